Context: an optimization exercise on an open-source flow, tuned for small area, a short achievable clock period and few clock cycles per item. The choices shown serve that exercise and are no tape-out recipe. Where RTL was checked, it was by simulation tests only, not by an equivalence proof against the original. The runs stand in the order in which they began. Some may have run side by side, so a run need not build on the results above it, and the first need not be the original design. Some runs may be left out. An edit can pass the tests and still lose a function that they never use. No functional check of the RTL was part of runs 6 to 13, 17, 28 and 39. No activity file was given, so power comes from the tool's default toggle rates.

==> flow/design.v <==
module dtl_hdr_codec (
    input  wire         clk,
    input  wire         rst,
    input  wire         cmd_valid,
    output wire         cmd_ready,
    input  wire         cmd_op,        
    input  wire         cmd_scr_en,    
    input  wire [11:0]  b_plen,
    input  wire [11:0]  b_seq,
    input  wire [3:0]   b_mod,
    input  wire [3:0]   b_fec,
    input  wire [7:0]   b_flen,
    input  wire [7:0]   b_cwid,
    input  wire [13:0]  b_off,
    input  wire [13:0]  b_short,
    input  wire [3:0]   b_emod,
    input  wire [3:0]   b_efec,
    input  wire [767:0] hdr_in,
    output wire         res_valid,
    output wire [95:0]  hdr_out,       
    output wire         res_ok,        
    output wire [11:0]  r_plen,
    output wire [11:0]  r_seq,
    output wire [3:0]   r_mod,
    output wire [3:0]   r_fec,
    output wire [7:0]   r_flen,
    output wire [7:0]   r_cwid,
    output wire [13:0]  r_off,
    output wire [13:0]  r_short,
    output wire [3:0]   r_emod,
    output wire [3:0]   r_efec
);
    localparam HB = 96;
    localparam [95:0] SCR_SEQ = 96'h542de72b306d746440934f70;
    localparam [7:0]  SCR_CRC = 8'h85;
    reg [HB-1:0] body_bits;    
    reg [HB-1:0] sign_bits;    
    integer k;
    always @* begin
        body_bits = {HB{1'b0}};
        for (k = 0; k < 12; k = k + 1) body_bits[ 0 + k] = b_plen [11 - k];
        for (k = 0; k < 12; k = k + 1) body_bits[12 + k] = b_seq  [11 - k];
        for (k = 0; k < 4;  k = k + 1) body_bits[24 + k] = b_mod  [3 - k];
        for (k = 0; k < 4;  k = k + 1) body_bits[28 + k] = b_fec  [3 - k];
        for (k = 0; k < 8;  k = k + 1) body_bits[32 + k] = b_flen [7 - k];
        for (k = 0; k < 8;  k = k + 1) body_bits[40 + k] = b_cwid [7 - k];
        for (k = 0; k < 14; k = k + 1) body_bits[48 + k] = b_off  [13 - k];
        for (k = 0; k < 14; k = k + 1) body_bits[62 + k] = b_short[13 - k];
        for (k = 0; k < 4;  k = k + 1) body_bits[76 + k] = b_emod [3 - k];
        for (k = 0; k < 4;  k = k + 1) body_bits[80 + k] = b_efec [3 - k];
    end
    always @* begin
        for (k = 0; k < HB; k = k + 1) sign_bits[k] = hdr_in[8*k + 7];
    end
    assign cmd_ready = 1'b1;
    reg          a_v;
    reg [HB-1:0] a_y;
    reg          a_bc;          
    always @(posedge clk) begin
        if (rst) a_v <= 1'b0;
        else     a_v <= cmd_valid;
        a_y  <= (cmd_op ? sign_bits : body_bits) ^ (cmd_scr_en ? SCR_SEQ : {HB{1'b0}});
        a_bc <= !cmd_op && cmd_scr_en;
    end
    reg [7:0] c;
    reg [7:0] t;                
    always @* begin
        c = 8'h00;
        for (k = 0; k < 88; k = k + 1)
            c = {c[6:0], 1'b0} ^ ((c[7] ^ a_y[k]) ? 8'h07 : 8'h00);
        if (a_bc) c = c ^ SCR_CRC;
        for (k = 0; k < 8; k = k + 1) t[k] = c[7 - k] ^ a_y[88 + k];
    end
    reg          b_v;
    reg [83:0]   b_y;
    reg          b_r85;         
    reg [7:0]    b_t;
    reg          b_ok;
    always @(posedge clk) begin
        if (rst) b_v <= 1'b0;
        else     b_v <= a_v;
        b_y   <= a_y[83:0];
        b_r85 <= a_y[85];
        b_t   <= t;
        b_ok  <= (t == 8'h00);
    end
    assign res_valid = b_v;
    assign hdr_out   = {b_t, 2'b00, b_r85, 1'b0, b_y};
    assign res_ok    = b_ok;
    genvar g;
    generate
        for (g = 0; g < 12; g = g + 1) begin : g_plen
            assign r_plen[11 - g] = b_y[ 0 + g];
            assign r_seq [11 - g] = b_y[12 + g];
        end
        for (g = 0; g < 4; g = g + 1) begin : g_id
            assign r_mod [3 - g] = b_y[24 + g];
            assign r_fec [3 - g] = b_y[28 + g];
            assign r_emod[3 - g] = b_y[76 + g];
            assign r_efec[3 - g] = b_y[80 + g];
        end
        for (g = 0; g < 8; g = g + 1) begin : g_byte
            assign r_flen[7 - g] = b_y[32 + g];
            assign r_cwid[7 - g] = b_y[40 + g];
        end
        for (g = 0; g < 14; g = g + 1) begin : g_wide
            assign r_off  [13 - g] = b_y[48 + g];
            assign r_short[13 - g] = b_y[62 + g];
        end
    endgenerate
endmodule
==> flow/run.sh <==
#!/bin/bash
# synth_recipe.tcl (not shown) runs the flow's synth.tcl, then flattens the netlist and writes it again
# the make line also repeats each setting of config.mk as NAME=value (left out here)
make -C /OpenROAD-flow-scripts/flow DESIGN_CONFIG=/design/flow/config.mk WORK_HOME=/design/flow/orfs CLKGATE_MAP_FILE= SYNTH_SCRIPT=/design/flow/synth_recipe.tcl finish
==> flow/config.mk <==
export PLATFORM = sky130hd
export DESIGN_NAME = dtl_hdr_codec
export DESIGN_NICKNAME = dtl_hdr_codec
export VERILOG_FILES = /design/flow/design.v
export SDC_FILE = /design/flow/constraint.sdc
export NUM_CORES = 4
export LEC_CHECK = 0
export ABC_CLOCK_PERIOD_IN_PS = 1500
export CAP_MARGIN = 20
export CORE_MARGIN = 2
export CORE_UTILIZATION = 40
export SETUP_SLACK_MARGIN = 3.3
export SLEW_MARGIN = 20
==> flow/constraint.sdc <==
create_clock -name core_clock -period 5.0 [get_ports {clk}]
set_input_delay 1.0000 -clock core_clock [delete_from_list [all_inputs] [get_ports {clk}]]
set_output_delay 1.0000 -clock core_clock [all_outputs]
set_load 0.01 [all_outputs]
==> results of run 1 <==
==> Yosys cell counts, drive strengths merged <==
library cell    n  area, sq um
dfxtp         193         3860
xnor2         156         1420
buf            95          698
xnor3          73         1650
xor2           51          480
mux2           44          495
mux2i          40          400
clkbuf         12         45.0
and2            8         50.1
xor3            6          144
nand2           4         15.0
inv             3         11.3
nor2b           3         18.8
conb            2         7.51
nand2b          2         12.5
nor4            1         12.5
or3b            1         8.76
==> kinds of logic after synthesis <==
logic type / Yosys count / synth area share [%]
muxes: 84 / 9.60
xor gates and xnor gates: 286 / 39.6
buffers and inverters: 110 / 8.08
other: 2 / 0.0805
DFF: 193 / 41.4
and+or+nand+nor: 19 / 1.26
==> results.tsv, run 1 <==
metric	value	unit
sequential element share of the synthesized area	41.4	%
die width	157	microns
stop err	[ERROR PPL-0024] Number of IO pins (1040) exceeds maximum number of available positions (560). Increase the die perimeter from 627.02um to 1414.40um.	
num rows	55	
post-synth cell types	25	
failing step	3_2_place_iop	
Yosys reg bits	193	
synthesis warning total	1	
die height	157	microns
post-synthesis cell area	9330	sq um
Syn Area/Cell	13.4	sq um
Initial Util	41.0	%
status	did not finish	
Synth Instances	694	
Testbench counts, summed over its fixed seeds: cycles 976, items 960.
==> inputs of run 2 (changes only) <==
==> flow/config.mk (replaced) <==
export PLATFORM = sky130hd
export DESIGN_NAME = dtl_hdr_codec
export DESIGN_NICKNAME = dtl_hdr_codec
export VERILOG_FILES = /design/flow/design.v
export SDC_FILE = /design/flow/constraint.sdc
export NUM_CORES = 4
export LEC_CHECK = 0
export CAP_MARGIN = 20
export CORE_AREA = 10 10 290 290
export DIE_AREA = 0 0 300 300
export SLEW_MARGIN = 20
==> run 2 against run 1 <==
Against the previous run:
- the run now finishes clean
- synthesized cell count unchanged
- area after synthesis stayed put
==> results.tsv, run 2 <==
metric	value	unit	change
status	no timing/DRC/antenna violations		
DR vias/cell	2.94		
WL/cell	21.5	microns	
Worst-Margin Slew	0.957	ns	
num rows	102		+85%
Regs by FF count	a_y (96), b_y (84), b_t (8)		
RSZ-0062 raised after global routing	true		
top post-synthesis cells by area	dfxtp_1 (41%), xnor3_1 (16%), xnor2_1 (14%), buf_4 (7.2%), mux2_2 (5.3%)		
residual DRC count	0		
first-pass GRT wire length	61800	microns	
r2r setup slk	0.08	ns	
met3 routed WL	3300	microns	
Setup TNS	0	ns	
Crit Path Category	reg -> reg		
hold_sp	a_y[61]		
DRT met1 WL	23500	microns	
crit path DAT	5.33	ns	
Pre-antenna DRT Iters	4		
CP endpoint kind	register		
Async S/R FF share, synth	0	%	unchanged
# IOs	1040		
Yosys reg bits	193		unchanged
clk buf depth	2		
Synth-to-Final Area Change	65.8	%	
hold path depth	0		
Hold Slack	0.365	ns	
largest net degree at the start of global routing	66		
Placer Congestion	0.799		
worst r2r path cells	16		
max reg flops	96		
R2R Path Start	a_y[3]		
Core ar.	77600	sq um	
worst min path class	reg -> reg		
antenna violations before repair	6		
sequential element share of the synthesized area	41.4	%	unchanged
post-synthesis cell area	9330	sq um	unchanged
Top reg by flops	a_y		
die area	90000	sq um	
CTS tree	built		
Syn Area/Cell	13.4	sq um	unchanged
Hold Path End	b_y[61]		
Post-synth top cells	dfxtp_1 (193), xnor2_1 (152), buf_4 (89)		
GRT Util Overall	10.2	%	
r2r endpoint	b_ok		
number of flops mapped to enable cells by yosys	0		unchanged
Layout Skew	0.0325	ns	
PortBufs	363		
Post-Route WL	46400	microns	
clock root buffer	clkbuf_16		
Worst Path Max Fanout	5		
share of cells above drive strength 1	23.4	%	
area leader, netlist	dfxtp_1		
startpoint types	register		
top routing layer used	met5		
Tmin final	4.92	ns	
synthesis warning total	1		unchanged
CTS sink cnt	193		
most frequent cells in the layout	clkdlybuf4s50_1 (361), dfxtp_1 (185), xnor2_1 (144)		
H-tree Lvls	4		
Inserted Clock Buffers	17		
total grt overflow	0		
max-cap violations	0		
Synth Instances	694		unchanged
Final HPWL DP	38600	microns	
final hold violation count	0		
top-count cell post-synth	dfxtp_1		
die width	300	microns	+91%
maximum clock rate	0.203	GHz	
Slew headroom	36.2	%	
via count	6333		
Detail Route Antenna Nets	0		
Initial DRC Count	159		
DR WL met2	19000	microns	
pins over their slew limit	0		
commonest non-fill, non-tap cell in the layout	clkdlybuf4s50_1		
worst-skew pair later-pin latency	0.51	ns	
number of setup violations in the final report	0		
Critical Path RT	5.41	ns	
Initial Util	12.0	%	-29 points
die height	300	microns	+91%
post-synth top area share	41.4	%	unchanged
nets	1955		
ys flop type	dfxtp_1		
post-synth cell types	25		unchanged
Clock transition at path regs	0.11	ns	
fin crit share	98.4	%	
vias in the first global route	7361		
[run 2: metal layers]
metal / GRT usage [%] / vias up
met3: 3.68 / 31
li1: - / 2964
met5: 0 / -
met1: 14.3 / 3009
met2: 14.6 / 327
met4: 2.19 / 2
[run 2: final cells by class]
type	count	area (sq um)
Clock buffer	17	425
Fill cell	8487	62100
Timing Repair Buffer	490	4730
Tap cell	1040	1300
Sequential cell	193	3880
Multi-Input combinational cell	393	4910
Inverter	3	11.3
Clock inverter	15	219
Antenna cell	2	5.00
[run 2: worst max path at each step]
stage,start,to,slack [ns],cells past startpoint
global route,a_y[3],b_ok,-0.06,18
finish,a_y[3],b_ok,0.08,16
floorplan,a_y[6],b_ok,0.12,13
detailed placement,a_y[13],b_ok,-0.32,13
CTS,a_y[3],b_ok,-0.002,18
global placement,a_y[13],b_ok,-0.35,13
[run 2: cell families after synthesis]
kind of cell,synth area share [%]
flip-flops,41.4
XOR/XNOR,39.6
multiplexers,9.60
other,0.0805
AND/OR/NAND/NOR,1.26
buffers and inverters,8.08
[run 2: per-stage QoR]
| stage | worst slack [ns] | cell area, sq um | utilization, % | instances |
|---|---|---|---|---|
| 2_1_floorplan | 0.115 | 9340 | - | 696 |
| 3_3_place_gp | -0.354 | 14500 | 18.7 | 2108 |
| 3_5_place_dp | -0.320 | 14500 | 18.7 | 2108 |
| 4_1_cts | -0.00164 | 15400 | 19.8 | 2148 |
| 5_1_grt | -0.0605 | 15500 | 19.9 | 2151 |
| 6_report | 0.0784 | 15500 | 19.9 | 2153 |
[run 2: worst max-delay path: stages (launching register included)]
cell and delay [ns]:
dfxtp_2 0.35, buf_12 0.13, xnor2_1 0.15, buf_4 0.14, xnor3_2 0.43, buf_4 0.19, xnor3_1 0.35, xnor3_1 0.29
xnor3_1 0.39, xnor3_1 0.43, buf_4 0.17, xnor3_2 0.42, xnor2_2 0.17, xnor3_2 0.31, xnor3_1 0.39, or3b_1 0.37
nor4_2 0.13
[run 2: repair_timing]
item,4_1_cts,5_1_grt
setup buffers,8,3
resized for setup,41,11
pin swaps,26,14
setup endpoints to repair,4,2
hold buffers,0,0
Power of run 2 is left out: the tool's default activity adds up to more than one toggle a clock period on the data nets, which glitch-free logic cannot reach.
==> inputs of run 3 (changes only) <==
--- a/flow/config.mk
+++ b/flow/config.mk
@@ -5,7 +5,9 @@
 export SDC_FILE = /design/flow/constraint.sdc
 export NUM_CORES = 4
 export LEC_CHECK = 0
+export ABC_CLOCK_PERIOD_IN_PS = 1500
 export CAP_MARGIN = 20
 export CORE_AREA = 10 10 290 290
 export DIE_AREA = 0 0 300 300
+export SETUP_SLACK_MARGIN = 3.3
 export SLEW_MARGIN = 20
==> run 3 against run 2 <==
Against the previous run:
- synthesized cell count unchanged
- count of clock-buffer cells in the layout up 1
- critical path depth down 2
- flip-flop and latch count unchanged
- core utilization up 1.4 points
- global-route usage about the same
- via count down 0.35%
- register-to-register slack better by 0.08 ns
- routed wire length up 3.1%
- clock skew down 0.015 ns
- fmax up 1.7%
- setup slack better by 0.081 ns
==> results.tsv, run 3 <==
metric	value	unit	change
status	no timing/DRC/antenna violations		
Regs by FF count	a_y (96), b_y (84), b_t (8)		
clk buf depth	2		unchanged
Final HPWL DP	38700	microns	+0.23%
WL/cell	22.3	microns	+3.5%
residual DRC count	0		unchanged
Clock transition at path regs	0.09	ns	-0.02 ns
# IOs	1040		unchanged
Post-DP Area	14200	sq um	-2.0%
ys flop type	dfxtp_1		
die width	300	microns	unchanged
Slew headroom	52.5	%	+16 points
Pre-antenna DRT Iters	4		unchanged
max-cap violations	0		unchanged
synthesis warning total	1		unchanged
via count	6311		-0.35%
Post-synth top cells	dfxtp_1 (193), xnor2_1 (152), buf_4 (89)		
Hold-fix buffers, CTS	0		unchanged
CP endpoint kind	register		
GRT Util Overall	10.2	%	+0.017 points
Async S/R FF share, synth	0	%	unchanged
top post-synthesis cells by area	dfxtp_1 (41%), xnor3_1 (16%), xnor2_1 (14%), buf_4 (7.2%), mux2_2 (5.3%)		
Critical Path RT	5.35	ns	-0.06 ns
Finished Cell Area	16500	sq um	+6.8%
post-layout util	21.3	%	+1.4 points
first-pass GRT wire length	62300	microns	+0.86%
CTS tree	built		
CTS sink cnt	193		unchanged
DR vias/cell	2.94		about the same
most frequent cells in the layout	buf_6 (196), clkdlybuf4s50_1 (182), xnor2_1 (123)		
die height	300	microns	unchanged
Detail Route Antenna Nets	0		unchanged
total grt overflow	0		unchanged
Worst Path Max Fanout	4		-1
worst-skew pair later-pin latency	0.46	ns	-0.05 ns
fin crit share	96.8	%	-1.6 points
pins over their slew limit	0		unchanged
sequential element share of the synthesized area	41.4	%	unchanged
vias in the first global route	7373		+0.16%
RSZ-0062 raised after global routing	true		
Placer Congestion	0.822		+2.8%
Initial DRC Count	236		+48%
number of setup violations in the final report	0		unchanged
commonest non-fill, non-tap cell in the layout	buf_6		
share of cells above drive strength 1	52.5	%	+29 points
num rows	102		unchanged
antenna violations before repair	17		+11
nets	1944		-0.56%
Core ar.	77600	sq um	unchanged
Setup TNS	0	ns	unchanged
H-tree Lvls	4		unchanged
Top reg by flops	a_y		
largest net degree at the start of global routing	69		+4.5%
post-synth cell types	25		unchanged
Synth-to-Final Area Change	77.1	%	
area leader, netlist	dfxtp_1		
Yosys reg bits	193		unchanged
post-synthesis cell area	9330	sq um	unchanged
Initial Util	12.0	%	unchanged
startpoint types	register		
Hold Slack	0.358	ns	-0.00677 ns
Layout Skew	0.0175	ns	-0.0149 ns
Crit Path Category	reg -> reg		
crit path DAT	5.19	ns	-0.14 ns
die area	90000	sq um	unchanged
post-synth top area share	41.4	%	unchanged
Inserted Clock Buffers	17		unchanged
final hold violation count	0		unchanged
max reg flops	96		unchanged
worst min path class	reg -> reg		
Worst-Margin Slew	0.712	ns	-0.244 ns
clock root buffer	clkbuf_16		
PortBufs	363		unchanged
Synth Instances	694		unchanged
Post-Route WL	47800	microns	+3.1%
number of flops mapped to enable cells by yosys	0		unchanged
maximum clock rate	0.207	GHz	+1.7%
Tmin final	4.84	ns	-0.0809 ns
Syn Area/Cell	13.4	sq um	unchanged
top-count cell post-synth	dfxtp_1		
-- run 3: stage by stage --
stage | setup WS [ns] | instances
final | 0.159 | 2146
after global placement | -0.0314 | 2034
after floorplan | 0.712 | 696
after global routing | 0.0406 | 2141
after detailed placement | -0.0820 | 2034
after CTS | 0.159 | 2128
-- run 3: logic make-up (layout without fill, tap and decap cells) --
kind of cell	count (synthesis)	after routing	synth area share, %
DFF	193	193	41.4
xor gates and xnor gates	286	286	39.6
buffers and inverters	110	514	8.08
muxes	84	84	9.60
other	2	10	0.0805
and+or+nand+nor	19	19	1.26
-- run 3: final timing paths --
kind | startpoint | end | slack [ns] | cells past startpoint
worst max-delay path | a_y[4] | b_ok | 0.16 | 14
worst min register to register | a_y[75] | b_y[75] | 0.36 | 0
worst min-delay path | a_y[75] | b_y[75] | 0.36 | 0
worst max register to register | a_y[4] | b_ok | 0.16 | 14
-- run 3: final cells by class --
| type | instances | area, sq um |
|---|---|---|
| clock inverters | 14 | 195 |
| well taps | 1040 | 1300 |
| inverters | 3 | 11.3 |
| fillers | 8315 | 61100 |
| repair buffers | 479 | 4920 |
| diodes | 6 | 15.0 |
| clock buffers | 18 | 439 |
| flip-flops and latches | 193 | 4090 |
| multi-input cells | 393 | 5550 |
-- run 3: timing repair --
item,in CTS,in global routing
gates cloned,0,2
pin swaps,42,6
setup buffers,62,10
endpoints found under the setup margin,279,279
resized for setup,687,418
-- run 3: critical path, cell delays in order (launching register included) --
cell and delay [ns]:
dfxtp_4 0.38, xnor2_2 0.18, buf_4 0.14, xnor3_2 0.50, xnor2_4 0.22, buf_6 0.13
xor3_2 0.32, xnor3_2 0.54, xnor2_2 0.23, xnor3_1 0.39, xnor2_2 0.28, xnor3_1 0.38
xnor3_1 0.43, or3b_1 0.43, nor4_4 0.19
-- run 3: layer usage --
| metal | part of all wire (%) | track usage (%) | up-vias |
|---|---|---|---|
| met3 | 8.9 | 4.36 | 29 |
| met4 | 0.95 | 1.93 | 6 |
| met1 | 47 | 13.7 | 3002 |
| met5 | 0.096 | 0 | - |
| li1 | - | - | 2933 |
| met2 | 43 | 15.1 | 341 |
Power of run 3 is left out for the same reason.
==> inputs of run 4 (changes only) <==
==> flow/flow/run.sh (new file) <==
#!/bin/bash
set -euo pipefail
cd "$(dirname "$0")/.."
bash standard.sh BUFFER_PORTS_ARGS="-buffer_cell sky130_fd_sc_hd__buf_1" finish > flow_make.log 2>&1
==> flow/standard.sh (new file) <==
#!/bin/bash
# synth_recipe.tcl (not shown) runs the flow's synth.tcl, then flattens the netlist and writes it again
# the make line also repeats each setting of config.mk as NAME=value (left out here)
make -C /OpenROAD-flow-scripts/flow DESIGN_CONFIG=/design/flow/config.mk WORK_HOME=/design/flow/orfs CLKGATE_MAP_FILE= SYNTH_SCRIPT=/design/flow/synth_recipe.tcl "${@:-finish}"
removed: flow/run.sh
==> run 4 against run 3 <==
Against the previous run:
- setup slack improved by 0.0073 ns
- sequential share of layout area is 2.3 points higher
- fmax up 0.15%
- clock skew grew 0.0020 ns
- via count decreased by 1.1%
- flip-flop and latch count is the same
- count of clock-buffer cells in the layout stayed put
- first-iteration DRC count decreased by 2.1%
- hold slack lost 0.0069 ns
- synthesized cell count is the same
- critical path type unchanged
- highest routed layer unchanged
==> results.tsv, run 4 <==
metric	value	unit	change
status	no timing/DRC/antenna violations		
share of cells above drive strength 1	50.7	%	-1.9 points
DR vias/cell	2.93		-0.40%
area leader, netlist	dfxtp_1		
die width	300	microns	unchanged
CTS tree	built		
die height	300	microns	unchanged
final hold violation count	0		unchanged
synthesis warning total	1		unchanged
fin crit share	96.7	%	-0.15 points
RSZ-0062 raised after global routing	true		
Yosys reg bits	193		unchanged
H-tree Lvls	4		unchanged
Regs by FF count	a_y (96), b_y (84), b_t (8)		
Initial Util	12.0	%	unchanged
ys flop type	dfxtp_1		
Syn Area/Cell	13.4	sq um	unchanged
Critical Path Stages	13		-1
Tmin final	4.83	ns	-0.00727 ns
Worst-Margin Slew	0.707	ns	-0.00547 ns
Core ar.	77600	sq um	unchanged
max-cap violations	0		unchanged
pins over their slew limit	0		unchanged
first-pass GRT wire length	62500	microns	+0.32%
WL/cell	22.3	microns	-0.17%
Hold-fix buffers, CTS	0		unchanged
post-synth top area share	41.4	%	unchanged
Post-Route WL	47400	microns	-0.87%
post-synth cell types	25		unchanged
R2R Path Start	a_y[10]		
Pre-antenna DRT Iters	4		unchanged
number of setup violations in the final report	0		unchanged
most frequent cells in the layout	buf_1 (182), buf_6 (177), xnor2_1 (123)		
# IOs	1040		unchanged
CP top delay family	XOR/XNOR gates		
critical path's slowest cell	xnor3_2		
fillers	8405		+1.1%
WP buf/inv	1		-1
max reg flops	96		unchanged
maximum clock rate	0.207	GHz	+0.15%
Setup TNS	0	ns	unchanged
Initial DRC Count	231		-2.1%
Slew headroom	51.5	%	-0.98 points
Critical Path RT	5.37	ns	+0.02 ns
Synth Instances	694		unchanged
worst setup path start	a_y[10]		
Placer Congestion	0.809		-1.6%
Final HPWL DP	38700	microns	-0.12%
Worst Path Max Fanout	4		unchanged
commonest non-fill, non-tap cell in the layout	buf_1		
multi-input logic area	5430	sq um	-2.3%
nets	1929		-0.77%
PortBufs	363		unchanged
Layout Skew	0.0195	ns	+0.00199 ns
startpoint types	register		
post-layout util	19.4	%	-1.9 points
hold_sp	a_y[79]		
sequential element share of the synthesized area	41.4	%	unchanged
CP peak stage delay	0.53	ns	about the same
register area	4070	sq um	-0.55%
worst-skew pair later-pin latency	0.46	ns	about the same
GRT Util Overall	10.4	%	+0.17 points
crit path DAT	5.20	ns	about the same
CP endpoint kind	register		
Top reg by flops	a_y		
number of flops mapped to enable cells by yosys	0		unchanged
Post-synth top cells	dfxtp_1 (193), xnor2_1 (152), buf_4 (89)		
Detail Route Antenna Nets	0		unchanged
hold path depth	0		unchanged
vias in the first global route	7169		-2.8%
Crit Path Category	reg -> reg		
residual DRC count	0		unchanged
largest net degree at the start of global routing	27		-61%
post-synthesis cell area	9330	sq um	unchanged
num rows	102		unchanged
crit-path most repeated cell	xnor3_2		
worst min path class	reg -> reg		
worst r2r path cells	13		-1
Inserted Clock Buffers	17		unchanged
die area	90000	sq um	unchanged
cell chain of the critical path	xnor2_2 -> buf_4 -> xnor3_2 -> xor2_4 -> xnor3_2 -> xnor3_1 -> xnor3_1 -> xnor3_2 -> xnor2_1 -> xnor3_2 -> xnor3_2 -> or3b_1 -> nor4_4		
clock root buffer	clkbuf_16		
top post-synthesis cells by area	dfxtp_1 (41%), xnor3_1 (16%), xnor2_1 (14%), buf_4 (7.2%), mux2_2 (5.3%)		
Synth-to-Final Area Change	61.3	%	
via count	6242		-1.1%
clk buf depth	2		unchanged
Async S/R FF share, synth	0	%	unchanged
antenna violations before repair	14		-3
Clock transition at path regs	0.09	ns	about the same
total grt overflow	0		unchanged
top-count cell post-synth	dfxtp_1		
CTS sink cnt	193		unchanged
==> run 4: cell count changes in the layout (fill, tap and decap cells not counted), sizes merged <==
cell and delta:
bufbuf +1, clkdlybuf4s50 -182, clkdlybuf4s15 -7, clkinv -2
buf +173, clkinvlp +2
==> run 4: timing repair <==
item                                    CTS  global route
hold endpoints to repair                  0             0
gates resized for setup                 553            33
pin swaps                                18            12
endpoints found under the setup margin  266           204
cloned                                    2             0
setup buffers                            29             9
==> run 4: worst paths after layout <==
check,to,slack (ns)
setup / recovery,b_ok,0.17
hold / removal,b_y[79],0.35
setup reg to reg,b_ok,0.17
hold reg to reg,b_y[79],0.35
==> run 4: cells by family (layout without fill, tap and decap cells) <==
group                     count (synthesis)  count (layout)  synth area share (%)
and+or+nand+nor                          19              19                  1.26
DFF                                     193             193                  41.4
buffers and inverters                   110             499                  8.08
muxes                                    84              84                  9.60
xor gates and xnor gates                286             286                  39.6
other                                     2              10                0.0805
==> run 4: layer usage <==
layer	vias to the layer above	global-route usage, %	routed length (microns)
li1	2915	-	-
met1	2948	14.2	23000
met2	339	15.4	19900
met3	36	3.52	3660
met4	4	2.39	762
met5	-	0	27
==> run 4: final cells by class <==
| class | instances | area share, % |
|---|---|---|
| multi-input cells | 393 | 36.1 |
| flip-flops and latches | 193 | 27.0 |
| repair buffers | 464 | 24.1 |
| well taps | 1040 | 8.64 |
| clock buffers | 18 | 2.92 |
| clock inverters | 14 | 1.05 |
| diodes | 6 | 0.0997 |
| inverters | 3 | 0.0748 |
==> run 4: per-stage QoR <==
| step | worst slack, ns | instance area (sq um) | instances | hold slack (ns) |
|---|---|---|---|---|
| 2_1_floorplan | 0.712 | 9930 | 696 | 0.332 |
| 3_3_place_gp | 0.0308 | 12200 | 2053 | 0.352 |
| 3_5_place_dp | 0.0293 | 12200 | 2053 | 0.346 |
| 4_1_cts | 0.175 | 14800 | 2116 | 0.354 |
| 5_1_grt | 0.0166 | 15000 | 2126 | 0.361 |
| 6_report | 0.167 | 15100 | 2131 | 0.351 |
Power of run 4 is left out for the same reason.
==> inputs of run 5 (changes only) <==
--- a/flow/design.v
+++ b/flow/design.v
@@ -62,15 +62,230 @@
         a_y  <= (cmd_op ? sign_bits : body_bits) ^ (cmd_scr_en ? SCR_SEQ : {HB{1'b0}});
         a_bc <= !cmd_op && cmd_scr_en;
     end
-    reg [7:0] c;
-    reg [7:0] t;                
-    always @* begin
-        c = 8'h00;
-        for (k = 0; k < 88; k = k + 1)
-            c = {c[6:0], 1'b0} ^ ((c[7] ^ a_y[k]) ? 8'h07 : 8'h00);
-        if (a_bc) c = c ^ SCR_CRC;
-        for (k = 0; k < 8; k = k + 1) t[k] = c[7 - k] ^ a_y[88 + k];
-    end
+    wire n0 = a_y[24] ^ a_y[3];
+    wire n1 = a_y[25] ^ a_y[39];
+    wire n2 = a_y[59] ^ a_y[75];
+    wire n3 = a_y[26] ^ a_y[40];
+    wire n4 = a_y[22] ^ a_y[70];
+    wire n5 = a_y[35] ^ a_y[48];
+    wire n6 = a_y[13] ^ a_y[27];
+    wire n7 = a_y[5] ^ a_y[6];
+    wire n8 = a_y[43] ^ a_y[58];
+    wire n9 = a_y[21] ^ a_y[71];
+    wire n10 = a_y[53] ^ a_y[74];
+    wire n11 = a_y[42] ^ a_y[73];
+    wire n12 = a_y[36] ^ a_y[4];
+    wire n13 = a_y[38] ^ a_y[57];
+    wire n14 = a_y[1] ^ a_y[37];
+    wire n15 = a_y[41] ^ a_y[72];
+    wire n16 = a_y[0] ^ a_y[2];
+    wire n17 = a_y[44] ^ a_y[7];
+    wire n18 = a_y[23] ^ a_y[83];
+    wire n19 = a_y[34] ^ a_y[69];
+    wire n20 = a_y[20] ^ a_y[81];
+    wire n21 = a_bc ^ a_y[19];
+    wire n22 = a_y[16] ^ a_y[84];
+    wire n23 = a_y[10] ^ a_y[30];
+    wire n24 = a_y[23] ^ a_y[52];
+    wire n25 = a_y[55] ^ a_y[66];
+    wire n26 = a_y[12] ^ a_y[80];
+    wire n27 = a_y[68] ^ a_y[79];
+    wire n28 = a_y[15] ^ a_y[82];
+    wire n29 = a_y[62] ^ a_y[86];
+    wire n30 = a_y[50] ^ a_y[54];
+    wire n31 = a_y[18] ^ a_y[85];
+    wire n32 = a_y[29] ^ a_y[77];
+    wire n33 = a_y[14] ^ a_y[61];
+    wire n34 = a_y[11] ^ a_y[28];
+    wire n35 = a_y[17] ^ a_y[69];
+    wire n36 = a_y[51] ^ a_y[67];
+    wire n37 = a_y[46] ^ a_y[9];
+    wire n38 = a_y[63] ^ a_y[65];
+    wire n39 = a_y[32] ^ a_y[78];
+    wire n40 = a_y[47] ^ a_y[64];
+    wire n41 = a_y[33] ^ a_y[87];
+    wire n42 = a_y[31] ^ a_y[39];
+    wire n43 = a_y[49] ^ a_y[8];
+    wire n44 = a_y[60] ^ a_y[76];
+    wire n45 = a_y[67] ^ a_y[80];
+    wire n46 = a_y[32] ^ a_y[65];
+    wire n47 = a_y[13] ^ a_y[82];
+    wire n48 = a_y[54] ^ a_y[72];
+    wire n49 = a_y[45] ^ a_y[88];
+    wire n50 = a_y[21] ^ a_y[14];
+    wire n51 = a_y[1] ^ a_y[40];
+    wire n52 = a_y[12] ^ a_y[89];
+    wire n53 = a_y[68] ^ a_y[41];
+    wire n54 = a_y[5] ^ a_y[58];
+    wire n55 = a_y[33] ^ a_y[73];
+    wire n56 = a_y[44] ^ a_y[2];
+    wire n57 = a_y[49] ^ a_y[35];
+    wire n58 = a_y[59] ^ a_y[45];
+    wire n59 = a_y[56] ^ a_y[47];
+    wire n60 = a_y[74] ^ a_y[55];
+    wire n61 = a_y[37] ^ a_y[42];
+    wire n62 = a_y[90] ^ a_y[50];
+    wire n63 = a_y[62] ^ a_y[78];
+    wire n64 = a_y[22] ^ a_y[38];
+    wire n65 = a_y[51] ^ a_y[60];
+    wire n66 = a_y[7] ^ a_y[52];
+    wire n67 = a_y[43] ^ a_y[27];
+    wire n68 = a_y[46] ^ a_y[75];
+    wire n69 = a_y[4] ^ a_y[77];
+    wire n70 = a_y[63] ^ a_y[91];
+    wire n71 = a_y[85] ^ a_y[56];
+    wire n72 = a_y[17] ^ a_y[31];
+    wire n73 = a_y[28] ^ a_y[76];
+    wire n74 = a_y[29] ^ a_y[24];
+    wire n75 = a_y[92] ^ a_y[84];
+    wire n76 = a_y[61] ^ a_y[71];
+    wire n77 = a_y[9] ^ a_y[45];
+    wire n78 = a_y[81] ^ a_y[30];
+    wire n79 = a_y[8] ^ a_y[16];
+    wire n80 = a_y[70] ^ a_y[0];
+    wire n81 = a_y[93] ^ a_y[48];
+    wire n82 = a_y[26] ^ a_y[94];
+    wire n83 = a_y[81] ^ a_y[6];
+    wire n84 = a_y[57] ^ a_y[64];
+    wire n85 = a_y[36] ^ a_y[87];
+    wire n86 = a_y[86] ^ a_y[11];
+    wire n87 = a_y[10] ^ a_y[66];
+    wire n88 = a_y[53] ^ a_y[18];
+    wire n89 = a_y[56] ^ a_y[95];
+    wire n90 = n0 ^ n6;
+    wire n91 = n10 ^ n8;
+    wire n92 = n15 ^ n7;
+    wire n93 = n13 ^ n16;
+    wire n94 = n1 ^ n14;
+    wire n95 = n12 ^ n3;
+    wire n96 = n2 ^ n9;
+    wire n97 = n11 ^ n5;
+    wire n98 = n17 ^ n24;
+    wire n99 = n33 ^ n4;
+    wire n100 = n1 ^ n43;
+    wire n101 = n35 ^ n39;
+    wire n102 = n21 ^ n41;
+    wire n103 = n19 ^ n20;
+    wire n104 = n23 ^ n36;
+    wire n105 = n25 ^ n37;
+    wire n106 = n17 ^ n38;
+    wire n107 = n26 ^ n40;
+    wire n108 = n18 ^ n28;
+    wire n109 = n0 ^ n34;
+    wire n110 = n29 ^ n31;
+    wire n111 = n30 ^ n32;
+    wire n112 = n12 ^ n49;
+    wire n113 = n21 ^ n51;
+    wire n114 = n44 ^ n4;
+    wire n115 = n47 ^ n48;
+    wire n116 = n46 ^ n5;
+    wire n117 = n45 ^ n50;
+    wire n118 = n52 ^ n55;
+    wire n119 = n53 ^ n56;
+    wire n120 = a_y[3] ^ n54;
+    wire n121 = n57 ^ n20;
+    wire n122 = n61 ^ n59;
+    wire n123 = n64 ^ n9;
+    wire n124 = n44 ^ n22;
+    wire n125 = n58 ^ n62;
+    wire n126 = n19 ^ n16;
+    wire n127 = n63 ^ n60;
+    wire n128 = n18 ^ n27;
+    wire n129 = n65 ^ n22;
+    wire n130 = n66 ^ n72;
+    wire n131 = n68 ^ n71;
+    wire n132 = n13 ^ n70;
+    wire n133 = n67 ^ n69;
+    wire n134 = a_y[15] ^ n76;
+    wire n135 = n73 ^ n74;
+    wire n136 = n75 ^ n7;
+    wire n137 = n78 ^ n80;
+    wire n138 = n2 ^ a_y[79];
+    wire n139 = n77 ^ n81;
+    wire n140 = n79 ^ n3;
+    wire n141 = n82 ^ n42;
+    wire n142 = n83 ^ n86;
+    wire n143 = n84 ^ n15;
+    wire n144 = n85 ^ n4;
+    wire n145 = n87 ^ n14;
+    wire n146 = n27 ^ n42;
+    wire n147 = n88 ^ n89;
+    wire n148 = n100 ^ n91;
+    wire n149 = n108 ^ n95;
+    wire n150 = n106 ^ n91;
+    wire n151 = n102 ^ n90;
+    wire n152 = n92 ^ n94;
+    wire n153 = n93 ^ n98;
+    wire n154 = n105 ^ n96;
+    wire n155 = n104 ^ n90;
+    wire n156 = n113 ^ n112;
+    wire n157 = n103 ^ n117;
+    wire n158 = n115 ^ n109;
+    wire n159 = n93 ^ n116;
+    wire n160 = n99 ^ n120;
+    wire n161 = n118 ^ n111;
+    wire n162 = n94 ^ n121;
+    wire n163 = n126 ^ n127;
+    wire n164 = n125 ^ n122;
+    wire n165 = n124 ^ n123;
+    wire n166 = n109 ^ n132;
+    wire n167 = n129 ^ n99;
+    wire n168 = n131 ^ n133;
+    wire n169 = n130 ^ n97;
+    wire n170 = n135 ^ n134;
+    wire n171 = n95 ^ n136;
+    wire n172 = n110 ^ n101;
+    wire n173 = n107 ^ n11;
+    wire n174 = n140 ^ n139;
+    wire n175 = n110 ^ n138;
+    wire n176 = n137 ^ n111;
+    wire n177 = n97 ^ n101;
+    wire n178 = n141 ^ n144;
+    wire n179 = n142 ^ n143;
+    wire n180 = n107 ^ n96;
+    wire n181 = n145 ^ n97;
+    wire n182 = n146 ^ n147;
+    wire n183 = n159 ^ n156;
+    wire n184 = n158 ^ n148;
+    wire n185 = n114 ^ n157;
+    wire n186 = n161 ^ n154;
+    wire n187 = n162 ^ n119;
+    wire n188 = n160 ^ n149;
+    wire n189 = n92 ^ n163;
+    wire n190 = n164 ^ n155;
+    wire n191 = n149 ^ n165;
+    wire n192 = n166 ^ n168;
+    wire n193 = n167 ^ n169;
+    wire n194 = n128 ^ n152;
+    wire n195 = n170 ^ n153;
+    wire n196 = n148 ^ n173;
+    wire n197 = n171 ^ n172;
+    wire n198 = n175 ^ n151;
+    wire n199 = n174 ^ n150;
+    wire n200 = n152 ^ n176;
+    wire n201 = n177 ^ n155;
+    wire n202 = n178 ^ n150;
+    wire n203 = n154 ^ n179;
+    wire n204 = n151 ^ n103;
+    wire n205 = n180 ^ n182;
+    wire n206 = n153 ^ n181;
+    wire n207 = n184 ^ n183;
+    wire n208 = n187 ^ n188;
+    wire n209 = n189 ^ n191;
+    wire n210 = n193 ^ n192;
+    wire n211 = n195 ^ n197;
+    wire n212 = n200 ^ n198;
+    wire n213 = n202 ^ n201;
+    wire n214 = n204 ^ n206;
+    wire n215 = n207 ^ n185;
+    wire n216 = n186 ^ n208;
+    wire n217 = n209 ^ n190;
+    wire n218 = n210 ^ n194;
+    wire n219 = n211 ^ n196;
+    wire n220 = n212 ^ n199;
+    wire n221 = n203 ^ n213;
+    wire n222 = n205 ^ n214;
+    wire [7:0] t = {n222, n221, n220, n219, n218, n217, n216, n215};
     reg          b_v;
     reg [83:0]   b_y;
     reg          b_r85;         
--- a/flow/config.mk
+++ b/flow/config.mk
@@ -5,9 +5,10 @@
 export SDC_FILE = /design/flow/constraint.sdc
 export NUM_CORES = 4
 export LEC_CHECK = 0
-export ABC_CLOCK_PERIOD_IN_PS = 1500
+export ABC_CLOCK_PERIOD_IN_PS = 2000
 export CAP_MARGIN = 20
 export CORE_AREA = 10 10 290 290
 export DIE_AREA = 0 0 300 300
-export SETUP_SLACK_MARGIN = 3.3
+export SETUP_SLACK_MARGIN = 2.9
 export SLEW_MARGIN = 20
+export TNS_END_PERCENT = 10
==> run 5 against run 4 <==
Against the previous run:
- still clean on timing, DRC and antenna
- register-to-register slack better by 2.3 ns
- global-route usage down 1.2 points
- setup slack better by 2.3 ns
- final cell count down 6.9%
- routed wire length down 12%
- die area unchanged
- core utilization down 5.3 points
- critical path depth down 6
- fmax up 93%
- non-clock buffer count down 91
- critical path type unchanged
- largest cell class is now flip-flops and latches
- highest routed layer unchanged
==> results.tsv, run 5 <==
metric	value	unit	change
status	no timing/DRC/antenna violations		
post-layout util	14.2	%	-5.3 points
Critical Path RT	5.37	ns	about the same
Peak VDD IR	272	uV	
Synth Instances	634		-8.6%
DR vias/cell	2.69		-8.1%
die width	300	microns	unchanged
num rows	102		unchanged
maximum clock rate	0.399	GHz	+93%
Layout Skew	0.0276	ns	+0.00807 ns
CP peak stage delay	0.41	ns	-0.12 ns
Crit Path Category	reg -> reg		
Top reg by flops	a_y		
Clock Power Share	25.7	%	
ys flop type	dfxtp_1		
fin crit share	50.1	%	-47 points
worst min path class	reg -> reg		
Detail Route Antenna Nets	0		unchanged
grt met1 use	11.5	%	-2.7 points
Placer Congestion	0.837		+3.4%
Syn Area/Cell	12.5	sq um	-7.2%
pins over their slew limit	0		unchanged
CP endpoint	b_ok		
grt peak-use layer	met2		
antenna violations before repair	14		unchanged
Post-Route WL	41900	microns	-12%
Hold Slack	0.365	ns	+0.0144 ns
vias in the first global route	6105		-15%
worst setup path start	a_y[15]		
Slew headroom	40.6	%	-11 points
CP top delay family	XOR/XNOR gates		
top post-synthesis cells by area	dfxtp_1 (49%), xnor2_1 (20%), buf_4 (8.4%), mux2_2 (6.3%), xnor3_1 (5.7%)		
Core ar.	77600	sq um	unchanged
critical path's slowest cell	xnor3_1		
clk buf depth	2		unchanged
leak pwr	3.88	nW	
Setup TNS	0	ns	unchanged
Clock transition at path regs	0.09	ns	about the same
combinational share of power	40.6	%	
Pre-antenna DRT Iters	4		unchanged
CTS sink cnt	193		unchanged
nets	1780		-7.7%
Synth-to-Final Area Change	38.8	%	
max-cap violations	0		unchanged
Tmin final	2.51	ns	-2.33 ns
max reg flops	96		unchanged
Pint	3.67	mW	
routing usage on met2	14.1	%	-1.3 points
Worst Path Max Fanout	3		-1
Yosys reg bits	193		unchanged
Inserted Clock Buffers	17		unchanged
worst r2r path cells	7		-6
Worst-Margin Slew	0.891	ns	+0.184 ns
r2r endpoint	b_ok		
share of cells above drive strength 1	16.9	%	-34 points
Post-synth top cells	dfxtp_1 (193), xnor2_1 (180), buf_4 (89)		
total grt overflow	0		unchanged
post-synth cell types	19		-24%
Initial Util	10.2	%	-1.8 points
via count	5338		-14%
number of flops mapped to enable cells by yosys	0		unchanged
residual DRC count	0		unchanged
synthesis warning total	1		unchanged
switching power	2.16	mW	
CP endpoint kind	register		
die height	300	microns	unchanged
top-count cell post-synth	dfxtp_1		
startpoint types	register		
WL/cell	21.1	microns	-5.0%
WP buf/inv	0		-1
number of setup violations in the final report	0		unchanged
Regs by FF count	a_y (96), b_y (84), b_t (8)		
post-synthesis cell area	7910	sq um	-15%
pre-CTS setup slack	2.06	ns	+2.03 ns
final hold violation count	0		unchanged
Critical Path Stages	7		-6
CTS tree	built		
PnR worst setup slack	2.49	ns	+2.33 ns
sequential element share of the synthesized area	48.8	%	+7.4 points
RSZ-0062 raised after global routing	true		
Hold-fix buffers, CTS	0		unchanged
Initial DRC Count	230		-0.43%
area leader, netlist	dfxtp_1		
# IOs	1040		unchanged
cell chain of the critical path	xnor2_4 -> xnor2_1 -> xnor3_1 -> xnor3_1 -> xnor2_1 -> or3_1 -> a2111oi_4		
crit path DAT	2.88	ns	-2.32 ns
most frequent cells in the layout	buf_1 (358), dfxtp_1 (162), xnor2_1 (156)		
R2R Path Start	a_y[15]		
post-synth top area share	48.8	%	+7.4 points
PortBufs	363		unchanged
Async S/R FF share, synth	0	%	unchanged
switching share of power	37.0	%	
power per cell area	531	nW/um^2	
first-pass GRT wire length	53700	microns	-14%
Seq pwr share	33.7	%	
r2r setup slk	2.49	ns	+2.33 ns
commonest non-fill, non-tap cell in the layout	buf_1		
clock root buffer	clkbuf_16		
Final HPWL DP	36100	microns	-6.6%
GRT Util Overall	9.12	%	-1.2 points
final std cells w/o fill	1984		-6.9%
largest net degree at the start of global routing	46		+70%
die area	90000	sq um	unchanged
H-tree Lvls	4		unchanged
worst-skew pair later-pin latency	0.48	ns	+0.02 ns
grt met3 use	3.63	%	+0.11 points
DP Cell Count	1937		-5.7%
-- run 5: cell types whose count changed after synthesis, moves of 3 or more --
| cell | previous run | this run |
|---|---|---|
| xnor3_1 | 67 | 20 |
| xnor2_1 | 152 | 180 |
| xor2_1 | 48 | 28 |
| xnor3_2 | 6 | 0 |
| xor3_1 | 5 | 0 |
| clkbuf_1 | 12 | 9 |
-- run 5: what timing repair did --
action,CTS,global route
pin swaps,13,4
gates resized for setup,63,24
setup endpoints to repair,82,78
setup buffers,5,2
-- run 5: worst min-delay path by stage --
stage / cells past startpoint / start / slack, ns / endpoint
CTS: 0 / a_y[8] / 0.36 / b_y[8]
detailed placement: 0 / a_y[8] / 0.35 / b_y[8]
finish: 0 / a_y[8] / 0.37 / b_y[8]
floorplan: 0 / a_y[31] / 0.33 / b_y[31]
global route: 0 / a_y[9] / 0.37 / b_y[9]
global placement: 0 / a_y[8] / 0.34 / b_y[8]
-- run 5: worst reg2reg max path, stage by stage (launching register included) --
cell and delay (ns):
dfxtp_2 0.40, xnor2_4 0.27, xnor2_1 0.18, xnor3_1 0.41, xnor3_1 0.22, xnor2_1 0.18
or3_1 0.41, a2111oi_4 0.36
-- run 5: power groups by stage --
stage                     sequential, mW  combinational (mW)  clock, mW
after floorplan                     1.95                1.62          0
after global placement              1.99                2.19          0
after detailed placement            1.98                2.19          0
after CTS                           1.96                2.33       1.55
after global routing                1.99                2.51       1.60
final                               1.96                2.37       1.50
-- run 5: cells by family (layout without fill, tap and decap cells) --
| family | count (synthesis) | in the layout | share of synthesized area, % |
|---|---|---|---|
| xor+xnor | 229 | 229 | 28.9 |
| other cells | 2 | 12 | 0.0949 |
| buf+inv | 107 | 407 | 9.30 |
| compound gates | 1 | 1 | 0.190 |
| flops | 193 | 193 | 48.8 |
| simple gates | 18 | 18 | 1.34 |
| mux | 84 | 84 | 11.3 |
-- run 5: per-stage QoR --
step	power, mW	instance area [sq um]
after floorplan	3.57	7940
after global placement	4.18	9910
after detailed placement	4.17	9910
after CTS	5.85	10900
after global routing	6.09	11000
final	5.83	11000
-- run 5: layout make-up --
class                           instances  area, sq um
Inverter                                2         7.51
Multi-Input combinational cell        336         3610
Tap cell                             1040         1300
Sequential cell                       193         3920
Clock inverter                         15          203
Antenna cell                            8         20.0
Timing Repair Buffer                  373         1490
Clock buffer                           17          425
Fill cell                            8910        66600
-- run 5: layer usage --
layer	vias up	wire length, microns
met2	335	18300
met1	2432	19200
met5	-	23
met3	41	3490
li1	2526	-
met4	4	901
Testbench counts for the RTL of run 5, summed over its fixed seeds: cycles 976, items 960.
==> inputs of run 6 (changes only) <==
==> flow/design.v (replaced) <==
module dtl_hdr_codec (
    input  wire         clk,
    input  wire         rst,
    input  wire         cmd_valid,
    output wire         cmd_ready,
    input  wire         cmd_op,        
    input  wire         cmd_scr_en,    
    input  wire [11:0]  b_plen,
    input  wire [11:0]  b_seq,
    input  wire [3:0]   b_mod,
    input  wire [3:0]   b_fec,
    input  wire [7:0]   b_flen,
    input  wire [7:0]   b_cwid,
    input  wire [13:0]  b_off,
    input  wire [13:0]  b_short,
    input  wire [3:0]   b_emod,
    input  wire [3:0]   b_efec,
    input  wire [767:0] hdr_in,
    output wire         res_valid,
    output wire [95:0]  hdr_out,       
    output wire         res_ok,        
    output wire [11:0]  r_plen,
    output wire [11:0]  r_seq,
    output wire [3:0]   r_mod,
    output wire [3:0]   r_fec,
    output wire [7:0]   r_flen,
    output wire [7:0]   r_cwid,
    output wire [13:0]  r_off,
    output wire [13:0]  r_short,
    output wire [3:0]   r_emod,
    output wire [3:0]   r_efec
);
    localparam HB = 96;
    localparam [95:0] SCR_SEQ = 96'h542de72b306d746440934f70;
    reg [HB-1:0] body_bits;    
    reg [HB-1:0] sign_bits;    
    integer k;
    always @* begin
        body_bits = {HB{1'b0}};
        for (k = 0; k < 12; k = k + 1) body_bits[ 0 + k] = b_plen [11 - k];
        for (k = 0; k < 12; k = k + 1) body_bits[12 + k] = b_seq  [11 - k];
        for (k = 0; k < 4;  k = k + 1) body_bits[24 + k] = b_mod  [3 - k];
        for (k = 0; k < 4;  k = k + 1) body_bits[28 + k] = b_fec  [3 - k];
        for (k = 0; k < 8;  k = k + 1) body_bits[32 + k] = b_flen [7 - k];
        for (k = 0; k < 8;  k = k + 1) body_bits[40 + k] = b_cwid [7 - k];
        for (k = 0; k < 14; k = k + 1) body_bits[48 + k] = b_off  [13 - k];
        for (k = 0; k < 14; k = k + 1) body_bits[62 + k] = b_short[13 - k];
        for (k = 0; k < 4;  k = k + 1) body_bits[76 + k] = b_emod [3 - k];
        for (k = 0; k < 4;  k = k + 1) body_bits[80 + k] = b_efec [3 - k];
    end
    always @* begin
        for (k = 0; k < HB; k = k + 1) sign_bits[k] = hdr_in[8*k + 7];
    end
    assign cmd_ready = 1'b1;
    wire [87:0] m  = cmd_op ? sign_bits[87:0] : body_bits[87:0];
    wire [7:0]  mx = cmd_op ? sign_bits[95:88] : 8'h00;
    wire        pe = cmd_op && cmd_scr_en;
    wire n0 = m[24] ^ m[3];
    wire n1 = m[39] ^ m[58];
    wire n2 = m[44] ^ m[7];
    wire n3 = m[26] ^ m[6];
    wire n4 = m[43] ^ m[53];
    wire n5 = m[23] ^ m[38];
    wire n6 = m[71] ^ m[73];
    wire n7 = m[4] ^ m[40];
    wire n8 = m[27] ^ m[41];
    wire n9 = m[13] ^ m[21];
    wire n10 = m[1] ^ m[37];
    wire n11 = m[69] ^ m[74];
    wire n12 = m[75] ^ m[81];
    wire n13 = m[25] ^ m[70];
    wire n14 = m[48] ^ m[57];
    wire n15 = m[2] ^ m[36];
    wire n16 = m[22] ^ m[72];
    wire n17 = m[35] ^ m[46];
    wire n18 = m[10] ^ m[42];
    wire n19 = m[0] ^ m[8];
    wire n20 = m[55] ^ m[59];
    wire n21 = m[5] ^ m[77];
    wire n22 = m[19] ^ pe;
    wire n23 = cmd_scr_en ^ m[78];
    wire n24 = m[17] ^ m[28];
    wire n25 = m[14] ^ m[20];
    wire n26 = m[56] ^ m[83];
    wire n27 = m[18] ^ m[52];
    wire n28 = m[16] ^ m[45];
    wire n29 = m[33] ^ m[79];
    wire n30 = m[42] ^ m[85];
    wire n31 = m[32] ^ m[49];
    wire n32 = m[61] ^ m[84];
    wire n33 = m[12] ^ m[47];
    wire n34 = m[11] ^ m[51];
    wire n35 = m[87] ^ m[9];
    wire n36 = m[34] ^ m[82];
    wire n37 = m[64] ^ m[66];
    wire n38 = m[31] ^ m[63];
    wire n39 = m[65] ^ m[86];
    wire n40 = m[60] ^ m[76];
    wire n41 = m[50] ^ m[62];
    wire n42 = m[29] ^ m[54];
    wire n43 = m[15] ^ m[5];
    wire n44 = m[30] ^ m[67];
    wire n45 = m[35] ^ m[80];
    wire n46 = m[39] ^ m[68];
    wire n47 = m[11] ^ m[67];
    wire n48 = m[54] ^ m[45];
    wire n49 = m[81] ^ mx[0];
    wire n50 = m[65] ^ m[28];
    wire n51 = m[38] ^ m[1];
    wire n52 = mx[1] ^ m[83];
    wire n53 = m[9] ^ m[41];
    wire n54 = m[12] ^ m[23];
    wire n55 = m[66] ^ m[33];
    wire n56 = m[61] ^ m[21];
    wire n57 = m[15] ^ m[44];
    wire n58 = m[50] ^ m[49];
    wire n59 = m[3] ^ m[26];
    wire n60 = m[22] ^ m[82];
    wire n61 = m[71] ^ m[84];
    wire n62 = m[51] ^ mx[2];
    wire n63 = m[47] ^ m[37];
    wire n64 = m[52] ^ m[6];
    wire n65 = m[60] ^ m[16];
    wire n66 = m[75] ^ m[14];
    wire n67 = m[73] ^ m[7];
    wire n68 = m[79] ^ m[43];
    wire n69 = mx[3] ^ m[4];
    wire n70 = m[24] ^ m[29];
    wire n71 = m[64] ^ mx[4];
    wire n72 = m[80] ^ m[57];
    wire n73 = m[86] ^ m[76];
    wire n74 = m[62] ^ m[25];
    wire n75 = m[48] ^ m[13];
    wire n76 = m[85] ^ m[30];
    wire n77 = m[18] ^ m[59];
    wire n78 = m[40] ^ m[74];
    wire n79 = m[63] ^ mx[5];
    wire n80 = m[70] ^ m[32];
    wire n81 = m[36] ^ m[17];
    wire n82 = m[0] ^ m[27];
    wire n83 = mx[7] ^ m[2];
    wire n84 = m[69] ^ m[20];
    wire n85 = m[87] ^ m[59];
    wire n86 = m[34] ^ m[56];
    wire n87 = m[53] ^ m[31];
    wire n88 = n0 ^ n8;
    wire n89 = n1 ^ n4;
    wire n90 = n15 ^ n7;
    wire n91 = n16 ^ n9;
    wire n92 = n11 ^ n3;
    wire n93 = n12 ^ n6;
    wire n94 = n13 ^ n21;
    wire n95 = n18 ^ n23;
    wire n96 = n10 ^ n5;
    wire n97 = n2 ^ n33;
    wire n98 = n34 ^ n38;
    wire n99 = n0 ^ n45;
    wire n100 = n36 ^ n40;
    wire n101 = n35 ^ n39;
    wire n102 = n24 ^ n30;
    wire n103 = n14 ^ n17;
    wire n104 = n43 ^ n5;
    wire n105 = n14 ^ n22;
    wire n106 = n19 ^ n31;
    wire n107 = n20 ^ n44;
    wire n108 = n10 ^ n42;
    wire n109 = n28 ^ n41;
    wire n110 = n47 ^ n49;
    wire n111 = n48 ^ n51;
    wire n112 = n25 ^ n50;
    wire n113 = n11 ^ n13;
    wire n114 = n60 ^ n17;
    wire n115 = n54 ^ n57;
    wire n116 = n20 ^ n53;
    wire n117 = n58 ^ n52;
    wire n118 = n56 ^ n55;
    wire n119 = n1 ^ n59;
    wire n120 = m[68] ^ n25;
    wire n121 = n26 ^ n61;
    wire n122 = m[0] ^ n62;
    wire n123 = n68 ^ n65;
    wire n124 = n16 ^ n64;
    wire n125 = n66 ^ n32;
    wire n126 = n67 ^ n69;
    wire n127 = n26 ^ n46;
    wire n128 = n23 ^ n74;
    wire n129 = n71 ^ n27;
    wire n130 = n72 ^ n32;
    wire n131 = n6 ^ n73;
    wire n132 = n79 ^ n78;
    wire n133 = n77 ^ n76;
    wire n134 = n29 ^ n2;
    wire n135 = n12 ^ n19;
    wire n136 = n75 ^ m[72];
    wire n137 = n3 ^ n22;
    wire n138 = n37 ^ n2;
    wire n139 = n80 ^ mx[6];
    wire n140 = n29 ^ n27;
    wire n141 = n37 ^ n85;
    wire n142 = n87 ^ n82;
    wire n143 = n9 ^ n83;
    wire n144 = n84 ^ n46;
    wire n145 = n86 ^ n18;
    wire n146 = n101 ^ n89;
    wire n147 = n91 ^ n95;
    wire n148 = n108 ^ n94;
    wire n149 = n107 ^ n92;
    wire n150 = n105 ^ n99;
    wire n151 = n106 ^ n90;
    wire n152 = n103 ^ n98;
    wire n153 = n109 ^ n88;
    wire n154 = n111 ^ n91;
    wire n155 = n112 ^ n113;
    wire n156 = n110 ^ n100;
    wire n157 = n114 ^ n118;
    wire n158 = n116 ^ n90;
    wire n159 = n117 ^ n93;
    wire n160 = n119 ^ n115;
    wire n161 = n121 ^ n122;
    wire n162 = n100 ^ n63;
    wire n163 = n104 ^ n90;
    wire n164 = n102 ^ n124;
    wire n165 = n126 ^ n125;
    wire n166 = n94 ^ n96;
    wire n167 = n123 ^ n88;
    wire n168 = n70 ^ n102;
    wire n169 = n129 ^ n97;
    wire n170 = n89 ^ n130;
    wire n171 = n131 ^ n128;
    wire n172 = n104 ^ n92;
    wire n173 = n136 ^ n134;
    wire n174 = n133 ^ n137;
    wire n175 = n135 ^ n132;
    wire n176 = n139 ^ n93;
    wire n177 = n88 ^ n81;
    wire n178 = n141 ^ n143;
    wire n179 = n96 ^ n142;
    wire n180 = n97 ^ n140;
    wire n181 = n145 ^ n93;
    wire n182 = n147 ^ n149;
    wire n183 = n156 ^ n154;
    wire n184 = n89 ^ n155;
    wire n185 = n150 ^ n151;
    wire n186 = n157 ^ n158;
    wire n187 = n148 ^ n120;
    wire n188 = n159 ^ n160;
    wire n189 = n163 ^ n162;
    wire n190 = n161 ^ n153;
    wire n191 = n127 ^ n165;
    wire n192 = n164 ^ n166;
    wire n193 = n152 ^ n167;
    wire n194 = n169 ^ n151;
    wire n195 = n171 ^ n172;
    wire n196 = n170 ^ n168;
    wire n197 = n173 ^ n148;
    wire n198 = n175 ^ n174;
    wire n199 = n146 ^ n153;
    wire n200 = n177 ^ n138;
    wire n201 = n152 ^ n176;
    wire n202 = n144 ^ n180;
    wire n203 = n179 ^ n150;
    wire n204 = n178 ^ n181;
    wire n205 = n185 ^ n183;
    wire n206 = n186 ^ n187;
    wire n207 = n190 ^ n182;
    wire n208 = n192 ^ n193;
    wire n209 = n195 ^ n194;
    wire n210 = n197 ^ n198;
    wire n211 = n200 ^ n182;
    wire n212 = n146 ^ n201;
    wire n213 = n204 ^ n202;
    wire [15:0] p_d = {n213, n212, n211, n210, n209, n208, n207, n206, n205, n203, n199, n196, n191, n189, n188, n184};
    reg                v_q;
    reg  [83:0]        y_q;
    reg                e_q;        
    reg  [16-1:0] p_q;
    always @(posedge clk) begin
        if (rst) v_q <= 1'b0;
        else     v_q <= cmd_valid;
        y_q <= m[83:0] ^ (cmd_scr_en ? SCR_SEQ[83:0] : 84'd0);
        e_q <= cmd_scr_en;
        p_q <= p_d;
    end
    wire q0 = p_q[7] ^ p_q[0];
    wire q1 = p_q[1] ^ p_q[8];
    wire q2 = p_q[9] ^ p_q[2];
    wire q3 = p_q[3] ^ p_q[10];
    wire q4 = p_q[4] ^ p_q[11];
    wire q5 = p_q[5] ^ p_q[12];
    wire q6 = p_q[13] ^ p_q[14];
    wire q7 = p_q[15] ^ p_q[6];
    wire [7:0] t = {q7, q6, q5, q4, q3, q2, q1, q0};
    assign res_valid = v_q;
    assign hdr_out   = {t, 2'b00, e_q, 1'b0, y_q};
    assign res_ok    = (t == 8'h00);
    genvar g;
    generate
        for (g = 0; g < 12; g = g + 1) begin : g_plen
            assign r_plen[11 - g] = y_q[ 0 + g];
            assign r_seq [11 - g] = y_q[12 + g];
        end
        for (g = 0; g < 4; g = g + 1) begin : g_id
            assign r_mod [3 - g] = y_q[24 + g];
            assign r_fec [3 - g] = y_q[28 + g];
            assign r_emod[3 - g] = y_q[76 + g];
            assign r_efec[3 - g] = y_q[80 + g];
        end
        for (g = 0; g < 8; g = g + 1) begin : g_byte
            assign r_flen[7 - g] = y_q[32 + g];
            assign r_cwid[7 - g] = y_q[40 + g];
        end
        for (g = 0; g < 14; g = g + 1) begin : g_wide
            assign r_off  [13 - g] = y_q[48 + g];
            assign r_short[13 - g] = y_q[62 + g];
        end
    endgenerate
endmodule
--- a/flow/config.mk
+++ b/flow/config.mk
@@ -9,6 +9,6 @@
 export CAP_MARGIN = 20
 export CORE_AREA = 10 10 290 290
 export DIE_AREA = 0 0 300 300
-export SETUP_SLACK_MARGIN = 2.9
+export SETUP_SLACK_MARGIN = 2.6
 export SLEW_MARGIN = 20
 export TNS_END_PERCENT = 10
==> run 6 against run 5 <==
Against the previous run:
- final area down 8.5%
- combinational power down 24%
- via count up 10%
- clock power down 51%
- critical path type is now in -> reg
==> results.tsv, run 6 <==
metric	value	unit	change
leak pwr	3.54	nW	-8.6%
PortBufs	363		unchanged
WP buf/inv	2		+2
CTS tree	built		
grt peak-use layer	met2		
GRT Util Overall	10.7	%	+1.6 points
Tmin final	2.69	ns	+0.183 ns
synthesis warning total	1		unchanged
Syn Area/Cell	10.5	sq um	-16%
status	no timing/DRC/antenna violations		
antenna violations before repair	42		+28
Worst-Margin Slew	0.792	ns	-0.0985 ns
post-synth cell types	28		+9
Post-synth top cells	xnor2_1 (189), buf_4 (102), dfxtp_1 (102)		
Worst Path Max Fanout	10		+7
Yosys reg bits	102		-47%
sequential element share of the synthesized area	28.2	%	-21 points
clock root buffer	clkbuf_16		
startpoint types	primary input		
Inserted Clock Buffers	9		-8
largest net degree at the start of global routing	42		-8.7%
routing usage on met2	15.5	%	+1.4 points
Critical Path RT	5.26	ns	-0.11 ns
RSZ-0062 raised after global routing	true		
number of flops mapped to enable cells by yosys	0		unchanged
first-pass GRT wire length	62800	microns	+17%
commonest non-fill, non-tap cell in the layout	buf_1		
die height	300	microns	unchanged
grt met1 use	15.1	%	+3.6 points
Initial DRC Count	250		+8.7%
grt met3 use	3.36	%	-0.27 points
cell chain of the critical path	clkbuf_16 -> buf_6 -> mux2i_4 -> xnor3_2 -> xor2_1 -> xnor3_1 -> xnor2_1		
WL/cell	24.6	microns	+16%
Slew headroom	47.2	%	+6.6 points
Placer Congestion	0.812		-3.0%
CP endpoint kind	register		
Crit Path Category	in -> reg		
Critical Path Stages	7		unchanged
Synth Instances	691		+9.0%
Initial Util	9.33	%	-0.87 points
area leader, netlist	dfxtp_1		
Async S/R FF share, synth	0	%	unchanged
crit path DAT	2.95	ns	+0.07 ns
Regs by FF count	y_q (84), p_q (16)		
most frequent cells in the layout	buf_1 (360), xnor2_1 (173), dfxtp_1 (102)		
maximum clock rate	0.372	GHz	-6.8%
# IOs	1040		unchanged
die width	300	microns	unchanged
CP endpoint	p_q[12]		
share of cells above drive strength 1	13.4	%	-3.5 points
final hold violation count	0		unchanged
die area	90000	sq um	unchanged
vias in the first global route	6389		+4.7%
num rows	102		unchanged
nets	1838		+3.3%
Detail Route Antenna Nets	0		unchanged
Post-Route WL	49900	microns	+19%
PnR worst setup slack	2.31	ns	-0.183 ns
pins over their slew limit	0		unchanged
Pre-antenna DRT Iters	4		unchanged
max-cap violations	0		unchanged
critical path's slowest cell	xnor3_2		
Peak VDD IR	250	uV	-8.1%
CTS sink cnt	102		-47%
worst min path class	in -> reg		
max reg flops	84		-13%
H-tree Lvls	3		-1
DR vias/cell	2.89		+7.4%
Synth-to-Final Area Change	38.7	%	about the same
top post-synthesis cells by area	dfxtp_1 (28%), xnor2_1 (23%), xor2_1 (11%), mux2i_1 (11%), buf_4 (11%)		
power per cell area	357	nW/um^2	-33%
worst setup path start	cmd_op		
via count	5870		+10%
residual DRC count	0		unchanged
post-synthesis cell area	7240	sq um	-8.5%
CP top delay family	XOR/XNOR gates		
Top reg by flops	y_q		
pre-CTS setup slack	1.01	ns	-1.05 ns
fin crit share	53.8	%	+3.7 points
Final HPWL DP	44000	microns	+22%
total grt overflow	0		unchanged
top-count cell post-synth	xnor2_1		
CP peak stage delay	0.50	ns	+0.09 ns
ys flop type	dfxtp_1		
number of setup violations in the final report	0		unchanged
Clock transition at path regs	0.08	ns	about the same
post-synth top area share	28.2	%	-21 points
Core ar.	77600	sq um	unchanged
Setup TNS	0	ns	unchanged
clk buf depth	2		unchanged
run 6: timing repair:
action,CTS,global route
endpoints found under the setup margin,36,17
setup buffers,10,0
pin swaps,6,4
resized for setup,61,6
cloned,4,0
hold buffers,0,0
run 6: worst min-delay path by stage:
stage / start / endpoint / slack [ns] / cells after the start
floorplan: cmd_scr_en / e_q / 1.03 / 0
global placement: rst / v_q / 1.16 / 2
detailed placement: rst / v_q / 1.17 / 2
CTS: rst / v_q / 0.76 / 2
global route: rst / v_q / 0.79 / 2
finish: rst / v_q / 0.78 / 2
run 6: metal layers:
layer,part of all wire [%],wire (microns)
met5,0.14,71
met4,1.5,728
met3,10,5010
met2,41,20200
met1,48,23900
run 6: through the flow:
stage	std cells	util [%]	hold slack (ns)	area (sq um)	power, mW
after floorplan	693	-	1.03	7330	2.28
after global placement	1996	11.8	1.16	9190	2.77
after detailed placement	1996	11.8	1.17	9190	2.77
after CTS	2026	12.9	0.764	10000	3.64
after global routing	2026	12.9	0.789	10000	3.76
final	2032	12.9	0.784	10000	3.58
run 6: cell families (layout without fill, tap and decap cells):
family	after synthesis	after routing	synth area share, %
compound gates	23	23	1.68
simple gates	23	23	1.47
other cells	2	10	0.104
flops	102	102	28.2
mux	113	113	16.6
buf+inv	131	424	13.3
xor+xnor	297	297	38.7
run 6: cell type report:
class | instances | area [sq um]
fill | 9028 | 67500
timing repair buffer | 396 | 1760
sequential | 102 | 2040
tap | 1040 | 1300
multi-input combinational | 460 | 4590
clock inverter | 7 | 62.6
inverter | 12 | 45.0
antenna | 6 | 15.0
clock buffer | 9 | 225
run 6: where the power goes:
| group | switching [mW] | internal (mW) | total [mW] |
|---|---|---|---|
| combinational | 0.997 | 0.789 | 1.79 |
| clock | 0.386 | 0.352 | 0.738 |
| sequential | 0.0914 | 0.969 | 1.06 |
==> inputs of run 7 (changes only) <==
==> flow/design.v (replaced) <==
module dtl_hdr_codec (
    input  wire         clk,
    input  wire         rst,
    input  wire         cmd_valid,
    output wire         cmd_ready,
    input  wire         cmd_op,        
    input  wire         cmd_scr_en,    
    input  wire [11:0]  b_plen,
    input  wire [11:0]  b_seq,
    input  wire [3:0]   b_mod,
    input  wire [3:0]   b_fec,
    input  wire [7:0]   b_flen,
    input  wire [7:0]   b_cwid,
    input  wire [13:0]  b_off,
    input  wire [13:0]  b_short,
    input  wire [3:0]   b_emod,
    input  wire [3:0]   b_efec,
    input  wire [767:0] hdr_in,
    output wire         res_valid,
    output wire [95:0]  hdr_out,       
    output wire         res_ok,        
    output wire [11:0]  r_plen,
    output wire [11:0]  r_seq,
    output wire [3:0]   r_mod,
    output wire [3:0]   r_fec,
    output wire [7:0]   r_flen,
    output wire [7:0]   r_cwid,
    output wire [13:0]  r_off,
    output wire [13:0]  r_short,
    output wire [3:0]   r_emod,
    output wire [3:0]   r_efec
);
    localparam HB = 96;
    localparam [95:0] SCR_SEQ = 96'h542de72b306d746440934f70;
    reg [HB-1:0] body_bits;    
    reg [HB-1:0] sign_bits;    
    integer k;
    always @* begin
        body_bits = {HB{1'b0}};
        for (k = 0; k < 12; k = k + 1) body_bits[ 0 + k] = b_plen [11 - k];
        for (k = 0; k < 12; k = k + 1) body_bits[12 + k] = b_seq  [11 - k];
        for (k = 0; k < 4;  k = k + 1) body_bits[24 + k] = b_mod  [3 - k];
        for (k = 0; k < 4;  k = k + 1) body_bits[28 + k] = b_fec  [3 - k];
        for (k = 0; k < 8;  k = k + 1) body_bits[32 + k] = b_flen [7 - k];
        for (k = 0; k < 8;  k = k + 1) body_bits[40 + k] = b_cwid [7 - k];
        for (k = 0; k < 14; k = k + 1) body_bits[48 + k] = b_off  [13 - k];
        for (k = 0; k < 14; k = k + 1) body_bits[62 + k] = b_short[13 - k];
        for (k = 0; k < 4;  k = k + 1) body_bits[76 + k] = b_emod [3 - k];
        for (k = 0; k < 4;  k = k + 1) body_bits[80 + k] = b_efec [3 - k];
    end
    always @* begin
        for (k = 0; k < HB; k = k + 1) sign_bits[k] = hdr_in[8*k + 7];
    end
    assign cmd_ready = 1'b1;
    wire [87:0] m  = cmd_op ? sign_bits[87:0] : body_bits[87:0];
    wire [7:0]  mx = cmd_op ? sign_bits[95:88] : 8'h00;
    wire        pe = cmd_op && cmd_scr_en;
    wire n0;
    dtl_xor2 u_n0 (.a(m[24]), .b(m[3]), .y(n0));
    wire n1;
    dtl_xor2 u_n1 (.a(m[39]), .b(m[58]), .y(n1));
    wire n2;
    dtl_xor2 u_n2 (.a(m[44]), .b(m[7]), .y(n2));
    wire n3;
    dtl_xor2 u_n3 (.a(m[26]), .b(m[6]), .y(n3));
    wire n4;
    dtl_xor2 u_n4 (.a(m[43]), .b(m[53]), .y(n4));
    wire n5;
    dtl_xor2 u_n5 (.a(m[23]), .b(m[38]), .y(n5));
    wire n6;
    dtl_xor2 u_n6 (.a(m[71]), .b(m[73]), .y(n6));
    wire n7;
    dtl_xor2 u_n7 (.a(m[4]), .b(m[40]), .y(n7));
    wire n8;
    dtl_xor2 u_n8 (.a(m[27]), .b(m[41]), .y(n8));
    wire n9;
    dtl_xor2 u_n9 (.a(m[13]), .b(m[21]), .y(n9));
    wire n10;
    dtl_xor2 u_n10 (.a(m[1]), .b(m[37]), .y(n10));
    wire n11;
    dtl_xor2 u_n11 (.a(m[69]), .b(m[74]), .y(n11));
    wire n12;
    dtl_xor2 u_n12 (.a(m[75]), .b(m[81]), .y(n12));
    wire n13;
    dtl_xor2 u_n13 (.a(m[25]), .b(m[70]), .y(n13));
    wire n14;
    dtl_xor2 u_n14 (.a(m[48]), .b(m[57]), .y(n14));
    wire n15;
    dtl_xor2 u_n15 (.a(m[2]), .b(m[36]), .y(n15));
    wire n16;
    dtl_xor2 u_n16 (.a(m[22]), .b(m[72]), .y(n16));
    wire n17;
    dtl_xor2 u_n17 (.a(m[35]), .b(m[46]), .y(n17));
    wire n18;
    dtl_xor2 u_n18 (.a(m[10]), .b(m[42]), .y(n18));
    wire n19;
    dtl_xor2 u_n19 (.a(m[0]), .b(m[8]), .y(n19));
    wire n20;
    dtl_xor2 u_n20 (.a(m[55]), .b(m[59]), .y(n20));
    wire n21;
    dtl_xor2 u_n21 (.a(m[5]), .b(m[77]), .y(n21));
    wire n22;
    dtl_xor2 u_n22 (.a(m[19]), .b(pe), .y(n22));
    wire n23;
    dtl_xor2 u_n23 (.a(cmd_scr_en), .b(m[78]), .y(n23));
    wire n24;
    dtl_xor2 u_n24 (.a(m[17]), .b(m[28]), .y(n24));
    wire n25;
    dtl_xor2 u_n25 (.a(m[14]), .b(m[20]), .y(n25));
    wire n26;
    dtl_xor2 u_n26 (.a(m[56]), .b(m[83]), .y(n26));
    wire n27;
    dtl_xor2 u_n27 (.a(m[18]), .b(m[52]), .y(n27));
    wire n28;
    dtl_xor2 u_n28 (.a(m[16]), .b(m[45]), .y(n28));
    wire n29;
    dtl_xor2 u_n29 (.a(m[33]), .b(m[79]), .y(n29));
    wire n30;
    dtl_xor2 u_n30 (.a(m[42]), .b(m[85]), .y(n30));
    wire n31;
    dtl_xor2 u_n31 (.a(m[32]), .b(m[49]), .y(n31));
    wire n32;
    dtl_xor2 u_n32 (.a(m[61]), .b(m[84]), .y(n32));
    wire n33;
    dtl_xor2 u_n33 (.a(m[12]), .b(m[47]), .y(n33));
    wire n34;
    dtl_xor2 u_n34 (.a(m[11]), .b(m[51]), .y(n34));
    wire n35;
    dtl_xor2 u_n35 (.a(m[87]), .b(m[9]), .y(n35));
    wire n36;
    dtl_xor2 u_n36 (.a(m[34]), .b(m[82]), .y(n36));
    wire n37;
    dtl_xor2 u_n37 (.a(m[64]), .b(m[66]), .y(n37));
    wire n38;
    dtl_xor2 u_n38 (.a(m[31]), .b(m[63]), .y(n38));
    wire n39;
    dtl_xor2 u_n39 (.a(m[65]), .b(m[86]), .y(n39));
    wire n40;
    dtl_xor2 u_n40 (.a(m[60]), .b(m[76]), .y(n40));
    wire n41;
    dtl_xor2 u_n41 (.a(m[50]), .b(m[62]), .y(n41));
    wire n42;
    dtl_xor2 u_n42 (.a(m[29]), .b(m[54]), .y(n42));
    wire n43;
    dtl_xor2 u_n43 (.a(m[15]), .b(m[5]), .y(n43));
    wire n44;
    dtl_xor2 u_n44 (.a(m[30]), .b(m[67]), .y(n44));
    wire n45;
    dtl_xor2 u_n45 (.a(m[35]), .b(m[80]), .y(n45));
    wire n46;
    dtl_xor2 u_n46 (.a(m[39]), .b(m[68]), .y(n46));
    wire n47;
    dtl_xor2 u_n47 (.a(m[11]), .b(m[67]), .y(n47));
    wire n48;
    dtl_xor2 u_n48 (.a(m[54]), .b(m[45]), .y(n48));
    wire n49;
    dtl_xor2 u_n49 (.a(m[81]), .b(mx[0]), .y(n49));
    wire n50;
    dtl_xor2 u_n50 (.a(m[65]), .b(m[28]), .y(n50));
    wire n51;
    dtl_xor2 u_n51 (.a(m[38]), .b(m[1]), .y(n51));
    wire n52;
    dtl_xor2 u_n52 (.a(mx[1]), .b(m[83]), .y(n52));
    wire n53;
    dtl_xor2 u_n53 (.a(m[9]), .b(m[41]), .y(n53));
    wire n54;
    dtl_xor2 u_n54 (.a(m[12]), .b(m[23]), .y(n54));
    wire n55;
    dtl_xor2 u_n55 (.a(m[66]), .b(m[33]), .y(n55));
    wire n56;
    dtl_xor2 u_n56 (.a(m[61]), .b(m[21]), .y(n56));
    wire n57;
    dtl_xor2 u_n57 (.a(m[15]), .b(m[44]), .y(n57));
    wire n58;
    dtl_xor2 u_n58 (.a(m[50]), .b(m[49]), .y(n58));
    wire n59;
    dtl_xor2 u_n59 (.a(m[3]), .b(m[26]), .y(n59));
    wire n60;
    dtl_xor2 u_n60 (.a(m[22]), .b(m[82]), .y(n60));
    wire n61;
    dtl_xor2 u_n61 (.a(m[71]), .b(m[84]), .y(n61));
    wire n62;
    dtl_xor2 u_n62 (.a(m[51]), .b(mx[2]), .y(n62));
    wire n63;
    dtl_xor2 u_n63 (.a(m[47]), .b(m[37]), .y(n63));
    wire n64;
    dtl_xor2 u_n64 (.a(m[52]), .b(m[6]), .y(n64));
    wire n65;
    dtl_xor2 u_n65 (.a(m[60]), .b(m[16]), .y(n65));
    wire n66;
    dtl_xor2 u_n66 (.a(m[75]), .b(m[14]), .y(n66));
    wire n67;
    dtl_xor2 u_n67 (.a(m[73]), .b(m[7]), .y(n67));
    wire n68;
    dtl_xor2 u_n68 (.a(m[79]), .b(m[43]), .y(n68));
    wire n69;
    dtl_xor2 u_n69 (.a(mx[3]), .b(m[4]), .y(n69));
    wire n70;
    dtl_xor2 u_n70 (.a(m[24]), .b(m[29]), .y(n70));
    wire n71;
    dtl_xor2 u_n71 (.a(m[64]), .b(mx[4]), .y(n71));
    wire n72;
    dtl_xor2 u_n72 (.a(m[80]), .b(m[57]), .y(n72));
    wire n73;
    dtl_xor2 u_n73 (.a(m[86]), .b(m[76]), .y(n73));
    wire n74;
    dtl_xor2 u_n74 (.a(m[62]), .b(m[25]), .y(n74));
    wire n75;
    dtl_xor2 u_n75 (.a(m[48]), .b(m[13]), .y(n75));
    wire n76;
    dtl_xor2 u_n76 (.a(m[85]), .b(m[30]), .y(n76));
    wire n77;
    dtl_xor2 u_n77 (.a(m[18]), .b(m[59]), .y(n77));
    wire n78;
    dtl_xor2 u_n78 (.a(m[40]), .b(m[74]), .y(n78));
    wire n79;
    dtl_xor2 u_n79 (.a(m[63]), .b(mx[5]), .y(n79));
    wire n80;
    dtl_xor2 u_n80 (.a(m[70]), .b(m[32]), .y(n80));
    wire n81;
    dtl_xor2 u_n81 (.a(m[36]), .b(m[17]), .y(n81));
    wire n82;
    dtl_xor2 u_n82 (.a(m[0]), .b(m[27]), .y(n82));
    wire n83;
    dtl_xor2 u_n83 (.a(mx[7]), .b(m[2]), .y(n83));
    wire n84;
    dtl_xor2 u_n84 (.a(m[69]), .b(m[20]), .y(n84));
    wire n85;
    dtl_xor2 u_n85 (.a(m[87]), .b(m[59]), .y(n85));
    wire n86;
    dtl_xor2 u_n86 (.a(m[34]), .b(m[56]), .y(n86));
    wire n87;
    dtl_xor2 u_n87 (.a(m[53]), .b(m[31]), .y(n87));
    wire n88;
    dtl_xor2 u_n88 (.a(n0), .b(n8), .y(n88));
    wire n89;
    dtl_xor2 u_n89 (.a(n1), .b(n4), .y(n89));
    wire n90;
    dtl_xor2 u_n90 (.a(n15), .b(n7), .y(n90));
    wire n91;
    dtl_xor2 u_n91 (.a(n16), .b(n9), .y(n91));
    wire n92;
    dtl_xor2 u_n92 (.a(n11), .b(n3), .y(n92));
    wire n93;
    dtl_xor2 u_n93 (.a(n12), .b(n6), .y(n93));
    wire n94;
    dtl_xor2 u_n94 (.a(n13), .b(n21), .y(n94));
    wire n95;
    dtl_xor2 u_n95 (.a(n18), .b(n23), .y(n95));
    wire n96;
    dtl_xor2 u_n96 (.a(n10), .b(n5), .y(n96));
    wire n97;
    dtl_xor2 u_n97 (.a(n2), .b(n33), .y(n97));
    wire n98;
    dtl_xor2 u_n98 (.a(n34), .b(n38), .y(n98));
    wire n99;
    dtl_xor2 u_n99 (.a(n0), .b(n45), .y(n99));
    wire n100;
    dtl_xor2 u_n100 (.a(n36), .b(n40), .y(n100));
    wire n101;
    dtl_xor2 u_n101 (.a(n35), .b(n39), .y(n101));
    wire n102;
    dtl_xor2 u_n102 (.a(n24), .b(n30), .y(n102));
    wire n103;
    dtl_xor2 u_n103 (.a(n14), .b(n17), .y(n103));
    wire n104;
    dtl_xor2 u_n104 (.a(n43), .b(n5), .y(n104));
    wire n105;
    dtl_xor2 u_n105 (.a(n14), .b(n22), .y(n105));
    wire n106;
    dtl_xor2 u_n106 (.a(n19), .b(n31), .y(n106));
    wire n107;
    dtl_xor2 u_n107 (.a(n20), .b(n44), .y(n107));
    wire n108;
    dtl_xor2 u_n108 (.a(n10), .b(n42), .y(n108));
    wire n109;
    dtl_xor2 u_n109 (.a(n28), .b(n41), .y(n109));
    wire n110;
    dtl_xor2 u_n110 (.a(n47), .b(n49), .y(n110));
    wire n111;
    dtl_xor2 u_n111 (.a(n48), .b(n51), .y(n111));
    wire n112;
    dtl_xor2 u_n112 (.a(n25), .b(n50), .y(n112));
    wire n113;
    dtl_xor2 u_n113 (.a(n11), .b(n13), .y(n113));
    wire n114;
    dtl_xor2 u_n114 (.a(n60), .b(n17), .y(n114));
    wire n115;
    dtl_xor2 u_n115 (.a(n54), .b(n57), .y(n115));
    wire n116;
    dtl_xor2 u_n116 (.a(n20), .b(n53), .y(n116));
    wire n117;
    dtl_xor2 u_n117 (.a(n58), .b(n52), .y(n117));
    wire n118;
    dtl_xor2 u_n118 (.a(n56), .b(n55), .y(n118));
    wire n119;
    dtl_xor2 u_n119 (.a(n1), .b(n59), .y(n119));
    wire n120;
    dtl_xor2 u_n120 (.a(m[68]), .b(n25), .y(n120));
    wire n121;
    dtl_xor2 u_n121 (.a(n26), .b(n61), .y(n121));
    wire n122;
    dtl_xor2 u_n122 (.a(m[0]), .b(n62), .y(n122));
    wire n123;
    dtl_xor2 u_n123 (.a(n68), .b(n65), .y(n123));
    wire n124;
    dtl_xor2 u_n124 (.a(n16), .b(n64), .y(n124));
    wire n125;
    dtl_xor2 u_n125 (.a(n66), .b(n32), .y(n125));
    wire n126;
    dtl_xor2 u_n126 (.a(n67), .b(n69), .y(n126));
    wire n127;
    dtl_xor2 u_n127 (.a(n26), .b(n46), .y(n127));
    wire n128;
    dtl_xor2 u_n128 (.a(n23), .b(n74), .y(n128));
    wire n129;
    dtl_xor2 u_n129 (.a(n71), .b(n27), .y(n129));
    wire n130;
    dtl_xor2 u_n130 (.a(n72), .b(n32), .y(n130));
    wire n131;
    dtl_xor2 u_n131 (.a(n6), .b(n73), .y(n131));
    wire n132;
    dtl_xor2 u_n132 (.a(n79), .b(n78), .y(n132));
    wire n133;
    dtl_xor2 u_n133 (.a(n77), .b(n76), .y(n133));
    wire n134;
    dtl_xor2 u_n134 (.a(n29), .b(n2), .y(n134));
    wire n135;
    dtl_xor2 u_n135 (.a(n12), .b(n19), .y(n135));
    wire n136;
    dtl_xor2 u_n136 (.a(n75), .b(m[72]), .y(n136));
    wire n137;
    dtl_xor2 u_n137 (.a(n3), .b(n22), .y(n137));
    wire n138;
    dtl_xor2 u_n138 (.a(n37), .b(n2), .y(n138));
    wire n139;
    dtl_xor2 u_n139 (.a(n80), .b(mx[6]), .y(n139));
    wire n140;
    dtl_xor2 u_n140 (.a(n29), .b(n27), .y(n140));
    wire n141;
    dtl_xor2 u_n141 (.a(n37), .b(n85), .y(n141));
    wire n142;
    dtl_xor2 u_n142 (.a(n87), .b(n82), .y(n142));
    wire n143;
    dtl_xor2 u_n143 (.a(n9), .b(n83), .y(n143));
    wire n144;
    dtl_xor2 u_n144 (.a(n84), .b(n46), .y(n144));
    wire n145;
    dtl_xor2 u_n145 (.a(n86), .b(n18), .y(n145));
    wire n146;
    dtl_xor2 u_n146 (.a(n101), .b(n89), .y(n146));
    wire n147;
    dtl_xor2 u_n147 (.a(n91), .b(n95), .y(n147));
    wire n148;
    dtl_xor2 u_n148 (.a(n108), .b(n94), .y(n148));
    wire n149;
    dtl_xor2 u_n149 (.a(n107), .b(n92), .y(n149));
    wire n150;
    dtl_xor2 u_n150 (.a(n105), .b(n99), .y(n150));
    wire n151;
    dtl_xor2 u_n151 (.a(n106), .b(n90), .y(n151));
    wire n152;
    dtl_xor2 u_n152 (.a(n103), .b(n98), .y(n152));
    wire n153;
    dtl_xor2 u_n153 (.a(n109), .b(n88), .y(n153));
    wire n154;
    dtl_xor2 u_n154 (.a(n111), .b(n91), .y(n154));
    wire n155;
    dtl_xor2 u_n155 (.a(n112), .b(n113), .y(n155));
    wire n156;
    dtl_xor2 u_n156 (.a(n110), .b(n100), .y(n156));
    wire n157;
    dtl_xor2 u_n157 (.a(n114), .b(n118), .y(n157));
    wire n158;
    dtl_xor2 u_n158 (.a(n116), .b(n90), .y(n158));
    wire n159;
    dtl_xor2 u_n159 (.a(n117), .b(n93), .y(n159));
    wire n160;
    dtl_xor2 u_n160 (.a(n119), .b(n115), .y(n160));
    wire n161;
    dtl_xor2 u_n161 (.a(n121), .b(n122), .y(n161));
    wire n162;
    dtl_xor2 u_n162 (.a(n100), .b(n63), .y(n162));
    wire n163;
    dtl_xor2 u_n163 (.a(n104), .b(n90), .y(n163));
    wire n164;
    dtl_xor2 u_n164 (.a(n102), .b(n124), .y(n164));
    wire n165;
    dtl_xor2 u_n165 (.a(n126), .b(n125), .y(n165));
    wire n166;
    dtl_xor2 u_n166 (.a(n94), .b(n96), .y(n166));
    wire n167;
    dtl_xor2 u_n167 (.a(n123), .b(n88), .y(n167));
    wire n168;
    dtl_xor2 u_n168 (.a(n70), .b(n102), .y(n168));
    wire n169;
    dtl_xor2 u_n169 (.a(n129), .b(n97), .y(n169));
    wire n170;
    dtl_xor2 u_n170 (.a(n89), .b(n130), .y(n170));
    wire n171;
    dtl_xor2 u_n171 (.a(n131), .b(n128), .y(n171));
    wire n172;
    dtl_xor2 u_n172 (.a(n104), .b(n92), .y(n172));
    wire n173;
    dtl_xor2 u_n173 (.a(n136), .b(n134), .y(n173));
    wire n174;
    dtl_xor2 u_n174 (.a(n133), .b(n137), .y(n174));
    wire n175;
    dtl_xor2 u_n175 (.a(n135), .b(n132), .y(n175));
    wire n176;
    dtl_xor2 u_n176 (.a(n139), .b(n93), .y(n176));
    wire n177;
    dtl_xor2 u_n177 (.a(n88), .b(n81), .y(n177));
    wire n178;
    dtl_xor2 u_n178 (.a(n141), .b(n143), .y(n178));
    wire n179;
    dtl_xor2 u_n179 (.a(n96), .b(n142), .y(n179));
    wire n180;
    dtl_xor2 u_n180 (.a(n97), .b(n140), .y(n180));
    wire n181;
    dtl_xor2 u_n181 (.a(n145), .b(n93), .y(n181));
    wire n182;
    dtl_xor2 u_n182 (.a(n147), .b(n149), .y(n182));
    wire n183;
    dtl_xor2 u_n183 (.a(n156), .b(n154), .y(n183));
    wire n184;
    dtl_xor2 u_n184 (.a(n89), .b(n155), .y(n184));
    wire n185;
    dtl_xor2 u_n185 (.a(n150), .b(n151), .y(n185));
    wire n186;
    dtl_xor2 u_n186 (.a(n157), .b(n158), .y(n186));
    wire n187;
    dtl_xor2 u_n187 (.a(n148), .b(n120), .y(n187));
    wire n188;
    dtl_xor2 u_n188 (.a(n159), .b(n160), .y(n188));
    wire n189;
    dtl_xor2 u_n189 (.a(n163), .b(n162), .y(n189));
    wire n190;
    dtl_xor2 u_n190 (.a(n161), .b(n153), .y(n190));
    wire n191;
    dtl_xor2 u_n191 (.a(n127), .b(n165), .y(n191));
    wire n192;
    dtl_xor2 u_n192 (.a(n164), .b(n166), .y(n192));
    wire n193;
    dtl_xor2 u_n193 (.a(n152), .b(n167), .y(n193));
    wire n194;
    dtl_xor2 u_n194 (.a(n169), .b(n151), .y(n194));
    wire n195;
    dtl_xor2 u_n195 (.a(n171), .b(n172), .y(n195));
    wire n196;
    dtl_xor2 u_n196 (.a(n170), .b(n168), .y(n196));
    wire n197;
    dtl_xor2 u_n197 (.a(n173), .b(n148), .y(n197));
    wire n198;
    dtl_xor2 u_n198 (.a(n175), .b(n174), .y(n198));
    wire n199;
    dtl_xor2 u_n199 (.a(n146), .b(n153), .y(n199));
    wire n200;
    dtl_xor2 u_n200 (.a(n177), .b(n138), .y(n200));
    wire n201;
    dtl_xor2 u_n201 (.a(n152), .b(n176), .y(n201));
    wire n202;
    dtl_xor2 u_n202 (.a(n144), .b(n180), .y(n202));
    wire n203;
    dtl_xor2 u_n203 (.a(n179), .b(n150), .y(n203));
    wire n204;
    dtl_xor2 u_n204 (.a(n178), .b(n181), .y(n204));
    wire n205;
    dtl_xor2 u_n205 (.a(n185), .b(n183), .y(n205));
    wire n206;
    dtl_xor2 u_n206 (.a(n186), .b(n187), .y(n206));
    wire n207;
    dtl_xor2 u_n207 (.a(n190), .b(n182), .y(n207));
    wire n208;
    dtl_xor2 u_n208 (.a(n192), .b(n193), .y(n208));
    wire n209;
    dtl_xor2 u_n209 (.a(n195), .b(n194), .y(n209));
    wire n210;
    dtl_xor2 u_n210 (.a(n197), .b(n198), .y(n210));
    wire n211;
    dtl_xor2 u_n211 (.a(n200), .b(n182), .y(n211));
    wire n212;
    dtl_xor2 u_n212 (.a(n146), .b(n201), .y(n212));
    wire n213;
    dtl_xor2 u_n213 (.a(n204), .b(n202), .y(n213));
    wire [15:0] p_d = {n213, n212, n211, n210, n209, n208, n207, n206, n205, n203, n199, n196, n191, n189, n188, n184};
    reg                v_q;
    reg  [83:0]        y_q;
    reg                e_q;        
    reg  [16-1:0] p_q;
    always @(posedge clk) begin
        if (rst) v_q <= 1'b0;
        else     v_q <= cmd_valid;
        y_q <= m[83:0] ^ (cmd_scr_en ? SCR_SEQ[83:0] : 84'd0);
        e_q <= cmd_scr_en;
        p_q <= p_d;
    end
    wire q0;
    dtl_xor2 u_q0 (.a(p_q[7]), .b(p_q[0]), .y(q0));
    wire q1;
    dtl_xor2 u_q1 (.a(p_q[1]), .b(p_q[8]), .y(q1));
    wire q2;
    dtl_xor2 u_q2 (.a(p_q[9]), .b(p_q[2]), .y(q2));
    wire q3;
    dtl_xor2 u_q3 (.a(p_q[3]), .b(p_q[10]), .y(q3));
    wire q4;
    dtl_xor2 u_q4 (.a(p_q[4]), .b(p_q[11]), .y(q4));
    wire q5;
    dtl_xor2 u_q5 (.a(p_q[5]), .b(p_q[12]), .y(q5));
    wire q6;
    dtl_xor2 u_q6 (.a(p_q[13]), .b(p_q[14]), .y(q6));
    wire q7;
    dtl_xor2 u_q7 (.a(p_q[15]), .b(p_q[6]), .y(q7));
    wire [7:0] t = {q7, q6, q5, q4, q3, q2, q1, q0};
    assign res_valid = v_q;
    assign hdr_out   = {t, 2'b00, e_q, 1'b0, y_q};
    assign res_ok    = (t == 8'h00);
    genvar g;
    generate
        for (g = 0; g < 12; g = g + 1) begin : g_plen
            assign r_plen[11 - g] = y_q[ 0 + g];
            assign r_seq [11 - g] = y_q[12 + g];
        end
        for (g = 0; g < 4; g = g + 1) begin : g_id
            assign r_mod [3 - g] = y_q[24 + g];
            assign r_fec [3 - g] = y_q[28 + g];
            assign r_emod[3 - g] = y_q[76 + g];
            assign r_efec[3 - g] = y_q[80 + g];
        end
        for (g = 0; g < 8; g = g + 1) begin : g_byte
            assign r_flen[7 - g] = y_q[32 + g];
            assign r_cwid[7 - g] = y_q[40 + g];
        end
        for (g = 0; g < 14; g = g + 1) begin : g_wide
            assign r_off  [13 - g] = y_q[48 + g];
            assign r_short[13 - g] = y_q[62 + g];
        end
    endgenerate
endmodule
module dtl_xor2 (input wire a, input wire b, output wire y);
    assign y = a ^ b;
endmodule
--- a/flow/config.mk
+++ b/flow/config.mk
@@ -11,4 +11,6 @@
 export DIE_AREA = 0 0 300 300
 export SETUP_SLACK_MARGIN = 2.6
 export SLEW_MARGIN = 20
+export SYNTH_HIERARCHICAL = 1
+export SYNTH_MINIMUM_KEEP_SIZE = 0
 export TNS_END_PERCENT = 10
==> run 7 against run 6 <==
Against the previous run:
- core utilization decreased by 0.48 points
- largest cell class unchanged
- count of clock-buffer cells in the layout increased by 1
- critical path depth increased by 1
- largest power group unchanged
- final area decreased by 3.7%
==> results.tsv, run 7 <==
metric	value	unit	change
Inserted Clock Buffers	9		unchanged
Initial DRC Count	182		-27%
area leader, netlist	xor2_1		
die height	300	microns	unchanged
number of setup violations in the final report	0		unchanged
Final HPWL DP	39700	microns	-9.6%
maximum clock rate	0.362	GHz	-2.6%
Tmin final	2.76	ns	+0.0724 ns
num rows	102		unchanged
crit path DAT	3.06	ns	+0.11 ns
post-synth cell types	14		-50%
Critical Path RT	5.29	ns	+0.03 ns
status	no timing/DRC/antenna violations		
top-count cell post-synth	xor2_1		
post-layout util	12.5	%	-0.48 points
die area	90000	sq um	unchanged
first-pass GRT wire length	57500	microns	-8.5%
Core ar.	77600	sq um	unchanged
CTS tree	built		
Top reg by flops	y_q		
Synth Instances	580		-16%
RSZ-0062 raised after global routing	true		
leak pwr	3.58	nW	+1.2%
GRT Util Overall	9.76	%	-0.92 points
Syn Area/Cell	11.2	sq um	+6.7%
top post-synthesis cells by area	xor2_1 (35%), dfxtp_1 (31%), mux2_4 (13%), buf_4 (11%), mux2_2 (4.3%)		
Setup TNS	0	ns	unchanged
share of cells above drive strength 1	21.5	%	+8.1 points
H-tree Lvls	3		unchanged
worst min path class	in -> reg		
Yosys reg bits	102		unchanged
Initial Util	8.35	%	-0.98 points
max reg flops	84		unchanged
sequential element share of the synthesized area	31.5	%	+3.3 points
Regs by FF count	y_q (84), p_q (16)		
clock root buffer	clkbuf_16		
Synth-to-Final Area Change	49.3	%	
Detail Route Antenna Nets	0		unchanged
Worst-Margin Slew	0.592	ns	-0.201 ns
Crit Path Category	in -> reg		
PortBufs	363		unchanged
vias in the first global route	5917		-7.4%
nets	1728		-6.0%
largest net degree at the start of global routing	31		-26%
final hold violation count	0		unchanged
residual DRC count	0		unchanged
# IOs	1040		unchanged
Placer Congestion	0.878		+8.1%
max-cap violations	0		unchanged
antenna violations before repair	16		-62%
Async S/R FF share, synth	0	%	unchanged
most frequent cells in the layout	buf_1 (360), xor2_1 (205), dfxtp_1 (102)		
total grt overflow	0		unchanged
pins over their slew limit	0		unchanged
post-synth top area share	35.4	%	+7.2 points
Post-synth top cells	xor2_1 (262), dfxtp_1 (102), buf_4 (97)		
die width	300	microns	unchanged
ys flop type	dfxtp_1		
startpoint types	primary input		
post-synthesis cell area	6480	sq um	-10%
Finished Cell Area	9680	sq um	-3.7%
Pre-antenna DRT Iters	6		+2
clk buf depth	2		unchanged
DR vias/cell	2.67		-7.5%
Post-DP Area	8410	sq um	-8.5%
CP endpoint kind	register		
fin crit share	55.2	%	+1.4 points
Peak VDD IR	211	uV	-16%
CTS sink cnt	102		unchanged
number of flops mapped to enable cells by yosys	0		unchanged
commonest non-fill, non-tap cell in the layout	buf_1		
Clock transition at path regs	0.08	ns	about the same
Worst Path Max Fanout	15		+5
via count	5123		-13%
WL/cell	24.6	microns	about the same
power per cell area	366	nW/um^2	+2.6%
Slew headroom	60.6	%	+13 points
post-layout power	3.54	mW	-1.2%
Post-Route WL	47100	microns	-5.6%
synthesis warning total	7		+6
run 7: final cells by class:
cell class	instances	area [sq um]
Tap cell	1040	1300
Fill cell	8974	67900
Timing Repair Buffer	391	1780
Clock inverter	6	62.6
Clock buffer	10	229
Multi-Input combinational cell	367	4260
Sequential cell	102	2040
Antenna cell	2	5.00
run 7: per-stage QoR:
step / setup WS [ns] / cells / hold WS, ns
2_1_floorplan: 2.19 / 582 / 1.03
3_3_place_gp: 1.48 / 1875 / 1.19
3_5_place_dp: 1.46 / 1875 / 1.18
4_1_cts: 2.27 / 1906 / 0.790
5_1_grt: 2.25 / 1916 / 0.797
6_report: 2.24 / 1918 / 0.804
run 7: per-module statistics from Yosys (local to each module, per instance):
module,flops+latches,cells,cell area (sq um)
dtl_xor2,0,1,8.76
dtl_hdr_codec,102,358,4540
run 7: cells by family (layout without fill, tap and decap cells):
logic type             after synthesis  in the layout  synth area share [%]
AND/OR/NAND/NOR                     17             17                  1.64
flip-flops                         102            102                  31.5
XOR/XNOR                           262            262                  35.4
other                                2              6                 0.116
multiplexers                        84             84                  18.0
buffers and inverters              113            407                  13.4
run 7: worst max-delay path: stages:
cell	delay, ns
buf_6	0.19
buf_16	0.21
mux2_4	0.35
xor2_1	0.34
xor2_1	0.23
xor2_1	0.22
xor2_1	0.31
xor2_1	0.20
run 7: worst paths after layout:
path / start / endpoint / depth (start not counted)
max: cmd_op / p_q[11] / 8
min: rst / v_q / 2
run 7: timing repair:
item	4_1_cts	5_1_grt
gates cloned	4	4
pin swaps	9	18
setup endpoints to repair	17	17
setup buffers	11	6
resized for setup	63	27
hold buffers	0	0
run 7: routing by layer:
| layer | GRT usage [%] | part of all wire, % |
|---|---|---|
| met4 | 2.23 | 1.9 |
| met5 | 0 | 0.028 |
| met3 | 2.69 | 7.1 |
| met2 | 17.4 | 50 |
| met1 | 11.4 | 41 |
run 7: report_power, final:
part,switching [mW],internal [mW]
Clock,0.375,0.353
Sequential,0.0798,0.973
Combinational,1.11,0.655
Total,1.56,1.98
## Run 8: large edit since run 7, in outline
flow/design.v: 542 -> 552 lines; modules unchanged: 1
  dtl_hdr_codec: edited, 539 -> 549 lines, not shown
--- a/flow/config.mk
+++ b/flow/config.mk
@@ -9,7 +9,7 @@
 export CAP_MARGIN = 20
 export CORE_AREA = 10 10 290 290
 export DIE_AREA = 0 0 300 300
-export SETUP_SLACK_MARGIN = 2.6
+export SETUP_SLACK_MARGIN = 2.9
 export SLEW_MARGIN = 20
 export SYNTH_HIERARCHICAL = 1
 export SYNTH_MINIMUM_KEEP_SIZE = 0
==> run 8 against run 7 <==
Against the previous run:
- area after synthesis increased by 24%
- still clean on timing, DRC and antenna
- largest cell class unchanged
- synthesized cell count increased by 15%
- flip-flop and latch count increased by 91
- highest routed layer unchanged
==> results.tsv, run 8 <==
metric	value	unit	change
cell chain of the critical path	xor2_4 -> xor2_1 -> xor2_2 -> xor2_1 -> xor2_1 -> xor2_1 -> or4_4 -> nor2_2		
Worst-Margin Slew	0.714	ns	+0.122 ns
synthesis warning total	7		unchanged
nets	1832		+6.0%
max-cap violations	0		unchanged
Worst Path Max Fanout	3		-12
compound-gate portion of the synthesized area	0	%	unchanged
via count	5567		+8.7%
multiplexer share of the synthesized area	11.9	%	-6.0 points
CP top delay family	XOR/XNOR gates		
final hold violation count	0		unchanged
leak pwr	4.23	nW	+18%
Initial DRC Count	211		+16%
H-tree Lvls	4		+1
worst min path class	reg -> reg		
Post-Route WL	43600	microns	-7.4%
number of setup violations in the final report	0		unchanged
top post-synthesis cells by area	dfxtp_1 (48%), xor2_1 (24%), buf_4 (8.7%), mux2i_1 (5.0%), xnor2_1 (4.8%)		
largest family of logic cells by synthesized area	XOR/XNOR gates		
crit-path most repeated cell	xor2_1		
CTS tree	built		
power per cell area	498	nW/um^2	+36%
WP buf/inv	0		-2
first-pass GRT wire length	56300	microns	-2.1%
ys flop type	dfxtp_1		
startpoint types	register		
Slew headroom	52.4	%	-8.1 points
worst-skew pair later-pin latency	0.47	ns	
Async S/R FF share, synth	0	%	unchanged
# IOs	1040		unchanged
Clock transition at path regs	0.09	ns	about the same
most frequent cells in the layout	buf_1 (351), xor2_1 (158), dfxtp_1 (132)		
num rows	102		unchanged
fillers	8859		-1.3%
Crit Path Category	reg -> reg		
CP endpoint kind	register		
worst setup path start	a_y[70]		
post-synthesis adder-cell area fraction	0	%	unchanged
Critical Path RT	5.41	ns	+0.12 ns
r2r setup slk	2.52	ns	
die area	90000	sq um	unchanged
WL/cell	21.5	microns	-13%
Syn Area/Cell	12.0	sq um	+7.7%
Initial Util	10.4	%	+2.0 points
fin crit share	49.5	%	-5.7 points
GRT Util Overall	9.50	%	-0.26 points
Synth Instances	669		+15%
hold_sp	a_y[34]		
DP Cell Count	1974		+5.3%
post-synth cell types	15		+1
final std cells w/o fill	2033		+6.0%
CTS sink cnt	193		+89%
Post-synth top cells	xor2_1 (223), dfxtp_1 (193), buf_4 (93)		
status	no timing/DRC/antenna violations		
die height	300	microns	unchanged
number of flops mapped to enable cells by yosys	0		unchanged
Hold Path End	b_y[34]		
R2R Path Start	a_y[70]		
Placer Congestion	0.820		-6.5%
share of cells above drive strength 1	24.5	%	+3.1 points
Final HPWL DP	37600	microns	-5.3%
Peak VDD IR	256	uV	+21%
Detail Route Antenna Nets	0		unchanged
post-synth top area share	48.0	%	+13 points
Hold-fix buffers, CTS	0		unchanged
total grt overflow	0		unchanged
critical path's slowest cell	dfxtp_2		
max reg flops	96		+14%
Yosys reg bits	193		+89%
worst r2r path cells	8		
simple-gate share of the synthesized area	1.27	%	-0.37 points
vias in the first global route	6341		+7.2%
clk buf depth	2		unchanged
Inserted Clock Buffers	17		+8
Tmin final	2.48	ns	-0.286 ns
Pre-antenna DRT Iters	4		-2
Regs by FF count	a_y (96), b_y (84), b_t (8)		
commonest non-fill, non-tap cell in the layout	buf_1		
CP peak stage delay	0.46	ns	+0.11 ns
crit path DAT	2.89	ns	-0.17 ns
maximum clock rate	0.404	GHz	+12%
hold path depth	0		-2
XOR/XNOR share of the synthesized area	29.0	%	-6.4 points
PortBufs	363		unchanged
RSZ-0062 raised after global routing	true		
pins over their slew limit	0		unchanged
area leader, netlist	dfxtp_1		
r2r endpoint	b_ok		
DR vias/cell	2.74		+2.5%
post-synthesis cell area	8060	sq um	+24%
Synth-to-Final Area Change	44.1	%	
Top reg by flops	a_y		
antenna violations before repair	24		+8
Core ar.	77600	sq um	unchanged
clock root buffer	clkbuf_16		
sequential element share of the synthesized area	48.0	%	+16 points
residual DRC count	0		unchanged
Setup TNS	0	ns	unchanged
largest net degree at the start of global routing	39		+26%
Layout Skew	0.0181	ns	
top-count cell post-synth	xor2_1		
die width	300	microns	unchanged
-- run 8: cell types whose count changed in the layout (fill, tap and decap cells not counted), moves of 9 or more --
cell | before | now
dfxtp_1 | 102 | 132
buf_1 | 360 | 351
mux2_2 | 13 | 27
xor2_1 | 205 | 158
xnor2_1 | 0 | 44
mux2_4 | 71 | 17
dfxtp_2 | 0 | 39
xor2_2 | 39 | 48
dfxtp_4 | 0 | 22
mux2i_1 | 0 | 40
buf_4 | 19 | 30
-- run 8: power by group --
part / switching (mW) / leakage [nW] / internal [mW]
clock network: 0.730 / 0.283 / 0.714
registers: 0.243 / 1.64 / 1.77
logic: 1.39 / 2.31 / 0.941
total: 2.36 / 4.23 / 3.42
-- run 8: kinds of logic after synthesis --
kind of cell | Yosys count
xor gates and xnor gates | 267
buffers and inverters | 105
DFF | 193
muxes | 84
other | 2
and+or+nand+nor | 18
-- run 8: area by class of cell --
type / count / area, sq um / area share [%]
antenna: 6 / 15.0 / 0.129
clock buffer: 17 / 425 / 3.66
clock inverter: 14 / 164 / 1.41
multi-input combinational: 373 / 4100 / 35.3
sequential: 193 / 4000 / 34.4
tap: 1040 / 1300 / 11.2
timing repair buffer: 390 / 1610 / 13.8
-- run 8: worst register-to-register path, cell delays in order, from the launching register on --
cell and delay, ns:
dfxtp_2 0.46, xor2_4 0.26, xor2_1 0.27, xor2_2 0.28, xor2_1 0.21, xor2_1 0.23, xor2_1 0.14, or4_4 0.45
nor2_2 0.12
-- run 8: per-layer routing --
layer / GRT usage [%] / wire length (microns) / up-vias
met1: 11.7 / 19400 / 2575
met3: 3.36 / 3150 / 54
met4: 3.41 / 1170 / 4
met2: 15.2 / 19900 / 362
li1: - / - / 2572
met5: 0 / 27 / -
-- run 8: stage by stage --
stage	hold WS (ns)	setup slack (ns)	cell area (sq um)	util [%]	total power, mW
finish	0.363	2.52	11600	15.0	5.78
detailed placement	0.357	2.22	10100	13.0	3.93
global placement	0.358	2.22	10100	13.0	3.94
global route	0.377	2.44	11600	14.9	6.03
CTS	0.365	2.56	11500	14.8	5.79
floorplan	0.349	2.88	8180	-	3.22
-- run 8: Yosys stat by module (local to each module, per instance) --
| module | cells inside | flip-flops and latches | area, sq um | times used |
|---|---|---|---|---|
| dtl_xor2 | 1 | 0 | 8.76 | 223 |
| dtl_hdr_codec | 446 | 193 | 6100 | 1 |
-- run 8: timing repair --
action / 4_1_cts / 5_1_grt
endpoints found under the setup margin: 70 / 73
resized for setup: 123 / 26
pin swaps: 40 / 20
setup buffers: 19 / 3
-- run 8: how the worst max path moves through the flow --
stage,endpoint,slack (ns),depth (start not counted)
after floorplan,b_ok,2.88,8
after global placement,b_ok,2.22,8
after detailed placement,b_ok,2.22,8
after CTS,b_ok,2.56,8
after global routing,b_ok,2.44,9
final,b_ok,2.52,8
--- run 9: outline of the changes from run 8 ---
flow/design.v: 552 -> 556 lines; modules unchanged: 1
  dtl_hdr_codec: edited, 549 -> 547 lines, shown in part
  dtl_nor2: new, 3 lines
  dtl_nand2: new, 3 lines
==> module dtl_hdr_codec, changes in run 9, first 35 of 779 lines <==
@@ -32,7 +32,6 @@
 );
     localparam HB = 96;
     localparam [95:0] SCR_SEQ = 96'h542de72b306d746440934f70;
-    localparam [7:0]  SCR_CRC = 8'h85;
     reg [HB-1:0] body_bits;    
     reg [HB-1:0] sign_bits;    
     integer k;
@@ -53,497 +52,496 @@
         for (k = 0; k < HB; k = k + 1) sign_bits[k] = hdr_in[8*k + 7];
     end
     assign cmd_ready = 1'b1;
-    reg          a_v;
-    reg [HB-1:0] a_y;
-    reg          a_bc;          
-    always @(posedge clk) begin
-        if (rst) a_v <= 1'b0;
-        else     a_v <= cmd_valid;
-        a_y  <= (cmd_op ? sign_bits : body_bits) ^ (cmd_scr_en ? SCR_SEQ : {HB{1'b0}});
-        a_bc <= !cmd_op && cmd_scr_en;
-    end
+    wire [87:0] m  = cmd_op ? sign_bits[87:0] : body_bits[87:0];
+    wire [7:0]  mx = cmd_op ? sign_bits[95:88] : 8'h00;
+    wire        pe = cmd_op && cmd_scr_en;
     wire n0;
-    dtl_xor2 u_n0 (.a(a_y[24]), .b(a_y[3]), .y(n0));
+    dtl_xor2 u_n0 (.a(m[24]), .b(m[3]), .y(n0));
     wire n1;
-    dtl_xor2 u_n1 (.a(a_y[25]), .b(a_y[39]), .y(n1));
+    dtl_xor2 u_n1 (.a(m[39]), .b(m[58]), .y(n1));
     wire n2;
-    dtl_xor2 u_n2 (.a(a_y[59]), .b(a_y[75]), .y(n2));
+    dtl_xor2 u_n2 (.a(m[44]), .b(m[7]), .y(n2));
     wire n3;
-    dtl_xor2 u_n3 (.a(a_y[26]), .b(a_y[40]), .y(n3));
==> module dtl_nor2 as of run 9 <==
module dtl_nor2 (input wire a, input wire b, output wire y);
    assign y = ~(a | b);
endmodule
==> module dtl_nand2 as of run 9 <==
module dtl_nand2 (input wire a, input wire b, output wire y);
    assign y = ~(a & b);
endmodule
--- a/flow/config.mk
+++ b/flow/config.mk
@@ -5,11 +5,11 @@
 export SDC_FILE = /design/flow/constraint.sdc
 export NUM_CORES = 4
 export LEC_CHECK = 0
-export ABC_CLOCK_PERIOD_IN_PS = 2000
+export ABC_AREA = 1
 export CAP_MARGIN = 20
 export CORE_AREA = 10 10 290 290
 export DIE_AREA = 0 0 300 300
-export SETUP_SLACK_MARGIN = 2.9
+export SETUP_SLACK_MARGIN = 2.7
 export SLEW_MARGIN = 20
 export SYNTH_HIERARCHICAL = 1
 export SYNTH_MINIMUM_KEEP_SIZE = 0
==> run 9 against run 8 <==
Against the previous run:
- power down 40%
- die area unchanged
- hold slack gained 0.41 ns
- setup slack worse by 0.046 ns
- first-iteration DRC count increased to 3.4 times the previous value
- critical endpoint is now res_ok
==> results.tsv, run 9 <==
metric	value	unit	change
top-count cell post-synth	nand2_1		
nets	3058		+67%
power per cell area	278	nW/um^2	-44%
total grt overflow	0		unchanged
CTS sink cnt	110		-43%
die width	300	microns	unchanged
GRT Util Overall	12.3	%	+2.8 points
Pint	1.86	mW	-46%
via count	11200		+100%
hold_sp	rst		
vias in the first global route	10400		+64%
combinational share of power	46.3	%	+6.0 points
Final HPWL DP	47500	microns	+26%
Detail Route Antenna Nets	0		unchanged
Seq pwr share	32.0	%	-2.7 points
# IOs	1040		unchanged
max-cap violations	0		unchanged
Async S/R FF share, synth	0	%	unchanged
Clock transition at path regs	0.09	ns	about the same
sequential element share of the synthesized area	23.1	%	-25 points
post-synth cell types	10		-5
grt met3 use	2.93	%	-0.43 points
CTS tree	built		
switching power	1.63	mW	-31%
commonest non-fill, non-tap cell in the layout	nand2_1		
hold path depth	2		+2
post-synth top area share	41.4	%	-6.5 points
residual DRC count	0		unchanged
area leader, netlist	nand2_1		
clock root buffer	clkbuf_16		
Worst-Margin Slew	0.664	ns	-0.0501 ns
grt met1 use	14.8	%	+3.1 points
Post-synth top cells	nand2_1 (1053), inv_1 (539), dfxtp_1 (110)		
H-tree Lvls	3		-1
number of flops mapped to enable cells by yosys	0		unchanged
synthesis warning total	7		unchanged
final hold violation count	0		unchanged
Peak VDD IR	215	uV	-16%
Worst Path Max Fanout	2		-1
number of setup violations in the final report	0		unchanged
most frequent cells in the layout	nand2_1 (964), inv_1 (532), buf_1 (360)		
die height	300	microns	unchanged
routing usage on met2	20.4	%	+5.2 points
clk buf depth	2		unchanged
worst setup path start	p_q[22]		
PortBufs	363		unchanged
Setup TNS	0	ns	unchanged
Finished Cell Area	12600	sq um	+8.4%
antenna violations before repair	13		-46%
Core ar.	77600	sq um	unchanged
num rows	102		unchanged
post-synthesis cell area	9540	sq um	+18%
RSZ-0062 raised after global routing	true		
maximum clock rate	0.396	GHz	-1.8%
CP endpoint kind	primary output		
Tmin final	2.52	ns	+0.0464 ns
Clock Power Share	21.7	%	-3.3 points
DR vias/cell	3.44		+26%
Placer Congestion	0.898		+9.5%
largest net degree at the start of global routing	41		+5.1%
switching share of power	46.7	%	+5.9 points
Crit Path Category	reg -> out		
PnR worst setup slack	2.48	ns	-0.0464 ns
Top reg by flops	y_q		
Regs by FF count	y_q (84), p_q (24)		
grt peak-use layer	met2		
final std cells w/o fill	3252		+60%
leak pwr	7.69	nW	+82%
Pre-antenna DRT Iters	5		+1
Post-DP Area	11400	sq um	+12%
Hold-fix buffers, CTS	0		unchanged
Initial Util	12.3	%	+1.9 points
Slew headroom	55.9	%	+3.5 points
pre-CTS setup slack	1.20	ns	-1.02 ns
Synth Instances	1925		+190%
Inserted Clock Buffers	9		-8
fin crit share	50.5	%	+0.93 points
die area	90000	sq um	unchanged
first-pass GRT wire length	76900	microns	+37%
WL/cell	17.9	microns	-16%
Initial DRC Count	711		+240%
fillers	9121		+3.0%
status	no timing/DRC/antenna violations		
Yosys reg bits	110		-43%
DP Cell Count	3205		+62%
ys flop type	dfxtp_1		
Critical Path RT	4.00	ns	-1.41 ns
worst min path class	in -> reg		
Post-Route WL	58300	microns	+34%
startpoint types	register		
share of cells above drive strength 1	7.07	%	-17 points
post-layout power	3.50	mW	-40%
max reg flops	84		-13%
crit path DAT	1.52	ns	-1.37 ns
Syn Area/Cell	4.95	sq um	-59%
pins over their slew limit	0		unchanged
top post-synthesis cells by area	nand2_1 (41%), dfxtp_1 (23%), inv_1 (21%), buf_4 (8.3%), nand3_1 (4.2%)		
Synth-to-Final Area Change	31.9	%	
[run 9: cell count changes after synthesis, moves of 27 or more]
cell     delta
dfxtp_1    -83
inv_1     +539
mux2_2     -27
mux2i_1    -40
nand2_1  +1049
nand3_1    +80
xnor2_1    -44
xor2_1    -223
[run 9: cells by family (layout without fill, tap and decap cells)]
| family | Yosys count | after routing | synth area share [%] |
|---|---|---|---|
| AND/OR/NAND/NOR | 1139 | 1139 | 45.9 |
| buffers and inverters | 674 | 953 | 31.0 |
| flip-flops | 110 | 110 | 23.1 |
| other | 2 | 10 | 0.0787 |
[run 9: modules after synthesis, one instance, submodules excluded]
module         copies in the design  cells  area, sq um  flops+latches
dtl_nor2                          5      1         3.75              0
dtl_nand2                         2      1         3.75              0
dtl_xor2                        222      5         18.8              0
dtl_hdr_codec                     1    808         5350            110
[run 9: stage by stage]
| step | utilization, % | hold WS (ns) |
|---|---|---|
| after global routing | 16.2 | 0.761 |
| after detailed placement | 14.6 | 1.17 |
| after CTS | 15.7 | 0.761 |
| after floorplan | - | 1.03 |
| final | 16.2 | 0.777 |
| after global placement | 14.6 | 1.17 |
[run 9: worst max-delay path: stages (launching register included)]
cell and delay (ns):
dfxtp_2 0.34, inv_1 0.04, nand2_1 0.06, nand2_2 0.07
nand2_1 0.08, nand2_2 0.09, nor2_1 0.11, nand2_1 0.06
nor2_1 0.13, buf_2 0.17
[run 9: power by group through the flow]
stage / registers (mW) / logic, mW / clock network (mW)
after floorplan: 1.12 / 1.00 / 0
after global placement: 1.13 / 1.45 / 0
after detailed placement: 1.13 / 1.47 / 0
after CTS: 1.11 / 1.57 / 0.780
after global routing: 1.13 / 1.83 / 0.802
final: 1.12 / 1.62 / 0.758
[run 9: layout make-up]
type                            count  area (sq um)  area share (%)
Clock inverter                      7          63.8           0.507
Clock buffer                        9           225            1.79
Tap cell                         1040          1300            10.3
Antenna cell                        6          15.0           0.119
Timing Repair Buffer              394          1890            15.1
Sequential cell                   110          2210            17.6
Timing Repair inverter              3          70.1           0.557
Inverter                          540          2050            16.3
Multi-Input combinational cell   1143          4750            37.8
[run 9: final timing paths]
path,endpoint
max,res_ok
min,v_q
[run 9: layer usage]
| metal | up-vias | wire length [microns] |
|---|---|---|
| li1 | 5770 | - |
| met1 | 4908 | 25200 |
| met2 | 451 | 25800 |
| met3 | 61 | 4350 |
| met4 | 6 | 3000 |
| met5 | - | 41 |
[run 9: repair_timing]
item,CTS,global route
setup buffers,5,7
setup endpoints to repair,95,37
gates resized for setup,91,77
cloned,9,4
pin swaps,10,18
==> inputs of run 10 (changes only) <==
--- a/flow/design.v
+++ b/flow/design.v
@@ -465,11 +465,29 @@
     dtl_xor2 u_n203 (.a(n179), .b(n150), .y(n203));
     wire n204;
     dtl_xor2 u_n204 (.a(n178), .b(n181), .y(n204));
-    wire [23:0] p_d = {n204, n203, n202, n201, n200, n199, n198, n197, n196, n195, n194, n193, n192, n191, n190, n189, n188, n187, n186, n185, n184, n183, n182, n146};
+    wire n205;
+    dtl_xor2 u_n205 (.a(n185), .b(n183), .y(n205));
+    wire n206;
+    dtl_xor2 u_n206 (.a(n186), .b(n187), .y(n206));
+    wire n207;
+    dtl_xor2 u_n207 (.a(n190), .b(n182), .y(n207));
+    wire n208;
+    dtl_xor2 u_n208 (.a(n192), .b(n193), .y(n208));
+    wire n209;
+    dtl_xor2 u_n209 (.a(n195), .b(n194), .y(n209));
+    wire n210;
+    dtl_xor2 u_n210 (.a(n197), .b(n198), .y(n210));
+    wire n211;
+    dtl_xor2 u_n211 (.a(n200), .b(n182), .y(n211));
+    wire n212;
+    dtl_xor2 u_n212 (.a(n146), .b(n201), .y(n212));
+    wire n213;
+    dtl_xor2 u_n213 (.a(n204), .b(n202), .y(n213));
+    wire [15:0] p_d = {n213, n212, n211, n210, n209, n208, n207, n206, n205, n203, n199, n196, n191, n189, n188, n184};
     reg                v_q;
     reg  [83:0]        y_q;
     reg                e_q;        
-    reg  [24-1:0] p_q;
+    reg  [16-1:0] p_q;
     always @(posedge clk) begin
         if (rst) v_q <= 1'b0;
         else     v_q <= cmd_valid;
@@ -478,40 +496,22 @@
         p_q <= p_d;
     end
     wire q0;
-    dtl_xor2 u_q0 (.a(p_q[2]), .b(p_q[3]), .y(q0));
+    dtl_xor2 u_q0 (.a(p_q[7]), .b(p_q[0]), .y(q0));
     wire q1;
-    dtl_xor2 u_q1 (.a(p_q[7]), .b(p_q[5]), .y(q1));
+    dtl_xor2 u_q1 (.a(p_q[1]), .b(p_q[8]), .y(q1));
     wire q2;
-    dtl_xor2 u_q2 (.a(p_q[8]), .b(p_q[9]), .y(q2));
+    dtl_xor2 u_q2 (.a(p_q[9]), .b(p_q[2]), .y(q2));
     wire q3;
-    dtl_xor2 u_q3 (.a(p_q[11]), .b(p_q[10]), .y(q3));
+    dtl_xor2 u_q3 (.a(p_q[3]), .b(p_q[10]), .y(q3));
     wire q4;
-    dtl_xor2 u_q4 (.a(p_q[13]), .b(p_q[14]), .y(q4));
+    dtl_xor2 u_q4 (.a(p_q[4]), .b(p_q[11]), .y(q4));
     wire q5;
-    dtl_xor2 u_q5 (.a(p_q[16]), .b(p_q[18]), .y(q5));
+    dtl_xor2 u_q5 (.a(p_q[5]), .b(p_q[12]), .y(q5));
     wire q6;
-    dtl_xor2 u_q6 (.a(p_q[20]), .b(p_q[19]), .y(q6));
+    dtl_xor2 u_q6 (.a(p_q[13]), .b(p_q[14]), .y(q6));
     wire q7;
-    dtl_xor2 u_q7 (.a(p_q[1]), .b(p_q[0]), .y(q7));
-    wire q8;
-    dtl_xor2 u_q8 (.a(p_q[21]), .b(p_q[22]), .y(q8));
-    wire q9;
-    dtl_xor2 u_q9 (.a(p_q[4]), .b(q0), .y(q9));
-    wire q10;
-    dtl_xor2 u_q10 (.a(q1), .b(p_q[6]), .y(q10));
-    wire q11;
-    dtl_xor2 u_q11 (.a(q2), .b(p_q[1]), .y(q11));
-    wire q12;
-    dtl_xor2 u_q12 (.a(q3), .b(p_q[12]), .y(q12));
-    wire q13;
-    dtl_xor2 u_q13 (.a(q4), .b(p_q[15]), .y(q13));
-    wire q14;
-    dtl_xor2 u_q14 (.a(p_q[17]), .b(q5), .y(q14));
-    wire q15;
-    dtl_xor2 u_q15 (.a(q7), .b(q6), .y(q15));
-    wire q16;
-    dtl_xor2 u_q16 (.a(p_q[23]), .b(q8), .y(q16));
-    wire [7:0] t = {q16, q15, q14, q13, q12, q11, q10, q9};
+    dtl_xor2 u_q7 (.a(p_q[15]), .b(p_q[6]), .y(q7));
+    wire [7:0] t = {q7, q6, q5, q4, q3, q2, q1, q0};
     assign res_valid = v_q;
     assign hdr_out   = {t, 2'b00, e_q, 1'b0, y_q};
     wire [3:0] ok_a;
==> run 10 against run 9 <==
Against the previous run:
- flip-flop and latch count is 8 lower
- still clean on timing, DRC and antenna
- setup slack better by 0.13 ns
- synthesized cell count is 0.42% lower
- fmax is 5.4% higher
- core utilization is 0.20 points higher
- hold slack hardly changed
- critical path type is now in -> reg
- first-iteration DRC count is 3.4% higher
- routed wire length is 2.4% higher
- final area is 1.2% higher
- non-clock buffer count is 1 lower
==> results.tsv, run 10 <==
metric	value	unit	change
Pre-antenna DRT Iters	5		unchanged
GRT Util Overall	12.7	%	+0.42 points
DR vias/cell	3.43		-0.24%
synthesis warning total	7		unchanged
crit path DAT	2.67	ns	+1.15 ns
number of flops mapped to enable cells by yosys	0		unchanged
DP Cell Count	3193		-0.37%
RSZ-0062 raised after global routing	true		
Post-synth top cells	nand2_1 (1053), inv_1 (539), buf_4 (105)		
via count	11200		-0.27%
Setup TNS	0	ns	unchanged
vias in the first global route	10400		-0.36%
Hold Slack	0.777	ns	+0.000253 ns
Core ar.	77600	sq um	unchanged
CP endpoint kind	register		
largest family of logic cells by synthesized area	simple AND/OR/NAND/NOR gates		
top routing layer used	met5		
max reg flops	84		unchanged
startpoint types	primary input		
compound-gate portion of the synthesized area	0	%	unchanged
DR WL met2	26100	microns	+1.2%
Top reg by flops	y_q		
number of setup violations in the final report	0		unchanged
clk buf depth	2		unchanged
Slew headroom	54.3	%	-1.6 points
post-synth top area share	42.1	%	+0.71 points
# IOs	1040		unchanged
Post-Route WL	59700	microns	+2.4%
Initial Util	12.1	%	-0.21 points
Synth Instances	1917		-0.42%
top-count cell post-synth	nand2_1		
post-synth cell types	10		unchanged
worst min path class	in -> reg		
maximum clock rate	0.418	GHz	+5.4%
clock root buffer	clkbuf_16		
Worst Path Max Fanout	7		+5
top post-synthesis cells by area	nand2_1 (42%), dfxtp_1 (22%), inv_1 (22%), buf_4 (8.4%), nand3_1 (4.3%)		
power per cell area	269	nW/um^2	-3.3%
ys flop type	dfxtp_1		
H-tree Lvls	3		unchanged
pins over their slew limit	0		unchanged
Placer Congestion	0.895		-0.39%
area leader, netlist	nand2_1		
nets	3055		-0.098%
WL/cell	18.4	microns	+2.4%
die height	300	microns	unchanged
Initial DRC Count	735		+3.4%
status	no timing/DRC/antenna violations		
die width	300	microns	unchanged
Crit Path Category	in -> reg		
share of cells above drive strength 1	8.76	%	+1.7 points
final hold violation count	0		unchanged
Synth-to-Final Area Change	35.8	%	
Worst-Margin Slew	0.688	ns	+0.0248 ns
largest net degree at the start of global routing	63		+54%
Yosys reg bits	102		-7.3%
post-synthesis adder-cell area fraction	0	%	unchanged
DRT met1 WL	26300	microns	+4.5%
antenna violations before repair	15		+2
sequential element share of the synthesized area	21.8	%	-1.3 points
Syn Area/Cell	4.89	sq um	-1.3%
most frequent cells in the layout	nand2_1 (923), inv_1 (536), buf_1 (359)		
Clock transition at path regs	0.08	ns	about the same
Regs by FF count	y_q (84), p_q (16)		
CTS tree	built		
Final HPWL DP	45200	microns	-4.9%
met3 routed WL	4340	microns	-0.21%
residual DRC count	0		unchanged
CTS sink cnt	102		-7.3%
total grt overflow	0		unchanged
num rows	102		unchanged
Tmin final	2.39	ns	-0.129 ns
fin crit share	47.9	%	-2.6 points
PortBufs	363		unchanged
final std cells w/o fill	3251		-0.031%
commonest non-fill, non-tap cell in the layout	nand2_1		
die area	90000	sq um	unchanged
Detail Route Antenna Nets	0		unchanged
XOR/XNOR share of the synthesized area	0	%	unchanged
first-pass GRT wire length	79000	microns	+2.7%
hold path depth	2		unchanged
Async S/R FF share, synth	0	%	unchanged
Critical Path RT	5.28	ns	+1.28 ns
simple-gate share of the synthesized area	46.7	%	+0.78 points
post-synthesis cell area	9380	sq um	-1.7%
leak pwr	7.71	nW	+0.27%
multiplexer share of the synthesized area	0	%	unchanged
Peak VDD IR	191	uV	-11%
Inserted Clock Buffers	9		unchanged
max-cap violations	0		unchanged
-- run 10: final cells by class --
cell class	count	area, sq um
Sequential cell	102	2040
Inverter	540	2050
Clock inverter	7	63.8
Clock buffer	9	225
Tap cell	1040	1300
Antenna cell	8	20.0
Fill cell	9125	64900
Timing Repair inverter	9	183
Multi-Input combinational cell	1143	4970
Timing Repair Buffer	393	1880
-- run 10: cell families after synthesis --
kind of cell,Yosys count
and+or+nand+nor,1139
buffers and inverters,674
DFF,102
other,2
-- run 10: stage by stage --
step                power, mW  cell area (sq um)  utilization [%]  setup WS, ns
detailed placement       2.51              11300             14.5          1.49
finish                   3.42              12700             16.4          2.61
global route             3.68              12700             16.4          2.47
floorplan                2.05               9590                -          2.71
CTS                      3.41              12400             16.0          2.61
global placement         2.49              11300             14.5          1.52
-- run 10: path summary, 6_finish.rpt --
| path | from | end | slack (ns) |
|---|---|---|---|
| setup / recovery | cmd_op | p_q[12] | 2.61 |
| hold / removal | rst | v_q | 0.78 |
-- run 10: per-layer routing --
| layer | global-route usage (%) | vias to the layer above |
|---|---|---|
| li1 | - | 5770 |
| met2 | 20.7 | 507 |
| met1 | 15.8 | 4812 |
| met3 | 2.96 | 71 |
| met5 | 0 | - |
| met4 | 5.64 | 6 |
-- run 10: per-module statistics from Yosys (local to each module, per instance) --
module	times used	area (sq um)	cells inside	flops+latches
dtl_nor2	5	3.75	1	0
dtl_nand2	2	3.75	1	0
dtl_hdr_codec	1	5180	800	102
dtl_xor2	222	18.8	5	0
-- run 10: power breakdown --
part	switching, mW	total, mW	internal (mW)	leakage (nW)
combinational	1.15	1.64	0.493	6.71
sequential	0.0886	1.02	0.935	0.860
clock	0.406	0.759	0.353	0.142
total	1.64	3.42	1.78	7.71
-- run 10: critical path: stages --
cell and delay, ns:
clkbuf_16 0.17, buf_12 0.15, buf_16 0.18, nand2_2 0.08, nand2_2 0.11, inv_1 0.05
nand2_1 0.05, nand2_1 0.08, inv_1 0.06, nand2_1 0.06, nand2_2 0.09, inv_1 0.05
nand2_1 0.06, nand2_2 0.09, inv_1 0.06, nand2_1 0.05, nand2_2 0.11, inv_1 0.05
nand2_1 0.05, nand2_1 0.06
-- run 10: repair_timing --
item,CTS,global route
hold endpoints to repair,0,0
pin swaps,19,17
setup buffers,4,10
resized for setup,130,57
gates cloned,19,1
hold buffers,0,0
setup endpoints to repair,22,20
==> inputs of run 11 (changes only) <==
==> flow/design.v: back to that of run 6 <==
==> flow/flow/run.sh (replaced) <==
#!/bin/bash
# The standard layout, with two changes to how the cells are sized:
#  - the port buffers are made from the smallest buffer cell (buf_1);
#  - after floorplan, every combinational cell is set to the smallest drive
#    strength of its footprint, so that the later timing repair sizes up
#    only what the timing needs.
# Each tool's output goes to a log of its own in the work folder.
set -euo pipefail
cd "$(dirname "$0")/.."
W=$PWD
R=$W/orfs/results/${FLOW_PLATFORM:-sky130hd}/dtl_hdr_codec/base
PB="BUFFER_PORTS_ARGS=-buffer_cell sky130_fd_sc_hd__buf_1"
bash standard.sh "$PB" floorplan > flow_make_floorplan.log 2>&1
RESULTS=$R openroad -no_init -exit flow/downsize.tcl > flow_downsize.log 2>&1
bash standard.sh "$PB" finish > flow_make_finish.log 2>&1
==> flow/flow/downsize.tcl (new file) <==
# Set every combinational cell of 2_floorplan.odb to the smallest drive
# strength (_1) of its footprint. Registers, clock cells and tie cells stay.
set lib $::env(FLOW_HOME)/platforms/sky130hd/lib/sky130_fd_sc_hd__tt_025C_1v80.lib
read_liberty $lib
read_db $::env(RESULTS)/2_floorplan.odb
set db [ord::get_db]
set n 0
foreach inst [[ord::get_db_block] getInsts] {
  set m [[$inst getMaster] getName]
  if {![regexp {^(sky130_fd_sc_hd__[a-z0-9]+)_([0-9]+)$} $m -> base size]} { continue }
  if {$size == 1} { continue }
  if {[regexp {__(df|sdf|edf|dl|clk|conb|tap|fill|decap|diode|probe|lpflow)} $base]} { continue }
  set target ${base}_1
  set tm [$db findMaster $target]
  if {$tm == "NULL" || $tm == ""} { continue }
  puts "downsize [$inst getName] $m -> $target"
  $inst swapMaster $tm
  incr n
}
puts "downsized $n cells"
write_db $::env(RESULTS)/2_floorplan.odb
==> flow/config.mk (replaced) <==
export PLATFORM = sky130hd
export DESIGN_NAME = dtl_hdr_codec
export DESIGN_NICKNAME = dtl_hdr_codec
export VERILOG_FILES = /design/flow/design.v
export SDC_FILE = /design/flow/constraint.sdc
export NUM_CORES = 4
export LEC_CHECK = 0
export ABC_CLOCK_PERIOD_IN_PS = 2000
export CAP_MARGIN = 20
export CORE_AREA = 10 10 290 290
export DIE_AREA = 0 0 300 300
export SETUP_SLACK_MARGIN = 2.7
export SLEW_MARGIN = 20
export TNS_END_PERCENT = 10
==> run 11 against run 10 <==
Against the previous run:
- still clean on timing, DRC and antenna
- clock power decreased by 2%
- synthesized cell count decreased by 64%
- flip-flop and latch count unchanged
- power increased by 8.4%
- count of clock-buffer cells in the layout unchanged
- final cell count decreased by 37%
- non-clock buffer count increased by 22
- core utilization decreased by 2.9 points
- hold slack improved by 0.0025 ns
- routed wire length decreased by 16%
- fmax decreased by 9.6%
- sequential share of layout area increased by 3.5 points
- largest cell class unchanged
- highest routed layer unchanged
==> results.tsv, run 11 <==
metric	value	unit	change
status	no timing/DRC/antenna violations		
nets	1857		-39%
Initial DRC Count	278		-62%
Detail Route Antenna Nets	0		unchanged
grt peak-use layer	met2		
number of setup violations in the final report	0		unchanged
crit path DAT	1.65	ns	-1.02 ns
Final HPWL DP	43400	microns	-4.1%
via count	5999		-46%
hold_sp	rst		
Post-synth top cells	xnor2_1 (189), buf_4 (102), dfxtp_1 (102)		
startpoint types	register		
die height	300	microns	unchanged
final hold violation count	0		unchanged
Synth Instances	691		-64%
Worst-Margin Slew	0.810	ns	+0.122 ns
clk buf depth	2		unchanged
sequential element share of the synthesized area	28.2	%	+6.4 points
clock root buffer	clkbuf_16		
residual DRC count	0		unchanged
PortBufs	363		unchanged
maximum clock rate	0.378	GHz	-9.6%
top-count cell post-synth	xnor2_1		
post-synth cell types	28		+18
Syn Area/Cell	10.5	sq um	+110%
CTS sink cnt	102		unchanged
post-synthesis cell area	7240	sq um	-23%
num rows	102		unchanged
Peak VDD IR	209	uV	+9.4%
CTS tree	built		
# IOs	1040		unchanged
share of cells above drive strength 1	13.5	%	+4.8 points
Synth-to-Final Area Change	44.3	%	
Post-DP Area	9110	sq um	-19%
grt met1 use	14.5	%	-1.3 points
Finished Cell Area	10500	sq um	-18%
RSZ-0062 raised after global routing	true		
Crit Path Category	reg -> out		
Worst Path Max Fanout	2		-5
leak pwr	3.72	nW	-52%
Regs by FF count	y_q (84), p_q (16)		
worst setup path start	p_q[12]		
Slew headroom	44.5	%	-9.8 points
commonest non-fill, non-tap cell in the layout	buf_1		
hold path depth	2		unchanged
top post-synthesis cells by area	dfxtp_1 (28%), xnor2_1 (23%), xor2_1 (11%), mux2i_1 (11%), buf_4 (11%)		
ys flop type	dfxtp_1		
most frequent cells in the layout	buf_1 (360), xnor2_1 (165), dfxtp_1 (102)		
Pre-antenna DRT Iters	4		-1
die width	300	microns	unchanged
Hold-fix buffers, CTS	0		unchanged
Async S/R FF share, synth	0	%	unchanged
max-cap violations	0		unchanged
CP endpoint kind	primary output		
DR vias/cell	2.92		-15%
die area	90000	sq um	unchanged
WL/cell	24.3	microns	+33%
Tmin final	2.65	ns	+0.255 ns
largest net degree at the start of global routing	42		-33%
Yosys reg bits	102		unchanged
GRT Util Overall	10.8	%	-1.9 points
total grt overflow	0		unchanged
area leader, netlist	dfxtp_1		
grt met3 use	3.61	%	+0.65 points
Placer Congestion	0.843		-5.7%
vias in the first global route	6625		-36%
Top reg by flops	y_q		
worst min path class	in -> reg		
Setup TNS	0	ns	unchanged
number of flops mapped to enable cells by yosys	0		unchanged
Post-Route WL	50100	microns	-16%
antenna violations before repair	36		+21
max reg flops	84		unchanged
Initial Util	9.33	%	-2.8 points
post-synth top area share	28.2	%	-14 points
Critical Path RT	4.00	ns	-1.28 ns
routing usage on met2	15.7	%	-5.0 points
pins over their slew limit	0		unchanged
Core ar.	77600	sq um	unchanged
power per cell area	355	nW/um^2	+32%
Hold Path End	v_q		
H-tree Lvls	3		unchanged
fillers	8979		-1.6%
Clock transition at path regs	0.08	ns	about the same
Inserted Clock Buffers	9		unchanged
fin crit share	53.0	%	+5.1 points
first-pass GRT wire length	63400	microns	-20%
synthesis warning total	1		-6
## run 11: cell count changes after synthesis, moves of 6 or more
cell | before | now
nor2_1 | 6 | 12
buf_2 | 23 | 4
nand3_1 | 80 | 0
xnor2_1 | 0 | 189
mux2i_1 | 0 | 79
mux2_2 | 0 | 31
xor2_1 | 0 | 92
xnor3_1 | 0 | 12
inv_1 | 539 | 12
a21oi_1 | 0 | 19
nand2_1 | 1053 | 3
## run 11: kinds of logic after synthesis
family	synth area share [%]
simple gates	1.47
xor+xnor	38.7
mux	16.6
flops	28.2
buf+inv	13.3
compound gates	1.68
other cells	0.104
## run 11: through the flow
| stage | hold WS (ns) | std cells | setup slack, ns | power, mW | utilization, % |
|---|---|---|---|---|---|
| after floorplan | 1.03 | 693 | 2.30 | 2.28 | - |
| after global placement | 1.16 | 1999 | 0.904 | 2.72 | 11.7 |
| after detailed placement | 1.17 | 1999 | 0.858 | 2.72 | 11.7 |
| after CTS | 0.767 | 2040 | 2.35 | 3.71 | 13.2 |
| after global routing | 0.787 | 2048 | 2.34 | 3.91 | 13.4 |
| final | 0.779 | 2056 | 2.35 | 3.71 | 13.5 |
## run 11: repair_timing
item / 4_1_cts / 5_1_grt
pin swaps: 18 / 9
gates cloned: 6 / 0
gates resized for setup: 94 / 24
setup endpoints to repair: 61 / 20
setup buffers: 19 / 5
## run 11: power breakdown
group	internal (mW)	switching, mW
Sequential	0.969	0.0923
Clock	0.356	0.389
Combinational	0.879	1.03
Total	2.20	1.51
## run 11: area by class of cell
cell class,count,area (sq um),share of cell area (%)
Antenna cell,11,27.5,0.263
Clock buffer,9,225,2.15
Clock inverter,7,76.3,0.730
Inverter,12,45.0,0.431
Multi-Input combinational cell,460,4720,45.2
Sequential cell,102,2040,19.5
Tap cell,1040,1300,12.5
Timing Repair Buffer,415,2010,19.3
## run 11: routing by layer
metal,vias to the layer above,share of wire [%]
met3,61,9.5
met5,-,0.10
li1,2754,-
met1,2796,46
met2,378,41
met4,10,2.9
## run 11: how the worst max path moves through the flow
| stage | end | slack [ns] | cells past startpoint |
|---|---|---|---|
| 5_1_grt | res_ok | 2.34 | 4 |
| 2_1_floorplan | p_q[8] | 2.30 | 9 |
| 4_1_cts | p_q[9] | 2.35 | 9 |
| 3_5_place_dp | p_q[7] | 0.86 | 7 |
| 3_3_place_gp | p_q[7] | 0.90 | 7 |
| 6_report | res_ok | 2.35 | 4 |
## run 11: critical path: stages, from the launching register on
cell	delay [ns]
dfxtp_1	0.31
xor2_1	0.20
nor4_2	0.38
and2_1	0.20
buf_2	0.19
--- run 12: outline of the changes from run 11 ---
flow/design.v: 317 -> 576 lines; modules unchanged: 0
  dtl_hdr_codec: edited, 317 -> 561 lines, shown in part
  dtl_nor2: new, 3 lines
  dtl_nand2: new, 3 lines
  dtl_xnor2: new, 3 lines
  dtl_aoi22: new, 3 lines
  dtl_xor2: new, 3 lines
==> module dtl_hdr_codec as of run 12, first 26 of 561 lines <==
module dtl_hdr_codec (
    input  wire         clk,
    input  wire         rst,
    input  wire         cmd_valid,
    output wire         cmd_ready,
    input  wire         cmd_op,        
    input  wire         cmd_scr_en,    
    input  wire [11:0]  b_plen,
    input  wire [11:0]  b_seq,
    input  wire [3:0]   b_mod,
    input  wire [3:0]   b_fec,
    input  wire [7:0]   b_flen,
    input  wire [7:0]   b_cwid,
    input  wire [13:0]  b_off,
    input  wire [13:0]  b_short,
    input  wire [3:0]   b_emod,
    input  wire [3:0]   b_efec,
    input  wire [767:0] hdr_in,
    output wire         res_valid,
    output wire [95:0]  hdr_out,       
    output wire         res_ok,        
    output wire [11:0]  r_plen,
    output wire [11:0]  r_seq,
    output wire [3:0]   r_mod,
    output wire [3:0]   r_fec,
    output wire [7:0]   r_flen,
==> module dtl_nor2 as of run 12 <==
module dtl_nor2 (input wire a, input wire b, output wire y);
    assign y = ~(a | b);
endmodule
==> module dtl_nand2 as of run 12 <==
module dtl_nand2 (input wire a, input wire b, output wire y);
    assign y = ~(a & b);
endmodule
==> module dtl_xnor2 as of run 12 <==
module dtl_xnor2 (input wire a, input wire b, output wire y);
    assign y = ~(a ^ b);
endmodule
==> module dtl_aoi22 as of run 12 <==
module dtl_aoi22 (input wire a1, input wire a2, input wire b1, input wire b2, output wire y);
    assign y = ~((a1 & a2) | (b1 & b2));
endmodule
==> module dtl_xor2 as of run 12 <==
module dtl_xor2 (input wire a, input wire b, output wire y);
    assign y = a ^ b;
endmodule
==> flow/config.mk (replaced) <==
export PLATFORM = sky130hd
export DESIGN_NAME = dtl_hdr_codec
export DESIGN_NICKNAME = dtl_hdr_codec
export VERILOG_FILES = /design/flow/design.v
export SDC_FILE = /design/flow/constraint.sdc
export NUM_CORES = 4
export LEC_CHECK = 0
export CAP_MARGIN = 20
export CORE_AREA = 10 10 290 290
export DIE_AREA = 0 0 300 300
export SETUP_SLACK_MARGIN = 2.9
export SLEW_MARGIN = 20
export SYNTH_HIERARCHICAL = 1
export SYNTH_MINIMUM_KEEP_SIZE = 0
export TNS_END_PERCENT = 100
==> run 12 against run 11 <==
Against the previous run:
- still clean on timing, DRC and antenna
- critical path type is now in -> reg
- die area unchanged
- first-iteration DRC count down 0.36%
- final area up 6.7%
- critical endpoint is now p_q[7]
- via count down 2.1%
==> results.tsv, run 12 <==
metric	value	unit	change
die area	90000	sq um	unchanged
num rows	102		unchanged
residual DRC count	0		unchanged
power per cell area	354	nW/um^2	-0.21%
first-pass GRT wire length	61900	microns	-2.3%
post-synth top area share	31.8	%	+3.6 points
Synth-to-Final Area Change	73.5	%	
synthesis warning total	7		+6
die height	300	microns	unchanged
post-synthesis cell area	6430	sq um	-11%
hold path depth	2		unchanged
Final HPWL DP	39800	microns	-8.2%
CP endpoint kind	register		
CTS sink cnt	102		unchanged
Critical Path Stages	11		+7
cell chain of the critical path	clkbuf_16 -> clkinvlp_4 -> buf_8 -> bufbuf_16 -> a22oi_2 -> buf_4 -> xor2_1 -> xor2_1 -> xor2_1 -> xor2_1 -> xor2_1		
top post-synthesis cells by area	dfxtp_1 (32%), xor2_1 (29%), a22oi_2 (16%), buf_4 (11%), xnor2_1 (6.3%)		
area leader, netlist	dfxtp_1		
Worst-Margin Slew	0.785	ns	-0.0251 ns
share of cells above drive strength 1	33.1	%	+20 points
post-layout util	14.4	%	+0.90 points
total grt overflow	0		unchanged
maximum clock rate	0.344	GHz	-9.0%
Initial DRC Count	277		-0.36%
Post-synth top cells	xor2_1 (216), dfxtp_1 (102), buf_4 (97)		
Inserted Clock Buffers	9		unchanged
fin crit share	58.2	%	+5.2 points
# IOs	1040		unchanged
sequential element share of the synthesized area	31.8	%	+3.6 points
Initial Util	8.28	%	-1.0 points
Worst Path Max Fanout	5		+3
pins over their slew limit	0		unchanged
CP peak stage delay	0.29	ns	-0.09 ns
Yosys reg bits	102		unchanged
grt peak-use layer	met2		
ys flop type	dfxtp_1		
commonest non-fill, non-tap cell in the layout	buf_1		
leak pwr	4.11	nW	+10%
top-count cell post-synth	xor2_1		
Hold Slack	0.779	ns	-0.0000540 ns
number of flops mapped to enable cells by yosys	0		unchanged
max-cap violations	0		unchanged
crit-path most repeated cell	xor2_1		
Slew headroom	47.7	%	+3.2 points
grt met1 use	12.9	%	-1.6 points
CP top delay family	XOR/XNOR gates		
die width	300	microns	unchanged
Peak VDD IR	294	uV	+41%
Tmin final	2.91	ns	+0.261 ns
PortBufs	363		unchanged
most frequent cells in the layout	buf_1 (339), xor2_1 (126), dfxtp_1 (98)		
WL/cell	23.5	microns	-3.4%
status	no timing/DRC/antenna violations		
startpoint types	primary input		
Syn Area/Cell	10.5	sq um	about the same
Core ar.	77600	sq um	unchanged
critical path's slowest cell	bufbuf_16		
H-tree Lvls	3		unchanged
largest net degree at the start of global routing	57		+36%
post-synth cell types	13		-54%
DR vias/cell	2.82		-3.3%
worst min path class	in -> reg		
Post-Route WL	48900	microns	-2.2%
Placer Congestion	0.812		-3.7%
grt met3 use	3.12	%	-0.50 points
Crit Path Category	in -> reg		
number of setup violations in the final report	0		unchanged
WP buf/inv	5		+4
Synth Instances	614		-11%
clk buf depth	2		unchanged
CTS tree	built		
Pre-antenna DRT Iters	4		unchanged
worst setup path start	cmd_op		
Top reg by flops	y_q		
CP endpoint	p_q[7]		
final hold violation count	0		unchanged
clock root buffer	clkbuf_16		
antenna violations before repair	10		-72%
Setup TNS	0	ns	unchanged
crit path DAT	3.20	ns	+1.55 ns
max reg flops	84		unchanged
nets	1887		+1.6%
Critical Path RT	5.29	ns	+1.29 ns
fillers	8831		-1.6%
routing usage on met2	17.5	%	+1.8 points
vias in the first global route	6711		+1.3%
Detail Route Antenna Nets	0		unchanged
via count	5874		-2.1%
Async S/R FF share, synth	0	%	unchanged
Regs by FF count	y_q (84), p_q (16)		
GRT Util Overall	10.4	%	-0.35 points
RSZ-0062 raised after global routing	true		
Clock transition at path regs	0.08	ns	about the same
-- run 12: cell count changes after synthesis, sizes merged, moves of 18 or more --
| cell | previous run | this run |
|---|---|---|
| a21oi | 19 | 0 |
| a22oi | 0 | 84 |
| buf | 116 | 98 |
| inv | 12 | 45 |
| mux2 | 31 | 0 |
| mux2i | 82 | 0 |
| xnor2 | 192 | 46 |
| xor2 | 92 | 216 |
-- run 12: modules after synthesis, one instance, submodules excluded --
module / cells / area [sq um]
dtl_nand2: 1 / 3.75
dtl_hdr_codec: 261 / 3060
dtl_xnor2: 1 / 8.76
dtl_nor2: 1 / 3.75
dtl_xor2: 1 / 8.76
dtl_aoi22: 1 / 12.5
-- run 12: repair_timing --
item                                    in CTS  in global routing
pin swaps                                   96                 39
hold buffers                                 0                  0
setup buffers                               80                 15
cloned                                       8                  1
endpoints found under the setup margin     118                 34
gates resized for setup                    221                 49
-- run 12: kinds of logic after synthesis --
logic type,count (synthesis),share of synthesized area [%]
compound gates,84,16.3
other cells,2,0.117
buf+inv,143,14.1
simple gates,21,1.95
xor+xnor,262,35.7
flops,102,31.8
-- run 12: report_power, final --
part           switching, mW  leakage, nW  internal [mW]  total [mW]
sequential             0.109        0.860          0.977        1.09
combinational           1.22         3.10          0.872        2.09
clock                  0.374        0.151          0.402       0.776
-- run 12: how the worst min path moves through the flow --
stage	startpoint	to	slack, ns
global placement	rst	v_q	1.15
finish	rst	v_q	0.78
global route	rst	v_q	0.77
CTS	rst	v_q	0.76
floorplan	cmd_scr_en	e_q	1.03
detailed placement	rst	v_q	1.16
-- run 12: through the flow --
stage / worst slack, ns / instance area (sq um) / std cells / power [mW]
floorplan: 0.856 / 6440 / 616 / 2.15
global placement: 0.720 / 8220 / 1955 / 2.65
detailed placement: 0.676 / 8220 / 1955 / 2.65
CTS: 2.11 / 10700 / 2059 / 3.84
global route: 1.99 / 11100 / 2075 / 4.13
finish: 2.09 / 11200 / 2081 / 3.95
-- run 12: layer usage --
layer  wire, microns  vias up
met5               0        -
met4             858        0
met3            3840       30
met2           23100      367
met1           21200     2832
li1                -     2645
-- run 12: area by class of cell --
cell class | instances | area, sq um | area share, %
multi-input combinational | 371 | 4340 | 38.9
inverter | 45 | 173 | 1.55
clock buffer | 9 | 225 | 2.02
tap | 1040 | 1300 | 11.7
clock inverter | 7 | 86.3 | 0.774
sequential | 102 | 2050 | 18.4
antenna | 6 | 15.0 | 0.135
timing repair buffer | 501 | 2970 | 26.6
==> inputs of run 13 (changes only) <==
--- a/flow/design.v
+++ b/flow/design.v
@@ -434,39 +434,39 @@
     wire n181;
     dtl_xor2  u_n181 (.a(n145), .b(n93), .y(n181));
     wire n182;
-    dtl_xor2  u_n182 (.a(n147), .b(n149), .y(n182));
+    dtl_xnor2 u_n182 (.a(n147), .b(n149), .y(n182));
     wire n183;
-    dtl_xor2  u_n183 (.a(n156), .b(n154), .y(n183));
+    dtl_xnor2 u_n183 (.a(n156), .b(n154), .y(n183));
     wire n184;
     dtl_xor2  u_n184 (.a(n89), .b(n155), .y(n184));
     wire n185;
-    dtl_xor2  u_n185 (.a(n150), .b(n151), .y(n185));
+    dtl_xnor2 u_n185 (.a(n150), .b(n151), .y(n185));
     wire n186;
     dtl_xor2  u_n186 (.a(n157), .b(n158), .y(n186));
     wire n187;
-    dtl_xor2  u_n187 (.a(n148), .b(n120), .y(n187));
+    dtl_xnor2 u_n187 (.a(n148), .b(n120), .y(n187));
     wire n188;
     dtl_xnor2 u_n188 (.a(n159), .b(n160), .y(n188));
     wire n189;
     dtl_xor2  u_n189 (.a(n163), .b(n162), .y(n189));
     wire n190;
-    dtl_xor2  u_n190 (.a(n161), .b(n153), .y(n190));
+    dtl_xnor2 u_n190 (.a(n161), .b(n153), .y(n190));
     wire n191;
     dtl_xor2  u_n191 (.a(n127), .b(n165), .y(n191));
     wire n192;
-    dtl_xor2  u_n192 (.a(n164), .b(n166), .y(n192));
+    dtl_xnor2 u_n192 (.a(n164), .b(n166), .y(n192));
     wire n193;
     dtl_xor2  u_n193 (.a(n152), .b(n167), .y(n193));
     wire n194;
-    dtl_xor2  u_n194 (.a(n169), .b(n151), .y(n194));
+    dtl_xnor2 u_n194 (.a(n169), .b(n151), .y(n194));
     wire n195;
     dtl_xor2  u_n195 (.a(n171), .b(n172), .y(n195));
     wire n196;
     dtl_xor2  u_n196 (.a(n170), .b(n168), .y(n196));
     wire n197;
-    dtl_xor2  u_n197 (.a(n173), .b(n148), .y(n197));
+    dtl_xnor2 u_n197 (.a(n173), .b(n148), .y(n197));
     wire n198;
-    dtl_xor2  u_n198 (.a(n175), .b(n174), .y(n198));
+    dtl_xnor2 u_n198 (.a(n175), .b(n174), .y(n198));
     wire n199;
     dtl_xor2  u_n199 (.a(n146), .b(n153), .y(n199));
     wire n200;
@@ -479,29 +479,11 @@
     dtl_xnor2 u_n203 (.a(n179), .b(n150), .y(n203));
     wire n204;
     dtl_xor2  u_n204 (.a(n178), .b(n181), .y(n204));
-    wire n205;
-    dtl_xor2  u_n205 (.a(n185), .b(n183), .y(n205));
-    wire n206;
-    dtl_xnor2 u_n206 (.a(n186), .b(n187), .y(n206));
-    wire n207;
-    dtl_xor2  u_n207 (.a(n190), .b(n182), .y(n207));
-    wire n208;
-    dtl_xnor2 u_n208 (.a(n192), .b(n193), .y(n208));
-    wire n209;
-    dtl_xnor2 u_n209 (.a(n195), .b(n194), .y(n209));
-    wire n210;
-    dtl_xor2  u_n210 (.a(n197), .b(n198), .y(n210));
-    wire n211;
-    dtl_xnor2 u_n211 (.a(n200), .b(n182), .y(n211));
-    wire n212;
-    dtl_xor2  u_n212 (.a(n146), .b(n201), .y(n212));
-    wire n213;
-    dtl_xor2  u_n213 (.a(n204), .b(n202), .y(n213));
-    wire [15:0] p_d = {n213, n212, n211, n210, n209, n208, n207, n206, n205, n203, n199, n196, n191, n189, n188, n184};
+    wire [23:0] p_d = {n204, n203, n202, n201, n200, n199, n198, n197, n196, n195, n194, n193, n192, n191, n190, n189, n188, n187, n186, n185, n184, n183, n182, n146};
     reg                v_q;
     reg  [83:0]        y_q;
     reg                e_q;        
-    reg  [16-1:0] p_q;
+    reg  [24-1:0] p_q;
     always @(posedge clk) begin
         if (rst) v_q <= 1'b0;
         else     v_q <= cmd_valid;
@@ -510,22 +492,40 @@
         p_q <= p_d;
     end
     wire q0;
-    dtl_xor2  u_q0 (.a(p_q[7]), .b(p_q[0]), .y(q0));
+    dtl_xor2  u_q0 (.a(p_q[2]), .b(p_q[3]), .y(q0));
     wire q1;
-    dtl_xor2  u_q1 (.a(p_q[1]), .b(p_q[8]), .y(q1));
+    dtl_xor2  u_q1 (.a(p_q[7]), .b(p_q[5]), .y(q1));
     wire q2;
-    dtl_xor2  u_q2 (.a(p_q[9]), .b(p_q[2]), .y(q2));
+    dtl_xor2  u_q2 (.a(p_q[8]), .b(p_q[9]), .y(q2));
     wire q3;
-    dtl_xor2  u_q3 (.a(p_q[3]), .b(p_q[10]), .y(q3));
+    dtl_xor2  u_q3 (.a(p_q[11]), .b(p_q[10]), .y(q3));
     wire q4;
-    dtl_xor2  u_q4 (.a(p_q[4]), .b(p_q[11]), .y(q4));
+    dtl_xor2  u_q4 (.a(p_q[13]), .b(p_q[14]), .y(q4));
     wire q5;
-    dtl_xor2  u_q5 (.a(p_q[5]), .b(p_q[12]), .y(q5));
+    dtl_xor2  u_q5 (.a(p_q[16]), .b(p_q[18]), .y(q5));
     wire q6;
-    dtl_xor2  u_q6 (.a(p_q[13]), .b(p_q[14]), .y(q6));
+    dtl_xor2  u_q6 (.a(p_q[20]), .b(p_q[19]), .y(q6));
     wire q7;
-    dtl_xor2  u_q7 (.a(p_q[15]), .b(p_q[6]), .y(q7));
-    wire [7:0] t = {q7, q6, q5, q4, q3, q2, q1, q0};
+    dtl_xor2  u_q7 (.a(p_q[1]), .b(p_q[0]), .y(q7));
+    wire q8;
+    dtl_xor2  u_q8 (.a(p_q[21]), .b(p_q[22]), .y(q8));
+    wire q9;
+    dtl_xor2  u_q9 (.a(p_q[4]), .b(q0), .y(q9));
+    wire q10;
+    dtl_xor2  u_q10 (.a(q1), .b(p_q[6]), .y(q10));
+    wire q11;
+    dtl_xor2  u_q11 (.a(q2), .b(p_q[1]), .y(q11));
+    wire q12;
+    dtl_xor2  u_q12 (.a(q3), .b(p_q[12]), .y(q12));
+    wire q13;
+    dtl_xor2  u_q13 (.a(q4), .b(p_q[15]), .y(q13));
+    wire q14;
+    dtl_xor2  u_q14 (.a(p_q[17]), .b(q5), .y(q14));
+    wire q15;
+    dtl_xor2  u_q15 (.a(q7), .b(q6), .y(q15));
+    wire q16;
+    dtl_xor2  u_q16 (.a(p_q[23]), .b(q8), .y(q16));
+    wire [7:0] t = {q16, q15, q14, q13, q12, q11, q10, q9};
     assign res_valid = v_q;
     assign hdr_out   = {t, 2'b00, e_q, 1'b0, y_q};
     wire [3:0] ok_a;
==> run 13 against run 12 <==
Against the previous run:
- critical path depth fell by 1
- area after synthesis rose by 2.5%
- synthesized cell count rose by 1.3%
- largest power group unchanged
- setup slack improved by 0.21 ns
- sequential power rose by 12%
- power rose by 7.4%
==> results.tsv, run 13 <==
metric	value	unit	change
Hold Slack	0.787	ns	+0.00790 ns
WP buf/inv	5		unchanged
Regs by FF count	y_q (84), p_q (24)		
multi-input logic area	4470	sq um	+3.1%
post-synth cell types	13		unchanged
status	no timing/DRC/antenna violations		
residual DRC count	0		unchanged
commonest non-fill, non-tap cell in the layout	buf_1		
Initial Util	8.49	%	+0.21 points
antenna violations before repair	11		+1
crit path DAT	2.96	ns	-0.24 ns
WL/cell	23.1	microns	-1.7%
Syn Area/Cell	10.6	sq um	+1.2%
die width	300	microns	unchanged
CP endpoint kind	register		
CTS sink cnt	110		+7.8%
CP peak stage delay	0.27	ns	-0.02 ns
Crit Path Category	in -> reg		
die area	90000	sq um	unchanged
Critical Path RT	5.26	ns	-0.03 ns
max reg flops	84		unchanged
synthesis warning total	7		unchanged
first-pass GRT wire length	59500	microns	-3.9%
vias in the first global route	6723		+0.18%
Hold Path End	v_q		
PnR worst setup slack	2.30	ns	+0.213 ns
clk buf depth	2		unchanged
RSZ-0062 raised after global routing	true		
Clock transition at path regs	0.08	ns	about the same
final hold violation count	0		unchanged
Peak VDD IR	367	uV	+25%
number of flops mapped to enable cells by yosys	0		unchanged
Slew headroom	57.8	%	+10 points
Yosys reg bits	110		+7.8%
Core ar.	77600	sq um	unchanged
Placer Congestion	0.806		-0.70%
pre-CTS setup slack	0.621	ns	-0.0551 ns
critical path's slowest cell	xor2_1		
Async S/R FF share, synth	0	%	unchanged
post-synthesis cell area	6590	sq um	+2.5%
die height	300	microns	unchanged
Final HPWL DP	39100	microns	-1.9%
hold path depth	2		unchanged
DR vias/cell	2.87		+1.6%
CP top delay family	buffers and inverters		
clock root buffer	clkbuf_16		
final std cells w/o fill	2098		+0.82%
most frequent cells in the layout	buf_1 (338), xor2_1 (118), dfxtp_1 (98)		
Tmin final	2.70	ns	-0.213 ns
maximum clock rate	0.371	GHz	+7.9%
# IOs	1040		unchanged
top-count cell post-synth	xor2_1		
Worst-Margin Slew	0.634	ns	-0.151 ns
Pre-antenna DRT Iters	4		unchanged
Initial DRC Count	225		-19%
startpoint types	primary input		
post-synth top area share	33.4	%	+1.7 points
max-cap violations	0		unchanged
H-tree Lvls	3		unchanged
num rows	102		unchanged
CTS tree	built		
via count	6018		+2.5%
Setup TNS	0	ns	unchanged
cell chain of the critical path	clkbuf_16 -> buf_4 -> buf_8 -> a22oi_2 -> buf_6 -> xor2_4 -> xor2_2 -> buf_4 -> xor2_2 -> xor2_1		
share of cells above drive strength 1	35.2	%	+2.0 points
leak pwr	4.16	nW	+1.3%
post-layout power	4.24	mW	+7.4%
Synth-to-Final Area Change	73.2	%	
number of setup violations in the final report	0		unchanged
Inserted Clock Buffers	9		unchanged
fillers	8813		-0.20%
Post-Route WL	48500	microns	-0.94%
power per cell area	372	nW/um^2	+4.9%
pins over their slew limit	0		unchanged
fin crit share	53.9	%	-4.3 points
Synth Instances	622		+1.3%
sequential element share of the synthesized area	33.4	%	+1.7 points
post-layout util	14.7	%	+0.34 points
Top reg by flops	y_q		
area leader, netlist	dfxtp_1		
Detail Route Antenna Nets	0		unchanged
largest net degree at the start of global routing	37		-35%
total grt overflow	0		unchanged
worst min path class	in -> reg		
Post-DP Area	8360	sq um	+1.7%
GRT Util Overall	9.97	%	-0.46 points
Post-synth top cells	xor2_1 (211), dfxtp_1 (110), buf_4 (97)		
register area	2220	sq um	+8.4%
Worst Path Max Fanout	10		+5
hold_sp	rst		
Finished Cell Area	11400	sq um	+2.3%
PortBufs	363		unchanged
ys flop type	dfxtp_1		
DP Cell Count	1962		+0.36%
top post-synthesis cells by area	dfxtp_1 (33%), xor2_1 (28%), a22oi_2 (16%), buf_4 (11%), xnor2_1 (6.8%)		
nets	1904		+0.90%
==> run 13: cell types whose count changed in the layout (fill, tap and decap cells not counted), moves of 3 or more <==
| cell | previous run | this run |
|---|---|---|
| dfxtp_2 | 4 | 11 |
| xor2_4 | 23 | 30 |
| a22oi_1 | 17 | 8 |
| xor2_1 | 126 | 118 |
| buf_16 | 7 | 3 |
| xor2_2 | 67 | 63 |
| buf_6 | 32 | 41 |
| clkinv_4 | 0 | 3 |
| buf_4 | 87 | 94 |
| buf_12 | 14 | 10 |
| xnor2_1 | 44 | 51 |
| inv_6 | 3 | 0 |
| a22oi_2 | 67 | 76 |
==> run 13: how the worst max path moves through the flow <==
stage / endpoint / slack (ns) / start / cells past startpoint
after floorplan: p_q[18] / 1.03 / cmd_op / 7
after global placement: p_q[16] / 0.65 / cmd_op / 8
after detailed placement: p_q[16] / 0.62 / cmd_op / 8
after CTS: p_q[18] / 2.39 / cmd_op / 10
after global routing: p_q[18] / 2.25 / cmd_op / 11
final: p_q[18] / 2.30 / cmd_op / 10
==> run 13: kinds of logic after synthesis <==
| family | synth area share (%) |
|---|---|
| other | 0.114 |
| AOI/OAI and AO/OA | 16.0 |
| buffers and inverters | 13.8 |
| DFF | 33.4 |
| xor gates and xnor gates | 34.8 |
| and+or+nand+nor | 1.90 |
==> run 13: layer usage <==
metal	GRT usage, %	share of wire (%)	wire (microns)	vias up
met2	16.2	46	22300	374
met1	12.8	44	21500	2921
li1	-	-	-	2682
met3	2.85	7.7	3730	37
met4	2.42	1.8	868	4
met5	0	0.052	25	-
==> run 13: area by class of cell <==
cell class | instances | area share [%]
clock buffers | 10 | 2.01
repair buffers | 510 | 25.8
clock inverters | 6 | 0.493
diodes | 6 | 0.132
flip-flops and latches | 110 | 19.4
inverters | 45 | 1.51
well taps | 1040 | 11.4
multi-input cells | 371 | 39.2
==> run 13: timing repair <==
item,4_1_cts,5_1_grt
resized for setup,219,76
pin swaps,76,50
setup buffers,94,14
endpoints found under the setup margin,130,35
cloned,2,4
hold buffers,0,0
==> run 13: modules after synthesis, one instance, submodules excluded <==
module / cells / times used / area (sq um)
dtl_aoi22: 1 / 84 / 12.5
dtl_hdr_codec: 269 / 1 / 3220
dtl_nand2: 1 / 2 / 3.75
dtl_nor2: 1 / 5 / 3.75
dtl_xnor2: 1 / 51 / 8.76
dtl_xor2: 1 / 211 / 8.76
==> run 13: where the power goes <==
| group | switching [mW] | internal, mW | leakage [nW] | total [mW] |
|---|---|---|---|---|
| Combinational | 1.30 | 1.01 | 3.10 | 2.31 |
| Sequential | 0.135 | 1.08 | 0.928 | 1.22 |
| Clock | 0.373 | 0.349 | 0.137 | 0.722 |
--- run 14: outline of the changes from run 13 ---
flow/design.v: 576 -> 585 lines; modules unchanged: 3
  dtl_hdr_codec: edited, 561 -> 573 lines, shown in part
  dtl_mux2: new, 3 lines
  removed: dtl_xnor2, dtl_aoi22
==> module dtl_hdr_codec, changes in run 14, first 39 of 804 lines <==
@@ -32,6 +32,7 @@
 );
     localparam HB = 96;
     localparam [95:0] SCR_SEQ = 96'h542de72b306d746440934f70;
+    localparam [7:0]  SCR_CRC = 8'h85;
     reg [HB-1:0] body_bits;    
     reg [HB-1:0] sign_bits;    
     integer k;
@@ -52,510 +53,521 @@
         for (k = 0; k < HB; k = k + 1) sign_bits[k] = hdr_in[8*k + 7];
     end
     assign cmd_ready = 1'b1;
-    wire        op_n = ~cmd_op;
-    wire [83:0] mn;
-    wire [83:0] y_d;
+    reg          a_v;
+    reg [HB-1:0] a_y;
+    wire [83:0] a_m;
+    wire [HB-1:0] a_d;
     genvar gi;
     generate
         for (gi = 0; gi < 84; gi = gi + 1) begin : g_sel
-            dtl_aoi22 u_m (.a1(cmd_op), .a2(sign_bits[gi]), .b1(op_n), .b2(body_bits[gi]), .y(mn[gi]));
+            dtl_mux2 u_m (.s(cmd_op), .a(body_bits[gi]), .b(sign_bits[gi]), .y(a_m[gi]));
             if (SCR_SEQ[gi]) begin : g_scr
-                dtl_xnor2 u_s (.a(mn[gi]), .b(cmd_scr_en), .y(y_d[gi]));
+                dtl_xor2 u_s (.a(a_m[gi]), .b(cmd_scr_en), .y(a_d[gi]));
             end else begin : g_pass
-                assign y_d[gi] = ~mn[gi];
+                assign a_d[gi] = a_m[gi];
             end
         end
     endgenerate
-    wire [3:0]  m_hi = cmd_op ? sign_bits[87:84] : 4'h0;
-    wire [7:0]  mx   = cmd_op ? sign_bits[95:88] : 8'h00;
-    wire        pe   = cmd_op && cmd_scr_en;
+    assign a_d[95:84] = (cmd_op ? sign_bits[95:84] : 12'h000) ^ (cmd_scr_en ? SCR_SEQ[95:84] : 12'h000);
+    reg          a_bc;          
+    always @(posedge clk) begin
==> module dtl_mux2 as of run 14 <==
module dtl_mux2 (input wire s, input wire a, input wire b, output wire y);
    assign y = s ? b : a;
endmodule
--- a/flow/config.mk
+++ b/flow/config.mk
@@ -8,8 +8,8 @@
 export CAP_MARGIN = 20
 export CORE_AREA = 10 10 290 290
 export DIE_AREA = 0 0 300 300
-export SETUP_SLACK_MARGIN = 2.9
+export SETUP_SLACK_MARGIN = 2.8
 export SLEW_MARGIN = 20
 export SYNTH_HIERARCHICAL = 1
 export SYNTH_MINIMUM_KEEP_SIZE = 0
-export TNS_END_PERCENT = 100
+export TNS_END_PERCENT = 10
==> run 14 against run 13 <==
Against the previous run:
- final area about the same
- non-clock buffer count down 125
- fmax up 21%
- hold slack worse by 0.40 ns
- largest cell class unchanged
- largest power group unchanged
==> results.tsv, run 14 <==
metric	value	unit	change
nets	1831		-3.8%
vias in the first global route	6297		-6.3%
Placer Congestion	0.834		+3.4%
ys flop type	dfxtp_1		
Post-Route WL	41900	microns	-14%
Pre-antenna DRT Iters	4		unchanged
die area	90000	sq um	unchanged
largest net degree at the start of global routing	57		+54%
H-tree Lvls	4		+1
top post-synthesis cells by area	dfxtp_1 (47%), xor2_1 (28%), mux2_4 (15%), buf_4 (8.1%), and2_1 (0.60%)		
Peak VDD IR	378	uV	+2.9%
area leader, netlist	dfxtp_1		
# IOs	1040		unchanged
die width	300	microns	unchanged
Core ar.	77600	sq um	unchanged
Yosys reg bits	193		+75%
CTS tree	built		
clk buf depth	2		unchanged
status	no timing/DRC/antenna violations		
RSZ-0062 raised after global routing	true		
Setup TNS	0	ns	unchanged
Post-DP Area	9960	sq um	+19%
Finished Cell Area	11400	sq um	about the same
most frequent cells in the layout	buf_1 (361), xor2_1 (201), dfxtp_1 (151)		
Top reg by flops	a_y		
worst-skew pair later-pin latency	0.45	ns	
leak pwr	4.12	nW	-0.95%
pins over their slew limit	0		unchanged
PnR worst setup slack	2.78	ns	+0.474 ns
Layout Skew	0.00836	ns	
final hold violation count	0		unchanged
power per cell area	517	nW/um^2	+39%
first-pass GRT wire length	54000	microns	-9.2%
share of cells above drive strength 1	16.1	%	-19 points
DP Cell Count	1974		+0.61%
Critical Path RT	5.34	ns	+0.08 ns
synthesis warning total	7		unchanged
PortBufs	363		unchanged
final std cells w/o fill	2028		-3.3%
Regs by FF count	a_y (96), b_y (84), b_t (8)		
max reg flops	96		+14%
via count	5549		-7.8%
fin crit share	44.4	%	-9.5 points
Synth-to-Final Area Change	37.9	%	
total grt overflow	0		unchanged
Hold-fix buffers, CTS	0		unchanged
Initial Util	10.7	%	+2.2 points
commonest non-fill, non-tap cell in the layout	buf_1		
GRT Util Overall	9.01	%	-0.96 points
clock root buffer	clkbuf_16		
antenna violations before repair	13		+2
DR vias/cell	2.74		-4.6%
top-count cell post-synth	xor2_1		
Initial DRC Count	167		-26%
number of setup violations in the final report	0		unchanged
startpoint types	register		
Clock transition at path regs	0.08	ns	about the same
sequential element share of the synthesized area	46.7	%	+13 points
worst min path class	reg -> reg		
pre-CTS setup slack	2.24	ns	+1.62 ns
Inserted Clock Buffers	17		+8
post-synth cell types	14		+1
WL/cell	20.7	microns	-11%
Worst-Margin Slew	0.880	ns	+0.247 ns
Slew headroom	41.3	%	-16 points
num rows	102		unchanged
residual DRC count	0		unchanged
post-synthesis cell area	8280	sq um	+26%
post-synth top area share	46.7	%	+13 points
Detail Route Antenna Nets	0		unchanged
Syn Area/Cell	12.6	sq um	+19%
CTS sink cnt	193		+75%
CP endpoint kind	register		
Tmin final	2.22	ns	-0.474 ns
Synth Instances	659		+5.9%
number of flops mapped to enable cells by yosys	0		unchanged
maximum clock rate	0.450	GHz	+21%
Async S/R FF share, synth	0	%	unchanged
crit path DAT	2.57	ns	-0.39 ns
max-cap violations	0		unchanged
Crit Path Category	reg -> reg		
die height	300	microns	unchanged
Worst Path Max Fanout	3		-7
Post-synth top cells	xor2_1 (263), dfxtp_1 (193), buf_4 (89)		
Final HPWL DP	36100	microns	-7.5%
==> run 14: cell count changes in the layout (fill, tap and decap cells not counted), moves of 14 or more <==
cell     before  now
dfxtp_1      98  151
dfxtp_2      11   36
buf_6        41    0
xnor2_1      51    4
xor2_4       30   13
inv_1        44    0
mux2_1        0   84
xor2_1      118  201
buf_1       338  361
buf_4        94   21
a22oi_2      76    0
xor2_2       63   49
buf_2        16    0
==> run 14: through the flow <==
stage	util [%]	power, mW	hold slack [ns]
after floorplan	-	3.27	0.349
after global placement	12.8	3.96	0.355
after detailed placement	12.8	3.95	0.356
after CTS	14.2	5.76	0.364
after global routing	14.7	6.16	0.399
final	14.7	5.90	0.389
==> run 14: power by group <==
part,internal [mW],switching (mW),total [mW]
registers,1.76,0.212,1.98
logic,1.04,1.45,2.49
clock network,0.772,0.661,1.43
total,3.58,2.32,5.90
==> run 14: modules after synthesis (local to each module, per instance) <==
module | cells inside | flip-flops and latches | cell area [sq um]
dtl_hdr_codec | 305 | 193 | 4690
dtl_mux2 | 1 | 0 | 15.0
dtl_nand2 | 1 | 0 | 3.75
dtl_nor2 | 1 | 0 | 3.75
dtl_xor2 | 1 | 0 | 8.76
==> run 14: cell type report <==
cell class              count  area [sq um]
multi-input cells         377          4020
diodes                      1          2.50
repair buffers            385          1550
clock buffers              19           443
clock inverters            13           165
well taps                1040          1300
fillers                  8887         66200
flip-flops and latches    193          3930
==> run 14: metal layers <==
| layer | wire length [microns] | track usage, % | vias up |
|---|---|---|---|
| met2 | 19100 | 14.7 | 315 |
| met3 | 3140 | 3.03 | 41 |
| met1 | 18900 | 11.2 | 2622 |
| li1 | - | - | 2565 |
| met4 | 783 | 2.36 | 6 |
| met5 | 35 | 0 | - |
==> run 14: timing repair <==
item | 4_1_cts | 5_1_grt
endpoints found under the setup margin | 35 | 12
setup buffers | 12 | 9
pin swaps | 14 | 30
resized for setup | 55 | 69
endpoints found under the hold margin | 0 | 0
==> run 14: cell families (layout without fill, tap and decap cells) <==
kind of cell | after synthesis | count (layout) | share of synthesized area (%)
XOR/XNOR | 267 | 267 | 28.3
buffers and inverters | 91 | 417 | 8.27
flip-flops | 193 | 193 | 46.7
multiplexers | 84 | 84 | 15.2
other | 2 | 5 | 0.0907
AND/OR/NAND/NOR | 22 | 22 | 1.42
==> run 14: path summary, 6_finish.rpt <==
path                start  cells after the start  slack (ns)       to
setup / recovery  a_y[43]                     10        2.78     b_ok
hold reg to reg   a_y[19]                      0        0.39  b_y[19]
setup reg to reg  a_y[43]                     10        2.78     b_ok
hold / removal    a_y[19]                      0        0.39  b_y[19]
==> run 14: critical path: stages, from the launching register on <==
cell and delay [ns]:
dfxtp_4 0.41, xor2_4 0.30, xor2_4 0.23, xor2_2 0.14, buf_4 0.16, xor2_1 0.17
xor2_1 0.20, xor2_1 0.24, nor2_1 0.12, nand2_1 0.10, nor2_1 0.04
Testbench counts for the RTL of run 14, summed over its fixed seeds: cycles 976, items 960.
==> inputs of run 15 (changes only) <==
--- a/flow/config.mk
+++ b/flow/config.mk
@@ -12,4 +12,4 @@
 export SLEW_MARGIN = 20
 export SYNTH_HIERARCHICAL = 1
 export SYNTH_MINIMUM_KEEP_SIZE = 0
-export TNS_END_PERCENT = 10
+export TNS_END_PERCENT = 100
==> run 15 against run 14 <==
Against the previous run:
- still clean
- fmax down 0.18%
- synthesized cell count unchanged
- first-iteration DRC count shrank 3.0%
- clock skew is 0.0027 ns higher
- via count is 0.79% lower
- hold slack worse by 0.0030 ns
- register-to-register slack about the same
- combinational power grew 3%
- power is 1.4% higher
- critical path type unchanged
- largest cell class unchanged
- largest power group unchanged
==> results.tsv, run 15 <==
metric	value	unit	change
Layout Skew	0.0111	ns	+0.00273 ns
Setup TNS	0	ns	unchanged
# IOs	1040		unchanged
nets	1832		+0.055%
Regs by FF count	a_y (96), b_y (84), b_t (8)		
vias in the first global route	6298		+0.016%
ys flop type	dfxtp_1		
Critical Path RT	5.35	ns	about the same
post-synth cell types	14		unchanged
WP buf/inv	1		unchanged
die width	300	microns	unchanged
total grt overflow	0		unchanged
top-count cell post-synth	xor2_1		
Tmin final	2.23	ns	+0.00405 ns
clk buf depth	2		unchanged
RSZ-0062 raised after global routing	true		
Crit Path Category	reg -> reg		
CTS tree	built		
residual DRC count	0		unchanged
num rows	102		unchanged
CTS sink cnt	193		unchanged
sequential element share of the synthesized area	46.7	%	unchanged
Worst-Margin Slew	0.871	ns	-0.00891 ns
crit path DAT	2.57	ns	about the same
Finished Cell Area	11500	sq um	+0.40%
final hold violation count	0		unchanged
critical path's slowest cell	dfxtp_4		
worst min path class	reg -> reg		
Core ar.	77600	sq um	unchanged
H-tree Lvls	4		unchanged
fillers	8883		-0.045%
die area	90000	sq um	unchanged
Synth-to-Final Area Change	38.5	%	
synthesis warning total	7		unchanged
GRT Util Overall	9.01	%	about the same
Detail Route Antenna Nets	0		unchanged
WL/cell	20.7	microns	about the same
top post-synthesis cells by area	dfxtp_1 (47%), xor2_1 (28%), mux2_4 (15%), buf_4 (8.1%), and2_1 (0.60%)		
commonest non-fill, non-tap cell in the layout	buf_1		
post-synthesis cell area	8280	sq um	unchanged
Slew headroom	41.9	%	+0.59 points
CP top delay family	XOR/XNOR gates		
die height	300	microns	unchanged
Post-DP Area	9960	sq um	unchanged
Async S/R FF share, synth	0	%	unchanged
Initial Util	10.7	%	unchanged
status	no timing/DRC/antenna violations		
most frequent cells in the layout	buf_1 (352), xor2_1 (199), dfxtp_1 (150)		
leak pwr	4.16	nW	+0.83%
Clock transition at path regs	0.08	ns	about the same
Pre-antenna DRT Iters	4		unchanged
cell chain of the critical path	xor2_4 -> xor2_2 -> xor2_2 -> buf_4 -> xor2_1 -> xor2_1 -> xor2_1 -> nor2_1 -> nand2_1 -> nor2_1		
post-synth top area share	46.7	%	unchanged
CP endpoint kind	register		
Final HPWL DP	36100	microns	unchanged
maximum clock rate	0.449	GHz	-0.18%
antenna violations before repair	13		unchanged
number of flops mapped to enable cells by yosys	0		unchanged
largest net degree at the start of global routing	57		unchanged
Initial DRC Count	162		-3.0%
pins over their slew limit	0		unchanged
via count	5505		-0.79%
number of setup violations in the final report	0		unchanged
max-cap violations	0		unchanged
DR vias/cell	2.71		-0.84%
worst-skew pair later-pin latency	0.45	ns	about the same
clock root buffer	clkbuf_16		
Post-Route WL	41900	microns	about the same
Top reg by flops	a_y		
startpoint types	register		
Placer Congestion	0.834		unchanged
fin crit share	44.5	%	+0.081 points
Yosys reg bits	193		unchanged
PortBufs	363		unchanged
Syn Area/Cell	12.6	sq um	unchanged
first-pass GRT wire length	54100	microns	about the same
share of cells above drive strength 1	17.4	%	+1.3 points
power per cell area	522	nW/um^2	+1.0%
Inserted Clock Buffers	17		unchanged
area leader, netlist	dfxtp_1		
max reg flops	96		unchanged
Worst Path Max Fanout	3		unchanged
CP peak stage delay	0.42	ns	about the same
Synth Instances	659		unchanged
Peak VDD IR	375	uV	-0.82%
crit-path most repeated cell	xor2_1		
Post-synth top cells	xor2_1 (263), dfxtp_1 (193), buf_4 (89)		
[run 15: logic make-up after synthesis]
| group | synth area share, % |
|---|---|
| buffers and inverters | 8.27 |
| and+or+nand+nor | 1.42 |
| muxes | 15.2 |
| DFF | 46.7 |
| other | 0.0907 |
| xor gates and xnor gates | 28.3 |
[run 15: final timing paths]
path              to     from  depth (start not counted)  slack [ns]
min reg2reg  b_y[19]  a_y[19]                          0        0.39
max             b_ok  a_y[39]                         10        2.77
min          b_y[19]  a_y[19]                          0        0.39
max reg2reg     b_ok  a_y[39]                         10        2.77
[run 15: Yosys stat by module, one instance, submodules excluded]
module         cells inside  flip-flops and latches  copies in the design
dtl_hdr_codec           305                     193                     1
dtl_mux2                  1                       0                    84
dtl_xor2                  1                       0                   263
dtl_nand2                 1                       0                     2
dtl_nor2                  1                       0                     5
[run 15: routing by layer]
metal  routed length [microns]  up-vias  global-route usage (%)
met5                        35        -                       0
met4                       810        6                    2.36
met3                      3120       44                    3.03
met2                     19000      314                    14.7
met1                     18900     2572                    11.2
li1                          -     2569                       -
[run 15: what timing repair did]
item	in CTS	in global routing
setup buffers	12	10
endpoints found under the setup margin	35	6
pin swaps	15	30
gates resized for setup	64	73
hold buffers	0	0
[run 15: cell type report]
| type | count | area [sq um] | share of cell area, % |
|---|---|---|---|
| well taps | 1040 | 1300 | 11.4 |
| repair buffers | 386 | 1570 | 13.7 |
| clock buffers | 19 | 443 | 3.86 |
| diodes | 1 | 2.50 | 0.0218 |
| multi-input cells | 377 | 4050 | 35.3 |
| flip-flops and latches | 193 | 3930 | 34.3 |
| clock inverters | 13 | 165 | 1.44 |
[run 15: power by group]
part	switching [mW]	internal [mW]
registers	0.210	1.76
logic	1.47	1.10
clock network	0.667	0.772
total	2.35	3.64
[run 15: through the flow]
| stage | hold slack [ns] | cells | worst slack, ns | total power [mW] | util [%] |
|---|---|---|---|---|---|
| after floorplan | 0.349 | 661 | 3.13 | 3.27 | - |
| after global placement | 0.355 | 1974 | 2.25 | 3.96 | 12.8 |
| after detailed placement | 0.356 | 1974 | 2.24 | 3.95 | 12.8 |
| after CTS | 0.364 | 2018 | 2.73 | 5.76 | 14.2 |
| after global routing | 0.399 | 2028 | 2.71 | 6.24 | 14.8 |
| final | 0.386 | 2029 | 2.77 | 5.98 | 14.8 |
## Run 16: large edit since run 15, in outline
flow/design.v: 585 -> 572 lines; modules unchanged: 4
  dtl_hdr_codec: edited, 573 -> 560 lines, shown in part
==> module dtl_hdr_codec, changes in run 16, first 45 of 793 lines <==
@@ -32,7 +32,6 @@
 );
     localparam HB = 96;
     localparam [95:0] SCR_SEQ = 96'h542de72b306d746440934f70;
-    localparam [7:0]  SCR_CRC = 8'h85;
     reg [HB-1:0] body_bits;    
     reg [HB-1:0] sign_bits;    
     integer k;
@@ -53,521 +52,509 @@
         for (k = 0; k < HB; k = k + 1) sign_bits[k] = hdr_in[8*k + 7];
     end
     assign cmd_ready = 1'b1;
-    reg          a_v;
-    reg [HB-1:0] a_y;
-    wire [83:0] a_m;
-    wire [HB-1:0] a_d;
+    wire [87:0] m;
+    wire [83:0] y_d;
     genvar gi;
     generate
         for (gi = 0; gi < 84; gi = gi + 1) begin : g_sel
-            dtl_mux2 u_m (.s(cmd_op), .a(body_bits[gi]), .b(sign_bits[gi]), .y(a_m[gi]));
+            dtl_mux2 u_m (.s(cmd_op), .a(body_bits[gi]), .b(sign_bits[gi]), .y(m[gi]));
             if (SCR_SEQ[gi]) begin : g_scr
-                dtl_xor2 u_s (.a(a_m[gi]), .b(cmd_scr_en), .y(a_d[gi]));
+                dtl_xor2 u_s (.a(m[gi]), .b(cmd_scr_en), .y(y_d[gi]));
             end else begin : g_pass
-                assign a_d[gi] = a_m[gi];
+                assign y_d[gi] = m[gi];
             end
         end
     endgenerate
-    assign a_d[95:84] = (cmd_op ? sign_bits[95:84] : 12'h000) ^ (cmd_scr_en ? SCR_SEQ[95:84] : 12'h000);
-    reg          a_bc;          
-    always @(posedge clk) begin
-        if (rst) a_v <= 1'b0;
-        else     a_v <= cmd_valid;
-        a_y  <= a_d;
-        a_bc <= !cmd_op && cmd_scr_en;
-    end
+    assign m[87:84] = cmd_op ? sign_bits[87:84] : 4'h0;
+    wire [7:0]  mx = cmd_op ? sign_bits[95:88] : 8'h00;
+    wire        pe = cmd_op && cmd_scr_en;
     wire n0;
-    dtl_xor2 u_n0 (.a(a_y[24]), .b(a_y[3]), .y(n0));
--- a/flow/config.mk
+++ b/flow/config.mk
@@ -8,8 +8,8 @@
 export CAP_MARGIN = 20
 export CORE_AREA = 10 10 290 290
 export DIE_AREA = 0 0 300 300
-export SETUP_SLACK_MARGIN = 2.8
+export SETUP_SLACK_MARGIN = 2.7
 export SLEW_MARGIN = 20
 export SYNTH_HIERARCHICAL = 1
 export SYNTH_MINIMUM_KEEP_SIZE = 0
-export TNS_END_PERCENT = 100
+export TNS_END_PERCENT = 10
==> run 16 against run 15 <==
Against the previous run:
- synthesized cell count is 14% lower
- via count fell by 8.3%
- setup slack got worse by 0.41 ns
- power decreased by 40%
- largest cell class unchanged
==> results.tsv, run 16 <==
metric	value	unit	change
status	no timing/DRC/antenna violations		
post-synthesis cell area	6470	sq um	-22%
crit path DAT	2.94	ns	+0.37 ns
routing usage on met2	14.4	%	-0.31 points
worst min path class	in -> reg		
Hold Slack	0.794	ns	+0.409 ns
Peak VDD IR	364	uV	-3.0%
antenna violations before repair	17		+4
die width	300	microns	unchanged
leak pwr	3.53	nW	-15%
startpoint types	primary input		
first-pass GRT wire length	53700	microns	-0.73%
grt met3 use	3.39	%	+0.37 points
grt peak-use layer	met2		
Pre-antenna DRT Iters	4		unchanged
CTS sink cnt	102		-47%
grt met1 use	11.7	%	+0.47 points
vias in the first global route	5907		-6.2%
# IOs	1040		unchanged
H-tree Lvls	3		-1
Detail Route Antenna Nets	0		unchanged
residual DRC count	0		unchanged
sequential element share of the synthesized area	31.6	%	-15 points
number of flops mapped to enable cells by yosys	0		unchanged
Initial Util	8.34	%	-2.3 points
maximum clock rate	0.379	GHz	-16%
GRT Util Overall	9.09	%	+0.078 points
area leader, netlist	xor2_1		
Placer Congestion	0.839		+0.56%
share of cells above drive strength 1	22.3	%	+4.9 points
post-layout power	3.57	mW	-40%
Setup TNS	0	ns	unchanged
hold_sp	rst		
clock root buffer	clkbuf_16		
final hold violation count	0		unchanged
Synth Instances	569		-14%
Final HPWL DP	37000	microns	+2.4%
ys flop type	dfxtp_1		
DR vias/cell	2.61		-3.7%
clk buf depth	2		unchanged
fillers	8940		+0.64%
Post-Route WL	42900	microns	+2.4%
via count	5047		-8.3%
CP endpoint kind	register		
WL/cell	22.2	microns	+7.6%
nets	1738		-5.1%
Async S/R FF share, synth	0	%	unchanged
top post-synthesis cells by area	xor2_1 (35%), dfxtp_1 (32%), mux2_4 (19%), buf_4 (11%), and2_2 (1.0%)		
total grt overflow	0		unchanged
Initial DRC Count	173		+6.8%
max reg flops	84		-13%
max-cap violations	0		unchanged
Worst-Margin Slew	0.566	ns	-0.305 ns
Hold Path End	v_q		
Top reg by flops	y_q		
die area	90000	sq um	unchanged
CTS tree	built		
hold path depth	2		+2
Crit Path Category	in -> reg		
num rows	102		unchanged
fin crit share	52.7	%	+8.2 points
Post-synth top cells	xor2_1 (262), dfxtp_1 (102), buf_4 (97)		
post-synth top area share	35.5	%	-11 points
Core ar.	77600	sq um	unchanged
largest net degree at the start of global routing	33		-42%
commonest non-fill, non-tap cell in the layout	buf_1		
Slew headroom	62.3	%	+20 points
top-count cell post-synth	xor2_1		
Regs by FF count	y_q (84), p_q (16)		
Synth-to-Final Area Change	51.8	%	
Hold-fix buffers, CTS	0		unchanged
pins over their slew limit	0		unchanged
die height	300	microns	unchanged
PortBufs	363		unchanged
Inserted Clock Buffers	9		-8
Worst Path Max Fanout	12		+9
number of setup violations in the final report	0		unchanged
Yosys reg bits	102		-47%
power per cell area	364	nW/um^2	-30%
Syn Area/Cell	11.4	sq um	-9.5%
RSZ-0062 raised after global routing	true		
Clock transition at path regs	0.09	ns	about the same
most frequent cells in the layout	buf_1 (361), xor2_1 (188), dfxtp_1 (102)		
Tmin final	2.64	ns	+0.411 ns
synthesis warning total	7		unchanged
post-synth cell types	11		-3
Critical Path RT	5.31	ns	-0.04 ns
[run 16: logic make-up (layout without fill, tap and decap cells)]
| family | after synthesis | count (layout) | synth area share (%) |
|---|---|---|---|
| DFF | 102 | 102 | 31.6 |
| xor gates and xnor gates | 262 | 262 | 35.5 |
| other | 2 | 10 | 0.116 |
| buffers and inverters | 98 | 413 | 11.4 |
| muxes | 84 | 84 | 19.5 |
| and+or+nand+nor | 21 | 21 | 1.93 |
[run 16: worst max-delay path, stage by stage]
cell and delay [ns]:
clkbuf_16 0.19, buf_16 0.17, mux2_2 0.41, xor2_4 0.20, xor2_1 0.21, xor2_1 0.33
xor2_1 0.23, xor2_1 0.18
[run 16: power breakdown]
part / switching [mW] / internal (mW)
clock network: 0.365 / 0.396
logic: 1.07 / 0.680
registers: 0.0876 / 0.973
[run 16: layout make-up]
cell class,instances,area [sq um],share of cell area (%)
clock inverters,7,80.1,0.816
well taps,1040,1300,13.3
multi-input cells,371,4360,44.4
diodes,6,15.0,0.153
clock buffers,9,225,2.29
repair buffers,397,1790,18.3
flip-flops and latches,102,2040,20.8
[run 16: what timing repair did]
action | 4_1_cts | 5_1_grt
gates cloned | 4 | 2
setup endpoints to repair | 23 | 18
setup buffers | 17 | 4
resized for setup | 189 | 41
hold endpoints to repair | 0 | 0
pin swaps | 42 | 26
[run 16: worst max-delay path by stage]
stage	startpoint	to	cells after the start
2_1_floorplan	cmd_op	p_q[7]	6
3_3_place_gp	cmd_op	p_q[8]	8
3_5_place_dp	cmd_op	p_q[9]	8
4_1_cts	cmd_op	p_q[12]	8
5_1_grt	cmd_op	p_q[12]	8
6_report	cmd_op	p_q[11]	8
[run 16: routing by layer]
layer  share of wire [%]  vias up
met1                  45     2399
met3                 9.4       32
met2                  44      345
li1                    -     2269
met5               0.030        -
met4                 1.5        2
[run 16: stage by stage]
stage	instances	cell area [sq um]	util [%]	setup slack [ns]
2_1_floorplan	571	6550	-	2.58
3_3_place_gp	1883	8160	10.5	1.03
3_5_place_dp	1883	8160	10.5	1.02
4_1_cts	1920	9490	12.2	2.34
5_1_grt	1926	9800	12.6	2.32
6_report	1932	9820	12.7	2.36
[run 16: Yosys stat by module (local to each module, per instance)]
module,area (sq um),flip-flops and latches,cells,times used
dtl_hdr_codec,2890,102,216,1
dtl_mux2,15.0,0,1,84
dtl_xor2,8.76,0,1,262
dtl_nand2,3.75,0,1,2
dtl_nor2,3.75,0,1,5
Testbench counts for the RTL of run 16, summed over its fixed seeds: cycles 968, items 960.
==> inputs of run 17 (changes only) <==
--- a/flow/design.v
+++ b/flow/design.v
@@ -52,12 +52,16 @@
         for (k = 0; k < HB; k = k + 1) sign_bits[k] = hdr_in[8*k + 7];
     end
     assign cmd_ready = 1'b1;
+    wire        op_n = ~cmd_op;
     wire [87:0] m;
     wire [83:0] y_d;
     genvar gi;
     generate
         for (gi = 0; gi < 84; gi = gi + 1) begin : g_sel
-            dtl_mux2 u_m (.s(cmd_op), .a(body_bits[gi]), .b(sign_bits[gi]), .y(m[gi]));
+            wire s_n, b_n;
+            dtl_nand2 u_ms (.a(cmd_op), .b(sign_bits[gi]), .y(s_n));
+            dtl_nand2 u_mb (.a(op_n),   .b(body_bits[gi]), .y(b_n));
+            dtl_nand2 u_m  (.a(s_n),    .b(b_n),           .y(m[gi]));
             if (SCR_SEQ[gi]) begin : g_scr
                 dtl_xor2 u_s (.a(m[gi]), .b(cmd_scr_en), .y(y_d[gi]));
             end else begin : g_pass
@@ -558,9 +562,6 @@
         end
     endgenerate
 endmodule
-module dtl_mux2 (input wire s, input wire a, input wire b, output wire y);
-    assign y = s ? b : a;
-endmodule
 module dtl_nor2 (input wire a, input wire b, output wire y);
     assign y = ~(a | b);
 endmodule
--- a/flow/config.mk
+++ b/flow/config.mk
@@ -12,4 +12,4 @@
 export SLEW_MARGIN = 20
 export SYNTH_HIERARCHICAL = 1
 export SYNTH_MINIMUM_KEEP_SIZE = 0
-export TNS_END_PERCENT = 10
+export TNS_END_PERCENT = 30
==> run 17 against run 16 <==
Against the previous run:
- die area unchanged
- final area increased by 0.99%
- count of clock-buffer cells in the layout is the same
- non-clock buffer count is 1 lower
- flip-flop and latch count unchanged
- first-iteration DRC count up 65%
- sequential share of layout area down 0.20 points
- clock power shrank 3.8%
- routed wire length grew 6.5%
==> results.tsv, run 17 <==
metric	value	unit	change
Regs by FF count	y_q (84), p_q (16)		
Worst Path Max Fanout	19		+7
nets	1906		+9.7%
final hold violation count	0		unchanged
post-synth top area share	37.3	%	+1.8 points
DR vias/cell	2.75		+5.1%
final std cells w/o fill	2102		+8.8%
max-cap violations	0		unchanged
Top reg by flops	y_q		
num rows	102		unchanged
Critical Path RT	5.29	ns	-0.02 ns
startpoint types	primary input		
post-synthesis adder-cell area fraction	0	%	unchanged
Worst-Margin Slew	0.657	ns	+0.0909 ns
Peak VDD IR	194	uV	-47%
status	no timing/DRC/antenna violations		
most frequent cells in the layout	buf_1 (361), xor2_1 (193), nand2_1 (188)		
power per cell area	363	nW/um^2	-0.27%
largest net degree at the start of global routing	36		+9.1%
Crit Path Category	in -> reg		
Pre-antenna DRT Iters	4		unchanged
antenna violations before repair	13		-4
top-count cell post-synth	xor2_1		
Finished Cell Area	9920	sq um	+0.99%
cell chain of the critical path	clkbuf_16 -> clkinvlp_4 -> buf_12 -> buf_16 -> nand2_1 -> nand2_2 -> xor2_4 -> xor2_2 -> buf_4 -> xor2_1 -> xor2_1		
Hold Slack	0.813	ns	+0.0184 ns
Yosys reg bits	102		unchanged
multiplexer share of the synthesized area	0	%	-19 points
die width	300	microns	unchanged
GRT Util Overall	9.83	%	+0.74 points
Detail Route Antenna Nets	0		unchanged
number of setup violations in the final report	0		unchanged
Slew headroom	56.2	%	-6.1 points
pins over their slew limit	0		unchanged
Inserted Clock Buffers	9		unchanged
clock root buffer	clkbuf_16		
Syn Area/Cell	8.34	sq um	-27%
CP endpoint kind	register		
fin crit share	57.0	%	+4.3 points
sequential element share of the synthesized area	33.2	%	+1.6 points
# IOs	1040		unchanged
Synth-to-Final Area Change	61.0	%	
residual DRC count	0		unchanged
H-tree Lvls	3		unchanged
Post-synth top cells	xor2_1 (262), nand2_1 (254), dfxtp_1 (102)		
leak pwr	3.83	nW	+8.5%
top post-synthesis cells by area	xor2_1 (37%), dfxtp_1 (33%), nand2_1 (15%), buf_4 (12%), and2_2 (1.1%)		
number of flops mapped to enable cells by yosys	0		unchanged
largest family of logic cells by synthesized area	XOR/XNOR gates		
vias in the first global route	6423		+8.7%
ys flop type	dfxtp_1		
DP Cell Count	2050		+8.9%
critical path's slowest cell	xor2_4		
first-pass GRT wire length	58000	microns	+8.2%
Synth Instances	738		+30%
Clock transition at path regs	0.08	ns	about the same
CP peak stage delay	0.30	ns	-0.11 ns
worst setup path start	cmd_op		
Final HPWL DP	39200	microns	+6.0%
compound-gate portion of the synthesized area	0	%	unchanged
crit-path most repeated cell	xor2_1		
max reg flops	84		unchanged
post-synth cell types	11		unchanged
die height	300	microns	unchanged
die area	90000	sq um	unchanged
post-synthesis cell area	6160	sq um	-4.8%
CTS sink cnt	102		unchanged
Post-Route WL	45700	microns	+6.5%
CTS tree	built		
crit path DAT	3.14	ns	+0.20 ns
Placer Congestion	0.857		+2.2%
Post-DP Area	8150	sq um	about the same
total grt overflow	0		unchanged
Setup TNS	0	ns	unchanged
XOR/XNOR share of the synthesized area	37.3	%	+1.8 points
PortBufs	363		unchanged
synthesis warning total	7		unchanged
Hold-fix buffers, CTS	0		unchanged
WL/cell	21.8	microns	-2.1%
simple-gate share of the synthesized area	17.4	%	+15 points
Initial DRC Count	286		+65%
Tmin final	2.85	ns	+0.214 ns
worst min path class	in -> reg		
commonest non-fill, non-tap cell in the layout	buf_1		
Core ar.	77600	sq um	unchanged
share of cells above drive strength 1	17.7	%	-4.6 points
via count	5770		+14%
RSZ-0062 raised after global routing	true		
post-layout util	12.8	%	+0.13 points
clk buf depth	2		unchanged
area leader, netlist	xor2_1		
Initial Util	7.94	%	-0.40 points
maximum clock rate	0.351	GHz	-7.5%
Async S/R FF share, synth	0	%	unchanged
CP endpoint	p_q[4]		
run 17: cell count changes after synthesis, sizes merged:
cell / previous run / this run
nand2: 2 / 254
mux2: 84 / 0
inv: 0 / 1
run 17: per-layer routing:
layer	vias to the layer above	GRT usage [%]	routed length (microns)
met2	369	15.8	20400
li1	2705	-	-
met4	2	2.42	1080
met5	-	0	13
met1	2651	12.2	20000
met3	43	3.67	4180
run 17: final cells by class:
cell class	instances	area (sq um)
Clock buffer	9	225
Tap cell	1040	1300
Antenna cell	8	20.0
Fill cell	8970	67700
Sequential cell	102	2040
Inverter	1	7.51
Clock inverter	7	72.6
Multi-Input combinational cell	539	4470
Timing Repair Buffer	396	1780
run 17: report_power, final:
part	internal (mW)	switching [mW]	total (mW)
combinational	0.651	1.15	1.80
clock	0.355	0.378	0.732
sequential	0.973	0.0910	1.06
total	1.98	1.62	3.60
run 17: how the worst min path moves through the flow:
stage | cells after the start | to | startpoint | slack (ns)
2_1_floorplan | 0 | e_q | cmd_scr_en | 1.03
3_3_place_gp | 2 | v_q | rst | 1.19
3_5_place_dp | 2 | v_q | rst | 1.19
4_1_cts | 2 | v_q | rst | 0.80
5_1_grt | 2 | v_q | rst | 0.81
6_report | 2 | v_q | rst | 0.81
run 17: per-module statistics from Yosys (local to each module, per instance):
module         flip-flops and latches  copies in the design
dtl_hdr_codec                     102                     1
dtl_nor2                            0                     5
dtl_nand2                           0                   254
dtl_xor2                            0                   262
run 17: cells by family (layout without fill, tap and decap cells):
group / after synthesis / in the layout
other: 2 / 12
and+or+nand+nor: 273 / 273
DFF: 102 / 102
buffers and inverters: 99 / 413
xor gates and xnor gates: 262 / 262
run 17: through the flow:
| step | power [mW] | worst slack (ns) |
|---|---|---|
| 3_5_place_dp | 2.60 | 1.14 |
| 3_3_place_gp | 2.59 | 1.15 |
| 6_report | 3.60 | 2.15 |
| 2_1_floorplan | 2.12 | 1.73 |
| 4_1_cts | 3.56 | 2.21 |
| 5_1_grt | 3.80 | 2.12 |
run 17: repair_timing:
action / 4_1_cts / 5_1_grt
cloned: 3 / 0
endpoints found under the setup margin: 18 / 20
setup buffers: 17 / 8
gates resized for setup: 163 / 35
pin swaps: 45 / 20
endpoints found under the hold margin: 0 / 0
run 17: worst max-delay path, delay by kind of cell:
kind | cells | cell delay [ns]
xor+xnor | 4 | 0.91
buf+inv | 5 | 0.85
simple gates | 2 | 0.34
==> inputs of run 18 (changes only) <==
--- a/flow/design.v
+++ b/flow/design.v
@@ -52,16 +52,12 @@
         for (k = 0; k < HB; k = k + 1) sign_bits[k] = hdr_in[8*k + 7];
     end
     assign cmd_ready = 1'b1;
-    wire        op_n = ~cmd_op;
     wire [87:0] m;
     wire [83:0] y_d;
     genvar gi;
     generate
         for (gi = 0; gi < 84; gi = gi + 1) begin : g_sel
-            wire s_n, b_n;
-            dtl_nand2 u_ms (.a(cmd_op), .b(sign_bits[gi]), .y(s_n));
-            dtl_nand2 u_mb (.a(op_n),   .b(body_bits[gi]), .y(b_n));
-            dtl_nand2 u_m  (.a(s_n),    .b(b_n),           .y(m[gi]));
+            dtl_mux2 u_m (.s(cmd_op), .a(body_bits[gi]), .b(sign_bits[gi]), .y(m[gi]));
             if (SCR_SEQ[gi]) begin : g_scr
                 dtl_xor2 u_s (.a(m[gi]), .b(cmd_scr_en), .y(y_d[gi]));
             end else begin : g_pass
@@ -562,6 +558,9 @@
         end
     endgenerate
 endmodule
+module dtl_mux2 (input wire s, input wire a, input wire b, output wire y);
+    assign y = s ? b : a;
+endmodule
 module dtl_nor2 (input wire a, input wire b, output wire y);
     assign y = ~(a | b);
 endmodule
--- a/flow/config.mk
+++ b/flow/config.mk
@@ -8,8 +8,9 @@
 export CAP_MARGIN = 20
 export CORE_AREA = 10 10 290 290
 export DIE_AREA = 0 0 300 300
+export PLACE_DENSITY = 0.9
 export SETUP_SLACK_MARGIN = 2.7
 export SLEW_MARGIN = 20
 export SYNTH_HIERARCHICAL = 1
 export SYNTH_MINIMUM_KEEP_SIZE = 0
-export TNS_END_PERCENT = 30
+export TNS_END_PERCENT = 10
==> run 18 against run 17 <==
Against the previous run:
- non-clock buffer count is 2 lower
- flip-flop and latch count unchanged
- fmax grew 1.5%
- critical endpoint is now p_q[13]
==> results.tsv, run 18 <==
metric	value	unit	change
Yosys reg bits	102		unchanged
WL/cell	26.2	microns	+20%
Async S/R FF share, synth	0	%	unchanged
synthesis warning total	7		unchanged
CP peak stage delay	0.49	ns	+0.19 ns
critical path's slowest cell	mux2_1		
share of cells above drive strength 1	20.0	%	+2.3 points
Worst-Margin Slew	0.602	ns	-0.0545 ns
clk buf depth	2		unchanged
startpoint types	primary input		
CTS sink cnt	102		unchanged
worst min path class	in -> reg		
fin crit share	56.2	%	-0.82 points
commonest non-fill, non-tap cell in the layout	buf_1		
die area	90000	sq um	unchanged
post-synth top area share	35.5	%	-1.8 points
Crit Path Category	in -> reg		
most frequent cells in the layout	buf_1 (361), xor2_1 (193), dfxtp_1 (102)		
Synth Instances	569		-23%
Synth-to-Final Area Change	50.4	%	
vias in the first global route	6426		+0.047%
Inserted Clock Buffers	9		unchanged
top routing layer used	met5		
switching share of power	46.3	%	+1.2 points
Initial DRC Count	332		+16%
CTS tree	built		
H-tree Lvls	3		unchanged
total grt overflow	0		unchanged
die height	300	microns	unchanged
met3 routed WL	4660	microns	+11%
crit path DAT	3.10	ns	-0.04 ns
CP endpoint kind	register		
combinational share of power	50.9	%	+0.8 points
Hold-fix buffers, CTS	0		unchanged
Core ar.	77600	sq um	unchanged
register area	2040	sq um	unchanged
switching power	1.70	mW	+5.1%
Detail Route Antenna Nets	0		unchanged
crit-path most repeated cell	xor2_2		
Setup TNS	0	ns	unchanged
Pint	1.98	mW	+0.15%
area leader, netlist	xor2_1		
hold path depth	2		unchanged
via count	5626		-2.5%
pre-CTS setup slack	1.02	ns	-0.125 ns
fillers	8777		-2.2%
final hold violation count	0		unchanged
Tmin final	2.81	ns	-0.0409 ns
DP Cell Count	1879		-8.3%
DRT met1 WL	21700	microns	+8.2%
power per cell area	379	nW/um^2	+4.3%
multi-input logic area	4290	sq um	-4.1%
Clock transition at path regs	0.09	ns	about the same
Hold Path End	v_q		
Finished Cell Area	9730	sq um	-1.9%
first-pass GRT wire length	62300	microns	+7.3%
GRT Util Overall	10.5	%	+0.70 points
pins over their slew limit	0		unchanged
Worst Path Max Fanout	12		-7
top-count cell post-synth	xor2_1		
Peak VDD IR	475	uV	+140%
post-synthesis cell area	6470	sq um	+5.1%
max reg flops	84		unchanged
DR vias/cell	2.92		+6.3%
status	no timing/DRC/antenna violations		
maximum clock rate	0.356	GHz	+1.5%
Placer Congestion	0.835		-2.6%
Post-DP Area	8120	sq um	-0.43%
hold_sp	rst		
die width	300	microns	unchanged
final std cells w/o fill	1928		-8.3%
Post-synth top cells	xor2_1 (262), dfxtp_1 (102), buf_4 (97)		
Syn Area/Cell	11.4	sq um	+36%
Regs by FF count	y_q (84), p_q (16)		
sequential element share of the synthesized area	31.6	%	-1.6 points
PortBufs	363		unchanged
WP buf/inv	1		-4
number of flops mapped to enable cells by yosys	0		unchanged
Pre-antenna DRT Iters	5		+1
antenna violations before repair	16		+3
DR WL met2	22000	microns	+7.6%
Post-Route WL	50500	microns	+10%
num rows	102		unchanged
post-layout util	12.5	%	-0.24 points
ys flop type	dfxtp_1		
worst setup path start	cmd_op		
Clock Power Share	19.9	%	-0.4 points
PnR worst setup slack	2.19	ns	+0.0409 ns
top post-synthesis cells by area	xor2_1 (35%), dfxtp_1 (32%), mux2_4 (19%), buf_4 (11%), and2_2 (1.0%)		
residual DRC count	0		unchanged
largest net degree at the start of global routing	28		-22%
leak pwr	3.47	nW	-9.3%
Top reg by flops	y_q		
cell chain of the critical path	clkbuf_8 -> mux2_1 -> xor2_4 -> xor2_2 -> xor2_2 -> xor2_2 -> xor2_1		
number of setup violations in the final report	0		unchanged
# IOs	1040		unchanged
Slew headroom	59.8	%	+3.6 points
CP top delay family	XOR/XNOR gates		
Initial Util	8.34	%	+0.40 points
clock root buffer	clkbuf_16		
RSZ-0062 raised after global routing	true		
Critical Path RT	5.29	ns	about the same
Seq pwr share	29.2	%	-0.3 points
Final HPWL DP	39800	microns	+1.5%
nets	1735		-9.0%
max-cap violations	0		unchanged
post-synth cell types	11		unchanged
==> run 18: cell types whose count changed after synthesis, sizes merged <==
cell / before / now
nand2: 254 / 2
mux2: 0 / 84
inv: 1 / 0
==> run 18: cell type report <==
type | count | area share (%)
flip-flops and latches | 102 | 21.0
well taps | 1040 | 13.4
diodes | 5 | 0.129
repair buffers | 394 | 18.5
multi-input cells | 371 | 44.0
clock buffers | 9 | 2.31
clock inverters | 7 | 0.694
==> run 18: through the flow <==
step | hold WS, ns | power [mW]
floorplan | 1.03 | 2.15
global placement | 1.16 | 2.56
detailed placement | 1.16 | 2.60
CTS | 0.759 | 3.54
global route | 0.758 | 3.82
finish | 0.773 | 3.69
==> run 18: Yosys stat by module (local to each module, per instance) <==
module	cell area [sq um]	copies in the design	flip-flops and latches	cells
dtl_nand2	3.75	2	0	1
dtl_xor2	8.76	262	0	1
dtl_nor2	3.75	5	0	1
dtl_mux2	15.0	84	0	1
dtl_hdr_codec	2890	1	102	216
==> run 18: kinds of logic (layout without fill, tap and decap cells) <==
family / count (synthesis) / after routing / share of synthesized area [%]
buf+inv: 98 / 410 / 11.4
simple gates: 21 / 21 / 1.93
flops: 102 / 102 / 31.6
mux: 84 / 84 / 19.5
xor+xnor: 262 / 262 / 35.5
other cells: 2 / 9 / 0.116
==> run 18: worst max path at each step <==
stage / to / cells past startpoint
after floorplan: p_q[7] / 6
after global placement: p_q[8] / 8
after detailed placement: p_q[8] / 8
after CTS: p_q[7] / 8
after global routing: p_q[8] / 7
final: p_q[13] / 7
==> run 18: repair_timing <==
item | 4_1_cts | 5_1_grt
setup buffers | 15 | 4
setup endpoints to repair | 32 | 19
resized for setup | 170 | 30
pin swaps | 37 | 25
cloned | 9 | 0
==> run 18: power groups by stage <==
stage,Combinational [mW],Sequential [mW],Clock [mW]
after floorplan,1.06,1.08,0
after global placement,1.48,1.08,0
after detailed placement,1.51,1.08,0
after CTS,1.73,1.07,0.735
after global routing,1.97,1.08,0.767
final,1.88,1.08,0.735
==> run 18: routing by layer <==
layer	track usage (%)	vias to the layer above
li1	-	2273
met1	13.3	2693
met2	16.7	548
met3	3.21	110
met4	3.92	2
met5	0	-
Testbench counts for the RTL of run 18, summed over its fixed seeds: cycles 968, items 960.
==> inputs of run 19 (changes only) <==
--- a/flow/config.mk
+++ b/flow/config.mk
@@ -8,9 +8,8 @@
 export CAP_MARGIN = 20
 export CORE_AREA = 10 10 290 290
 export DIE_AREA = 0 0 300 300
-export PLACE_DENSITY = 0.9
-export SETUP_SLACK_MARGIN = 2.7
+export SETUP_SLACK_MARGIN = 3.0
 export SLEW_MARGIN = 20
 export SYNTH_HIERARCHICAL = 1
 export SYNTH_MINIMUM_KEEP_SIZE = 0
-export TNS_END_PERCENT = 10
+export TNS_END_PERCENT = 20
==> run 19 against run 18 <==
Against the previous run:
- still clean on timing, DRC and antenna
- flip-flop and latch count is the same
- final area grew 8.2%
- core utilization grew 1.0 points
- largest cell class unchanged
==> results.tsv, run 19 <==
metric	value	unit	change
antenna violations before repair	8		-8
Synth Instances	569		unchanged
Worst-Margin Slew	0.665	ns	+0.0622 ns
Async S/R FF share, synth	0	%	unchanged
via count	5220		-7.2%
number of flops mapped to enable cells by yosys	0		unchanged
fin crit share	54.7	%	-1.4 points
post-synth top area share	35.5	%	unchanged
number of setup violations in the final report	0		unchanged
XOR/XNOR share of the synthesized area	35.5	%	unchanged
switching power	1.64	mW	-4.1%
Clock Power Share	19.2	%	-0.7 points
Hold-fix buffers, CTS	0		unchanged
first-pass GRT wire length	56500	microns	-9.3%
Synth-to-Final Area Change	62.7	%	
Placer Congestion	0.863		+3.4%
status	no timing/DRC/antenna violations		
startpoint types	primary input		
Yosys reg bits	102		unchanged
DR vias/cell	2.67		-8.5%
Critical Path RT	5.30	ns	about the same
ys flop type	dfxtp_1		
maximum clock rate	0.365	GHz	+2.6%
Post-Route WL	45100	microns	-11%
share of cells above drive strength 1	29.0	%	+8.9 points
GRT Util Overall	9.57	%	-0.95 points
clock root buffer	clkbuf_16		
final std cells w/o fill	1955		+1.4%
leak pwr	3.82	nW	+10%
H-tree Lvls	3		unchanged
clk buf depth	2		unchanged
pins over their slew limit	0		unchanged
Detail Route Antenna Nets	0		unchanged
Final HPWL DP	37500	microns	-5.7%
Tmin final	2.74	ns	-0.0718 ns
combinational share of power	52.2	%	+1.3 points
commonest non-fill, non-tap cell in the layout	buf_1		
Pint	2.09	mW	+5.7%
final hold violation count	0		unchanged
CTS tree	built		
Setup TNS	0	ns	unchanged
max reg flops	84		unchanged
critical path's slowest cell	mux2_1		
vias in the first global route	6175		-3.9%
RSZ-0062 raised after global routing	true		
pre-CTS setup slack	1.24	ns	+0.227 ns
Clock transition at path regs	0.08	ns	about the same
Pre-antenna DRT Iters	4		-1
WP buf/inv	3		+2
top-count cell post-synth	xor2_1		
WL/cell	23.1	microns	-12%
multi-input logic area	4670	sq um	+9.0%
Worst Path Max Fanout	6		-6
die width	300	microns	unchanged
worst setup path start	cmd_op		
Initial Util	8.34	%	unchanged
top post-synthesis cells by area	xor2_1 (35%), dfxtp_1 (32%), mux2_4 (19%), buf_4 (11%), and2_2 (1.0%)		
switching share of power	43.9	%	-2.4 points
num rows	102		unchanged
crit-path most repeated cell	xor2_1		
sequential element share of the synthesized area	31.6	%	unchanged
fillers	8793		+0.18%
Seq pwr share	28.6	%	-0.6 points
total grt overflow	0		unchanged
largest family of logic cells by synthesized area	XOR/XNOR gates		
multiplexer share of the synthesized area	19.5	%	unchanged
max-cap violations	0		unchanged
CTS sink cnt	102		unchanged
Initial DRC Count	225		-32%
post-synthesis cell area	6470	sq um	unchanged
nets	1763		+1.6%
CP peak stage delay	0.39	ns	-0.10 ns
DP Cell Count	1880		+0.053%
hold_sp	rst		
Peak VDD IR	258	uV	-46%
PortBufs	363		unchanged
Syn Area/Cell	11.4	sq um	unchanged
cell chain of the critical path	clkbuf_16 -> buf_16 -> buf_12 -> mux2_1 -> xor2_1 -> xor2_1 -> xor2_1 -> xor2_1 -> xor2_1		
power per cell area	354	nW/um^2	-6.5%
most frequent cells in the layout	buf_1 (356), xor2_1 (163), dfxtp_1 (102)		
Regs by FF count	y_q (84), p_q (16)		
Post-synth top cells	xor2_1 (262), dfxtp_1 (102), buf_4 (97)		
area leader, netlist	xor2_1		
PnR worst setup slack	2.26	ns	+0.0718 ns
die area	90000	sq um	unchanged
Top reg by flops	y_q		
Hold Slack	0.789	ns	+0.0168 ns
largest net degree at the start of global routing	36		+29%
crit path DAT	3.03	ns	-0.07 ns
post-synthesis adder-cell area fraction	0	%	unchanged
worst min path class	in -> reg		
residual DRC count	0		unchanged
post-synth cell types	11		unchanged
Core ar.	77600	sq um	unchanged
compound-gate portion of the synthesized area	0	%	unchanged
CP top delay family	XOR/XNOR gates		
simple-gate share of the synthesized area	1.93	%	unchanged
register area	2040	sq um	unchanged
CP endpoint kind	register		
Slew headroom	55.7	%	-4.1 points
Crit Path Category	in -> reg		
# IOs	1040		unchanged
Inserted Clock Buffers	9		unchanged
synthesis warning total	7		unchanged
die height	300	microns	unchanged
-- run 19: cell counts after synthesis --
No cell type changed its count.
-- run 19: stage by stage --
step	util [%]	cell area (sq um)	total power [mW]
floorplan	-	6590	2.15
detailed placement	10.5	8140	2.58
CTS	13.1	10100	3.67
global placement	10.5	8140	2.58
finish	13.6	10500	3.73
global route	13.6	10500	3.91
-- run 19: cell families after synthesis --
kind of cell	Yosys count
DFF	102
buffers and inverters	98
xor gates and xnor gates	262
other	2
and+or+nand+nor	21
muxes	84
-- run 19: cell type report --
type	instances	share of cell area, %
well taps	1040	12.4
multi-input cells	371	44.4
clock inverters	7	0.535
diodes	4	0.0951
repair buffers	422	21.1
flip-flops and latches	102	19.4
clock buffers	9	2.14
-- run 19: modules after synthesis, one instance, submodules excluded --
| module | times used | cells | cell area, sq um |
|---|---|---|---|
| dtl_hdr_codec | 1 | 216 | 2890 |
| dtl_nor2 | 5 | 1 | 3.75 |
| dtl_mux2 | 84 | 1 | 15.0 |
| dtl_xor2 | 262 | 1 | 8.76 |
| dtl_nand2 | 2 | 1 | 3.75 |
-- run 19: path summary, 6_finish.rpt --
check	depth (start not counted)	endpoint	slack [ns]
hold / removal	2	v_q	0.79
setup / recovery	9	p_q[9]	2.26
-- run 19: what timing repair did --
| action | CTS | global route |
|---|---|---|
| setup endpoints to repair | 115 | 85 |
| gates resized for setup | 268 | 38 |
| gates cloned | 8 | 1 |
| setup buffers | 36 | 10 |
| pin swaps | 56 | 27 |
-- run 19: metal layers --
metal  routed length [microns]  vias up  part of all wire [%]  GRT usage, %
met5                         0        -                     0             0
met4                      1430        0                   3.2          2.45
met3                      3920       49                   8.7          3.15
met2                     20100      363                    44          15.5
met1                     19700     2508                    44          12.0
li1                          -     2300                     -             -
-- run 19: power by group through the flow --
stage | clock, mW | combinational (mW) | sequential, mW
floorplan | 0 | 1.07 | 1.08
global placement | 0 | 1.51 | 1.07
detailed placement | 0 | 1.51 | 1.07
CTS | 0.733 | 1.88 | 1.06
global route | 0.759 | 2.08 | 1.08
finish | 0.715 | 1.95 | 1.07
==> inputs of run 20 (changes only) <==
==> flow/flow/run.sh (replaced) <==
#!/bin/bash
# The standard layout, with two changes to how the cells are sized:
#  - the port buffers are made from the smallest buffer cell (buf_1);
#  - the pins of each header bit sit side by side (flow/io.tcl);
#  - after floorplan, every combinational cell is set to the smallest drive
#    strength of its footprint, so that the later timing repair sizes up
#    only what the timing needs.
# Each tool's output goes to a log of its own in the work folder.
set -euo pipefail
cd "$(dirname "$0")/.."
W=$PWD
R=$W/orfs/results/${FLOW_PLATFORM:-sky130hd}/dtl_hdr_codec/base
PB="BUFFER_PORTS_ARGS=-buffer_cell sky130_fd_sc_hd__buf_1"
IO="PRE_IO_PLACEMENT_TCL=$W/flow/io.tcl"
bash standard.sh "$PB" "$IO" floorplan > flow_make_floorplan.log 2>&1
RESULTS=$R openroad -no_init -exit flow/downsize.tcl > flow_downsize.log 2>&1
bash standard.sh "$PB" "$IO" finish > flow_make_finish.log 2>&1
==> flow/flow/io.tcl (new file) <==
# Pin order: each header bit's sample sign, field input and both outputs side
# by side, bits in order around the die, in the middle part of each edge.
set_io_pin_constraint -group -order -region bottom:60-240 -pin_names {hdr_in[7] b_plen[11] hdr_out[0] r_plen[11] hdr_in[15] b_plen[10] hdr_out[1] r_plen[10] hdr_in[23] b_plen[9] hdr_out[2] r_plen[9] hdr_in[31] b_plen[8] hdr_out[3] r_plen[8] hdr_in[39] b_plen[7] hdr_out[4] r_plen[7] hdr_in[47] b_plen[6] hdr_out[5] r_plen[6] hdr_in[55] b_plen[5] hdr_out[6] r_plen[5] hdr_in[63] b_plen[4] hdr_out[7] r_plen[4] hdr_in[71] b_plen[3] hdr_out[8] r_plen[3] hdr_in[79] b_plen[2] hdr_out[9] r_plen[2] hdr_in[87] b_plen[1] hdr_out[10] r_plen[1] hdr_in[95] b_plen[0] hdr_out[11] r_plen[0] hdr_in[103] b_seq[11] hdr_out[12] r_seq[11] hdr_in[111] b_seq[10] hdr_out[13] r_seq[10] hdr_in[119] b_seq[9] hdr_out[14] r_seq[9] hdr_in[127] b_seq[8] hdr_out[15] r_seq[8] hdr_in[135] b_seq[7] hdr_out[16] r_seq[7] hdr_in[143] b_seq[6] hdr_out[17] r_seq[6] hdr_in[151] b_seq[5] hdr_out[18] r_seq[5] hdr_in[159] b_seq[4] hdr_out[19] r_seq[4] hdr_in[167] b_seq[3] hdr_out[20] r_seq[3] hdr_in[679] hdr_out[84] hdr_in[687] hdr_out[85] hdr_in[695] hdr_out[86] cmd_op cmd_scr_en}
set_io_pin_constraint -group -order -region right:60-240 -pin_names {hdr_in[175] b_seq[2] hdr_out[21] r_seq[2] hdr_in[183] b_seq[1] hdr_out[22] r_seq[1] hdr_in[191] b_seq[0] hdr_out[23] r_seq[0] hdr_in[199] b_mod[3] hdr_out[24] r_mod[3] hdr_in[207] b_mod[2] hdr_out[25] r_mod[2] hdr_in[215] b_mod[1] hdr_out[26] r_mod[1] hdr_in[223] b_mod[0] hdr_out[27] r_mod[0] hdr_in[231] b_fec[3] hdr_out[28] r_fec[3] hdr_in[239] b_fec[2] hdr_out[29] r_fec[2] hdr_in[247] b_fec[1] hdr_out[30] r_fec[1] hdr_in[255] b_fec[0] hdr_out[31] r_fec[0] hdr_in[263] b_flen[7] hdr_out[32] r_flen[7] hdr_in[271] b_flen[6] hdr_out[33] r_flen[6] hdr_in[279] b_flen[5] hdr_out[34] r_flen[5] hdr_in[287] b_flen[4] hdr_out[35] r_flen[4] hdr_in[295] b_flen[3] hdr_out[36] r_flen[3] hdr_in[303] b_flen[2] hdr_out[37] r_flen[2] hdr_in[311] b_flen[1] hdr_out[38] r_flen[1] hdr_in[319] b_flen[0] hdr_out[39] r_flen[0] hdr_in[327] b_cwid[7] hdr_out[40] r_cwid[7] hdr_in[335] b_cwid[6] hdr_out[41] r_cwid[6] hdr_in[703] hdr_out[87] hdr_in[711] hdr_out[88] hdr_in[719] hdr_out[89] cmd_valid rst}
set_io_pin_constraint -group -order -region top:60-240 -pin_names {hdr_in[343] b_cwid[5] hdr_out[42] r_cwid[5] hdr_in[351] b_cwid[4] hdr_out[43] r_cwid[4] hdr_in[359] b_cwid[3] hdr_out[44] r_cwid[3] hdr_in[367] b_cwid[2] hdr_out[45] r_cwid[2] hdr_in[375] b_cwid[1] hdr_out[46] r_cwid[1] hdr_in[383] b_cwid[0] hdr_out[47] r_cwid[0] hdr_in[391] b_off[13] hdr_out[48] r_off[13] hdr_in[399] b_off[12] hdr_out[49] r_off[12] hdr_in[407] b_off[11] hdr_out[50] r_off[11] hdr_in[415] b_off[10] hdr_out[51] r_off[10] hdr_in[423] b_off[9] hdr_out[52] r_off[9] hdr_in[431] b_off[8] hdr_out[53] r_off[8] hdr_in[439] b_off[7] hdr_out[54] r_off[7] hdr_in[447] b_off[6] hdr_out[55] r_off[6] hdr_in[455] b_off[5] hdr_out[56] r_off[5] hdr_in[463] b_off[4] hdr_out[57] r_off[4] hdr_in[471] b_off[3] hdr_out[58] r_off[3] hdr_in[479] b_off[2] hdr_out[59] r_off[2] hdr_in[487] b_off[1] hdr_out[60] r_off[1] hdr_in[495] b_off[0] hdr_out[61] r_off[0] hdr_in[503] b_short[13] hdr_out[62] r_short[13] hdr_in[727] hdr_out[90] hdr_in[735] hdr_out[91] hdr_in[743] hdr_out[92] clk res_ok}
set_io_pin_constraint -group -order -region left:60-240 -pin_names {hdr_in[511] b_short[12] hdr_out[63] r_short[12] hdr_in[519] b_short[11] hdr_out[64] r_short[11] hdr_in[527] b_short[10] hdr_out[65] r_short[10] hdr_in[535] b_short[9] hdr_out[66] r_short[9] hdr_in[543] b_short[8] hdr_out[67] r_short[8] hdr_in[551] b_short[7] hdr_out[68] r_short[7] hdr_in[559] b_short[6] hdr_out[69] r_short[6] hdr_in[567] b_short[5] hdr_out[70] r_short[5] hdr_in[575] b_short[4] hdr_out[71] r_short[4] hdr_in[583] b_short[3] hdr_out[72] r_short[3] hdr_in[591] b_short[2] hdr_out[73] r_short[2] hdr_in[599] b_short[1] hdr_out[74] r_short[1] hdr_in[607] b_short[0] hdr_out[75] r_short[0] hdr_in[615] b_emod[3] hdr_out[76] r_emod[3] hdr_in[623] b_emod[2] hdr_out[77] r_emod[2] hdr_in[631] b_emod[1] hdr_out[78] r_emod[1] hdr_in[639] b_emod[0] hdr_out[79] r_emod[0] hdr_in[647] b_efec[3] hdr_out[80] r_efec[3] hdr_in[655] b_efec[2] hdr_out[81] r_efec[2] hdr_in[663] b_efec[1] hdr_out[82] r_efec[1] hdr_in[671] b_efec[0] hdr_out[83] r_efec[0] hdr_in[751] hdr_out[93] hdr_in[759] hdr_out[94] hdr_in[767] hdr_out[95] res_valid cmd_ready}
--- a/flow/config.mk
+++ b/flow/config.mk
@@ -8,8 +8,8 @@
 export CAP_MARGIN = 20
 export CORE_AREA = 10 10 290 290
 export DIE_AREA = 0 0 300 300
-export SETUP_SLACK_MARGIN = 3.0
+export SETUP_SLACK_MARGIN = 2.7
 export SLEW_MARGIN = 20
 export SYNTH_HIERARCHICAL = 1
 export SYNTH_MINIMUM_KEEP_SIZE = 0
-export TNS_END_PERCENT = 20
+export TNS_END_PERCENT = 10
==> run 20 against run 19 <==
Against the previous run:
- final cell count fell by 1.3%
- via count fell by 7.7%
- fmax rose by 0.96%
- count of clock-buffer cells in the layout rose by 2
- non-clock buffer count fell by 26
- final area fell by 9.0%
- synthesized cell count did not move
- sequential power fell by 4%
- hold slack got worse by 0.010 ns
- sequential share of layout area rose by 1.9 points
- power fell by 7.5%
- area after synthesis did not move
- critical path type unchanged
- critical endpoint is now p_q[11]
- largest cell class unchanged
- largest power group unchanged
==> results.tsv, run 20 <==
metric	value	unit	change
status	no timing/DRC/antenna violations		
sequential element share of the synthesized area	31.6	%	unchanged
Placer Congestion	0.839		-2.8%
Pint	1.98	mW	-5.6%
Tmin final	2.71	ns	-0.0261 ns
top-count cell post-synth	xor2_1		
H-tree Lvls	3		unchanged
Worst Path Max Fanout	12		+6
ys flop type	dfxtp_1		
die area	90000	sq um	unchanged
Post-Route WL	36100	microns	-20%
Synth Instances	569		unchanged
leak pwr	3.48	nW	-9.0%
GRT Util Overall	7.62	%	-2.0 points
Post-DP Area	8130	sq um	-0.12%
PnR worst setup slack	2.29	ns	+0.0261 ns
Core ar.	77600	sq um	unchanged
Clock transition at path regs	0.08	ns	about the same
Inserted Clock Buffers	9		unchanged
combinational share of power	49.1	%	-3.1 points
DP Cell Count	1880		unchanged
most frequent cells in the layout	buf_1 (361), xor2_1 (208), dfxtp_1 (102)		
switching power	1.47	mW	-10%
clk buf depth	2		unchanged
Top reg by flops	y_q		
max-cap violations	0		unchanged
area leader, netlist	xor2_1		
crit path DAT	3.02	ns	about the same
top post-synthesis cells by area	xor2_1 (35%), dfxtp_1 (32%), mux2_4 (19%), buf_4 (11%), and2_2 (1.0%)		
Regs by FF count	y_q (84), p_q (16)		
post-synth cell types	11		unchanged
Seq pwr share	30.0	%	+1.4 points
vias in the first global route	5429		-12%
via count	4816		-7.7%
worst min path class	in -> reg		
synthesis warning total	7		unchanged
Post-synth top cells	xor2_1 (262), dfxtp_1 (102), buf_4 (97)		
final std cells w/o fill	1930		-1.3%
number of setup violations in the final report	0		unchanged
commonest non-fill, non-tap cell in the layout	buf_1		
number of flops mapped to enable cells by yosys	0		unchanged
residual DRC count	0		unchanged
Clock Power Share	20.9	%	+1.7 points
post-synth top area share	35.5	%	unchanged
max reg flops	84		unchanged
die width	300	microns	unchanged
# IOs	1040		unchanged
post-layout util	12.3	%	-1.2 points
Worst-Margin Slew	0.507	ns	-0.157 ns
CTS tree	built		
CTS sink cnt	102		unchanged
num rows	102		unchanged
startpoint types	primary input		
Slew headroom	66.3	%	+11 points
antenna violations before repair	14		+6
final hold violation count	0		unchanged
Synth-to-Final Area Change	48.0	%	
Initial Util	8.34	%	unchanged
nets	1737		-1.5%
Critical Path RT	5.31	ns	about the same
Yosys reg bits	102		unchanged
Pre-antenna DRT Iters	4		unchanged
Crit Path Category	in -> reg		
first-pass GRT wire length	45200	microns	-20%
Final HPWL DP	28900	microns	-23%
Async S/R FF share, synth	0	%	unchanged
post-synthesis cell area	6470	sq um	unchanged
pre-CTS setup slack	1.19	ns	-0.0484 ns
post-layout power	3.45	mW	-7.5%
Syn Area/Cell	11.4	sq um	unchanged
RSZ-0062 raised after global routing	true		
Detail Route Antenna Nets	0		unchanged
DR vias/cell	2.50		-6.5%
Initial DRC Count	159		-29%
pins over their slew limit	0		unchanged
Peak VDD IR	191	uV	-26%
largest net degree at the start of global routing	26		-28%
die height	300	microns	unchanged
CP endpoint kind	register		
switching share of power	42.7	%	-1.2 points
Setup TNS	0	ns	unchanged
Finished Cell Area	9580	sq um	-9.0%
fin crit share	54.2	%	-0.52 points
total grt overflow	0		unchanged
PortBufs	363		unchanged
WL/cell	18.7	microns	-19%
clock root buffer	clkbuf_16		
power per cell area	360	nW/um^2	+1.6%
share of cells above drive strength 1	18.8	%	-10 points
Hold Slack	0.779	ns	-0.0104 ns
maximum clock rate	0.369	GHz	+0.96%
-- run 20: layer usage --
metal	vias to the layer above	routed length (microns)	part of all wire (%)	track usage, %
met3	36	3090	8.6	2.30
met5	-	17	0.047	0
met2	260	17600	49	13.0
met1	2225	14500	40	8.81
met4	2	881	2.4	3.04
li1	2293	-	-	-
-- run 20: what timing repair did --
action / in CTS / in global routing
pin swaps: 22 / 22
setup buffers: 15 / 5
resized for setup: 138 / 50
setup endpoints to repair: 21 / 22
gates cloned: 7 / 2
hold buffers: 0 / 0
-- run 20: worst paths after layout --
check,startpoint,endpoint,depth (start not counted)
worst min-delay path,rst,v_q,2
worst max-delay path,cmd_op,p_q[11],8
-- run 20: worst max-delay path, cell delays in order --
cell,delay [ns]
clkbuf_16,0.17
bufbuf_16,0.32
mux2_2,0.41
xor2_1,0.21
xor2_1,0.24
xor2_1,0.24
xor2_1,0.22
xor2_1,0.18
-- run 20: Yosys stat by module (local to each module, per instance) --
module         cell area (sq um)  cells  flops+latches
dtl_nand2                   3.75      1              0
dtl_xor2                    8.76      1              0
dtl_nor2                    3.75      1              0
dtl_hdr_codec               2890    216            102
dtl_mux2                    15.0      1              0
-- run 20: cells by family after synthesis --
kind of cell | after synthesis | share of synthesized area, %
xor+xnor | 262 | 35.5
mux | 84 | 19.5
flops | 102 | 31.6
simple gates | 21 | 1.93
buf+inv | 98 | 11.4
other cells | 2 | 0.116
-- run 20: final cells by class --
class,instances,area (sq um)
antenna,6,15.0
clock buffer,11,243
clock inverter,4,32.5
fill,8911,68000
multi-input combinational,371,4120
sequential,102,2040
tap,1040,1300
timing repair buffer,396,1820
-- run 20: power by group through the flow --
stage | Sequential [mW] | Combinational [mW] | Clock [mW]
after floorplan | 1.08 | 1.06 | 0
after global placement | 1.05 | 1.46 | 0
final | 1.03 | 1.69 | 0.721
after detailed placement | 1.05 | 1.46 | 0
after global routing | 1.05 | 1.85 | 0.791
after CTS | 1.04 | 1.65 | 0.765
==> inputs of run 21 (changes only) <==
==> flow/design.v: back to that of run 14 <==
--- a/flow/config.mk
+++ b/flow/config.mk
@@ -8,7 +8,7 @@
 export CAP_MARGIN = 20
 export CORE_AREA = 10 10 290 290
 export DIE_AREA = 0 0 300 300
-export SETUP_SLACK_MARGIN = 2.7
+export SETUP_SLACK_MARGIN = 2.8
 export SLEW_MARGIN = 20
 export SYNTH_HIERARCHICAL = 1
 export SYNTH_MINIMUM_KEEP_SIZE = 0
==> run 21 against run 20 <==
Against the previous run:
- combinational power grew 22%
- power rose by 57%
- fmax up 21%
- sequential share of layout area rose by 14 points
- non-clock buffer count down 21
- final cell count up 4.8%
- global-route usage fell by 0.40 points
- core utilization increased by 1.9 points
- hold slack lost 0.36 ns
==> results.tsv, run 21 <==
metric	value	unit	change
Placer Congestion	0.827		-1.5%
CP endpoint kind	register		
PortBufs	363		unchanged
WL/cell	16.5	microns	-12%
max reg flops	96		+14%
fillers	8808		-1.2%
power per cell area	492	nW/um^2	+37%
Async S/R FF share, synth	0	%	unchanged
final hold violation count	0		unchanged
H-tree Lvls	4		+1
post-synthesis cell area	8280	sq um	+28%
leak pwr	4.00	nW	+15%
Peak VDD IR	260	uV	+36%
pins over their slew limit	0		unchanged
top post-synthesis cells by area	dfxtp_1 (47%), xor2_1 (28%), mux2_4 (15%), buf_4 (8.1%), and2_1 (0.60%)		
worst-skew pair later-pin latency	0.49	ns	
Synth-to-Final Area Change	33.2	%	
top-count cell post-synth	xor2_1		
Syn Area/Cell	12.6	sq um	+11%
area leader, netlist	dfxtp_1		
Post-synth top cells	xor2_1 (263), dfxtp_1 (193), buf_4 (89)		
via count	5209		+8.2%
multi-input logic area	3740	sq um	-9.4%
Yosys reg bits	193		+89%
clock root buffer	clkbuf_16		
nets	1821		+4.8%
antenna violations before repair	9		-5
max-cap violations	0		unchanged
Final HPWL DP	28700	microns	-0.64%
Post-Route WL	33400	microns	-7.4%
Tmin final	2.24	ns	-0.471 ns
CTS tree	built		
Layout Skew	0.0185	ns	
Detail Route Antenna Nets	0		unchanged
Finished Cell Area	11000	sq um	+15%
Inserted Clock Buffers	17		+8
die height	300	microns	unchanged
fin crit share	44.8	%	-9.4 points
die area	90000	sq um	unchanged
ys flop type	dfxtp_1		
RSZ-0062 raised after global routing	true		
register area	3940	sq um	+93%
post-synth cell types	14		+3
startpoint types	register		
worst min path class	reg -> reg		
first-pass GRT wire length	43600	microns	-3.5%
Top reg by flops	a_y		
Pre-antenna DRT Iters	4		unchanged
Post-DP Area	9970	sq um	+23%
Synth Instances	659		+16%
die width	300	microns	unchanged
CTS sink cnt	193		+89%
post-synth top area share	46.7	%	+11 points
num rows	102		unchanged
most frequent cells in the layout	buf_1 (360), xor2_1 (227), dfxtp_1 (143)		
# IOs	1040		unchanged
status	no timing/DRC/antenna violations		
Worst Path Max Fanout	3		-9
Regs by FF count	a_y (96), b_y (84), b_t (8)		
crit path DAT	2.63	ns	-0.39 ns
Critical Path RT	5.39	ns	+0.08 ns
commonest non-fill, non-tap cell in the layout	buf_1		
synthesis warning total	7		unchanged
Setup TNS	0	ns	unchanged
Worst-Margin Slew	0.625	ns	+0.118 ns
total grt overflow	0		unchanged
vias in the first global route	5749		+5.9%
number of flops mapped to enable cells by yosys	0		unchanged
sequential element share of the synthesized area	46.7	%	+15 points
post-layout util	14.2	%	+1.9 points
GRT Util Overall	7.22	%	-0.40 points
Core ar.	77600	sq um	unchanged
Clock transition at path regs	0.08	ns	about the same
maximum clock rate	0.446	GHz	+21%
share of cells above drive strength 1	13.5	%	-5.3 points
Initial Util	10.7	%	+2.3 points
Initial DRC Count	231		+45%
number of setup violations in the final report	0		unchanged
Crit Path Category	reg -> reg		
largest net degree at the start of global routing	55		+110%
Slew headroom	58.3	%	-8.0 points
clk buf depth	2		unchanged
residual DRC count	0		unchanged
DR vias/cell	2.58		+3.2%
==> run 21: cell types whose count changed after synthesis <==
cell	previous run	this run
buf_2	0	1
and2_2	9	0
xnor2_2	0	1
buf_4	97	89
xor2_1	262	263
and2_1	4	8
xnor2_1	0	3
dfxtp_1	102	193
nand2_1	2	5
nand2_4	0	1
nor2b_1	1	3
==> run 21: cells by family (layout without fill, tap and decap cells) <==
family | after synthesis | count (layout) | synth area share, %
XOR/XNOR | 267 | 267 | 28.3
flip-flops | 193 | 193 | 46.7
buffers and inverters | 91 | 406 | 8.27
multiplexers | 84 | 84 | 15.2
AND/OR/NAND/NOR | 22 | 22 | 1.42
other | 2 | 10 | 0.0907
==> run 21: final cells by class <==
class / instances / area share, %
multi-input combinational: 377 / 33.9
clock buffer: 17 / 3.86
tap: 1040 / 11.8
sequential: 193 / 35.7
timing repair buffer: 375 / 13.3
clock inverter: 14 / 1.37
antenna: 6 / 0.136
==> run 21: final timing paths <==
path / cells after the start / slack [ns] / endpoint / start
hold / removal: 0 / 0.42 / b_y[36] / a_y[36]
hold reg to reg: 0 / 0.42 / b_y[36] / a_y[36]
setup / recovery: 10 / 2.76 / b_ok / a_y[3]
setup reg to reg: 10 / 2.76 / b_ok / a_y[3]
==> run 21: modules after synthesis, one instance, submodules excluded <==
| module | cells inside | flip-flops and latches |
|---|---|---|
| dtl_hdr_codec | 305 | 193 |
| dtl_nor2 | 1 | 0 |
| dtl_mux2 | 1 | 0 |
| dtl_nand2 | 1 | 0 |
| dtl_xor2 | 1 | 0 |
==> run 21: layer usage <==
layer	global-route usage [%]	part of all wire (%)	up-vias
met5	0	0.081	-
met2	12.1	48	234
met3	2.39	7.0	29
li1	-	-	2582
met1	8.52	43	2360
met4	2.62	1.5	4
==> run 21: critical path, stage by stage, from the launching register on <==
cell	delay, ns
dfxtp_2	0.45
xor2_4	0.23
xor2_2	0.22
buf_4	0.16
xor2_2	0.24
xor2_1	0.22
xor2_1	0.19
xor2_1	0.26
nor2_1	0.07
nand2_1	0.06
nor2_1	0.04
==> run 21: power by group <==
part / total (mW) / switching, mW / internal, mW
Sequential: 2.01 / 0.243 / 1.77
Clock: 1.35 / 0.688 / 0.660
Combinational: 2.07 / 1.18 / 0.888
==> run 21: through the flow <==
stage / instances / total power [mW] / setup slack (ns) / hold slack, ns
finish: 2022 / 5.42 / 2.76 / 0.417
global route: 2016 / 5.78 / 2.66 / 0.433
CTS: 2010 / 5.28 / 2.61 / 0.436
detailed placement: 1977 / 3.85 / 2.15 / 0.445
global placement: 1977 / 3.85 / 2.15 / 0.435
floorplan: 661 / 3.27 / 3.13 / 0.349
==> run 21: timing repair <==
| action | in CTS | in global routing |
|---|---|---|
| hold buffers | 0 | 0 |
| setup endpoints to repair | 32 | 38 |
| pin swaps | 4 | 11 |
| gates resized for setup | 30 | 68 |
| setup buffers | 2 | 6 |
Testbench counts for the RTL of run 21, summed over its fixed seeds: cycles 976, items 960.
==> inputs of run 22 (changes only) <==
--- a/flow/config.mk
+++ b/flow/config.mk
@@ -8,8 +8,8 @@
 export CAP_MARGIN = 20
 export CORE_AREA = 10 10 290 290
 export DIE_AREA = 0 0 300 300
-export SETUP_SLACK_MARGIN = 2.8
+export SETUP_SLACK_MARGIN = 2.9
 export SLEW_MARGIN = 20
 export SYNTH_HIERARCHICAL = 1
 export SYNTH_MINIMUM_KEEP_SIZE = 0
-export TNS_END_PERCENT = 10
+export TNS_END_PERCENT = 30
==> run 22 against run 21 <==
Against the previous run:
- still clean on timing, DRC and antenna
- final cell count up 0.30%
- via count up 1.1%
- flip-flop and latch count is the same
- power increased by 1.2%
- sequential power about the same
- routed wire length increased by 0.67%
- synthesized cell count is the same
- largest power group unchanged
==> results.tsv, run 22 <==
metric	value	unit	change
status	no timing/DRC/antenna violations		
die area	90000	sq um	unchanged
fin crit share	43.7	%	-1.1 points
final std cells w/o fill	2028		+0.30%
Synth Instances	659		unchanged
area leader, netlist	dfxtp_1		
post-synth cell types	14		unchanged
Placer Congestion	0.827		unchanged
max-cap violations	0		unchanged
residual DRC count	0		unchanged
Pre-antenna DRT Iters	4		unchanged
Crit Path Category	reg -> out		
most frequent cells in the layout	buf_1 (360), xor2_1 (225), dfxtp_1 (126)		
Hold Slack	0.414	ns	-0.00267 ns
die height	300	microns	unchanged
switching power	2.14	mW	+1.4%
PortBufs	363		unchanged
RSZ-0062 raised after global routing	true		
leak pwr	4.04	nW	+0.93%
Setup TNS	0	ns	unchanged
startpoint types	register		
commonest non-fill, non-tap cell in the layout	buf_1		
Synth-to-Final Area Change	35.3	%	
Post-synth top cells	xor2_1 (263), dfxtp_1 (193), buf_4 (89)		
crit path DAT	1.18	ns	-1.45 ns
Yosys reg bits	193		unchanged
post-layout util	14.4	%	+0.22 points
Seq pwr share	36.8	%	-0.2 points
Post-Route WL	33600	microns	+0.67%
sequential element share of the synthesized area	46.7	%	unchanged
Finished Cell Area	11200	sq um	+1.5%
final hold violation count	0		unchanged
grt met3 use	2.67	%	+0.28 points
Tmin final	2.18	ns	-0.0565 ns
critical path's slowest cell	buf_1		
post-synthesis cell area	8280	sq um	unchanged
WP buf/inv	1		unchanged
Peak VDD IR	272	uV	+4.6%
WL/cell	16.6	microns	+0.37%
worst r2r path cells	9		-1
die width	300	microns	unchanged
cell chain of the critical path	buf_1		
DR vias/cell	2.60		+0.78%
worst min path class	reg -> reg		
hold_sp	a_y[74]		
total grt overflow	0		unchanged
pre-CTS setup slack	2.15	ns	unchanged
Async S/R FF share, synth	0	%	unchanged
ys flop type	dfxtp_1		
first-pass GRT wire length	43900	microns	+0.71%
Clock Power Share	24.6	%	-0.3 points
multi-input logic area	3810	sq um	+2.0%
Final HPWL DP	28700	microns	unchanged
Worst Path Max Fanout	1		-2
routing usage on met2	12.2	%	+0.12 points
Initial Util	10.7	%	unchanged
post-synth top area share	46.7	%	unchanged
max reg flops	96		unchanged
# IOs	1040		unchanged
DP Cell Count	1977		unchanged
CP endpoint kind	primary output		
Post-DP Area	9970	sq um	unchanged
CP top delay family	buffers and inverters		
Inserted Clock Buffers	17		unchanged
GRT Util Overall	7.26	%	+0.042 points
pins over their slew limit	0		unchanged
combinational share of power	38.7	%	+0.6 points
Regs by FF count	a_y (96), b_y (84), b_t (8)		
share of cells above drive strength 1	15.9	%	+2.4 points
top-count cell post-synth	xor2_1		
Detail Route Antenna Nets	0		unchanged
Initial DRC Count	214		-7.4%
fillers	8799		-0.10%
vias in the first global route	5797		+0.83%
Hold Path End	b_y[74]		
H-tree Lvls	4		unchanged
register area	3990	sq um	+1.4%
CTS tree	built		
CP peak stage delay	0.38	ns	-0.07 ns
R2R Path Start	a_y[77]		
Critical Path RT	4.00	ns	-1.39 ns
synthesis warning total	7		unchanged
Core ar.	77600	sq um	unchanged
post-layout power	5.49	mW	+1.2%
Layout Skew	0.0208	ns	+0.00225 ns
antenna violations before repair	9		unchanged
Syn Area/Cell	12.6	sq um	unchanged
CTS sink cnt	193		unchanged
top post-synthesis cells by area	dfxtp_1 (47%), xor2_1 (28%), mux2_4 (15%), buf_4 (8.1%), and2_1 (0.60%)		
number of flops mapped to enable cells by yosys	0		unchanged
Slew headroom	63.2	%	+4.9 points
hold path depth	0		unchanged
grt peak-use layer	met2		
num rows	102		unchanged
grt met1 use	8.39	%	-0.14 points
Worst-Margin Slew	0.552	ns	-0.0735 ns
PnR worst setup slack	2.82	ns	+0.0565 ns
Top reg by flops	a_y		
via count	5265		+1.1%
r2r setup slk	2.84	ns	+0.08 ns
r2r endpoint	b_ok		
number of setup violations in the final report	0		unchanged
clk buf depth	2		unchanged
maximum clock rate	0.458	GHz	+2.6%
nets	1825		+0.22%
worst-skew pair later-pin latency	0.49	ns	about the same
Clock transition at path regs	0.09	ns	about the same
power per cell area	490	nW/um^2	-0.36%
Pint	3.35	mW	+1.0%
switching share of power	39.0	%	+0.10 points
largest net degree at the start of global routing	55		unchanged
clock root buffer	clkbuf_16		
run 22: cell counts after synthesis:
No cell type changed its count.
run 22: cell type report:
cell class | count | share of cell area (%)
Antenna cell | 8 | 0.179
Clock buffer | 17 | 3.80
Clock inverter | 14 | 1.35
Multi-Input combinational cell | 377 | 34.0
Sequential cell | 193 | 35.6
Tap cell | 1040 | 11.6
Timing Repair Buffer | 379 | 13.4
run 22: how the worst max path moves through the flow:
stage,startpoint,endpoint,cells after the start
after detailed placement,cmd_op,a_y[72],4
after global placement,cmd_op,a_y[69],4
after CTS,a_y[18],b_ok,9
after global routing,a_y[41],b_ok,9
after floorplan,a_y[1],b_ok,9
final,b_t[6],hdr_out[94],1
run 22: timing repair:
item                       4_1_cts  5_1_grt
pin swaps                       11       14
setup endpoints to repair       48       15
hold buffers                     0        0
resized for setup               70       67
setup buffers                    8        4
run 22: layer usage:
metal	vias up	routed length (microns)
met4	4	518
met5	-	27
li1	2595	-
met1	2398	14100
met2	238	16200
met3	30	2720
run 22: cells by family (layout without fill, tap and decap cells):
family                    count (synthesis)  after routing  synth area share [%]
xor gates and xnor gates                267            267                  28.3
and+or+nand+nor                          22             22                  1.42
DFF                                     193            193                  46.7
buffers and inverters                    91            410                  8.27
muxes                                    84             84                  15.2
other                                     2             12                0.0907
run 22: modules after synthesis, one instance, submodules excluded:
module         copies in the design  cell area [sq um]  flops+latches  cells inside
dtl_hdr_codec                     1               4690            193           305
dtl_mux2                         84               15.0              0             1
dtl_nand2                         2               3.75              0             1
dtl_nor2                          5               3.75              0             1
dtl_xor2                        263               8.76              0             1
run 22: power groups by stage:
stage          Clock, mW  Combinational (mW)  Sequential [mW]
2_1_floorplan          0                1.32             1.95
3_3_place_gp           0                1.81             2.05
3_5_place_dp           0                1.81             2.05
4_1_cts             1.42                1.98             2.03
5_1_grt             1.47                2.32             2.05
6_report            1.35                2.12             2.02
==> inputs of run 23 (changes only) <==
--- a/flow/config.mk
+++ b/flow/config.mk
@@ -7,6 +7,8 @@
 export LEC_CHECK = 0
 export CAP_MARGIN = 20
 export CORE_AREA = 10 10 290 290
+export CTS_BUF_LIST = sky130_fd_sc_hd__clkbuf_8
+export CTS_CLUSTER_SIZE = 6
 export DIE_AREA = 0 0 300 300
 export SETUP_SLACK_MARGIN = 2.9
 export SLEW_MARGIN = 20
==> run 23 against run 22 <==
Against the previous run:
- still clean on timing, DRC and antenna
- setup slack improved by 0.020 ns
- sequential power is 2% higher
- die area stayed put
- count of clock-buffer cells in the layout did not move
- flip-flop and latch count stayed put
- via count grew 0.42%
- power fell by 1.5%
- final area rose by 5.2%
- largest cell class unchanged
==> results.tsv, run 23 <==
metric	value	unit	change
RSZ-0062 raised after global routing	true		
Worst Path Max Fanout	3		+2
Hold Slack	0.409	ns	-0.00547 ns
GRT Util Overall	7.32	%	+0.057 points
Synth Instances	659		unchanged
Hold-fix buffers, CTS	0		unchanged
PortBufs	363		unchanged
die width	300	microns	unchanged
Initial DRC Count	213		-0.47%
Async S/R FF share, synth	0	%	unchanged
critical path's slowest cell	dfxtp_2		
worst min path class	reg -> reg		
Slew headroom	62.8	%	-0.41 points
Worst-Margin Slew	0.558	ns	+0.00615 ns
die area	90000	sq um	unchanged
die height	300	microns	unchanged
number of flops mapped to enable cells by yosys	0		unchanged
Core ar.	77600	sq um	unchanged
largest net degree at the start of global routing	55		unchanged
leak pwr	4.36	nW	+7.8%
commonest non-fill, non-tap cell in the layout	buf_1		
pins over their slew limit	0		unchanged
residual DRC count	0		unchanged
final hold violation count	0		unchanged
maximum clock rate	0.462	GHz	+0.93%
CP top delay family	XOR/XNOR gates		
DR vias/cell	2.61		+0.37%
Setup TNS	0	ns	unchanged
nets	1826		+0.055%
Yosys reg bits	193		unchanged
Synth-to-Final Area Change	42.3	%	
WL/cell	16.7	microns	+0.98%
vias in the first global route	5881		+1.4%
Layout Skew	0.0238	ns	+0.00298 ns
most frequent cells in the layout	buf_1 (277), xor2_1 (216), dfxtp_2 (93)		
Regs by FF count	a_y (96), b_y (84), b_t (8)		
Peak VDD IR	190	uV	-30%
post-synthesis cell area	8280	sq um	unchanged
Detail Route Antenna Nets	0		unchanged
antenna violations before repair	11		+2
max-cap violations	0		unchanged
via count	5287		+0.42%
CP peak stage delay	0.47	ns	+0.09 ns
Pre-antenna DRT Iters	4		unchanged
CTS tree	built		
post-synth top area share	46.7	%	unchanged
startpoint types	register		
Tmin final	2.16	ns	-0.0200 ns
worst-skew pair later-pin latency	0.55	ns	+0.06 ns
area leader, netlist	dfxtp_1		
Critical Path RT	5.47	ns	+1.47 ns
Post-Route WL	34000	microns	+1.0%
clock root buffer	clkbuf_8		
post-synth cell types	14		unchanged
Placer Congestion	0.827		unchanged
sequential element share of the synthesized area	46.7	%	unchanged
number of setup violations in the final report	0		unchanged
top post-synthesis cells by area	dfxtp_1 (47%), xor2_1 (28%), mux2_4 (15%), buf_4 (8.1%), and2_1 (0.60%)		
Initial Util	10.7	%	unchanged
share of cells above drive strength 1	31.2	%	+15 points
CTS sink cnt	193		unchanged
fin crit share	43.3	%	-0.40 points
top-count cell post-synth	xor2_1		
first-pass GRT wire length	44300	microns	+1.0%
status	no timing/DRC/antenna violations		
crit path DAT	2.63	ns	+1.45 ns
Post-synth top cells	xor2_1 (263), dfxtp_1 (193), buf_4 (89)		
power per cell area	459	nW/um^2	-6.3%
Crit Path Category	reg -> reg		
cell chain of the critical path	xor2_2 -> xor2_1 -> xor2_1 -> xor2_1 -> xor2_1 -> xor2_1 -> nor2_1 -> nand2_1 -> nor2_1		
Inserted Clock Buffers	17		unchanged
CP endpoint kind	register		
Final HPWL DP	28700	microns	unchanged
Top reg by flops	a_y		
crit-path most repeated cell	xor2_1		
ys flop type	dfxtp_1		
num rows	102		unchanged
clk buf depth	2		unchanged
# IOs	1040		unchanged
max reg flops	96		unchanged
WP buf/inv	0		-1
total grt overflow	0		unchanged
Clock transition at path regs	0.12	ns	+0.03 ns
H-tree Lvls	4		unchanged
Syn Area/Cell	12.6	sq um	unchanged
synthesis warning total	7		unchanged
run 23: cell count changes in the layout (fill, tap and decap cells not counted), sizes merged:
cell / previous run / this run
buf: 377 / 368
clkbuf: 19 / 29
run 23: per-layer routing:
layer	vias up	GRT usage (%)	part of all wire, %
met3	30	3.10	8.4
met1	2428	8.22	41
met4	4	3.18	2.4
li1	2580	-	-
met5	-	0	0.079
met2	245	12.0	48
run 23: logic make-up after synthesis:
group / Yosys count / share of synthesized area (%)
buffers and inverters: 91 / 8.27
other: 2 / 0.0907
and+or+nand+nor: 22 / 1.42
xor gates and xnor gates: 267 / 28.3
muxes: 84 / 15.2
DFF: 193 / 46.7
run 23: layout make-up:
class | count | area [sq um]
diodes | 8 | 20.0
clock buffers | 17 | 234
clock inverters | 14 | 151
fillers | 8733 | 65800
multi-input cells | 377 | 3960
flip-flops and latches | 193 | 4100
well taps | 1040 | 1300
repair buffers | 380 | 2020
run 23: path summary, 6_finish.rpt:
| check | start | to | cells after the start | slack (ns) |
|---|---|---|---|---|
| max | a_y[31] | b_ok | 9 | 2.84 |
| min | a_y[36] | b_y[36] | 0 | 0.41 |
| max reg2reg | a_y[31] | b_ok | 9 | 2.84 |
| min reg2reg | a_y[36] | b_y[36] | 0 | 0.41 |
run 23: power breakdown:
group / switching (mW) / total [mW] / internal (mW)
registers: 0.274 / 2.06 / 1.78
logic: 1.22 / 2.34 / 1.11
clock network: 0.646 / 1.01 / 0.367
total: 2.14 / 5.41 / 3.26
run 23: per-module statistics from Yosys, one instance, submodules excluded:
| module | flops+latches | cells |
|---|---|---|
| dtl_mux2 | 0 | 1 |
| dtl_nor2 | 0 | 1 |
| dtl_nand2 | 0 | 1 |
| dtl_xor2 | 0 | 1 |
| dtl_hdr_codec | 193 | 305 |
run 23: metrics by stage:
stage               util, %  total power [mW]  setup WS (ns)  instances  area (sq um)
finish                 15.2              5.41           2.84       2029         11800
global route           15.2              5.77           2.74       2022         11800
CTS                    14.3              5.26           2.79       2016         11100
detailed placement     12.9              3.85           2.15       1977          9970
global placement       12.9              3.85           2.15       1977          9970
floorplan                 -              3.27           3.13        661          8290
run 23: timing repair:
action                     4_1_cts  5_1_grt
pin swaps                       16       22
resized for setup              205      209
setup endpoints to repair      208      176
setup buffers                    8        5
==> inputs of run 24 (changes only) <==
--- a/flow/config.mk
+++ b/flow/config.mk
@@ -7,8 +7,8 @@
 export LEC_CHECK = 0
 export CAP_MARGIN = 20
 export CORE_AREA = 10 10 290 290
-export CTS_BUF_LIST = sky130_fd_sc_hd__clkbuf_8
-export CTS_CLUSTER_SIZE = 6
+export CTS_CLUSTER_DIAMETER = 120
+export CTS_CLUSTER_SIZE = 30
 export DIE_AREA = 0 0 300 300
 export SETUP_SLACK_MARGIN = 2.9
 export SLEW_MARGIN = 20
==> run 24 against run 23 <==
Against the previous run:
- still clean
- hold slack better by 0.0055 ns
- register-to-register slack is essentially flat
- via count down 0.42%
- critical path type is now reg -> out
- largest cell class unchanged
- largest power group unchanged
==> results.tsv, run 24 <==
metric	value	unit	change
nets	1825		-0.055%
CP peak stage delay	0.38	ns	-0.09 ns
combinational share of power	38.7	%	-4.5 points
Placer Congestion	0.827		unchanged
Core ar.	77600	sq um	unchanged
die area	90000	sq um	unchanged
Worst Path Max Fanout	1		-2
WP buf/inv	1		+1
Initial Util	10.7	%	unchanged
Peak VDD IR	272	uV	+43%
max-cap violations	0		unchanged
die width	300	microns	unchanged
vias in the first global route	5797		-1.4%
first-pass GRT wire length	43900	microns	-1.0%
power per cell area	490	nW/um^2	+6.8%
fin crit share	43.7	%	+0.40 points
max reg flops	96		unchanged
switching share of power	39.0	%	-0.64 points
critical path's slowest cell	buf_1		
pins over their slew limit	0		unchanged
die height	300	microns	unchanged
status	no timing/DRC/antenna violations		
multi-input logic area	3810	sq um	-3.7%
Synth Instances	659		unchanged
Clock Power Share	24.6	%	+5.9 points
Regs by FF count	a_y (96), b_y (84), b_t (8)		
worst min path class	reg -> reg		
Post-Route WL	33600	microns	-1.0%
worst-skew pair later-pin latency	0.49	ns	-0.06 ns
Synth-to-Final Area Change	35.3	%	
Syn Area/Cell	12.6	sq um	unchanged
cell chain of the critical path	buf_1		
Pre-antenna DRT Iters	4		unchanged
crit path DAT	1.18	ns	-1.45 ns
residual DRC count	0		unchanged
RSZ-0062 raised after global routing	true		
sequential element share of the synthesized area	46.7	%	unchanged
num rows	102		unchanged
largest net degree at the start of global routing	55		unchanged
Detail Route Antenna Nets	0		unchanged
pre-CTS setup slack	2.15	ns	unchanged
CTS tree	built		
clk buf depth	2		unchanged
Yosys reg bits	193		unchanged
ys flop type	dfxtp_1		
Worst-Margin Slew	0.552	ns	-0.00615 ns
top-count cell post-synth	xor2_1		
CP top delay family	buffers and inverters		
Layout Skew	0.0208	ns	-0.00298 ns
fillers	8799		+0.76%
commonest non-fill, non-tap cell in the layout	buf_1		
PnR worst setup slack	2.82	ns	-0.0200 ns
GRT Util Overall	7.26	%	-0.057 points
Tmin final	2.18	ns	+0.0200 ns
CTS sink cnt	193		unchanged
total grt overflow	0		unchanged
via count	5265		-0.42%
WL/cell	16.6	microns	-0.97%
post-synthesis cell area	8280	sq um	unchanged
post-synth cell types	14		unchanged
number of setup violations in the final report	0		unchanged
Seq pwr share	36.8	%	-1.3 points
synthesis warning total	7		unchanged
most frequent cells in the layout	buf_1 (360), xor2_1 (225), dfxtp_1 (126)		
Pint	3.35	mW	+2.6%
Post-synth top cells	xor2_1 (263), dfxtp_1 (193), buf_4 (89)		
leak pwr	4.04	nW	-7.3%
number of flops mapped to enable cells by yosys	0		unchanged
Initial DRC Count	214		+0.47%
share of cells above drive strength 1	15.9	%	-15 points
area leader, netlist	dfxtp_1		
top post-synthesis cells by area	dfxtp_1 (47%), xor2_1 (28%), mux2_4 (15%), buf_4 (8.1%), and2_1 (0.60%)		
register area	3990	sq um	-2.5%
CP endpoint kind	primary output		
Clock transition at path regs	0.09	ns	-0.03 ns
maximum clock rate	0.458	GHz	-0.92%
H-tree Lvls	4		unchanged
Final HPWL DP	28700	microns	unchanged
final hold violation count	0		unchanged
startpoint types	register		
switching power	2.14	mW	-0.15%
Setup TNS	0	ns	unchanged
Inserted Clock Buffers	17		unchanged
post-synth top area share	46.7	%	unchanged
Async S/R FF share, synth	0	%	unchanged
Critical Path RT	4.00	ns	-1.47 ns
Top reg by flops	a_y		
DR vias/cell	2.60		-0.37%
Slew headroom	63.2	%	+0.41 points
clock root buffer	clkbuf_16		
PortBufs	363		unchanged
Crit Path Category	reg -> out		
antenna violations before repair	9		-2
# IOs	1040		unchanged
==> run 24: power groups by stage <==
stage          registers (mW)  logic (mW)  clock network, mW
6_report                 2.02        2.12               1.35
5_1_grt                  2.05        2.32               1.47
4_1_cts                  2.03        1.98               1.42
3_5_place_dp             2.05        1.81                  0
3_3_place_gp             2.05        1.81                  0
2_1_floorplan            1.95        1.32                  0
==> run 24: what timing repair did <==
item | 4_1_cts | 5_1_grt
cloned | 0 | 0
resized for setup | 70 | 67
setup buffers | 8 | 4
pin swaps | 11 | 14
hold buffers | 0 | 0
setup endpoints to repair | 48 | 15
==> run 24: layer usage <==
layer | up-vias | GRT usage, % | part of all wire (%)
met2 | 238 | 12.2 | 48
li1 | 2595 | - | -
met5 | - | 0 | 0.080
met3 | 30 | 2.67 | 8.1
met4 | 4 | 2.60 | 1.5
met1 | 2398 | 8.39 | 42
==> run 24: cell type report <==
| type | instances | area share (%) |
|---|---|---|
| clock inverter | 14 | 1.35 |
| antenna | 8 | 0.179 |
| multi-input combinational | 377 | 34.0 |
| tap | 1040 | 11.6 |
| sequential | 193 | 35.6 |
| clock buffer | 17 | 3.80 |
| timing repair buffer | 379 | 13.4 |
==> run 24: modules after synthesis, one instance, submodules excluded <==
module / copies in the design / flip-flops and latches / cells inside / cell area [sq um]
dtl_mux2: 84 / 0 / 1 / 15.0
dtl_nor2: 5 / 0 / 1 / 3.75
dtl_hdr_codec: 1 / 193 / 305 / 4690
dtl_xor2: 263 / 0 / 1 / 8.76
dtl_nand2: 2 / 0 / 1 / 3.75
==> run 24: cell families after synthesis <==
family                    Yosys count  synth area share (%)
other                               2                0.0907
and+or+nand+nor                    22                  1.42
muxes                              84                  15.2
buffers and inverters              91                  8.27
xor gates and xnor gates          267                  28.3
DFF                               193                  46.7
==> run 24: final timing paths <==
kind / from / to / slack (ns) / cells after the start
max: b_t[6] / hdr_out[94] / 2.82 / 1
min: a_y[74] / b_y[74] / 0.41 / 0
max reg2reg: a_y[77] / b_ok / 2.84 / 9
min reg2reg: a_y[74] / b_y[74] / 0.41 / 0
==> run 24: stage by stage <==
step	std cells	power, mW	hold WS [ns]	cell area [sq um]	util, %
2_1_floorplan	661	3.27	0.349	8290	-
3_3_place_gp	1977	3.85	0.435	9970	12.9
3_5_place_dp	1977	3.85	0.445	9970	12.9
4_1_cts	2016	5.42	0.435	10800	14.0
5_1_grt	2020	5.85	0.418	11200	14.4
6_report	2028	5.49	0.414	11200	14.4
==> inputs of run 25 (changes only) <==
--- a/flow/config.mk
+++ b/flow/config.mk
@@ -7,10 +7,8 @@
 export LEC_CHECK = 0
 export CAP_MARGIN = 20
 export CORE_AREA = 10 10 290 290
-export CTS_CLUSTER_DIAMETER = 120
-export CTS_CLUSTER_SIZE = 30
 export DIE_AREA = 0 0 300 300
-export SETUP_SLACK_MARGIN = 2.9
+export SETUP_SLACK_MARGIN = 3.05
 export SLEW_MARGIN = 20
 export SYNTH_HIERARCHICAL = 1
 export SYNTH_MINIMUM_KEEP_SIZE = 0
==> run 25 against run 24 <==
Against the previous run:
- sequential power is 2% higher
- sequential share of layout area is 1.9 points lower
- critical path type is now reg -> reg
- critical endpoint is now b_ok
- critical path depth is 8 higher
- fmax is 0.12% lower
- routed wire length is 2.3% higher
- final area is 8.8% higher
- clock skew is 0.00067 ns lower
- register-to-register slack worse by 0.03 ns
==> results.tsv, run 25 <==
metric	value	unit	change
clock root buffer	clkbuf_16		
synthesis warning total	7		unchanged
Core ar.	77600	sq um	unchanged
Peak VDD IR	287	uV	+5.3%
Syn Area/Cell	12.6	sq um	unchanged
CP endpoint kind	register		
max reg flops	96		unchanged
Worst-Margin Slew	0.571	ns	+0.0198 ns
pins over their slew limit	0		unchanged
top-count cell post-synth	xor2_1		
nets	1834		+0.49%
Post-Route WL	34400	microns	+2.3%
post-synth cell types	14		unchanged
sequential element share of the synthesized area	46.7	%	unchanged
H-tree Lvls	4		unchanged
# IOs	1040		unchanged
Async S/R FF share, synth	0	%	unchanged
GRT Util Overall	7.34	%	+0.081 points
Slew headroom	61.9	%	-1.3 points
Crit Path Category	reg -> reg		
DR vias/cell	2.64		+1.8%
die width	300	microns	unchanged
combinational share of power	41.6	%	+2.9 points
maximum clock rate	0.457	GHz	-0.12%
Final HPWL DP	28700	microns	unchanged
CTS tree	built		
Tmin final	2.19	ns	+0.00262 ns
Detail Route Antenna Nets	0		unchanged
crit path DAT	2.58	ns	+1.40 ns
switching share of power	38.2	%	-0.81 points
r2r endpoint	b_ok		
Synth Instances	659		unchanged
Regs by FF count	a_y (96), b_y (84), b_t (8)		
PnR worst setup slack	2.81	ns	-0.00262 ns
post-synthesis cell area	8280	sq um	unchanged
Clock transition at path regs	0.08	ns	about the same
Synth-to-Final Area Change	47.2	%	
Top reg by flops	a_y		
Pre-antenna DRT Iters	4		unchanged
Clock Power Share	23.1	%	-1.5 points
Pint	3.62	mW	+8.2%
via count	5378		+2.1%
r2r setup slk	2.81	ns	-0.03 ns
leak pwr	4.51	nW	+11%
die area	90000	sq um	unchanged
total grt overflow	0		unchanged
post-layout util	15.7	%	+1.3 points
Inserted Clock Buffers	17		unchanged
clk buf depth	2		unchanged
vias in the first global route	5925		+2.2%
status	no timing/DRC/antenna violations		
hold_sp	a_y[53]		
Setup TNS	0	ns	unchanged
fin crit share	43.7	%	+0.052 points
power per cell area	481	nW/um^2	-1.9%
max-cap violations	0		unchanged
antenna violations before repair	10		+1
startpoint types	register		
CTS sink cnt	193		unchanged
die height	300	microns	unchanged
PortBufs	363		unchanged
Hold Path End	b_y[53]		
post-synth top area share	46.7	%	unchanged
residual DRC count	0		unchanged
share of cells above drive strength 1	31.5	%	+16 points
post-layout power	5.86	mW	+6.8%
hold path depth	0		unchanged
Seq pwr share	35.3	%	-1.5 points
area leader, netlist	dfxtp_1		
ys flop type	dfxtp_1		
top post-synthesis cells by area	dfxtp_1 (47%), xor2_1 (28%), mux2_4 (15%), buf_4 (8.1%), and2_1 (0.60%)		
Worst Path Max Fanout	4		+3
number of flops mapped to enable cells by yosys	0		unchanged
R2R Path Start	a_y[24]		
worst min path class	reg -> reg		
largest net degree at the start of global routing	55		unchanged
commonest non-fill, non-tap cell in the layout	buf_1		
first-pass GRT wire length	44600	microns	+1.5%
number of setup violations in the final report	0		unchanged
Layout Skew	0.0201	ns	-0.000667 ns
WL/cell	16.9	microns	+2.0%
Yosys reg bits	193		unchanged
Initial DRC Count	217		+1.4%
num rows	102		unchanged
Initial Util	10.7	%	unchanged
final hold violation count	0		unchanged
Hold-fix buffers, CTS	0		unchanged
worst-skew pair later-pin latency	0.49	ns	about the same
most frequent cells in the layout	buf_1 (285), xor2_1 (206), mux2_1 (84)		
Placer Congestion	0.827		unchanged
switching power	2.24	mW	+4.5%
pre-CTS setup slack	2.15	ns	unchanged
RSZ-0062 raised after global routing	true		
Critical Path RT	5.40	ns	+1.40 ns
Post-synth top cells	xor2_1 (263), dfxtp_1 (193), buf_4 (89)		
worst r2r path cells	9		unchanged
[run 25: how the worst max path moves through the flow]
stage | start | to | cells past startpoint | slack, ns
6_report | a_y[24] | b_ok | 9 | 2.81
5_1_grt | a_y[38] | b_ok | 10 | 2.73
4_1_cts | a_y[23] | b_ok | 9 | 2.87
3_5_place_dp | cmd_op | a_y[72] | 4 | 2.15
3_3_place_gp | cmd_op | a_y[69] | 4 | 2.15
2_1_floorplan | a_y[1] | b_ok | 9 | 3.13
[run 25: power groups by stage]
stage,registers (mW),logic (mW),clock network (mW)
floorplan,1.95,1.32,0
global placement,2.05,1.81,0
detailed placement,2.05,1.81,0
CTS,2.06,2.26,1.42
global route,2.10,2.65,1.47
finish,2.07,2.44,1.35
[run 25: timing repair]
item | 4_1_cts | 5_1_grt
pin swaps | 28 | 34
setup buffers | 15 | 6
endpoints found under the setup margin | 231 | 188
gates resized for setup | 225 | 223
[run 25: metal layers]
| metal | vias up | global-route usage, % | part of all wire [%] |
|---|---|---|---|
| met5 | - | 0 | 0.078 |
| met4 | 4 | 2.61 | 2.1 |
| met3 | 33 | 2.84 | 8.7 |
| met2 | 245 | 12.3 | 49 |
| met1 | 2507 | 8.41 | 41 |
| li1 | 2589 | - | - |
[run 25: logic make-up after synthesis]
kind of cell / Yosys count / synth area share, %
xor+xnor: 267 / 28.3
flops: 193 / 46.7
buf+inv: 91 / 8.27
mux: 84 / 15.2
simple gates: 22 / 1.42
other cells: 2 / 0.0907
[run 25: through the flow]
stage	hold WS [ns]	std cells	cell area, sq um
5_1_grt	0.411	2029	12200
6_report	0.403	2034	12200
3_5_place_dp	0.445	1977	9970
4_1_cts	0.422	2023	11400
2_1_floorplan	0.349	661	8290
3_3_place_gp	0.435	1977	9970
[run 25: worst max-delay path, stage by stage (launching register included)]
cell and delay (ns):
dfxtp_4 0.43, xor2_4 0.22, xor2_2 0.25, xor2_2 0.20, xor2_1 0.25, xor2_1 0.29
xor2_1 0.27, nor2_1 0.07, nand2_1 0.07, nor2_1 0.03
[run 25: area by class of cell]
class / instances / area [sq um]
multi-input combinational: 377 / 4020
fill: 8678 / 65400
sequential: 193 / 4110
clock inverter: 14 / 151
tap: 1040 / 1300
clock buffer: 17 / 425
timing repair buffer: 388 / 2170
antenna: 5 / 12.5
[run 25: per-module statistics from Yosys (local to each module, per instance)]
module         area, sq um  flip-flops and latches  cells
dtl_mux2              15.0                       0      1
dtl_nor2              3.75                       0      1
dtl_xor2              8.76                       0      1
dtl_nand2             3.75                       0      1
dtl_hdr_codec         4690                     193    305
==> inputs of run 26 (changes only) <==
==> flow/flow/run.sh (replaced) <==
#!/bin/bash
# The standard layout, with two changes to how the cells are sized:
#  - the port buffers are made from the smallest buffer cell (buf_1);
#  - the pins of each header bit sit side by side (flow/io.tcl);
#  - clock tree synthesis uses clkbuf_8 and adds no dummy loads;
#  - after floorplan, every combinational cell is set to the smallest drive
#    strength of its footprint, so that the later timing repair sizes up
#    only what the timing needs.
# Each tool's output goes to a log of its own in the work folder.
set -euo pipefail
cd "$(dirname "$0")/.."
W=$PWD
R=$W/orfs/results/${FLOW_PLATFORM:-sky130hd}/dtl_hdr_codec/base
PB="BUFFER_PORTS_ARGS=-buffer_cell sky130_fd_sc_hd__buf_1"
IO="PRE_IO_PLACEMENT_TCL=$W/flow/io.tcl"
CTS="CTS_ARGS=-sink_clustering_enable -repair_clock_nets -dont_use_dummy_load -buf_list sky130_fd_sc_hd__clkbuf_8"
bash standard.sh "$PB" "$IO" floorplan > flow_make_floorplan.log 2>&1
RESULTS=$R openroad -no_init -exit flow/downsize.tcl > flow_downsize.log 2>&1
bash standard.sh "$PB" "$IO" "$CTS" finish > flow_make_finish.log 2>&1
--- a/flow/config.mk
+++ b/flow/config.mk
@@ -8,7 +8,7 @@
 export CAP_MARGIN = 20
 export CORE_AREA = 10 10 290 290
 export DIE_AREA = 0 0 300 300
-export SETUP_SLACK_MARGIN = 3.05
+export SETUP_SLACK_MARGIN = 2.9
 export SLEW_MARGIN = 20
 export SYNTH_HIERARCHICAL = 1
 export SYNTH_MINIMUM_KEEP_SIZE = 0
==> run 26 against run 25 <==
Against the previous run:
- still clean
- hold slack worse by 0.0091 ns
- global-route usage is 0.060 points lower
- flip-flop and latch count stayed put
- clock skew is 0.018 ns higher
- register-to-register slack better by 0.02 ns
- critical path type unchanged
- critical endpoint unchanged
- highest routed layer unchanged
==> results.tsv, run 26 <==
metric	value	unit	change
fin crit share	43.4	%	-0.34 points
crit-path most repeated cell	xor2_1		
WP buf/inv	0		unchanged
power per cell area	450	nW/um^2	-6.4%
sequential element share of the synthesized area	46.7	%	unchanged
pre-CTS setup slack	2.15	ns	unchanged
final hold violation count	0		unchanged
worst r2r path cells	9		unchanged
DR vias/cell	2.61		-1.2%
residual DRC count	0		unchanged
top post-synthesis cells by area	dfxtp_1 (47%), xor2_1 (28%), mux2_4 (15%), buf_4 (8.1%), and2_1 (0.60%)		
die width	300	microns	unchanged
maximum clock rate	0.461	GHz	+0.77%
Async S/R FF share, synth	0	%	unchanged
Initial Util	10.7	%	unchanged
Worst Path Max Fanout	3		-1
max-cap violations	0		unchanged
post-synthesis cell area	8280	sq um	unchanged
Top reg by flops	a_y		
synthesis warning total	7		unchanged
CTS sink cnt	193		unchanged
leak pwr	4.22	nW	-6.4%
crit path DAT	2.62	ns	+0.04 ns
total grt overflow	0		unchanged
GRT Util Overall	7.28	%	-0.060 points
Crit Path Category	reg -> reg		
antenna violations before repair	11		+1
DR WL met2	16000	microns	-3.9%
Syn Area/Cell	12.6	sq um	unchanged
PnR worst setup slack	2.83	ns	+0.0168 ns
CP endpoint	b_ok		
num rows	102		unchanged
cell chain of the critical path	xor2_4 -> xor2_2 -> xor2_2 -> xor2_1 -> xor2_1 -> xor2_1 -> nor2_1 -> nand2_1 -> nor2_1		
worst min path class	reg -> reg		
die area	90000	sq um	unchanged
commonest non-fill, non-tap cell in the layout	buf_1		
share of cells above drive strength 1	26.9	%	-4.6 points
max reg flops	96		unchanged
Slew headroom	61.8	%	-0.12 points
Critical Path RT	5.45	ns	+0.05 ns
Detail Route Antenna Nets	0		unchanged
worst-skew pair later-pin latency	0.54	ns	+0.05 ns
Synth-to-Final Area Change	38.8	%	
worst setup path start	a_y[3]		
area leader, netlist	dfxtp_1		
Clock transition at path regs	0.11	ns	+0.03 ns
Setup TNS	0	ns	unchanged
startpoint types	register		
CP peak stage delay	0.42	ns	about the same
DP Cell Count	1977		unchanged
post-synth cell types	14		unchanged
Tmin final	2.17	ns	-0.0168 ns
pins over their slew limit	0		unchanged
final std cells w/o fill	2016		-0.88%
most frequent cells in the layout	buf_1 (293), xor2_1 (215), dfxtp_1 (87)		
clock root buffer	clkbuf_8		
first-pass GRT wire length	44100	microns	-1.1%
number of flops mapped to enable cells by yosys	0		unchanged
Core ar.	77600	sq um	unchanged
met3 routed WL	2930	microns	-2.2%
status	no timing/DRC/antenna violations		
die height	300	microns	unchanged
Hold Slack	0.394	ns	-0.00910 ns
# IOs	1040		unchanged
Post-DP Area	9970	sq um	unchanged
Post-synth top cells	xor2_1 (263), dfxtp_1 (193), buf_4 (89)		
Final HPWL DP	28700	microns	unchanged
Inserted Clock Buffers	17		unchanged
CTS tree	built		
vias in the first global route	5841		-1.4%
ys flop type	dfxtp_1		
CP top delay family	XOR/XNOR gates		
clk buf depth	2		unchanged
Finished Cell Area	11500	sq um	-5.7%
WL/cell	16.8	microns	-0.66%
R2R Path Start	a_y[3]		
Placer Congestion	0.827		unchanged
Post-Route WL	33900	microns	-1.5%
DRT met1 WL	14000	microns	about the same
CP endpoint kind	register		
Pre-antenna DRT Iters	4		unchanged
Regs by FF count	a_y (96), b_y (84), b_t (8)		
Yosys reg bits	193		unchanged
largest net degree at the start of global routing	55		unchanged
Initial DRC Count	204		-6.0%
number of setup violations in the final report	0		unchanged
via count	5266		-2.1%
Layout Skew	0.0382	ns	+0.0181 ns
Hold-fix buffers, CTS	0		unchanged
Synth Instances	659		unchanged
r2r endpoint	b_ok		
H-tree Lvls	4		unchanged
Worst-Margin Slew	0.573	ns	+0.00187 ns
Critical Path Stages	9		unchanged
top-count cell post-synth	xor2_1		
nets	1828		-0.33%
top routing layer used	met5		
Peak VDD IR	220	uV	-23%
critical path's slowest cell	dfxtp_4		
RSZ-0062 raised after global routing	true		
PortBufs	363		unchanged
r2r setup slk	2.83	ns	+0.02 ns
post-synth top area share	46.7	%	unchanged
-- run 26: cell counts after synthesis --
No cell type changed its count.
-- run 26: how the worst min path moves through the flow --
| stage | cells past startpoint | startpoint | end | slack [ns] |
|---|---|---|---|---|
| floorplan | 0 | a_y[20] | b_y[20] | 0.35 |
| global placement | 0 | a_y[39] | b_y[39] | 0.43 |
| detailed placement | 0 | a_y[39] | b_y[39] | 0.44 |
| CTS | 0 | a_y[36] | b_y[36] | 0.41 |
| global route | 0 | a_y[16] | b_y[16] | 0.40 |
| finish | 0 | a_y[16] | b_y[16] | 0.39 |
-- run 26: worst reg2reg max path: cells and delay by family, from the launching register on --
family / cells / cell delay [ns]
XOR/XNOR: 6 / 1.47
flip-flops: 1 / 0.42
AND/OR/NAND/NOR: 3 / 0.19
-- run 26: per-stage QoR --
stage | util, % | power (mW)
6_report | 14.8 | 5.17
3_5_place_dp | 12.9 | 3.85
4_1_cts | 13.9 | 5.00
5_1_grt | 14.8 | 5.52
3_3_place_gp | 12.9 | 3.85
2_1_floorplan | - | 3.27
-- run 26: layout make-up --
| class | count | area [sq um] |
|---|---|---|
| Fill cell | 8759 | 66100 |
| Clock buffer | 17 | 234 |
| Sequential cell | 193 | 4080 |
| Antenna cell | 7 | 17.5 |
| Multi-Input combinational cell | 377 | 4000 |
| Timing Repair Buffer | 382 | 1870 |
| Tap cell | 1040 | 1300 |
-- run 26: cell families after synthesis --
| group | count (synthesis) | share of synthesized area (%) |
|---|---|---|
| other | 2 | 0.0907 |
| xor gates and xnor gates | 267 | 28.3 |
| and+or+nand+nor | 22 | 1.42 |
| DFF | 193 | 46.7 |
| buffers and inverters | 91 | 8.27 |
| muxes | 84 | 15.2 |
-- run 26: what timing repair did --
action / CTS / global route
setup buffers: 8 / 7
endpoints found under the setup margin: 177 / 160
pin swaps: 16 / 28
resized for setup: 156 / 189
hold endpoints to repair: 0 / 0
cloned: 0 / 0
-- run 26: power by group --
group / total (mW) / leakage, nW / switching [mW] / internal [mW]
Sequential: 2.05 / 1.64 / 0.270 / 1.78
Combinational: 2.32 / 2.45 / 1.23 / 1.08
Clock: 0.812 / 0.122 / 0.513 / 0.300
-- run 26: per-module statistics from Yosys, one instance, submodules excluded --
module | flops+latches | copies in the design | area, sq um | cells
dtl_hdr_codec | 193 | 1 | 4690 | 305
dtl_mux2 | 0 | 84 | 15.0 | 1
dtl_xor2 | 0 | 263 | 8.76 | 1
dtl_nor2 | 0 | 5 | 3.75 | 1
dtl_nand2 | 0 | 2 | 3.75 | 1
-- run 26: metal layers --
metal / up-vias / track usage (%)
met5: - / 0
met4: 4 / 3.12
met3: 31 / 2.97
met2: 247 / 11.9
met1: 2415 / 8.26
li1: 2569 / -
==> inputs of run 27 (changes only) <==
==> flow/flow/run.sh (replaced) <==
#!/bin/bash
# The standard layout, with two changes to how the cells are sized:
#  - the port buffers are made from the smallest buffer cell (buf_1);
#  - the pins of each header bit sit side by side (flow/io.tcl);
#  - clock tree synthesis adds no dummy loads;
#  - after floorplan, every combinational cell is set to the smallest drive
#    strength of its footprint, so that the later timing repair sizes up
#    only what the timing needs.
# Each tool's output goes to a log of its own in the work folder.
set -euo pipefail
cd "$(dirname "$0")/.."
W=$PWD
R=$W/orfs/results/${FLOW_PLATFORM:-sky130hd}/dtl_hdr_codec/base
PB="BUFFER_PORTS_ARGS=-buffer_cell sky130_fd_sc_hd__buf_1"
IO="PRE_IO_PLACEMENT_TCL=$W/flow/io.tcl"
CTS="CTS_ARGS=-sink_clustering_enable -repair_clock_nets -dont_use_dummy_load"
bash standard.sh "$PB" "$IO" floorplan > flow_make_floorplan.log 2>&1
RESULTS=$R openroad -no_init -exit flow/downsize.tcl > flow_downsize.log 2>&1
bash standard.sh "$PB" "$IO" "$CTS" finish > flow_make_finish.log 2>&1
==> run 27 against run 26 <==
Against the previous run:
- largest power group unchanged
- power up 4.3%
- critical endpoint is now hdr_out[94]
- synthesized cell count stayed put
- core utilization down 0.38 points
- global-route usage is essentially flat
- fmax is 0.11% lower
==> results.tsv, run 27 <==
metric	value	unit	change
most frequent cells in the layout	buf_1 (360), xor2_1 (220), dfxtp_1 (124)		
Slew headroom	62.6	%	+0.80 points
WL/cell	16.6	microns	-1.3%
Yosys reg bits	193		unchanged
ys flop type	dfxtp_1		
number of setup violations in the final report	0		unchanged
Placer Congestion	0.827		unchanged
fin crit share	43.4	%	+0.050 points
top-count cell post-synth	xor2_1		
Critical Path Stages	1		-8
DR vias/cell	2.59		-0.69%
status	no timing/DRC/antenna violations		
Post-synth top cells	xor2_1 (263), dfxtp_1 (193), buf_4 (89)		
sequential element share of the synthesized area	46.7	%	unchanged
nets	1829		+0.055%
share of cells above drive strength 1	15.8	%	-11 points
Inserted Clock Buffers	17		unchanged
maximum clock rate	0.460	GHz	-0.11%
critical path's slowest cell	buf_1		
Final HPWL DP	28700	microns	unchanged
worst min path class	reg -> reg		
first-pass GRT wire length	43700	microns	-0.74%
Layout Skew	0.0252	ns	-0.0130 ns
Setup TNS	0	ns	unchanged
clock root buffer	clkbuf_16		
cell chain of the critical path	buf_1		
pins over their slew limit	0		unchanged
worst-skew pair later-pin latency	0.48	ns	-0.06 ns
max reg flops	96		unchanged
Initial DRC Count	219		+7.4%
area leader, netlist	dfxtp_1		
clk buf depth	2		unchanged
leak pwr	4.01	nW	-4.8%
CP top delay family	buffers and inverters		
startpoint types	register		
Detail Route Antenna Nets	0		unchanged
GRT Util Overall	7.25	%	-0.037 points
top post-synthesis cells by area	dfxtp_1 (47%), xor2_1 (28%), mux2_4 (15%), buf_4 (8.1%), and2_1 (0.60%)		
commonest non-fill, non-tap cell in the layout	buf_1		
fillers	8792		+0.38%
Synth Instances	659		unchanged
Worst Path Max Fanout	1		-2
antenna violations before repair	10		-1
num rows	102		unchanged
Top reg by flops	a_y		
CTS tree	built		
crit path DAT	1.17	ns	-1.45 ns
residual DRC count	0		unchanged
Post-Route WL	33400	microns	-1.3%
PortBufs	363		unchanged
# IOs	1040		unchanged
post-synth cell types	14		unchanged
H-tree Lvls	4		unchanged
Synth-to-Final Area Change	35.3	%	
Async S/R FF share, synth	0	%	unchanged
Clock transition at path regs	0.07	ns	-0.04 ns
number of flops mapped to enable cells by yosys	0		unchanged
Tmin final	2.17	ns	+0.00248 ns
via count	5232		-0.65%
largest net degree at the start of global routing	55		unchanged
die width	300	microns	unchanged
Crit Path Category	reg -> out		
RSZ-0062 raised after global routing	true		
Critical Path RT	4.00	ns	-1.45 ns
Peak VDD IR	271	uV	+23%
hold path depth	0		unchanged
Regs by FF count	a_y (96), b_y (84), b_t (8)		
Pre-antenna DRT Iters	4		unchanged
synthesis warning total	7		unchanged
max-cap violations	0		unchanged
power per cell area	482	nW/um^2	+7.1%
CP endpoint kind	primary output		
worst r2r path cells	10		+1
Hold-fix buffers, CTS	0		unchanged
CTS sink cnt	193		unchanged
Initial Util	10.7	%	unchanged
Worst-Margin Slew	0.561	ns	-0.0120 ns
die area	90000	sq um	unchanged
final hold violation count	0		unchanged
post-synth top area share	46.7	%	unchanged
vias in the first global route	5777		-1.1%
die height	300	microns	unchanged
WP buf/inv	1		+1
post-synthesis cell area	8280	sq um	unchanged
post-layout util	14.4	%	-0.38 points
Post-DP Area	9970	sq um	unchanged
Syn Area/Cell	12.6	sq um	unchanged
CP peak stage delay	0.38	ns	-0.04 ns
Finished Cell Area	11200	sq um	-2.6%
total grt overflow	0		unchanged
Core ar.	77600	sq um	unchanged
## run 27: changes by cell type in the layout (fill, tap and decap cells not counted), moves of 6 or more
cell | previous run | this run
buf_1 | 293 | 360
buf_2 | 6 | 0
buf_6 | 37 | 0
clkbuf_16 | 0 | 17
clkbuf_2 | 19 | 0
clkbuf_8 | 18 | 1
dfxtp_1 | 87 | 124
dfxtp_2 | 74 | 44
dfxtp_4 | 32 | 25
## run 27: repair_timing
item / 4_1_cts / 5_1_grt
pin swaps: 11 / 33
gates resized for setup: 70 / 86
setup endpoints to repair: 46 / 14
setup buffers: 7 / 9
## run 27: area by class of cell
class | instances | area [sq um] | area share (%)
sequential | 193 | 4010 | 35.8
multi-input combinational | 377 | 3900 | 34.8
timing repair buffer | 383 | 1540 | 13.8
tap | 1040 | 1300 | 11.6
clock buffer | 17 | 425 | 3.80
antenna | 7 | 17.5 | 0.156
## run 27: worst paths after layout
check	slack, ns	from	endpoint
worst max-delay path	2.83	b_t[6]	hdr_out[94]
worst min-delay path	0.41	a_y[53]	b_y[53]
worst max register to register	2.85	a_y[39]	b_ok
worst min register to register	0.41	a_y[53]	b_y[53]
## run 27: Yosys stat by module (local to each module, per instance)
module | area [sq um] | cells
dtl_nor2 | 3.75 | 1
dtl_xor2 | 8.76 | 1
dtl_hdr_codec | 4690 | 305
dtl_mux2 | 15.0 | 1
dtl_nand2 | 3.75 | 1
## run 27: metal layers
metal	vias up	global-route usage, %	part of all wire (%)
met4	4	2.64	1.6
met1	2383	8.36	43
li1	2579	-	-
met2	234	12.1	48
met3	32	2.67	7.3
met5	-	0	0.081
## run 27: per-stage QoR
| step | power [mW] | hold WS [ns] | worst slack, ns | std cells |
|---|---|---|---|---|
| after floorplan | 3.27 | 0.349 | 3.13 | 661 |
| after global routing | 5.76 | 0.418 | 2.75 | 2010 |
| final | 5.40 | 0.411 | 2.83 | 2017 |
| after CTS | 5.20 | 0.434 | 2.68 | 2001 |
| after global placement | 3.85 | 0.435 | 2.15 | 1977 |
| after detailed placement | 3.85 | 0.445 | 2.15 | 1977 |
## run 27: kinds of logic after synthesis
family                    after synthesis  share of synthesized area, %
xor gates and xnor gates              267                          28.3
muxes                                  84                          15.2
DFF                                   193                          46.7
other                                   2                        0.0907
buffers and inverters                  91                          8.27
and+or+nand+nor                        22                          1.42
## run 27: power breakdown
part	switching, mW	internal (mW)	leakage (nW)
Sequential	0.256	1.77	1.64
Combinational	1.22	1.02	2.17
Clock	0.545	0.588	0.210
Total	2.02	3.38	4.01
==> inputs of run 28 (changes only) <==
--- a/flow/design.v
+++ b/flow/design.v
@@ -55,16 +55,17 @@
     assign cmd_ready = 1'b1;
     reg          a_v;
     reg [HB-1:0] a_y;
+    wire        op_n = ~cmd_op;
     wire [83:0] a_m;
     wire [HB-1:0] a_d;
     genvar gi;
     generate
         for (gi = 0; gi < 84; gi = gi + 1) begin : g_sel
-            dtl_mux2 u_m (.s(cmd_op), .a(body_bits[gi]), .b(sign_bits[gi]), .y(a_m[gi]));
+            dtl_aoi22 u_m (.a1(cmd_op), .a2(sign_bits[gi]), .b1(op_n), .b2(body_bits[gi]), .y(a_m[gi]));
             if (SCR_SEQ[gi]) begin : g_scr
-                dtl_xor2 u_s (.a(a_m[gi]), .b(cmd_scr_en), .y(a_d[gi]));
+                dtl_xnor2 u_s (.a(a_m[gi]), .b(cmd_scr_en), .y(a_d[gi]));
             end else begin : g_pass
-                assign a_d[gi] = a_m[gi];
+                assign a_d[gi] = a_m[gi];    
             end
         end
     endgenerate
@@ -507,7 +508,7 @@
     wire n214;
     dtl_xor2 u_n214 (.a(n204), .b(n206), .y(n214));
     wire n215;
-    dtl_xor2 u_n215 (.a(n207), .b(n185), .y(n215));
+    dtl_xnor2 u_n215 (.a(n207), .b(n185), .y(n215));
     wire n216;
     dtl_xor2 u_n216 (.a(n186), .b(n208), .y(n216));
     wire n217;
@@ -519,7 +520,7 @@
     wire n220;
     dtl_xor2 u_n220 (.a(n212), .b(n199), .y(n220));
     wire n221;
-    dtl_xor2 u_n221 (.a(n203), .b(n213), .y(n221));
+    dtl_xnor2 u_n221 (.a(n203), .b(n213), .y(n221));
     wire n222;
     dtl_xor2 u_n222 (.a(n205), .b(n214), .y(n222));
     wire [7:0] t = {n222, n221, n220, n219, n218, n217, n216, n215};
@@ -541,7 +542,7 @@
     always @(posedge clk) begin
         if (rst) b_v <= 1'b0;
         else     b_v <= a_v;
-        b_y   <= a_y[83:0];
+        b_y   <= a_y[83:0] ^ 84'h218d4cf928b9bbf6cb08f;   
         b_r85 <= a_y[85];
         b_t   <= t;
         b_ok  <= ok;
@@ -571,8 +572,11 @@
         end
     endgenerate
 endmodule
-module dtl_mux2 (input wire s, input wire a, input wire b, output wire y);
-    assign y = s ? b : a;
+module dtl_aoi22 (input wire a1, input wire a2, input wire b1, input wire b2, output wire y);
+    assign y = ~((a1 & a2) | (b1 & b2));
+endmodule
+module dtl_xnor2 (input wire a, input wire b, output wire y);
+    assign y = ~(a ^ b);
 endmodule
 module dtl_nor2 (input wire a, input wire b, output wire y);
     assign y = ~(a | b);
==> run 28 against run 27 <==
Against the previous run:
- global-route usage grew 0.47 points
- clock power is essentially flat
- hold slack lost 0.0074 ns
- sequential power is essentially flat
- combinational power is essentially flat
- clock skew shrank 0.0062 ns
- register-to-register slack lost 0.02 ns
- fmax is essentially flat
- critical endpoint is now b_ok
==> results.tsv, run 28 <==
metric	value	unit	change
post-synthesis cell area	8220	sq um	-0.68%
Worst Path Max Fanout	3		+2
Critical Path RT	5.37	ns	+1.37 ns
pre-CTS setup slack	1.76	ns	-0.384 ns
simple-gate share of the synthesized area	1.34	%	-0.082 points
Setup TNS	0	ns	unchanged
fillers	8812		+0.23%
die area	90000	sq um	unchanged
Inserted Clock Buffers	17		unchanged
register area	4040	sq um	+0.65%
nets	1878		+2.7%
Pre-antenna DRT Iters	4		unchanged
Hold-fix buffers, CTS	0		unchanged
leak pwr	4.05	nW	+0.93%
die height	300	microns	unchanged
Placer Congestion	0.834		+0.88%
worst-skew pair later-pin latency	0.47	ns	about the same
Synth Instances	704		+6.8%
Core ar.	77600	sq um	unchanged
largest net degree at the start of global routing	77		+40%
Post-Route WL	35400	microns	+5.8%
Post-synth top cells	xor2_1 (221), dfxtp_1 (193), buf_4 (89)		
commonest non-fill, non-tap cell in the layout	buf_1		
Tmin final	2.17	ns	-0.000220 ns
worst r2r path cells	9		-1
compound-gate portion of the synthesized area	12.8	%	+13 points
Slew headroom	58.0	%	-4.6 points
CP top delay family	XOR/XNOR gates		
share of cells above drive strength 1	15.7	%	-0.072 points
r2r setup slk	2.83	ns	-0.02 ns
H-tree Lvls	4		unchanged
pins over their slew limit	0		unchanged
power per cell area	485	nW/um^2	+0.74%
residual DRC count	0		unchanged
startpoint types	register		
final std cells w/o fill	2062		+2.2%
combinational share of power	41.2	%	-0.3 points
top-count cell post-synth	xor2_1		
Clock Power Share	21.1	%	about the same
Crit Path Category	reg -> reg		
Seq pwr share	37.7	%	+0.2 points
XOR/XNOR share of the synthesized area	28.4	%	+0.10 points
max-cap violations	0		unchanged
DR vias/cell	2.70		+4.2%
Synth-to-Final Area Change	34.4	%	
R2R Path Start	a_y[3]		
Async S/R FF share, synth	0	%	unchanged
switching power	2.05	mW	+1.5%
Critical Path Stages	9		+8
top post-synthesis cells by area	dfxtp_1 (47%), xor2_1 (24%), a22oi_2 (13%), buf_4 (8.1%), xnor2_1 (4.9%)		
most frequent cells in the layout	buf_1 (360), xor2_1 (181), dfxtp_1 (119)		
largest family of logic cells by synthesized area	XOR/XNOR gates		
GRT Util Overall	7.71	%	+0.47 points
area leader, netlist	dfxtp_1		
Regs by FF count	a_y (96), b_y (84), b_t (8)		
hold path depth	0		unchanged
maximum clock rate	0.460	GHz	about the same
number of setup violations in the final report	0		unchanged
Hold Slack	0.403	ns	-0.00735 ns
Initial DRC Count	282		+29%
critical path's slowest cell	dfxtp_4		
total grt overflow	0		unchanged
Top reg by flops	a_y		
number of flops mapped to enable cells by yosys	0		unchanged
ys flop type	dfxtp_1		
DP Cell Count	2021		+2.2%
CTS tree	built		
synthesis warning total	7		unchanged
post-synthesis adder-cell area fraction	0	%	unchanged
switching share of power	38.2	%	+0.78 points
Final HPWL DP	29300	microns	+2.1%
Pint	3.32	mW	-1.8%
PortBufs	363		unchanged
num rows	102		unchanged
sequential element share of the synthesized area	47.0	%	+0.32 points
status	no timing/DRC/antenna violations		
worst min path class	reg -> reg		
multi-input logic area	3550	sq um	-9.1%
Detail Route Antenna Nets	0		unchanged
post-synth cell types	13		-1
first-pass GRT wire length	47000	microns	+7.5%
WP buf/inv	0		-1
cell chain of the critical path	xor2_4 -> xor2_2 -> xor2_2 -> xor2_1 -> xor2_1 -> xor2_1 -> nor2_1 -> nand2_1 -> nor2_1		
Syn Area/Cell	11.7	sq um	-7.0%
clock root buffer	clkbuf_16		
post-synth top area share	47.0	%	+0.32 points
worst setup path start	a_y[3]		
Yosys reg bits	193		unchanged
Clock transition at path regs	0.08	ns	about the same
hold_sp	a_y[53]		
crit path DAT	2.54	ns	+1.37 ns
# IOs	1040		unchanged
multiplexer share of the synthesized area	0	%	-15 points
CTS sink cnt	193		unchanged
Initial Util	10.6	%	-0.073 points
via count	5576		+6.6%
die width	300	microns	unchanged
CP endpoint kind	register		
Worst-Margin Slew	0.631	ns	+0.0695 ns
clk buf depth	2		unchanged
max reg flops	96		unchanged
crit-path most repeated cell	xor2_1		
final hold violation count	0		unchanged
WL/cell	17.2	microns	+3.5%
PnR worst setup slack	2.83	ns	+0.000220 ns
vias in the first global route	6108		+5.7%
CP peak stage delay	0.41	ns	+0.03 ns
Layout Skew	0.0189	ns	-0.00625 ns
Peak VDD IR	333	uV	+23%
antenna violations before repair	6		-4
fin crit share	43.4	%	about the same
RSZ-0062 raised after global routing	true		
==> run 28: repair_timing <==
item	4_1_cts	5_1_grt
setup endpoints to repair	99	29
cloned	2	0
resized for setup	159	7
pin swaps	27	8
setup buffers	15	4
==> run 28: per-layer routing <==
| metal | GRT usage, % | wire, microns | vias up |
|---|---|---|---|
| li1 | - | - | 2749 |
| met1 | 9.24 | 14800 | 2547 |
| met2 | 12.9 | 17300 | 242 |
| met3 | 2.57 | 2650 | 34 |
| met4 | 2.31 | 542 | 4 |
| met5 | 0 | 31 | - |
==> run 28: final timing paths <==
| kind | endpoint |
|---|---|
| setup / recovery | b_ok |
| hold / removal | b_y[53] |
| setup reg to reg | b_ok |
| hold reg to reg | b_y[53] |
==> run 28: cells by family after synthesis <==
group | Yosys count
flip-flops | 193
AO/OA/AOI/OAI | 84
AND/OR/NAND/NOR | 22
buffers and inverters | 136
other | 2
XOR/XNOR | 267
==> run 28: final cells by class <==
type	instances	share of cell area, %
flip-flops and latches	193	36.5
multi-input cells	377	32.1
repair buffers	385	14.0
well taps	1040	11.8
clock buffers	17	3.85
inverters	45	1.56
repair inverters	2	0.136
diodes	3	0.0679
==> run 28: metrics by stage <==
stage	instance area, sq um	total power [mW]	utilization, %
after floorplan	8240	3.28	-
after global placement	9820	3.88	12.7
after detailed placement	9820	3.88	12.7
after CTS	11000	5.33	14.2
after global routing	11000	5.70	14.2
final	11100	5.37	14.2
==> run 28: modules after synthesis (local to each module, per instance) <==
module,times used,flops+latches,cells inside
dtl_xor2,221,0,1
dtl_aoi22,84,0,1
dtl_hdr_codec,1,193,350
dtl_nor2,5,0,1
dtl_nand2,2,0,1
dtl_xnor2,42,0,1
==> run 28: power groups by stage <==
stage          logic, mW  registers [mW]  clock network (mW)
6_report            2.21            2.02                1.13
3_5_place_dp        1.83            2.05                   0
3_3_place_gp        1.83            2.05                   0
2_1_floorplan       1.33            1.95                   0
4_1_cts             2.08            2.05                1.20
5_1_grt             2.38            2.06                1.25
==> inputs of run 29 (changes only) <==
--- a/flow/design.v
+++ b/flow/design.v
@@ -55,17 +55,16 @@
     assign cmd_ready = 1'b1;
     reg          a_v;
     reg [HB-1:0] a_y;
-    wire        op_n = ~cmd_op;
     wire [83:0] a_m;
     wire [HB-1:0] a_d;
     genvar gi;
     generate
         for (gi = 0; gi < 84; gi = gi + 1) begin : g_sel
-            dtl_aoi22 u_m (.a1(cmd_op), .a2(sign_bits[gi]), .b1(op_n), .b2(body_bits[gi]), .y(a_m[gi]));
+            dtl_mux2 u_m (.s(cmd_op), .a(body_bits[gi]), .b(sign_bits[gi]), .y(a_m[gi]));
             if (SCR_SEQ[gi]) begin : g_scr
-                dtl_xnor2 u_s (.a(a_m[gi]), .b(cmd_scr_en), .y(a_d[gi]));
+                dtl_xor2 u_s (.a(a_m[gi]), .b(cmd_scr_en), .y(a_d[gi]));
             end else begin : g_pass
-                assign a_d[gi] = a_m[gi];    
+                assign a_d[gi] = a_m[gi];
             end
         end
     endgenerate
@@ -508,7 +507,7 @@
     wire n214;
     dtl_xor2 u_n214 (.a(n204), .b(n206), .y(n214));
     wire n215;
-    dtl_xnor2 u_n215 (.a(n207), .b(n185), .y(n215));
+    dtl_xor2 u_n215 (.a(n207), .b(n185), .y(n215));
     wire n216;
     dtl_xor2 u_n216 (.a(n186), .b(n208), .y(n216));
     wire n217;
@@ -520,7 +519,7 @@
     wire n220;
     dtl_xor2 u_n220 (.a(n212), .b(n199), .y(n220));
     wire n221;
-    dtl_xnor2 u_n221 (.a(n203), .b(n213), .y(n221));
+    dtl_xor2 u_n221 (.a(n203), .b(n213), .y(n221));
     wire n222;
     dtl_xor2 u_n222 (.a(n205), .b(n214), .y(n222));
     wire [7:0] t = {n222, n221, n220, n219, n218, n217, n216, n215};
@@ -542,7 +541,7 @@
     always @(posedge clk) begin
         if (rst) b_v <= 1'b0;
         else     b_v <= a_v;
-        b_y   <= a_y[83:0] ^ 84'h218d4cf928b9bbf6cb08f;   
+        b_y   <= a_y[83:0];
         b_r85 <= a_y[85];
         b_t   <= t;
         b_ok  <= ok;
@@ -572,11 +571,8 @@
         end
     endgenerate
 endmodule
-module dtl_aoi22 (input wire a1, input wire a2, input wire b1, input wire b2, output wire y);
-    assign y = ~((a1 & a2) | (b1 & b2));
-endmodule
-module dtl_xnor2 (input wire a, input wire b, output wire y);
-    assign y = ~(a ^ b);
+module dtl_mux2 (input wire s, input wire a, input wire b, output wire y);
+    assign y = s ? b : a;
 endmodule
 module dtl_nor2 (input wire a, input wire b, output wire y);
     assign y = ~(a | b);
--- a/flow/config.mk
+++ b/flow/config.mk
@@ -8,7 +8,7 @@
 export CAP_MARGIN = 20
 export CORE_AREA = 10 10 290 290
 export DIE_AREA = 0 0 300 300
-export SETUP_SLACK_MARGIN = 2.9
+export SETUP_SLACK_MARGIN = 2.95
 export SLEW_MARGIN = 20
 export SYNTH_HIERARCHICAL = 1
 export SYNTH_MINIMUM_KEEP_SIZE = 0
==> run 29 against run 28 <==
Against the previous run:
- fmax grew 0.30%
- critical endpoint unchanged
- die area is the same
- largest cell class unchanged
- routed wire length fell by 4.9%
- global-route usage fell by 0.43 points
- sequential share of layout area down 0.73 points
- final area up 2.0%
- hold slack better by 0.0022 ns
- via count fell by 5.6%
- clock power about the same
- flip-flop and latch count unchanged
- combinational power increased by 4%
==> results.tsv, run 29 <==
metric	value	unit	change
CTS tree	built		
fin crit share	43.3	%	-0.13 points
Tmin final	2.17	ns	-0.00652 ns
R2R Path Start	a_y[37]		
status	no timing/DRC/antenna violations		
Detail Route Antenna Nets	0		unchanged
Crit Path Category	reg -> reg		
Layout Skew	0.0237	ns	+0.00481 ns
Final HPWL DP	28700	microns	-2.1%
via count	5261		-5.6%
r2r setup slk	2.83	ns	about the same
worst r2r path cells	9		unchanged
CP endpoint kind	register		
Critical Path RT	5.38	ns	about the same
Top reg by flops	a_y		
Async S/R FF share, synth	0	%	unchanged
post-synthesis cell area	8280	sq um	+0.68%
clock root buffer	clkbuf_16		
vias in the first global route	5823		-4.7%
Synth-to-Final Area Change	36.2	%	
RSZ-0062 raised after global routing	true		
Hold Slack	0.405	ns	+0.00220 ns
CTS sink cnt	193		unchanged
largest net degree at the start of global routing	55		-29%
post-synth top area share	46.7	%	-0.32 points
Seq pwr share	37.1	%	-0.6 points
clk buf depth	2		unchanged
nets	1830		-2.6%
Regs by FF count	a_y (96), b_y (84), b_t (8)		
post-layout power	5.45	mW	+1.6%
antenna violations before repair	9		+3
sequential element share of the synthesized area	46.7	%	-0.32 points
top post-synthesis cells by area	dfxtp_1 (47%), xor2_1 (28%), mux2_4 (15%), buf_4 (8.1%), and2_1 (0.60%)		
switching share of power	37.6	%	-0.62 points
Slew headroom	62.8	%	+4.9 points
Syn Area/Cell	12.6	sq um	+7.6%
# IOs	1040		unchanged
share of cells above drive strength 1	16.9	%	+1.2 points
Hold Path End	b_y[50]		
post-synth cell types	14		+1
Setup TNS	0	ns	unchanged
Inserted Clock Buffers	17		unchanged
residual DRC count	0		unchanged
Post-Route WL	33700	microns	-4.9%
maximum clock rate	0.462	GHz	+0.30%
hold path depth	0		unchanged
number of setup violations in the final report	0		unchanged
register area	4040	sq um	unchanged
Initial Util	10.7	%	+0.073 points
max reg flops	96		unchanged
fillers	8787		-0.28%
synthesis warning total	7		unchanged
top-count cell post-synth	xor2_1		
commonest non-fill, non-tap cell in the layout	buf_1		
Pint	3.40	mW	+2.6%
Placer Congestion	0.827		-0.88%
die height	300	microns	unchanged
first-pass GRT wire length	44000	microns	-6.4%
most frequent cells in the layout	buf_1 (352), xor2_1 (217), dfxtp_1 (125)		
Core ar.	77600	sq um	unchanged
DR vias/cell	2.61		-3.4%
leak pwr	4.05	nW	about the same
Post-synth top cells	xor2_1 (263), dfxtp_1 (193), buf_4 (89)		
combinational share of power	42.1	%	+0.9 points
Worst-Margin Slew	0.558	ns	-0.0730 ns
Initial DRC Count	228		-19%
number of flops mapped to enable cells by yosys	0		unchanged
Synth Instances	659		-6.4%
Hold-fix buffers, CTS	0		unchanged
WL/cell	16.7	microns	-2.7%
power per cell area	483	nW/um^2	-0.43%
crit path DAT	2.55	ns	about the same
worst-skew pair later-pin latency	0.48	ns	about the same
H-tree Lvls	4		unchanged
ys flop type	dfxtp_1		
worst min path class	reg -> reg		
Peak VDD IR	278	uV	-17%
GRT Util Overall	7.28	%	-0.43 points
area leader, netlist	dfxtp_1		
Clock transition at path regs	0.07	ns	about the same
PortBufs	363		unchanged
pins over their slew limit	0		unchanged
r2r endpoint	b_ok		
Pre-antenna DRT Iters	4		unchanged
multi-input logic area	3950	sq um	+11%
hold_sp	a_y[50]		
switching power	2.05	mW	about the same
final hold violation count	0		unchanged
Clock Power Share	20.8	%	-0.3 points
max-cap violations	0		unchanged
Worst Path Max Fanout	3		unchanged
startpoint types	register		
Yosys reg bits	193		unchanged
total grt overflow	0		unchanged
num rows	102		unchanged
die area	90000	sq um	unchanged
die width	300	microns	unchanged
## run 29: metrics by stage
stage               setup WS, ns  area, sq um  instances  utilization [%]
finish                      2.83        11300       2015             14.5
global route                2.70        11300       2011             14.5
CTS                         2.74        10800       2003             14.0
detailed placement          2.15         9970       1977             12.9
global placement            2.15         9970       1977             12.9
floorplan                   3.13         8290        661                -
## run 29: logic make-up (layout without fill, tap and decap cells)
kind of cell	count (synthesis)	in the layout	synth area share (%)
XOR/XNOR	267	267	28.3
flip-flops	193	193	46.7
buffers and inverters	91	401	8.27
multiplexers	84	84	15.2
AND/OR/NAND/NOR	22	22	1.42
other	2	8	0.0907
## run 29: worst max path at each step
stage / endpoint / cells after the start / slack (ns) / startpoint
floorplan: b_ok / 9 / 3.13 / a_y[1]
global placement: a_y[69] / 4 / 2.15 / cmd_op
detailed placement: a_y[72] / 4 / 2.15 / cmd_op
CTS: b_ok / 9 / 2.74 / a_y[83]
global route: b_ok / 9 / 2.70 / a_y[37]
finish: b_ok / 9 / 2.83 / a_y[37]
## run 29: worst max-delay path, stage by stage (launching register included)
cell	delay, ns
dfxtp_2	0.51
xor2_4	0.24
xor2_2	0.26
xor2_1	0.20
xor2_1	0.23
xor2_1	0.20
xor2_1	0.23
nor2_2	0.08
nand2_1	0.08
nor2_1	0.04
## run 29: Yosys stat by module (local to each module, per instance)
module,copies in the design,cells
dtl_nor2,5,1
dtl_hdr_codec,1,305
dtl_xor2,263,1
dtl_nand2,2,1
dtl_mux2,84,1
## run 29: power groups by stage
stage / Combinational, mW / Clock (mW) / Sequential [mW]
global placement: 1.81 / 0 / 2.05
detailed placement: 1.81 / 0 / 2.05
global route: 2.50 / 1.25 / 2.06
floorplan: 1.32 / 0 / 1.95
finish: 2.29 / 1.13 / 2.02
CTS: 2.00 / 1.20 / 2.04
## run 29: area by class of cell
class,count,share of cell area (%)
multi-input cells,377,35.0
clock buffers,17,3.77
diodes,4,0.0887
repair buffers,384,13.8
flip-flops and latches,193,35.8
well taps,1040,11.5
## run 29: routing by layer
layer | vias up | GRT usage (%) | wire [microns]
met5 | - | 0 | 27
met4 | 4 | 2.64 | 522
met3 | 33 | 2.68 | 2810
met2 | 244 | 12.2 | 16300
met1 | 2407 | 8.38 | 14000
li1 | 2573 | - | -
## run 29: timing repair
action                                 in CTS  in global routing
setup buffers                               9                  8
resized for setup                         103                 82
endpoints found under the hold margin       0                  0
setup endpoints to repair                  98                 71
pin swaps                                  15                 24
Testbench counts for the RTL of run 29, summed over its fixed seeds: cycles 976, items 960.
==> inputs of run 30 (changes only) <==
--- a/flow/config.mk
+++ b/flow/config.mk
@@ -8,7 +8,7 @@
 export CAP_MARGIN = 20
 export CORE_AREA = 10 10 290 290
 export DIE_AREA = 0 0 300 300
-export SETUP_SLACK_MARGIN = 2.95
+export SETUP_SLACK_MARGIN = 2.85
 export SLEW_MARGIN = 20
 export SYNTH_HIERARCHICAL = 1
 export SYNTH_MINIMUM_KEEP_SIZE = 0
==> run 30 against run 29 <==
Against the previous run:
- sequential share of layout area fell by 0.050 points
- highest routed layer unchanged
- fmax barely moved
- register-to-register slack barely moved
- count of clock-buffer cells in the layout did not move
- hold slack improved by 0.0035 ns
- non-clock buffer count fell by 3
- still clean on timing, DRC and antenna
- via count fell by 0.86%
==> results.tsv, run 30 <==
metric	value	unit	change
status	no timing/DRC/antenna violations		
CP endpoint kind	register		
Regs by FF count	a_y (96), b_y (84), b_t (8)		
startpoint types	register		
ys flop type	dfxtp_1		
Crit Path Category	reg -> reg		
worst-skew pair later-pin latency	0.48	ns	about the same
PortBufs	363		unchanged
post-synth cell types	14		unchanged
CTS tree	built		
max-cap violations	0		unchanged
share of cells above drive strength 1	16.3	%	-0.57 points
# IOs	1040		unchanged
leak pwr	4.02	nW	-0.83%
Post-synth top cells	xor2_1 (263), dfxtp_1 (193), buf_4 (89)		
post-synthesis adder-cell area fraction	0	%	unchanged
top post-synthesis cells by area	dfxtp_1 (47%), xor2_1 (28%), mux2_4 (15%), buf_4 (8.1%), and2_1 (0.60%)		
Inserted Clock Buffers	17		unchanged
area leader, netlist	dfxtp_1		
number of flops mapped to enable cells by yosys	0		unchanged
Pre-antenna DRT Iters	4		unchanged
via count	5216		-0.86%
maximum clock rate	0.461	GHz	about the same
Async S/R FF share, synth	0	%	unchanged
first-pass GRT wire length	43700	microns	-0.67%
nets	1827		-0.16%
post-synth top area share	46.7	%	unchanged
die width	300	microns	unchanged
clock root buffer	clkbuf_16		
antenna violations before repair	10		+1
Final HPWL DP	28700	microns	unchanged
compound-gate portion of the synthesized area	0	%	unchanged
Initial DRC Count	219		-3.9%
crit path DAT	2.55	ns	about the same
commonest non-fill, non-tap cell in the layout	buf_1		
Peak VDD IR	272	uV	-2.0%
vias in the first global route	5763		-1.0%
Top reg by flops	a_y		
Post-Route WL	33500	microns	-0.50%
XOR/XNOR share of the synthesized area	28.3	%	unchanged
fillers	8784		-0.034%
sequential element share of the synthesized area	46.7	%	unchanged
worst r2r path cells	9		unchanged
Tmin final	2.17	ns	+0.00158 ns
post-layout util	14.5	%	-0.029 points
die area	90000	sq um	unchanged
Initial Util	10.7	%	unchanged
largest family of logic cells by synthesized area	XOR/XNOR gates		
Setup TNS	0	ns	unchanged
die height	300	microns	unchanged
multiplexer share of the synthesized area	15.2	%	unchanged
hold path depth	0		unchanged
Worst-Margin Slew	0.566	ns	+0.00813 ns
PnR worst setup slack	2.83	ns	-0.00158 ns
CTS sink cnt	193		unchanged
GRT Util Overall	7.24	%	-0.044 points
largest net degree at the start of global routing	55		unchanged
simple-gate share of the synthesized area	1.42	%	unchanged
Critical Path RT	5.38	ns	about the same
Synth Instances	659		unchanged
RSZ-0062 raised after global routing	true		
synthesis warning total	7		unchanged
power per cell area	476	nW/um^2	-1.6%
Yosys reg bits	193		unchanged
Detail Route Antenna Nets	0		unchanged
clk buf depth	2		unchanged
max reg flops	96		unchanged
worst min path class	reg -> reg		
DR vias/cell	2.59		-0.90%
Placer Congestion	0.827		unchanged
Syn Area/Cell	12.6	sq um	unchanged
number of setup violations in the final report	0		unchanged
residual DRC count	0		unchanged
fin crit share	43.3	%	about the same
pre-CTS setup slack	2.15	ns	unchanged
num rows	102		unchanged
WL/cell	16.6	microns	-0.55%
Clock transition at path regs	0.07	ns	about the same
H-tree Lvls	4		unchanged
Synth-to-Final Area Change	35.9	%	
Slew headroom	62.3	%	-0.54 points
pins over their slew limit	0		unchanged
Layout Skew	0.0234	ns	-0.000361 ns
most frequent cells in the layout	buf_1 (360), xor2_1 (213), dfxtp_1 (124)		
total grt overflow	0		unchanged
Hold Slack	0.409	ns	+0.00349 ns
top-count cell post-synth	xor2_1		
final hold violation count	0		unchanged
post-synthesis cell area	8280	sq um	unchanged
Core ar.	77600	sq um	unchanged
Worst Path Max Fanout	2		-1
-- run 30: cell count changes in the layout (fill, tap and decap cells not counted), sizes merged --
cell	previous run	this run
clkbuf	24	19
buf	377	379
diode	4	8
-- run 30: cell type report --
type / instances / area (sq um) / share of cell area (%)
Antenna cell: 8 / 20.0 / 0.178
Clock buffer: 17 / 425 / 3.78
Multi-Input combinational cell: 377 / 3960 / 35.1
Sequential cell: 193 / 4030 / 35.8
Tap cell: 1040 / 1300 / 11.6
Timing Repair Buffer: 381 / 1530 / 13.6
-- run 30: critical path, stage by stage (launching register included) --
cell and delay (ns):
dfxtp_2 0.42, xor2_4 0.21, xor2_2 0.24, xor2_2 0.26, xor2_1 0.23, xor2_1 0.28, xor2_1 0.26, nor2_1 0.08
nand2_1 0.06, nor2_1 0.03
-- run 30: kinds of logic after synthesis --
| logic type | count (synthesis) |
|---|---|
| XOR/XNOR | 267 |
| flip-flops | 193 |
| buffers and inverters | 91 |
| multiplexers | 84 |
| AND/OR/NAND/NOR | 22 |
| other | 2 |
-- run 30: repair_timing --
| action | CTS | global route |
|---|---|---|
| cloned | 0 | 0 |
| gates resized for setup | 49 | 119 |
| endpoints found under the setup margin | 36 | 12 |
| setup buffers | 3 | 11 |
| pin swaps | 7 | 34 |
| hold buffers | 0 | 0 |
-- run 30: metrics by stage --
stage | area, sq um | std cells | power (mW)
2_1_floorplan | 8290 | 661 | 3.27
3_3_place_gp | 9970 | 1977 | 3.85
3_5_place_dp | 9970 | 1977 | 3.85
4_1_cts | 10600 | 1997 | 5.13
5_1_grt | 11200 | 2008 | 5.72
6_report | 11300 | 2016 | 5.36
-- run 30: path summary, 6_finish.rpt --
path / from / to / slack [ns]
worst max-delay path: a_y[19] / b_ok / 2.83
worst min-delay path: a_y[36] / b_y[36] / 0.41
worst max register to register: a_y[19] / b_ok / 2.83
worst min register to register: a_y[36] / b_y[36] / 0.41
-- run 30: modules after synthesis, one instance, submodules excluded --
module         area (sq um)  times used  flops+latches  cells
dtl_hdr_codec          4690           1            193    305
dtl_mux2               15.0          84              0      1
dtl_xor2               8.76         263              0      1
dtl_nand2              3.75           2              0      1
dtl_nor2               3.75           5              0      1
-- run 30: metal layers --
metal	GRT usage (%)	vias to the layer above	routed length, microns
met5	0	-	27
met4	2.64	4	522
met3	2.39	33	2430
met2	12.1	237	16200
met1	8.51	2376	14300
li1	-	2566	-
-- run 30: power by group --
part           total [mW]  internal (mW)  leakage (nW)  switching [mW]
logic                2.20          0.983          2.17            1.21
registers            2.02           1.77          1.64           0.255
clock network        1.14          0.588         0.210           0.548
==> inputs of run 31 (changes only) <==
--- a/flow/config.mk
+++ b/flow/config.mk
@@ -8,8 +8,8 @@
 export CAP_MARGIN = 20
 export CORE_AREA = 10 10 290 290
 export DIE_AREA = 0 0 300 300
-export SETUP_SLACK_MARGIN = 2.85
+export SETUP_SLACK_MARGIN = 2.9
 export SLEW_MARGIN = 20
 export SYNTH_HIERARCHICAL = 1
 export SYNTH_MINIMUM_KEEP_SIZE = 0
-export TNS_END_PERCENT = 30
+export TNS_END_PERCENT = 50
==> run 31 against run 30 <==
Against the previous run:
- routed wire length grew 0.23%
- power grew 0.38%
- sequential power is essentially flat
- count of clock-buffer cells in the layout is the same
- highest routed layer unchanged
- still clean
==> results.tsv, run 31 <==
metric	value	unit	change
max-cap violations	0		unchanged
crit path DAT	2.56	ns	about the same
PortBufs	363		unchanged
Tmin final	2.18	ns	+0.0123 ns
clk buf depth	2		unchanged
Placer Congestion	0.827		unchanged
largest net degree at the start of global routing	55		unchanged
Worst Path Max Fanout	3		+1
number of setup violations in the final report	0		unchanged
startpoint types	register		
Crit Path Category	reg -> reg		
Slew headroom	62.5	%	+0.19 points
die width	300	microns	unchanged
# IOs	1040		unchanged
Layout Skew	0.0241	ns	+0.000723 ns
total grt overflow	0		unchanged
RSZ-0062 raised after global routing	true		
sequential element share of the synthesized area	46.7	%	unchanged
H-tree Lvls	4		unchanged
die area	90000	sq um	unchanged
DRT met1 WL	14100	microns	-1.2%
CTS sink cnt	193		unchanged
post-synthesis cell area	8280	sq um	unchanged
power per cell area	479	nW/um^2	+0.72%
most frequent cells in the layout	buf_1 (359), xor2_1 (219), dfxtp_1 (124)		
Synth Instances	659		unchanged
Post-synth top cells	xor2_1 (263), dfxtp_1 (193), buf_4 (89)		
GRT Util Overall	7.26	%	+0.020 points
Worst-Margin Slew	0.563	ns	-0.00279 ns
Critical Path RT	5.38	ns	about the same
CP endpoint kind	register		
WL/cell	16.6	microns	+0.18%
worst-skew pair later-pin latency	0.48	ns	about the same
num rows	102		unchanged
max reg flops	96		unchanged
share of cells above drive strength 1	15.9	%	-0.43 points
Hold-fix buffers, CTS	0		unchanged
Clock transition at path regs	0.07	ns	about the same
Synth-to-Final Area Change	35.5	%	
Async S/R FF share, synth	0	%	unchanged
Regs by FF count	a_y (96), b_y (84), b_t (8)		
maximum clock rate	0.459	GHz	-0.56%
Core ar.	77600	sq um	unchanged
Syn Area/Cell	12.6	sq um	unchanged
residual DRC count	0		unchanged
number of flops mapped to enable cells by yosys	0		unchanged
Post-Route WL	33600	microns	+0.23%
CTS tree	built		
leak pwr	4.02	nW	about the same
area leader, netlist	dfxtp_1		
commonest non-fill, non-tap cell in the layout	buf_1		
Initial DRC Count	204		-6.8%
final hold violation count	0		unchanged
antenna violations before repair	10		unchanged
Initial Util	10.7	%	unchanged
post-synth cell types	14		unchanged
post-synth top area share	46.7	%	unchanged
Peak VDD IR	272	uV	about the same
top routing layer used	met5		
via count	5246		+0.58%
synthesis warning total	7		unchanged
status	no timing/DRC/antenna violations		
Detail Route Antenna Nets	0		unchanged
DR vias/cell	2.60		+0.53%
Setup TNS	0	ns	unchanged
first-pass GRT wire length	43800	microns	+0.35%
DR WL met2	16300	microns	+0.39%
fin crit share	43.6	%	+0.25 points
nets	1828		+0.055%
die height	300	microns	unchanged
met3 routed WL	2620	microns	+7.7%
top-count cell post-synth	xor2_1		
clock root buffer	clkbuf_16		
ys flop type	dfxtp_1		
Hold Slack	0.416	ns	+0.00693 ns
Yosys reg bits	193		unchanged
worst min path class	reg -> reg		
Top reg by flops	a_y		
Inserted Clock Buffers	17		unchanged
Pre-antenna DRT Iters	4		unchanged
pins over their slew limit	0		unchanged
vias in the first global route	5811		+0.83%
Final HPWL DP	28700	microns	unchanged
top post-synthesis cells by area	dfxtp_1 (47%), xor2_1 (28%), mux2_4 (15%), buf_4 (8.1%), and2_1 (0.60%)		
run 31: kinds of logic (layout without fill, tap and decap cells):
logic type	after synthesis	after routing	share of synthesized area [%]
xor gates and xnor gates	267	267	28.3
buffers and inverters	91	399	8.27
DFF	193	193	46.7
muxes	84	84	15.2
other	2	12	0.0907
and+or+nand+nor	22	22	1.42
run 31: stage by stage:
| step | area, sq um | std cells | util, % | total power, mW | setup slack, ns |
|---|---|---|---|---|---|
| after detailed placement | 9970 | 1977 | 12.9 | 3.85 | 2.15 |
| after CTS | 10700 | 2001 | 13.8 | 5.20 | 2.72 |
| after floorplan | 8290 | 661 | - | 3.27 | 3.13 |
| after global placement | 9970 | 1977 | 12.9 | 3.85 | 2.15 |
| final | 11200 | 2017 | 14.5 | 5.38 | 2.82 |
| after global routing | 11200 | 2009 | 14.4 | 5.72 | 2.73 |
run 31: repair_timing:
item | 4_1_cts | 5_1_grt
pin swaps | 11 | 31
resized for setup | 77 | 82
setup buffers | 7 | 8
endpoints found under the hold margin | 0 | 0
setup endpoints to repair | 46 | 14
run 31: cell type report:
cell class / instances / area [sq um]
Antenna cell: 8 / 20.0
Clock buffer: 17 / 425
Multi-Input combinational cell: 377 / 3920
Fill cell: 8791 / 66400
Timing Repair Buffer: 382 / 1540
Tap cell: 1040 / 1300
Sequential cell: 193 / 4010
run 31: worst paths after layout:
check | startpoint | depth (start not counted) | to | slack (ns)
setup reg to reg | a_y[17] | 9 | b_ok | 2.82
hold reg to reg | a_y[74] | 0 | b_y[74] | 0.42
hold / removal | a_y[74] | 0 | b_y[74] | 0.42
setup / recovery | a_y[17] | 9 | b_ok | 2.82
run 31: power breakdown:
group	leakage (nW)	switching, mW	internal (mW)	total, mW
Combinational	2.17	1.22	0.990	2.21
Clock	0.210	0.548	0.588	1.14
Sequential	1.64	0.257	1.77	2.03
run 31: critical path, cell delays in order, from the launching register on:
cell	delay, ns
dfxtp_2	0.44
xor2_2	0.30
xor2_1	0.21
xor2_1	0.22
xor2_1	0.25
xor2_1	0.25
xor2_1	0.22
nor2_1	0.07
nand2_1	0.07
nor2_1	0.04
run 31: layer usage:
layer  vias to the layer above  track usage [%]
met5                         -                0
met3                        32             2.67
met4                         4             2.63
met2                       241             12.2
met1                      2394             8.34
li1                       2575                -
run 31: Yosys stat by module, one instance, submodules excluded:
| module | flip-flops and latches | area (sq um) | cells |
|---|---|---|---|
| dtl_nand2 | 0 | 3.75 | 1 |
| dtl_xor2 | 0 | 8.76 | 1 |
| dtl_hdr_codec | 193 | 4690 | 305 |
| dtl_nor2 | 0 | 3.75 | 1 |
| dtl_mux2 | 0 | 15.0 | 1 |
==> inputs of run 32 (changes only) <==
--- a/flow/config.mk
+++ b/flow/config.mk
@@ -8,8 +8,9 @@
 export CAP_MARGIN = 20
 export CORE_AREA = 10 10 290 290
 export DIE_AREA = 0 0 300 300
+export PLACE_DENSITY = 0.7
 export SETUP_SLACK_MARGIN = 2.9
 export SLEW_MARGIN = 20
 export SYNTH_HIERARCHICAL = 1
 export SYNTH_MINIMUM_KEEP_SIZE = 0
-export TNS_END_PERCENT = 50
+export TNS_END_PERCENT = 30
==> run 32 against run 31 <==
Against the previous run:
- critical endpoint unchanged
- sequential share of layout area grew 0.68 points
- routed wire length decreased by 0.90%
- final cell count down 0.79%
- power is 4.6% lower
- largest cell class unchanged
- clock skew shrank 0.0077 ns
- first-iteration DRC count fell by 1.5%
- hold slack got worse by 0.010 ns
- combinational power down about 10%
- critical path depth unchanged
- area after synthesis did not move
- critical path type unchanged
- fmax decreased by 0.62%
==> results.tsv, run 32 <==
metric	value	unit	change
Critical Path RT	5.38	ns	about the same
sequential element share of the synthesized area	46.7	%	unchanged
Initial DRC Count	201		-1.5%
number of flops mapped to enable cells by yosys	0		unchanged
Final HPWL DP	28800	microns	+0.36%
total grt overflow	0		unchanged
hold_sp	a_y[53]		
antenna violations before repair	8		-2
crit path DAT	2.57	ns	about the same
Tmin final	2.19	ns	+0.0137 ns
Slew headroom	63.1	%	+0.64 points
R2R Path Start	a_y[17]		
crit-path most repeated cell	xor2_1		
number of setup violations in the final report	0		unchanged
Detail Route Antenna Nets	0		unchanged
CTS tree	built		
Pre-antenna DRT Iters	4		unchanged
post-synth top area share	46.7	%	unchanged
first-pass GRT wire length	42900	microns	-2.2%
critical path's slowest cell	dfxtp_2		
largest net degree at the start of global routing	55		unchanged
Initial Util	10.7	%	unchanged
leak pwr	3.93	nW	-2.2%
Hold Slack	0.406	ns	-0.0101 ns
max reg flops	96		unchanged
Async S/R FF share, synth	0	%	unchanged
nets	1818		-0.55%
post-layout util	14.0	%	-0.42 points
most frequent cells in the layout	buf_1 (359), xor2_1 (227), dfxtp_1 (129)		
final hold violation count	0		unchanged
Placer Congestion	0.848		+2.6%
pins over their slew limit	0		unchanged
switching share of power	38.2	%	+0.46 points
CP endpoint kind	register		
CP top delay family	XOR/XNOR gates		
Seq pwr share	39.3	%	+1.6 points
XOR/XNOR share of the synthesized area	28.3	%	unchanged
post-synthesis adder-cell area fraction	0	%	unchanged
GRT Util Overall	7.15	%	-0.11 points
residual DRC count	0		unchanged
DR vias/cell	2.58		-0.80%
Peak VDD IR	291	uV	+6.9%
maximum clock rate	0.456	GHz	-0.62%
Synth Instances	659		unchanged
status	no timing/DRC/antenna violations		
r2r endpoint	b_ok		
WL/cell	16.6	microns	-0.11%
Post-Route WL	33300	microns	-0.90%
share of cells above drive strength 1	13.6	%	-2.3 points
top-count cell post-synth	xor2_1		
WP buf/inv	0		unchanged
worst r2r path cells	9		unchanged
Setup TNS	0	ns	unchanged
Layout Skew	0.0164	ns	-0.00772 ns
# IOs	1040		unchanged
worst min path class	reg -> reg		
compound-gate portion of the synthesized area	0	%	unchanged
Hold Path End	b_y[53]		
simple-gate share of the synthesized area	1.42	%	unchanged
Yosys reg bits	193		unchanged
r2r setup slk	2.81	ns	about the same
CP peak stage delay	0.42	ns	-0.02 ns
Regs by FF count	a_y (96), b_y (84), b_t (8)		
Worst-Margin Slew	0.554	ns	-0.00957 ns
max-cap violations	0		unchanged
clock root buffer	clkbuf_16		
vias in the first global route	5680		-2.3%
Crit Path Category	reg -> reg		
Top reg by flops	a_y		
area leader, netlist	dfxtp_1		
worst-skew pair later-pin latency	0.47	ns	about the same
Post-synth top cells	xor2_1 (263), dfxtp_1 (193), buf_4 (89)		
PortBufs	363		unchanged
Worst Path Max Fanout	3		unchanged
Synth-to-Final Area Change	31.6	%	
combinational share of power	38.6	%	-2.6 points
post-synthesis cell area	8280	sq um	unchanged
Hold-fix buffers, CTS	0		unchanged
top post-synthesis cells by area	dfxtp_1 (47%), xor2_1 (28%), mux2_4 (15%), buf_4 (8.1%), and2_1 (0.60%)		
num rows	102		unchanged
switching power	1.96	mW	-3.4%
post-layout power	5.13	mW	-4.6%
die height	300	microns	unchanged
die area	90000	sq um	unchanged
hold path depth	0		unchanged
RSZ-0062 raised after global routing	true		
commonest non-fill, non-tap cell in the layout	buf_1		
clk buf depth	2		unchanged
Pint	3.17	mW	-5.3%
Core ar.	77600	sq um	unchanged
Inserted Clock Buffers	17		unchanged
largest family of logic cells by synthesized area	XOR/XNOR gates		
H-tree Lvls	4		unchanged
synthesis warning total	7		unchanged
post-synth cell types	14		unchanged
ys flop type	dfxtp_1		
via count	5163		-1.6%
CTS sink cnt	193		unchanged
startpoint types	register		
die width	300	microns	unchanged
fin crit share	43.9	%	+0.27 points
cell chain of the critical path	xor2_1 -> xor2_1 -> xor2_1 -> xor2_1 -> xor2_1 -> xor2_1 -> nor2_1 -> nand2_1 -> nor2_1		
Clock Power Share	22.1	%	+1.0 points
Clock transition at path regs	0.07	ns	about the same
Syn Area/Cell	12.6	sq um	unchanged
multiplexer share of the synthesized area	15.2	%	unchanged
power per cell area	471	nW/um^2	-1.7%
[run 32: cell counts after synthesis]
No cell type changed its count.
[run 32: layout make-up]
type	count	area, sq um
fillers	8791	66700
flip-flops and latches	193	3970
multi-input cells	377	3750
repair buffers	372	1450
well taps	1040	1300
clock buffers	17	425
diodes	2	5.00
[run 32: power groups by stage]
| stage | Sequential (mW) | Combinational (mW) | Clock [mW] |
|---|---|---|---|
| after global placement | 2.05 | 1.79 | 0 |
| after detailed placement | 2.05 | 1.81 | 0 |
| after global routing | 2.05 | 2.18 | 1.25 |
| after CTS | 2.03 | 1.96 | 1.21 |
| after floorplan | 1.95 | 1.32 | 0 |
| final | 2.02 | 1.98 | 1.14 |
[run 32: timing repair]
action,4_1_cts,5_1_grt
pin swaps,10,13
endpoints found under the setup margin,56,28
resized for setup,71,49
cloned,0,0
setup buffers,3,3
[run 32: per-module statistics from Yosys (local to each module, per instance)]
module         flip-flops and latches  copies in the design  cells  cell area (sq um)
dtl_mux2                            0                    84      1               15.0
dtl_nor2                            0                     5      1               3.75
dtl_nand2                           0                     2      1               3.75
dtl_hdr_codec                     193                     1    305               4690
dtl_xor2                            0                   263      1               8.76
[run 32: cell families (layout without fill, tap and decap cells)]
kind of cell / Yosys count / after routing
XOR/XNOR: 267 / 267
buffers and inverters: 91 / 389
flip-flops: 193 / 193
multiplexers: 84 / 84
other: 2 / 6
AND/OR/NAND/NOR: 22 / 22
[run 32: how the worst max path moves through the flow]
| stage | start | to | cells after the start |
|---|---|---|---|
| final | a_y[17] | b_ok | 9 |
| after global routing | a_y[24] | b_ok | 9 |
| after CTS | a_y[36] | b_ok | 9 |
| after detailed placement | cmd_op | a_y[69] | 4 |
| after global placement | cmd_op | a_y[69] | 4 |
| after floorplan | a_y[1] | b_ok | 9 |
[run 32: metrics by stage]
| stage | cells | worst slack [ns] | area, sq um |
|---|---|---|---|
| 6_report | 2001 | 2.81 | 10900 |
| 5_1_grt | 1999 | 2.69 | 10900 |
| 4_1_cts | 1996 | 2.64 | 10700 |
| 3_5_place_dp | 1976 | 2.12 | 9970 |
| 2_1_floorplan | 661 | 3.13 | 8290 |
| 3_3_place_gp | 1976 | 2.15 | 9970 |
[run 32: routing by layer]
metal	vias up	GRT usage [%]	wire, microns
met5	-	0	27
met4	4	3.24	796
met3	37	3.26	3070
met2	246	11.8	15900
met1	2320	7.74	13500
li1	2556	-	-
==> inputs of run 33 (changes only) <==
--- a/flow/flow/run.sh
+++ b/flow/flow/run.sh
@@ -3,6 +3,7 @@
 #  - the port buffers are made from the smallest buffer cell (buf_1);
 #  - the pins of each header bit sit side by side (flow/io.tcl);
 #  - clock tree synthesis adds no dummy loads;
+#  - the port buffers of the CRC and check outputs are buf_4 (flow/outbuf.tcl);
 #  - after floorplan, every combinational cell is set to the smallest drive
 #    strength of its footprint, so that the later timing repair sizes up
 #    only what the timing needs.
@@ -16,4 +17,6 @@
 CTS="CTS_ARGS=-sink_clustering_enable -repair_clock_nets -dont_use_dummy_load"
 bash standard.sh "$PB" "$IO" floorplan > flow_make_floorplan.log 2>&1
 RESULTS=$R openroad -no_init -exit flow/downsize.tcl > flow_downsize.log 2>&1
+bash standard.sh "$PB" "$IO" place > flow_make_place.log 2>&1
+RESULTS=$R openroad -no_init -exit flow/outbuf.tcl > flow_outbuf.log 2>&1
 bash standard.sh "$PB" "$IO" "$CTS" finish > flow_make_finish.log 2>&1
==> flow/flow/outbuf.tcl (new file) <==
# Give the output ports fed from the CRC / check registers a buf_4 as their
# port buffer (buffer_ports made them buf_1): those registers sit by the CRC
# network, far from their pins.
set lib $::env(FLOW_HOME)/platforms/sky130hd/lib/sky130_fd_sc_hd__tt_025C_1v80.lib
read_liberty $lib
read_db $::env(RESULTS)/3_place.odb
set db [ord::get_db]
set block [ord::get_db_block]
set m4 [$db findMaster sky130_fd_sc_hd__buf_4]
set ports {res_ok}
for {set k 88} {$k < 96} {incr k} { lappend ports "hdr_out\[$k\]" }
foreach p $ports {
  set bt [$block findBTerm $p]
  if {$bt == "NULL"} { continue }
  set net [$bt getNet]
  foreach it [$net getITerms] {
    set inst [$it getInst]
    set mn [[$inst getMaster] getName]
    if {[$it isOutputSignal] && [string match "sky130_fd_sc_hd__buf_*" $mn]} {
      puts "upsize [$inst getName] $mn -> sky130_fd_sc_hd__buf_4 (drives $p)"
      $inst swapMaster $m4
    }
  }
}
write_db $::env(RESULTS)/3_place.odb
--- a/flow/config.mk
+++ b/flow/config.mk
@@ -8,7 +8,6 @@
 export CAP_MARGIN = 20
 export CORE_AREA = 10 10 290 290
 export DIE_AREA = 0 0 300 300
-export PLACE_DENSITY = 0.7
 export SETUP_SLACK_MARGIN = 2.9
 export SLEW_MARGIN = 20
 export SYNTH_HIERARCHICAL = 1
==> run 33 against run 32 <==
Against the previous run:
- still clean on timing, DRC and antenna
- combinational power rose by 14%
- die area did not move
- sequential power barely moved
- first-iteration DRC count rose by 4.0%
- flip-flop and latch count did not move
- register-to-register slack improved by 0.03 ns
- global-route usage rose by 0.099 points
- hold slack improved by 0.0069 ns
- sequential share of layout area fell by 0.68 points
- critical path type unchanged
- highest routed layer unchanged
==> results.tsv, run 33 <==
metric	value	unit	change
crit path DAT	2.55	ns	-0.02 ns
total grt overflow	0		unchanged
num rows	102		unchanged
die area	90000	sq um	unchanged
startpoint types	register		
sequential element share of the synthesized area	46.7	%	unchanged
Initial DRC Count	209		+4.0%
switching share of power	37.2	%	-0.99 points
r2r endpoint	b_ok		
Placer Congestion	0.827		-2.5%
Syn Area/Cell	12.6	sq um	unchanged
post-synth top area share	46.7	%	unchanged
CTS tree	built		
CP endpoint kind	register		
area leader, netlist	dfxtp_1		
Pre-antenna DRT Iters	4		unchanged
top-count cell post-synth	xor2_1		
PortBufs	363		unchanged
Finished Cell Area	11200	sq um	+3.0%
Regs by FF count	a_y (96), b_y (84), b_t (8)		
Worst-Margin Slew	0.560	ns	+0.00624 ns
most frequent cells in the layout	buf_1 (351), xor2_1 (221), dfxtp_1 (126)		
WL/cell	16.6	microns	-0.26%
Tmin final	2.17	ns	-0.0266 ns
# IOs	1040		unchanged
fillers	8785		-0.068%
r2r setup slk	2.83	ns	+0.03 ns
worst-skew pair later-pin latency	0.48	ns	about the same
post-synthesis cell area	8280	sq um	unchanged
largest net degree at the start of global routing	55		unchanged
Inserted Clock Buffers	17		unchanged
register area	4010	sq um	+1.0%
ys flop type	dfxtp_1		
power per cell area	483	nW/um^2	+2.6%
R2R Path Start	a_y[31]		
Layout Skew	0.0238	ns	+0.00738 ns
Critical Path RT	5.38	ns	about the same
nets	1829		+0.61%
CTS sink cnt	193		unchanged
Core ar.	77600	sq um	unchanged
Post-Route WL	33500	microns	+0.58%
Final HPWL DP	28700	microns	-0.35%
Clock Power Share	20.9	%	-1.2 points
Seq pwr share	37.4	%	-1.9 points
H-tree Lvls	4		unchanged
Synth Instances	659		unchanged
die width	300	microns	unchanged
top post-synthesis cells by area	dfxtp_1 (47%), xor2_1 (28%), mux2_4 (15%), buf_4 (8.1%), and2_1 (0.60%)		
first-pass GRT wire length	43800	microns	+2.1%
number of setup violations in the final report	0		unchanged
Setup TNS	0	ns	unchanged
number of flops mapped to enable cells by yosys	0		unchanged
Yosys reg bits	193		unchanged
Detail Route Antenna Nets	0		unchanged
Hold-fix buffers, CTS	0		unchanged
vias in the first global route	5780		+1.8%
hold_sp	a_y[50]		
antenna violations before repair	10		+2
die height	300	microns	unchanged
Post-synth top cells	xor2_1 (263), dfxtp_1 (193), buf_4 (89)		
Initial Util	10.7	%	unchanged
Post-DP Area	9970	sq um	about the same
post-synth cell types	14		unchanged
via count	5265		+2.0%
status	no timing/DRC/antenna violations		
pins over their slew limit	0		unchanged
Synth-to-Final Area Change	35.5	%	
maximum clock rate	0.462	GHz	+1.2%
leak pwr	4.04	nW	+2.9%
Worst Path Max Fanout	3		unchanged
synthesis warning total	7		unchanged
Peak VDD IR	272	uV	-6.6%
hold path depth	0		unchanged
max reg flops	96		unchanged
Top reg by flops	a_y		
clk buf depth	2		unchanged
fin crit share	43.3	%	-0.53 points
GRT Util Overall	7.25	%	+0.099 points
Crit Path Category	reg -> reg		
Clock transition at path regs	0.07	ns	about the same
Pint	3.41	mW	+7.4%
worst min path class	reg -> reg		
max-cap violations	0		unchanged
Async S/R FF share, synth	0	%	unchanged
DR vias/cell	2.61		+1.1%
multi-input logic area	3880	sq um	+3.7%
share of cells above drive strength 1	16.4	%	+2.8 points
Hold Path End	b_y[50]		
combinational share of power	41.7	%	+3.1 points
RSZ-0062 raised after global routing	true		
commonest non-fill, non-tap cell in the layout	buf_1		
Slew headroom	62.7	%	-0.42 points
residual DRC count	0		unchanged
switching power	2.02	mW	+2.9%
final hold violation count	0		unchanged
clock root buffer	clkbuf_16		
worst r2r path cells	9		unchanged
-- run 33: cell count changes in the layout (fill, tap and decap cells not counted), sizes merged --
cell | previous run | this run
buf | 369 | 381
clkbuf | 20 | 19
diode | 2 | 8
-- run 33: metal layers --
| metal | track usage [%] | vias up | share of wire (%) |
|---|---|---|---|
| met4 | 2.64 | 4 | 1.6 |
| met1 | 8.28 | 2394 | 41 |
| met3 | 2.82 | 33 | 8.8 |
| met5 | 0 | - | 0.081 |
| met2 | 12.1 | 251 | 48 |
| li1 | - | 2583 | - |
-- run 33: cell type report --
class                      count  share of cell area, %
multi-input combinational    377                   34.6
clock buffer                  17                   3.79
antenna                        8                  0.178
timing repair buffer         383                   14.1
tap                         1040                   11.6
sequential                   193                   35.7
-- run 33: power groups by stage --
stage	sequential, mW	clock [mW]	combinational (mW)
2_1_floorplan	1.95	0	1.32
3_3_place_gp	2.05	0	1.81
3_5_place_dp	2.05	0	1.81
4_1_cts	2.03	1.20	2.00
5_1_grt	2.06	1.25	2.48
6_report	2.03	1.13	2.26
-- run 33: Yosys stat by module (local to each module, per instance) --
module | flops+latches | times used | cell area (sq um) | cells inside
dtl_hdr_codec | 193 | 1 | 4690 | 305
dtl_nor2 | 0 | 5 | 3.75 | 1
dtl_mux2 | 0 | 84 | 15.0 | 1
dtl_xor2 | 0 | 263 | 8.76 | 1
dtl_nand2 | 0 | 2 | 3.75 | 1
-- run 33: through the flow --
step | setup WS [ns] | cells | hold slack [ns] | util [%] | power (mW)
global placement | 2.15 | 1977 | 0.435 | 12.9 | 3.85
floorplan | 3.13 | 661 | 0.349 | - | 3.27
finish | 2.83 | 2018 | 0.413 | 14.5 | 5.42
CTS | 2.68 | 2001 | 0.434 | 13.8 | 5.23
detailed placement | 2.15 | 1977 | 0.445 | 12.9 | 3.85
global route | 2.74 | 2010 | 0.418 | 14.4 | 5.79
-- run 33: how the worst max path moves through the flow --
| stage | start | endpoint | slack (ns) | cells after the start |
|---|---|---|---|---|
| 6_report | a_y[31] | b_ok | 2.83 | 9 |
| 5_1_grt | a_y[41] | b_ok | 2.74 | 9 |
| 4_1_cts | a_y[85] | b_ok | 2.68 | 9 |
| 3_5_place_dp | cmd_op | a_y[72] | 2.15 | 4 |
| 3_3_place_gp | cmd_op | a_y[69] | 2.15 | 4 |
| 2_1_floorplan | a_y[1] | b_ok | 3.13 | 9 |
-- run 33: critical path, stage by stage, from the launching register on --
cell and delay (ns):
dfxtp_2 0.45, xor2_2 0.29, xor2_1 0.21, xor2_1 0.23, xor2_1 0.23, xor2_1 0.24, xor2_1 0.22, nor2_1 0.07
nand2_1 0.08, nor2_1 0.04
-- run 33: cell families (layout without fill, tap and decap cells) --
logic type             count (synthesis)  after routing  share of synthesized area [%]
XOR/XNOR                             267            267                           28.3
buffers and inverters                 91            400                           8.27
flip-flops                           193            193                           46.7
multiplexers                          84             84                           15.2
other                                  2             12                         0.0907
AND/OR/NAND/NOR                       22             22                           1.42
-- run 33: what timing repair did --
item	in CTS	in global routing
setup buffers	7	9
resized for setup	70	82
endpoints found under the setup margin	39	9
gates cloned	0	0
pin swaps	11	31
==> inputs of run 34 (changes only) <==
--- a/flow/config.mk
+++ b/flow/config.mk
@@ -8,6 +8,7 @@
 export CAP_MARGIN = 20
 export CORE_AREA = 10 10 290 290
 export DIE_AREA = 0 0 300 300
+export PLACE_DENSITY = 0.7
 export SETUP_SLACK_MARGIN = 2.9
 export SLEW_MARGIN = 20
 export SYNTH_HIERARCHICAL = 1
==> run 34 against run 33 <==
Against the previous run:
- routed wire length down 0.62%
- fmax down 0.96%
- sequential power about the same
- flip-flop and latch count unchanged
- critical path depth unchanged
- power down 4.8%
- die area unchanged
- largest power group is now registers
==> results.tsv, run 34 <==
metric	value	unit	change
post-synth cell types	14		unchanged
pins over their slew limit	0		unchanged
top routing layer used	met5		
multi-input logic area	3750	sq um	-3.5%
Top reg by flops	a_y		
# IOs	1040		unchanged
clock root buffer	clkbuf_16		
ys flop type	dfxtp_1		
register area	3970	sq um	-1.0%
Pre-antenna DRT Iters	4		unchanged
total grt overflow	0		unchanged
CTS tree	built		
status	no timing/DRC/antenna violations		
startpoint types	register		
critical path's slowest cell	dfxtp_2		
met3 routed WL	3260	microns	+11%
CP peak stage delay	0.44	ns	about the same
Core ar.	77600	sq um	unchanged
final hold violation count	0		unchanged
DR vias/cell	2.58		-1.1%
antenna violations before repair	8		-2
number of setup violations in the final report	0		unchanged
Detail Route Antenna Nets	0		unchanged
via count	5161		-2.0%
R2R Path Start	a_y[2]		
GRT Util Overall	7.15	%	-0.10 points
Critical Path RT	5.38	ns	about the same
fillers	8781		-0.046%
max-cap violations	0		unchanged
Tmin final	2.19	ns	+0.0210 ns
crit path DAT	2.57	ns	+0.02 ns
PortBufs	363		unchanged
residual DRC count	0		unchanged
synthesis warning total	7		unchanged
largest net degree at the start of global routing	55		unchanged
die width	300	microns	unchanged
power per cell area	472	nW/um^2	-2.3%
cell chain of the critical path	xor2_2 -> xor2_2 -> xor2_2 -> xor2_1 -> xor2_1 -> xor2_1 -> nor2_1 -> nand2_1 -> nor2_1		
commonest non-fill, non-tap cell in the layout	buf_1		
Regs by FF count	a_y (96), b_y (84), b_t (8)		
Clock transition at path regs	0.07	ns	about the same
Placer Congestion	0.848		+2.6%
worst r2r path cells	9		unchanged
RSZ-0062 raised after global routing	true		
first-pass GRT wire length	42900	microns	-2.0%
worst min path class	reg -> reg		
leak pwr	3.96	nW	-2.1%
max reg flops	96		unchanged
Post-synth top cells	xor2_1 (263), dfxtp_1 (193), buf_4 (89)		
number of flops mapped to enable cells by yosys	0		unchanged
Crit Path Category	reg -> reg		
Yosys reg bits	193		unchanged
top post-synthesis cells by area	dfxtp_1 (47%), xor2_1 (28%), mux2_4 (15%), buf_4 (8.1%), and2_1 (0.60%)		
post-layout power	5.16	mW	-4.8%
clk buf depth	2		unchanged
WL/cell	16.6	microns	+0.22%
Hold-fix buffers, CTS	0		unchanged
Finished Cell Area	10900	sq um	-2.6%
post-synthesis cell area	8280	sq um	unchanged
Worst Path Max Fanout	3		unchanged
fin crit share	43.7	%	+0.42 points
Initial Util	10.7	%	unchanged
num rows	102		unchanged
area leader, netlist	dfxtp_1		
CP endpoint kind	register		
H-tree Lvls	4		unchanged
maximum clock rate	0.457	GHz	-0.96%
most frequent cells in the layout	buf_1 (351), xor2_1 (227), dfxtp_1 (129)		
die area	90000	sq um	unchanged
post-synth top area share	46.7	%	unchanged
Peak VDD IR	294	uV	+8.2%
share of cells above drive strength 1	14.4	%	-2.0 points
Synth Instances	659		unchanged
worst-skew pair later-pin latency	0.47	ns	about the same
Post-Route WL	33200	microns	-0.62%
Inserted Clock Buffers	17		unchanged
Post-DP Area	9970	sq um	about the same
Syn Area/Cell	12.6	sq um	unchanged
CTS sink cnt	193		unchanged
Final HPWL DP	28800	microns	+0.36%
Hold Path End	b_y[53]		
die height	300	microns	unchanged
Setup TNS	0	ns	unchanged
hold path depth	0		unchanged
hold_sp	a_y[53]		
Worst-Margin Slew	0.554	ns	-0.00567 ns
DRT met1 WL	13300	microns	-3.9%
Slew headroom	63.1	%	+0.38 points
top-count cell post-synth	xor2_1		
Synth-to-Final Area Change	32.0	%	
r2r endpoint	b_ok		
vias in the first global route	5682		-1.7%
DR WL met2	15800	microns	-1.9%
Initial DRC Count	167		-20%
r2r setup slk	2.81	ns	-0.02 ns
Async S/R FF share, synth	0	%	unchanged
nets	1818		-0.60%
Layout Skew	0.0169	ns	-0.00682 ns
sequential element share of the synthesized area	46.7	%	unchanged
-- run 34: cell counts after synthesis --
No cell type changed its count.
-- run 34: per-module statistics from Yosys, one instance, submodules excluded --
module	cell area (sq um)	cells inside	flops+latches	times used
dtl_mux2	15.0	1	0	84
dtl_hdr_codec	4690	305	193	1
dtl_nand2	3.75	1	0	2
dtl_xor2	8.76	1	0	263
dtl_nor2	3.75	1	0	5
-- run 34: repair_timing --
action / 4_1_cts / 5_1_grt
pin swaps: 10 / 13
endpoints found under the setup margin: 49 / 22
hold endpoints to repair: 0 / 0
resized for setup: 71 / 48
setup buffers: 3 / 3
-- run 34: metal layers --
metal / vias up / track usage (%)
met1: 2310 / 7.66
met5: - / 0
li1: 2560 / -
met4: 4 / 3.24
met3: 38 / 3.39
met2: 249 / 11.8
-- run 34: cell type report --
class / instances / share of cell area [%]
sequential: 193 / 36.3
multi-input combinational: 377 / 34.3
timing repair buffer: 372 / 13.6
tap: 1040 / 11.9
clock buffer: 17 / 3.89
antenna: 2 / 0.0458
-- run 34: cells by family after synthesis --
family	synth area share [%]
multiplexers	15.2
XOR/XNOR	28.3
AND/OR/NAND/NOR	1.42
buffers and inverters	8.27
other	0.0907
flip-flops	46.7
-- run 34: power by group --
group | internal [mW] | leakage (nW) | switching (mW)
combinational | 0.842 | 2.12 | 1.16
clock | 0.589 | 0.210 | 0.549
sequential | 1.77 | 1.63 | 0.247
-- run 34: worst max path at each step --
stage                 start  endpoint  slack (ns)
global placement     cmd_op   a_y[69]        2.15
CTS                 a_y[36]      b_ok        2.64
floorplan            a_y[1]      b_ok        3.13
finish               a_y[2]      b_ok        2.81
global route        a_y[24]      b_ok        2.69
detailed placement   cmd_op   a_y[69]        2.12
-- run 34: stage by stage --
stage               utilization [%]  cells  setup WS, ns  hold slack [ns]
finish                         14.1   2001          2.81            0.406
global route                   14.1   1999          2.69            0.414
CTS                            13.8   1996          2.64            0.442
detailed placement             12.8   1976          2.12            0.437
global placement               12.8   1976          2.15            0.437
floorplan                         -    661          3.13            0.349
-- run 34: worst max-delay path, delay by kind of cell, from the launching register on --
kind | cells | cell delay [ns]
simple gates | 3 | 0.18
flops | 1 | 0.44
xor+xnor | 6 | 1.46
--- run 35: outline of the changes from run 34 ---
flow/design.v: 585 -> 656 lines; modules unchanged: 4
  dtl_hdr_codec: edited, 573 -> 644 lines, shown in part
==> module dtl_hdr_codec, changes in run 35, first 39 of 854 lines <==
@@ -32,7 +32,6 @@
 );
     localparam HB = 96;
     localparam [95:0] SCR_SEQ = 96'h542de72b306d746440934f70;
-    localparam [7:0]  SCR_CRC = 8'h85;
     reg [HB-1:0] body_bits;    
     reg [HB-1:0] sign_bits;    
     integer k;
@@ -53,476 +52,548 @@
         for (k = 0; k < HB; k = k + 1) sign_bits[k] = hdr_in[8*k + 7];
     end
     assign cmd_ready = 1'b1;
-    reg          a_v;
-    reg [HB-1:0] a_y;
     wire [83:0] a_m;
-    wire [HB-1:0] a_d;
     genvar gi;
     generate
         for (gi = 0; gi < 84; gi = gi + 1) begin : g_sel
             dtl_mux2 u_m (.s(cmd_op), .a(body_bits[gi]), .b(sign_bits[gi]), .y(a_m[gi]));
-            if (SCR_SEQ[gi]) begin : g_scr
-                dtl_xor2 u_s (.a(a_m[gi]), .b(cmd_scr_en), .y(a_d[gi]));
-            end else begin : g_pass
-                assign a_d[gi] = a_m[gi];
-            end
         end
     endgenerate
-    assign a_d[95:84] = (cmd_op ? sign_bits[95:84] : 12'h000) ^ (cmd_scr_en ? SCR_SEQ[95:84] : 12'h000);
-    reg          a_bc;          
+    wire [83:0] a_d;
+    assign a_d[0] = a_m[0];
+    assign a_d[1] = a_m[1];
+    assign a_d[2] = a_m[2];
+    assign a_d[3] = a_m[3];
+    dtl_xor2 u_s4 (.a(a_m[4]), .b(cmd_scr_en), .y(a_d[4]));
+    dtl_xor2 u_s5 (.a(a_m[5]), .b(cmd_scr_en), .y(a_d[5]));
+    dtl_xor2 u_s6 (.a(a_m[6]), .b(cmd_scr_en), .y(a_d[6]));
+    dtl_xor2 u_z7 (.a(a_m[7]), .b(a_m[39]), .y(a_d[7]));
+    dtl_xor2 u_z8 (.a(a_m[8]), .b(a_m[53]), .y(a_d[8]));
--- a/flow/flow/run.sh
+++ b/flow/flow/run.sh
@@ -1,5 +1,5 @@
 #!/bin/bash
-# The standard layout, with two changes to how the cells are sized:
+# The standard layout, with these changes to how it is made:
 #  - the port buffers are made from the smallest buffer cell (buf_1);
 #  - the pins of each header bit sit side by side (flow/io.tcl);
 #  - clock tree synthesis adds no dummy loads;
--- a/flow/config.mk
+++ b/flow/config.mk
@@ -9,7 +9,7 @@
 export CORE_AREA = 10 10 290 290
 export DIE_AREA = 0 0 300 300
 export PLACE_DENSITY = 0.7
-export SETUP_SLACK_MARGIN = 2.9
+export SETUP_SLACK_MARGIN = 3.05
 export SLEW_MARGIN = 20
 export SYNTH_HIERARCHICAL = 1
 export SYNTH_MINIMUM_KEEP_SIZE = 0
==> run 35 against run 34 <==
Against the previous run:
- critical endpoint unchanged
- routed wire length increased by 24%
- synthesized cell count decreased by 1.1%
- setup slack better by 0.13 ns
- clock power about the same
- sequential power grew 7%
- final area increased by 8.2%
- count of clock-buffer cells in the layout unchanged
- die area is the same
==> results.tsv, run 35 <==
metric	value	unit	change
status	no timing/DRC/antenna violations		
Peak VDD IR	286	uV	-2.7%
antenna violations before repair	10		+2
fin crit share	41.2	%	-2.6 points
cell chain of the critical path	xor2_1 -> xor2_1 -> xor2_1 -> xor2_1 -> xor2_1 -> buf_4 -> nor2_1 -> nand2_1 -> nor2_1		
nets	1816		-0.11%
Synth Instances	652		-1.1%
PnR worst setup slack	2.94	ns	+0.128 ns
Hold Path End	b_r85		
CP peak stage delay	0.53	ns	+0.09 ns
share of cells above drive strength 1	31.3	%	+17 points
post-synth cell types	16		+2
final hold violation count	0		unchanged
# IOs	1040		unchanged
CP endpoint kind	register		
hold path depth	0		unchanged
Worst-Margin Slew	0.619	ns	+0.0648 ns
PortBufs	363		unchanged
commonest non-fill, non-tap cell in the layout	buf_1		
Post-Route WL	41100	microns	+24%
routing usage on met2	14.2	%	+2.3 points
post-synth top area share	46.1	%	-0.61 points
grt met1 use	10.2	%	+2.5 points
die area	90000	sq um	unchanged
pre-CTS setup slack	2.45	ns	+0.336 ns
Inserted Clock Buffers	17		unchanged
Critical Path RT	5.35	ns	-0.03 ns
Layout Skew	0.0268	ns	+0.00989 ns
first-pass GRT wire length	50900	microns	+19%
CTS sink cnt	189		-2.1%
die height	300	microns	unchanged
DR vias/cell	2.72		+5.5%
Initial Util	10.6	%	-0.084 points
H-tree Lvls	4		unchanged
Slew headroom	58.7	%	-4.3 points
grt met3 use	2.98	%	-0.41 points
ys flop type	dfxtp_1		
vias in the first global route	5931		+4.4%
num rows	102		unchanged
largest net degree at the start of global routing	94		+71%
post-layout util	15.2	%	+1.2 points
area leader, netlist	dfxtp_1		
Yosys reg bits	189		-2.1%
top post-synthesis cells by area	dfxtp_1 (46%), xor2_1 (28%), mux2_4 (15%), buf_4 (8.1%), xnor2_1 (0.75%)		
most frequent cells in the layout	buf_1 (249), xor2_1 (223), buf_6 (90)		
grt peak-use layer	met2		
CTS tree	built		
Async S/R FF share, synth	0	%	unchanged
Setup TNS	0	ns	unchanged
Post-synth top cells	xor2_1 (258), dfxtp_1 (189), buf_4 (89)		
crit-path most repeated cell	xor2_1		
pins over their slew limit	0		unchanged
worst-skew pair later-pin latency	0.48	ns	about the same
Clock transition at path regs	0.07	ns	about the same
GRT Util Overall	8.61	%	+1.5 points
total grt overflow	0		unchanged
leak pwr	4.46	nW	+13%
Regs by FF count	a_y (84), b_y (84)		
Crit Path Category	reg -> reg		
max-cap violations	0		unchanged
critical path's slowest cell	dfxtp_1		
Placer Congestion	0.868		+2.3%
via count	5441		+5.4%
residual DRC count	0		unchanged
worst min path class	reg -> reg		
Core ar.	77600	sq um	unchanged
clk buf depth	2		unchanged
number of flops mapped to enable cells by yosys	0		unchanged
Post-DP Area	9930	sq um	-0.39%
top-count cell post-synth	xor2_1		
number of setup violations in the final report	0		unchanged
RSZ-0062 raised after global routing	true		
post-synthesis cell area	8220	sq um	-0.79%
hold_sp	a_en		
crit path DAT	2.41	ns	-0.16 ns
power per cell area	498	nW/um^2	+5.4%
WL/cell	20.6	microns	+24%
Tmin final	2.06	ns	-0.128 ns
sequential element share of the synthesized area	46.1	%	-0.61 points
Detail Route Antenna Nets	0		unchanged
clock root buffer	clkbuf_16		
Initial DRC Count	247		+48%
r2r endpoint	b_ok		
Hold-fix buffers, CTS	0		unchanged
die width	300	microns	unchanged
post-layout power	5.89	mW	+14%
R2R Path Start	a_y[69]		
Pre-antenna DRT Iters	4		unchanged
Syn Area/Cell	12.6	sq um	+0.28%
startpoint types	register		
worst r2r path cells	9		unchanged
Worst Path Max Fanout	4		+1
Finished Cell Area	11800	sq um	+8.2%
synthesis warning total	7		unchanged
Final HPWL DP	34400	microns	+19%
Synth-to-Final Area Change	44.0	%	
maximum clock rate	0.486	GHz	+6.2%
r2r setup slk	2.94	ns	+0.13 ns
==> run 35: changes by cell type after synthesis <==
| cell | delta |
|---|---|
| nor2_1 | +1 |
| xnor3_1 | +1 |
| xor3_1 | +2 |
| buf_2 | -1 |
| a21oi_1 | +1 |
| mux2_2 | +1 |
| clkbuf_1 | +1 |
| xnor2_2 | -1 |
| dfxtp_1 | -4 |
| and2_1 | -6 |
| xor2_1 | -5 |
| nand2_4 | -1 |
| xnor2_1 | +4 |
==> run 35: power by group <==
| group | leakage, nW | internal [mW] | switching (mW) | total [mW] |
|---|---|---|---|---|
| Sequential | 1.61 | 1.82 | 0.356 | 2.17 |
| Clock | 0.210 | 0.590 | 0.561 | 1.15 |
| Combinational | 2.64 | 1.23 | 1.33 | 2.56 |
==> run 35: layout make-up <==
type                       instances  area, sq um
antenna                            2         5.00
clock buffer                      17          425
fill                            8676        65800
multi-input combinational        374         3800
sequential                       189         4060
tap                             1040         1300
timing repair buffer             377         2240
==> run 35: kinds of logic after synthesis <==
logic type,synth area share (%)
flip-flops,46.1
AO/OA/AOI/OAI,0.0609
AND/OR/NAND/NOR,0.883
XOR/XNOR,29.1
multiplexers,15.5
buffers and inverters,8.32
other,0.0914
==> run 35: worst max-delay path by stage <==
stage                          start  endpoint  depth (start not counted)  slack, ns
after floorplan           cmd_scr_en    a_u[5]                          4       3.22
after global routing         a_y[62]      b_ok                          9       2.89
final                        a_y[69]      b_ok                          9       2.94
after CTS                    b_y[21]  r_seq[2]                          1       2.94
after global placement        cmd_op   a_y[32]                          4       2.46
after detailed placement      cmd_op    a_y[8]                          4       2.45
==> run 35: stage by stage <==
step | hold slack (ns) | std cells
CTS | 0.330 | 1992
floorplan | 0.310 | 654
global placement | 0.312 | 1969
finish | 0.328 | 1999
global route | 0.350 | 1997
detailed placement | 0.314 | 1969
==> run 35: layer usage <==
layer,up-vias,part of all wire [%]
met2,265,48
met4,0,2.6
met5,-,0
met1,2584,42
li1,2549,-
met3,43,7.2
==> run 35: worst max-delay path, delay by kind of cell (launching register included) <==
kind / cells / cell delay, ns
xor gates and xnor gates: 5 / 1.11
DFF: 1 / 0.53
and+or+nand+nor: 3 / 0.13
buffers and inverters: 1 / 0.15
==> run 35: repair_timing <==
item / CTS / global route
pin swaps: 4 / 30
resized for setup: 227 / 217
endpoints found under the setup margin: 193 / 205
cloned: 0 / 1
setup buffers: 6 / 4
==> run 35: modules after synthesis, one instance, submodules excluded <==
module / flops+latches / area, sq um / copies in the design
dtl_nand2: 0 / 3.75 / 2
dtl_xor2: 0 / 8.76 / 256
dtl_hdr_codec: 189 / 4690 / 1
dtl_mux2: 0 / 15.0 / 84
dtl_nor2: 0 / 3.75 / 5
Testbench counts for the RTL of run 35, summed over its fixed seeds: cycles 976, items 960.
==> inputs of run 36 (changes only) <==
--- a/flow/config.mk
+++ b/flow/config.mk
@@ -9,7 +9,7 @@
 export CORE_AREA = 10 10 290 290
 export DIE_AREA = 0 0 300 300
 export PLACE_DENSITY = 0.7
-export SETUP_SLACK_MARGIN = 3.05
+export SETUP_SLACK_MARGIN = 2.9
 export SLEW_MARGIN = 20
 export SYNTH_HIERARCHICAL = 1
 export SYNTH_MINIMUM_KEEP_SIZE = 0
==> run 36 against run 35 <==
Against the previous run:
- sequential share of layout area increased by 1.9 points
- hold slack about the same
- final area decreased by 9.7%
- largest power group is now registers
==> results.tsv, run 36 <==
metric	value	unit	change
status	no timing/DRC/antenna violations		
post-synthesis cell area	8220	sq um	unchanged
Placer Congestion	0.868		unchanged
PnR worst setup slack	2.89	ns	-0.0494 ns
Seq pwr share	39.4	%	+2.5 points
combinational share of power	38.9	%	-4.6 points
RSZ-0062 raised after global routing	true		
first-pass GRT wire length	49400	microns	-2.9%
via count	5220		-4.1%
Slew headroom	60.2	%	+1.4 points
Post-synth top cells	xor2_1 (258), dfxtp_1 (189), buf_4 (89)		
Initial DRC Count	247		unchanged
Worst-Margin Slew	0.597	ns	-0.0215 ns
power per cell area	498	nW/um^2	about the same
PortBufs	363		unchanged
WL/cell	19.5	microns	-5.2%
top-count cell post-synth	xor2_1		
Syn Area/Cell	12.6	sq um	unchanged
r2r setup slk	2.91	ns	-0.03 ns
ys flop type	dfxtp_1		
fin crit share	42.2	%	+0.99 points
Pint	3.21	mW	-12%
nets	1809		-0.39%
final hold violation count	0		unchanged
share of cells above drive strength 1	12.9	%	-18 points
critical path's slowest cell	dfxtp_1		
CP endpoint	r_emod[3]		
CP top delay family	flip-flops		
Crit Path Category	reg -> out		
startpoint types	register		
multi-input logic area	3590	sq um	-5.5%
Async S/R FF share, synth	0	%	unchanged
Synth Instances	652		unchanged
top post-synthesis cells by area	dfxtp_1 (46%), xor2_1 (28%), mux2_4 (15%), buf_4 (8.1%), xnor2_1 (0.75%)		
post-synth top area share	46.1	%	unchanged
clk buf depth	2		unchanged
number of flops mapped to enable cells by yosys	0		unchanged
Core ar.	77600	sq um	unchanged
Final HPWL DP	34400	microns	unchanged
post-synth cell types	16		unchanged
residual DRC count	0		unchanged
Post-Route WL	38900	microns	-5.5%
leak pwr	3.95	nW	-12%
worst-skew pair later-pin latency	0.48	ns	about the same
total grt overflow	0		unchanged
register area	3860	sq um	-4.8%
Tmin final	2.11	ns	+0.0494 ns
synthesis warning total	7		unchanged
switching share of power	39.6	%	+1.4 points
Initial Util	10.6	%	unchanged
Critical Path RT	4.00	ns	-1.35 ns
Inserted Clock Buffers	17		unchanged
r2r endpoint	b_ok		
CTS tree	built		
Post-DP Area	9930	sq um	unchanged
Regs by FF count	a_y (84), b_y (84)		
Peak VDD IR	280	uV	-2.2%
Setup TNS	0	ns	unchanged
H-tree Lvls	4		unchanged
commonest non-fill, non-tap cell in the layout	buf_1		
pins over their slew limit	0		unchanged
sequential element share of the synthesized area	46.1	%	unchanged
cell chain of the critical path	buf_1		
CTS sink cnt	189		unchanged
R2R Path Start	a_y[67]		
number of setup violations in the final report	0		unchanged
pre-CTS setup slack	2.45	ns	unchanged
worst r2r path cells	8		-1
die area	90000	sq um	unchanged
Finished Cell Area	10700	sq um	-9.7%
clock root buffer	clkbuf_16		
WP buf/inv	1		unchanged
Pre-antenna DRT Iters	4		unchanged
maximum clock rate	0.474	GHz	-2.3%
Clock Power Share	21.7	%	+2.1 points
Clock transition at path regs	0.07	ns	about the same
antenna violations before repair	14		+4
max-cap violations	0		unchanged
most frequent cells in the layout	buf_1 (333), xor2_1 (240), dfxtp_1 (138)		
die height	300	microns	unchanged
# IOs	1040		unchanged
area leader, netlist	dfxtp_1		
fillers	8851		+2.0%
Yosys reg bits	189		unchanged
DR vias/cell	2.62		-3.7%
worst setup path start	b_y[76]		
num rows	102		unchanged
crit path DAT	1.11	ns	-1.30 ns
largest net degree at the start of global routing	94		unchanged
worst min path class	reg -> reg		
Worst Path Max Fanout	2		-2
Synth-to-Final Area Change	29.9	%	
Detail Route Antenna Nets	0		unchanged
Layout Skew	0.0265	ns	-0.000378 ns
CP peak stage delay	0.44	ns	-0.09 ns
vias in the first global route	5733		-3.3%
Critical Path Stages	1		-8
GRT Util Overall	8.44	%	-0.17 points
CP endpoint kind	primary output		
die width	300	microns	unchanged
switching power	2.11	mW	-6.3%
[run 36: cell counts after synthesis]
No cell type changed its count.
[run 36: power by group through the flow]
stage               Combinational [mW]  Clock, mW  Sequential (mW)
floorplan                         1.24          0             2.02
finish                            2.07       1.15             2.09
CTS                               1.92       1.22             2.11
global placement                  1.84          0             2.13
detailed placement                1.85          0             2.13
global route                      2.23       1.27             2.14
[run 36: Yosys stat by module, one instance, submodules excluded]
module	cells inside	cell area, sq um	copies in the design	flip-flops and latches
dtl_hdr_codec	305	4690	1	189
dtl_mux2	1	15.0	84	0
dtl_nand2	1	3.75	2	0
dtl_nor2	1	3.75	5	0
dtl_xor2	1	8.76	256	0
[run 36: worst register-to-register path: stages (launching register included)]
cell	delay, ns
dfxtp_1	0.52
xor2_1	0.22
xor2_1	0.31
xor2_1	0.20
xor2_1	0.21
xor2_1	0.32
nor2_1	0.07
nand2_1	0.06
nor2_1	0.05
[run 36: routing by layer]
| metal | vias up | GRT usage (%) | part of all wire, % |
|---|---|---|---|
| met4 | 0 | 2.71 | 2.2 |
| met3 | 29 | 2.75 | 7.6 |
| met2 | 254 | 14.0 | 47 |
| li1 | 2545 | - | - |
| met5 | - | 0 | 0 |
| met1 | 2392 | 10.2 | 43 |
[run 36: worst min-delay path by stage]
stage	end	cells past startpoint	slack [ns]	startpoint
2_1_floorplan	b_r85	0	0.31	a_en
3_3_place_gp	b_r85	0	0.31	a_en
3_5_place_dp	b_r85	0	0.31	a_en
4_1_cts	b_r85	0	0.33	a_en
5_1_grt	b_r85	0	0.35	a_en
6_report	b_r85	0	0.33	a_en
[run 36: layout make-up]
cell class                 instances  area share, %
sequential                       189           36.2
multi-input combinational        374           33.6
clock buffer                      17           3.99
tap                             1040           12.2
timing repair buffer             370           14.0
antenna                            2         0.0469
[run 36: logic make-up after synthesis]
family,count (synthesis),share of synthesized area [%]
AO/OA/AOI/OAI,1,0.0609
XOR/XNOR,268,29.1
buffers and inverters,91,8.32
flip-flops,189,46.1
multiplexers,85,15.5
other,2,0.0914
AND/OR/NAND/NOR,16,0.883
[run 36: what timing repair did]
action | in CTS | in global routing
resized for setup | 49 | 47
pin swaps | 1 | 6
endpoints found under the hold margin | 0 | 0
setup buffers | 0 | 4
hold buffers | 0 | 0
setup endpoints to repair | 72 | 50
[run 36: per-stage QoR]
stage	hold slack (ns)	std cells	utilization, %	total power [mW]
after floorplan	0.310	654	-	3.26
after global placement	0.312	1969	12.8	3.98
after detailed placement	0.314	1969	12.8	3.98
after CTS	0.330	1986	13.5	5.26
after global routing	0.350	1990	13.7	5.64
final	0.328	1992	13.8	5.32
==> inputs of run 37 (changes only) <==
--- a/flow/config.mk
+++ b/flow/config.mk
@@ -8,7 +8,6 @@
 export CAP_MARGIN = 20
 export CORE_AREA = 10 10 290 290
 export DIE_AREA = 0 0 300 300
-export PLACE_DENSITY = 0.7
 export SETUP_SLACK_MARGIN = 2.9
 export SLEW_MARGIN = 20
 export SYNTH_HIERARCHICAL = 1
==> run 37 against run 36 <==
Against the previous run:
- still clean on timing, DRC and antenna
- clock power about the same
- flip-flop and latch count unchanged
- core utilization about the same
- final area down 0.33%
- sequential share of layout area about the same
- routed wire length up 0.86%
- largest cell class unchanged
==> results.tsv, run 37 <==
metric	value	unit	change
die height	300	microns	unchanged
switching share of power	39.5	%	-0.10 points
multi-input logic area	3560	sq um	-0.73%
Async S/R FF share, synth	0	%	unchanged
clock root buffer	clkbuf_16		
power per cell area	498	nW/um^2	about the same
Initial Util	10.6	%	unchanged
num rows	102		unchanged
worst-skew pair later-pin latency	0.49	ns	about the same
CP endpoint kind	register		
largest net degree at the start of global routing	50		-47%
Detail Route Antenna Nets	0		unchanged
die width	300	microns	unchanged
DRT met1 WL	17500	microns	+4.2%
RSZ-0062 raised after global routing	true		
CTS sink cnt	189		unchanged
WL/cell	19.7	microns	+0.91%
final std cells w/o fill	1991		-0.050%
post-synth cell types	16		unchanged
number of flops mapped to enable cells by yosys	0		unchanged
Pre-antenna DRT Iters	4		unchanged
pins over their slew limit	0		unchanged
maximum clock rate	0.477	GHz	+0.67%
top post-synthesis cells by area	dfxtp_1 (46%), xor2_1 (28%), mux2_4 (15%), buf_4 (8.1%), xnor2_1 (0.75%)		
worst min path class	reg -> reg		
Clock Power Share	22.0	%	+0.3 points
met3 routed WL	2410	microns	-18%
Critical Path RT	5.37	ns	+1.37 ns
most frequent cells in the layout	buf_1 (343), xor2_1 (242), dfxtp_1 (147)		
Setup TNS	0	ns	unchanged
Tmin final	2.09	ns	-0.0140 ns
Synth-to-Final Area Change	29.5	%	
fillers	8859		+0.090%
commonest non-fill, non-tap cell in the layout	buf_1		
share of cells above drive strength 1	10.8	%	-2.1 points
# diodes	0		-2
H-tree Lvls	4		unchanged
ys flop type	dfxtp_1		
Inserted Clock Buffers	17		unchanged
Yosys reg bits	189		unchanged
max-cap violations	0		unchanged
number of setup violations in the final report	0		unchanged
area leader, netlist	dfxtp_1		
combinational share of power	38.3	%	-0.6 points
top routing layer used	met4		
Seq pwr share	39.7	%	+0.3 points
worst r2r path cells	8		unchanged
first-pass GRT wire length	49900	microns	+0.95%
via count	5255		+0.67%
top-count cell post-synth	xor2_1		
fin crit share	41.9	%	-0.28 points
nets	1810		+0.055%
DP Cell Count	1969		unchanged
CTS tree	built		
Synth Instances	652		unchanged
sequential element share of the synthesized area	46.1	%	unchanged
Final HPWL DP	34500	microns	+0.17%
r2r setup slk	2.91	ns	about the same
clk buf depth	2		unchanged
die area	90000	sq um	unchanged
post-synth top area share	46.1	%	unchanged
Pint	3.20	mW	-0.26%
Post-synth top cells	xor2_1 (258), dfxtp_1 (189), buf_4 (89)		
residual DRC count	0		unchanged
Syn Area/Cell	12.6	sq um	unchanged
status	no timing/DRC/antenna violations		
hold path depth	0		unchanged
Layout Skew	0.0236	ns	-0.00283 ns
Placer Congestion	0.844		-2.7%
synthesis warning total	7		unchanged
antenna violations before repair	10		-4
PortBufs	363		unchanged
DR WL met2	18700	microns	+2.0%
Post-Route WL	39200	microns	+0.86%
post-layout power	5.29	mW	-0.42%
post-synthesis cell area	8220	sq um	unchanged
# IOs	1040		unchanged
register area	3850	sq um	-0.36%
total grt overflow	0		unchanged
switching power	2.09	mW	-0.68%
Clock transition at path regs	0.06	ns	about the same
GRT Util Overall	8.51	%	+0.069 points
startpoint types	register		
vias in the first global route	5759		+0.45%
DR vias/cell	2.64		+0.72%
Crit Path Category	reg -> reg		
Peak VDD IR	317	uV	+13%
leak pwr	3.93	nW	-0.50%
final hold violation count	0		unchanged
Core ar.	77600	sq um	unchanged
Initial DRC Count	247		unchanged
crit path DAT	2.46	ns	+1.35 ns
Worst Path Max Fanout	3		+1
Regs by FF count	a_y (84), b_y (84)		
[run 37: cell counts after synthesis]
No cell type changed its count.
[run 37: per-module statistics from Yosys (local to each module, per instance)]
| module | times used | cells | flops+latches |
|---|---|---|---|
| dtl_hdr_codec | 1 | 305 | 189 |
| dtl_mux2 | 84 | 1 | 0 |
| dtl_nand2 | 2 | 1 | 0 |
| dtl_nor2 | 5 | 1 | 0 |
| dtl_xor2 | 256 | 1 | 0 |
[run 37: layout make-up]
type,instances,share of cell area (%)
flip-flops and latches,189,36.2
multi-input cells,374,33.5
repair buffers,371,14.1
well taps,1040,12.2
clock buffers,17,4.00
[run 37: power by group through the flow]
stage	clock network (mW)	registers, mW	logic [mW]
2_1_floorplan	0	2.02	1.24
3_3_place_gp	0	2.13	1.84
3_5_place_dp	0	2.13	1.83
4_1_cts	1.23	2.12	2.05
5_1_grt	1.28	2.14	2.20
6_report	1.17	2.10	2.03
[run 37: repair_timing]
item | 4_1_cts | 5_1_grt
resized for setup | 46 | 28
setup buffers | 5 | 0
hold buffers | 0 | 0
setup endpoints to repair | 119 | 65
pin swaps | 5 | 1
[run 37: critical path, cell delays in order (launching register included)]
cell and delay, ns:
dfxtp_1 0.49, xor2_1 0.24, xor2_1 0.26, xor2_1 0.32, xor2_1 0.21, xor2_1 0.29
nor2_1 0.09, nand2_1 0.06, nor2_1 0.04
[run 37: final timing paths]
path                              start    end
worst min register to register     a_en  b_r85
worst max register to register  a_y[37]   b_ok
worst min-delay path               a_en  b_r85
worst max-delay path            a_y[37]   b_ok
[run 37: per-layer routing]
layer | vias to the layer above | GRT usage (%)
met3 | 41 | 2.55
met1 | 2417 | 10.4
li1 | 2541 | -
met2 | 256 | 14.2
met5 | - | 0
met4 | 0 | 2.79
[run 37: through the flow]
stage / utilization [%] / cell area [sq um] / hold WS [ns] / setup slack [ns]
finish: 13.7 / 10600 / 0.327 / 2.91
global route: 13.7 / 10600 / 0.346 / 2.83
CTS: 13.6 / 10600 / 0.329 / 2.83
detailed placement: 12.8 / 9930 / 0.315 / 2.08
global placement: 12.8 / 9930 / 0.312 / 2.10
floorplan: - / 8220 / 0.310 / 3.22
[run 37: logic make-up after synthesis]
logic type                synth area share, %
xor gates and xnor gates                 29.1
DFF                                      46.1
buffers and inverters                    8.32
muxes                                    15.5
and+or+nand+nor                         0.883
other                                  0.0914
AOI/OAI and AO/OA                      0.0609
==> inputs of run 38 (changes only) <==
--- a/flow/config.mk
+++ b/flow/config.mk
@@ -8,7 +8,8 @@
 export CAP_MARGIN = 20
 export CORE_AREA = 10 10 290 290
 export DIE_AREA = 0 0 300 300
-export SETUP_SLACK_MARGIN = 2.9
+export PLACE_DENSITY = 0.7
+export SETUP_SLACK_MARGIN = 2.95
 export SLEW_MARGIN = 20
 export SYNTH_HIERARCHICAL = 1
 export SYNTH_MINIMUM_KEEP_SIZE = 0
==> run 38 against run 37 <==
Against the previous run:
- clock skew barely moved
- via count grew 0.63%
- critical path type unchanged
- sequential power about the same
- largest cell class unchanged
- final area is 4.0% higher
- critical path depth unchanged
- largest power group is now combinational cells
- clock power hardly changed
- highest routed layer unchanged
- critical endpoint unchanged
==> results.tsv, run 38 <==
metric	value	unit	change
status	no timing/DRC/antenna violations		
register area	3960	sq um	+2.9%
commonest non-fill, non-tap cell in the layout	buf_1		
pre-CTS setup slack	2.45	ns	+0.368 ns
die width	300	microns	unchanged
post-layout power	5.50	mW	+3.8%
RSZ-0062 raised after global routing	true		
Post-Route WL	39300	microns	+0.13%
worst-skew pair later-pin latency	0.48	ns	about the same
Peak VDD IR	282	uV	-11%
Final HPWL DP	34400	microns	-0.17%
first-pass GRT wire length	49800	microns	-0.15%
Hold Slack	0.328	ns	+0.00155 ns
Async S/R FF share, synth	0	%	unchanged
post-synthesis cell area	8220	sq um	unchanged
Setup TNS	0	ns	unchanged
PortBufs	363		unchanged
startpoint types	register		
Syn Area/Cell	12.6	sq um	unchanged
GRT Util Overall	8.50	%	-0.017 points
sequential element share of the synthesized area	46.1	%	unchanged
Yosys reg bits	189		unchanged
Pre-antenna DRT Iters	4		unchanged
Crit Path Category	reg -> reg		
Tmin final	2.07	ns	-0.0226 ns
Synth Instances	652		unchanged
switching power	2.15	mW	+2.6%
Worst Path Max Fanout	3		unchanged
post-synth top area share	46.1	%	unchanged
top-count cell post-synth	xor2_1		
Placer Congestion	0.868		+2.8%
fillers	8804		-0.62%
leak pwr	4.11	nW	+4.7%
Regs by FF count	a_y (84), b_y (84)		
via count	5288		+0.63%
crit path DAT	2.43	ns	-0.03 ns
clk buf depth	2		unchanged
vias in the first global route	5795		+0.63%
Core ar.	77600	sq um	unchanged
antenna violations before repair	12		+2
Synth-to-Final Area Change	34.6	%	
share of cells above drive strength 1	20.8	%	+9.9 points
DR vias/cell	2.65		+0.33%
Initial DRC Count	217		-12%
number of setup violations in the final report	0		unchanged
Initial Util	10.6	%	unchanged
most frequent cells in the layout	buf_1 (305), xor2_1 (233), dfxtp_1 (101)		
Inserted Clock Buffers	17		unchanged
WL/cell	19.7	microns	-0.17%
Post-synth top cells	xor2_1 (258), dfxtp_1 (189), buf_4 (89)		
R2R Path Start	a_y[23]		
Clock Power Share	21.0	%	-1.0 points
hold_sp	a_en		
die area	90000	sq um	unchanged
synthesis warning total	7		unchanged
worst min path class	reg -> reg		
top post-synthesis cells by area	dfxtp_1 (46%), xor2_1 (28%), mux2_4 (15%), buf_4 (8.1%), xnor2_1 (0.75%)		
Pint	3.35	mW	+4.6%
Clock transition at path regs	0.07	ns	about the same
Worst-Margin Slew	0.609	ns	
pins over their slew limit	0		unchanged
Seq pwr share	38.6	%	-1.1 points
maximum clock rate	0.483	GHz	+1.1%
number of flops mapped to enable cells by yosys	0		unchanged
combinational share of power	40.4	%	+2.1 points
max-cap violations	0		unchanged
multi-input logic area	3670	sq um	+3.2%
CTS sink cnt	189		unchanged
Detail Route Antenna Nets	0		unchanged
post-synth cell types	16		unchanged
residual DRC count	0		unchanged
worst setup path start	a_y[23]		
PnR worst setup slack	2.93	ns	+0.0226 ns
die height	300	microns	unchanged
CTS tree	built		
total grt overflow	0		unchanged
largest net degree at the start of global routing	94		+88%
Layout Skew	0.0237	ns	+0.0000888 ns
area leader, netlist	dfxtp_1		
fin crit share	41.4	%	-0.45 points
clock root buffer	clkbuf_16		
nets	1812		+0.11%
final hold violation count	0		unchanged
power per cell area	497	nW/um^2	-0.11%
# IOs	1040		unchanged
ys flop type	dfxtp_1		
switching share of power	39.1	%	-0.46 points
H-tree Lvls	4		unchanged
CP endpoint kind	register		
Slew headroom	59.4	%	
Critical Path RT	5.36	ns	about the same
num rows	102		unchanged
run 38: cell types whose count changed in the layout (fill, tap and decap cells not counted), sizes merged:
cell	previous run	this run
buf	364	351
diode	0	4
clkbuf	24	39
run 38: worst max-delay path: stages (launching register included):
cell,delay [ns]
dfxtp_4,0.46
xor2_1,0.20
xor2_1,0.23
xor2_1,0.33
xor2_1,0.25
xor2_1,0.29
nor2_1,0.09
nand2_1,0.06
nor2_1,0.04
run 38: worst paths after layout:
kind              cells after the start     to  slack [ns]
setup / recovery                      8   b_ok        2.93
hold / removal                        0  b_r85        0.33
setup reg to reg                      8   b_ok        2.93
hold reg to reg                       0  b_r85        0.33
run 38: what timing repair did:
| action | CTS | global route |
|---|---|---|
| pin swaps | 3 | 15 |
| setup buffers | 4 | 3 |
| hold buffers | 0 | 0 |
| endpoints found under the setup margin | 87 | 86 |
| gates resized for setup | 114 | 105 |
| gates cloned | 0 | 0 |
run 38: area by class of cell:
cell class                      count  share of cell area (%)
Sequential cell                   189                    35.8
Multi-Input combinational cell    374                    33.2
Timing Repair Buffer              373                    15.3
Tap cell                         1040                    11.8
Clock buffer                       17                    3.85
Antenna cell                        4                  0.0905
run 38: cell families after synthesis:
group                  Yosys count  synth area share [%]
multiplexers                    85                  15.5
AO/OA/AOI/OAI                    1                0.0609
AND/OR/NAND/NOR                 16                 0.883
buffers and inverters           91                  8.32
other                            2                0.0914
XOR/XNOR                       268                  29.1
flip-flops                     189                  46.1
run 38: through the flow:
stage / utilization [%] / instances / area, sq um
5_1_grt: 14.2 / 1993 / 11000
3_3_place_gp: 12.8 / 1969 / 9930
4_1_cts: 13.9 / 1990 / 10700
2_1_floorplan: - / 654 / 8220
3_5_place_dp: 12.8 / 1969 / 9930
6_report: 14.3 / 1997 / 11100
run 38: per-module statistics from Yosys, one instance, submodules excluded:
module | flip-flops and latches | cells inside
dtl_mux2 | 0 | 1
dtl_xor2 | 0 | 1
dtl_nor2 | 0 | 1
dtl_hdr_codec | 189 | 305
dtl_nand2 | 0 | 1
run 38: power by group through the flow:
stage	Combinational [mW]	Clock, mW	Sequential [mW]
after floorplan	1.24	0	2.02
after global placement	1.84	0	2.13
after detailed placement	1.85	0	2.13
after CTS	2.11	1.22	2.13
after global routing	2.39	1.27	2.17
final	2.22	1.15	2.12
run 38: metal layers:
metal,track usage (%),share of wire [%]
met1,10.3,43
met2,14.0,47
met3,2.72,7.5
met4,2.92,2.3
met5,0,0
--- run 39: outline of the changes from run 38 ---
flow/design.v: 656 -> 660 lines; modules unchanged: 3
  dtl_hdr_codec: edited, 644 -> 645 lines, not shown
  dtl_aoi22: new, 3 lines
  dtl_xnor2: new, 3 lines
  removed: dtl_mux2
==> module dtl_aoi22 as of run 39 <==
module dtl_aoi22 (input wire a1, input wire a2, input wire b1, input wire b2, output wire y);
    assign y = ~((a1 & a2) | (b1 & b2));
endmodule
==> module dtl_xnor2 as of run 39 <==
module dtl_xnor2 (input wire a, input wire b, output wire y);
    assign y = ~(a ^ b);
endmodule
--- a/flow/config.mk
+++ b/flow/config.mk
@@ -9,7 +9,7 @@
 export CORE_AREA = 10 10 290 290
 export DIE_AREA = 0 0 300 300
 export PLACE_DENSITY = 0.7
-export SETUP_SLACK_MARGIN = 2.95
+export SETUP_SLACK_MARGIN = 2.9
 export SLEW_MARGIN = 20
 export SYNTH_HIERARCHICAL = 1
 export SYNTH_MINIMUM_KEEP_SIZE = 0
==> run 39 against run 38 <==
Against the previous run:
- non-clock buffer count rose by 4
- hold slack improved by 0.0053 ns
- global-route usage rose by 0.41 points
- power fell by 4.2%
- critical path type is now reg -> out
- setup slack got worse by 0.070 ns
- highest routed layer is now met5
- critical endpoint is now r_plen[4]
- critical path depth fell by 7
- core utilization fell by 0.52 points
==> results.tsv, run 39 <==
metric	value	unit	change
status	no timing/DRC/antenna violations		
Peak VDD IR	346	uV	+23%
final hold violation count	0		unchanged
largest family of logic cells by synthesized area	XOR/XNOR gates		
Async S/R FF share, synth	0	%	unchanged
Slew headroom	54.5	%	-4.9 points
Final HPWL DP	35400	microns	+2.9%
CTS tree	built		
Pint	3.15	mW	-5.9%
number of setup violations in the final report	0		unchanged
Setup TNS	0	ns	unchanged
largest net degree at the start of global routing	68		-28%
R2R Path Start	a_y[37]		
die area	90000	sq um	unchanged
CP endpoint kind	primary output		
Initial DRC Count	227		+4.6%
maximum clock rate	0.467	GHz	-3.3%
Post-DP Area	9720	sq um	-2.1%
via count	5657		+7.0%
grt peak-use layer	met2		
Core ar.	77600	sq um	unchanged
Synth-to-Final Area Change	31.5	%	
grt met1 use	10.8	%	+0.48 points
residual DRC count	0		unchanged
Syn Area/Cell	11.9	sq um	-5.5%
grt met3 use	2.79	%	+0.065 points
Yosys reg bits	189		unchanged
GRT Util Overall	8.90	%	+0.41 points
switching share of power	40.2	%	+1.1 points
r2r endpoint	b_ok		
total grt overflow	0		unchanged
Initial Util	10.4	%	-0.14 points
RSZ-0062 raised after global routing	true		
nets	1846		+1.9%
die width	300	microns	unchanged
XOR/XNOR share of the synthesized area	29.5	%	+0.38 points
Seq pwr share	39.8	%	+1.2 points
post-layout power	5.27	mW	-4.2%
Post-synth top cells	xor2_1 (213), dfxtp_1 (189), buf_4 (90)		
multiplexer share of the synthesized area	0.139	%	-15 points
Regs by FF count	a_y (84), b_y (84)		
Tmin final	2.14	ns	+0.0698 ns
Layout Skew	0.0263	ns	+0.00256 ns
CP peak stage delay	0.47	ns	about the same
Hold-fix buffers, CTS	0		unchanged
worst-skew pair later-pin latency	0.48	ns	about the same
top-count cell post-synth	xor2_1		
post-synth top area share	46.7	%	+0.62 points
DR vias/cell	2.79		+5.3%
Worst Path Max Fanout	2		-1
routing usage on met2	15.0	%	+1.0 points
Critical Path RT	4.00	ns	-1.36 ns
Crit Path Category	reg -> out		
Hold Path End	b_r85		
synthesis warning total	7		unchanged
first-pass GRT wire length	52900	microns	+6.1%
Worst-Margin Slew	0.682	ns	+0.0737 ns
Detail Route Antenna Nets	0		unchanged
compound-gate portion of the synthesized area	13.0	%	+13 points
vias in the first global route	6215		+7.2%
combinational share of power	37.9	%	-2.5 points
Pre-antenna DRT Iters	4		unchanged
top post-synthesis cells by area	dfxtp_1 (47%), xor2_1 (23%), a22oi_2 (13%), buf_4 (8.3%), xnor2_1 (5.6%)		
pins over their slew limit	0		unchanged
hold_sp	a_en		
worst min path class	reg -> reg		
sequential element share of the synthesized area	46.7	%	+0.62 points
antenna violations before repair	11		-1
r2r setup slk	2.90	ns	-0.03 ns
Finished Cell Area	10700	sq um	-3.6%
H-tree Lvls	4		unchanged
ys flop type	dfxtp_1		
commonest non-fill, non-tap cell in the layout	buf_1		
Clock Power Share	22.3	%	+1.3 points
# IOs	1040		unchanged
WL/cell	20.2	microns	+2.6%
Post-Route WL	40900	microns	+4.2%
CP top delay family	flip-flops		
most frequent cells in the layout	buf_1 (336), xor2_1 (201), dfxtp_1 (155)		
startpoint types	register		
crit path DAT	1.14	ns	-1.29 ns
WP buf/inv	1		+1
worst r2r path cells	8		unchanged
num rows	102		unchanged
Clock transition at path regs	0.06	ns	about the same
clk buf depth	2		unchanged
post-synthesis adder-cell area fraction	0	%	unchanged
share of cells above drive strength 1	14.2	%	-6.6 points
post-synth cell types	16		unchanged
PortBufs	363		unchanged
max-cap violations	0		unchanged
clock root buffer	clkbuf_16		
Inserted Clock Buffers	17		unchanged
power per cell area	494	nW/um^2	-0.58%
post-synthesis cell area	8110	sq um	-1.3%
Synth Instances	681		+4.4%
simple-gate share of the synthesized area	0.864	%	-0.019 points
fillers	8839		+0.40%
area leader, netlist	dfxtp_1		
CTS sink cnt	189		unchanged
leak pwr	3.92	nW	-4.6%
Placer Congestion	0.864		-0.41%
die height	300	microns	unchanged
critical path's slowest cell	dfxtp_1		
number of flops mapped to enable cells by yosys	0		unchanged
cell chain of the critical path	buf_1		
fin crit share	42.8	%	+1.4 points
switching power	2.12	mW	-1.4%
hold path depth	0		unchanged
-- run 39: cell count changes after synthesis --
cell / change
xor3_1: -1
nand2_1: -1
a22oi_2: +84
inv_1: +29
xor2_1: -45
xnor3_1: +1
nor2_1: +2
buf_4: +1
xnor2_1: +45
nor2b_1: -1
mux2_4: -84
buf_6: -1
-- run 39: kinds of logic (layout without fill, tap and decap cells) --
kind of cell | Yosys count | in the layout
buf+inv | 120 | 424
simple gates | 16 | 16
compound gates | 85 | 85
mux | 1 | 1
xor+xnor | 268 | 268
flops | 189 | 189
other cells | 2 | 6
-- run 39: power groups by stage --
stage | clock network [mW] | logic [mW] | registers, mW
after detailed placement | 0 | 1.88 | 2.13
after CTS | 1.24 | 2.03 | 2.11
final | 1.17 | 2.00 | 2.09
after global routing | 1.28 | 2.17 | 2.13
after floorplan | 0 | 1.25 | 2.02
after global placement | 0 | 1.88 | 2.13
-- run 39: final cells by class --
cell class / instances / area [sq um] / share of cell area [%]
antenna: 2 / 5.00 / 0.0470
timing repair inverter: 1 / 5.00 / 0.0470
sequential: 189 / 3830 / 35.9
inverter: 29 / 113 / 1.06
clock buffer: 17 / 425 / 3.99
timing repair buffer: 377 / 1590 / 14.9
tap: 1040 / 1300 / 12.2
multi-input combinational: 374 / 3390 / 31.8
-- run 39: per-layer routing --
metal	share of wire, %	up-vias
li1	-	2715
met1	42	2643
met2	49	262
met3	7.6	33
met4	1.3	4
met5	0.056	-
-- run 39: timing repair --
item | CTS | global route
gates cloned | 1 | 0
setup endpoints to repair | 151 | 90
setup buffers | 9 | 1
resized for setup | 63 | 42
pin swaps | 9 | 1
-- run 39: modules after synthesis, one instance, submodules excluded --
module / flops+latches / cells inside / times used
dtl_hdr_codec: 189 / 334 / 1
dtl_aoi22: 0 / 1 / 84
dtl_xnor2: 0 / 1 / 46
dtl_xor2: 0 / 1 / 210
dtl_nand2: 0 / 1 / 2
dtl_nor2: 0 / 1 / 5
-- run 39: worst max-delay path by stage --
stage / startpoint / to / slack [ns] / cells after the start
finish: b_y[7] / r_plen[4] / 2.86 / 1
CTS: b_y[57] / r_off[4] / 2.76 / 1
global placement: cmd_op / a_y[32] / 1.54 / 5
floorplan: cmd_op / a_y[30] / 1.83 / 4
detailed placement: cmd_op / a_y[8] / 1.48 / 5
global route: a_y[38] / b_ok / 2.80 / 8
-- run 39: per-stage QoR --
step           cells  util [%]  hold WS (ns)  worst slack [ns]
2_1_floorplan    683         -         0.310              1.83
6_report        2029      13.7         0.334              2.86
4_1_cts         2026      13.6         0.342              2.76
3_5_place_dp    1999      12.5         0.327              1.48
3_3_place_gp    1999      12.5         0.312              1.54
5_1_grt         2028      13.7         0.350              2.80
==> inputs of run 40 (changes only) <==
==> flow/design.v: back to that of run 35 <==
--- a/flow/config.mk
+++ b/flow/config.mk
@@ -13,4 +13,4 @@
 export SLEW_MARGIN = 20
 export SYNTH_HIERARCHICAL = 1
 export SYNTH_MINIMUM_KEEP_SIZE = 0
-export TNS_END_PERCENT = 30
+export TNS_END_PERCENT = 60
==> run 40 against run 39 <==
Against the previous run:
- register-to-register slack about the same
- area after synthesis increased by 1.3%
- critical path type is now reg -> reg
- highest routed layer is now met4
- global-route usage decreased by 0.46 points
- still clean
- clock power about the same
==> results.tsv, run 40 <==
metric	value	unit	change
post-synthesis cell area	8220	sq um	+1.3%
top-count cell post-synth	xor2_1		
cell chain of the critical path	xor2_1 -> xor2_1 -> xor2_1 -> xor2_1 -> xor2_1 -> nor2_1 -> nand2_1 -> nor2_1		
number of flops mapped to enable cells by yosys	0		unchanged
Inserted Clock Buffers	17		unchanged
crit-path most repeated cell	xor2_1		
final hold violation count	0		unchanged
Finished Cell Area	10700	sq um	+0.26%
RSZ-0062 raised after global routing	true		
leak pwr	3.94	nW	+0.55%
Initial Util	10.6	%	+0.14 points
WP buf/inv	0		-1
CTS tree	built		
clock root buffer	clkbuf_16		
number of setup violations in the final report	0		unchanged
synthesis warning total	7		unchanged
crit path DAT	2.44	ns	+1.30 ns
pre-CTS setup slack	2.45	ns	+0.973 ns
Post-DP Area	9930	sq um	+2.2%
Slew headroom	60.2	%	+5.7 points
critical path's slowest cell	dfxtp_1		
Async S/R FF share, synth	0	%	unchanged
clk buf depth	2		unchanged
Crit Path Category	reg -> reg		
post-synth top area share	46.1	%	-0.62 points
pins over their slew limit	0		unchanged
CTS sink cnt	189		unchanged
CP peak stage delay	0.52	ns	+0.05 ns
worst-skew pair later-pin latency	0.48	ns	about the same
Hold-fix buffers, CTS	0		unchanged
sequential element share of the synthesized area	46.1	%	-0.62 points
total grt overflow	0		unchanged
Placer Congestion	0.868		+0.42%
die area	90000	sq um	unchanged
DP Cell Count	1969		-1.5%
antenna violations before repair	14		+3
maximum clock rate	0.478	GHz	+2.4%
fillers	8849		+0.11%
largest net degree at the start of global routing	94		+38%
Synth Instances	652		-4.3%
Clock transition at path regs	0.07	ns	about the same
ys flop type	dfxtp_1		
Detail Route Antenna Nets	0		unchanged
Synth-to-Final Area Change	30.1	%	
Syn Area/Cell	12.6	sq um	+5.9%
Regs by FF count	a_y (84), b_y (84)		
Post-synth top cells	xor2_1 (258), dfxtp_1 (189), buf_4 (89)		
die height	300	microns	unchanged
worst min path class	reg -> reg		
Pre-antenna DRT Iters	4		unchanged
fin crit share	41.8	%	-1.0 points
CP endpoint kind	register		
Peak VDD IR	280	uV	-19%
first-pass GRT wire length	49400	microns	-6.5%
PnR worst setup slack	2.91	ns	+0.0507 ns
max-cap violations	0		unchanged
power per cell area	498	nW/um^2	+0.76%
Initial DRC Count	248		+9.3%
most frequent cells in the layout	buf_1 (334), xor2_1 (240), dfxtp_1 (127)		
die width	300	microns	unchanged
commonest non-fill, non-tap cell in the layout	buf_1		
top post-synthesis cells by area	dfxtp_1 (46%), xor2_1 (28%), mux2_4 (15%), buf_4 (8.1%), xnor2_1 (0.75%)		
Post-Route WL	38900	microns	-5.0%
GRT Util Overall	8.44	%	-0.46 points
share of cells above drive strength 1	14.0	%	-0.18 points
CP top delay family	XOR/XNOR gates		
PortBufs	363		unchanged
Hold Slack	0.328	ns	-0.00572 ns
Yosys reg bits	189		unchanged
startpoint types	register		
Core ar.	77600	sq um	unchanged
Tmin final	2.09	ns	-0.0507 ns
Setup TNS	0	ns	unchanged
post-layout power	5.32	mW	+1.0%
vias in the first global route	5733		-7.8%
post-layout util	13.8	%	+0.036 points
Final HPWL DP	34400	microns	-2.9%
Worst-Margin Slew	0.597	ns	-0.0851 ns
final std cells w/o fill	1992		-1.8%
Critical Path RT	5.35	ns	+1.35 ns
area leader, netlist	dfxtp_1		
Layout Skew	0.0265	ns	+0.000177 ns
H-tree Lvls	4		unchanged
DR vias/cell	2.62		-6.0%
residual DRC count	0		unchanged
post-synth cell types	16		unchanged
# IOs	1040		unchanged
nets	1809		-2.0%
status	no timing/DRC/antenna violations		
WL/cell	19.5	microns	-3.2%
Worst Path Max Fanout	3		+1
num rows	102		unchanged
via count	5222		-7.7%
==> run 40: changes by cell type in the layout (fill, tap and decap cells not counted), moves of 6 or more <==
cell      delta
dfxtp_1     -28
buf_2       +14
clkbuf_2    -13
dfxtp_2     +24
inv_1       -28
xor2_2       +6
mux2_1      +84
xnor2_1     -45
xor2_1      +39
a22oi_2     -34
a22oi_1     -50
==> run 40: timing repair <==
action | 4_1_cts | 5_1_grt
pin swaps | 1 | 6
cloned | 0 | 0
setup endpoints to repair | 72 | 32
setup buffers | 0 | 4
resized for setup | 61 | 45
==> run 40: layout make-up <==
type	count	area, sq um	area share [%]
Antenna cell	2	5.00	0.0468
Sequential cell	189	3880	36.3
Multi-Input combinational cell	374	3590	33.6
Clock buffer	17	425	3.98
Timing Repair Buffer	370	1490	14.0
Tap cell	1040	1300	12.2
==> run 40: path summary, 6_finish.rpt <==
kind              startpoint  endpoint  slack [ns]  depth (start not counted)
setup / recovery     a_y[67]      b_ok        2.91                          8
hold / removal          a_en     b_r85        0.33                          0
setup reg to reg     a_y[67]      b_ok        2.91                          8
hold reg to reg         a_en     b_r85        0.33                          0
==> run 40: modules after synthesis, one instance, submodules excluded <==
module | flip-flops and latches | times used | cells
dtl_hdr_codec | 189 | 1 | 305
dtl_mux2 | 0 | 84 | 1
dtl_xor2 | 0 | 256 | 1
dtl_nand2 | 0 | 2 | 1
dtl_nor2 | 0 | 5 | 1
==> run 40: routing by layer <==
metal  global-route usage [%]  wire, microns  share of wire [%]
met5                        0              0                  0
met4                     2.71            846                2.2
met3                     2.75           3070                7.9
met2                     14.0          18300                 47
met1                     10.2          16700                 43
==> run 40: power breakdown <==
part / switching (mW) / leakage (nW) / internal [mW] / total [mW]
clock network: 0.564 / 0.210 / 0.590 / 1.15
logic: 1.24 / 2.14 / 0.832 / 2.07
registers: 0.306 / 1.60 / 1.79 / 2.10
==> run 40: cells by family after synthesis <==
| logic type | Yosys count | synth area share (%) |
|---|---|---|
| AOI/OAI and AO/OA | 1 | 0.0609 |
| buffers and inverters | 91 | 8.32 |
| other | 2 | 0.0914 |
| DFF | 189 | 46.1 |
| xor gates and xnor gates | 268 | 29.1 |
| muxes | 85 | 15.5 |
| and+or+nand+nor | 16 | 0.883 |
Testbench counts for the RTL of run 40, summed over its fixed seeds: cycles 976, items 960.
==> inputs of run 41 (changes only) <==
==> flow/flow/run.sh (replaced) <==
#!/bin/bash
# The standard layout, with these changes to how it is made:
#  - the port buffers are made from the smallest buffer cell (buf_1);
#  - the pins of each header bit sit side by side (flow/io.tcl), and the
#    top and bottom pins may use met4 as well as met2, so that the 1040 pins
#    fit a smaller die;
#  - clock tree synthesis adds no dummy loads;
#  - the port buffers of the CRC and check outputs are buf_4 (flow/outbuf.tcl);
#  - after floorplan, every combinational cell is set to the smallest drive
#    strength of its footprint, so that the later timing repair sizes up
#    only what the timing needs.
# Each tool's output goes to a log of its own in the work folder.
set -euo pipefail
cd "$(dirname "$0")/.."
W=$PWD
R=$W/orfs/results/${FLOW_PLATFORM:-sky130hd}/dtl_hdr_codec/base
PB="BUFFER_PORTS_ARGS=-buffer_cell sky130_fd_sc_hd__buf_1"
IO="PRE_IO_PLACEMENT_TCL=$W/flow/io.tcl"
PV="IO_PLACER_V=met2 met4"
CTS="CTS_ARGS=-sink_clustering_enable -repair_clock_nets -dont_use_dummy_load"
bash standard.sh "$PB" "$IO" "$PV" floorplan > flow_make_floorplan.log 2>&1
RESULTS=$R openroad -no_init -exit flow/downsize.tcl > flow_downsize.log 2>&1
bash standard.sh "$PB" "$IO" "$PV" place > flow_make_place.log 2>&1
RESULTS=$R openroad -no_init -exit flow/outbuf.tcl > flow_outbuf.log 2>&1
bash standard.sh "$PB" "$IO" "$PV" "$CTS" finish > flow_make_finish.log 2>&1
==> flow/flow/io.tcl (replaced) <==
# Pin order: each header bit's sample sign, field input and both outputs side
# by side, bits in order around the die, in the middle part of each edge.
set_io_pin_constraint -group -order -region bottom:25-195 -pin_names {hdr_in[7] b_plen[11] hdr_out[0] r_plen[11] hdr_in[15] b_plen[10] hdr_out[1] r_plen[10] hdr_in[23] b_plen[9] hdr_out[2] r_plen[9] hdr_in[31] b_plen[8] hdr_out[3] r_plen[8] hdr_in[39] b_plen[7] hdr_out[4] r_plen[7] hdr_in[47] b_plen[6] hdr_out[5] r_plen[6] hdr_in[55] b_plen[5] hdr_out[6] r_plen[5] hdr_in[63] b_plen[4] hdr_out[7] r_plen[4] hdr_in[71] b_plen[3] hdr_out[8] r_plen[3] hdr_in[79] b_plen[2] hdr_out[9] r_plen[2] hdr_in[87] b_plen[1] hdr_out[10] r_plen[1] hdr_in[95] b_plen[0] hdr_out[11] r_plen[0] hdr_in[103] b_seq[11] hdr_out[12] r_seq[11] hdr_in[111] b_seq[10] hdr_out[13] r_seq[10] hdr_in[119] b_seq[9] hdr_out[14] r_seq[9] hdr_in[127] b_seq[8] hdr_out[15] r_seq[8] hdr_in[135] b_seq[7] hdr_out[16] r_seq[7] hdr_in[143] b_seq[6] hdr_out[17] r_seq[6] hdr_in[151] b_seq[5] hdr_out[18] r_seq[5] hdr_in[159] b_seq[4] hdr_out[19] r_seq[4] hdr_in[167] b_seq[3] hdr_out[20] r_seq[3] hdr_in[679] hdr_out[84] hdr_in[687] hdr_out[85] hdr_in[695] hdr_out[86] cmd_op cmd_scr_en}
set_io_pin_constraint -group -order -region right:25-195 -pin_names {hdr_in[175] b_seq[2] hdr_out[21] r_seq[2] hdr_in[183] b_seq[1] hdr_out[22] r_seq[1] hdr_in[191] b_seq[0] hdr_out[23] r_seq[0] hdr_in[199] b_mod[3] hdr_out[24] r_mod[3] hdr_in[207] b_mod[2] hdr_out[25] r_mod[2] hdr_in[215] b_mod[1] hdr_out[26] r_mod[1] hdr_in[223] b_mod[0] hdr_out[27] r_mod[0] hdr_in[231] b_fec[3] hdr_out[28] r_fec[3] hdr_in[239] b_fec[2] hdr_out[29] r_fec[2] hdr_in[247] b_fec[1] hdr_out[30] r_fec[1] hdr_in[255] b_fec[0] hdr_out[31] r_fec[0] hdr_in[263] b_flen[7] hdr_out[32] r_flen[7] hdr_in[271] b_flen[6] hdr_out[33] r_flen[6] hdr_in[279] b_flen[5] hdr_out[34] r_flen[5] hdr_in[287] b_flen[4] hdr_out[35] r_flen[4] hdr_in[295] b_flen[3] hdr_out[36] r_flen[3] hdr_in[303] b_flen[2] hdr_out[37] r_flen[2] hdr_in[311] b_flen[1] hdr_out[38] r_flen[1] hdr_in[319] b_flen[0] hdr_out[39] r_flen[0] hdr_in[327] b_cwid[7] hdr_out[40] r_cwid[7] hdr_in[335] b_cwid[6] hdr_out[41] r_cwid[6] hdr_in[703] hdr_out[87] hdr_in[711] hdr_out[88] hdr_in[719] hdr_out[89] cmd_valid rst}
set_io_pin_constraint -group -order -region top:25-195 -pin_names {hdr_in[343] b_cwid[5] hdr_out[42] r_cwid[5] hdr_in[351] b_cwid[4] hdr_out[43] r_cwid[4] hdr_in[359] b_cwid[3] hdr_out[44] r_cwid[3] hdr_in[367] b_cwid[2] hdr_out[45] r_cwid[2] hdr_in[375] b_cwid[1] hdr_out[46] r_cwid[1] hdr_in[383] b_cwid[0] hdr_out[47] r_cwid[0] hdr_in[391] b_off[13] hdr_out[48] r_off[13] hdr_in[399] b_off[12] hdr_out[49] r_off[12] hdr_in[407] b_off[11] hdr_out[50] r_off[11] hdr_in[415] b_off[10] hdr_out[51] r_off[10] hdr_in[423] b_off[9] hdr_out[52] r_off[9] hdr_in[431] b_off[8] hdr_out[53] r_off[8] hdr_in[439] b_off[7] hdr_out[54] r_off[7] hdr_in[447] b_off[6] hdr_out[55] r_off[6] hdr_in[455] b_off[5] hdr_out[56] r_off[5] hdr_in[463] b_off[4] hdr_out[57] r_off[4] hdr_in[471] b_off[3] hdr_out[58] r_off[3] hdr_in[479] b_off[2] hdr_out[59] r_off[2] hdr_in[487] b_off[1] hdr_out[60] r_off[1] hdr_in[495] b_off[0] hdr_out[61] r_off[0] hdr_in[503] b_short[13] hdr_out[62] r_short[13] hdr_in[727] hdr_out[90] hdr_in[735] hdr_out[91] hdr_in[743] hdr_out[92] clk res_ok}
set_io_pin_constraint -group -order -region left:25-195 -pin_names {hdr_in[511] b_short[12] hdr_out[63] r_short[12] hdr_in[519] b_short[11] hdr_out[64] r_short[11] hdr_in[527] b_short[10] hdr_out[65] r_short[10] hdr_in[535] b_short[9] hdr_out[66] r_short[9] hdr_in[543] b_short[8] hdr_out[67] r_short[8] hdr_in[551] b_short[7] hdr_out[68] r_short[7] hdr_in[559] b_short[6] hdr_out[69] r_short[6] hdr_in[567] b_short[5] hdr_out[70] r_short[5] hdr_in[575] b_short[4] hdr_out[71] r_short[4] hdr_in[583] b_short[3] hdr_out[72] r_short[3] hdr_in[591] b_short[2] hdr_out[73] r_short[2] hdr_in[599] b_short[1] hdr_out[74] r_short[1] hdr_in[607] b_short[0] hdr_out[75] r_short[0] hdr_in[615] b_emod[3] hdr_out[76] r_emod[3] hdr_in[623] b_emod[2] hdr_out[77] r_emod[2] hdr_in[631] b_emod[1] hdr_out[78] r_emod[1] hdr_in[639] b_emod[0] hdr_out[79] r_emod[0] hdr_in[647] b_efec[3] hdr_out[80] r_efec[3] hdr_in[655] b_efec[2] hdr_out[81] r_efec[2] hdr_in[663] b_efec[1] hdr_out[82] r_efec[1] hdr_in[671] b_efec[0] hdr_out[83] r_efec[0] hdr_in[751] hdr_out[93] hdr_in[759] hdr_out[94] hdr_in[767] hdr_out[95] res_valid cmd_ready}
--- a/flow/config.mk
+++ b/flow/config.mk
@@ -6,11 +6,11 @@
 export NUM_CORES = 4
 export LEC_CHECK = 0
 export CAP_MARGIN = 20
-export CORE_AREA = 10 10 290 290
-export DIE_AREA = 0 0 300 300
+export CORE_AREA = 10 10 210 210
+export DIE_AREA = 0 0 220 220
 export PLACE_DENSITY = 0.7
 export SETUP_SLACK_MARGIN = 2.9
 export SLEW_MARGIN = 20
 export SYNTH_HIERARCHICAL = 1
 export SYNTH_MINIMUM_KEEP_SIZE = 0
-export TNS_END_PERCENT = 60
+export TNS_END_PERCENT = 30
==> run 41 against run 40 <==
Against the previous run:
- the flow now stops in 3_2_place_iop
- area after synthesis unchanged
- synthesized cell count stayed put
==> results.tsv, run 41 <==
metric	value	unit	change
Synth Instances	652		unchanged
number of flops mapped to enable cells by yosys	0		unchanged
die width	220	microns	-27%
post-synthesis adder-cell area fraction	0	%	unchanged
largest family of logic cells by synthesized area	XOR/XNOR gates		
num rows	73		-28%
post-synth cell types	16		unchanged
synthesis warning total	7		unchanged
Syn Area/Cell	12.6	sq um	unchanged
die height	220	microns	-27%
Async S/R FF share, synth	0	%	unchanged
failing step	3_2_place_iop		
status	did not finish		
top-count cell post-synth	xor2_1		
multiplexer share of the synthesized area	15.5	%	unchanged
post-synth top area share	46.1	%	unchanged
stop err	[ERROR PPL-0024] Number of IO pins (1040) exceeds maximum number of available positions (1026). Increase the die perimeter from 880.00um to 1913.60um.		
XOR/XNOR share of the synthesized area	29.1	%	unchanged
simple-gate share of the synthesized area	0.883	%	unchanged
Yosys reg bits	189		unchanged
top post-synthesis cells by area	dfxtp_1 (46%), xor2_1 (28%), mux2_4 (15%), buf_4 (8.1%), xnor2_1 (0.75%)		
compound-gate portion of the synthesized area	0.0609	%	unchanged
area leader, netlist	dfxtp_1		
ys flop type	dfxtp_1		
Post-synth top cells	xor2_1 (258), dfxtp_1 (189), buf_4 (89)		
Initial Util	20.7	%	+10 points
post-synthesis cell area	8220	sq um	unchanged
sequential element share of the synthesized area	46.1	%	unchanged
[run 41: cell counts after synthesis]
Identical to the previous run, type by type.
[run 41: logic make-up after synthesis]
group / count (synthesis)
compound gates: 1
xor+xnor: 268
buf+inv: 91
flops: 189
mux: 85
other cells: 2
simple gates: 16
[run 41: Yosys stat by module (local to each module, per instance)]
module	flops+latches	cells
dtl_hdr_codec	189	305
dtl_mux2	0	1
dtl_xor2	0	1
dtl_nand2	0	1
dtl_nor2	0	1
==> inputs of run 42 (changes only) <==
==> flow/flow/io.tcl (replaced) <==
# Pin order: each header bit's sample sign, field input and both outputs side
# by side, bits in order around the die, in the middle part of each edge.
set_io_pin_constraint -group -order -region bottom:25-207 -pin_names {hdr_in[7] b_plen[11] hdr_out[0] r_plen[11] hdr_in[15] b_plen[10] hdr_out[1] r_plen[10] hdr_in[23] b_plen[9] hdr_out[2] r_plen[9] hdr_in[31] b_plen[8] hdr_out[3] r_plen[8] hdr_in[39] b_plen[7] hdr_out[4] r_plen[7] hdr_in[47] b_plen[6] hdr_out[5] r_plen[6] hdr_in[55] b_plen[5] hdr_out[6] r_plen[5] hdr_in[63] b_plen[4] hdr_out[7] r_plen[4] hdr_in[71] b_plen[3] hdr_out[8] r_plen[3] hdr_in[79] b_plen[2] hdr_out[9] r_plen[2] hdr_in[87] b_plen[1] hdr_out[10] r_plen[1] hdr_in[95] b_plen[0] hdr_out[11] r_plen[0] hdr_in[103] b_seq[11] hdr_out[12] r_seq[11] hdr_in[111] b_seq[10] hdr_out[13] r_seq[10] hdr_in[119] b_seq[9] hdr_out[14] r_seq[9] hdr_in[127] b_seq[8] hdr_out[15] r_seq[8] hdr_in[135] b_seq[7] hdr_out[16] r_seq[7] hdr_in[143] b_seq[6] hdr_out[17] r_seq[6] hdr_in[151] b_seq[5] hdr_out[18] r_seq[5] hdr_in[159] b_seq[4] hdr_out[19] r_seq[4] hdr_in[167] b_seq[3] hdr_out[20] r_seq[3] hdr_in[679] hdr_out[84] hdr_in[687] hdr_out[85] hdr_in[695] hdr_out[86] cmd_op cmd_scr_en}
set_io_pin_constraint -group -order -region right:25-207 -pin_names {hdr_in[175] b_seq[2] hdr_out[21] r_seq[2] hdr_in[183] b_seq[1] hdr_out[22] r_seq[1] hdr_in[191] b_seq[0] hdr_out[23] r_seq[0] hdr_in[199] b_mod[3] hdr_out[24] r_mod[3] hdr_in[207] b_mod[2] hdr_out[25] r_mod[2] hdr_in[215] b_mod[1] hdr_out[26] r_mod[1] hdr_in[223] b_mod[0] hdr_out[27] r_mod[0] hdr_in[231] b_fec[3] hdr_out[28] r_fec[3] hdr_in[239] b_fec[2] hdr_out[29] r_fec[2] hdr_in[247] b_fec[1] hdr_out[30] r_fec[1] hdr_in[255] b_fec[0] hdr_out[31] r_fec[0] hdr_in[263] b_flen[7] hdr_out[32] r_flen[7] hdr_in[271] b_flen[6] hdr_out[33] r_flen[6] hdr_in[279] b_flen[5] hdr_out[34] r_flen[5] hdr_in[287] b_flen[4] hdr_out[35] r_flen[4] hdr_in[295] b_flen[3] hdr_out[36] r_flen[3] hdr_in[303] b_flen[2] hdr_out[37] r_flen[2] hdr_in[311] b_flen[1] hdr_out[38] r_flen[1] hdr_in[319] b_flen[0] hdr_out[39] r_flen[0] hdr_in[327] b_cwid[7] hdr_out[40] r_cwid[7] hdr_in[335] b_cwid[6] hdr_out[41] r_cwid[6] hdr_in[703] hdr_out[87] hdr_in[711] hdr_out[88] hdr_in[719] hdr_out[89] cmd_valid rst}
set_io_pin_constraint -group -order -region top:25-207 -pin_names {hdr_in[343] b_cwid[5] hdr_out[42] r_cwid[5] hdr_in[351] b_cwid[4] hdr_out[43] r_cwid[4] hdr_in[359] b_cwid[3] hdr_out[44] r_cwid[3] hdr_in[367] b_cwid[2] hdr_out[45] r_cwid[2] hdr_in[375] b_cwid[1] hdr_out[46] r_cwid[1] hdr_in[383] b_cwid[0] hdr_out[47] r_cwid[0] hdr_in[391] b_off[13] hdr_out[48] r_off[13] hdr_in[399] b_off[12] hdr_out[49] r_off[12] hdr_in[407] b_off[11] hdr_out[50] r_off[11] hdr_in[415] b_off[10] hdr_out[51] r_off[10] hdr_in[423] b_off[9] hdr_out[52] r_off[9] hdr_in[431] b_off[8] hdr_out[53] r_off[8] hdr_in[439] b_off[7] hdr_out[54] r_off[7] hdr_in[447] b_off[6] hdr_out[55] r_off[6] hdr_in[455] b_off[5] hdr_out[56] r_off[5] hdr_in[463] b_off[4] hdr_out[57] r_off[4] hdr_in[471] b_off[3] hdr_out[58] r_off[3] hdr_in[479] b_off[2] hdr_out[59] r_off[2] hdr_in[487] b_off[1] hdr_out[60] r_off[1] hdr_in[495] b_off[0] hdr_out[61] r_off[0] hdr_in[503] b_short[13] hdr_out[62] r_short[13] hdr_in[727] hdr_out[90] hdr_in[735] hdr_out[91] hdr_in[743] hdr_out[92] clk res_ok}
set_io_pin_constraint -group -order -region left:25-207 -pin_names {hdr_in[511] b_short[12] hdr_out[63] r_short[12] hdr_in[519] b_short[11] hdr_out[64] r_short[11] hdr_in[527] b_short[10] hdr_out[65] r_short[10] hdr_in[535] b_short[9] hdr_out[66] r_short[9] hdr_in[543] b_short[8] hdr_out[67] r_short[8] hdr_in[551] b_short[7] hdr_out[68] r_short[7] hdr_in[559] b_short[6] hdr_out[69] r_short[6] hdr_in[567] b_short[5] hdr_out[70] r_short[5] hdr_in[575] b_short[4] hdr_out[71] r_short[4] hdr_in[583] b_short[3] hdr_out[72] r_short[3] hdr_in[591] b_short[2] hdr_out[73] r_short[2] hdr_in[599] b_short[1] hdr_out[74] r_short[1] hdr_in[607] b_short[0] hdr_out[75] r_short[0] hdr_in[615] b_emod[3] hdr_out[76] r_emod[3] hdr_in[623] b_emod[2] hdr_out[77] r_emod[2] hdr_in[631] b_emod[1] hdr_out[78] r_emod[1] hdr_in[639] b_emod[0] hdr_out[79] r_emod[0] hdr_in[647] b_efec[3] hdr_out[80] r_efec[3] hdr_in[655] b_efec[2] hdr_out[81] r_efec[2] hdr_in[663] b_efec[1] hdr_out[82] r_efec[1] hdr_in[671] b_efec[0] hdr_out[83] r_efec[0] hdr_in[751] hdr_out[93] hdr_in[759] hdr_out[94] hdr_in[767] hdr_out[95] res_valid cmd_ready}
--- a/flow/config.mk
+++ b/flow/config.mk
@@ -6,8 +6,8 @@
 export NUM_CORES = 4
 export LEC_CHECK = 0
 export CAP_MARGIN = 20
-export CORE_AREA = 10 10 210 210
-export DIE_AREA = 0 0 220 220
+export CORE_AREA = 10 10 222 222
+export DIE_AREA = 0 0 232 232
 export PLACE_DENSITY = 0.7
 export SETUP_SLACK_MARGIN = 2.9
 export SLEW_MARGIN = 20
==> run 42 against run 41 <==
Against the previous run:
- now clean on timing, DRC and antenna
- area after synthesis did not move
- synthesized cell count did not move
==> results.tsv, run 42 <==
metric	value	unit	change
status	no timing/DRC/antenna violations		
post-synthesis cell area	8220	sq um	unchanged
PnR worst setup slack	2.88	ns	
Post-Route WL	33800	microns	
worst min path class	reg -> reg		
synthesis warning total	7		unchanged
number of setup violations in the final report	0		
top-count cell post-synth	xor2_1		
Critical Path RT	4.00	ns	
Inserted Clock Buffers	17		
clock root buffer	clkbuf_16		
most frequent cells in the layout	buf_1 (346), xor2_1 (233), dfxtp_1 (152)		
fin crit share	42.5	%	
Setup TNS	0	ns	
vias in the first global route	6080		
nets	1807		
CP peak stage delay	0.47	ns	
H-tree Lvls	4		
cell chain of the critical path	buf_1		
DR vias/cell	3.46		
die width	232	microns	+5.5%
die area	53800	sq um	
Regs by FF count	a_y (84), b_y (84)		
switching power	2.05	mW	
worst-skew pair later-pin latency	0.48	ns	
leak pwr	3.92	nW	
Layout Skew	0.0291	ns	
die height	232	microns	+5.5%
critical path's slowest cell	dfxtp_1		
clk buf depth	2		
final hold violation count	0		
post-synth top area share	46.1	%	unchanged
Pre-antenna DRT Iters	4		
Initial DRC Count	143		
top post-synthesis cells by area	dfxtp_1 (46%), xor2_1 (28%), mux2_4 (15%), buf_4 (8.1%), xnor2_1 (0.75%)		
final std cells w/o fill	1542		
Slew headroom	66.4	%	
CTS tree	built		
Initial Util	18.5	%	-2.2 points
combinational share of power	38.3	%	
total grt overflow	0		
Finished Cell Area	10200	sq um	
area leader, netlist	dfxtp_1		
power per cell area	512	nW/um^2	
Seq pwr share	39.7	%	
DP Cell Count	1520		
post-layout util	22.9	%	
residual DRC count	0		
RSZ-0062 raised after global routing	true		
maximum clock rate	0.471	GHz	
Placer Congestion	0.858		
Clock Power Share	22.0	%	
number of flops mapped to enable cells by yosys	0		unchanged
Core ar.	44300	sq um	
CP endpoint kind	primary output		
Crit Path Category	reg -> out		
via count	5341		
Clock transition at path regs	0.06	ns	
Synth-to-Final Area Change	23.6	%	
CP top delay family	flip-flops		
WP buf/inv	1		
CTS sink cnt	189		
hold path depth	0		
PortBufs	363		
Hold-fix buffers, CTS	0		
largest net degree at the start of global routing	48		
num rows	77		+5.5%
post-synth cell types	16		unchanged
share of cells above drive strength 1	10.9	%	
WL/cell	21.9	microns	
worst r2r path cells	9		
Syn Area/Cell	12.6	sq um	unchanged
commonest non-fill, non-tap cell in the layout	buf_1		
switching share of power	39.5	%	
Detail Route Antenna Nets	0		
Final HPWL DP	29800	microns	
r2r setup slk	2.91	ns	
Synth Instances	652		unchanged
Worst Path Max Fanout	2		
GRT Util Overall	12.3	%	
sequential element share of the synthesized area	46.1	%	unchanged
multi-input logic area	3660	sq um	
Post-synth top cells	xor2_1 (258), dfxtp_1 (189), buf_4 (89)		
ys flop type	dfxtp_1		
first-pass GRT wire length	44200	microns	
Peak VDD IR	287	uV	
Async S/R FF share, synth	0	%	unchanged
crit path DAT	1.12	ns	
Pint	3.14	mW	
max-cap violations	0		
fillers	4782		
Worst-Margin Slew	0.503	ns	
pre-CTS setup slack	2.10	ns	
register area	3850	sq um	
Yosys reg bits	189		unchanged
# IOs	1040		
Tmin final	2.12	ns	
pins over their slew limit	0		
Post-DP Area	9360	sq um	
antenna violations before repair	7		
Critical Path Stages	1		
startpoint types	register		
[run 42: cell counts after synthesis]
No cell type changed its count.
[run 42: routing by layer]
| layer | vias to the layer above | track usage, % | wire length, microns |
|---|---|---|---|
| met5 | - | 0 | 69 |
| met4 | 10 | 5.88 | 1230 |
| met3 | 135 | 4.21 | 2420 |
| met2 | 317 | 20.1 | 15700 |
| met1 | 2343 | 14.3 | 14300 |
| li1 | 2536 | - | - |
[run 42: power groups by stage]
stage / combinational, mW / clock [mW] / sequential (mW)
2_1_floorplan: 1.24 / 0 / 2.02
3_3_place_gp: 1.86 / 0 / 2.08
3_5_place_dp: 1.85 / 0 / 2.08
4_1_cts: 1.92 / 1.20 / 2.06
5_1_grt: 2.16 / 1.26 / 2.10
6_report: 1.99 / 1.14 / 2.06
[run 42: final timing paths]
| check | from | endpoint |
|---|---|---|
| max reg2reg | a_y[26] | b_ok |
| min | a_en | b_r85 |
| max | b_y[53] | r_off[8] |
| min reg2reg | a_en | b_r85 |
[run 42: modules after synthesis, one instance, submodules excluded]
module         times used  area, sq um
dtl_nand2               2         3.75
dtl_nor2                5         3.75
dtl_mux2               84         15.0
dtl_hdr_codec           1         4690
dtl_xor2              256         8.76
[run 42: cell type report]
type                    count  share of cell area [%]
well taps                 592                    7.29
clock buffers              17                    4.19
diodes                      2                  0.0493
multi-input cells         374                    36.0
repair buffers            368                    14.5
flip-flops and latches    189                    37.9
[run 42: stage by stage]
stage	hold slack (ns)	total power, mW
final	0.330	5.20
after global routing	0.356	5.52
after CTS	0.336	5.19
after detailed placement	0.322	3.93
after global placement	0.311	3.94
after floorplan	0.310	3.26
[run 42: cells by family after synthesis]
family	after synthesis	share of synthesized area, %
compound gates	1	0.0609
xor+xnor	268	29.1
buf+inv	91	8.32
flops	189	46.1
mux	85	15.5
other cells	2	0.0914
simple gates	16	0.883
[run 42: timing repair]
action	CTS	global route
setup endpoints to repair	75	35
hold endpoints to repair	0	0
resized for setup	15	68
pin swaps	1	13
setup buffers	1	2
==> inputs of run 43 (changes only) <==
--- a/flow/flow/run.sh
+++ b/flow/flow/run.sh
@@ -4,7 +4,7 @@
 #  - the pins of each header bit sit side by side (flow/io.tcl), and the
 #    top and bottom pins may use met4 as well as met2, so that the 1040 pins
 #    fit a smaller die;
-#  - clock tree synthesis adds no dummy loads;
+#  - clock tree synthesis uses clkbuf_8 and adds no dummy loads;
 #  - the port buffers of the CRC and check outputs are buf_4 (flow/outbuf.tcl);
 #  - after floorplan, every combinational cell is set to the smallest drive
 #    strength of its footprint, so that the later timing repair sizes up
@@ -17,7 +17,7 @@
 PB="BUFFER_PORTS_ARGS=-buffer_cell sky130_fd_sc_hd__buf_1"
 IO="PRE_IO_PLACEMENT_TCL=$W/flow/io.tcl"
 PV="IO_PLACER_V=met2 met4"
-CTS="CTS_ARGS=-sink_clustering_enable -repair_clock_nets -dont_use_dummy_load"
+CTS="CTS_ARGS=-sink_clustering_enable -repair_clock_nets -dont_use_dummy_load -buf_list sky130_fd_sc_hd__clkbuf_8"
 bash standard.sh "$PB" "$IO" "$PV" floorplan > flow_make_floorplan.log 2>&1
 RESULTS=$R openroad -no_init -exit flow/downsize.tcl > flow_downsize.log 2>&1
 bash standard.sh "$PB" "$IO" "$PV" place > flow_make_place.log 2>&1
==> run 43 against run 42 <==
Against the previous run:
- still clean on timing, DRC and antenna
- core utilization grew 0.74 points
- combinational power rose by 6%
- via count up 1.0%
- largest cell class unchanged
==> results.tsv, run 43 <==
metric	value	unit	change
status	no timing/DRC/antenna violations		
# IOs	1040		unchanged
worst setup path start	b_y[80]		
hold path depth	0		unchanged
number of setup violations in the final report	0		unchanged
residual DRC count	0		unchanged
CTS sink cnt	189		unchanged
post-layout power	5.00	mW	-3.9%
fillers	4728		-1.1%
post-synth cell types	16		unchanged
Regs by FF count	a_y (84), b_y (84)		
max-cap violations	0		unchanged
worst-skew pair later-pin latency	0.55	ns	+0.07 ns
RSZ-0062 raised after global routing	true		
maximum clock rate	0.482	GHz	+2.5%
Synth Instances	652		unchanged
Inserted Clock Buffers	17		unchanged
CP endpoint kind	primary output		
Final HPWL DP	29800	microns	unchanged
CTS tree	built		
CP peak stage delay	0.38	ns	-0.09 ns
Critical Path Stages	1		unchanged
total grt overflow	0		unchanged
die width	232	microns	unchanged
startpoint types	register		
Crit Path Category	reg -> out		
Clock transition at path regs	0.10	ns	+0.04 ns
Tmin final	2.07	ns	-0.0509 ns
Critical Path RT	4.00	ns	about the same
Syn Area/Cell	12.6	sq um	unchanged
Detail Route Antenna Nets	0		unchanged
top post-synthesis cells by area	dfxtp_1 (46%), xor2_1 (28%), mux2_4 (15%), buf_4 (8.1%), xnor2_1 (0.75%)		
DR vias/cell	3.49		+0.90%
r2r endpoint	b_ok		
post-synthesis cell area	8220	sq um	unchanged
Peak VDD IR	193	uV	-33%
most frequent cells in the layout	buf_1 (284), xor2_1 (233), dfxtp_1 (118)		
fin crit share	41.5	%	-1.0 points
crit path DAT	1.07	ns	-0.05 ns
final hold violation count	0		unchanged
Post-Route WL	34300	microns	+1.6%
Async S/R FF share, synth	0	%	unchanged
Post-synth top cells	xor2_1 (258), dfxtp_1 (189), buf_4 (89)		
hold_sp	a_en		
Initial Util	18.5	%	unchanged
Placer Congestion	0.858		unchanged
WP buf/inv	1		unchanged
clock root buffer	clkbuf_8		
clk buf depth	2		unchanged
first-pass GRT wire length	44500	microns	+0.61%
share of cells above drive strength 1	21.0	%	+10 points
pre-CTS setup slack	2.10	ns	unchanged
area leader, netlist	dfxtp_1		
WL/cell	22.2	microns	+1.5%
DP Cell Count	1520		unchanged
die area	53800	sq um	unchanged
cell chain of the critical path	buf_2		
r2r setup slk	2.97	ns	+0.06 ns
post-synth top area share	46.1	%	unchanged
nets	1807		unchanged
power per cell area	477	nW/um^2	-6.9%
final std cells w/o fill	1544		+0.13%
Hold Path End	b_r85		
Setup TNS	0	ns	unchanged
die height	232	microns	unchanged
synthesis warning total	7		unchanged
antenna violations before repair	8		+1
Worst Path Max Fanout	2		unchanged
Layout Skew	0.0440	ns	+0.0150 ns
PortBufs	363		unchanged
CP top delay family	flip-flops		
Initial DRC Count	145		+1.4%
ys flop type	dfxtp_1		
H-tree Lvls	4		unchanged
R2R Path Start	a_y[13]		
Pre-antenna DRT Iters	4		unchanged
worst min path class	reg -> reg		
number of flops mapped to enable cells by yosys	0		unchanged
PnR worst setup slack	2.93	ns	+0.0509 ns
Synth-to-Final Area Change	27.6	%	
Yosys reg bits	189		unchanged
vias in the first global route	6100		+0.33%
num rows	77		unchanged
worst r2r path cells	8		-1
top-count cell post-synth	xor2_1		
via count	5396		+1.0%
commonest non-fill, non-tap cell in the layout	buf_1		
leak pwr	4.13	nW	+5.3%
critical path's slowest cell	dfxtp_2		
largest net degree at the start of global routing	48		unchanged
Core ar.	44300	sq um	unchanged
Hold Slack	0.333	ns	+0.00356 ns
GRT Util Overall	12.4	%	+0.086 points
pins over their slew limit	0		unchanged
sequential element share of the synthesized area	46.1	%	unchanged
run 43: changes by cell type in the layout (fill, tap and decap cells not counted), moves of 18 or more:
| cell | change |
|---|---|
| buf_1 | -62 |
| dfxtp_4 | +19 |
| dfxtp_1 | -34 |
| clkbuf_8 | +18 |
| clkbuf_16 | -18 |
| buf_6 | +59 |
run 43: through the flow:
stage,cell area [sq um],util (%)
after CTS,9920,22.4
after global placement,9360,21.1
after detailed placement,9360,21.1
after global routing,10500,23.6
final,10500,23.7
after floorplan,8220,-
run 43: final cells by class:
cell class / count / area (sq um) / share of cell area [%]
Timing Repair Buffer: 368 / 1910 / 18.2
Antenna cell: 4 / 10.0 / 0.0955
Tap cell: 592 / 741 / 7.07
Sequential cell: 189 / 3940 / 37.6
Multi-Input combinational cell: 374 / 3640 / 34.8
Clock buffer: 17 / 234 / 2.23
run 43: power breakdown:
group | switching [mW] | total [mW] | internal, mW
registers | 0.294 | 2.09 | 1.80
clock network | 0.507 | 0.807 | 0.300
logic | 1.22 | 2.10 | 0.881
total | 2.02 | 5.00 | 2.98
run 43: Yosys stat by module (local to each module, per instance):
module | copies in the design | area (sq um)
dtl_nand2 | 2 | 3.75
dtl_nor2 | 5 | 3.75
dtl_xor2 | 256 | 8.76
dtl_mux2 | 84 | 15.0
dtl_hdr_codec | 1 | 4690
run 43: repair_timing:
action                                  CTS  global route
endpoints found under the setup margin  147           144
setup buffers                             0             3
pin swaps                                 1            12
hold buffers                              0             0
resized for setup                        94           198
run 43: how the worst max path moves through the flow:
stage	end	slack [ns]
after floorplan	a_u[5]	3.22
after global placement	a_y[83]	2.13
after detailed placement	a_y[83]	2.10
after CTS	b_ok	2.70
after global routing	b_ok	2.82
final	r_efec[3]	2.93
run 43: cell families (layout without fill, tap and decap cells):
group	after synthesis	after routing	synth area share (%)
XOR/XNOR	268	268	29.1
flip-flops	189	189	46.1
buffers and inverters	91	385	8.32
multiplexers	85	85	15.5
AND/OR/NAND/NOR	16	16	0.883
other	2	8	0.0914
AO/OA/AOI/OAI	1	1	0.0609
run 43: layer usage:
layer | track usage (%) | wire length (microns)
met5 | 0 | 70
met4 | 5.82 | 1030
met3 | 4.24 | 2470
met2 | 20.3 | 16400
met1 | 14.4 | 14300
==> inputs of run 44 (changes only) <==
--- a/flow/flow/run.sh
+++ b/flow/flow/run.sh
@@ -4,7 +4,7 @@
 #  - the pins of each header bit sit side by side (flow/io.tcl), and the
 #    top and bottom pins may use met4 as well as met2, so that the 1040 pins
 #    fit a smaller die;
-#  - clock tree synthesis uses clkbuf_8 and adds no dummy loads;
+#  - clock tree synthesis adds no dummy loads;
 #  - the port buffers of the CRC and check outputs are buf_4 (flow/outbuf.tcl);
 #  - after floorplan, every combinational cell is set to the smallest drive
 #    strength of its footprint, so that the later timing repair sizes up
@@ -17,7 +17,7 @@
 PB="BUFFER_PORTS_ARGS=-buffer_cell sky130_fd_sc_hd__buf_1"
 IO="PRE_IO_PLACEMENT_TCL=$W/flow/io.tcl"
 PV="IO_PLACER_V=met2 met4"
-CTS="CTS_ARGS=-sink_clustering_enable -repair_clock_nets -dont_use_dummy_load -buf_list sky130_fd_sc_hd__clkbuf_8"
+CTS="CTS_ARGS=-sink_clustering_enable -repair_clock_nets -dont_use_dummy_load"
 bash standard.sh "$PB" "$IO" "$PV" floorplan > flow_make_floorplan.log 2>&1
 RESULTS=$R openroad -no_init -exit flow/downsize.tcl > flow_downsize.log 2>&1
 bash standard.sh "$PB" "$IO" "$PV" place > flow_make_place.log 2>&1
--- a/flow/config.mk
+++ b/flow/config.mk
@@ -9,7 +9,7 @@
 export CORE_AREA = 10 10 222 222
 export DIE_AREA = 0 0 232 232
 export PLACE_DENSITY = 0.7
-export SETUP_SLACK_MARGIN = 2.9
+export SETUP_SLACK_MARGIN = 2.85
 export SLEW_MARGIN = 20
 export SYNTH_HIERARCHICAL = 1
 export SYNTH_MINIMUM_KEEP_SIZE = 0
==> run 44 against run 43 <==
Against the previous run:
- count of clock-buffer cells in the layout stayed put
- highest routed layer unchanged
- sequential share of layout area increased by 0.46 points
- first-iteration DRC count up 16%
- power up 1.5%
- critical path depth rose by 7
==> results.tsv, run 44 <==
metric	value	unit	change
status	no timing/DRC/antenna violations		
CP endpoint	b_ok		
PortBufs	363		unchanged
hold path depth	0		unchanged
Synth-to-Final Area Change	21.6	%	
Core ar.	44300	sq um	unchanged
CP endpoint kind	register		
clock root buffer	clkbuf_16		
cell chain of the critical path	xor2_1 -> xor2_1 -> xor2_1 -> xor2_1 -> xor2_2 -> nor2_1 -> nand2_1 -> nor2_1		
Clock transition at path regs	0.07	ns	-0.03 ns
r2r endpoint	b_ok		
maximum clock rate	0.463	GHz	-4.1%
sequential element share of the synthesized area	46.1	%	unchanged
commonest non-fill, non-tap cell in the layout	buf_1		
worst r2r path cells	8		unchanged
Crit Path Category	reg -> reg		
antenna violations before repair	7		-1
post-synthesis cell area	8220	sq um	unchanged
Finished Cell Area	9990	sq um	-4.7%
Post-synth top cells	xor2_1 (258), dfxtp_1 (189), buf_4 (89)		
Synth Instances	652		unchanged
Worst-Margin Slew	0.506	ns	
startpoint types	register		
GRT Util Overall	12.3	%	-0.087 points
Hold-fix buffers, CTS	0		unchanged
crit path DAT	2.53	ns	+1.46 ns
Initial Util	18.5	%	unchanged
R2R Path Start	a_y[29]		
Regs by FF count	a_y (84), b_y (84)		
Final HPWL DP	29800	microns	unchanged
Syn Area/Cell	12.6	sq um	unchanged
share of cells above drive strength 1	6.88	%	-14 points
post-layout power	5.07	mW	+1.5%
post-synth top area share	46.1	%	unchanged
Yosys reg bits	189		unchanged
worst min path class	reg -> reg		
pins over their slew limit	0		unchanged
via count	5350		-0.85%
PnR worst setup slack	2.84	ns	-0.0884 ns
Critical Path RT	5.37	ns	+1.37 ns
Async S/R FF share, synth	0	%	unchanged
Peak VDD IR	278	uV	+44%
Worst Path Max Fanout	3		+1
synthesis warning total	7		unchanged
num rows	77		unchanged
die height	232	microns	unchanged
Initial DRC Count	168		+16%
critical path's slowest cell	dfxtp_1		
Setup Fix Bufs, Post-CTS	0		unchanged
first-pass GRT wire length	44300	microns	-0.57%
top post-synthesis cells by area	dfxtp_1 (46%), xor2_1 (28%), mux2_4 (15%), buf_4 (8.1%), xnor2_1 (0.75%)		
max-cap violations	0		unchanged
post-synth cell types	16		unchanged
RSZ-0062 raised after global routing	true		
area leader, netlist	dfxtp_1		
die area	53800	sq um	unchanged
Tmin final	2.16	ns	+0.0884 ns
WL/cell	21.9	microns	-1.4%
r2r setup slk	2.84	ns	-0.13 ns
residual DRC count	0		unchanged
worst-skew pair later-pin latency	0.47	ns	-0.08 ns
fin crit share	43.2	%	+1.8 points
WP buf/inv	0		-1
total grt overflow	0		unchanged
DR vias/cell	3.48		-0.53%
clk buf depth	2		unchanged
Post-DP Area	9360	sq um	unchanged
crit-path most repeated cell	xor2_1		
ys flop type	dfxtp_1		
CTS tree	built		
power per cell area	508	nW/um^2	+6.5%
largest net degree at the start of global routing	48		unchanged
die width	232	microns	unchanged
Placer Congestion	0.858		unchanged
# IOs	1040		unchanged
Hold Slack	0.330	ns	-0.00357 ns
Detail Route Antenna Nets	0		unchanged
pre-CTS setup slack	2.10	ns	unchanged
Layout Skew	0.0282	ns	-0.0158 ns
CTS sink cnt	189		unchanged
Inserted Clock Buffers	17		unchanged
H-tree Lvls	4		unchanged
leak pwr	3.87	nW	-6.2%
Post-Route WL	33700	microns	-1.7%
Critical Path Stages	8		+7
most frequent cells in the layout	buf_1 (350), xor2_1 (241), dfxtp_1 (173)		
Slew headroom	66.2	%	
final hold violation count	0		unchanged
Pre-antenna DRT Iters	5		+1
worst setup path start	a_y[29]		
number of setup violations in the final report	0		unchanged
top-count cell post-synth	xor2_1		
number of flops mapped to enable cells by yosys	0		unchanged
vias in the first global route	6090		-0.16%
CP top delay family	XOR/XNOR gates		
CP peak stage delay	0.54	ns	+0.16 ns
Setup TNS	0	ns	unchanged
nets	1804		-0.17%
run 44: worst min path at each step:
stage	start	end	slack [ns]
after detailed placement	a_en	b_r85	0.32
after global placement	a_en	b_r85	0.31
after global routing	a_en	b_r85	0.36
final	a_en	b_r85	0.33
after floorplan	a_en	b_r85	0.31
after CTS	a_en	b_r85	0.34
run 44: logic make-up (layout without fill, tap and decap cells):
family          count (synthesis)  count (layout)  share of synthesized area, %
compound gates                  1               1                        0.0609
xor+xnor                      268             268                          29.1
buf+inv                        91             382                          8.32
flops                         189             189                          46.1
mux                            85              85                          15.5
other cells                     2               6                        0.0914
simple gates                   16              16                         0.883
run 44: timing repair:
item                                    4_1_cts  5_1_grt
gates resized for setup                       3       34
cloned                                        0        0
endpoints found under the setup margin       51       21
pin swaps                                     0        4
run 44: per-module statistics from Yosys, one instance, submodules excluded:
module | copies in the design | flops+latches | area [sq um] | cells inside
dtl_mux2 | 84 | 0 | 15.0 | 1
dtl_nand2 | 2 | 0 | 3.75 | 1
dtl_nor2 | 5 | 0 | 3.75 | 1
dtl_hdr_codec | 1 | 189 | 4690 | 305
dtl_xor2 | 256 | 0 | 8.76 | 1
run 44: per-layer routing:
layer  track usage [%]  routed length, microns
met1              14.3                   14200
met2              20.1                   15700
met3              4.21                    2540
met4              5.88                    1230
met5                 0                      69
run 44: report_power, final:
part | internal (mW) | switching [mW] | total [mW]
clock network | 0.590 | 0.548 | 1.14
logic | 0.698 | 1.19 | 1.88
registers | 1.78 | 0.274 | 2.05
total | 3.07 | 2.01 | 5.07
run 44: worst reg2reg max path: stages, from the launching register on:
cell     delay, ns
dfxtp_1       0.54
xor2_1        0.23
xor2_1        0.31
xor2_1        0.21
xor2_1        0.25
xor2_2        0.28
nor2_1        0.13
nand2_1       0.09
nor2_1        0.04
run 44: final cells by class:
cell class                      instances  area [sq um]
Tap cell                              592           741
Multi-Input combinational cell        374          3580
Sequential cell                       189          3800
Clock buffer                           17           425
Fill cell                            4805         34300
Antenna cell                            2          5.00
Timing Repair Buffer                  365          1440
run 44: metrics by stage:
stage | cells | utilization, %
floorplan | 654 | -
detailed placement | 1520 | 21.1
global route | 1537 | 22.5
finish | 1539 | 22.5
global placement | 1520 | 21.1
CTS | 1537 | 22.2

==> afterwards: timing with drivers on the ports <==
Ports are ideal in the flow. The routed layouts listed here were re-timed in OpenROAD. Step 1 assumes that a clkbuf_16 drives the clock port and a buf_2 every other input. Step 2 also shifts input and output timing later by t, the mid clock arrival at the registers, as if the neighbouring blocks saw the same clock. a / b / c = ideal ports / drivers / drivers and shift; a / b = the first two.
run	shift t [ns]	slack for setup (ns)	worst setup path at the end	worst register clock-pin slew, ns	worst slew at a driven data input, ns
run 2	0.545	0.078 / 0.078 / 0.078	register to register	0.11 / 0.11	0.16
run 3	0.510	0.159 / 0.159 / 0.159	register to register	0.09 / 0.09	0.24
run 4	0.519	0.167 / 0.167 / 0.167	register to register	0.09 / 0.09	0.25
run 5	0.530	2.493 / 2.493 / 2.493	register to register	0.09 / 0.09	0.25
run 6	0.415	2.310 / 2.151 / 1.736	input to register	0.08 / 0.08	0.25
run 7	0.422	2.238 / 2.144 / 1.722	input to register	0.09 / 0.09	0.25
run 8	0.522	2.524 / 2.524 / 2.392	input to register	0.09 / 0.09	0.23
run 9	0.430	2.477 / 2.386 / 1.955	input to register	0.09 / 0.09	0.25
run 10	0.432	2.606 / 2.339 / 1.907	input to register	0.09 / 0.09	0.32
run 11	0.423	2.351 / 2.061 / 1.637	input to register	0.09 / 0.09	0.40
run 12	0.416	2.091 / 1.899 / 1.483	input to register	0.09 / 0.09	0.25
run 13	0.417	2.304 / 2.029 / 1.611	input to register	0.08 / 0.08	0.34
run 14	0.500	2.778 / 2.744 / 2.465	input to register	0.08 / 0.08	0.20
run 15	0.504	2.774 / 2.774 / 2.459	input to register	0.08 / 0.08	0.20
run 16	0.417	2.364 / 2.086 / 1.669	input to register	0.09 / 0.09	0.33
run 17	0.435	2.150 / 2.158 / 1.723	input to register	0.09 / 0.09	0.18
run 18	0.412	2.191 / 1.921 / 1.509	input to register	0.09 / 0.09	0.31
run 19	0.422	2.263 / 2.149 / 1.726	input to register	0.08 / 0.08	0.20
run 20	0.430	2.289 / 2.115 / 1.685	input to register	0.09 / 0.09	0.21
run 21	0.532	2.760 / 2.754 / 2.450	input to register	0.08 / 0.08	0.16
run 22	0.535	2.816 / 2.763 / 2.495	input to register	0.09 / 0.09	0.15
run 23	0.593	2.836 / 2.836 / 2.490	input to register	0.12 / 0.12	0.15
run 24	0.535	2.816 / 2.763 / 2.495	input to register	0.09 / 0.09	0.15
run 25	0.530	2.814 / 2.814 / 2.599	input to register	0.08 / 0.08	0.14
run 26	0.578	2.830 / 2.830 / 2.463	input to register	0.11 / 0.11	0.15
run 27	0.522	2.828 / 2.774 / 2.466	input to register	0.08 / 0.08	0.15
run 28	0.509	2.828 / 2.802 / 2.472	input to register	0.08 / 0.08	0.11
run 29	0.522	2.835 / 2.835 / 2.505	input to register	0.08 / 0.08	0.16
run 30	0.526	2.833 / 2.782 / 2.463	input to register	0.08 / 0.08	0.16
run 31	0.524	2.821 / 2.783 / 2.461	input to register	0.08 / 0.08	0.16
run 32	0.519	2.807 / 2.786 / 2.421	input to register	0.08 / 0.08	0.16
run 33	0.524	2.834 / 2.834 / 2.467	input to register	0.08 / 0.08	0.15
run 34	0.520	2.813 / 2.813 / 2.417	input to register	0.08 / 0.08	0.15
run 35	0.518	2.941 / 2.941 / 2.531	input to register	0.08 / 0.08	0.18
run 36	0.516	2.892 / 2.842 / 2.428	input to register	0.08 / 0.08	0.16
run 37	0.524	2.906 / 2.857 / 2.427	input to register	0.08 / 0.08	0.16
run 38	0.519	2.928 / 2.922 / 2.428	input to register	0.08 / 0.08	0.17
run 39	0.524	2.859 / 2.807 / 2.387	input to register	0.08 / 0.08	0.18
run 40	0.516	2.909 / 2.899 / 2.428	input to register	0.08 / 0.08	0.16
run 42	0.506	2.876 / 2.832 / 2.475	input to register	0.08 / 0.08	0.19
run 43	0.566	2.927 / 2.889 / 2.374	input to register	0.11 / 0.11	0.19
run 44	0.503	2.838 / 2.832 / 2.380	input to register	0.08 / 0.08	0.19
After both steps setup and hold are still met in every run listed. For run 11, which loses most, drivers alone change the setup slack by -0.290 ns; drivers and shift together by -0.714 ns.
